This is an optimization exercise on Yosys and OpenROAD, whose aim is small area, a short achievable clock period and few clock cycles per item, not a production implementation.
RTL that was checked went through simulation tests only; none was proved equivalent to the original.
Order is by start time. A run may have started before the one above it ended, and the first run may already hold edits.
The series may have gaps, and a smaller design here may also do less where the tests do not look.
No functional check of the RTL was part of runs 2, 7, 9, 10, 13 to 15, 17, 21, 23 and 28.
No activity file was given, so power comes from the tool's default toggle rates.

==> flow/design.v <==
module popcount_unit (
    input  wire         clk,
    input  wire         rst,         
    input  wire         in_valid,
    input  wire [1:0]   op,          
    input  wire [127:0] operand,
    output reg          out_valid,
    output reg  [7:0]   result,
    output reg          valid,
    output reg          illegal,
    output reg  [2:0]   strategy
);
    localparam [1:0] OP_POPCNT = 2'b00;
    localparam [1:0] OP_BSF    = 2'b01;
    localparam [1:0] OP_BSR    = 2'b10;
    localparam [2:0] S_SWAR     = 3'b001;
    localparam [2:0] S_TABLE4   = 3'b010;
    localparam [2:0] S_DEBRUIJN = 3'b100;
    localparam [2:0] S_NONE     = 3'b111;
    localparam integer DENSITY_THRESHOLD = 16;
    reg         req_valid;
    reg [1:0]   req_op;
    reg [127:0] req_a;
    always @(posedge clk) begin
        if (rst)
            req_valid <= 1'b0;
        else
            req_valid <= in_valid;
        req_op <= op;
        req_a  <= operand;
    end
    function [2:0] t4;
        input [3:0] nib;
        case (nib)
            4'h0:                      t4 = 3'd0;
            4'h1, 4'h2, 4'h4, 4'h8:    t4 = 3'd1;
            4'h3, 4'h5, 4'h6, 4'h9,
            4'hA, 4'hC:                t4 = 3'd2;
            4'h7, 4'hB, 4'hD, 4'hE:    t4 = 3'd3;
            default:                   t4 = 3'd4;
        endcase
    endfunction
    reg [7:0] pop_lo, pop_hi, pop;
    integer n;
    always @* begin
        pop_lo = 8'd0;
        pop_hi = 8'd0;
        for (n = 0; n < 16; n = n + 1) begin
            pop_lo = pop_lo + t4(req_a[4*n +: 4]);
            pop_hi = pop_hi + t4(req_a[64 + 4*n +: 4]);
        end
        pop = pop_lo + pop_hi;
    end
    reg [6:0] lsb_idx, msb_idx;
    reg       nonzero;
    integer i;
    always @* begin
        lsb_idx = 7'd0;
        for (i = 127; i >= 0; i = i - 1)
            if (req_a[i]) lsb_idx = i[6:0];
        msb_idx = 7'd0;
        for (i = 0; i < 128; i = i + 1)
            if (req_a[i]) msb_idx = i[6:0];
        nonzero = |req_a;
    end
    reg [7:0] nxt_result;
    reg       nxt_valid, nxt_illegal;
    reg [2:0] nxt_strategy;
    always @* begin
        case (req_op)
            OP_POPCNT: begin
                nxt_result   = pop;
                nxt_valid    = 1'b1;
                nxt_illegal  = 1'b0;
                nxt_strategy = (pop < DENSITY_THRESHOLD) ? S_TABLE4 : S_SWAR;
            end
            OP_BSF: begin
                nxt_result   = nonzero ? {1'b0, lsb_idx} : 8'd0;
                nxt_valid    = nonzero;
                nxt_illegal  = 1'b0;
                nxt_strategy = S_DEBRUIJN;
            end
            OP_BSR: begin
                nxt_result   = nonzero ? {1'b0, msb_idx} : 8'd0;
                nxt_valid    = nonzero;
                nxt_illegal  = 1'b0;
                nxt_strategy = S_DEBRUIJN;
            end
            default: begin
                nxt_result   = 8'd0;
                nxt_valid    = 1'b0;
                nxt_illegal  = 1'b1;
                nxt_strategy = S_NONE;
            end
        endcase
    end
    always @(posedge clk) begin
        if (rst)
            out_valid <= 1'b0;
        else
            out_valid <= req_valid;
        result   <= nxt_result;
        valid    <= nxt_valid;
        illegal  <= nxt_illegal;
        strategy <= nxt_strategy;
    end
endmodule
==> flow/constraint.sdc <==
create_clock -name core_clock -period 7.0 [get_ports {clk}]
set_input_delay 1.4000 -clock core_clock [delete_from_list [all_inputs] [get_ports {clk}]]
set_output_delay 1.4000 -clock core_clock [all_outputs]
set_load 0.01 [all_outputs]
==> flow/run.sh <==
#!/bin/bash
# synth_recipe.tcl (not shown) runs the flow's synth.tcl, then flattens the netlist and writes it again
# the make line also repeats each setting of config.mk as NAME=value (left out here)
make -C /OpenROAD-flow-scripts/flow DESIGN_CONFIG=/design/flow/config.mk WORK_HOME=/design/flow/orfs CLKGATE_MAP_FILE= SYNTH_SCRIPT=/design/flow/synth_recipe.tcl finish
==> flow/config.mk <==
export PLATFORM = sky130hd
export DESIGN_NAME = popcount_unit
export DESIGN_NICKNAME = popcount_unit
export VERILOG_FILES = /design/flow/design.v
export SDC_FILE = /design/flow/constraint.sdc
export NUM_CORES = 4
export LEC_CHECK = 0
export CAP_MARGIN = 20
export CORE_MARGIN = 2
export CORE_UTILIZATION = 40
export SLEW_MARGIN = 20
==> results of run 1 <==
through the flow:
stage	instances	worst slack, ns	utilization, %
after floorplan	1437	0.991	-
after global placement	2025	0.791	46.7
after detailed placement	2025	0.714	46.7
after CTS	2073	0.706	49.3
after global routing	2073	0.360	49.3
final	2073	0.693	49.3
placed cells by master (no fill, tap or decap), types with 8 or more instances in the layout:
cell,count
dfxtp_1,241
inv_1,228
clkdlybuf4s50_1,146
ha_1,127
a21oi_1,93
fa_1,91
nor2_1,77
nand2_1,71
o21ai_0,62
nor3_1,58
xor2_1,47
nand3_1,41
o31ai_1,38
clkbuf_16,27
xnor2_1,25
nor4_1,24
or4_1,24
a211oi_1,14
o211ai_1,13
o21bai_1,12
o2111ai_1,11
nand4_1,9
nor2b_1,9
or3_1,9
nand2b_1,9
mux2i_1,9
o21a_1,8
cell usage after synthesis, types with 6 or more instances:
master       n
dfxtp_1    241
inv_1      228
ha_1       127
a21oi_1     93
fa_1        91
nor2_1      77
nand2_1     71
o21ai_0     62
nor3_1      58
xor2_1      47
nand3_1     41
o31ai_1     38
xnor2_1     25
nor4_1      24
or4_1       24
a211oi_1    14
o211ai_1    13
o21bai_1    12
o2111ai_1   11
mux2i_1      9
nand2b_1     9
nand4_1      9
nor2b_1      9
or3_1        9
o21a_1       8
nor4_2       6
routing by layer:
layer	vias to the layer above	wire [microns]	track usage, %
met1	5109	18400	30.6
met3	63	2180	3.15
met2	312	17500	34.8
met4	0	1210	6.95
li1	5260	-	-
met5	-	0	0
cell families after synthesis:
kind of cell	after synthesis	share of synthesized area, %
buf+inv	234	6.41
simple gates	359	14.1
fa+ha+maj	218	24.8
compound gates	304	14.3
flops	241	35.1
mux	9	0.656
xor+xnor	72	4.59
cell type report:
| cell class | instances | area (sq um) | area share [%] |
|---|---|---|---|
| Inverter | 228 | 856 | 5.15 |
| Clock buffer | 35 | 756 | 4.55 |
| Sequential cell | 241 | 4820 | 29.0 |
| Tap cell | 448 | 561 | 3.37 |
| Multi-Input combinational cell | 962 | 8040 | 48.3 |
| Clock inverter | 13 | 133 | 0.798 |
| Timing Repair Buffer | 146 | 1460 | 8.79 |
path summary, 6_finish.rpt:
path	depth (start not counted)	slack (ns)	from	endpoint
setup / recovery	21	0.69	flop	strategy[0]
hold / removal	1	0.45	req_valid	out_valid
setup reg to reg	21	0.69	flop	strategy[0]
hold reg to reg	1	0.45	req_valid	out_valid
==> qor.yml, run 1 <==
first_iter_violations: 687
hp-class: "reg -> reg"
areaGrowthSynthToFinish_pct: 21.0
final_nets: 1956
yosys.area.top_type_share_pct: 35.1
required_ns: 7.42
grt_pass1_wl_mm: 59.4
antenna_cells: 0
wl_per_cell_microns: 19.0
place_congestion: 0.942
h-tree-depth: 1
hold_viol_final: 0
gr-usage-all-layers_pct: 21.9
grt_overflow: 0
cp-end-kind: "flop"
grt_setup_unrepaired: "no"
dieArea_sq_um: 35800
ctsHoldBuffers: 0
ys_seq_elements: 241
ys_warn_count: 1
numCtsBuffers: 26
drcViolationCount: 0
num_io_pins: 147
drt-total-wl_mm: 39.4
synthesis.area_sq_um: 13700
cpMaxStageDelayCell: "fa_1"
fp.dieW_microns: 189
hold_slack_ns: 0.446
ys_async_sr_fraction_pct: 0
dr.pass1.iters: 5
period_share_pct: 90.1
crit_arrival_ns: 6.72
critPathMaxFanout: 3
cts_buffer_depth: 3
synth_flop_cell: "dfxtp_1"
via_count: 10700
ant_nets: 0
cp_cell_sequence: "inv_1, fa_1, inv_1, fa_1, fa_1, inv_1, fa_1, fa_1, fa_1, inv_1, fa_1, fa_1, inv_1, fa_1, inv_1, a21oi_1, o21bai_1, a21o_1, a21oi_1, xnor2_1, o32a_1"
drive_gt1_share_pct: 4.37
port_buffers: 146
dpl_cell_area_sq_um: 15700
syn-num-nets: 1788
finClkSkew_ns: 0.0103
grt_pass1_vias: 10500
fin_area_sq_um: 16600
path_class: "reg -> reg"
cp_common_cell: "fa_1"
slew_headroom_pct: 40.1
synth_cell_types: 66
cts.sinks: 241
insertion_delay_ns: 0.54
critPathBufInv: 6
start_util_pct: 40.8
post_cts_buffers: 0
post-dp-hpwl_mm: 32.9
status: "finished clean"
coreArea_sq_um: 33700
drv_cap: 0
routed_via_density: 5.18
fmax_mhz: 159
synth-edff-count: 0
fp-row-count: 67
period_minus_slack_ns: 6.31
worst_pin_slew_ns: 0.890
report.final.slew_viol_count: 0
grt_max_degree: 16
clk_pin_slew_ns: 0.06
synth_area_leader_cell: "dfxtp_1"
start_kind: "flop"
syn_inst: 1437
max_stage_delay_ns: 0.59
root_buffer: "clkbuf_16"
cts_tree: "done"
syn_avg_cell_area_sq_um: 9.56
die_h_microns: 189
cpLargestDelayFamily: "adder cells"
synth_area_leaders: "dfxtp_1 35%, fa_1 13%, ha_1 12%, inv_1 6.2%, a21oi_1 3.4%"
setup-tns-final_ns: 0
setup_viol: 0
postCtsResizedCells: 0
ys_seq_area_share_pct: 35.1
fillers: 3152
antenna_found_initial: 0
Testbench counts, summed over its fixed seeds: cycles 4,008, items 4,000.
Power of run 1 is not shown: default switching activity piles up to over one toggle a cycle in this logic, so the estimate is an artifact.
==> run 2: changes to the inputs <==
==> flow/design.v (replaced) <==
module popcount_unit (
    input  wire         clk,
    input  wire         rst,         
    input  wire         in_valid,
    input  wire [1:0]   op,          
    input  wire [127:0] operand,
    output reg          out_valid,
    output reg  [7:0]   result,
    output reg          valid,
    output reg          illegal,
    output reg  [2:0]   strategy
);
    wire fs1;
    wire fc2;
    wire fs3;
    wire fc4;
    wire fs5;
    wire fc6;
    wire fs7;
    wire fc8;
    wire fs9;
    wire fc10;
    wire fs11;
    wire fc12;
    wire fs13;
    wire fc14;
    wire fs15;
    wire fc16;
    wire fs17;
    wire fc18;
    wire fs19;
    wire fc20;
    wire fs21;
    wire fc22;
    wire fs23;
    wire fc24;
    wire fs25;
    wire fc26;
    wire fs27;
    wire fc28;
    wire fs29;
    wire fc30;
    wire fs31;
    wire fc32;
    wire fs33;
    wire fc34;
    wire fs35;
    wire fc36;
    wire fs37;
    wire fc38;
    wire fs39;
    wire fc40;
    wire fs41;
    wire fc42;
    wire fs43;
    wire fc44;
    wire fs45;
    wire fc46;
    wire fs47;
    wire fc48;
    wire fs49;
    wire fc50;
    wire fs51;
    wire fc52;
    wire fs53;
    wire fc54;
    wire fs55;
    wire fc56;
    wire fs57;
    wire fc58;
    wire fs59;
    wire fc60;
    wire fs61;
    wire fc62;
    wire fs63;
    wire fc64;
    wire fs65;
    wire fc66;
    wire fs67;
    wire fc68;
    wire fs69;
    wire fc70;
    wire fs71;
    wire fc72;
    wire fs73;
    wire fc74;
    wire fs75;
    wire fc76;
    wire fs77;
    wire fc78;
    wire fs79;
    wire fc80;
    wire fs81;
    wire fc82;
    wire fs83;
    wire fc84;
    wire fs85;
    wire fc86;
    wire fs87;
    wire fc88;
    wire fs89;
    wire fc90;
    wire fs91;
    wire fc92;
    wire fs93;
    wire fc94;
    wire fs95;
    wire fc96;
    wire fs97;
    wire fc98;
    wire fs99;
    wire fc100;
    wire fs101;
    wire fc102;
    wire fs103;
    wire fc104;
    wire fs105;
    wire fc106;
    wire fs107;
    wire fc108;
    wire fs109;
    wire fc110;
    wire fs111;
    wire fc112;
    wire fs113;
    wire fc114;
    wire fs115;
    wire fc116;
    wire fs117;
    wire fc118;
    wire fs119;
    wire fc120;
    wire fs121;
    wire fc122;
    wire fs123;
    wire fc124;
    wire fs125;
    wire fc126;
    wire fs127;
    wire fc128;
    wire fs129;
    wire fc130;
    wire fs131;
    wire fc132;
    wire fs133;
    wire fc134;
    wire fs135;
    wire fc136;
    wire fs137;
    wire fc138;
    wire fs139;
    wire fc140;
    wire fs141;
    wire fc142;
    wire fs143;
    wire fc144;
    wire fs145;
    wire fc146;
    wire fs147;
    wire fc148;
    wire fs149;
    wire fc150;
    wire fs151;
    wire fc152;
    wire fs153;
    wire fc154;
    wire fs155;
    wire fc156;
    wire fs157;
    wire fc158;
    wire fs159;
    wire fc160;
    wire fs161;
    wire fc162;
    wire fs163;
    wire fc164;
    wire fs165;
    wire fc166;
    wire fs167;
    wire fc168;
    wire fs169;
    wire fc170;
    wire fs171;
    wire fc172;
    wire fs173;
    wire fc174;
    wire fs175;
    wire fc176;
    wire fs177;
    wire fc178;
    wire fs179;
    wire fc180;
    wire fs181;
    wire fc182;
    wire fs183;
    wire fc184;
    wire fs185;
    wire fc186;
    wire fs187;
    wire fc188;
    wire fs189;
    wire fc190;
    wire fs191;
    wire fc192;
    wire fs193;
    wire fc194;
    wire fs195;
    wire fc196;
    wire fs197;
    wire fc198;
    wire fs199;
    wire fc200;
    wire fs201;
    wire fc202;
    wire es203;
    wire ez204;
    wire es205;
    wire ez206;
    wire es207;
    wire ez208;
    wire es209;
    wire ez210;
    wire es211;
    wire ez212;
    wire es213;
    wire ez214;
    wire es215;
    wire ez216;
    wire es217;
    wire ez218;
    wire es219;
    wire ez220;
    wire es221;
    wire ez222;
    wire es223;
    wire ez224;
    wire es225;
    wire ez226;
    wire es227;
    wire ez228;
    wire es229;
    wire ez230;
    wire es231;
    wire ez232;
    wire es233;
    wire ez234;
    wire es235;
    wire ez236;
    wire es237;
    wire ez238;
    wire es239;
    wire ez240;
    wire es241;
    wire ez242;
    wire es243;
    wire ez244;
    wire es245;
    wire ez246;
    wire es247;
    wire ez248;
    wire es249;
    wire ez250;
    wire es251;
    wire ez252;
    wire es253;
    wire ez254;
    wire es255;
    wire ez256;
    wire es257;
    wire ez258;
    wire es259;
    wire ez260;
    wire es261;
    wire ez262;
    wire es263;
    wire ez264;
    wire es265;
    wire ez266;
    wire es267;
    wire ez268;
    wire es269;
    wire ez270;
    wire es271;
    wire ez272;
    wire es273;
    wire ez274;
    wire es275;
    wire ez276;
    wire es277;
    wire ez278;
    wire es279;
    wire ez280;
    wire es281;
    wire ez282;
    wire es283;
    wire ez284;
    wire es285;
    wire ez286;
    wire es287;
    wire ez288;
    wire es289;
    wire ez290;
    wire es291;
    wire ez292;
    wire es293;
    wire ez294;
    wire es295;
    wire ez296;
    wire es297;
    wire ez298;
    wire es299;
    wire ez300;
    wire es301;
    wire ez302;
    wire es303;
    wire ez304;
    wire es305;
    wire ez306;
    wire es307;
    wire ez308;
    wire es309;
    wire ez310;
    wire es311;
    wire ez312;
    wire es313;
    wire ez314;
    wire es315;
    wire ez316;
    wire es317;
    wire ez318;
    wire es319;
    wire ez320;
    wire es321;
    wire ez322;
    wire es323;
    wire ez324;
    wire es325;
    wire ez326;
    wire es327;
    wire ez328;
    wire es329;
    wire ez330;
    wire es331;
    wire ez332;
    wire em333;
    wire es334;
    wire ez335;
    wire em336;
    wire es337;
    wire ez338;
    wire em339;
    wire es340;
    wire ez341;
    wire em342;
    wire es343;
    wire ez344;
    wire em345;
    wire es346;
    wire ez347;
    wire em348;
    wire es349;
    wire ez350;
    wire em351;
    wire es352;
    wire ez353;
    wire em354;
    wire es355;
    wire ez356;
    wire em357;
    wire es358;
    wire ez359;
    wire em360;
    wire es361;
    wire ez362;
    wire em363;
    wire es364;
    wire ez365;
    wire em366;
    wire es367;
    wire ez368;
    wire em369;
    wire es370;
    wire ez371;
    wire em372;
    wire es373;
    wire ez374;
    wire em375;
    wire es376;
    wire ez377;
    wire em378;
    wire es379;
    wire ez380;
    wire em381;
    wire es382;
    wire ez383;
    wire em384;
    wire es385;
    wire ez386;
    wire em387;
    wire es388;
    wire ez389;
    wire em390;
    wire es391;
    wire ez392;
    wire em393;
    wire es394;
    wire ez395;
    wire em396;
    wire es397;
    wire ez398;
    wire em399;
    wire es400;
    wire ez401;
    wire em402;
    wire es403;
    wire ez404;
    wire em405;
    wire es406;
    wire ez407;
    wire em408;
    wire es409;
    wire ez410;
    wire em411;
    wire es412;
    wire ez413;
    wire em414;
    wire es415;
    wire ez416;
    wire em417;
    wire es418;
    wire ez419;
    wire em420;
    wire es421;
    wire ez422;
    wire em423;
    wire es424;
    wire ez425;
    wire em426;
    wire es427;
    wire ez428;
    wire em429;
    wire em430;
    wire es431;
    wire ez432;
    wire em433;
    wire em434;
    wire es435;
    wire ez436;
    wire em437;
    wire em438;
    wire es439;
    wire ez440;
    wire em441;
    wire em442;
    wire es443;
    wire ez444;
    wire em445;
    wire em446;
    wire es447;
    wire ez448;
    wire em449;
    wire em450;
    wire es451;
    wire ez452;
    wire em453;
    wire em454;
    wire es455;
    wire ez456;
    wire em457;
    wire em458;
    wire es459;
    wire ez460;
    wire em461;
    wire em462;
    wire es463;
    wire ez464;
    wire em465;
    wire em466;
    wire es467;
    wire ez468;
    wire em469;
    wire em470;
    wire es471;
    wire ez472;
    wire em473;
    wire em474;
    wire es475;
    wire ez476;
    wire em477;
    wire em478;
    wire es479;
    wire ez480;
    wire em481;
    wire em482;
    wire es483;
    wire ez484;
    wire em485;
    wire em486;
    wire es487;
    wire ez488;
    wire em489;
    wire em490;
    wire es491;
    wire ez492;
    wire em493;
    wire em494;
    wire em495;
    wire es496;
    wire ez497;
    wire em498;
    wire em499;
    wire em500;
    wire es501;
    wire ez502;
    wire em503;
    wire em504;
    wire em505;
    wire es506;
    wire ez507;
    wire em508;
    wire em509;
    wire em510;
    wire es511;
    wire ez512;
    wire em513;
    wire em514;
    wire em515;
    wire es516;
    wire ez517;
    wire em518;
    wire em519;
    wire em520;
    wire es521;
    wire ez522;
    wire em523;
    wire em524;
    wire em525;
    wire es526;
    wire ez527;
    wire em528;
    wire em529;
    wire em530;
    wire es531;
    wire ez532;
    wire em533;
    wire em534;
    wire em535;
    wire em536;
    wire es537;
    wire ez538;
    wire em539;
    wire em540;
    wire em541;
    wire em542;
    wire es543;
    wire ez544;
    wire em545;
    wire em546;
    wire em547;
    wire em548;
    wire es549;
    wire ez550;
    wire em551;
    wire em552;
    wire em553;
    wire em554;
    wire fs555;
    wire fc556;
    wire fs557;
    wire fc558;
    wire fs559;
    wire fc560;
    wire fs561;
    wire fc562;
    wire fs563;
    wire fc564;
    wire fs565;
    wire fc566;
    wire fs567;
    wire fc568;
    wire fs569;
    wire fc570;
    wire fs571;
    wire fc572;
    wire fs573;
    wire fc574;
    wire fs575;
    wire fc576;
    wire fs577;
    wire fc578;
    wire fs579;
    wire fc580;
    wire fs581;
    wire fc582;
    wire fs583;
    wire fc584;
    wire fs585;
    wire fc586;
    wire fs587;
    wire fc588;
    wire fs589;
    wire fc590;
    wire fs591;
    wire fc592;
    wire es593;
    wire ez594;
    wire em595;
    wire em596;
    wire em597;
    wire em598;
    wire em599;
    wire es600;
    wire ez601;
    wire em602;
    wire em603;
    wire em604;
    wire em605;
    wire em606;
    wire es607;
    wire ez608;
    wire em609;
    wire em610;
    wire em611;
    wire em612;
    wire em613;
    wire em614;
    wire ispop615;
    wire isscan616;
    wire ra617;
    wire rb618;
    wire ra619;
    wire ra620;
    wire ra621;
    wire ra622;
    wire ra623;
    wire ra624;
    wire ra625;
    wire vl626;
    wire il627;
    reg pc0_r1_0;
    reg pc0_r1_1;
    reg pc1_r1_2;
    reg pc1_r1_3;
    reg pc1_r1_4;
    reg pc1_r1_5;
    reg pc1_r1_6;
    reg pc1_r1_7;
    reg pc1_r1_8;
    reg pc2_r1_9;
    reg pc2_r1_10;
    reg pc2_r1_11;
    reg pc2_r1_12;
    reg pc2_r1_13;
    reg pc2_r1_14;
    reg pc2_r1_15;
    reg pc2_r1_16;
    reg pc2_r1_17;
    reg pc2_r1_18;
    reg pc3_r1_19;
    reg pc3_r1_20;
    reg pc3_r1_21;
    reg pc3_r1_22;
    reg pc3_r1_23;
    reg pc3_r1_24;
    reg pc3_r1_25;
    reg pc4_r1_26;
    reg ez_r1_27;
    reg ei_r1_28;
    reg ei_r1_29;
    reg ei_r1_30;
    reg ei_r1_31;
    reg ei_r1_32;
    reg ez_r1_33;
    reg ei_r1_34;
    reg ei_r1_35;
    reg ei_r1_36;
    reg ei_r1_37;
    reg ei_r1_38;
    reg ez_r1_39;
    reg ei_r1_40;
    reg ei_r1_41;
    reg ei_r1_42;
    reg ei_r1_43;
    reg ei_r1_44;
    reg ez_r1_45;
    reg ei_r1_46;
    reg ei_r1_47;
    reg ei_r1_48;
    reg ei_r1_49;
    reg ei_r1_50;
    reg op0_r1_51;
    reg op1_r1_52;
    reg ra0_r2_53;
    reg rb0_r2_54;
    reg ra1_r2_55;
    reg ra2_r2_56;
    reg ra3_r2_57;
    reg ra4_r2_58;
    reg ra5_r2_59;
    reg ra6_r2_60;
    reg valid_r2_61;
    reg ill_r2_62;
    reg ispop_r2_63;
    reg vld_r1, vld_r2;
    fa3 u_fs1 (.a(operand[0]), .b(operand[100]), .c(operand[101]), .s(fs1), .co(fc2));
    fa3 u_fs3 (.a(operand[102]), .b(operand[103]), .c(operand[104]), .s(fs3), .co(fc4));
    fa3 u_fs5 (.a(operand[105]), .b(operand[106]), .c(operand[107]), .s(fs5), .co(fc6));
    fa3 u_fs7 (.a(operand[108]), .b(operand[109]), .c(operand[10]), .s(fs7), .co(fc8));
    fa3 u_fs9 (.a(operand[110]), .b(operand[111]), .c(operand[112]), .s(fs9), .co(fc10));
    fa3 u_fs11 (.a(operand[113]), .b(operand[114]), .c(operand[115]), .s(fs11), .co(fc12));
    fa3 u_fs13 (.a(operand[116]), .b(operand[117]), .c(operand[118]), .s(fs13), .co(fc14));
    fa3 u_fs15 (.a(operand[119]), .b(operand[11]), .c(operand[120]), .s(fs15), .co(fc16));
    fa3 u_fs17 (.a(operand[121]), .b(operand[122]), .c(operand[123]), .s(fs17), .co(fc18));
    fa3 u_fs19 (.a(operand[124]), .b(operand[125]), .c(operand[126]), .s(fs19), .co(fc20));
    fa3 u_fs21 (.a(operand[127]), .b(operand[12]), .c(operand[13]), .s(fs21), .co(fc22));
    fa3 u_fs23 (.a(operand[14]), .b(operand[15]), .c(operand[16]), .s(fs23), .co(fc24));
    fa3 u_fs25 (.a(operand[17]), .b(operand[18]), .c(operand[19]), .s(fs25), .co(fc26));
    fa3 u_fs27 (.a(operand[1]), .b(operand[20]), .c(operand[21]), .s(fs27), .co(fc28));
    fa3 u_fs29 (.a(operand[22]), .b(operand[23]), .c(operand[24]), .s(fs29), .co(fc30));
    fa3 u_fs31 (.a(operand[25]), .b(operand[26]), .c(operand[27]), .s(fs31), .co(fc32));
    fa3 u_fs33 (.a(operand[28]), .b(operand[29]), .c(operand[2]), .s(fs33), .co(fc34));
    fa3 u_fs35 (.a(operand[30]), .b(operand[31]), .c(operand[32]), .s(fs35), .co(fc36));
    fa3 u_fs37 (.a(operand[33]), .b(operand[34]), .c(operand[35]), .s(fs37), .co(fc38));
    fa3 u_fs39 (.a(operand[36]), .b(operand[37]), .c(operand[38]), .s(fs39), .co(fc40));
    fa3 u_fs41 (.a(operand[39]), .b(operand[3]), .c(operand[40]), .s(fs41), .co(fc42));
    fa3 u_fs43 (.a(operand[41]), .b(operand[42]), .c(operand[43]), .s(fs43), .co(fc44));
    fa3 u_fs45 (.a(operand[44]), .b(operand[45]), .c(operand[46]), .s(fs45), .co(fc46));
    fa3 u_fs47 (.a(operand[47]), .b(operand[48]), .c(operand[49]), .s(fs47), .co(fc48));
    fa3 u_fs49 (.a(operand[4]), .b(operand[50]), .c(operand[51]), .s(fs49), .co(fc50));
    fa3 u_fs51 (.a(operand[52]), .b(operand[53]), .c(operand[54]), .s(fs51), .co(fc52));
    fa3 u_fs53 (.a(operand[55]), .b(operand[56]), .c(operand[57]), .s(fs53), .co(fc54));
    fa3 u_fs55 (.a(operand[58]), .b(operand[59]), .c(operand[5]), .s(fs55), .co(fc56));
    fa3 u_fs57 (.a(operand[60]), .b(operand[61]), .c(operand[62]), .s(fs57), .co(fc58));
    fa3 u_fs59 (.a(operand[63]), .b(operand[64]), .c(operand[65]), .s(fs59), .co(fc60));
    fa3 u_fs61 (.a(operand[66]), .b(operand[67]), .c(operand[68]), .s(fs61), .co(fc62));
    fa3 u_fs63 (.a(operand[69]), .b(operand[6]), .c(operand[70]), .s(fs63), .co(fc64));
    fa3 u_fs65 (.a(operand[71]), .b(operand[72]), .c(operand[73]), .s(fs65), .co(fc66));
    fa3 u_fs67 (.a(operand[74]), .b(operand[75]), .c(operand[76]), .s(fs67), .co(fc68));
    fa3 u_fs69 (.a(operand[77]), .b(operand[78]), .c(operand[79]), .s(fs69), .co(fc70));
    fa3 u_fs71 (.a(operand[7]), .b(operand[80]), .c(operand[81]), .s(fs71), .co(fc72));
    fa3 u_fs73 (.a(operand[82]), .b(operand[83]), .c(operand[84]), .s(fs73), .co(fc74));
    fa3 u_fs75 (.a(operand[85]), .b(operand[86]), .c(operand[87]), .s(fs75), .co(fc76));
    fa3 u_fs77 (.a(operand[88]), .b(operand[89]), .c(operand[8]), .s(fs77), .co(fc78));
    fa3 u_fs79 (.a(operand[90]), .b(operand[91]), .c(operand[92]), .s(fs79), .co(fc80));
    fa3 u_fs81 (.a(operand[93]), .b(operand[94]), .c(operand[95]), .s(fs81), .co(fc82));
    fa3 u_fs83 (.a(operand[96]), .b(operand[97]), .c(operand[98]), .s(fs83), .co(fc84));
    fa3 u_fs85 (.a(fc10), .b(fc12), .c(fc14), .s(fs85), .co(fc86));
    fa3 u_fs87 (.a(fc16), .b(fc18), .c(fc2), .s(fs87), .co(fc88));
    fa3 u_fs89 (.a(fc20), .b(fc22), .c(fc24), .s(fs89), .co(fc90));
    fa3 u_fs91 (.a(fc26), .b(fc28), .c(fc30), .s(fs91), .co(fc92));
    fa3 u_fs93 (.a(fc32), .b(fc34), .c(fc36), .s(fs93), .co(fc94));
    fa3 u_fs95 (.a(fc38), .b(fc4), .c(fc40), .s(fs95), .co(fc96));
    fa3 u_fs97 (.a(fc42), .b(fc44), .c(fc46), .s(fs97), .co(fc98));
    fa3 u_fs99 (.a(fc48), .b(fc50), .c(fc52), .s(fs99), .co(fc100));
    fa3 u_fs101 (.a(fc54), .b(fc56), .c(fc58), .s(fs101), .co(fc102));
    fa3 u_fs103 (.a(fc6), .b(fc60), .c(fc62), .s(fs103), .co(fc104));
    fa3 u_fs105 (.a(fc64), .b(fc66), .c(fc68), .s(fs105), .co(fc106));
    fa3 u_fs107 (.a(fc70), .b(fc72), .c(fc74), .s(fs107), .co(fc108));
    fa3 u_fs109 (.a(fc76), .b(fc78), .c(fc8), .s(fs109), .co(fc110));
    fa3 u_fs111 (.a(fc80), .b(fc82), .c(fc84), .s(fs111), .co(fc112));
    fa3 u_fs113 (.a(operand[99]), .b(operand[9]), .c(fs1), .s(fs113), .co(fc114));
    fa3 u_fs115 (.a(fs11), .b(fs13), .c(fs15), .s(fs115), .co(fc116));
    fa3 u_fs117 (.a(fs17), .b(fs19), .c(fs21), .s(fs117), .co(fc118));
    fa3 u_fs119 (.a(fs23), .b(fs25), .c(fs27), .s(fs119), .co(fc120));
    fa3 u_fs121 (.a(fs29), .b(fs3), .c(fs31), .s(fs121), .co(fc122));
    fa3 u_fs123 (.a(fs33), .b(fs35), .c(fs37), .s(fs123), .co(fc124));
    fa3 u_fs125 (.a(fs39), .b(fs41), .c(fs43), .s(fs125), .co(fc126));
    fa3 u_fs127 (.a(fs45), .b(fs47), .c(fs49), .s(fs127), .co(fc128));
    fa3 u_fs129 (.a(fs5), .b(fs51), .c(fs53), .s(fs129), .co(fc130));
    fa3 u_fs131 (.a(fs55), .b(fs57), .c(fs59), .s(fs131), .co(fc132));
    fa3 u_fs133 (.a(fs61), .b(fs63), .c(fs65), .s(fs133), .co(fc134));
    fa3 u_fs135 (.a(fs67), .b(fs69), .c(fs7), .s(fs135), .co(fc136));
    fa3 u_fs137 (.a(fs71), .b(fs73), .c(fs75), .s(fs137), .co(fc138));
    fa3 u_fs139 (.a(fs77), .b(fs79), .c(fs81), .s(fs139), .co(fc140));
    fa3 u_fs141 (.a(fc100), .b(fc102), .c(fc104), .s(fs141), .co(fc142));
    fa3 u_fs143 (.a(fc106), .b(fc108), .c(fc110), .s(fs143), .co(fc144));
    fa3 u_fs145 (.a(fc112), .b(fc86), .c(fc88), .s(fs145), .co(fc146));
    fa3 u_fs147 (.a(fc90), .b(fc92), .c(fc94), .s(fs147), .co(fc148));
    fa3 u_fs149 (.a(fc114), .b(fc116), .c(fc118), .s(fs149), .co(fc150));
    fa3 u_fs151 (.a(fc120), .b(fc122), .c(fc124), .s(fs151), .co(fc152));
    fa3 u_fs153 (.a(fc126), .b(fc128), .c(fc130), .s(fs153), .co(fc154));
    fa3 u_fs155 (.a(fc132), .b(fc134), .c(fc136), .s(fs155), .co(fc156));
    fa3 u_fs157 (.a(fc138), .b(fc140), .c(fs101), .s(fs157), .co(fc158));
    fa3 u_fs159 (.a(fs103), .b(fs105), .c(fs107), .s(fs159), .co(fc160));
    fa3 u_fs161 (.a(fs109), .b(fs111), .c(fs85), .s(fs161), .co(fc162));
    fa3 u_fs163 (.a(fs87), .b(fs89), .c(fs91), .s(fs163), .co(fc164));
    fa3 u_fs165 (.a(fs93), .b(fs95), .c(fs97), .s(fs165), .co(fc166));
    fa3 u_fs167 (.a(fs83), .b(fs9), .c(fs113), .s(fs167), .co(fc168));
    fa3 u_fs169 (.a(fs115), .b(fs117), .c(fs119), .s(fs169), .co(fc170));
    fa3 u_fs171 (.a(fs121), .b(fs123), .c(fs125), .s(fs171), .co(fc172));
    fa3 u_fs173 (.a(fs127), .b(fs129), .c(fs131), .s(fs173), .co(fc174));
    fa3 u_fs175 (.a(fs133), .b(fs135), .c(fs137), .s(fs175), .co(fc176));
    fa3 u_fs177 (.a(fc142), .b(fc144), .c(fc146), .s(fs177), .co(fc178));
    fa3 u_fs179 (.a(fc96), .b(fc98), .c(fc150), .s(fs179), .co(fc180));
    fa3 u_fs181 (.a(fc152), .b(fc154), .c(fc156), .s(fs181), .co(fc182));
    fa3 u_fs183 (.a(fc158), .b(fc160), .c(fc162), .s(fs183), .co(fc184));
    fa3 u_fs185 (.a(fc164), .b(fc166), .c(fs141), .s(fs185), .co(fc186));
    fa3 u_fs187 (.a(fs143), .b(fs145), .c(fs147), .s(fs187), .co(fc188));
    fa3 u_fs189 (.a(fs99), .b(fc168), .c(fc170), .s(fs189), .co(fc190));
    fa3 u_fs191 (.a(fc172), .b(fc174), .c(fc176), .s(fs191), .co(fc192));
    fa3 u_fs193 (.a(fs149), .b(fs151), .c(fs153), .s(fs193), .co(fc194));
    fa3 u_fs195 (.a(fs155), .b(fs157), .c(fs159), .s(fs195), .co(fc196));
    fa3 u_fs197 (.a(fs161), .b(fs163), .c(fs165), .s(fs197), .co(fc198));
    fa3 u_fs199 (.a(fs139), .b(fs167), .c(fs169), .s(fs199), .co(fc200));
    fa3 u_fs201 (.a(fs171), .b(fs173), .c(fs175), .s(fs201), .co(fc202));
    assign es203 = op[1] ? operand[1] : ~operand[0];
    assign ez204 = operand[0] | operand[1];
    assign es205 = op[1] ? operand[3] : ~operand[2];
    assign ez206 = operand[2] | operand[3];
    assign es207 = op[1] ? operand[5] : ~operand[4];
    assign ez208 = operand[4] | operand[5];
    assign es209 = op[1] ? operand[7] : ~operand[6];
    assign ez210 = operand[6] | operand[7];
    assign es211 = op[1] ? operand[9] : ~operand[8];
    assign ez212 = operand[8] | operand[9];
    assign es213 = op[1] ? operand[11] : ~operand[10];
    assign ez214 = operand[10] | operand[11];
    assign es215 = op[1] ? operand[13] : ~operand[12];
    assign ez216 = operand[12] | operand[13];
    assign es217 = op[1] ? operand[15] : ~operand[14];
    assign ez218 = operand[14] | operand[15];
    assign es219 = op[1] ? operand[17] : ~operand[16];
    assign ez220 = operand[16] | operand[17];
    assign es221 = op[1] ? operand[19] : ~operand[18];
    assign ez222 = operand[18] | operand[19];
    assign es223 = op[1] ? operand[21] : ~operand[20];
    assign ez224 = operand[20] | operand[21];
    assign es225 = op[1] ? operand[23] : ~operand[22];
    assign ez226 = operand[22] | operand[23];
    assign es227 = op[1] ? operand[25] : ~operand[24];
    assign ez228 = operand[24] | operand[25];
    assign es229 = op[1] ? operand[27] : ~operand[26];
    assign ez230 = operand[26] | operand[27];
    assign es231 = op[1] ? operand[29] : ~operand[28];
    assign ez232 = operand[28] | operand[29];
    assign es233 = op[1] ? operand[31] : ~operand[30];
    assign ez234 = operand[30] | operand[31];
    assign es235 = op[1] ? operand[33] : ~operand[32];
    assign ez236 = operand[32] | operand[33];
    assign es237 = op[1] ? operand[35] : ~operand[34];
    assign ez238 = operand[34] | operand[35];
    assign es239 = op[1] ? operand[37] : ~operand[36];
    assign ez240 = operand[36] | operand[37];
    assign es241 = op[1] ? operand[39] : ~operand[38];
    assign ez242 = operand[38] | operand[39];
    assign es243 = op[1] ? operand[41] : ~operand[40];
    assign ez244 = operand[40] | operand[41];
    assign es245 = op[1] ? operand[43] : ~operand[42];
    assign ez246 = operand[42] | operand[43];
    assign es247 = op[1] ? operand[45] : ~operand[44];
    assign ez248 = operand[44] | operand[45];
    assign es249 = op[1] ? operand[47] : ~operand[46];
    assign ez250 = operand[46] | operand[47];
    assign es251 = op[1] ? operand[49] : ~operand[48];
    assign ez252 = operand[48] | operand[49];
    assign es253 = op[1] ? operand[51] : ~operand[50];
    assign ez254 = operand[50] | operand[51];
    assign es255 = op[1] ? operand[53] : ~operand[52];
    assign ez256 = operand[52] | operand[53];
    assign es257 = op[1] ? operand[55] : ~operand[54];
    assign ez258 = operand[54] | operand[55];
    assign es259 = op[1] ? operand[57] : ~operand[56];
    assign ez260 = operand[56] | operand[57];
    assign es261 = op[1] ? operand[59] : ~operand[58];
    assign ez262 = operand[58] | operand[59];
    assign es263 = op[1] ? operand[61] : ~operand[60];
    assign ez264 = operand[60] | operand[61];
    assign es265 = op[1] ? operand[63] : ~operand[62];
    assign ez266 = operand[62] | operand[63];
    assign es267 = op[1] ? operand[65] : ~operand[64];
    assign ez268 = operand[64] | operand[65];
    assign es269 = op[1] ? operand[67] : ~operand[66];
    assign ez270 = operand[66] | operand[67];
    assign es271 = op[1] ? operand[69] : ~operand[68];
    assign ez272 = operand[68] | operand[69];
    assign es273 = op[1] ? operand[71] : ~operand[70];
    assign ez274 = operand[70] | operand[71];
    assign es275 = op[1] ? operand[73] : ~operand[72];
    assign ez276 = operand[72] | operand[73];
    assign es277 = op[1] ? operand[75] : ~operand[74];
    assign ez278 = operand[74] | operand[75];
    assign es279 = op[1] ? operand[77] : ~operand[76];
    assign ez280 = operand[76] | operand[77];
    assign es281 = op[1] ? operand[79] : ~operand[78];
    assign ez282 = operand[78] | operand[79];
    assign es283 = op[1] ? operand[81] : ~operand[80];
    assign ez284 = operand[80] | operand[81];
    assign es285 = op[1] ? operand[83] : ~operand[82];
    assign ez286 = operand[82] | operand[83];
    assign es287 = op[1] ? operand[85] : ~operand[84];
    assign ez288 = operand[84] | operand[85];
    assign es289 = op[1] ? operand[87] : ~operand[86];
    assign ez290 = operand[86] | operand[87];
    assign es291 = op[1] ? operand[89] : ~operand[88];
    assign ez292 = operand[88] | operand[89];
    assign es293 = op[1] ? operand[91] : ~operand[90];
    assign ez294 = operand[90] | operand[91];
    assign es295 = op[1] ? operand[93] : ~operand[92];
    assign ez296 = operand[92] | operand[93];
    assign es297 = op[1] ? operand[95] : ~operand[94];
    assign ez298 = operand[94] | operand[95];
    assign es299 = op[1] ? operand[97] : ~operand[96];
    assign ez300 = operand[96] | operand[97];
    assign es301 = op[1] ? operand[99] : ~operand[98];
    assign ez302 = operand[98] | operand[99];
    assign es303 = op[1] ? operand[101] : ~operand[100];
    assign ez304 = operand[100] | operand[101];
    assign es305 = op[1] ? operand[103] : ~operand[102];
    assign ez306 = operand[102] | operand[103];
    assign es307 = op[1] ? operand[105] : ~operand[104];
    assign ez308 = operand[104] | operand[105];
    assign es309 = op[1] ? operand[107] : ~operand[106];
    assign ez310 = operand[106] | operand[107];
    assign es311 = op[1] ? operand[109] : ~operand[108];
    assign ez312 = operand[108] | operand[109];
    assign es313 = op[1] ? operand[111] : ~operand[110];
    assign ez314 = operand[110] | operand[111];
    assign es315 = op[1] ? operand[113] : ~operand[112];
    assign ez316 = operand[112] | operand[113];
    assign es317 = op[1] ? operand[115] : ~operand[114];
    assign ez318 = operand[114] | operand[115];
    assign es319 = op[1] ? operand[117] : ~operand[116];
    assign ez320 = operand[116] | operand[117];
    assign es321 = op[1] ? operand[119] : ~operand[118];
    assign ez322 = operand[118] | operand[119];
    assign es323 = op[1] ? operand[121] : ~operand[120];
    assign ez324 = operand[120] | operand[121];
    assign es325 = op[1] ? operand[123] : ~operand[122];
    assign ez326 = operand[122] | operand[123];
    assign es327 = op[1] ? operand[125] : ~operand[124];
    assign ez328 = operand[124] | operand[125];
    assign es329 = op[1] ? operand[127] : ~operand[126];
    assign ez330 = operand[126] | operand[127];
    assign es331 = op[1] ? ez206 : ~ez204;
    assign ez332 = ez204 | ez206;
    assign em333 = es331 ? es205 : es203;
    assign es334 = op[1] ? ez210 : ~ez208;
    assign ez335 = ez208 | ez210;
    assign em336 = es334 ? es209 : es207;
    assign es337 = op[1] ? ez214 : ~ez212;
    assign ez338 = ez212 | ez214;
    assign em339 = es337 ? es213 : es211;
    assign es340 = op[1] ? ez218 : ~ez216;
    assign ez341 = ez216 | ez218;
    assign em342 = es340 ? es217 : es215;
    assign es343 = op[1] ? ez222 : ~ez220;
    assign ez344 = ez220 | ez222;
    assign em345 = es343 ? es221 : es219;
    assign es346 = op[1] ? ez226 : ~ez224;
    assign ez347 = ez224 | ez226;
    assign em348 = es346 ? es225 : es223;
    assign es349 = op[1] ? ez230 : ~ez228;
    assign ez350 = ez228 | ez230;
    assign em351 = es349 ? es229 : es227;
    assign es352 = op[1] ? ez234 : ~ez232;
    assign ez353 = ez232 | ez234;
    assign em354 = es352 ? es233 : es231;
    assign es355 = op[1] ? ez238 : ~ez236;
    assign ez356 = ez236 | ez238;
    assign em357 = es355 ? es237 : es235;
    assign es358 = op[1] ? ez242 : ~ez240;
    assign ez359 = ez240 | ez242;
    assign em360 = es358 ? es241 : es239;
    assign es361 = op[1] ? ez246 : ~ez244;
    assign ez362 = ez244 | ez246;
    assign em363 = es361 ? es245 : es243;
    assign es364 = op[1] ? ez250 : ~ez248;
    assign ez365 = ez248 | ez250;
    assign em366 = es364 ? es249 : es247;
    assign es367 = op[1] ? ez254 : ~ez252;
    assign ez368 = ez252 | ez254;
    assign em369 = es367 ? es253 : es251;
    assign es370 = op[1] ? ez258 : ~ez256;
    assign ez371 = ez256 | ez258;
    assign em372 = es370 ? es257 : es255;
    assign es373 = op[1] ? ez262 : ~ez260;
    assign ez374 = ez260 | ez262;
    assign em375 = es373 ? es261 : es259;
    assign es376 = op[1] ? ez266 : ~ez264;
    assign ez377 = ez264 | ez266;
    assign em378 = es376 ? es265 : es263;
    assign es379 = op[1] ? ez270 : ~ez268;
    assign ez380 = ez268 | ez270;
    assign em381 = es379 ? es269 : es267;
    assign es382 = op[1] ? ez274 : ~ez272;
    assign ez383 = ez272 | ez274;
    assign em384 = es382 ? es273 : es271;
    assign es385 = op[1] ? ez278 : ~ez276;
    assign ez386 = ez276 | ez278;
    assign em387 = es385 ? es277 : es275;
    assign es388 = op[1] ? ez282 : ~ez280;
    assign ez389 = ez280 | ez282;
    assign em390 = es388 ? es281 : es279;
    assign es391 = op[1] ? ez286 : ~ez284;
    assign ez392 = ez284 | ez286;
    assign em393 = es391 ? es285 : es283;
    assign es394 = op[1] ? ez290 : ~ez288;
    assign ez395 = ez288 | ez290;
    assign em396 = es394 ? es289 : es287;
    assign es397 = op[1] ? ez294 : ~ez292;
    assign ez398 = ez292 | ez294;
    assign em399 = es397 ? es293 : es291;
    assign es400 = op[1] ? ez298 : ~ez296;
    assign ez401 = ez296 | ez298;
    assign em402 = es400 ? es297 : es295;
    assign es403 = op[1] ? ez302 : ~ez300;
    assign ez404 = ez300 | ez302;
    assign em405 = es403 ? es301 : es299;
    assign es406 = op[1] ? ez306 : ~ez304;
    assign ez407 = ez304 | ez306;
    assign em408 = es406 ? es305 : es303;
    assign es409 = op[1] ? ez310 : ~ez308;
    assign ez410 = ez308 | ez310;
    assign em411 = es409 ? es309 : es307;
    assign es412 = op[1] ? ez314 : ~ez312;
    assign ez413 = ez312 | ez314;
    assign em414 = es412 ? es313 : es311;
    assign es415 = op[1] ? ez318 : ~ez316;
    assign ez416 = ez316 | ez318;
    assign em417 = es415 ? es317 : es315;
    assign es418 = op[1] ? ez322 : ~ez320;
    assign ez419 = ez320 | ez322;
    assign em420 = es418 ? es321 : es319;
    assign es421 = op[1] ? ez326 : ~ez324;
    assign ez422 = ez324 | ez326;
    assign em423 = es421 ? es325 : es323;
    assign es424 = op[1] ? ez330 : ~ez328;
    assign ez425 = ez328 | ez330;
    assign em426 = es424 ? es329 : es327;
    assign es427 = op[1] ? ez335 : ~ez332;
    assign ez428 = ez332 | ez335;
    assign em429 = es427 ? em336 : em333;
    assign em430 = es427 ? es334 : es331;
    assign es431 = op[1] ? ez341 : ~ez338;
    assign ez432 = ez338 | ez341;
    assign em433 = es431 ? em342 : em339;
    assign em434 = es431 ? es340 : es337;
    assign es435 = op[1] ? ez347 : ~ez344;
    assign ez436 = ez344 | ez347;
    assign em437 = es435 ? em348 : em345;
    assign em438 = es435 ? es346 : es343;
    assign es439 = op[1] ? ez353 : ~ez350;
    assign ez440 = ez350 | ez353;
    assign em441 = es439 ? em354 : em351;
    assign em442 = es439 ? es352 : es349;
    assign es443 = op[1] ? ez359 : ~ez356;
    assign ez444 = ez356 | ez359;
    assign em445 = es443 ? em360 : em357;
    assign em446 = es443 ? es358 : es355;
    assign es447 = op[1] ? ez365 : ~ez362;
    assign ez448 = ez362 | ez365;
    assign em449 = es447 ? em366 : em363;
    assign em450 = es447 ? es364 : es361;
    assign es451 = op[1] ? ez371 : ~ez368;
    assign ez452 = ez368 | ez371;
    assign em453 = es451 ? em372 : em369;
    assign em454 = es451 ? es370 : es367;
    assign es455 = op[1] ? ez377 : ~ez374;
    assign ez456 = ez374 | ez377;
    assign em457 = es455 ? em378 : em375;
    assign em458 = es455 ? es376 : es373;
    assign es459 = op[1] ? ez383 : ~ez380;
    assign ez460 = ez380 | ez383;
    assign em461 = es459 ? em384 : em381;
    assign em462 = es459 ? es382 : es379;
    assign es463 = op[1] ? ez389 : ~ez386;
    assign ez464 = ez386 | ez389;
    assign em465 = es463 ? em390 : em387;
    assign em466 = es463 ? es388 : es385;
    assign es467 = op[1] ? ez395 : ~ez392;
    assign ez468 = ez392 | ez395;
    assign em469 = es467 ? em396 : em393;
    assign em470 = es467 ? es394 : es391;
    assign es471 = op[1] ? ez401 : ~ez398;
    assign ez472 = ez398 | ez401;
    assign em473 = es471 ? em402 : em399;
    assign em474 = es471 ? es400 : es397;
    assign es475 = op[1] ? ez407 : ~ez404;
    assign ez476 = ez404 | ez407;
    assign em477 = es475 ? em408 : em405;
    assign em478 = es475 ? es406 : es403;
    assign es479 = op[1] ? ez413 : ~ez410;
    assign ez480 = ez410 | ez413;
    assign em481 = es479 ? em414 : em411;
    assign em482 = es479 ? es412 : es409;
    assign es483 = op[1] ? ez419 : ~ez416;
    assign ez484 = ez416 | ez419;
    assign em485 = es483 ? em420 : em417;
    assign em486 = es483 ? es418 : es415;
    assign es487 = op[1] ? ez425 : ~ez422;
    assign ez488 = ez422 | ez425;
    assign em489 = es487 ? em426 : em423;
    assign em490 = es487 ? es424 : es421;
    assign es491 = op[1] ? ez432 : ~ez428;
    assign ez492 = ez428 | ez432;
    assign em493 = es491 ? em433 : em429;
    assign em494 = es491 ? em434 : em430;
    assign em495 = es491 ? es431 : es427;
    assign es496 = op[1] ? ez440 : ~ez436;
    assign ez497 = ez436 | ez440;
    assign em498 = es496 ? em441 : em437;
    assign em499 = es496 ? em442 : em438;
    assign em500 = es496 ? es439 : es435;
    assign es501 = op[1] ? ez448 : ~ez444;
    assign ez502 = ez444 | ez448;
    assign em503 = es501 ? em449 : em445;
    assign em504 = es501 ? em450 : em446;
    assign em505 = es501 ? es447 : es443;
    assign es506 = op[1] ? ez456 : ~ez452;
    assign ez507 = ez452 | ez456;
    assign em508 = es506 ? em457 : em453;
    assign em509 = es506 ? em458 : em454;
    assign em510 = es506 ? es455 : es451;
    assign es511 = op[1] ? ez464 : ~ez460;
    assign ez512 = ez460 | ez464;
    assign em513 = es511 ? em465 : em461;
    assign em514 = es511 ? em466 : em462;
    assign em515 = es511 ? es463 : es459;
    assign es516 = op[1] ? ez472 : ~ez468;
    assign ez517 = ez468 | ez472;
    assign em518 = es516 ? em473 : em469;
    assign em519 = es516 ? em474 : em470;
    assign em520 = es516 ? es471 : es467;
    assign es521 = op[1] ? ez480 : ~ez476;
    assign ez522 = ez476 | ez480;
    assign em523 = es521 ? em481 : em477;
    assign em524 = es521 ? em482 : em478;
    assign em525 = es521 ? es479 : es475;
    assign es526 = op[1] ? ez488 : ~ez484;
    assign ez527 = ez484 | ez488;
    assign em528 = es526 ? em489 : em485;
    assign em529 = es526 ? em490 : em486;
    assign em530 = es526 ? es487 : es483;
    assign es531 = op[1] ? ez497 : ~ez492;
    assign ez532 = ez492 | ez497;
    assign em533 = es531 ? em498 : em493;
    assign em534 = es531 ? em499 : em494;
    assign em535 = es531 ? em500 : em495;
    assign em536 = es531 ? es496 : es491;
    assign es537 = op[1] ? ez507 : ~ez502;
    assign ez538 = ez502 | ez507;
    assign em539 = es537 ? em508 : em503;
    assign em540 = es537 ? em509 : em504;
    assign em541 = es537 ? em510 : em505;
    assign em542 = es537 ? es506 : es501;
    assign es543 = op[1] ? ez517 : ~ez512;
    assign ez544 = ez512 | ez517;
    assign em545 = es543 ? em518 : em513;
    assign em546 = es543 ? em519 : em514;
    assign em547 = es543 ? em520 : em515;
    assign em548 = es543 ? es516 : es511;
    assign es549 = op[1] ? ez527 : ~ez522;
    assign ez550 = ez522 | ez527;
    assign em551 = es549 ? em528 : em523;
    assign em552 = es549 ? em529 : em524;
    assign em553 = es549 ? em530 : em525;
    assign em554 = es549 ? es526 : es521;
    fa3 u_fs555 (.a(pc1_r1_2), .b(pc1_r1_3), .c(pc1_r1_4), .s(fs555), .co(fc556));
    fa3 u_fs557 (.a(pc1_r1_5), .b(pc1_r1_6), .c(pc1_r1_7), .s(fs557), .co(fc558));
    fa3 u_fs559 (.a(pc2_r1_10), .b(pc2_r1_11), .c(pc2_r1_12), .s(fs559), .co(fc560));
    fa3 u_fs561 (.a(pc2_r1_13), .b(pc2_r1_14), .c(pc2_r1_15), .s(fs561), .co(fc562));
    fa3 u_fs563 (.a(pc2_r1_16), .b(pc2_r1_17), .c(pc2_r1_18), .s(fs563), .co(fc564));
    fa3 u_fs565 (.a(pc3_r1_19), .b(pc3_r1_20), .c(pc3_r1_21), .s(fs565), .co(fc566));
    fa3 u_fs567 (.a(pc3_r1_22), .b(pc3_r1_23), .c(pc3_r1_24), .s(fs567), .co(fc568));
    fa3 u_fs569 (.a(pc2_r1_9), .b(fc556), .c(fc558), .s(fs569), .co(fc570));
    fa3 u_fs571 (.a(pc3_r1_25), .b(fc560), .c(fc562), .s(fs571), .co(fc572));
    fa3 u_fs573 (.a(pc4_r1_26), .b(fc566), .c(fc568), .s(fs573), .co(fc574));
    fa3 u_fs575 (.a(pc1_r1_8), .b(fs555), .c(fs557), .s(fs575), .co(fc576));
    fa3 u_fs577 (.a(fs559), .b(fs561), .c(fs563), .s(fs577), .co(fc578));
    fa3 u_fs579 (.a(fc564), .b(fs565), .c(fs567), .s(fs579), .co(fc580));
    fa3 u_fs581 (.a(fc570), .b(fc578), .c(fs571), .s(fs581), .co(fc582));
    fa3 u_fs583 (.a(fc572), .b(fc580), .c(fs573), .s(fs583), .co(fc584));
    fa3 u_fs585 (.a(fc576), .b(fs569), .c(fs577), .s(fs585), .co(fc586));
    fa3 u_fs587 (.a(fs579), .b(fc586), .c(fs581), .s(fs587), .co(fc588));
    fa3 u_fs589 (.a(fc582), .b(fs583), .c(fc588), .s(fs589), .co(fc590));
    fa3 u_fs591 (.a(fc574), .b(fc584), .c(fc590), .s(fs591), .co(fc592));
    assign es593 = op1_r1_52 ? ez_r1_33 : ~ez_r1_27;
    assign ez594 = ez_r1_27 | ez_r1_33;
    assign em595 = es593 ? ei_r1_34 : ei_r1_28;
    assign em596 = es593 ? ei_r1_35 : ei_r1_29;
    assign em597 = es593 ? ei_r1_36 : ei_r1_30;
    assign em598 = es593 ? ei_r1_37 : ei_r1_31;
    assign em599 = es593 ? ei_r1_38 : ei_r1_32;
    assign es600 = op1_r1_52 ? ez_r1_45 : ~ez_r1_39;
    assign ez601 = ez_r1_39 | ez_r1_45;
    assign em602 = es600 ? ei_r1_46 : ei_r1_40;
    assign em603 = es600 ? ei_r1_47 : ei_r1_41;
    assign em604 = es600 ? ei_r1_48 : ei_r1_42;
    assign em605 = es600 ? ei_r1_49 : ei_r1_43;
    assign em606 = es600 ? ei_r1_50 : ei_r1_44;
    assign es607 = op1_r1_52 ? ez601 : ~ez594;
    assign ez608 = ez594 | ez601;
    assign em609 = es607 ? em602 : em595;
    assign em610 = es607 ? em603 : em596;
    assign em611 = es607 ? em604 : em597;
    assign em612 = es607 ? em605 : em598;
    assign em613 = es607 ? em606 : em599;
    assign em614 = es607 ? es600 : es593;
    assign ispop615 = ~op1_r1_52 & ~op0_r1_51;
    assign isscan616 = (op1_r1_52 ^ op0_r1_51) & ez608;
    assign ra617 = (ispop615 & pc0_r1_0) | (isscan616 & em609);
    assign rb618 = ispop615 & pc0_r1_1;
    assign ra619 = (ispop615 & fs575) | (isscan616 & em610);
    assign ra620 = (ispop615 & fs585) | (isscan616 & em611);
    assign ra621 = (ispop615 & fs587) | (isscan616 & em612);
    assign ra622 = (ispop615 & fs589) | (isscan616 & em613);
    assign ra623 = (ispop615 & fs591) | (isscan616 & em614);
    assign ra624 = (ispop615 & fc592) | (isscan616 & es607);
    assign ra625 = 1'b0;
    assign vl626 = ispop615 | isscan616;
    assign il627 = op1_r1_52 & op0_r1_51;
    always @(posedge clk) begin
        pc0_r1_0 <= fs199;
        pc0_r1_1 <= fs201;
        pc1_r1_2 <= fc200;
        pc1_r1_3 <= fc202;
        pc1_r1_4 <= fs189;
        pc1_r1_5 <= fs191;
        pc1_r1_6 <= fs193;
        pc1_r1_7 <= fs195;
        pc1_r1_8 <= fs197;
        pc2_r1_9 <= fc190;
        pc2_r1_10 <= fc192;
        pc2_r1_11 <= fc194;
        pc2_r1_12 <= fc196;
        pc2_r1_13 <= fc198;
        pc2_r1_14 <= fs179;
        pc2_r1_15 <= fs181;
        pc2_r1_16 <= fs183;
        pc2_r1_17 <= fs185;
        pc2_r1_18 <= fs187;
        pc3_r1_19 <= fc148;
        pc3_r1_20 <= fs177;
        pc3_r1_21 <= fc180;
        pc3_r1_22 <= fc182;
        pc3_r1_23 <= fc184;
        pc3_r1_24 <= fc186;
        pc3_r1_25 <= fc188;
        pc4_r1_26 <= fc178;
        ez_r1_27 <= ez532;
        ei_r1_28 <= em533;
        ei_r1_29 <= em534;
        ei_r1_30 <= em535;
        ei_r1_31 <= em536;
        ei_r1_32 <= es531;
        ez_r1_33 <= ez538;
        ei_r1_34 <= em539;
        ei_r1_35 <= em540;
        ei_r1_36 <= em541;
        ei_r1_37 <= em542;
        ei_r1_38 <= es537;
        ez_r1_39 <= ez544;
        ei_r1_40 <= em545;
        ei_r1_41 <= em546;
        ei_r1_42 <= em547;
        ei_r1_43 <= em548;
        ei_r1_44 <= es543;
        ez_r1_45 <= ez550;
        ei_r1_46 <= em551;
        ei_r1_47 <= em552;
        ei_r1_48 <= em553;
        ei_r1_49 <= em554;
        ei_r1_50 <= es549;
        op0_r1_51 <= op[0];
        op1_r1_52 <= op[1];
        ra0_r2_53 <= ra617;
        rb0_r2_54 <= rb618;
        ra1_r2_55 <= ra619;
        ra2_r2_56 <= ra620;
        ra3_r2_57 <= ra621;
        ra4_r2_58 <= ra622;
        ra5_r2_59 <= ra623;
        ra6_r2_60 <= ra624;
        valid_r2_61 <= vl626;
        ill_r2_62 <= il627;
        ispop_r2_63 <= ispop615;
    end
    always @(posedge clk) begin
        if (rst) begin
            vld_r1 <= 1'b0;
            vld_r2 <= 1'b0;
        end else begin
            vld_r1 <= in_valid;
            vld_r2 <= vld_r1;
        end
    end
    wire [7:0] row_a = {1'b0, ra6_r2_60, ra5_r2_59, ra4_r2_58, ra3_r2_57, ra2_r2_56, ra1_r2_55, ra0_r2_53};
    wire [7:0] row_b = {1'b0, 1'b0, 1'b0, 1'b0, 1'b0, 1'b0, 1'b0, rb0_r2_54};
    wire [7:0] sum = row_a + row_b;
    always @* begin
        out_valid = vld_r2;
        result    = sum;
        valid     = valid_r2_61;
        illegal   = ill_r2_62;
        if (ispop_r2_63)
            strategy = (sum[7:4] == 4'd0) ? 3'b010 : 3'b001;
        else
            strategy = {1'b1, ill_r2_62, ill_r2_62};
    end
endmodule
module fa3 (input wire a, input wire b, input wire c, output wire s, output wire co);
    assign s  = a ^ b ^ c;
    assign co = (a & b) | (a & c) | (b & c);
endmodule
--- a/flow/config.mk
+++ b/flow/config.mk
@@ -9,3 +9,5 @@
 export CORE_MARGIN = 2
 export CORE_UTILIZATION = 40
 export SLEW_MARGIN = 20
+export SYNTH_HIERARCHICAL = 1
+export SYNTH_MINIMUM_KEEP_SIZE = 0
==> run 2 against run 1 <==
Clock-buffer cell count decreased by 25. Critical endpoint is now strategy[1]. Still clean on timing, DRC and antenna. Register-to-register slack improved by 2.9 ns. Via count decreased by 41%. Synthesized area decreased by 46%.
==> qor.yml, run 2 <==
p_comb_share_pct: 61.4
cp-end-kind: "output port"
cts.sinks: 66  # -73%
antenna_found_initial: 0  # unchanged
via_count: 6381  # -41%
cpMaxStageDelayCell: "or4b_2"
grt_pass1_wl_mm: 35.0  # -41%
place_congestion: 0.917  # -2.6%
root_buffer: "clkbuf_16"
dieArea_sq_um: 19500  # -46%
drive_gt1_share_pct: 5.54  # +1.2 points
drt-total-wl_mm: 21.9  # -44%
leakage_uw: 0.00342
ctsHoldBuffers: 0  # unchanged
synth_area_leader_cell: "fa_1"
post-dp-hpwl_mm: 18.5  # -44%
r2r_end: "ra6_r2_60"
ys_warn_count: 7  # +6
gr-usage-all-layers_pct: 22.7  # +0.89 points
ys_seq_elements: 66  # -73%
layout_commonest_cell: "clkdlybuf4s50_1"
status: "finished clean"
min_to: "vld_r2"
crit_arrival_ns: 2.63  # -4.09 ns
syn-num-nets: 964  # -46%
pwr_density_cell_nw_per_um2: 284
worst_pin_slew_ns: 1.11  # +0.217 ns
die_h_microns: 140  # -26%
critPathMaxFanout: 3  # unchanged
report.final.slew_viol_count: 0  # unchanged
p_sw_share_pct: 39.6
ys_top_cells_by_count: "120 x fa_1, 79 x mux2i_1, 66 x dfxtp_1"
post_cts_buffers: 0  # unchanged
cts_tree: "done"
ys_seq_area_share_pct: 18.0  # -17 points
max_stage_delay_ns: 0.60  # about the same
period_minus_slack_ns: 4.03  # -2.28 ns
whs_path_depth: 1  # unchanged
final_nets: 1102  # -44%
insertion_delay_ns: 0.33  # -0.21 ns
coreArea_sq_um: 18000  # -47%
syn_inst: 707  # -51%
routed_via_density: 5.92  # +14%
grt_pass1_vias: 6423  # -39%
setup_viol: 0  # unchanged
antenna_cells: 0  # unchanged
r2r_cells: 7  # -67%
fmax_mhz: 248  # +56%
r2r_setup_slack_ns: 3.64  # +2.95 ns
cp_common_cell: "ha_1"
synth_cell_types: 67  # +1.5%
numCtsBuffers: 9  # -65%
p_clk_share_pct: 16.6
start_kind: "flop"
dr.pass1.iters: 5  # unchanged
cts_buffer_depth: 2  # -1
drv_cap: 0  # unchanged
port_buffers: 146  # unchanged
ir_drop_mv: 0.428
slew_headroom_pct: 25.6  # -15 points
min-delay-start: "vld_r1"
required_ns: 5.60  # -1.82 ns
grt_max_degree: 83  # +67
fp-row-count: 49  # -27%
worst_slack_ns: 2.97  # +2.28 ns
ys_async_sr_fraction_pct: 0  # unchanged
place_ws_ns: 2.75  # +2.04 ns
hold_viol_final: 0  # unchanged
start_util_pct: 40.8  # about the same
yosys.cell_count.top_type: "fa_1"
syn_avg_cell_area_sq_um: 10.4  # +8.8%
internal_power_uw: 1590
h-tree-depth: 3  # +2
wl_per_cell_microns: 20.3  # +6.8%
period_share_pct: 57.6  # -33 points
seq_power_share_pct: 21.9
cp_cell_sequence: "ha_1, ha_1, nand3_1, xnor2_1, nor2_1, or4b_2, o21ai_0, clkdlybuf4s50_1"
synthesis.area_sq_um: 7350  # -46%
ant_nets: 0  # unchanged
drcViolationCount: 0  # unchanged
fin_area_sq_um: 9290  # -44%
clk_pin_slew_ns: 0.05  # about the same
yosys.area.top_type_share_pct: 32.7  # -2.4 points
synth_area_leaders: "fa_1 33%, dfxtp_1 18%, mux2i_1 11%, o21ai_0 2.9%, a22oi_1 2.9%"
p_total_uw: 2640
power_switching_uw: 1040
final_cell_mix: "145 x clkdlybuf4s50_1, 120 x fa_1, 79 x mux2i_1"
path_class: "reg -> out"
setup-tns-final_ns: 0  # unchanged
postCtsResizedCells: 0  # unchanged
synth_flop_cell: "dfxtp_1"
grt_setup_unrepaired: "no"
finClkSkew_ns: 0.00586  # -0.00444 ns
dpl_cell_area_sq_um: 9000  # -43%
first_iter_violations: 451  # -34%
num_io_pins: 147  # unchanged
hp-class: "reg -> reg"
grt_overflow: 0  # unchanged
timing.rr.start: "pc2_r1_10"
synth-edff-count: 0  # unchanged
fp.dieW_microns: 140  # -26%
areaGrowthSynthToFinish_pct: 26.4
-- run 2: changes by cell type after synthesis, sizes merged, moves of 70 or more --
cell,previous run,this run
mux2i,9,79
a21oi,93,14
dfxtp,241,66
inv,228,9
ha,127,4
-- run 2: worst max path at each step --
stage	endpoint	depth (start not counted)	start	slack, ns
final	strategy[1]	8	ra0_r2_53	2.97
after floorplan	pc0_r1_1	4	operand[22]	3.49
after global placement	pc0_r1_1	5	operand[22]	2.76
after CTS	strategy[1]	8	ra0_r2_53	2.95
after detailed placement	pc0_r1_1	5	operand[22]	2.75
after global routing	strategy[1]	8	ra0_r2_53	2.79
-- run 2: through the flow --
step                      util, %  cells  hold slack (ns)
after floorplan                 -    707            0.406
after CTS                    51.6   1078            0.464
after global placement       49.9   1063            0.433
after global routing         51.6   1078            0.474
final                        51.6   1078            0.456
after detailed placement     49.9   1063            0.455
-- run 2: per-layer routing --
metal / GRT usage, % / wire [microns] / vias to the layer above
met3: 2.96 / 1040 / 20
met1: 31.1 / 9670 / 3185
met4: 4.32 / 312 / 0
met5: 0 / 0 / -
li1: - / - / 2948
met2: 39.3 / 10800 / 228
-- run 2: cell families (layout without fill, tap and decap cells) --
family,Yosys count,after routing,share of synthesized area (%)
AO/OA/AOI/OAI,187,187,18.2
XOR/XNOR,5,5,0.596
adder cells (fa/ha/maj),124,124,33.3
buffers and inverters,32,174,2.25
flip-flops,66,66,18.0
multiplexers,81,81,11.1
AND/OR/NAND/NOR,212,212,16.6
-- run 2: power groups by stage --
stage               logic (uW)  registers (uW)  clock network (uW)
floorplan                  994             561                   0
global placement          1560             583                   0
detailed placement        1620             587                   0
CTS                       1620             579                 444
global route              1840             587                 462
finish                    1620             578                 438
-- run 2: area by class of cell --
cell class	instances	area, sq um
inverter	9	33.8
clock inverter	5	55.1
timing repair buffer	150	1490
multi-input combinational	609	5870
fill	1636	8730
tap	229	287
sequential	66	1320
clock buffer	10	239
-- run 2: worst max-delay path: cells and delay by family, from the launching register on --
| family | cells | cell delay, ns |
|---|---|---|
| simple gates | 3 | 0.78 |
| buf+inv | 1 | 0.56 |
| fa+ha+maj | 2 | 0.41 |
| flops | 1 | 0.31 |
| xor+xnor | 1 | 0.15 |
| compound gates | 1 | 0.11 |
-- run 2: modules after synthesis (local to each module, per instance) --
module | times used | flops+latches | area, sq um
fa3 | 120 | 0 | 20.0
popcount_unit | 1 | 66 | 4950
==> run 3: changes to the inputs <==
--- a/flow/design.v
+++ b/flow/design.v
@@ -564,20 +564,20 @@
     wire em552;
     wire em553;
     wire em554;
-    wire fs555;
-    wire fc556;
-    wire fs557;
-    wire fc558;
-    wire fs559;
-    wire fc560;
-    wire fs561;
-    wire fc562;
-    wire fs563;
-    wire fc564;
-    wire fs565;
-    wire fc566;
-    wire fs567;
-    wire fc568;
+    wire es555;
+    wire ez556;
+    wire em557;
+    wire em558;
+    wire em559;
+    wire em560;
+    wire em561;
+    wire es562;
+    wire ez563;
+    wire em564;
+    wire em565;
+    wire em566;
+    wire em567;
+    wire em568;
     wire fs569;
     wire fc570;
     wire fs571;
@@ -602,20 +602,20 @@
     wire fc590;
     wire fs591;
     wire fc592;
-    wire es593;
-    wire ez594;
-    wire em595;
-    wire em596;
-    wire em597;
-    wire em598;
-    wire em599;
-    wire es600;
-    wire ez601;
-    wire em602;
-    wire em603;
-    wire em604;
-    wire em605;
-    wire em606;
+    wire fs593;
+    wire fc594;
+    wire fs595;
+    wire fc596;
+    wire fs597;
+    wire fc598;
+    wire fs599;
+    wire fc600;
+    wire fs601;
+    wire fc602;
+    wire fs603;
+    wire fc604;
+    wire fs605;
+    wire fc606;
     wire es607;
     wire ez608;
     wire em609;
@@ -670,37 +670,27 @@
     reg ei_r1_30;
     reg ei_r1_31;
     reg ei_r1_32;
-    reg ez_r1_33;
-    reg ei_r1_34;
+    reg ei_r1_33;
+    reg ez_r1_34;
     reg ei_r1_35;
     reg ei_r1_36;
     reg ei_r1_37;
     reg ei_r1_38;
-    reg ez_r1_39;
+    reg ei_r1_39;
     reg ei_r1_40;
-    reg ei_r1_41;
-    reg ei_r1_42;
-    reg ei_r1_43;
-    reg ei_r1_44;
-    reg ez_r1_45;
-    reg ei_r1_46;
-    reg ei_r1_47;
-    reg ei_r1_48;
-    reg ei_r1_49;
-    reg ei_r1_50;
-    reg op0_r1_51;
-    reg op1_r1_52;
-    reg ra0_r2_53;
-    reg rb0_r2_54;
-    reg ra1_r2_55;
-    reg ra2_r2_56;
-    reg ra3_r2_57;
-    reg ra4_r2_58;
-    reg ra5_r2_59;
-    reg ra6_r2_60;
-    reg valid_r2_61;
-    reg ill_r2_62;
-    reg ispop_r2_63;
+    reg op0_r1_41;
+    reg op1_r1_42;
+    reg ra0_r2_43;
+    reg rb0_r2_44;
+    reg ra1_r2_45;
+    reg ra2_r2_46;
+    reg ra3_r2_47;
+    reg ra4_r2_48;
+    reg ra5_r2_49;
+    reg ra6_r2_50;
+    reg valid_r2_51;
+    reg ill_r2_52;
+    reg ispop_r2_53;
     reg vld_r1, vld_r2;
     fa3 u_fs1 (.a(operand[0]), .b(operand[100]), .c(operand[101]), .s(fs1), .co(fc2));
     fa3 u_fs3 (.a(operand[102]), .b(operand[103]), .c(operand[104]), .s(fs3), .co(fc4));
@@ -1155,60 +1145,60 @@
     assign em552 = es549 ? em529 : em524;
     assign em553 = es549 ? em530 : em525;
     assign em554 = es549 ? es526 : es521;
-    fa3 u_fs555 (.a(pc1_r1_2), .b(pc1_r1_3), .c(pc1_r1_4), .s(fs555), .co(fc556));
-    fa3 u_fs557 (.a(pc1_r1_5), .b(pc1_r1_6), .c(pc1_r1_7), .s(fs557), .co(fc558));
-    fa3 u_fs559 (.a(pc2_r1_10), .b(pc2_r1_11), .c(pc2_r1_12), .s(fs559), .co(fc560));
-    fa3 u_fs561 (.a(pc2_r1_13), .b(pc2_r1_14), .c(pc2_r1_15), .s(fs561), .co(fc562));
-    fa3 u_fs563 (.a(pc2_r1_16), .b(pc2_r1_17), .c(pc2_r1_18), .s(fs563), .co(fc564));
-    fa3 u_fs565 (.a(pc3_r1_19), .b(pc3_r1_20), .c(pc3_r1_21), .s(fs565), .co(fc566));
-    fa3 u_fs567 (.a(pc3_r1_22), .b(pc3_r1_23), .c(pc3_r1_24), .s(fs567), .co(fc568));
-    fa3 u_fs569 (.a(pc2_r1_9), .b(fc556), .c(fc558), .s(fs569), .co(fc570));
-    fa3 u_fs571 (.a(pc3_r1_25), .b(fc560), .c(fc562), .s(fs571), .co(fc572));
-    fa3 u_fs573 (.a(pc4_r1_26), .b(fc566), .c(fc568), .s(fs573), .co(fc574));
-    fa3 u_fs575 (.a(pc1_r1_8), .b(fs555), .c(fs557), .s(fs575), .co(fc576));
-    fa3 u_fs577 (.a(fs559), .b(fs561), .c(fs563), .s(fs577), .co(fc578));
-    fa3 u_fs579 (.a(fc564), .b(fs565), .c(fs567), .s(fs579), .co(fc580));
-    fa3 u_fs581 (.a(fc570), .b(fc578), .c(fs571), .s(fs581), .co(fc582));
-    fa3 u_fs583 (.a(fc572), .b(fc580), .c(fs573), .s(fs583), .co(fc584));
-    fa3 u_fs585 (.a(fc576), .b(fs569), .c(fs577), .s(fs585), .co(fc586));
-    fa3 u_fs587 (.a(fs579), .b(fc586), .c(fs581), .s(fs587), .co(fc588));
-    fa3 u_fs589 (.a(fc582), .b(fs583), .c(fc588), .s(fs589), .co(fc590));
-    fa3 u_fs591 (.a(fc574), .b(fc584), .c(fc590), .s(fs591), .co(fc592));
-    assign es593 = op1_r1_52 ? ez_r1_33 : ~ez_r1_27;
-    assign ez594 = ez_r1_27 | ez_r1_33;
-    assign em595 = es593 ? ei_r1_34 : ei_r1_28;
-    assign em596 = es593 ? ei_r1_35 : ei_r1_29;
-    assign em597 = es593 ? ei_r1_36 : ei_r1_30;
-    assign em598 = es593 ? ei_r1_37 : ei_r1_31;
-    assign em599 = es593 ? ei_r1_38 : ei_r1_32;
-    assign es600 = op1_r1_52 ? ez_r1_45 : ~ez_r1_39;
-    assign ez601 = ez_r1_39 | ez_r1_45;
-    assign em602 = es600 ? ei_r1_46 : ei_r1_40;
-    assign em603 = es600 ? ei_r1_47 : ei_r1_41;
-    assign em604 = es600 ? ei_r1_48 : ei_r1_42;
-    assign em605 = es600 ? ei_r1_49 : ei_r1_43;
-    assign em606 = es600 ? ei_r1_50 : ei_r1_44;
-    assign es607 = op1_r1_52 ? ez601 : ~ez594;
-    assign ez608 = ez594 | ez601;
-    assign em609 = es607 ? em602 : em595;
-    assign em610 = es607 ? em603 : em596;
-    assign em611 = es607 ? em604 : em597;
-    assign em612 = es607 ? em605 : em598;
-    assign em613 = es607 ? em606 : em599;
-    assign em614 = es607 ? es600 : es593;
-    assign ispop615 = ~op1_r1_52 & ~op0_r1_51;
-    assign isscan616 = (op1_r1_52 ^ op0_r1_51) & ez608;
+    assign es555 = op[1] ? ez538 : ~ez532;
+    assign ez556 = ez532 | ez538;
+    assign em557 = es555 ? em539 : em533;
+    assign em558 = es555 ? em540 : em534;
+    assign em559 = es555 ? em541 : em535;
+    assign em560 = es555 ? em542 : em536;
+    assign em561 = es555 ? es537 : es531;
+    assign es562 = op[1] ? ez550 : ~ez544;
+    assign ez563 = ez544 | ez550;
+    assign em564 = es562 ? em551 : em545;
+    assign em565 = es562 ? em552 : em546;
+    assign em566 = es562 ? em553 : em547;
+    assign em567 = es562 ? em554 : em548;
+    assign em568 = es562 ? es549 : es543;
+    fa3 u_fs569 (.a(pc1_r1_2), .b(pc1_r1_3), .c(pc1_r1_4), .s(fs569), .co(fc570));
+    fa3 u_fs571 (.a(pc1_r1_5), .b(pc1_r1_6), .c(pc1_r1_7), .s(fs571), .co(fc572));
+    fa3 u_fs573 (.a(pc2_r1_10), .b(pc2_r1_11), .c(pc2_r1_12), .s(fs573), .co(fc574));
+    fa3 u_fs575 (.a(pc2_r1_13), .b(pc2_r1_14), .c(pc2_r1_15), .s(fs575), .co(fc576));
+    fa3 u_fs577 (.a(pc2_r1_16), .b(pc2_r1_17), .c(pc2_r1_18), .s(fs577), .co(fc578));
+    fa3 u_fs579 (.a(pc3_r1_19), .b(pc3_r1_20), .c(pc3_r1_21), .s(fs579), .co(fc580));
+    fa3 u_fs581 (.a(pc3_r1_22), .b(pc3_r1_23), .c(pc3_r1_24), .s(fs581), .co(fc582));
+    fa3 u_fs583 (.a(pc2_r1_9), .b(fc570), .c(fc572), .s(fs583), .co(fc584));
+    fa3 u_fs585 (.a(pc3_r1_25), .b(fc574), .c(fc576), .s(fs585), .co(fc586));
+    fa3 u_fs587 (.a(pc4_r1_26), .b(fc580), .c(fc582), .s(fs587), .co(fc588));
+    fa3 u_fs589 (.a(pc1_r1_8), .b(fs569), .c(fs571), .s(fs589), .co(fc590));
+    fa3 u_fs591 (.a(fs573), .b(fs575), .c(fs577), .s(fs591), .co(fc592));
+    fa3 u_fs593 (.a(fc578), .b(fs579), .c(fs581), .s(fs593), .co(fc594));
+    fa3 u_fs595 (.a(fc584), .b(fc592), .c(fs585), .s(fs595), .co(fc596));
+    fa3 u_fs597 (.a(fc586), .b(fc594), .c(fs587), .s(fs597), .co(fc598));
+    fa3 u_fs599 (.a(fc590), .b(fs583), .c(fs591), .s(fs599), .co(fc600));
+    fa3 u_fs601 (.a(fs593), .b(fc600), .c(fs595), .s(fs601), .co(fc602));
+    fa3 u_fs603 (.a(fc596), .b(fs597), .c(fc602), .s(fs603), .co(fc604));
+    fa3 u_fs605 (.a(fc588), .b(fc598), .c(fc604), .s(fs605), .co(fc606));
+    assign es607 = op1_r1_42 ? ez_r1_34 : ~ez_r1_27;
+    assign ez608 = ez_r1_27 | ez_r1_34;
+    assign em609 = es607 ? ei_r1_35 : ei_r1_28;
+    assign em610 = es607 ? ei_r1_36 : ei_r1_29;
+    assign em611 = es607 ? ei_r1_37 : ei_r1_30;
+    assign em612 = es607 ? ei_r1_38 : ei_r1_31;
+    assign em613 = es607 ? ei_r1_39 : ei_r1_32;
+    assign em614 = es607 ? ei_r1_40 : ei_r1_33;
+    assign ispop615 = ~op1_r1_42 & ~op0_r1_41;
+    assign isscan616 = (op1_r1_42 ^ op0_r1_41) & ez608;
     assign ra617 = (ispop615 & pc0_r1_0) | (isscan616 & em609);
     assign rb618 = ispop615 & pc0_r1_1;
-    assign ra619 = (ispop615 & fs575) | (isscan616 & em610);
-    assign ra620 = (ispop615 & fs585) | (isscan616 & em611);
-    assign ra621 = (ispop615 & fs587) | (isscan616 & em612);
-    assign ra622 = (ispop615 & fs589) | (isscan616 & em613);
-    assign ra623 = (ispop615 & fs591) | (isscan616 & em614);
-    assign ra624 = (ispop615 & fc592) | (isscan616 & es607);
+    assign ra619 = (ispop615 & fs589) | (isscan616 & em610);
+    assign ra620 = (ispop615 & fs599) | (isscan616 & em611);
+    assign ra621 = (ispop615 & fs601) | (isscan616 & em612);
+    assign ra622 = (ispop615 & fs603) | (isscan616 & em613);
+    assign ra623 = (ispop615 & fs605) | (isscan616 & em614);
+    assign ra624 = (ispop615 & fc606) | (isscan616 & es607);
     assign ra625 = 1'b0;
     assign vl626 = ispop615 | isscan616;
-    assign il627 = op1_r1_52 & op0_r1_51;
+    assign il627 = op1_r1_42 & op0_r1_41;
     always @(posedge clk) begin
         pc0_r1_0 <= fs199;
         pc0_r1_1 <= fs201;
@@ -1237,43 +1227,33 @@
         pc3_r1_24 <= fc186;
         pc3_r1_25 <= fc188;
         pc4_r1_26 <= fc178;
-        ez_r1_27 <= ez532;
-        ei_r1_28 <= em533;
-        ei_r1_29 <= em534;
-        ei_r1_30 <= em535;
-        ei_r1_31 <= em536;
-        ei_r1_32 <= es531;
-        ez_r1_33 <= ez538;
-        ei_r1_34 <= em539;
-        ei_r1_35 <= em540;
-        ei_r1_36 <= em541;
-        ei_r1_37 <= em542;
-        ei_r1_38 <= es537;
-        ez_r1_39 <= ez544;
-        ei_r1_40 <= em545;
-        ei_r1_41 <= em546;
-        ei_r1_42 <= em547;
-        ei_r1_43 <= em548;
-        ei_r1_44 <= es543;
-        ez_r1_45 <= ez550;
-        ei_r1_46 <= em551;
-        ei_r1_47 <= em552;
-        ei_r1_48 <= em553;
-        ei_r1_49 <= em554;
-        ei_r1_50 <= es549;
-        op0_r1_51 <= op[0];
-        op1_r1_52 <= op[1];
-        ra0_r2_53 <= ra617;
-        rb0_r2_54 <= rb618;
-        ra1_r2_55 <= ra619;
-        ra2_r2_56 <= ra620;
-        ra3_r2_57 <= ra621;
-        ra4_r2_58 <= ra622;
-        ra5_r2_59 <= ra623;
-        ra6_r2_60 <= ra624;
-        valid_r2_61 <= vl626;
-        ill_r2_62 <= il627;
-        ispop_r2_63 <= ispop615;
+        ez_r1_27 <= ez556;
+        ei_r1_28 <= em557;
+        ei_r1_29 <= em558;
+        ei_r1_30 <= em559;
+        ei_r1_31 <= em560;
+        ei_r1_32 <= em561;
+        ei_r1_33 <= es555;
+        ez_r1_34 <= ez563;
+        ei_r1_35 <= em564;
+        ei_r1_36 <= em565;
+        ei_r1_37 <= em566;
+        ei_r1_38 <= em567;
+        ei_r1_39 <= em568;
+        ei_r1_40 <= es562;
+        op0_r1_41 <= op[0];
+        op1_r1_42 <= op[1];
+        ra0_r2_43 <= ra617;
+        rb0_r2_44 <= rb618;
+        ra1_r2_45 <= ra619;
+        ra2_r2_46 <= ra620;
+        ra3_r2_47 <= ra621;
+        ra4_r2_48 <= ra622;
+        ra5_r2_49 <= ra623;
+        ra6_r2_50 <= ra624;
+        valid_r2_51 <= vl626;
+        ill_r2_52 <= il627;
+        ispop_r2_53 <= ispop615;
     end
     always @(posedge clk) begin
         if (rst) begin
@@ -1284,18 +1264,18 @@
             vld_r2 <= vld_r1;
         end
     end
-    wire [7:0] row_a = {1'b0, ra6_r2_60, ra5_r2_59, ra4_r2_58, ra3_r2_57, ra2_r2_56, ra1_r2_55, ra0_r2_53};
-    wire [7:0] row_b = {1'b0, 1'b0, 1'b0, 1'b0, 1'b0, 1'b0, 1'b0, rb0_r2_54};
+    wire [7:0] row_a = {1'b0, ra6_r2_50, ra5_r2_49, ra4_r2_48, ra3_r2_47, ra2_r2_46, ra1_r2_45, ra0_r2_43};
+    wire [7:0] row_b = {1'b0, 1'b0, 1'b0, 1'b0, 1'b0, 1'b0, 1'b0, rb0_r2_44};
     wire [7:0] sum = row_a + row_b;
     always @* begin
         out_valid = vld_r2;
         result    = sum;
-        valid     = valid_r2_61;
-        illegal   = ill_r2_62;
-        if (ispop_r2_63)
+        valid     = valid_r2_51;
+        illegal   = ill_r2_52;
+        if (ispop_r2_53)
             strategy = (sum[7:4] == 4'd0) ? 3'b010 : 3'b001;
         else
-            strategy = {1'b1, ill_r2_62, ill_r2_62};
+            strategy = {1'b1, ill_r2_52, ill_r2_52};
     end
 endmodule
 module fa3 (input wire a, input wire b, input wire c, output wire s, output wire co);
--- a/flow/config.mk
+++ b/flow/config.mk
@@ -7,7 +7,7 @@
 export LEC_CHECK = 0
 export CAP_MARGIN = 20
 export CORE_MARGIN = 2
-export CORE_UTILIZATION = 40
+export CORE_UTILIZATION = 60
 export SLEW_MARGIN = 20
 export SYNTH_HIERARCHICAL = 1
 export SYNTH_MINIMUM_KEEP_SIZE = 0
==> run 3 against run 2 <==
Still clean on timing, DRC and antenna. Clock skew shrank 0.0020 ns. Clock power decreased by 29%. Power decreased by 3.4%. Non-clock buffer count decreased by 3. Design area decreased by 7.7%. First-iteration DRC count up 17%. Worst hold slack better by 0.0037 ns. Synthesized cell count shrank 2.4%. Highest routed layer unchanged.
==> qor.yml, run 3 <==
pwr_density_cell_nw_per_um2: 297  # +4.7%
fp.dieW_microns: 111  # -20%
ys_top_cells_by_count: "120 x fa_1, 57 x nand2_1, 56 x dfxtp_1"
drive_gt1_share_pct: 6.93  # +1.4 points
synth_area_leaders: "fa_1 35%, dfxtp_1 16%, mux2i_1 5.4%, a21oi_1 4.0%, nand2_1 3.1%"
period_minus_slack_ns: 4.09  # +0.0623 ns
synth_compound_area_share_pct: 19.2  # +0.98 points
cts_tree: "done"
met2_usage_pct: 56.8  # +18 points
timing.rr.start: "pc2_r1_10"
min-delay-start: "vld_r1"
synthesis.area_sq_um: 6890  # -6.3%
first_iter_violations: 526  # +17%
min_to: "vld_r2"
period_share_pct: 58.5  # +0.89 points
die_h_microns: 111  # -20%
report.final.slew_viol_count: 0  # unchanged
fmax_mhz: 244  # -1.5%
synth-edff-count: 0  # unchanged
dr.pass1.iters: 7  # +2
r2r_setup_slack_ns: 3.56  # -0.08 ns
ir_drop_mv: 0.360  # -16%
synthSimpleGateAreaFrac_pct: 18.8  # +2.2 points
ys_async_sr_fraction_pct: 0  # unchanged
worst_pin_slew_ns: 0.850  # -0.257 ns
setup-tns-final_ns: 0  # unchanged
yosys.cell_count.top_type: "fa_1"
utilization_pct: 75.8  # +24 points
synth_cell_types: 73  # +9.0%
antenna_found_initial: 0  # unchanged
ant_nets: 0  # unchanged
layout_commonest_cell: "clkdlybuf4s50_1"
via_count: 6322  # -0.92%
cp-end-kind: "flop"
critPathMaxFanout: 82  # +79
syn_avg_cell_area_sq_um: 9.99  # -4.0%
use_met3_pct: 4.43  # +1.5 points
drv_cap: 0  # unchanged
root_buffer: "clkbuf_16"
hp-class: "reg -> reg"
ys_warn_count: 7  # unchanged
startpoint: "op[1]"
numCtsBuffers: 5  # -4
h-tree-depth: 2  # -1
areaGrowthSynthToFinish_pct: 24.4
setup_viol: 0  # unchanged
grt_overflow: 0  # unchanged
synth_area_leader_cell: "fa_1"
syn_inst: 690  # -2.4%
insertion_delay_ns: 0.29  # -0.04 ns
whs_path_depth: 1  # unchanged
met1_usage_pct: 43.0  # +12 points
final_nets: 1079  # -2.1%
yosys.area.top_type_share_pct: 34.9  # +2.2 points
status: "finished clean"
cpMaxStageDelayCell: "buf_4"
synth_comb_area_leader: "adder cells"
synth_mux_area_share_pct: 6.68  # -4.4 points
dieArea_sq_um: 12400  # -37%
port_buffers: 146  # unchanged
wl_per_cell_microns: 20.8  # +2.6%
grt_setup_unrepaired: "no"
r2r_end: "ra5_r2_49"
crit_arrival_ns: 4.21  # +1.58 ns
ctsHoldBuffers: 0  # unchanged
synthAdderAreaFrac_pct: 35.6  # +2.2 points
syn-num-nets: 947  # -1.8%
p_total_uw: 2550  # -3.4%
r2r_cells: 8  # +1
path_class: "in -> reg"
routed_via_density: 6.55  # +11%
ys_seq_area_share_pct: 16.3  # -1.7 points
grt-busiest-layer: "met2"
final_cell_mix: "145 x clkdlybuf4s50_1, 120 x fa_1, 57 x nand2_1"
fp-row-count: 39  # -20%
synth_flop_cell: "dfxtp_1"
slew_headroom_pct: 43.3  # +18 points
cts_buffer_depth: 2  # unchanged
finClkSkew_ns: 0.00382  # -0.00204 ns
antenna_cells: 0  # unchanged
gr-usage-all-layers_pct: 33.0  # +10 points
grt_pass1_wl_mm: 32.4  # -7.4%
grt_max_degree: 83  # unchanged
leakage_uw: 0.00308  # -9.9%
max_stage_delay_ns: 0.62  # +0.02 ns
grt_pass1_vias: 6271  # -2.4%
ys_seq_elements: 56  # -15%
hold_viol_final: 0  # unchanged
coreArea_sq_um: 11300  # -37%
synth_xor_area_share_pct: 0.635  # +0.040 points
required_ns: 7.11  # +1.51 ns
clk_pin_slew_ns: 0.07  # +0.02 ns
post-dp-hpwl_mm: 16.9  # -8.6%
num_io_pins: 147  # unchanged
drcViolationCount: 0  # unchanged
cp_cell_sequence: "buf_4, inv_2, a21oi_1, a31oi_1, and2_1, a221o_1, nor3_1, a31oi_1"
post_cts_buffers: 0  # unchanged
cp_common_cell: "a31oi_1"
start_kind: "primary input"
drt-total-wl_mm: 20.1  # -8.1%
cts.sinks: 56  # -15%
postCtsResizedCells: 0  # unchanged
start_util_pct: 60.9  # +20 points
place_congestion: 0.964  # +5.1%
-- run 3: power by group --
group          total (uW)  internal [uW]  switching [uW]
Combinational        1730            810             917
Sequential            511            445            65.9
Clock                 310            203             107
Total                2550           1460            1090
-- run 3: cell type report --
class                      instances  area [sq um]
timing repair buffer             147          1470
clock buffer                       5           125
fill                             803          2740
sequential                        56          1120
multi-input combinational        598          5570
clock inverter                     2          60.1
tap                              143           179
inverter                          14          52.6
-- run 3: logic make-up after synthesis --
group	after synthesis
AND/OR/NAND/NOR	226
adder cells (fa/ha/maj)	124
XOR/XNOR	5
buffers and inverters	36
flip-flops	56
AO/OA/AOI/OAI	199
multiplexers	44
-- run 3: per-layer routing --
metal	wire length, microns	vias to the layer above	part of all wire (%)
met2	9950	357	50
met4	905	0	4.5
met1	7790	3045	39
met5	0	-	0
met3	1440	76	7.1
li1	-	2844	-
-- run 3: critical path: cells and delay by family --
kind,cells,cell delay [ns]
buffers and inverters,2,1.19
AND/OR/NAND/NOR,2,0.65
AO/OA/AOI/OAI,4,0.89
-- run 3: through the flow --
step	setup slack [ns]	area [sq um]	hold slack [ns]	std cells
final	2.91	8580	0.459	965
after global placement	2.82	8390	0.431	958
after detailed placement	2.74	8390	0.431	958
after CTS	2.99	8580	0.446	965
after floorplan	3.49	6890	0.406	690
after global routing	2.83	8580	0.467	965
-- run 3: modules after synthesis (local to each module, per instance) --
| module | times used | cells inside | flip-flops and latches | area [sq um] |
|---|---|---|---|---|
| popcount_unit | 1 | 570 | 56 | 4490 |
| fa3 | 120 | 1 | 0 | 20.0 |
-- run 3: worst max-delay path by stage --
stage                        endpoint  slack [ns]  depth (start not counted)
after global placement       pc0_r1_0        2.82                          5
after global routing         ei_r1_37        2.83                          8
final                        ei_r1_37        2.91                          8
after detailed placement     pc0_r1_0        2.74                          5
after floorplan              pc0_r1_1        3.49                          4
after CTS                 strategy[1]        2.99                          9
Testbench counts for the RTL of run 3, summed over its fixed seeds: cycles 4,008, items 4,000.
==> run 4: changes to the inputs <==
--- a/flow/config.mk
+++ b/flow/config.mk
@@ -8,6 +8,7 @@
 export CAP_MARGIN = 20
 export CORE_MARGIN = 2
 export CORE_UTILIZATION = 60
+export SETUP_SLACK_MARGIN = 4.0
 export SLEW_MARGIN = 20
 export SYNTH_HIERARCHICAL = 1
 export SYNTH_MINIMUM_KEEP_SIZE = 0
==> run 4 against run 3 <==
Still clean. Synthesized area did not move. Via count grew 7.1%. Worst hold slack lost 0.00098 ns. Fmax grew 19%. Cell count is 4.7% higher. Combinational power rose by 7%. Setup slack better by 0.66 ns. Design area up 12%. Clock-buffer cell count is the same. Critical endpoint is now pc0_r1_0.
==> qor.yml, run 4 <==
fp.dieW_microns: 111  # unchanged
die_h_microns: 111  # unchanged
yosys.cell_count.top_type: "fa_1"
routed_via_density: 6.70  # +2.3%
root_buffer: "clkbuf_16"
dr.pass1.iters: 6  # -1
drive_gt1_share_pct: 42.3  # +35 points
numCtsBuffers: 5  # unchanged
antenna_found_initial: 0  # unchanged
critPathMaxFanout: 4  # -95%
syn_inst: 690  # unchanged
gr-usage-all-layers_pct: 35.3  # +2.3 points
port_buffers: 146  # unchanged
grt_max_degree: 63  # -24%
cts_buffer_depth: 2  # unchanged
place_congestion: 0.973  # +0.98%
setup_viol: 0  # unchanged
slew_headroom_pct: 42.2  # -1.2 points
syn-num-nets: 947  # unchanged
insertion_delay_ns: 0.29  # about the same
hold_slack_ns: 0.458  # -0.000983 ns
grt_pass1_wl_mm: 34.5  # +6.7%
pwr_density_cell_nw_per_um2: 274  # -7.7%
drt-total-wl_mm: 22.9  # +14%
cts_tree: "done"
dieArea_sq_um: 12400  # unchanged
ctsHoldBuffers: 0  # unchanged
p_comb_share_pct: 70.4  # +2.6 points
synth_cell_types: 73  # unchanged
fmax_mhz: 291  # +19%
p_clk_share_pct: 9.4  # -2.8 points
drv_cap: 0  # unchanged
coreArea_sq_um: 11300  # unchanged
ant_nets: 0  # unchanged
areaGrowthSynthToFinish_pct: 39.0
final_nets: 1124  # +4.2%
report.final.slew_viol_count: 0  # unchanged
wl_per_cell_microns: 22.7  # +8.9%
internal_power_uw: 1500  # +2.6%
ys_async_sr_fraction_pct: 0  # unchanged
synth_flop_cell: "dfxtp_1"
h-tree-depth: 2  # unchanged
start_kind: "primary input"
worst_pin_slew_ns: 0.861  # +0.0115 ns
num_io_pins: 147  # unchanged
hold_viol_final: 0  # unchanged
power_switching_uw: 1130  # +3.8%
start_util_pct: 60.9  # unchanged
via_count: 6768  # +7.1%
period_minus_slack_ns: 3.44  # -0.657 ns
p_sw_share_pct: 43.1  # +0.29 points
leakage_uw: 0.00354  # +15%
synth_area_leader_cell: "fa_1"
grt_overflow: 0  # unchanged
crit_arrival_ns: 3.61  # -0.60 ns
status: "finished clean"
drcViolationCount: 0  # unchanged
final_cell_mix: "104 x fa_2, 67 x buf_4, 57 x nand2_1"
grt_pass1_vias: 6578  # +4.9%
clk_pin_slew_ns: 0.07  # about the same
hp-class: "reg -> reg"
path_class: "in -> reg"
synthesis.area_sq_um: 6890  # unchanged
ir_drop_mv: 0.340  # -5.4%
cp-end-kind: "flop"
ys_seq_elements: 56  # unchanged
cts.sinks: 56  # unchanged
grt_setup_unrepaired: "yes"
required_ns: 7.17  # +0.06 ns
seq_power_share_pct: 20.1  # about the same
synth-edff-count: 0  # unchanged
ys_top_cells_by_count: "120 x fa_1, 57 x nand2_1, 56 x dfxtp_1"
setup-tns-final_ns: 0  # unchanged
layout_commonest_cell: "fa_2"
finClkSkew_ns: 0.00530  # +0.00148 ns
syn_avg_cell_area_sq_um: 9.99  # unchanged
ys_warn_count: 7  # unchanged
first_iter_violations: 623  # +18%
synth_area_leaders: "fa_1 35%, dfxtp_1 16%, mux2i_1 5.4%, a21oi_1 4.0%, nand2_1 3.1%"
post-dp-hpwl_mm: 17.2  # +1.3%
period_share_pct: 49.1  # -9.4 points
ys_seq_area_share_pct: 16.3  # unchanged
yosys.area.top_type_share_pct: 34.9  # unchanged
fp-row-count: 39  # unchanged
antenna_cells: 0  # unchanged
==> run 4: layout make-up <==
| class | instances | area (sq um) |
|---|---|---|
| flip-flops and latches | 56 | 1130 |
| repair buffers | 192 | 1900 |
| fillers | 621 | 1740 |
| multi-input cells | 598 | 6180 |
| inverters | 14 | 60.1 |
| clock inverters | 2 | 16.3 |
| well taps | 143 | 179 |
| clock buffers | 5 | 125 |
==> run 4: metrics by stage <==
step	worst slack [ns]	cell area, sq um	utilization [%]	power, uW	instances
6_report	3.56	9580	84.7	2630	1010
4_1_cts	3.60	9110	80.5	2560	994
3_3_place_gp	2.82	8590	75.9	2150	959
2_1_floorplan	3.51	7080	-	1560	690
5_1_grt	3.56	9580	84.7	2810	1010
3_5_place_dp	2.78	8590	75.9	2260	959
==> run 4: path summary, 6_finish.rpt <==
| check | from | endpoint | slack [ns] | cells after the start |
|---|---|---|---|---|
| worst max-delay path | operand[124] | pc0_r1_0 | 3.56 | 5 |
| worst min-delay path | pc0_r1_0 | ra0_r2_43 | 0.46 | 2 |
| worst max register to register | pc2_r1_12 | ra5_r2_49 | 3.77 | 8 |
| worst min register to register | pc0_r1_0 | ra0_r2_43 | 0.46 | 2 |
==> run 4: kinds of logic after synthesis <==
kind of cell	share of synthesized area, %
fa+ha+maj	35.6
xor+xnor	0.635
simple gates	18.8
mux	6.68
compound gates	19.2
buf+inv	2.89
flops	16.3
==> run 4: timing repair <==
| item | CTS | global route |
|---|---|---|
| setup endpoints to repair | 52 | 42 |
| endpoints found under the hold margin | 0 | 0 |
| cloned | 0 | 1 |
| resized for setup | 766 | 100 |
| pin swaps | 116 | 60 |
| setup buffers | 28 | 15 |
==> run 4: per-module statistics from Yosys, one instance, submodules excluded <==
module         times used  flops+latches  cell area, sq um  cells
popcount_unit           1             56              4490    570
fa3                   120              0              20.0      1
==> run 4: critical path, cell delays in order <==
cell	delay, ns
buf_12	0.11
fa_2	0.60
fa_2	0.47
fa_2	0.60
fa_2	0.43
==> run 4: routing by layer <==
layer / vias up / track usage, % / wire (microns)
met5: - / 0 / 0
met4: 0 / 12.7 / 1110
met3: 88 / 3.94 / 1670
met2: 450 / 62.8 / 11700
met1: 3287 / 44.6 / 8420
li1: 2943 / - / -
==> run 4: power groups by stage <==
stage	clock, uW	combinational, uW	sequential [uW]
after floorplan	0	1060	501
after global placement	0	1630	521
after detailed placement	0	1740	525
after CTS	247	1790	522
after global routing	259	2010	535
final	248	1850	529
==> run 5: changes to the inputs <==
--- a/flow/config.mk
+++ b/flow/config.mk
@@ -8,7 +8,7 @@
 export CAP_MARGIN = 20
 export CORE_MARGIN = 2
 export CORE_UTILIZATION = 60
-export SETUP_SLACK_MARGIN = 4.0
+export SETUP_SLACK_MARGIN = 4.5
 export SLEW_MARGIN = 20
 export SYNTH_HIERARCHICAL = 1
 export SYNTH_MINIMUM_KEEP_SIZE = 0
==> run 5 against run 4 <==
Clock power up 7%. Cell count increased by 4.2%. Critical path depth rose by 5. Sequential share of layout area fell by 1.0 points. First-iteration DRC count grew 100%. Synthesized area unchanged. Setup slack got worse by 0.061 ns. Via count grew 15%. Clock skew shrank 0.0018 ns. Non-clock buffer count grew 41. Power is 2.1% higher. Critical endpoint is now strategy[0].
==> qor.yml, run 5 <==
status: "finished clean"
routed_via_density: 7.41  # +11%
grt_overflow: 0  # unchanged
met2_usage_pct: 71.9  # +9.0 points
dieArea_sq_um: 12400  # unchanged
grt_setup_unrepaired: "yes"
setup-tns-final_ns: 0  # unchanged
yosys.area.top_type_share_pct: 34.9  # unchanged
critPathMaxFanout: 3  # -1
synth_mux_area_share_pct: 6.68  # unchanged
syn-num-nets: 947  # unchanged
ys_seq_elements: 56  # unchanged
wl_per_cell_microns: 28.9  # +27%
port_buffers: 146  # unchanged
synth_cell_types: 73  # unchanged
synth-edff-count: 0  # unchanged
period_share_pct: 50.0  # +0.87 points
path_class: "reg -> out"
ys_top_cells_by_count: "120 x fa_1, 57 x nand2_1, 56 x dfxtp_1"
synth_area_leaders: "fa_1 35%, dfxtp_1 16%, mux2i_1 5.4%, a21oi_1 4.0%, nand2_1 3.1%"
cts.sinks: 56  # unchanged
fp-row-count: 39  # unchanged
worst_slack_ns: 3.50  # -0.0612 ns
hp-class: "reg -> reg"
place_ws_ns: 2.71  # -0.0680 ns
pwr_density_cell_nw_per_um2: 255  # -7.1%
antenna_cells: 0  # unchanged
p_total_uw: 2680  # +2.1%
synth_compound_area_share_pct: 19.2  # unchanged
final_cell_mix: "108 x fa_2, 93 x buf_4, 73 x buf_6"
start_kind: "flop"
synthAdderAreaFrac_pct: 35.6  # unchanged
final_nets: 1165  # +3.6%
cp-end-kind: "output port"
worst_pin_slew_ns: 0.809  # -0.0526 ns
dr.pass1.iters: 7  # +1
drive_gt1_share_pct: 50.6  # +8.3 points
via_count: 7798  # +15%
synthSimpleGateAreaFrac_pct: 18.8  # unchanged
h-tree-depth: 2  # unchanged
drv_cap: 0  # unchanged
use_met3_pct: 4.65  # +0.71 points
areaGrowthSynthToFinish_pct: 52.8
root_buffer: "clkbuf_16"
crit_arrival_ns: 2.10  # -1.51 ns
fmax_mhz: 286  # -1.7%
syn_avg_cell_area_sq_um: 9.99  # unchanged
num_io_pins: 147  # unchanged
ys_seq_area_share_pct: 16.3  # unchanged
slew_headroom_pct: 45.5  # +3.3 points
numCtsBuffers: 5  # unchanged
first_iter_violations: 1263  # +100%
layout_commonest_cell: "fa_2"
hold_slack_ns: 0.465  # +0.00639 ns
start_util_pct: 60.9  # unchanged
synth_area_leader_cell: "fa_1"
drcViolationCount: 0  # unchanged
leakage_uw: 0.00390  # +10%
setup_viol: 0  # unchanged
grt_pass1_wl_mm: 38.8  # +12%
post-dp-hpwl_mm: 17.7  # +3.4%
syn_inst: 690  # unchanged
ir_drop_mv: 0.323  # -5.0%
finClkSkew_ns: 0.00346  # -0.00184 ns
synthesis.area_sq_um: 6890  # unchanged
utilization_pct: 93.1  # +8.4 points
coreArea_sq_um: 11300  # unchanged
insertion_delay_ns: 0.29  # about the same
cts_buffer_depth: 2  # unchanged
hold_viol_final: 0  # unchanged
antenna_found_initial: 0  # unchanged
ys_async_sr_fraction_pct: 0  # unchanged
synth_flop_cell: "dfxtp_1"
ys_warn_count: 7  # unchanged
period_minus_slack_ns: 3.50  # +0.0612 ns
grt_pass1_vias: 7286  # +11%
met1_usage_pct: 48.2  # +3.6 points
gr-usage-all-layers_pct: 39.6  # +4.3 points
ant_nets: 0  # unchanged
required_ns: 5.60  # -1.57 ns
ctsHoldBuffers: 0  # unchanged
synth_xor_area_share_pct: 0.635  # unchanged
synth_comb_area_leader: "adder cells"
cts_tree: "done"
grt-busiest-layer: "met2"
clk_pin_slew_ns: 0.07  # about the same
drt-total-wl_mm: 30.4  # +33%
fp.dieW_microns: 111  # unchanged
die_h_microns: 111  # unchanged
place_congestion: 1.01  # +3.9%
grt_max_degree: 63  # unchanged
yosys.cell_count.top_type: "fa_1"
report.final.slew_viol_count: 0  # unchanged
-- run 5: cell count changes in the layout (fill, tap and decap cells not counted), sizes merged --
cell,before,now
buf,173,218
bufbuf,0,1
clkdlybuf4s50,9,3
clkbuf,8,12
dlymetal6s2s,1,0
clkdlybuf4s15,1,0
-- run 5: final cells by class --
| type | instances | area, sq um |
|---|---|---|
| Clock buffer | 6 | 139 |
| Clock inverter | 2 | 18.8 |
| Fill cell | 360 | 786 |
| Inverter | 14 | 65.1 |
| Multi-Input combinational cell | 598 | 6590 |
| Sequential cell | 56 | 1130 |
| Tap cell | 143 | 179 |
| Timing Repair Buffer | 233 | 2410 |
-- run 5: layer usage --
metal / part of all wire, % / vias to the layer above
met5: 0 / -
met4: 10 / 0
met3: 11 / 292
met2: 47 / 868
met1: 31 / 3616
li1: - / 3022
-- run 5: repair_timing --
item,in CTS,in global routing
setup buffers,51,33
setup endpoints to repair,59,56
gates resized for setup,871,149
pin swaps,135,110
gates cloned,1,1
-- run 5: power by group --
group	internal, uW	total (uW)	switching (uW)
clock	145	265	120
sequential	449	548	99.0
combinational	930	1870	940
-- run 5: Yosys stat by module, one instance, submodules excluded --
module / cells inside / copies in the design
fa3: 1 / 120
popcount_unit: 570 / 1
-- run 5: cell families (layout without fill, tap and decap cells) --
logic type               after synthesis  count (layout)
adder cells (fa/ha/maj)              124             124
AND/OR/NAND/NOR                      226             226
flip-flops                            56              56
multiplexers                          44              44
XOR/XNOR                               5               5
AO/OA/AOI/OAI                        199             199
buffers and inverters                 36             255
-- run 5: metrics by stage --
| stage | instances | instance area, sq um |
|---|---|---|
| finish | 1052 | 10500 |
| global route | 1052 | 10500 |
| CTS | 1018 | 9790 |
| detailed placement | 958 | 8870 |
| global placement | 958 | 8870 |
| floorplan | 690 | 7370 |
-- run 5: final timing paths --
path	slack, ns	to	cells after the start	start
min reg2reg	0.46	vld_r2	1	vld_r1
max reg2reg	3.78	ra5_r2_49	8	pc2_r1_17
min	0.46	vld_r2	1	vld_r1
max	3.50	strategy[0]	10	rb0_r2_44
-- run 5: worst max-delay path: stages, from the launching register on --
cell	delay [ns]
dfxtp_2	0.35
ha_4	0.16
ha_4	0.15
buf_6	0.10
nand3_4	0.10
xnor2_4	0.17
nor4_4	0.28
nand2_1	0.10
buf_4	0.15
a21boi_4	0.13
buf_6	0.12
==> run 6: changes to the inputs <==
--- a/flow/config.mk
+++ b/flow/config.mk
@@ -8,7 +8,7 @@
 export CAP_MARGIN = 20
 export CORE_MARGIN = 2
 export CORE_UTILIZATION = 60
-export SETUP_SLACK_MARGIN = 4.5
+export SETUP_SLACK_MARGIN = 3.6
 export SLEW_MARGIN = 20
 export SYNTH_HIERARCHICAL = 1
 export SYNTH_MINIMUM_KEEP_SIZE = 0
==> run 6 against run 5 <==
Global-route usage decreased by 6.0 points. Sequential share of layout area increased by 2.5 points. Combinational power decreased by 14%. Synthesized area unchanged. Critical path depth decreased by 5. Clock-buffer cell count decreased by 1. Power decreased by 8.6%. Die area unchanged. Via count decreased by 18%. Sequential power decreased by 3.8%. First-iteration DRC count decreased by 58%. Largest power group unchanged.
==> qor.yml, run 6 <==
required_ns: 7.17  # +1.57 ns
post-dp-hpwl_mm: 16.9  # -4.7%
routed-wl-met2_mm: 10.6  # -26%
routed_via_density: 6.58  # -11%
min-delay-start: "pc0_r1_0"
dr.pass1.iters: 7  # unchanged
path_class: "in -> reg"
synth-edff-count: 0  # unchanged
synth_xor_area_share_pct: 0.635  # unchanged
syn-num-nets: 947  # unchanged
fillers: 824  # +130%
final_cell_mix: "91 x buf_2, 75 x fa_1, 56 x nand2_1"
internal_power_uw: 1420  # -6.6%
synth_cell_types: 73  # unchanged
hold_viol_final: 0  # unchanged
crit_arrival_ns: 3.58  # +1.48 ns
fp-row-count: 39  # unchanged
antenna_found_initial: 0  # unchanged
wl_met3_mm: 1.40  # -59%
ir_drop_mv: 0.258  # -20%
leakage_uw: 0.00320  # -18%
place_congestion: 0.961  # -4.9%
die_h_microns: 111  # unchanged
first_iter_violations: 534  # -58%
period_minus_slack_ns: 3.41  # -0.0861 ns
numCtsBuffers: 5  # unchanged
startpoint: "operand[55]"
root_buffer: "clkbuf_16"
syn_inst: 690  # unchanged
ctsHoldBuffers: 0  # unchanged
fin_area_sq_um: 8470  # -20%
wl_met1_mm: 8.23  # -14%
highest_layer: "met4"
final_nets: 1088  # -6.6%
seq_power_share_pct: 21.5  # +1.1 points
finClkSkew_ns: 0.00713  # +0.00368 ns
synthSimpleGateAreaFrac_pct: 18.8  # unchanged
synth_area_leader_cell: "fa_1"
gr-usage-all-layers_pct: 33.6  # -6.0 points
setup-tns-final_ns: 0  # unchanged
wl_per_cell_microns: 21.5  # -25%
slew_headroom_pct: 50.6  # +5.1 points
yosys.area.top_type_share_pct: 34.9  # unchanged
syn_avg_cell_area_sq_um: 9.99  # unchanged
synthAdderAreaFrac_pct: 35.6  # unchanged
via_count: 6409  # -18%
insertion_delay_ns: 0.29  # about the same
num_io_pins: 147  # unchanged
setup_viol: 0  # unchanged
cts.sinks: 56  # unchanged
critPathMaxFanout: 4  # +1
status: "finished clean"
worst_pin_slew_ns: 0.733  # -0.0758 ns
antenna_cells: 0  # unchanged
synth_comb_area_leader: "adder cells"
drcViolationCount: 0  # unchanged
p_sw_share_pct: 42.0  # -1.2 points
dieArea_sq_um: 12400  # unchanged
pwr_density_cell_nw_per_um2: 289  # +14%
layout_commonest_cell: "buf_2"
synth_flop_cell: "dfxtp_1"
utilization_pct: 74.8  # -18 points
start_util_pct: 60.9  # unchanged
cts_tree: "done"
synth_mux_area_share_pct: 6.68  # unchanged
h-tree-depth: 2  # unchanged
clk_pin_slew_ns: 0.07  # about the same
p_total_uw: 2450  # -8.6%
ys_seq_elements: 56  # unchanged
grt_pass1_wl_mm: 33.0  # -15%
coreArea_sq_um: 11300  # unchanged
p_comb_share_pct: 65.6  # -4.1 points
timing.rr.start: "pc2_r1_13"
dpl_cell_area_sq_um: 8440  # -4.8%
stdcell_count: 974  # -7.4%
report.final.slew_viol_count: 0  # unchanged
ys_seq_area_share_pct: 16.3  # unchanged
drive_gt1_share_pct: 30.3  # -20 points
start_kind: "primary input"
place_inst: 958  # unchanged
fmax_mhz: 293  # +2.5%
synth_compound_area_share_pct: 19.2  # unchanged
areaGrowthSynthToFinish_pct: 22.9
drv_cap: 0  # unchanged
hp-class: "reg -> reg"
ys_warn_count: 7  # unchanged
synth_area_leaders: "fa_1 35%, dfxtp_1 16%, mux2i_1 5.4%, a21oi_1 4.0%, nand2_1 3.1%"
ys_top_cells_by_count: "120 x fa_1, 57 x nand2_1, 56 x dfxtp_1"
drt-total-wl_mm: 21.0  # -31%
period_share_pct: 48.7  # -1.2 points
power_switching_uw: 1030  # -11%
grt_pass1_vias: 6273  # -14%
ys_async_sr_fraction_pct: 0  # unchanged
grt_max_degree: 87  # +38%
cp-end-kind: "flop"
p_clk_share_pct: 12.9  # +3.0 points
grt_overflow: 0  # unchanged
grt_setup_unrepaired: "yes"
yosys.cell_count.top_type: "fa_1"
fp.dieW_microns: 111  # unchanged
synthesis.area_sq_um: 6890  # unchanged
cts_buffer_depth: 2  # unchanged
ant_nets: 0  # unchanged
port_buffers: 146  # unchanged
-- run 6: worst paths after layout --
path              depth (start not counted)   endpoint  slack (ns)
setup / recovery                          5   pc0_r1_1        3.59
hold / removal                            2  ra0_r2_43        0.45
setup reg to reg                          8  ra5_r2_49        3.66
hold reg to reg                           2  ra0_r2_43        0.45
-- run 6: what timing repair did --
action / in CTS / in global routing
gates resized for setup: 552 / 105
endpoints found under the hold margin: 0 / 0
setup buffers: 3 / 6
pin swaps: 65 / 31
endpoints found under the setup margin: 38 / 19
-- run 6: logic make-up (layout without fill, tap and decap cells) --
family / count (synthesis) / after routing
simple gates: 226 / 226
compound gates: 199 / 199
fa+ha+maj: 124 / 124
flops: 56 / 56
mux: 44 / 44
buf+inv: 36 / 177
xor+xnor: 5 / 5
-- run 6: stage by stage --
stage / hold WS (ns) / worst slack, ns
6_report: 0.449 / 3.59
5_1_grt: 0.478 / 3.50
3_5_place_dp: 0.431 / 2.78
4_1_cts: 0.448 / 3.48
2_1_floorplan: 0.406 / 3.50
3_3_place_gp: 0.427 / 2.81
-- run 6: final cells by class --
class	count	area, sq um	share of cell area (%)
Clock buffer	5	125	1.48
Clock inverter	2	60.1	0.709
Timing Repair Buffer	156	1110	13.1
Multi-Input combinational cell	598	5810	68.5
Tap cell	143	179	2.11
Sequential cell	56	1120	13.3
Inverter	14	65.1	0.768
-- run 6: power groups by stage --
stage | logic (uW) | registers [uW] | clock network (uW)
floorplan | 984 | 499 | 0
global route | 1840 | 537 | 330
global placement | 1450 | 520 | 0
CTS | 1540 | 519 | 317
detailed placement | 1520 | 523 | 0
finish | 1610 | 527 | 317
-- run 6: Yosys stat by module (local to each module, per instance) --
| module | area, sq um | copies in the design |
|---|---|---|
| fa3 | 20.0 | 120 |
| popcount_unit | 4490 | 1 |
-- run 6: routing by layer --
metal	track usage, %	up-vias
met1	44.8	3165
met2	58.9	338
li1	-	2858
met4	9.47	0
met5	0	-
met3	3.06	48
-- run 6: worst max-delay path, stage by stage --
cell   delay [ns]
buf_2        0.13
fa_1         0.57
fa_1         0.48
fa_1         0.51
fa_1         0.49
==> run 7: changes to the inputs <==
--- a/flow/design.v
+++ b/flow/design.v
@@ -578,14 +578,14 @@
     wire em566;
     wire em567;
     wire em568;
-    wire fs569;
-    wire fc570;
-    wire fs571;
-    wire fc572;
-    wire fs573;
-    wire fc574;
-    wire fs575;
-    wire fc576;
+    wire es569;
+    wire ez570;
+    wire em571;
+    wire em572;
+    wire em573;
+    wire em574;
+    wire em575;
+    wire em576;
     wire fs577;
     wire fc578;
     wire fs579;
@@ -616,14 +616,14 @@
     wire fc604;
     wire fs605;
     wire fc606;
-    wire es607;
-    wire ez608;
-    wire em609;
-    wire em610;
-    wire em611;
-    wire em612;
-    wire em613;
-    wire em614;
+    wire fs607;
+    wire fc608;
+    wire fs609;
+    wire fc610;
+    wire fs611;
+    wire fc612;
+    wire fs613;
+    wire fc614;
     wire ispop615;
     wire isscan616;
     wire ra617;
@@ -671,26 +671,20 @@
     reg ei_r1_31;
     reg ei_r1_32;
     reg ei_r1_33;
-    reg ez_r1_34;
-    reg ei_r1_35;
-    reg ei_r1_36;
-    reg ei_r1_37;
-    reg ei_r1_38;
-    reg ei_r1_39;
-    reg ei_r1_40;
-    reg op0_r1_41;
-    reg op1_r1_42;
-    reg ra0_r2_43;
-    reg rb0_r2_44;
-    reg ra1_r2_45;
-    reg ra2_r2_46;
-    reg ra3_r2_47;
-    reg ra4_r2_48;
-    reg ra5_r2_49;
-    reg ra6_r2_50;
-    reg valid_r2_51;
-    reg ill_r2_52;
-    reg ispop_r2_53;
+    reg ei_r1_34;
+    reg op0_r1_35;
+    reg op1_r1_36;
+    reg ra0_r2_37;
+    reg rb0_r2_38;
+    reg ra1_r2_39;
+    reg ra2_r2_40;
+    reg ra3_r2_41;
+    reg ra4_r2_42;
+    reg ra5_r2_43;
+    reg ra6_r2_44;
+    reg valid_r2_45;
+    reg ill_r2_46;
+    reg ispop_r2_47;
     reg vld_r1, vld_r2;
     fa3 u_fs1 (.a(operand[0]), .b(operand[100]), .c(operand[101]), .s(fs1), .co(fc2));
     fa3 u_fs3 (.a(operand[102]), .b(operand[103]), .c(operand[104]), .s(fs3), .co(fc4));
@@ -1159,46 +1153,46 @@
     assign em566 = es562 ? em553 : em547;
     assign em567 = es562 ? em554 : em548;
     assign em568 = es562 ? es549 : es543;
-    fa3 u_fs569 (.a(pc1_r1_2), .b(pc1_r1_3), .c(pc1_r1_4), .s(fs569), .co(fc570));
-    fa3 u_fs571 (.a(pc1_r1_5), .b(pc1_r1_6), .c(pc1_r1_7), .s(fs571), .co(fc572));
-    fa3 u_fs573 (.a(pc2_r1_10), .b(pc2_r1_11), .c(pc2_r1_12), .s(fs573), .co(fc574));
-    fa3 u_fs575 (.a(pc2_r1_13), .b(pc2_r1_14), .c(pc2_r1_15), .s(fs575), .co(fc576));
-    fa3 u_fs577 (.a(pc2_r1_16), .b(pc2_r1_17), .c(pc2_r1_18), .s(fs577), .co(fc578));
-    fa3 u_fs579 (.a(pc3_r1_19), .b(pc3_r1_20), .c(pc3_r1_21), .s(fs579), .co(fc580));
-    fa3 u_fs581 (.a(pc3_r1_22), .b(pc3_r1_23), .c(pc3_r1_24), .s(fs581), .co(fc582));
-    fa3 u_fs583 (.a(pc2_r1_9), .b(fc570), .c(fc572), .s(fs583), .co(fc584));
-    fa3 u_fs585 (.a(pc3_r1_25), .b(fc574), .c(fc576), .s(fs585), .co(fc586));
-    fa3 u_fs587 (.a(pc4_r1_26), .b(fc580), .c(fc582), .s(fs587), .co(fc588));
-    fa3 u_fs589 (.a(pc1_r1_8), .b(fs569), .c(fs571), .s(fs589), .co(fc590));
-    fa3 u_fs591 (.a(fs573), .b(fs575), .c(fs577), .s(fs591), .co(fc592));
-    fa3 u_fs593 (.a(fc578), .b(fs579), .c(fs581), .s(fs593), .co(fc594));
-    fa3 u_fs595 (.a(fc584), .b(fc592), .c(fs585), .s(fs595), .co(fc596));
-    fa3 u_fs597 (.a(fc586), .b(fc594), .c(fs587), .s(fs597), .co(fc598));
-    fa3 u_fs599 (.a(fc590), .b(fs583), .c(fs591), .s(fs599), .co(fc600));
-    fa3 u_fs601 (.a(fs593), .b(fc600), .c(fs595), .s(fs601), .co(fc602));
-    fa3 u_fs603 (.a(fc596), .b(fs597), .c(fc602), .s(fs603), .co(fc604));
-    fa3 u_fs605 (.a(fc588), .b(fc598), .c(fc604), .s(fs605), .co(fc606));
-    assign es607 = op1_r1_42 ? ez_r1_34 : ~ez_r1_27;
-    assign ez608 = ez_r1_27 | ez_r1_34;
-    assign em609 = es607 ? ei_r1_35 : ei_r1_28;
-    assign em610 = es607 ? ei_r1_36 : ei_r1_29;
-    assign em611 = es607 ? ei_r1_37 : ei_r1_30;
-    assign em612 = es607 ? ei_r1_38 : ei_r1_31;
-    assign em613 = es607 ? ei_r1_39 : ei_r1_32;
-    assign em614 = es607 ? ei_r1_40 : ei_r1_33;
-    assign ispop615 = ~op1_r1_42 & ~op0_r1_41;
-    assign isscan616 = (op1_r1_42 ^ op0_r1_41) & ez608;
-    assign ra617 = (ispop615 & pc0_r1_0) | (isscan616 & em609);
+    assign es569 = op[1] ? ez563 : ~ez556;
+    assign ez570 = ez556 | ez563;
+    assign em571 = es569 ? em564 : em557;
+    assign em572 = es569 ? em565 : em558;
+    assign em573 = es569 ? em566 : em559;
+    assign em574 = es569 ? em567 : em560;
+    assign em575 = es569 ? em568 : em561;
+    assign em576 = es569 ? es562 : es555;
+    fa3 u_fs577 (.a(pc1_r1_2), .b(pc1_r1_3), .c(pc1_r1_4), .s(fs577), .co(fc578));
+    fa3 u_fs579 (.a(pc1_r1_5), .b(pc1_r1_6), .c(pc1_r1_7), .s(fs579), .co(fc580));
+    fa3 u_fs581 (.a(pc2_r1_10), .b(pc2_r1_11), .c(pc2_r1_12), .s(fs581), .co(fc582));
+    fa3 u_fs583 (.a(pc2_r1_13), .b(pc2_r1_14), .c(pc2_r1_15), .s(fs583), .co(fc584));
+    fa3 u_fs585 (.a(pc2_r1_16), .b(pc2_r1_17), .c(pc2_r1_18), .s(fs585), .co(fc586));
+    fa3 u_fs587 (.a(pc3_r1_19), .b(pc3_r1_20), .c(pc3_r1_21), .s(fs587), .co(fc588));
+    fa3 u_fs589 (.a(pc3_r1_22), .b(pc3_r1_23), .c(pc3_r1_24), .s(fs589), .co(fc590));
+    fa3 u_fs591 (.a(pc2_r1_9), .b(fc578), .c(fc580), .s(fs591), .co(fc592));
+    fa3 u_fs593 (.a(pc3_r1_25), .b(fc582), .c(fc584), .s(fs593), .co(fc594));
+    fa3 u_fs595 (.a(pc4_r1_26), .b(fc588), .c(fc590), .s(fs595), .co(fc596));
+    fa3 u_fs597 (.a(pc1_r1_8), .b(fs577), .c(fs579), .s(fs597), .co(fc598));
+    fa3 u_fs599 (.a(fs581), .b(fs583), .c(fs585), .s(fs599), .co(fc600));
+    fa3 u_fs601 (.a(fc586), .b(fs587), .c(fs589), .s(fs601), .co(fc602));
+    fa3 u_fs603 (.a(fc592), .b(fc600), .c(fs593), .s(fs603), .co(fc604));
+    fa3 u_fs605 (.a(fc594), .b(fc602), .c(fs595), .s(fs605), .co(fc606));
+    fa3 u_fs607 (.a(fc598), .b(fs591), .c(fs599), .s(fs607), .co(fc608));
+    fa3 u_fs609 (.a(fs601), .b(fc608), .c(fs603), .s(fs609), .co(fc610));
+    fa3 u_fs611 (.a(fc604), .b(fs605), .c(fc610), .s(fs611), .co(fc612));
+    fa3 u_fs613 (.a(fc596), .b(fc606), .c(fc612), .s(fs613), .co(fc614));
+    assign ispop615 = ~op1_r1_36 & ~op0_r1_35;
+    assign isscan616 = (op1_r1_36 ^ op0_r1_35) & ez_r1_27;
+    assign ra617 = (ispop615 & pc0_r1_0) | (isscan616 & ei_r1_28);
     assign rb618 = ispop615 & pc0_r1_1;
-    assign ra619 = (ispop615 & fs589) | (isscan616 & em610);
-    assign ra620 = (ispop615 & fs599) | (isscan616 & em611);
-    assign ra621 = (ispop615 & fs601) | (isscan616 & em612);
-    assign ra622 = (ispop615 & fs603) | (isscan616 & em613);
-    assign ra623 = (ispop615 & fs605) | (isscan616 & em614);
-    assign ra624 = (ispop615 & fc606) | (isscan616 & es607);
+    assign ra619 = (ispop615 & fs597) | (isscan616 & ei_r1_29);
+    assign ra620 = (ispop615 & fs607) | (isscan616 & ei_r1_30);
+    assign ra621 = (ispop615 & fs609) | (isscan616 & ei_r1_31);
+    assign ra622 = (ispop615 & fs611) | (isscan616 & ei_r1_32);
+    assign ra623 = (ispop615 & fs613) | (isscan616 & ei_r1_33);
+    assign ra624 = (ispop615 & fc614) | (isscan616 & ei_r1_34);
     assign ra625 = 1'b0;
     assign vl626 = ispop615 | isscan616;
-    assign il627 = op1_r1_42 & op0_r1_41;
+    assign il627 = op1_r1_36 & op0_r1_35;
     always @(posedge clk) begin
         pc0_r1_0 <= fs199;
         pc0_r1_1 <= fs201;
@@ -1227,33 +1221,27 @@
         pc3_r1_24 <= fc186;
         pc3_r1_25 <= fc188;
         pc4_r1_26 <= fc178;
-        ez_r1_27 <= ez556;
-        ei_r1_28 <= em557;
-        ei_r1_29 <= em558;
-        ei_r1_30 <= em559;
-        ei_r1_31 <= em560;
-        ei_r1_32 <= em561;
-        ei_r1_33 <= es555;
-        ez_r1_34 <= ez563;
-        ei_r1_35 <= em564;
-        ei_r1_36 <= em565;
-        ei_r1_37 <= em566;
-        ei_r1_38 <= em567;
-        ei_r1_39 <= em568;
-        ei_r1_40 <= es562;
-        op0_r1_41 <= op[0];
-        op1_r1_42 <= op[1];
-        ra0_r2_43 <= ra617;
-        rb0_r2_44 <= rb618;
-        ra1_r2_45 <= ra619;
-        ra2_r2_46 <= ra620;
-        ra3_r2_47 <= ra621;
-        ra4_r2_48 <= ra622;
-        ra5_r2_49 <= ra623;
-        ra6_r2_50 <= ra624;
-        valid_r2_51 <= vl626;
-        ill_r2_52 <= il627;
-        ispop_r2_53 <= ispop615;
+        ez_r1_27 <= ez570;
+        ei_r1_28 <= em571;
+        ei_r1_29 <= em572;
+        ei_r1_30 <= em573;
+        ei_r1_31 <= em574;
+        ei_r1_32 <= em575;
+        ei_r1_33 <= em576;
+        ei_r1_34 <= es569;
+        op0_r1_35 <= op[0];
+        op1_r1_36 <= op[1];
+        ra0_r2_37 <= ra617;
+        rb0_r2_38 <= rb618;
+        ra1_r2_39 <= ra619;
+        ra2_r2_40 <= ra620;
+        ra3_r2_41 <= ra621;
+        ra4_r2_42 <= ra622;
+        ra5_r2_43 <= ra623;
+        ra6_r2_44 <= ra624;
+        valid_r2_45 <= vl626;
+        ill_r2_46 <= il627;
+        ispop_r2_47 <= ispop615;
     end
     always @(posedge clk) begin
         if (rst) begin
@@ -1264,18 +1252,18 @@
             vld_r2 <= vld_r1;
         end
     end
-    wire [7:0] row_a = {1'b0, ra6_r2_50, ra5_r2_49, ra4_r2_48, ra3_r2_47, ra2_r2_46, ra1_r2_45, ra0_r2_43};
-    wire [7:0] row_b = {1'b0, 1'b0, 1'b0, 1'b0, 1'b0, 1'b0, 1'b0, rb0_r2_44};
+    wire [7:0] row_a = {1'b0, ra6_r2_44, ra5_r2_43, ra4_r2_42, ra3_r2_41, ra2_r2_40, ra1_r2_39, ra0_r2_37};
+    wire [7:0] row_b = {1'b0, 1'b0, 1'b0, 1'b0, 1'b0, 1'b0, 1'b0, rb0_r2_38};
     wire [7:0] sum = row_a + row_b;
     always @* begin
         out_valid = vld_r2;
         result    = sum;
-        valid     = valid_r2_51;
-        illegal   = ill_r2_52;
-        if (ispop_r2_53)
+        valid     = valid_r2_45;
+        illegal   = ill_r2_46;
+        if (ispop_r2_47)
             strategy = (sum[7:4] == 4'd0) ? 3'b010 : 3'b001;
         else
-            strategy = {1'b1, ill_r2_52, ill_r2_52};
+            strategy = {1'b1, ill_r2_46, ill_r2_46};
     end
 endmodule
 module fa3 (input wire a, input wire b, input wire c, output wire s, output wire co);
==> run 7 against run 6 <==
Still clean. Utilization is 4.3 points higher. Global-route usage is 4.6 points higher. Synthesized area is 0.91% higher. Highest routed layer unchanged.
==> qor.yml, run 7 <==
hold_viol_final: 0  # unchanged
yosys.cell_count.top_type: "fa_1"
setup_viol: 0  # unchanged
critPathMaxFanout: 3  # -1
ctsHoldBuffers: 0  # unchanged
ys_top_cells_by_count: "120 x fa_1, 52 x mux2i_1, 50 x dfxtp_1"
leakage_uw: 0.00343  # +7.3%
drt-total-wl_mm: 23.9  # +14%
syn-num-nets: 966  # +2.0%
status: "finished clean"
drcViolationCount: 0  # unchanged
cts.sinks: 50  # -11%
fp.dieW_microns: 112  # +0.44%
num_io_pins: 147  # unchanged
numCtsBuffers: 5  # unchanged
finClkSkew_ns: 0.00369  # -0.00345 ns
die_h_microns: 112  # +0.44%
insertion_delay_ns: 0.29  # about the same
via_count: 6990  # +9.1%
synthesis.area_sq_um: 6960  # +0.91%
ir_drop_mv: 0.314  # +21%
synth_area_leaders: "fa_1 35%, dfxtp_1 14%, mux2i_1 7.5%, o21ai_0 3.0%, a21oi_1 2.9%"
path_class: "reg -> out"
drive_gt1_share_pct: 33.1  # +2.7 points
start_util_pct: 61.2  # +0.29 points
place_ws_ns: 2.44  # -0.334 ns
yosys.area.top_type_share_pct: 34.5  # -0.31 points
hp-class: "reg -> reg"
fp-row-count: 39  # unchanged
highest_layer: "met4"
required_ns: 5.60  # -1.57 ns
wl_met3_mm: 2.35  # +68%
root_buffer: "clkbuf_16"
ys_async_sr_fraction_pct: 0  # unchanged
pwr_density_cell_nw_per_um2: 275  # -5.1%
routed_via_density: 6.93  # +5.4%
dr.pass1.iters: 6  # -1
routed-wl-met2_mm: 11.8  # +12%
first_iter_violations: 1114  # +110%
wl_met1_mm: 8.67  # +5.4%
syn_inst: 709  # +2.8%
grt_pass1_vias: 7041  # +12%
start_kind: "flop"
clk_pin_slew_ns: 0.07  # about the same
syn_avg_cell_area_sq_um: 9.81  # -1.8%
grt_max_degree: 49  # -44%
worst_pin_slew_ns: 0.523  # -0.210 ns
crit_arrival_ns: 2.10  # -1.48 ns
gr-usage-all-layers_pct: 38.1  # +4.6 points
final_nets: 1121  # +3.0%
synth_area_leader_cell: "fa_1"
antenna_found_initial: 0  # unchanged
slew_headroom_pct: 64.9  # +14 points
period_share_pct: 50.0  # +1.2 points
ys_warn_count: 7  # unchanged
ant_nets: 0  # unchanged
cts_tree: "done"
cp-end-kind: "output port"
grt_setup_unrepaired: "yes"
report.final.slew_viol_count: 0  # unchanged
setup-tns-final_ns: 0  # unchanged
period_minus_slack_ns: 3.50  # +0.0874 ns
wl_per_cell_microns: 23.7  # +10%
areaGrowthSynthToFinish_pct: 29.4
h-tree-depth: 2  # unchanged
coreArea_sq_um: 11400  # +0.43%
p_total_uw: 2470  # +0.81%
final_cell_mix: "83 x buf_2, 72 x fa_1, 51 x mux2i_1"
layout_commonest_cell: "buf_2"
grt_pass1_wl_mm: 37.4  # +13%
place_congestion: 0.966  # +0.53%
synth_flop_cell: "dfxtp_1"
dieArea_sq_um: 12500  # +0.87%
post-dp-hpwl_mm: 18.4  # +9.0%
cts_buffer_depth: 2  # unchanged
hold_slack_ns: 0.450  # +0.00139 ns
drv_cap: 0  # unchanged
synth-edff-count: 0  # unchanged
worst_slack_ns: 3.50  # -0.0874 ns
utilization_pct: 79.2  # +4.3 points
ys_seq_area_share_pct: 14.4  # -1.9 points
port_buffers: 146  # unchanged
fillers: 760  # -7.8%
antenna_cells: 0  # unchanged
grt_overflow: 0  # unchanged
fmax_mhz: 286  # -2.5%
synth_cell_types: 72  # -1.4%
ys_seq_elements: 50  # -11%
-- run 7: power breakdown --
| group | total [uW] | leakage, uW | switching (uW) | internal (uW) |
|---|---|---|---|---|
| Combinational | 1730 | 0.00293 | 880 | 851 |
| Sequential | 486 | 0.000421 | 78.0 | 408 |
| Clock | 254 | 0.0000759 | 118 | 136 |
-- run 7: Yosys stat by module (local to each module, per instance) --
module         times used  area (sq um)  flops+latches  cells inside
popcount_unit           1          4550             50           589
fa3                   120          20.0              0             1
-- run 7: repair_timing --
item	CTS	global route
setup buffers	15	9
gates cloned	1	0
resized for setup	628	100
pin swaps	87	42
setup endpoints to repair	36	19
-- run 7: final cells by class --
| class | instances | area, sq um | share of cell area, % |
|---|---|---|---|
| multi-input combinational | 624 | 6270 | 69.6 |
| tap | 143 | 179 | 1.99 |
| inverter | 9 | 38.8 | 0.431 |
| clock inverter | 3 | 28.8 | 0.320 |
| sequential | 50 | 1010 | 11.2 |
| clock buffer | 5 | 125 | 1.39 |
| timing repair buffer | 174 | 1360 | 15.1 |
-- run 7: layer usage --
layer | vias to the layer above | global-route usage, %
met3 | 93 | 8.87
met2 | 481 | 64.4
li1 | 3015 | -
met1 | 3401 | 48.1
met5 | - | 0
met4 | 0 | 13.8
-- run 7: worst max-delay path, stage by stage (launching register included) --
cell,delay [ns]
dfxtp_1,0.43
nand3_1,0.16
nor2_1,0.21
xor2_1,0.13
or4b_4,0.56
a21boi_2,0.17
buf_2,0.14
-- run 7: worst paths after layout --
check	from	endpoint	slack (ns)	depth (start not counted)
worst max-delay path	ra3_r2_41	strategy[0]	3.50	6
worst min-delay path	pc0_r1_1	rb0_r2_38	0.45	1
worst max register to register	pc1_r1_2	ra5_r2_43	3.68	7
worst min register to register	pc0_r1_1	rb0_r2_38	0.45	1
-- run 7: logic make-up (layout without fill, tap and decap cells) --
logic type	Yosys count	count (layout)	share of synthesized area [%]
AO/OA/AOI/OAI	210	210	20.9
AND/OR/NAND/NOR	231	231	18.8
flip-flops	50	50	14.4
XOR/XNOR	5	5	0.630
buffers and inverters	35	191	2.19
adder cells (fa/ha/maj)	124	124	35.3
multiplexers	54	54	7.81
-- run 7: per-stage QoR --
step	instances	instance area, sq um
5_1_grt	1008	9000
4_1_cts	999	8770
3_5_place_dp	975	8560
6_report	1008	9000
3_3_place_gp	975	8560
2_1_floorplan	709	7020
==> run 8: changes to the inputs <==
==> flow/design.v: back to that of run 3 <==
--- a/flow/config.mk
+++ b/flow/config.mk
@@ -7,8 +7,8 @@
 export LEC_CHECK = 0
 export CAP_MARGIN = 20
 export CORE_MARGIN = 2
-export CORE_UTILIZATION = 60
-export SETUP_SLACK_MARGIN = 3.6
+export CORE_UTILIZATION = 75
+export SETUP_SLACK_MARGIN = 3.7
 export SLEW_MARGIN = 20
 export SYNTH_HIERARCHICAL = 1
 export SYNTH_MINIMUM_KEEP_SIZE = 0
==> run 8 against run 7 <==
The run now fails in 3_3_place_gp. Synthesized cell count decreased by 2.7%. Synthesized area decreased by 0.90%.
==> qor.yml, run 8 <==
num_io_pins: 147  # unchanged
port_buffers: 146  # unchanged
ys_warn_count: 7  # unchanged
synth_area_leaders: "fa_1 35%, dfxtp_1 16%, mux2i_1 5.4%, a21oi_1 4.0%, nand2_1 3.1%"
die_h_microns: 99.9  # -11%
fp-row-count: 34  # -13%
synthesis.area_sq_um: 6890  # -0.90%
ys_seq_elements: 56  # +12%
ys_seq_area_share_pct: 16.3  # +1.9 points
ys_top_cells_by_count: "120 x fa_1, 57 x nand2_1, 56 x dfxtp_1"
failing_step: "3_3_place_gp"
synth_area_leader_cell: "fa_1"
stop_error: "[ERROR GPL-0301] Utilization 103.485 % exceeds 100%."
synth_flop_cell: "dfxtp_1"
syn-num-nets: 947  # -2.0%
yosys.area.top_type_share_pct: 34.9  # +0.31 points
yosys.cell_count.top_type: "fa_1"
syn_avg_cell_area_sq_um: 9.99  # +1.8%
synth_cell_types: 73  # +1.4%
fp.dieW_microns: 99.9  # -11%
start_util_pct: 78.3  # +17 points
synth-edff-count: 0  # unchanged
status: "aborted with a tool error"
syn_inst: 690  # -2.7%
ys_async_sr_fraction_pct: 0  # unchanged
==> run 8: changes by cell type after synthesis, sizes merged, moves of 9 or more <==
cell | previous run | this run
o31ai | 9 | 27
a21oi | 40 | 56
o21bai | 20 | 0
a22o | 9 | 0
clkbuf | 18 | 8
or4 | 20 | 10
a22oi | 23 | 2
mux2i | 52 | 37
nand2b | 21 | 2
nand2 | 37 | 57
==> run 8: kinds of logic after synthesis <==
kind of cell / Yosys count / synth area share (%)
xor gates and xnor gates: 5 / 0.635
muxes: 44 / 6.68
buffers and inverters: 36 / 2.89
and+or+nand+nor: 226 / 18.8
DFF: 56 / 16.3
adders and majority gates: 124 / 35.6
AOI/OAI and AO/OA: 199 / 19.2
==> run 8: per-module statistics from Yosys (local to each module, per instance) <==
| module | area, sq um | flops+latches |
|---|---|---|
| fa3 | 20.0 | 0 |
| popcount_unit | 4490 | 56 |
Testbench counts for the RTL of run 8, summed over its fixed seeds: cycles 4,008, items 4,000.
==> run 9: too many edits to list; what changed since run 8 <==
flow/design.v: 1284 -> 1310 lines; modules unchanged: 1
  popcount_unit: edited, 1280 -> 1306 lines, shown in part
==> module popcount_unit, changes in run 9, first 105 of 1643 lines <==
@@ -186,32 +186,32 @@
     wire fc174;
     wire fs175;
     wire fc176;
-    wire fs177;
-    wire fc178;
-    wire fs179;
-    wire fc180;
-    wire fs181;
-    wire fc182;
-    wire fs183;
-    wire fc184;
-    wire fs185;
-    wire fc186;
-    wire fs187;
-    wire fc188;
-    wire fs189;
-    wire fc190;
-    wire fs191;
-    wire fc192;
-    wire fs193;
-    wire fc194;
-    wire fs195;
-    wire fc196;
-    wire fs197;
-    wire fc198;
-    wire fs199;
-    wire fc200;
-    wire fs201;
-    wire fc202;
+    wire es177;
+    wire ez178;
+    wire es179;
+    wire ez180;
+    wire es181;
+    wire ez182;
+    wire es183;
+    wire ez184;
+    wire es185;
+    wire ez186;
+    wire es187;
+    wire ez188;
+    wire es189;
+    wire ez190;
+    wire es191;
+    wire ez192;
+    wire es193;
+    wire ez194;
+    wire es195;
+    wire ez196;
+    wire es197;
+    wire ez198;
+    wire es199;
+    wire ez200;
+    wire es201;
+    wire ez202;
     wire es203;
     wire ez204;
     wire es205;
@@ -316,207 +316,207 @@
     wire ez304;
     wire es305;
     wire ez306;
-    wire es307;
-    wire ez308;
-    wire es309;
-    wire ez310;
+    wire em307;
+    wire es308;
+    wire ez309;
+    wire em310;
     wire es311;
     wire ez312;
-    wire es313;
-    wire ez314;
-    wire es315;
-    wire ez316;
+    wire em313;
+    wire es314;
+    wire ez315;
+    wire em316;
     wire es317;
     wire ez318;
-    wire es319;
-    wire ez320;
-    wire es321;
-    wire ez322;
+    wire em319;
+    wire es320;
+    wire ez321;
+    wire em322;
     wire es323;
     wire ez324;
-    wire es325;
-    wire ez326;
-    wire es327;
-    wire ez328;
+    wire em325;
+    wire es326;
+    wire ez327;
+    wire em328;
     wire es329;
     wire ez330;
-    wire es331;
-    wire ez332;
--- a/flow/config.mk
+++ b/flow/config.mk
@@ -7,7 +7,7 @@
 export LEC_CHECK = 0
 export CAP_MARGIN = 20
 export CORE_MARGIN = 2
-export CORE_UTILIZATION = 75
+export CORE_UTILIZATION = 60
 export SETUP_SLACK_MARGIN = 3.7
 export SLEW_MARGIN = 20
 export SYNTH_HIERARCHICAL = 1
==> run 9 against run 8 <==
The run now finishes clean. Synthesized area increased by 3.8%. Synthesized cell count grew 1.9%.
==> qor.yml, run 9 <==
worst_slack_ns: 3.32
drv_cap: 0
internal_power_uw: 1880
ys_warn_count: 7  # unchanged
fp-row-count: 39  # +15%
crit_arrival_ns: 3.95
clk_pin_slew_ns: 0.06
port_buffers: 146  # unchanged
startpoint: "pc1_r1_15"
yosys.cell_count.top_type: "fa_1"
r2r_end: "ra5_r2_62"
syn_inst: 703  # +1.9%
via_count: 6781
leakage_uw: 0.00396
critPathMaxFanout: 1
wl_per_cell_microns: 22.4
cts_tree: "done"
synthAdderAreaFrac_pct: 34.3  # -1.3 points
drcViolationCount: 0
syn_avg_cell_area_sq_um: 10.2  # +1.9%
pwr_density_cell_nw_per_um2: 336
first_iter_violations: 493
insertion_delay_ns: 0.34
grt_pass1_vias: 6717
start_util_pct: 62.1  # -16 points
hp-class: "reg -> reg"
antenna_cells: 0
synth_area_leaders: "fa_1 34%, dfxtp_1 19%, mux2i_1 5.2%, a21oi_1 3.8%, nand2_1 3.0%"
synthSimpleGateAreaFrac_pct: 18.1  # -0.68 points
ys_seq_area_share_pct: 19.3  # +3.0 points
drive_gt1_share_pct: 16.0
path_class: "reg -> reg"
worst_pin_slew_ns: 0.767
synthesis.area_sq_um: 7150  # +3.8%
status: "finished clean"
synth_xor_area_share_pct: 0.612  # -0.023 points
grt_pass1_wl_mm: 34.1
h-tree-depth: 3
yosys.area.top_type_share_pct: 33.6  # -1.3 points
dieArea_sq_um: 12800
num_io_pins: 147  # unchanged
synth_cell_types: 73  # unchanged
antenna_found_initial: 0
ys_top_cells_by_count: "120 x fa_1, 69 x dfxtp_1, 57 x nand2_1"
hold_viol_final: 0
layout_commonest_cell: "fa_1"
die_h_microns: 113  # +13%
routed_via_density: 6.66
final_nets: 1127
synth_mux_area_share_pct: 6.44  # -0.24 points
synth_compound_area_share_pct: 18.5  # -0.70 points
ys_async_sr_fraction_pct: 0  # unchanged
period_minus_slack_ns: 3.68
root_buffer: "clkbuf_16"
required_ns: 7.26
fp.dieW_microns: 113  # +13%
areaGrowthSynthToFinish_pct: 35.8
period_share_pct: 52.6
hold_slack_ns: 0.455
min-delay-start: "vld_r1"
place_congestion: 1.02
cts.sinks: 69
setup-tns-final_ns: 0
power_switching_uw: 1380
place_ws_ns: 3.10
synth-edff-count: 0  # unchanged
synth_area_leader_cell: "fa_1"
grt_overflow: 0
seq_power_share_pct: 19.6
gr-usage-all-layers_pct: 34.5
min_to: "vld_r2"
grt_setup_unrepaired: "yes"
dr.pass1.iters: 19
r2r_cells: 9
grt_max_degree: 84
timing.rr.start: "pc1_r1_15"
ys_seq_elements: 69  # +23%
fmax_mhz: 271
slew_headroom_pct: 48.3
p_sw_share_pct: 42.3
synth_flop_cell: "dfxtp_1"
p_comb_share_pct: 66.5
ctsHoldBuffers: 0
numCtsBuffers: 9
coreArea_sq_um: 11500
ir_drop_mv: 0.629
r2r_setup_slack_ns: 3.32
ant_nets: 0
p_clk_share_pct: 13.9
syn-num-nets: 960  # +1.4%
finClkSkew_ns: 0.00517
synth_comb_area_leader: "adder cells"
final_cell_mix: "111 x fa_1, 63 x dfxtp_1, 57 x nand2_1"
report.final.slew_viol_count: 0
drt-total-wl_mm: 22.8
post-dp-hpwl_mm: 17.2
cp-end-kind: "flop"
start_kind: "flop"
whs_path_depth: 1
cts_buffer_depth: 2
setup_viol: 0
-- run 9: cell types whose count changed after synthesis --
cell     before  now
dfxtp_1      56   69
-- run 9: how the worst max path moves through the flow --
stage | end | cells after the start
2_1_floorplan | ra5_r2_62 | 9
3_3_place_gp | ei_r1_49 | 8
3_5_place_dp | ei_r1_43 | 7
4_1_cts | ra5_r2_62 | 9
5_1_grt | ra5_r2_62 | 9
6_report | ra5_r2_62 | 9
-- run 9: area by class of cell --
class / instances / area (sq um)
Clock buffer: 9 / 225
Clock inverter: 7 / 75.1
Fill cell: 636 / 1800
Inverter: 14 / 53.8
Multi-Input combinational cell: 598 / 6030
Sequential cell: 69 / 1390
Tap cell: 143 / 179
Timing Repair Buffer: 178 / 1760
-- run 9: power by group through the flow --
stage | logic, uW | clock network (uW) | registers, uW
after floorplan | 1350 | 0 | 597
after CTS | 2130 | 456 | 635
final | 2170 | 453 | 638
after detailed placement | 2030 | 0 | 634
after global placement | 2010 | 0 | 635
after global routing | 2450 | 472 | 647
-- run 9: per-module statistics from Yosys (local to each module, per instance) --
module / cell area [sq um] / flip-flops and latches / times used / cells inside
popcount_unit: 4750 / 69 / 1 / 583
fa3: 20.0 / 0 / 120 / 1
-- run 9: cell families (layout without fill, tap and decap cells) --
| group | Yosys count | in the layout |
|---|---|---|
| AO/OA/AOI/OAI | 199 | 199 |
| XOR/XNOR | 5 | 5 |
| adder cells (fa/ha/maj) | 124 | 124 |
| buffers and inverters | 36 | 208 |
| flip-flops | 69 | 69 |
| multiplexers | 44 | 44 |
| AND/OR/NAND/NOR | 226 | 226 |
-- run 9: timing repair --
item	CTS	global route
setup buffers	5	23
resized for setup	101	78
cloned	0	0
setup endpoints to repair	27	24
pin swaps	14	20
-- run 9: worst max-delay path: stages (launching register included) --
cell     delay [ns]
dfxtp_1        0.33
fa_1           0.54
fa_1           0.45
fa_1           0.41
fa_1           0.51
fa_2           0.35
fa_2           0.35
fa_2           0.55
nand2_1        0.05
o21ai_1        0.07
-- run 9: per-layer routing --
| metal | wire length [microns] | global-route usage [%] |
|---|---|---|
| met4 | 1110 | 17.2 |
| met2 | 11500 | 58.5 |
| met1 | 8260 | 42.6 |
| met5 | 0 | 0 |
| met3 | 1890 | 6.32 |
-- run 9: through the flow --
stage / area [sq um] / utilization, % / power [uW] / cells
after detailed placement: 8680 / 75.4 / 2660 / 974
after global routing: 9710 / 84.4 / 3570 / 1018
after floorplan: 7160 / - / 1950 / 703
after CTS: 9230 / 80.1 / 3220 / 995
final: 9710 / 84.4 / 3260 / 1018
after global placement: 8680 / 75.4 / 2640 / 974
==> run 10: too many edits to list; what changed since run 9 <==
flow/design.v: 1310 -> 1288 lines; modules unchanged: 1
  popcount_unit: edited, 1306 -> 1284 lines, shown in part
==> module popcount_unit, changes in run 10, first 105 of 1614 lines <==
@@ -186,28 +186,28 @@
     wire fc174;
     wire fs175;
     wire fc176;
-    wire es177;
-    wire ez178;
-    wire es179;
-    wire ez180;
-    wire es181;
-    wire ez182;
-    wire es183;
-    wire ez184;
-    wire es185;
-    wire ez186;
-    wire es187;
-    wire ez188;
-    wire es189;
-    wire ez190;
-    wire es191;
-    wire ez192;
-    wire es193;
-    wire ez194;
-    wire es195;
-    wire ez196;
-    wire es197;
-    wire ez198;
+    wire fs177;
+    wire fc178;
+    wire fs179;
+    wire fc180;
+    wire fs181;
+    wire fc182;
+    wire fs183;
+    wire fc184;
+    wire fs185;
+    wire fc186;
+    wire fs187;
+    wire fc188;
+    wire fs189;
+    wire fc190;
+    wire fs191;
+    wire fc192;
+    wire fs193;
+    wire fc194;
+    wire fs195;
+    wire fc196;
+    wire fs197;
+    wire fc198;
     wire es199;
     wire ez200;
     wire es201;
@@ -316,213 +316,213 @@
     wire ez304;
     wire es305;
     wire ez306;
-    wire em307;
-    wire es308;
-    wire ez309;
-    wire em310;
+    wire es307;
+    wire ez308;
+    wire es309;
+    wire ez310;
     wire es311;
     wire ez312;
-    wire em313;
-    wire es314;
-    wire ez315;
-    wire em316;
+    wire es313;
+    wire ez314;
+    wire es315;
+    wire ez316;
     wire es317;
     wire ez318;
-    wire em319;
-    wire es320;
-    wire ez321;
-    wire em322;
+    wire es319;
+    wire ez320;
+    wire es321;
+    wire ez322;
     wire es323;
     wire ez324;
-    wire em325;
-    wire es326;
-    wire ez327;
-    wire em328;
-    wire es329;
-    wire ez330;
-    wire em331;
-    wire es332;
-    wire ez333;
-    wire em334;
-    wire es335;
-    wire ez336;
-    wire em337;
-    wire es338;
-    wire ez339;
-    wire em340;
-    wire es341;
-    wire ez342;
-    wire em343;
-    wire es344;
==> run 10 against run 9 <==
Still clean. Register-to-register slack improved by 0.35 ns. Sequential power decreased by 12%. Utilization decreased by 6.7 points. Non-clock buffer count decreased by 15. Sequential cell count decreased by 11. Power decreased by 15%. Fmax increased by 8.4%. Design area decreased by 9.1%. Setup slack improved by 0.29 ns. Highest routed layer unchanged.
==> qor.yml, run 10 <==
period_minus_slack_ns: 3.40  # -0.287 ns
ir_drop_mv: 0.373  # -41%
final_nets: 1101  # -2.3%
cts.sinks: 58  # -16%
critPathMaxFanout: 3  # +2
areaGrowthSynthToFinish_pct: 27.4
finClkSkew_ns: 0.00860  # +0.00343 ns
cpLargestDelayFamily: "simple AND/OR/NAND/NOR gates"
cts_tree: "done"
r2r_cells: 9  # unchanged
fmax_mhz: 294  # +8.4%
worst_pin_slew_ns: 0.885  # +0.118 ns
wl_met3_mm: 1.25  # -34%
internal_power_uw: 1650  # -12%
grt_max_degree: 87  # +3.6%
die_h_microns: 111  # -1.5%
ys_async_sr_fraction_pct: 0  # unchanged
p_comb_share_pct: 60.9  # -5.6 points
crit_arrival_ns: 2.00  # -1.95 ns
start_util_pct: 61.0  # -1.1 points
grt_overflow: 0  # unchanged
drcViolationCount: 0  # unchanged
ys_seq_area_share_pct: 16.7  # -2.6 points
place_ws_ns: 2.88  # -0.221 ns
clk_pin_slew_ns: 0.05  # about the same
p_sw_share_pct: 40.2  # -2.1 points
seq_power_share_pct: 20.3  # +0.7 points
min-delay-start: "vld_r1"
report.final.slew_viol_count: 0  # unchanged
p_clk_share_pct: 18.8  # +4.9 points
routed-wl-met2_mm: 11.8  # +2.5%
yosys.area.top_type_share_pct: 34.7  # +1.1 points
worst_slack_ns: 3.60  # +0.287 ns
critPathBufInv: 1  # +1
first_iter_violations: 587  # +19%
cts_buffer_depth: 2  # unchanged
yosys.cell_count.top_type: "fa_1"
hold_viol_final: 0  # unchanged
setup_viol: 0  # unchanged
synth_area_leaders: "fa_1 35%, dfxtp_1 17%, mux2i_1 5.3%, a21oi_1 4.0%, nand2_1 3.1%"
r2r_end: "ra5_r2_51"
layout_commonest_cell: "buf_2"
highest_layer: "met4"
path_class: "reg -> out"
required_ns: 5.60  # -1.66 ns
status: "finished clean"
whs_path_depth: 1  # unchanged
min_to: "vld_r2"
drv_cap: 0  # unchanged
grt_setup_unrepaired: "yes"
drt-total-wl_mm: 22.1  # -2.7%
cp-end-kind: "output port"
numCtsBuffers: 9  # unchanged
drive_gt1_share_pct: 34.5  # +19 points
power_switching_uw: 1110  # -19%
port_buffers: 146  # unchanged
utilization_pct: 77.7  # -6.7 points
setup-tns-final_ns: 0  # unchanged
max_stage_delay_ns: 0.34  # -0.21 ns
root_buffer: "clkbuf_16"
wl_met1_mm: 8.35  # +1.0%
post-dp-hpwl_mm: 17.1  # -0.59%
fp-row-count: 39  # unchanged
timing.rr.start: "pc0_r1_1"
grt_pass1_vias: 6623  # -1.4%
path_depth: 9  # unchanged
place_congestion: 0.950  # -7.0%
via_count: 6502  # -4.1%
dieArea_sq_um: 12400  # -3.0%
syn_inst: 692  # -1.6%
ys_seq_elements: 58  # -16%
ys_top_cells_by_count: "120 x fa_1, 58 x dfxtp_1, 57 x nand2_1"
pwr_density_cell_nw_per_um2: 313  # -6.7%
fp.dieW_microns: 111  # -1.5%
synth-edff-count: 0  # unchanged
routed_via_density: 6.55  # -1.6%
r2r_setup_slack_ns: 3.67  # +0.35 ns
p_total_uw: 2760  # -15%
grt_pass1_wl_mm: 34.7  # +1.6%
hp-class: "reg -> reg"
num_io_pins: 147  # unchanged
coreArea_sq_um: 11400  # -1.3%
syn_avg_cell_area_sq_um: 10.0  # -1.5%
gr-usage-all-layers_pct: 35.9  # +1.3 points
antenna_found_initial: 0  # unchanged
leakage_uw: 0.00331  # -16%
synthesis.area_sq_um: 6930  # -3.1%
start_kind: "flop"
slew_headroom_pct: 40.4  # -8.0 points
synth_area_leader_cell: "fa_1"
insertion_delay_ns: 0.33  # about the same
final_cell_mix: "93 x buf_2, 65 x fa_2, 57 x nand2_1"
antenna_cells: 0  # unchanged
cpMaxStageDelayCell: "dfxtp_2"
ant_nets: 0  # unchanged
place_inst: 962  # -1.2%
wl_per_cell_microns: 22.3  # -0.15%
dr.pass1.iters: 7  # -12
h-tree-depth: 3  # unchanged
synth_flop_cell: "dfxtp_1"
cp_cell_sequence: "ha_4, ha_4, nand2_1, or2_4, xnor2_2, nor4_2, nand2_1, a21boi_1, buf_2"
stdcell_count: 992  # -2.6%
period_share_pct: 48.5  # -4.1 points
ys_warn_count: 7  # unchanged
syn-num-nets: 949  # -1.1%
synth_cell_types: 73  # unchanged
## run 10: cells by family (layout without fill, tap and decap cells)
family,count (synthesis),after routing,synth area share [%]
AND/OR/NAND/NOR,226,226,18.7
AO/OA/AOI/OAI,199,199,19.1
adder cells (fa/ha/maj),124,124,35.4
flip-flops,58,58,16.7
multiplexers,44,44,6.64
buffers and inverters,36,193,2.87
XOR/XNOR,5,5,0.632
## run 10: worst max path at each step
stage | slack (ns) | start | end
3_3_place_gp | 2.91 | operand[25] | pc1_r1_7
6_report | 3.60 | ra0_r2_45 | strategy[0]
3_5_place_dp | 2.88 | operand[114] | pc1_r1_8
4_1_cts | 3.56 | rb0_r2_46 | strategy[0]
2_1_floorplan | 3.60 | operand[102] | pc1_r1_7
5_1_grt | 3.49 | ra0_r2_45 | strategy[0]
## run 10: worst register-to-register path, cell delays in order (launching register included)
cell and delay, ns:
dfxtp_2 0.32, fa_2 0.40, fa_2 0.35, fa_1 0.47
fa_2 0.36, fa_2 0.36, fa_2 0.35, fa_2 0.53
nand2_1 0.05, o21ai_0 0.08
## run 10: what timing repair did
item | 4_1_cts | 5_1_grt
hold buffers | 0 | 0
pin swaps | 76 | 53
gates resized for setup | 572 | 98
endpoints found under the setup margin | 43 | 22
setup buffers | 4 | 10
## run 10: per-stage QoR
stage | instance area, sq um | hold WS (ns)
floorplan | 7040 | 0.414
global placement | 8550 | 0.432
detailed placement | 8550 | 0.447
CTS | 8690 | 0.453
global route | 8830 | 0.460
finish | 8830 | 0.450
## run 10: power by group through the flow
stage	clock (uW)	combinational [uW]	sequential, uW
after global placement	0	1480	546
final	520	1680	561
after floorplan	0	1030	522
after CTS	518	1660	553
after detailed placement	0	1580	552
after global routing	534	1870	571
## run 10: final cells by class
type	count	area, sq um
fillers	750	2540
repair buffers	163	1150
clock buffers	12	256
flip-flops and latches	58	1170
inverters	14	52.6
multi-input cells	598	5930
clock inverters	4	97.6
well taps	143	179
## run 10: routing by layer
layer | vias up | track usage, %
met5 | - | 0
met1 | 3204 | 44.0
met2 | 344 | 65.1
li1 | 2898 | -
met3 | 56 | 4.68
met4 | 0 | 12.8
## run 10: modules after synthesis, one instance, submodules excluded
| module | cells inside | cell area [sq um] |
|---|---|---|
| fa3 | 1 | 20.0 |
| popcount_unit | 572 | 4530 |
==> run 11: changes to the inputs <==
==> flow/design.v: back to that of run 3 <==
--- a/flow/config.mk
+++ b/flow/config.mk
@@ -8,7 +8,7 @@
 export CAP_MARGIN = 20
 export CORE_MARGIN = 2
 export CORE_UTILIZATION = 60
-export SETUP_SLACK_MARGIN = 3.7
+export SETUP_SLACK_MARGIN = 3.5
 export SLEW_MARGIN = 20
 export SYNTH_HIERARCHICAL = 1
 export SYNTH_MINIMUM_KEEP_SIZE = 0
==> run 11 against run 10 <==
Still clean. Largest cell class unchanged. Utilization shrank 2.7 points. Clock power shrank about 40%. Register-to-register slack lost 0.04 ns. Fmax shrank 3.3%. Global-route usage shrank 2.6 points.
==> qor.yml, run 11 <==
path_class: "in -> reg"
grt_max_degree: 83  # -4.6%
required_ns: 7.17  # +1.57 ns
startpoint: "operand[60]"
routed_via_density: 6.50  # -0.78%
ys_seq_area_share_pct: 16.3  # -0.48 points
antenna_found_initial: 0  # unchanged
layout_commonest_cell: "fa_1"
drcViolationCount: 0  # unchanged
power_switching_uw: 1100  # -1.3%
grt_pass1_wl_mm: 32.7  # -5.7%
status: "finished clean"
p_clk_share_pct: 12.2  # -6.6 points
endpoint: "pc0_r1_1"
ys_seq_elements: 56  # -3.4%
final_nets: 1082  # -1.7%
whs_path_depth: 1  # unchanged
hp-class: "reg -> reg"
crit_arrival_ns: 3.68  # +1.68 ns
coreArea_sq_um: 11300  # -0.43%
areaGrowthSynthToFinish_pct: 23.1
num_io_pins: 147  # unchanged
hold_slack_ns: 0.460  # +0.00980 ns
grt_setup_unrepaired: "yes"
yosys.area.top_type_share_pct: 34.9  # +0.20 points
p_comb_share_pct: 67.7  # +6.8 points
die_h_microns: 111  # -0.28%
seq_power_share_pct: 20.1  # -0.2 points
antenna_cells: 0  # unchanged
critPathMaxFanout: 5  # +2
start_kind: "primary input"
first_iter_violations: 570  # -2.9%
slew_headroom_pct: 47.5  # +7.1 points
ys_async_sr_fraction_pct: 0  # unchanged
worst_pin_slew_ns: 0.783  # -0.102 ns
leakage_uw: 0.00316  # -4.6%
wl_per_cell_microns: 21.0  # -5.9%
highest_layer: "met4"
ctsHoldBuffers: 0  # unchanged
fp-row-count: 39  # unchanged
fmax_mhz: 285  # -3.3%
synth_area_leaders: "fa_1 35%, dfxtp_1 16%, mux2i_1 5.4%, a21oi_1 4.0%, nand2_1 3.1%"
synth_area_leader_cell: "fa_1"
post-dp-hpwl_mm: 16.9  # -1.1%
utilization_pct: 74.9  # -2.7 points
root_buffer: "clkbuf_16"
r2r_setup_slack_ns: 3.63  # -0.04 ns
dr.pass1.iters: 5  # -2
grt_pass1_vias: 6312  # -4.7%
start_util_pct: 60.9  # -0.091 points
ys_top_cells_by_count: "120 x fa_1, 57 x nand2_1, 56 x dfxtp_1"
drive_gt1_share_pct: 25.2  # -9.3 points
gr-usage-all-layers_pct: 33.2  # -2.6 points
cts.sinks: 56  # -3.4%
p_sw_share_pct: 42.9  # +2.7 points
timing.rr.start: "pc2_r1_10"
h-tree-depth: 2  # -1
place_congestion: 0.964  # +1.5%
setup_viol: 0  # unchanged
synthesis.area_sq_um: 6890  # -0.58%
yosys.cell_count.top_type: "fa_1"
fillers: 814  # +8.5%
ir_drop_mv: 0.356  # -4.4%
wl_met3_mm: 1.36  # +8.7%
synth-edff-count: 0  # unchanged
syn_inst: 690  # -0.29%
insertion_delay_ns: 0.29  # -0.04 ns
r2r_end: "ra5_r2_49"
period_share_pct: 50.2  # +1.6 points
numCtsBuffers: 5  # -4
clk_pin_slew_ns: 0.07  # +0.02 ns
place_ws_ns: 2.74  # -0.142 ns
port_buffers: 146  # unchanged
wl_met1_mm: 8.00  # -4.2%
cts_buffer_depth: 2  # unchanged
period_minus_slack_ns: 3.51  # +0.115 ns
syn-num-nets: 947  # -0.21%
fp.dieW_microns: 111  # -0.28%
finClkSkew_ns: 0.00413  # -0.00447 ns
via_count: 6295  # -3.2%
syn_avg_cell_area_sq_um: 9.99  # -0.29%
final_cell_mix: "97 x fa_1, 57 x nand2_1, 56 x dfxtp_1"
dieArea_sq_um: 12400  # -0.56%
r2r_cells: 8  # -1
p_total_uw: 2560  # -7.4%
report.final.slew_viol_count: 0  # unchanged
pwr_density_cell_nw_per_um2: 302  # -3.7%
internal_power_uw: 1460  # -12%
cp-end-kind: "flop"
synth_cell_types: 73  # unchanged
ys_warn_count: 7  # unchanged
cts_tree: "done"
drv_cap: 0  # unchanged
setup-tns-final_ns: 0  # unchanged
hold_viol_final: 0  # unchanged
drt-total-wl_mm: 20.3  # -8.2%
routed-wl-met2_mm: 10.1  # -14%
synth_flop_cell: "dfxtp_1"
grt_overflow: 0  # unchanged
ant_nets: 0  # unchanged
worst_slack_ns: 3.49  # -0.115 ns
-- run 11: per-layer routing --
layer / track usage, % / vias up
li1: - / 2853
met1: 43.6 / 3056
met2: 57.0 / 322
met3: 4.10 / 64
met4: 12.2 / 0
met5: 0 / -
-- run 11: worst min-delay path by stage --
stage	startpoint	to	slack [ns]
final	vld_r1	vld_r2	0.46
after global routing	vld_r1	vld_r2	0.47
after CTS	pc0_r1_0	ra0_r2_43	0.45
after detailed placement	pc0_r1_0	ra0_r2_43	0.43
after global placement	vld_r1	vld_r2	0.43
after floorplan	pc0_r1_0	ra0_r2_43	0.41
-- run 11: metrics by stage --
stage               instances  cell area (sq um)
floorplan                 690               6890
global placement          958               8390
detailed placement        958               8390
CTS                       966               8530
global route              968               8480
finish                    968               8480
-- run 11: what timing repair did --
item / 4_1_cts / 5_1_grt
gates cloned: 0 / 0
endpoints found under the setup margin: 37 / 23
gates resized for setup: 411 / 62
setup buffers: 1 / 2
pin swaps: 60 / 28
-- run 11: worst max-delay path: stages --
cell and delay, ns:
clkdlybuf4s15_1 0.28, fa_1 0.48, fa_1 0.58, fa_1 0.45, fa_1 0.48
-- run 11: Yosys stat by module (local to each module, per instance) --
module / copies in the design / cells inside
popcount_unit: 1 / 570
fa3: 120 / 1
-- run 11: power groups by stage --
| stage | clock [uW] | combinational, uW | sequential (uW) |
|---|---|---|---|
| global placement | 0 | 1580 | 515 |
| finish | 312 | 1730 | 513 |
| floorplan | 0 | 978 | 499 |
| global route | 321 | 1890 | 526 |
| detailed placement | 0 | 1680 | 517 |
| CTS | 313 | 1710 | 513 |
-- run 11: cell families after synthesis --
kind of cell,after synthesis,synth area share [%]
buffers and inverters,36,2.89
XOR/XNOR,5,0.635
AND/OR/NAND/NOR,226,18.8
adder cells (fa/ha/maj),124,35.6
AO/OA/AOI/OAI,199,19.2
multiplexers,44,6.68
flip-flops,56,16.3
-- run 11: cell type report --
class	instances	area (sq um)	share of cell area, %
Sequential cell	56	1120	13.2
Clock inverter	2	60.1	0.708
Multi-Input combinational cell	598	5720	67.4
Tap cell	143	179	2.11
Clock buffer	5	125	1.47
Timing Repair Buffer	150	1220	14.4
Inverter	14	60.1	0.708
Testbench counts for the RTL of run 11, summed over its fixed seeds: cycles 4,008, items 4,000.
==> run 12: changes to the inputs <==
--- a/flow/config.mk
+++ b/flow/config.mk
@@ -8,7 +8,7 @@
 export CAP_MARGIN = 20
 export CORE_MARGIN = 2
 export CORE_UTILIZATION = 60
-export SETUP_SLACK_MARGIN = 3.5
+export SETUP_SLACK_MARGIN = 3.7
 export SLEW_MARGIN = 20
 export SYNTH_HIERARCHICAL = 1
 export SYNTH_MINIMUM_KEEP_SIZE = 0
==> run 12 against run 11 <==
Critical path depth did not move. Fmax grew 2.0%. Largest cell class unchanged. Clock-buffer cell count stayed put. Highest routed layer unchanged. Cell count rose by 0.93%.
==> qor.yml, run 12 <==
status: "finished clean"
required_ns: 7.17  # about the same
ys_top_cells_by_count: "120 x fa_1, 57 x nand2_1, 56 x dfxtp_1"
fp.dieW_microns: 111  # unchanged
die_h_microns: 111  # unchanged
dr.pass1.iters: 5  # unchanged
syn_inst: 690  # unchanged
ys_seq_elements: 56  # unchanged
drv_cap: 0  # unchanged
synth_xor_area_share_pct: 0.635  # unchanged
path_class: "in -> reg"
grt_overflow: 0  # unchanged
cp-end-kind: "flop"
worst_pin_slew_ns: 0.828  # +0.0455 ns
yosys.cell_count.top_type: "fa_1"
cts_buffer_depth: 2  # unchanged
coreArea_sq_um: 11300  # unchanged
wl_per_cell_microns: 21.1  # +0.59%
cts.sinks: 56  # unchanged
fmax_mhz: 291  # +2.0%
place_congestion: 0.968  # +0.37%
ys_async_sr_fraction_pct: 0  # unchanged
routed_via_density: 6.42  # -1.3%
areaGrowthSynthToFinish_pct: 26.5
period_share_pct: 49.2  # -1.0 points
final_nets: 1090  # +0.74%
insertion_delay_ns: 0.29  # about the same
numCtsBuffers: 5  # unchanged
cpMaxStageDelayCell: "fa_2"
final_cell_mix: "73 x fa_2, 67 x buf_2, 56 x nand2_1"
hold_viol_final: 0  # unchanged
synth_comb_area_leader: "adder cells"
clk_pin_slew_ns: 0.08  # about the same
synth_cell_types: 73  # unchanged
synth_mux_area_share_pct: 6.68  # unchanged
place_inst: 958  # unchanged
cpLargestDelayFamily: "adder cells"
dieArea_sq_um: 12400  # unchanged
grt_pass1_vias: 6286  # -0.41%
synth_flop_cell: "dfxtp_1"
synthSimpleGateAreaFrac_pct: 18.8  # unchanged
via_count: 6274  # -0.33%
synth_area_leader_cell: "fa_1"
h-tree-depth: 2  # unchanged
hp-class: "reg -> reg"
slew_headroom_pct: 44.4  # -3.1 points
start_util_pct: 60.9  # unchanged
pwr_density_cell_nw_per_um2: 290  # -3.8%
port_buffers: 146  # unchanged
ys_seq_area_share_pct: 16.3  # unchanged
leakage_uw: 0.00328  # +3.9%
setup_viol: 0  # unchanged
syn_avg_cell_area_sq_um: 9.99  # unchanged
finClkSkew_ns: 0.00583  # +0.00170 ns
period_minus_slack_ns: 3.44  # -0.0698 ns
synth_area_leaders: "fa_1 35%, dfxtp_1 16%, mux2i_1 5.4%, a21oi_1 4.0%, nand2_1 3.1%"
layout_commonest_cell: "fa_2"
p_total_uw: 2530  # -1.1%
ant_nets: 0  # unchanged
critPathBufInv: 1  # unchanged
hold_slack_ns: 0.443  # -0.0162 ns
antenna_found_initial: 0  # unchanged
drt-total-wl_mm: 20.6  # +1.5%
grt_max_degree: 82  # -1.2%
cts_tree: "done"
yosys.area.top_type_share_pct: 34.9  # unchanged
utilization_pct: 77.0  # +2.1 points
start_kind: "primary input"
syn-num-nets: 947  # unchanged
drcViolationCount: 0  # unchanged
fillers: 780  # -4.2%
grt_pass1_wl_mm: 33.0  # +0.93%
first_iter_violations: 577  # +1.2%
synthAdderAreaFrac_pct: 35.6  # unchanged
stdcell_count: 977  # +0.93%
antenna_cells: 0  # unchanged
synth_compound_area_share_pct: 19.2  # unchanged
ys_warn_count: 7  # unchanged
report.final.slew_viol_count: 0  # unchanged
setup-tns-final_ns: 0  # unchanged
synthesis.area_sq_um: 6890  # unchanged
synth-edff-count: 0  # unchanged
gr-usage-all-layers_pct: 33.5  # +0.28 points
fp-row-count: 39  # unchanged
ctsHoldBuffers: 0  # unchanged
drive_gt1_share_pct: 33.9  # +8.7 points
crit_arrival_ns: 3.61  # -0.07 ns
critPathMaxFanout: 2  # -3
ir_drop_mv: 0.386  # +8.3%
num_io_pins: 147  # unchanged
cp_cell_sequence: "buf_8, fa_2, fa_2, fa_1, fa_1"
post-dp-hpwl_mm: 16.8  # -1.1%
grt_setup_unrepaired: "yes"
root_buffer: "clkbuf_16"
max_stage_delay_ns: 0.61  # +0.03 ns
## run 12: cell counts after synthesis
No cell type changed its count.
## run 12: metal layers
metal | wire [microns] | GRT usage, % | vias up
met5 | 0 | 0 | -
met4 | 530 | 8.56 | 0
met3 | 1440 | 3.34 | 37
met2 | 10600 | 58.7 | 346
met1 | 8070 | 45.0 | 3029
li1 | - | - | 2862
## run 12: area by class of cell
type / instances / area, sq um / area share (%)
Multi-Input combinational cell: 598 / 5900 / 67.6
Timing Repair Buffer: 158 / 1290 / 14.8
Sequential cell: 56 / 1120 / 12.9
Tap cell: 143 / 179 / 2.05
Clock buffer: 5 / 125 / 1.43
Inverter: 14 / 57.6 / 0.660
Clock inverter: 3 / 50.0 / 0.574
## run 12: per-stage QoR
| stage | setup WS [ns] | area, sq um |
|---|---|---|
| CTS | 3.57 | 8450 |
| global route | 3.54 | 8720 |
| floorplan | 3.51 | 7010 |
| detailed placement | 2.73 | 8510 |
| global placement | 2.78 | 8510 |
| finish | 3.56 | 8720 |
## run 12: cell families (layout without fill, tap and decap cells)
group | Yosys count | count (layout)
AOI/OAI and AO/OA | 199 | 199
xor gates and xnor gates | 5 | 5
adders and majority gates | 124 | 124
buffers and inverters | 36 | 180
DFF | 56 | 56
muxes | 44 | 44
and+or+nand+nor | 226 | 226
## run 12: power breakdown
part | internal, uW | switching, uW
sequential | 445 | 80.1
clock | 173 | 122
combinational | 845 | 864
## run 12: worst reg2reg max path: stages (launching register included)
cell	delay (ns)
dfxtp_1	0.33
fa_1	0.58
fa_2	0.46
fa_2	0.36
fa_2	0.37
fa_2	0.34
fa_1	0.46
nand2_1	0.08
o21ai_0	0.07
## run 12: timing repair
item                       CTS  global route
cloned                       0             0
pin swaps                   84            40
setup endpoints to repair   39            28
setup buffers                7             4
hold endpoints to repair     0             0
resized for setup          632            87
## run 12: worst paths after layout
check	startpoint	to	slack (ns)	cells past startpoint
hold / removal	vld_r1	vld_r2	0.44	1
setup / recovery	operand[107]	pc0_r1_1	3.56	5
hold reg to reg	vld_r1	vld_r2	0.44	1
setup reg to reg	pc2_r1_16	ra5_r2_49	3.82	8
## run 12: modules after synthesis, one instance, submodules excluded
module         cells inside  times used
fa3                       1         120
popcount_unit           570           1
==> run 13: changes to the inputs <==
==> flow/design.v (replaced) <==
module popcount_unit (
    input  wire         clk,
    input  wire         rst,         
    input  wire         in_valid,
    input  wire [1:0]   op,          
    input  wire [127:0] operand,
    output reg          out_valid,
    output reg  [7:0]   result,
    output reg          valid,
    output reg          illegal,
    output reg  [2:0]   strategy
);
    wire fs1;
    wire fc2;
    wire fs3;
    wire fc4;
    wire fs5;
    wire fc6;
    wire fs7;
    wire fc8;
    wire fs9;
    wire fc10;
    wire fs11;
    wire fc12;
    wire fs13;
    wire fc14;
    wire fs15;
    wire fc16;
    wire fs17;
    wire fc18;
    wire fs19;
    wire fc20;
    wire fs21;
    wire fc22;
    wire fs23;
    wire fc24;
    wire fs25;
    wire fc26;
    wire fs27;
    wire fc28;
    wire fs29;
    wire fc30;
    wire fs31;
    wire fc32;
    wire fs33;
    wire fc34;
    wire fs35;
    wire fc36;
    wire fs37;
    wire fc38;
    wire fs39;
    wire fc40;
    wire fs41;
    wire fc42;
    wire fs43;
    wire fc44;
    wire fs45;
    wire fc46;
    wire fs47;
    wire fc48;
    wire fs49;
    wire fc50;
    wire fs51;
    wire fc52;
    wire fs53;
    wire fc54;
    wire fs55;
    wire fc56;
    wire fs57;
    wire fc58;
    wire fs59;
    wire fc60;
    wire fs61;
    wire fc62;
    wire fs63;
    wire fc64;
    wire fs65;
    wire fc66;
    wire fs67;
    wire fc68;
    wire fs69;
    wire fc70;
    wire fs71;
    wire fc72;
    wire fs73;
    wire fc74;
    wire fs75;
    wire fc76;
    wire fs77;
    wire fc78;
    wire fs79;
    wire fc80;
    wire fs81;
    wire fc82;
    wire fs83;
    wire fc84;
    wire fs85;
    wire fc86;
    wire fs87;
    wire fc88;
    wire fs89;
    wire fc90;
    wire fs91;
    wire fc92;
    wire fs93;
    wire fc94;
    wire fs95;
    wire fc96;
    wire fs97;
    wire fc98;
    wire fs99;
    wire fc100;
    wire fs101;
    wire fc102;
    wire fs103;
    wire fc104;
    wire fs105;
    wire fc106;
    wire fs107;
    wire fc108;
    wire fs109;
    wire fc110;
    wire fs111;
    wire fc112;
    wire fs113;
    wire fc114;
    wire fs115;
    wire fc116;
    wire fs117;
    wire fc118;
    wire fs119;
    wire fc120;
    wire fs121;
    wire fc122;
    wire fs123;
    wire fc124;
    wire fs125;
    wire fc126;
    wire fs127;
    wire fc128;
    wire fs129;
    wire fc130;
    wire fs131;
    wire fc132;
    wire fs133;
    wire fc134;
    wire fs135;
    wire fc136;
    wire fs137;
    wire fc138;
    wire fs139;
    wire fc140;
    wire fs141;
    wire fc142;
    wire fs143;
    wire fc144;
    wire fs145;
    wire fc146;
    wire fs147;
    wire fc148;
    wire fs149;
    wire fc150;
    wire fs151;
    wire fc152;
    wire fs153;
    wire fc154;
    wire fs155;
    wire fc156;
    wire fs157;
    wire fc158;
    wire fs159;
    wire fc160;
    wire fs161;
    wire fc162;
    wire fs163;
    wire fc164;
    wire fs165;
    wire fc166;
    wire fs167;
    wire fc168;
    wire fs169;
    wire fc170;
    wire fs171;
    wire fc172;
    wire fs173;
    wire fc174;
    wire fs175;
    wire fc176;
    wire fs177;
    wire fc178;
    wire fs179;
    wire fc180;
    wire fs181;
    wire fc182;
    wire fs183;
    wire fc184;
    wire fs185;
    wire fc186;
    wire fs187;
    wire fc188;
    wire fs189;
    wire fc190;
    wire fs191;
    wire fc192;
    wire fs193;
    wire fc194;
    wire fs195;
    wire fc196;
    wire fs197;
    wire fc198;
    wire fs199;
    wire fc200;
    wire fs201;
    wire fc202;
    wire gz203;
    wire gz204;
    wire gz205;
    wire gz206;
    wire gz207;
    wire gz208;
    wire gz209;
    wire gz210;
    wire gz211;
    wire gz212;
    wire gz213;
    wire gz214;
    wire gz215;
    wire gz216;
    wire gz217;
    wire gz218;
    wire gs219;
    wire gz220;
    wire gd221;
    wire gd222;
    wire gd223;
    wire gd224;
    wire gd225;
    wire gd226;
    wire gd227;
    wire gd228;
    wire gs229;
    wire gz230;
    wire gd231;
    wire gd232;
    wire gd233;
    wire gd234;
    wire gd235;
    wire gd236;
    wire gd237;
    wire gd238;
    wire gs239;
    wire gz240;
    wire gd241;
    wire gd242;
    wire gd243;
    wire gd244;
    wire gd245;
    wire gd246;
    wire gd247;
    wire gd248;
    wire gs249;
    wire gz250;
    wire gd251;
    wire gd252;
    wire gd253;
    wire gd254;
    wire gd255;
    wire gd256;
    wire gd257;
    wire gd258;
    wire gs259;
    wire gz260;
    wire gd261;
    wire gd262;
    wire gd263;
    wire gd264;
    wire gd265;
    wire gd266;
    wire gd267;
    wire gd268;
    wire gs269;
    wire gz270;
    wire gd271;
    wire gd272;
    wire gd273;
    wire gd274;
    wire gd275;
    wire gd276;
    wire gd277;
    wire gd278;
    wire gs279;
    wire gz280;
    wire gd281;
    wire gd282;
    wire gd283;
    wire gd284;
    wire gd285;
    wire gd286;
    wire gd287;
    wire gd288;
    wire gs289;
    wire gz290;
    wire gd291;
    wire gd292;
    wire gd293;
    wire gd294;
    wire gd295;
    wire gd296;
    wire gd297;
    wire gd298;
    wire gs299;
    wire gz300;
    wire gm301;
    wire gd302;
    wire gd303;
    wire gd304;
    wire gd305;
    wire gd306;
    wire gd307;
    wire gd308;
    wire gd309;
    wire gs310;
    wire gz311;
    wire gm312;
    wire gd313;
    wire gd314;
    wire gd315;
    wire gd316;
    wire gd317;
    wire gd318;
    wire gd319;
    wire gd320;
    wire gs321;
    wire gz322;
    wire gm323;
    wire gd324;
    wire gd325;
    wire gd326;
    wire gd327;
    wire gd328;
    wire gd329;
    wire gd330;
    wire gd331;
    wire gs332;
    wire gz333;
    wire gm334;
    wire gd335;
    wire gd336;
    wire gd337;
    wire gd338;
    wire gd339;
    wire gd340;
    wire gd341;
    wire gd342;
    wire gs343;
    wire gz344;
    wire gm345;
    wire gm346;
    wire gd347;
    wire gd348;
    wire gd349;
    wire gd350;
    wire gd351;
    wire gd352;
    wire gd353;
    wire gd354;
    wire gs355;
    wire gz356;
    wire gm357;
    wire gm358;
    wire gd359;
    wire gd360;
    wire gd361;
    wire gd362;
    wire gd363;
    wire gd364;
    wire gd365;
    wire gd366;
    wire gs367;
    wire gz368;
    wire gm369;
    wire gm370;
    wire gm371;
    wire gd372;
    wire gd373;
    wire gd374;
    wire gd375;
    wire gd376;
    wire gd377;
    wire gd378;
    wire gd379;
    wire fs380;
    wire fc381;
    wire fs382;
    wire fc383;
    wire fs384;
    wire fc385;
    wire fs386;
    wire fc387;
    wire fs388;
    wire fc389;
    wire fs390;
    wire fc391;
    wire fs392;
    wire fc393;
    wire fs394;
    wire fc395;
    wire fs396;
    wire fc397;
    wire fs398;
    wire fc399;
    wire fs400;
    wire fc401;
    wire fs402;
    wire fc403;
    wire fs404;
    wire fc405;
    wire fs406;
    wire fc407;
    wire fs408;
    wire fc409;
    wire fs410;
    wire fc411;
    wire fs412;
    wire fc413;
    wire fs414;
    wire fc415;
    wire fs416;
    wire fc417;
    wire es418;
    wire ez419;
    wire es420;
    wire ez421;
    wire es422;
    wire ez423;
    wire es424;
    wire ez425;
    wire es426;
    wire ez427;
    wire em428;
    wire es429;
    wire ez430;
    wire em431;
    wire es432;
    wire ez433;
    wire em434;
    wire em435;
    wire ispop436;
    wire isscan437;
    wire ra438;
    wire rb439;
    wire ra440;
    wire ra441;
    wire ra442;
    wire ra443;
    wire ra444;
    wire ra445;
    wire ra446;
    wire vl447;
    wire il448;
    reg pc0_r1_0;
    reg pc0_r1_1;
    reg pc1_r1_2;
    reg pc1_r1_3;
    reg pc1_r1_4;
    reg pc1_r1_5;
    reg pc1_r1_6;
    reg pc1_r1_7;
    reg pc1_r1_8;
    reg pc2_r1_9;
    reg pc2_r1_10;
    reg pc2_r1_11;
    reg pc2_r1_12;
    reg pc2_r1_13;
    reg pc2_r1_14;
    reg pc2_r1_15;
    reg pc2_r1_16;
    reg pc2_r1_17;
    reg pc2_r1_18;
    reg pc3_r1_19;
    reg pc3_r1_20;
    reg pc3_r1_21;
    reg pc3_r1_22;
    reg pc3_r1_23;
    reg pc3_r1_24;
    reg pc3_r1_25;
    reg pc4_r1_26;
    reg gz_r1_27;
    reg gi_r1_28;
    reg gi_r1_29;
    reg gi_r1_30;
    reg gi_r1_31;
    reg gd_r1_32;
    reg gd_r1_33;
    reg gd_r1_34;
    reg gd_r1_35;
    reg gd_r1_36;
    reg gd_r1_37;
    reg gd_r1_38;
    reg gd_r1_39;
    reg op0_r1_40;
    reg op1_r1_41;
    reg ra0_r2_42;
    reg rb0_r2_43;
    reg ra1_r2_44;
    reg ra2_r2_45;
    reg ra3_r2_46;
    reg ra4_r2_47;
    reg ra5_r2_48;
    reg ra6_r2_49;
    reg valid_r2_50;
    reg ill_r2_51;
    reg ispop_r2_52;
    reg vld_r1, vld_r2;
    fa3 u_fs1 (.a(operand[0]), .b(operand[100]), .c(operand[101]), .s(fs1), .co(fc2));
    fa3 u_fs3 (.a(operand[102]), .b(operand[103]), .c(operand[104]), .s(fs3), .co(fc4));
    fa3 u_fs5 (.a(operand[105]), .b(operand[106]), .c(operand[107]), .s(fs5), .co(fc6));
    fa3 u_fs7 (.a(operand[108]), .b(operand[109]), .c(operand[10]), .s(fs7), .co(fc8));
    fa3 u_fs9 (.a(operand[110]), .b(operand[111]), .c(operand[112]), .s(fs9), .co(fc10));
    fa3 u_fs11 (.a(operand[113]), .b(operand[114]), .c(operand[115]), .s(fs11), .co(fc12));
    fa3 u_fs13 (.a(operand[116]), .b(operand[117]), .c(operand[118]), .s(fs13), .co(fc14));
    fa3 u_fs15 (.a(operand[119]), .b(operand[11]), .c(operand[120]), .s(fs15), .co(fc16));
    fa3 u_fs17 (.a(operand[121]), .b(operand[122]), .c(operand[123]), .s(fs17), .co(fc18));
    fa3 u_fs19 (.a(operand[124]), .b(operand[125]), .c(operand[126]), .s(fs19), .co(fc20));
    fa3 u_fs21 (.a(operand[127]), .b(operand[12]), .c(operand[13]), .s(fs21), .co(fc22));
    fa3 u_fs23 (.a(operand[14]), .b(operand[15]), .c(operand[16]), .s(fs23), .co(fc24));
    fa3 u_fs25 (.a(operand[17]), .b(operand[18]), .c(operand[19]), .s(fs25), .co(fc26));
    fa3 u_fs27 (.a(operand[1]), .b(operand[20]), .c(operand[21]), .s(fs27), .co(fc28));
    fa3 u_fs29 (.a(operand[22]), .b(operand[23]), .c(operand[24]), .s(fs29), .co(fc30));
    fa3 u_fs31 (.a(operand[25]), .b(operand[26]), .c(operand[27]), .s(fs31), .co(fc32));
    fa3 u_fs33 (.a(operand[28]), .b(operand[29]), .c(operand[2]), .s(fs33), .co(fc34));
    fa3 u_fs35 (.a(operand[30]), .b(operand[31]), .c(operand[32]), .s(fs35), .co(fc36));
    fa3 u_fs37 (.a(operand[33]), .b(operand[34]), .c(operand[35]), .s(fs37), .co(fc38));
    fa3 u_fs39 (.a(operand[36]), .b(operand[37]), .c(operand[38]), .s(fs39), .co(fc40));
    fa3 u_fs41 (.a(operand[39]), .b(operand[3]), .c(operand[40]), .s(fs41), .co(fc42));
    fa3 u_fs43 (.a(operand[41]), .b(operand[42]), .c(operand[43]), .s(fs43), .co(fc44));
    fa3 u_fs45 (.a(operand[44]), .b(operand[45]), .c(operand[46]), .s(fs45), .co(fc46));
    fa3 u_fs47 (.a(operand[47]), .b(operand[48]), .c(operand[49]), .s(fs47), .co(fc48));
    fa3 u_fs49 (.a(operand[4]), .b(operand[50]), .c(operand[51]), .s(fs49), .co(fc50));
    fa3 u_fs51 (.a(operand[52]), .b(operand[53]), .c(operand[54]), .s(fs51), .co(fc52));
    fa3 u_fs53 (.a(operand[55]), .b(operand[56]), .c(operand[57]), .s(fs53), .co(fc54));
    fa3 u_fs55 (.a(operand[58]), .b(operand[59]), .c(operand[5]), .s(fs55), .co(fc56));
    fa3 u_fs57 (.a(operand[60]), .b(operand[61]), .c(operand[62]), .s(fs57), .co(fc58));
    fa3 u_fs59 (.a(operand[63]), .b(operand[64]), .c(operand[65]), .s(fs59), .co(fc60));
    fa3 u_fs61 (.a(operand[66]), .b(operand[67]), .c(operand[68]), .s(fs61), .co(fc62));
    fa3 u_fs63 (.a(operand[69]), .b(operand[6]), .c(operand[70]), .s(fs63), .co(fc64));
    fa3 u_fs65 (.a(operand[71]), .b(operand[72]), .c(operand[73]), .s(fs65), .co(fc66));
    fa3 u_fs67 (.a(operand[74]), .b(operand[75]), .c(operand[76]), .s(fs67), .co(fc68));
    fa3 u_fs69 (.a(operand[77]), .b(operand[78]), .c(operand[79]), .s(fs69), .co(fc70));
    fa3 u_fs71 (.a(operand[7]), .b(operand[80]), .c(operand[81]), .s(fs71), .co(fc72));
    fa3 u_fs73 (.a(operand[82]), .b(operand[83]), .c(operand[84]), .s(fs73), .co(fc74));
    fa3 u_fs75 (.a(operand[85]), .b(operand[86]), .c(operand[87]), .s(fs75), .co(fc76));
    fa3 u_fs77 (.a(operand[88]), .b(operand[89]), .c(operand[8]), .s(fs77), .co(fc78));
    fa3 u_fs79 (.a(operand[90]), .b(operand[91]), .c(operand[92]), .s(fs79), .co(fc80));
    fa3 u_fs81 (.a(operand[93]), .b(operand[94]), .c(operand[95]), .s(fs81), .co(fc82));
    fa3 u_fs83 (.a(operand[96]), .b(operand[97]), .c(operand[98]), .s(fs83), .co(fc84));
    fa3 u_fs85 (.a(fc10), .b(fc12), .c(fc14), .s(fs85), .co(fc86));
    fa3 u_fs87 (.a(fc16), .b(fc18), .c(fc2), .s(fs87), .co(fc88));
    fa3 u_fs89 (.a(fc20), .b(fc22), .c(fc24), .s(fs89), .co(fc90));
    fa3 u_fs91 (.a(fc26), .b(fc28), .c(fc30), .s(fs91), .co(fc92));
    fa3 u_fs93 (.a(fc32), .b(fc34), .c(fc36), .s(fs93), .co(fc94));
    fa3 u_fs95 (.a(fc38), .b(fc4), .c(fc40), .s(fs95), .co(fc96));
    fa3 u_fs97 (.a(fc42), .b(fc44), .c(fc46), .s(fs97), .co(fc98));
    fa3 u_fs99 (.a(fc48), .b(fc50), .c(fc52), .s(fs99), .co(fc100));
    fa3 u_fs101 (.a(fc54), .b(fc56), .c(fc58), .s(fs101), .co(fc102));
    fa3 u_fs103 (.a(fc6), .b(fc60), .c(fc62), .s(fs103), .co(fc104));
    fa3 u_fs105 (.a(fc64), .b(fc66), .c(fc68), .s(fs105), .co(fc106));
    fa3 u_fs107 (.a(fc70), .b(fc72), .c(fc74), .s(fs107), .co(fc108));
    fa3 u_fs109 (.a(fc76), .b(fc78), .c(fc8), .s(fs109), .co(fc110));
    fa3 u_fs111 (.a(fc80), .b(fc82), .c(fc84), .s(fs111), .co(fc112));
    fa3 u_fs113 (.a(operand[99]), .b(operand[9]), .c(fs1), .s(fs113), .co(fc114));
    fa3 u_fs115 (.a(fs11), .b(fs13), .c(fs15), .s(fs115), .co(fc116));
    fa3 u_fs117 (.a(fs17), .b(fs19), .c(fs21), .s(fs117), .co(fc118));
    fa3 u_fs119 (.a(fs23), .b(fs25), .c(fs27), .s(fs119), .co(fc120));
    fa3 u_fs121 (.a(fs29), .b(fs3), .c(fs31), .s(fs121), .co(fc122));
    fa3 u_fs123 (.a(fs33), .b(fs35), .c(fs37), .s(fs123), .co(fc124));
    fa3 u_fs125 (.a(fs39), .b(fs41), .c(fs43), .s(fs125), .co(fc126));
    fa3 u_fs127 (.a(fs45), .b(fs47), .c(fs49), .s(fs127), .co(fc128));
    fa3 u_fs129 (.a(fs5), .b(fs51), .c(fs53), .s(fs129), .co(fc130));
    fa3 u_fs131 (.a(fs55), .b(fs57), .c(fs59), .s(fs131), .co(fc132));
    fa3 u_fs133 (.a(fs61), .b(fs63), .c(fs65), .s(fs133), .co(fc134));
    fa3 u_fs135 (.a(fs67), .b(fs69), .c(fs7), .s(fs135), .co(fc136));
    fa3 u_fs137 (.a(fs71), .b(fs73), .c(fs75), .s(fs137), .co(fc138));
    fa3 u_fs139 (.a(fs77), .b(fs79), .c(fs81), .s(fs139), .co(fc140));
    fa3 u_fs141 (.a(fc100), .b(fc102), .c(fc104), .s(fs141), .co(fc142));
    fa3 u_fs143 (.a(fc106), .b(fc108), .c(fc110), .s(fs143), .co(fc144));
    fa3 u_fs145 (.a(fc112), .b(fc86), .c(fc88), .s(fs145), .co(fc146));
    fa3 u_fs147 (.a(fc90), .b(fc92), .c(fc94), .s(fs147), .co(fc148));
    fa3 u_fs149 (.a(fc114), .b(fc116), .c(fc118), .s(fs149), .co(fc150));
    fa3 u_fs151 (.a(fc120), .b(fc122), .c(fc124), .s(fs151), .co(fc152));
    fa3 u_fs153 (.a(fc126), .b(fc128), .c(fc130), .s(fs153), .co(fc154));
    fa3 u_fs155 (.a(fc132), .b(fc134), .c(fc136), .s(fs155), .co(fc156));
    fa3 u_fs157 (.a(fc138), .b(fc140), .c(fs101), .s(fs157), .co(fc158));
    fa3 u_fs159 (.a(fs103), .b(fs105), .c(fs107), .s(fs159), .co(fc160));
    fa3 u_fs161 (.a(fs109), .b(fs111), .c(fs85), .s(fs161), .co(fc162));
    fa3 u_fs163 (.a(fs87), .b(fs89), .c(fs91), .s(fs163), .co(fc164));
    fa3 u_fs165 (.a(fs93), .b(fs95), .c(fs97), .s(fs165), .co(fc166));
    fa3 u_fs167 (.a(fs83), .b(fs9), .c(fs113), .s(fs167), .co(fc168));
    fa3 u_fs169 (.a(fs115), .b(fs117), .c(fs119), .s(fs169), .co(fc170));
    fa3 u_fs171 (.a(fs121), .b(fs123), .c(fs125), .s(fs171), .co(fc172));
    fa3 u_fs173 (.a(fs127), .b(fs129), .c(fs131), .s(fs173), .co(fc174));
    fa3 u_fs175 (.a(fs133), .b(fs135), .c(fs137), .s(fs175), .co(fc176));
    fa3 u_fs177 (.a(fc142), .b(fc144), .c(fc146), .s(fs177), .co(fc178));
    fa3 u_fs179 (.a(fc96), .b(fc98), .c(fc150), .s(fs179), .co(fc180));
    fa3 u_fs181 (.a(fc152), .b(fc154), .c(fc156), .s(fs181), .co(fc182));
    fa3 u_fs183 (.a(fc158), .b(fc160), .c(fc162), .s(fs183), .co(fc184));
    fa3 u_fs185 (.a(fc164), .b(fc166), .c(fs141), .s(fs185), .co(fc186));
    fa3 u_fs187 (.a(fs143), .b(fs145), .c(fs147), .s(fs187), .co(fc188));
    fa3 u_fs189 (.a(fs99), .b(fc168), .c(fc170), .s(fs189), .co(fc190));
    fa3 u_fs191 (.a(fc172), .b(fc174), .c(fc176), .s(fs191), .co(fc192));
    fa3 u_fs193 (.a(fs149), .b(fs151), .c(fs153), .s(fs193), .co(fc194));
    fa3 u_fs195 (.a(fs155), .b(fs157), .c(fs159), .s(fs195), .co(fc196));
    fa3 u_fs197 (.a(fs161), .b(fs163), .c(fs165), .s(fs197), .co(fc198));
    fa3 u_fs199 (.a(fs139), .b(fs167), .c(fs169), .s(fs199), .co(fc200));
    fa3 u_fs201 (.a(fs171), .b(fs173), .c(fs175), .s(fs201), .co(fc202));
    assign gz203 = |operand[7:0];
    assign gz204 = |operand[15:8];
    assign gz205 = |operand[23:16];
    assign gz206 = |operand[31:24];
    assign gz207 = |operand[39:32];
    assign gz208 = |operand[47:40];
    assign gz209 = |operand[55:48];
    assign gz210 = |operand[63:56];
    assign gz211 = |operand[71:64];
    assign gz212 = |operand[79:72];
    assign gz213 = |operand[87:80];
    assign gz214 = |operand[95:88];
    assign gz215 = |operand[103:96];
    assign gz216 = |operand[111:104];
    assign gz217 = |operand[119:112];
    assign gz218 = |operand[127:120];
    assign gs219 = op[1] ? gz204 : ~gz203;
    assign gz220 = gz203 | gz204;
    assign gd221 = gs219 ? operand[8] : operand[0];
    assign gd222 = gs219 ? operand[9] : operand[1];
    assign gd223 = gs219 ? operand[10] : operand[2];
    assign gd224 = gs219 ? operand[11] : operand[3];
    assign gd225 = gs219 ? operand[12] : operand[4];
    assign gd226 = gs219 ? operand[13] : operand[5];
    assign gd227 = gs219 ? operand[14] : operand[6];
    assign gd228 = gs219 ? operand[15] : operand[7];
    assign gs229 = op[1] ? gz206 : ~gz205;
    assign gz230 = gz205 | gz206;
    assign gd231 = gs229 ? operand[24] : operand[16];
    assign gd232 = gs229 ? operand[25] : operand[17];
    assign gd233 = gs229 ? operand[26] : operand[18];
    assign gd234 = gs229 ? operand[27] : operand[19];
    assign gd235 = gs229 ? operand[28] : operand[20];
    assign gd236 = gs229 ? operand[29] : operand[21];
    assign gd237 = gs229 ? operand[30] : operand[22];
    assign gd238 = gs229 ? operand[31] : operand[23];
    assign gs239 = op[1] ? gz208 : ~gz207;
    assign gz240 = gz207 | gz208;
    assign gd241 = gs239 ? operand[40] : operand[32];
    assign gd242 = gs239 ? operand[41] : operand[33];
    assign gd243 = gs239 ? operand[42] : operand[34];
    assign gd244 = gs239 ? operand[43] : operand[35];
    assign gd245 = gs239 ? operand[44] : operand[36];
    assign gd246 = gs239 ? operand[45] : operand[37];
    assign gd247 = gs239 ? operand[46] : operand[38];
    assign gd248 = gs239 ? operand[47] : operand[39];
    assign gs249 = op[1] ? gz210 : ~gz209;
    assign gz250 = gz209 | gz210;
    assign gd251 = gs249 ? operand[56] : operand[48];
    assign gd252 = gs249 ? operand[57] : operand[49];
    assign gd253 = gs249 ? operand[58] : operand[50];
    assign gd254 = gs249 ? operand[59] : operand[51];
    assign gd255 = gs249 ? operand[60] : operand[52];
    assign gd256 = gs249 ? operand[61] : operand[53];
    assign gd257 = gs249 ? operand[62] : operand[54];
    assign gd258 = gs249 ? operand[63] : operand[55];
    assign gs259 = op[1] ? gz212 : ~gz211;
    assign gz260 = gz211 | gz212;
    assign gd261 = gs259 ? operand[72] : operand[64];
    assign gd262 = gs259 ? operand[73] : operand[65];
    assign gd263 = gs259 ? operand[74] : operand[66];
    assign gd264 = gs259 ? operand[75] : operand[67];
    assign gd265 = gs259 ? operand[76] : operand[68];
    assign gd266 = gs259 ? operand[77] : operand[69];
    assign gd267 = gs259 ? operand[78] : operand[70];
    assign gd268 = gs259 ? operand[79] : operand[71];
    assign gs269 = op[1] ? gz214 : ~gz213;
    assign gz270 = gz213 | gz214;
    assign gd271 = gs269 ? operand[88] : operand[80];
    assign gd272 = gs269 ? operand[89] : operand[81];
    assign gd273 = gs269 ? operand[90] : operand[82];
    assign gd274 = gs269 ? operand[91] : operand[83];
    assign gd275 = gs269 ? operand[92] : operand[84];
    assign gd276 = gs269 ? operand[93] : operand[85];
    assign gd277 = gs269 ? operand[94] : operand[86];
    assign gd278 = gs269 ? operand[95] : operand[87];
    assign gs279 = op[1] ? gz216 : ~gz215;
    assign gz280 = gz215 | gz216;
    assign gd281 = gs279 ? operand[104] : operand[96];
    assign gd282 = gs279 ? operand[105] : operand[97];
    assign gd283 = gs279 ? operand[106] : operand[98];
    assign gd284 = gs279 ? operand[107] : operand[99];
    assign gd285 = gs279 ? operand[108] : operand[100];
    assign gd286 = gs279 ? operand[109] : operand[101];
    assign gd287 = gs279 ? operand[110] : operand[102];
    assign gd288 = gs279 ? operand[111] : operand[103];
    assign gs289 = op[1] ? gz218 : ~gz217;
    assign gz290 = gz217 | gz218;
    assign gd291 = gs289 ? operand[120] : operand[112];
    assign gd292 = gs289 ? operand[121] : operand[113];
    assign gd293 = gs289 ? operand[122] : operand[114];
    assign gd294 = gs289 ? operand[123] : operand[115];
    assign gd295 = gs289 ? operand[124] : operand[116];
    assign gd296 = gs289 ? operand[125] : operand[117];
    assign gd297 = gs289 ? operand[126] : operand[118];
    assign gd298 = gs289 ? operand[127] : operand[119];
    assign gs299 = op[1] ? gz230 : ~gz220;
    assign gz300 = gz220 | gz230;
    assign gm301 = gs299 ? gs229 : gs219;
    assign gd302 = gs299 ? gd231 : gd221;
    assign gd303 = gs299 ? gd232 : gd222;
    assign gd304 = gs299 ? gd233 : gd223;
    assign gd305 = gs299 ? gd234 : gd224;
    assign gd306 = gs299 ? gd235 : gd225;
    assign gd307 = gs299 ? gd236 : gd226;
    assign gd308 = gs299 ? gd237 : gd227;
    assign gd309 = gs299 ? gd238 : gd228;
    assign gs310 = op[1] ? gz250 : ~gz240;
    assign gz311 = gz240 | gz250;
    assign gm312 = gs310 ? gs249 : gs239;
    assign gd313 = gs310 ? gd251 : gd241;
    assign gd314 = gs310 ? gd252 : gd242;
    assign gd315 = gs310 ? gd253 : gd243;
    assign gd316 = gs310 ? gd254 : gd244;
    assign gd317 = gs310 ? gd255 : gd245;
    assign gd318 = gs310 ? gd256 : gd246;
    assign gd319 = gs310 ? gd257 : gd247;
    assign gd320 = gs310 ? gd258 : gd248;
    assign gs321 = op[1] ? gz270 : ~gz260;
    assign gz322 = gz260 | gz270;
    assign gm323 = gs321 ? gs269 : gs259;
    assign gd324 = gs321 ? gd271 : gd261;
    assign gd325 = gs321 ? gd272 : gd262;
    assign gd326 = gs321 ? gd273 : gd263;
    assign gd327 = gs321 ? gd274 : gd264;
    assign gd328 = gs321 ? gd275 : gd265;
    assign gd329 = gs321 ? gd276 : gd266;
    assign gd330 = gs321 ? gd277 : gd267;
    assign gd331 = gs321 ? gd278 : gd268;
    assign gs332 = op[1] ? gz290 : ~gz280;
    assign gz333 = gz280 | gz290;
    assign gm334 = gs332 ? gs289 : gs279;
    assign gd335 = gs332 ? gd291 : gd281;
    assign gd336 = gs332 ? gd292 : gd282;
    assign gd337 = gs332 ? gd293 : gd283;
    assign gd338 = gs332 ? gd294 : gd284;
    assign gd339 = gs332 ? gd295 : gd285;
    assign gd340 = gs332 ? gd296 : gd286;
    assign gd341 = gs332 ? gd297 : gd287;
    assign gd342 = gs332 ? gd298 : gd288;
    assign gs343 = op[1] ? gz311 : ~gz300;
    assign gz344 = gz300 | gz311;
    assign gm345 = gs343 ? gm312 : gm301;
    assign gm346 = gs343 ? gs310 : gs299;
    assign gd347 = gs343 ? gd313 : gd302;
    assign gd348 = gs343 ? gd314 : gd303;
    assign gd349 = gs343 ? gd315 : gd304;
    assign gd350 = gs343 ? gd316 : gd305;
    assign gd351 = gs343 ? gd317 : gd306;
    assign gd352 = gs343 ? gd318 : gd307;
    assign gd353 = gs343 ? gd319 : gd308;
    assign gd354 = gs343 ? gd320 : gd309;
    assign gs355 = op[1] ? gz333 : ~gz322;
    assign gz356 = gz322 | gz333;
    assign gm357 = gs355 ? gm334 : gm323;
    assign gm358 = gs355 ? gs332 : gs321;
    assign gd359 = gs355 ? gd335 : gd324;
    assign gd360 = gs355 ? gd336 : gd325;
    assign gd361 = gs355 ? gd337 : gd326;
    assign gd362 = gs355 ? gd338 : gd327;
    assign gd363 = gs355 ? gd339 : gd328;
    assign gd364 = gs355 ? gd340 : gd329;
    assign gd365 = gs355 ? gd341 : gd330;
    assign gd366 = gs355 ? gd342 : gd331;
    assign gs367 = op[1] ? gz356 : ~gz344;
    assign gz368 = gz344 | gz356;
    assign gm369 = gs367 ? gm357 : gm345;
    assign gm370 = gs367 ? gm358 : gm346;
    assign gm371 = gs367 ? gs355 : gs343;
    assign gd372 = gs367 ? gd359 : gd347;
    assign gd373 = gs367 ? gd360 : gd348;
    assign gd374 = gs367 ? gd361 : gd349;
    assign gd375 = gs367 ? gd362 : gd350;
    assign gd376 = gs367 ? gd363 : gd351;
    assign gd377 = gs367 ? gd364 : gd352;
    assign gd378 = gs367 ? gd365 : gd353;
    assign gd379 = gs367 ? gd366 : gd354;
    fa3 u_fs380 (.a(pc1_r1_2), .b(pc1_r1_3), .c(pc1_r1_4), .s(fs380), .co(fc381));
    fa3 u_fs382 (.a(pc1_r1_5), .b(pc1_r1_6), .c(pc1_r1_7), .s(fs382), .co(fc383));
    fa3 u_fs384 (.a(pc2_r1_10), .b(pc2_r1_11), .c(pc2_r1_12), .s(fs384), .co(fc385));
    fa3 u_fs386 (.a(pc2_r1_13), .b(pc2_r1_14), .c(pc2_r1_15), .s(fs386), .co(fc387));
    fa3 u_fs388 (.a(pc2_r1_16), .b(pc2_r1_17), .c(pc2_r1_18), .s(fs388), .co(fc389));
    fa3 u_fs390 (.a(pc3_r1_19), .b(pc3_r1_20), .c(pc3_r1_21), .s(fs390), .co(fc391));
    fa3 u_fs392 (.a(pc3_r1_22), .b(pc3_r1_23), .c(pc3_r1_24), .s(fs392), .co(fc393));
    fa3 u_fs394 (.a(pc2_r1_9), .b(fc381), .c(fc383), .s(fs394), .co(fc395));
    fa3 u_fs396 (.a(pc3_r1_25), .b(fc385), .c(fc387), .s(fs396), .co(fc397));
    fa3 u_fs398 (.a(pc4_r1_26), .b(fc391), .c(fc393), .s(fs398), .co(fc399));
    fa3 u_fs400 (.a(pc1_r1_8), .b(fs380), .c(fs382), .s(fs400), .co(fc401));
    fa3 u_fs402 (.a(fs384), .b(fs386), .c(fs388), .s(fs402), .co(fc403));
    fa3 u_fs404 (.a(fc389), .b(fs390), .c(fs392), .s(fs404), .co(fc405));
    fa3 u_fs406 (.a(fc395), .b(fc403), .c(fs396), .s(fs406), .co(fc407));
    fa3 u_fs408 (.a(fc397), .b(fc405), .c(fs398), .s(fs408), .co(fc409));
    fa3 u_fs410 (.a(fc401), .b(fs394), .c(fs402), .s(fs410), .co(fc411));
    fa3 u_fs412 (.a(fs404), .b(fc411), .c(fs406), .s(fs412), .co(fc413));
    fa3 u_fs414 (.a(fc407), .b(fs408), .c(fc413), .s(fs414), .co(fc415));
    fa3 u_fs416 (.a(fc399), .b(fc409), .c(fc415), .s(fs416), .co(fc417));
    assign es418 = op1_r1_41 ? gd_r1_33 : ~gd_r1_32;
    assign ez419 = gd_r1_32 | gd_r1_33;
    assign es420 = op1_r1_41 ? gd_r1_35 : ~gd_r1_34;
    assign ez421 = gd_r1_34 | gd_r1_35;
    assign es422 = op1_r1_41 ? gd_r1_37 : ~gd_r1_36;
    assign ez423 = gd_r1_36 | gd_r1_37;
    assign es424 = op1_r1_41 ? gd_r1_39 : ~gd_r1_38;
    assign ez425 = gd_r1_38 | gd_r1_39;
    assign es426 = op1_r1_41 ? ez421 : ~ez419;
    assign ez427 = ez419 | ez421;
    assign em428 = es426 ? es420 : es418;
    assign es429 = op1_r1_41 ? ez425 : ~ez423;
    assign ez430 = ez423 | ez425;
    assign em431 = es429 ? es424 : es422;
    assign es432 = op1_r1_41 ? ez430 : ~ez427;
    assign ez433 = ez427 | ez430;
    assign em434 = es432 ? em431 : em428;
    assign em435 = es432 ? es429 : es426;
    assign ispop436 = ~op1_r1_41 & ~op0_r1_40;
    assign isscan437 = (op1_r1_41 ^ op0_r1_40) & gz_r1_27;
    assign ra438 = (ispop436 & pc0_r1_0) | (isscan437 & em434);
    assign rb439 = ispop436 & pc0_r1_1;
    assign ra440 = (ispop436 & fs400) | (isscan437 & em435);
    assign ra441 = (ispop436 & fs410) | (isscan437 & es432);
    assign ra442 = (ispop436 & fs412) | (isscan437 & gi_r1_28);
    assign ra443 = (ispop436 & fs414) | (isscan437 & gi_r1_29);
    assign ra444 = (ispop436 & fs416) | (isscan437 & gi_r1_30);
    assign ra445 = (ispop436 & fc417) | (isscan437 & gi_r1_31);
    assign ra446 = 1'b0;
    assign vl447 = ispop436 | isscan437;
    assign il448 = op1_r1_41 & op0_r1_40;
    always @(posedge clk) begin
        pc0_r1_0 <= fs199;
        pc0_r1_1 <= fs201;
        pc1_r1_2 <= fc200;
        pc1_r1_3 <= fc202;
        pc1_r1_4 <= fs189;
        pc1_r1_5 <= fs191;
        pc1_r1_6 <= fs193;
        pc1_r1_7 <= fs195;
        pc1_r1_8 <= fs197;
        pc2_r1_9 <= fc190;
        pc2_r1_10 <= fc192;
        pc2_r1_11 <= fc194;
        pc2_r1_12 <= fc196;
        pc2_r1_13 <= fc198;
        pc2_r1_14 <= fs179;
        pc2_r1_15 <= fs181;
        pc2_r1_16 <= fs183;
        pc2_r1_17 <= fs185;
        pc2_r1_18 <= fs187;
        pc3_r1_19 <= fc148;
        pc3_r1_20 <= fs177;
        pc3_r1_21 <= fc180;
        pc3_r1_22 <= fc182;
        pc3_r1_23 <= fc184;
        pc3_r1_24 <= fc186;
        pc3_r1_25 <= fc188;
        pc4_r1_26 <= fc178;
        gz_r1_27 <= gz368;
        gi_r1_28 <= gm369;
        gi_r1_29 <= gm370;
        gi_r1_30 <= gm371;
        gi_r1_31 <= gs367;
        gd_r1_32 <= gd372;
        gd_r1_33 <= gd373;
        gd_r1_34 <= gd374;
        gd_r1_35 <= gd375;
        gd_r1_36 <= gd376;
        gd_r1_37 <= gd377;
        gd_r1_38 <= gd378;
        gd_r1_39 <= gd379;
        op0_r1_40 <= op[0];
        op1_r1_41 <= op[1];
        ra0_r2_42 <= ra438;
        rb0_r2_43 <= rb439;
        ra1_r2_44 <= ra440;
        ra2_r2_45 <= ra441;
        ra3_r2_46 <= ra442;
        ra4_r2_47 <= ra443;
        ra5_r2_48 <= ra444;
        ra6_r2_49 <= ra445;
        valid_r2_50 <= vl447;
        ill_r2_51 <= il448;
        ispop_r2_52 <= ispop436;
    end
    always @(posedge clk) begin
        if (rst) begin
            vld_r1 <= 1'b0;
            vld_r2 <= 1'b0;
        end else begin
            vld_r1 <= in_valid;
            vld_r2 <= vld_r1;
        end
    end
    wire [7:0] row_a = {1'b0, ra6_r2_49, ra5_r2_48, ra4_r2_47, ra3_r2_46, ra2_r2_45, ra1_r2_44, ra0_r2_42};
    wire [7:0] row_b = {1'b0, 1'b0, 1'b0, 1'b0, 1'b0, 1'b0, 1'b0, rb0_r2_43};
    wire [7:0] sum = row_a + row_b;
    always @* begin
        out_valid = vld_r2;
        result    = sum;
        valid     = valid_r2_50;
        illegal   = ill_r2_51;
        if (ispop_r2_52)
            strategy = (sum[7:4] == 4'd0) ? 3'b010 : 3'b001;
        else
            strategy = {1'b1, ill_r2_51, ill_r2_51};
    end
endmodule
module fa3 (input wire a, input wire b, input wire c, output wire s, output wire co);
    assign s  = a ^ b ^ c;
    assign co = (a & b) | (a & c) | (b & c);
endmodule
--- a/flow/config.mk
+++ b/flow/config.mk
@@ -7,8 +7,8 @@
 export LEC_CHECK = 0
 export CAP_MARGIN = 20
 export CORE_MARGIN = 2
-export CORE_UTILIZATION = 60
-export SETUP_SLACK_MARGIN = 3.7
+export CORE_UTILIZATION = 45
+export SETUP_SLACK_MARGIN = 3.6
 export SLEW_MARGIN = 20
 export SYNTH_HIERARCHICAL = 1
 export SYNTH_MINIMUM_KEEP_SIZE = 0
==> run 13 against run 12 <==
Still clean on timing, DRC and antenna. Synthesized cell count decreased by 25%. Die area increased by 15%. Worst hold slack got worse by 0.0017 ns. Clock skew decreased by 0.00093 ns. Global-route usage decreased by 0.61 points. Fmax decreased by 2.3%. First-iteration DRC count increased by 12%. Design area about the same. Clock power increased by 1%. Cell count decreased by 7.8%. Synthesized area decreased by 13%.
==> qor.yml, run 13 <==
cp_common_cell: "o41ai_4"
layout_commonest_cell: "buf_2"
via_count: 5818  # -7.3%
numCtsBuffers: 5  # unchanged
grt_max_degree: 38  # -54%
timing.rr.start: "pc2_r1_10"
status: "finished clean"
place_congestion: 0.988  # +2.2%
h-tree-depth: 2  # unchanged
fillers: 986  # +26%
required_ns: 7.18  # about the same
grt_setup_unrepaired: "yes"
synth_area_leader_cell: "fa_1"
hp-class: "reg -> reg"
ys_seq_elements: 55  # -1.8%
fmax_mhz: 284  # -2.3%
critPathMaxFanout: 5  # +3
dr.pass1.iters: 8  # +3
grt_pass1_vias: 6028  # -4.1%
pwr_density_cell_nw_per_um2: 275  # -5.1%
drive_gt1_share_pct: 48.8  # +15 points
min-delay-start: "gi_r1_28"
synth_flop_cell: "dfxtp_1"
syn_inst: 516  # -25%
slew_headroom_pct: 51.3  # +6.9 points
ys_async_sr_fraction_pct: 0  # unchanged
critPathBufInv: 2  # +1
yosys.area.top_type_share_pct: 40.2  # +5.4 points
path_class: "in -> reg"
num_io_pins: 147  # unchanged
worst_pin_slew_ns: 0.724  # -0.105 ns
hold_viol_final: 0  # unchanged
ys_warn_count: 7  # unchanged
synth_area_leaders: "fa_1 40%, dfxtp_1 18%, a211oi_1 4.3%, a221oi_1 2.6%, nor4_1 2.2%"
leakage_uw: 0.00335  # +2.2%
cpMaxStageDelayCell: "or4_4"
period_minus_slack_ns: 3.52  # +0.0824 ns
cts.sinks: 55  # -1.8%
syn_avg_cell_area_sq_um: 11.6  # +16%
drv_cap: 0  # unchanged
internal_power_uw: 1400  # -4.3%
start_kind: "primary input"
cpLargestDelayFamily: "simple AND/OR/NAND/NOR gates"
root_buffer: "clkbuf_16"
first_iter_violations: 644  # +12%
insertion_delay_ns: 0.30  # about the same
crit_arrival_ns: 3.70  # +0.09 ns
fin_area_sq_um: 8720  # about the same
grt_overflow: 0  # unchanged
synth_cell_types: 57  # -22%
start_util_pct: 45.6  # -15 points
synth-edff-count: 0  # unchanged
dieArea_sq_um: 14200  # +15%
power_switching_uw: 1000  # -6.2%
cts_tree: "done"
port_buffers: 146  # unchanged
p_sw_share_pct: 41.7  # -0.49 points
fp.dieW_microns: 119  # +7.2%
syn-num-nets: 773  # -18%
grt_pass1_wl_mm: 35.1  # +6.2%
utilization_pct: 66.6  # -10 points
ant_nets: 0  # unchanged
post-dp-hpwl_mm: 18.5  # +10%
yosys.cell_count.top_type: "fa_1"
cp-end-kind: "flop"
clk_pin_slew_ns: 0.08  # about the same
gr-usage-all-layers_pct: 32.9  # -0.61 points
wl_per_cell_microns: 26.1  # +24%
finClkSkew_ns: 0.00489  # -0.000935 ns
drcViolationCount: 0  # unchanged
synthesis.area_sq_um: 5970  # -13%
p_clk_share_pct: 12.4  # +0.7 points
setup-tns-final_ns: 0  # unchanged
areaGrowthSynthToFinish_pct: 46.0
routed_via_density: 6.46  # +0.55%
p_comb_share_pct: 66.3  # -1.3 points
die_h_microns: 119  # +7.2%
seq_power_share_pct: 21.2  # +0.4 points
antenna_cells: 0  # unchanged
cp_cell_sequence: "buf_8, or4_4, o41ai_4, o41ai_4, buf_4, a221oi_4, a311oi_2, or4_1"
report.final.slew_viol_count: 0  # unchanged
ys_top_cells_by_count: "120 x fa_1, 55 x dfxtp_1, 34 x a211oi_1"
setup_viol: 0  # unchanged
dpl_cell_area_sq_um: 7650  # -10%
ir_drop_mv: 0.342  # -11%
startpoint: "operand[61]"
drt-total-wl_mm: 23.6  # +14%
final_nets: 981  # -10%
cts_buffer_depth: 2  # unchanged
period_share_pct: 50.3  # +1.2 points
antenna_found_initial: 0  # unchanged
ys_seq_area_share_pct: 18.4  # +2.2 points
final_cell_mix: "79 x buf_2, 69 x fa_1, 60 x buf_4"
max_stage_delay_ns: 0.58  # -0.03 ns
ctsHoldBuffers: 0  # unchanged
fp-row-count: 42  # +7.7%
coreArea_sq_um: 13100  # +16%
-- run 13: cell count changes after synthesis, sizes merged, moves of 10 or more --
cell and delta:
a21oi -49, nor2 -34, mux2i -30, a211oi +28
nor3 -28, nand2 -27, o31ai -26, or4 +16
a221oi +15, and2 +12, a22oi +10
-- run 13: cell type report --
class                           instances  area, sq um  area share [%]
Multi-Input combinational cell        447         5540            63.5
Timing Repair Buffer                  208         1660            19.0
Sequential cell                        55         1100            12.7
Tap cell                              176          220            2.53
Clock buffer                            5          125            1.43
Clock inverter                          3         50.0           0.574
Inverter                                7         30.0           0.344
-- run 13: per-layer routing --
metal	GRT usage (%)	vias up	share of wire [%]
met5	0	-	0
met4	11.8	0	4.3
met3	4.55	68	8.6
met2	55.2	424	48
met1	43.8	2888	39
li1	-	2438	-
-- run 13: cells by family (layout without fill, tap and decap cells) --
logic type | after synthesis | in the layout | synth area share, %
AO/OA/AOI/OAI | 162 | 166 | 21.1
XOR/XNOR | 5 | 5 | 0.733
adder cells (fa/ha/maj) | 124 | 124 | 41.1
buffers and inverters | 19 | 223 | 1.47
flip-flops | 55 | 55 | 18.4
multiplexers | 10 | 11 | 2.05
AND/OR/NAND/NOR | 141 | 141 | 15.1
-- run 13: power by group through the flow --
stage                     Combinational [uW]  Sequential (uW)  Clock [uW]
after floorplan                          952              495           0
after global placement                  1460              509           0
after detailed placement                1530              515           0
after CTS                               1570              509         302
after global routing                    1770              522         313
final                                   1590              510         299
-- run 13: final timing paths --
kind / depth (start not counted) / to / slack, ns
min: 1 / ra3_r2_46 / 0.44
min reg2reg: 1 / ra3_r2_46 / 0.44
max: 8 / gd_r1_32 / 3.48
max reg2reg: 7 / ra5_r2_48 / 3.66
-- run 13: metrics by stage --
stage / total power, uW / cells / setup WS, ns / hold slack, ns
after floorplan: 1450 / 516 / 3.50 / 0.412
after global placement: 1970 / 827 / 2.56 / 0.428
after detailed placement: 2050 / 827 / 2.51 / 0.426
after CTS: 2380 / 876 / 3.48 / 0.444
after global routing: 2600 / 901 / 3.43 / 0.450
final: 2400 / 901 / 3.48 / 0.442
-- run 13: modules after synthesis (local to each module, per instance) --
| module | flip-flops and latches | cell area (sq um) | times used |
|---|---|---|---|
| fa3 | 0 | 20.0 | 120 |
| popcount_unit | 55 | 3570 | 1 |
-- run 13: timing repair --
item / in CTS / in global routing
cloned: 5 / 1
gates resized for setup: 621 / 114
pin swaps: 100 / 65
setup buffers: 36 / 24
endpoints found under the setup margin: 40 / 24
==> run 14: changes to the inputs <==
--- a/flow/config.mk
+++ b/flow/config.mk
@@ -8,7 +8,7 @@
 export CAP_MARGIN = 20
 export CORE_MARGIN = 2
 export CORE_UTILIZATION = 45
-export SETUP_SLACK_MARGIN = 3.6
+export SETUP_SLACK_MARGIN = 3.45
 export SLEW_MARGIN = 20
 export SYNTH_HIERARCHICAL = 1
 export SYNTH_MINIMUM_KEEP_SIZE = 0
==> run 14 against run 13 <==
First-iteration DRC count shrank 26%. Wire length decreased by 0.26%. Sequential share of layout area down 0.14 points. Setup slack got worse by 0.12 ns. Fmax shrank 3.2%. Register-to-register slack worse by 0.05 ns. Largest power group unchanged. Via count fell by 2.5%. Critical path type unchanged. Still clean on timing, DRC and antenna. Synthesized cell count unchanged. Non-clock buffer count fell by 4. Worst hold slack improved by 0.011 ns. Global-route usage is essentially flat. Utilization is 0.61 points higher.
==> qor.yml, run 14 <==
status: "finished clean"
cts_buffer_depth: 2  # unchanged
die_h_microns: 119  # unchanged
root_buffer: "clkbuf_16"
ys_seq_area_share_pct: 18.4  # unchanged
gr-usage-all-layers_pct: 32.9  # about the same
finClkSkew_ns: 0.00648  # +0.00159 ns
antenna_found_initial: 0  # unchanged
grt_max_degree: 21  # -45%
path_class: "in -> reg"
grt_setup_unrepaired: "yes"
period_share_pct: 52.0  # +1.7 points
leakage_uw: 0.00335  # -0.14%
seq_power_share_pct: 21.2  # about the same
grt-busiest-layer: "met2"
port_buffers: 146  # unchanged
slew_headroom_pct: 49.5  # -1.8 points
setup_viol: 0  # unchanged
synthesis.area_sq_um: 5970  # unchanged
ys_async_sr_fraction_pct: 0  # unchanged
grt_pass1_wl_mm: 34.7  # -1.2%
start_util_pct: 45.6  # unchanged
yosys.cell_count.top_type: "fa_1"
num_io_pins: 147  # unchanged
via_count: 5675  # -2.5%
fp.dieW_microns: 119  # unchanged
cts.sinks: 55  # unchanged
drive_gt1_share_pct: 42.3  # -6.5 points
cp-end-kind: "flop"
ant_nets: 0  # unchanged
areaGrowthSynthToFinish_pct: 47.3
yosys.area.top_type_share_pct: 40.2  # unchanged
ys_top_cells_by_count: "120 x fa_1, 55 x dfxtp_1, 34 x a211oi_1"
first_iter_violations: 479  # -26%
ir_drop_mv: 0.307  # -10%
synth-edff-count: 0  # unchanged
synth_area_leader_cell: "fa_1"
fmax_mhz: 275  # -3.2%
drt-total-wl_mm: 23.5  # -0.26%
period_minus_slack_ns: 3.64  # +0.116 ns
dieArea_sq_um: 14200  # unchanged
synth_area_leaders: "fa_1 40%, dfxtp_1 18%, a211oi_1 4.3%, a221oi_1 2.6%, nor4_1 2.2%"
hp-class: "reg -> reg"
syn_avg_cell_area_sq_um: 11.6  # unchanged
drv_cap: 0  # unchanged
cpMaxStageDelayCell: "or4_4"
max_stage_delay_ns: 0.57  # about the same
clk_pin_slew_ns: 0.08  # about the same
setup-tns-final_ns: 0  # unchanged
whs_path_depth: 1  # unchanged
hold_viol_final: 0  # unchanged
antenna_cells: 0  # unchanged
p_clk_share_pct: 10.9  # -1.5 points
drcViolationCount: 0  # unchanged
coreArea_sq_um: 13100  # unchanged
syn_inst: 516  # unchanged
p_sw_share_pct: 42.8  # +1.1 points
grt_overflow: 0  # unchanged
pwr_density_cell_nw_per_um2: 272  # -1.1%
ys_warn_count: 7  # unchanged
layout_commonest_cell: "fa_1"
grt_pass1_vias: 5976  # -0.86%
start_kind: "primary input"
synth_flop_cell: "dfxtp_1"
place_congestion: 0.927  # -6.2%
critPathBufInv: 3  # +1
h-tree-depth: 2  # unchanged
cp_cell_sequence: "buf_2, or4_4, o41ai_4, o41ai_4, buf_12, buf_6, a221oi_4, a311oi_2, or4_1"
utilization_pct: 67.3  # +0.61 points
cts_tree: "done"
use_met3_pct: 5.56  # +1.0 points
ys_seq_elements: 55  # unchanged
final_nets: 975  # -0.61%
fp-row-count: 42  # unchanged
insertion_delay_ns: 0.30  # about the same
required_ns: 7.17  # about the same
syn-num-nets: 773  # unchanged
cpLargestDelayFamily: "simple AND/OR/NAND/NOR gates"
path_depth: 9  # +1
cp_common_cell: "o41ai_4"
power_switching_uw: 1030  # +2.5%
synth_cell_types: 57  # unchanged
final_cell_mix: "86 x fa_1, 55 x dfxtp_1, 46 x buf_4"
p_comb_share_pct: 68.0  # +1.7 points
met1_usage_pct: 43.8  # about the same
routed_via_density: 6.34  # -1.8%
r2r_cells: 7  # unchanged
report.final.slew_viol_count: 0  # unchanged
met2_usage_pct: 52.7  # -2.6 points
worst_pin_slew_ns: 0.758  # +0.0340 ns
internal_power_uw: 1370  # -2.1%
critPathMaxFanout: 5  # unchanged
numCtsBuffers: 5  # unchanged
crit_arrival_ns: 3.81  # +0.11 ns
wl_per_cell_microns: 26.2  # +0.41%
dr.pass1.iters: 5  # -3
post-dp-hpwl_mm: 18.5  # about the same
[run 14: cell count changes in the layout (fill, tap and decap cells not counted), moves of 4 or more]
cell,delta
clkbuf_2,+30
fa_2,-17
nor4_2,+4
fa_1,+17
buf_8,-7
buf_6,-21
clkdlybuf4s15_2,+28
clkdlybuf4s15_1,+12
nor4_1,-5
buf_2,-52
buf_4,-14
dlygate4sd2_1,+17
a211oi_1,-4
[run 14: routing by layer]
layer	vias to the layer above	part of all wire, %	wire, microns
li1	2409	-	-
met1	2809	39	9140
met2	370	47	11000
met3	87	8.5	2000
met4	0	5.7	1340
met5	-	0	0
[run 14: area by class of cell]
cell class	count	area [sq um]
inverters	7	30.0
multi-input cells	445	5530
fillers	1026	4280
clock buffers	5	125
clock inverters	3	31.3
repair buffers	204	1760
flip-flops and latches	55	1100
well taps	176	220
[run 14: worst paths after layout]
path | from | slack, ns | endpoint
setup / recovery | operand[57] | 3.36 | gd_r1_39
hold / removal | pc0_r1_1 | 0.45 | rb0_r2_43
setup reg to reg | pc2_r1_10 | 3.61 | ra5_r2_48
hold reg to reg | pc0_r1_1 | 0.45 | rb0_r2_43
[run 14: timing repair]
item                                    CTS  global route
endpoints found under the setup margin   39            18
pin swaps                                85            62
setup buffers                            40            16
gates resized for setup                 400           121
hold buffers                              0             0
hold endpoints to repair                  0             0
cloned                                    4             0
[run 14: kinds of logic (layout without fill, tap and decap cells)]
kind of cell               count (synthesis)  count (layout)  share of synthesized area (%)
buffers and inverters                     19             219                           1.47
and+or+nand+nor                          141             141                           15.1
DFF                                       55              55                           18.4
muxes                                     10              11                           2.05
xor gates and xnor gates                   5               5                          0.733
adders and majority gates                124             124                           41.1
AOI/OAI and AO/OA                        162             164                           21.1
[run 14: power groups by stage]
stage	combinational, uW	clock, uW	sequential (uW)
2_1_floorplan	946	0	495
3_3_place_gp	1490	0	507
3_5_place_dp	1530	0	513
4_1_cts	1610	263	508
5_1_grt	1800	279	519
6_report	1630	261	507
[run 14: worst register-to-register path, stage by stage, from the launching register on]
cell	delay, ns
dfxtp_1	0.32
fa_1	0.53
fa_1	0.48
fa_1	0.48
fa_1	0.40
fa_1	0.39
fa_1	0.44
a22o_1	0.24
[run 14: Yosys stat by module, one instance, submodules excluded]
module	area, sq um	times used	cells
popcount_unit	3570	1	396
fa3	20.0	120	1
[run 14: metrics by stage]
stage                     setup WS, ns  cells  hold WS [ns]  power [uW]  instance area [sq um]
final                             3.36    895         0.453        2400                   8800
after global routing              3.33    895         0.482        2600                   8800
after CTS                         3.41    879         0.467        2380                   8570
after detailed placement          2.32    827         0.448        2040                   7600
after global placement            2.37    827         0.430        2000                   7600
after floorplan                   3.49    516         0.412        1440                   5970
==> run 15: changes to the inputs <==
--- a/flow/config.mk
+++ b/flow/config.mk
@@ -8,7 +8,7 @@
 export CAP_MARGIN = 20
 export CORE_MARGIN = 2
 export CORE_UTILIZATION = 45
-export SETUP_SLACK_MARGIN = 3.45
+export SETUP_SLACK_MARGIN = 3.3
 export SLEW_MARGIN = 20
 export SYNTH_HIERARCHICAL = 1
 export SYNTH_MINIMUM_KEEP_SIZE = 0
==> run 15 against run 14 <==
Clock skew down 0.0019 ns. Cell count fell by 3.4%. Sequential cell count unchanged. Synthesized cell count unchanged. Non-clock buffer count shrank 29. Clock-buffer cell count unchanged. Sequential share of layout area increased by 0.73 points. Clock power is essentially flat. Critical path depth is 4 lower. Sequential power about the same.
==> qor.yml, run 15 <==
status: "finished clean"
ir_drop_mv: 0.301  # -1.9%
pwr_density_cell_nw_per_um2: 283  # +4.0%
cpMaxStageDelayCell: "fa_2"
port_buffers: 146  # unchanged
fp-row-count: 42  # unchanged
syn-num-nets: 773  # unchanged
final_nets: 945  # -3.1%
synth_mux_area_share_pct: 2.05  # unchanged
root_buffer: "clkbuf_16"
synth_compound_area_share_pct: 21.1  # unchanged
grt_pass1_vias: 5805  # -2.9%
finClkSkew_ns: 0.00459  # -0.00189 ns
cts_tree: "done"
fp.dieW_microns: 119  # unchanged
synth-edff-count: 0  # unchanged
crit_arrival_ns: 3.87  # +0.06 ns
die_h_microns: 119  # unchanged
path_class: "in -> reg"
hold_slack_ns: 0.461  # +0.00793 ns
period_minus_slack_ns: 3.69  # +0.0505 ns
critPathBufInv: 1  # -2
drv_cap: 0  # unchanged
gr-usage-all-layers_pct: 32.1  # -0.83 points
ys_async_sr_fraction_pct: 0  # unchanged
via_count: 5416  # -4.6%
first_iter_violations: 415  # -13%
start_kind: "primary input"
place_congestion: 0.927  # unchanged
hold_viol_final: 0  # unchanged
hp-class: "reg -> reg"
drive_gt1_share_pct: 22.9  # -19 points
synth_cell_types: 57  # unchanged
num_io_pins: 147  # unchanged
required_ns: 7.18  # about the same
drcViolationCount: 0  # unchanged
post-dp-hpwl_mm: 18.5  # unchanged
register_area_sq_um: 1100  # unchanged
routed_via_density: 6.26  # -1.3%
synth_comb_area_leader: "adder cells"
syn_avg_cell_area_sq_um: 11.6  # unchanged
fin_area_sq_um: 8310  # -5.5%
numCtsBuffers: 5  # unchanged
slew_headroom_pct: 56.7  # +7.2 points
synthesis.area_sq_um: 5970  # unchanged
report.final.slew_viol_count: 0  # unchanged
h-tree-depth: 2  # unchanged
setup_viol: 0  # unchanged
grt_setup_unrepaired: "yes"
dieArea_sq_um: 14200  # unchanged
worst_pin_slew_ns: 0.648  # -0.110 ns
clk_pin_slew_ns: 0.07  # about the same
setup-tns-final_ns: 0  # unchanged
ys_warn_count: 7  # unchanged
period_share_pct: 52.7  # +0.72 points
cts.sinks: 55  # unchanged
synth_area_leaders: "fa_1 40%, dfxtp_1 18%, a211oi_1 4.3%, a221oi_1 2.6%, nor4_1 2.2%"
ys_seq_area_share_pct: 18.4  # unchanged
cts_buffer_depth: 2  # unchanged
insertion_delay_ns: 0.29  # about the same
syn_inst: 516  # unchanged
fillers: 1088  # +6.0%
grt_max_degree: 36  # +71%
synthAdderAreaFrac_pct: 41.1  # unchanged
ys_top_cells_by_count: "120 x fa_1, 55 x dfxtp_1, 34 x a211oi_1"
leakage_uw: 0.00320  # -4.3%
antenna_cells: 0  # unchanged
layout_commonest_cell: "dlygate4sd2_1"
multiInputGateArea_sq_um: 5250  # -5.1%
ant_nets: 0  # unchanged
fmax_mhz: 271  # -1.4%
yosys.area.top_type_share_pct: 40.2  # unchanged
grt_overflow: 0  # unchanged
synthSimpleGateAreaFrac_pct: 15.1  # unchanged
dpl_cell_area_sq_um: 7600  # unchanged
antenna_found_initial: 0  # unchanged
synth_flop_cell: "dfxtp_1"
cpLargestDelayFamily: "adder cells"
synth_xor_area_share_pct: 0.733  # unchanged
cp_cell_sequence: "dlygate4sd2_1, fa_1, fa_2, fa_2, fa_1"
grt_pass1_wl_mm: 33.8  # -2.4%
yosys.cell_count.top_type: "fa_1"
areaGrowthSynthToFinish_pct: 39.2
drt-total-wl_mm: 22.1  # -6.0%
dr.pass1.iters: 5  # unchanged
ys_seq_elements: 55  # unchanged
coreArea_sq_um: 13100  # unchanged
final_cell_mix: "109 x dlygate4sd2_1, 98 x fa_1, 55 x dfxtp_1"
synth_area_leader_cell: "fa_1"
start_util_pct: 45.6  # unchanged
max_stage_delay_ns: 0.61  # +0.04 ns
critPathMaxFanout: 4  # -1
ctsHoldBuffers: 0  # unchanged
cp-end-kind: "flop"
wl_per_cell_microns: 25.5  # -2.8%
==> run 15: metrics by stage <==
| step | power (uW) | cells | worst slack, ns | utilization (%) |
|---|---|---|---|---|
| 2_1_floorplan | 1440 | 516 | 3.49 | - |
| 3_3_place_gp | 2000 | 827 | 2.37 | 58.1 |
| 3_5_place_dp | 2040 | 827 | 2.32 | 58.1 |
| 6_report | 2350 | 865 | 3.31 | 63.5 |
| 5_1_grt | 2560 | 865 | 3.24 | 63.5 |
| 4_1_cts | 2360 | 862 | 3.26 | 62.7 |
==> run 15: modules after synthesis, one instance, submodules excluded <==
| module | cell area, sq um | copies in the design | flops+latches |
|---|---|---|---|
| popcount_unit | 3570 | 1 | 55 |
| fa3 | 20.0 | 120 | 0 |
==> run 15: layout make-up <==
| cell class | instances | area share, % |
|---|---|---|
| multi-input cells | 444 | 63.2 |
| repair buffers | 175 | 18.7 |
| flip-flops and latches | 55 | 13.2 |
| well taps | 176 | 2.65 |
| clock buffers | 5 | 1.51 |
| clock inverters | 3 | 0.376 |
| inverters | 7 | 0.361 |
==> run 15: power breakdown <==
group / internal (uW) / switching (uW) / total (uW)
Combinational: 772 / 815 / 1590
Clock: 138 / 122 / 260
Sequential: 439 / 68.2 / 507
==> run 15: path summary, 6_finish.rpt <==
| path | slack, ns | depth (start not counted) | end | from |
|---|---|---|---|---|
| setup / recovery | 3.31 | 5 | pc0_r1_1 | operand[22] |
| hold / removal | 0.46 | 1 | rb0_r2_43 | pc0_r1_1 |
| setup reg to reg | 3.62 | 7 | ra5_r2_48 | pc2_r1_10 |
| hold reg to reg | 0.46 | 1 | rb0_r2_43 | pc0_r1_1 |
==> run 15: logic make-up (layout without fill, tap and decap cells) <==
kind of cell | count (synthesis) | after routing
AO/OA/AOI/OAI | 162 | 163
adder cells (fa/ha/maj) | 124 | 124
XOR/XNOR | 5 | 5
flip-flops | 55 | 55
buffers and inverters | 19 | 190
AND/OR/NAND/NOR | 141 | 141
multiplexers | 10 | 11
==> run 15: routing by layer <==
layer	routed length [microns]	global-route usage (%)
met1	8820	42.2
met2	10600	52.2
met3	1650	6.18
met4	1020	13.2
met5	0	0
==> run 15: timing repair <==
item                                    CTS  global route
endpoints found under the setup margin   34            15
resized for setup                       199            42
pin swaps                                48            15
setup buffers                            25             3
cloned                                    2             0
==> run 16: changes to the inputs <==
==> flow/design.v: back to that of run 3 <==
==> flow/flow/run.sh (new file) <==
#!/bin/bash
# Layout flow: the standard layout (standard.sh, all ORFS steps from
# synthesis to finish), with the input and output port buffers placed as
# sky130_fd_sc_hd__buf_1 cells instead of the cell buffer_ports picks by
# itself. Each step's full log stays under orfs/logs/; the output of make
# goes to flow_make.log in this folder.
set -euo pipefail
export BUFFER_PORTS_ARGS="-buffer_cell sky130_fd_sc_hd__buf_1"
bash standard.sh > flow_make.log 2>&1
==> flow/standard.sh (new file) <==
#!/bin/bash
# synth_recipe.tcl (not shown) runs the flow's synth.tcl, then flattens the netlist and writes it again
# the make line also repeats each setting of config.mk as NAME=value (left out here)
make -C /OpenROAD-flow-scripts/flow DESIGN_CONFIG=/design/flow/config.mk WORK_HOME=/design/flow/orfs CLKGATE_MAP_FILE= SYNTH_SCRIPT=/design/flow/synth_recipe.tcl "${@:-finish}"
--- a/flow/config.mk
+++ b/flow/config.mk
@@ -7,8 +7,8 @@
 export LEC_CHECK = 0
 export CAP_MARGIN = 20
 export CORE_MARGIN = 2
-export CORE_UTILIZATION = 45
-export SETUP_SLACK_MARGIN = 3.3
+export CORE_UTILIZATION = 60
+export SETUP_SLACK_MARGIN = 3.6
 export SLEW_MARGIN = 20
 export SYNTH_HIERARCHICAL = 1
 export SYNTH_MINIMUM_KEEP_SIZE = 0
removed: flow/run.sh
==> run 16 against run 15 <==
Clock skew grew 0.0018 ns. Utilization grew 9.5 points. Critical path type unchanged. Still clean. Setup slack gained 0.26 ns. Register-to-register slack gained 0.08 ns.
==> qor.yml, run 16 <==
fp-row-count: 39  # -7.1%
ys_seq_area_share_pct: 16.3  # -2.2 points
coreArea_sq_um: 11300  # -13%
areaGrowthSynthToFinish_pct: 19.9
required_ns: 7.18  # about the same
first_iter_violations: 452  # +8.9%
crit_arrival_ns: 3.61  # -0.26 ns
syn_inst: 690  # +34%
synth-edff-count: 0  # unchanged
leakage_uw: 0.00310  # -3.2%
ys_seq_elements: 56  # +1.8%
layout_commonest_cell: "fa_1"
ir_drop_mv: 0.300  # -0.28%
synth_area_leaders: "fa_1 35%, dfxtp_1 16%, mux2i_1 5.4%, a21oi_1 4.0%, nand2_1 3.1%"
r2r_cells: 8  # +1
min-delay-start: "pc0_r1_1"
grt_pass1_wl_mm: 31.1  # -8.0%
synth_cell_types: 73  # +28%
hp-class: "reg -> reg"
ys_warn_count: 7  # unchanged
cp-end-kind: "flop"
syn_avg_cell_area_sq_um: 9.99  # -14%
yosys.area.top_type_share_pct: 34.9  # -5.4 points
num_io_pins: 147  # unchanged
grt_setup_unrepaired: "yes"
drive_gt1_share_pct: 26.8  # +3.9 points
cts.sinks: 56  # +1.8%
final_cell_mix: "86 x fa_1, 56 x nand2_1, 55 x a21oi_1"
ys_top_cells_by_count: "120 x fa_1, 57 x nand2_1, 56 x dfxtp_1"
grt_pass1_vias: 6033  # +3.9%
max_stage_delay_ns: 0.63  # +0.02 ns
h-tree-depth: 2  # unchanged
endpoint: "pc0_r1_1"
wl_met3_mm: 1.32  # -20%
cpMaxStageDelayCell: "fa_2"
drv_cap: 0  # unchanged
hold_viol_final: 0  # unchanged
report.final.slew_viol_count: 0  # unchanged
place_congestion: 0.942  # +1.6%
post-dp-hpwl_mm: 16.2  # -12%
fillers: 822  # -24%
cp_cell_sequence: "buf_6, fa_2, fa_2, fa_2, fa_1"
drcViolationCount: 0  # unchanged
critPathMaxFanout: 4  # unchanged
grt_max_degree: 91  # +150%
pwr_density_cell_nw_per_um2: 281  # -0.65%
yosys.cell_count.top_type: "fa_1"
via_count: 6202  # +15%
slew_headroom_pct: 48.0  # -8.6 points
port_buffers: 146  # unchanged
final_nets: 1087  # +15%
insertion_delay_ns: 0.30  # about the same
period_share_pct: 49.0  # -3.7 points
setup-tns-final_ns: 0  # unchanged
setup_viol: 0  # unchanged
antenna_cells: 0  # unchanged
r2r_setup_slack_ns: 3.70  # +0.08 ns
status: "finished clean"
cts_buffer_depth: 2  # unchanged
wl_per_cell_microns: 20.0  # -21%
worst_pin_slew_ns: 0.775  # +0.127 ns
finClkSkew_ns: 0.00635  # +0.00175 ns
gr-usage-all-layers_pct: 31.9  # -0.21 points
drt-total-wl_mm: 19.5  # -12%
ys_async_sr_fraction_pct: 0  # unchanged
r2r_end: "ra5_r2_49"
period_minus_slack_ns: 3.43  # -0.262 ns
fp.dieW_microns: 111  # -6.7%
syn-num-nets: 947  # +23%
synth_area_leader_cell: "fa_1"
clk_pin_slew_ns: 0.08  # about the same
die_h_microns: 111  # -6.7%
grt_overflow: 0  # unchanged
ant_nets: 0  # unchanged
cp_common_cell: "fa_2"
startpoint: "operand[87]"
timing.rr.start: "pc2_r1_13"
highest_layer: "met4"
cts_tree: "done"
synth_flop_cell: "dfxtp_1"
root_buffer: "clkbuf_16"
synthesis.area_sq_um: 6890  # +15%
routed_via_density: 6.37  # +1.7%
antenna_found_initial: 0  # unchanged
p_total_uw: 2320  # -1.2%
start_kind: "primary input"
wl_met1_mm: 7.86  # -11%
path_class: "in -> reg"
routed-wl-met2_mm: 9.81  # -7.3%
numCtsBuffers: 5  # unchanged
dieArea_sq_um: 12400  # -13%
dr.pass1.iters: 5  # unchanged
fmax_mhz: 292  # +7.6%
start_util_pct: 60.9  # +15 points
## run 16: cell types whose count changed after synthesis, sizes merged, moves of 9 or more
cell,previous run,this run
a221oi,19,4
o21ai,38,47
a21o,12,3
or4,26,10
nor3,1,29
nor2,13,47
a21oi,7,56
a211oi,34,6
o31ai,1,27
a22oi,12,2
and2,15,3
nor4,24,33
nand2,30,57
mux2i,7,37
## run 16: routing by layer
metal / track usage, % / vias to the layer above
met5: 0 / -
met4: 8.15 / 0
met3: 3.66 / 37
met1: 43.1 / 3013
li1: - / 2853
met2: 55.2 / 299
## run 16: modules after synthesis, one instance, submodules excluded
module         copies in the design  area (sq um)  cells
fa3                             120          20.0      1
popcount_unit                     1          4490    570
## run 16: repair_timing
item,CTS,global route
gates resized for setup,157,90
pin swaps,32,36
endpoints found under the setup margin,28,15
setup buffers,3,5
hold buffers,0,0
## run 16: final cells by class
cell class	count	area (sq um)	area share (%)
multi-input cells	598	5710	69.1
inverters	14	55.1	0.666
clock inverters	3	27.5	0.333
well taps	143	179	2.17
repair buffers	155	1040	12.6
clock buffers	5	125	1.51
flip-flops and latches	56	1120	13.6
## run 16: through the flow
step | hold WS (ns) | area, sq um | cells | setup slack (ns) | util, %
6_report | 0.449 | 8260 | 974 | 3.57 | 73.0
5_1_grt | 0.479 | 8260 | 974 | 3.43 | 73.0
4_1_cts | 0.442 | 8040 | 969 | 3.58 | 71.0
3_5_place_dp | 0.425 | 7530 | 958 | 2.90 | 66.6
3_3_place_gp | 0.429 | 7530 | 958 | 2.99 | 66.6
2_1_floorplan | 0.406 | 6940 | 690 | 3.50 | -
## run 16: kinds of logic (layout without fill, tap and decap cells)
family,count (synthesis),after routing,share of synthesized area (%)
AND/OR/NAND/NOR,226,226,18.8
flip-flops,56,56,16.3
AO/OA/AOI/OAI,199,199,19.2
buffers and inverters,36,177,2.89
XOR/XNOR,5,5,0.635
adder cells (fa/ha/maj),124,124,35.6
multiplexers,44,44,6.68
## run 16: worst min path at each step
| stage | slack, ns | end | depth (start not counted) |
|---|---|---|---|
| after floorplan | 0.41 | ra0_r2_43 | 2 |
| after global placement | 0.43 | vld_r2 | 1 |
| after detailed placement | 0.42 | rb0_r2_44 | 1 |
| after CTS | 0.44 | rb0_r2_44 | 1 |
| after global routing | 0.48 | vld_r2 | 1 |
| final | 0.45 | rb0_r2_44 | 1 |
## run 16: report_power, final
part | switching [uW] | total, uW | internal [uW]
combinational | 814 | 1540 | 730
clock | 124 | 261 | 136
sequential | 74.0 | 520 | 446
## run 16: critical path: cells and delay by family
kind	cells	cell delay [ns]
adders and majority gates	4	2.10
buffers and inverters	1	0.11
Testbench counts for the RTL of run 16, summed over its fixed seeds: cycles 4,008, items 4,000.
==> run 17: changes to the inputs <==
==> flow/design.v: back to that of run 13 <==
--- a/flow/config.mk
+++ b/flow/config.mk
@@ -7,7 +7,7 @@
 export LEC_CHECK = 0
 export CAP_MARGIN = 20
 export CORE_MARGIN = 2
-export CORE_UTILIZATION = 60
+export CORE_UTILIZATION = 45
 export SETUP_SLACK_MARGIN = 3.6
 export SLEW_MARGIN = 20
 export SYNTH_HIERARCHICAL = 1
==> run 17 against run 16 <==
Still clean. Non-clock buffer count rose by 45. Cell count fell by 8.2%. Sequential share of layout area fell by 0.15 points. Critical path type unchanged.
==> qor.yml, run 17 <==
port_buffers: 146  # unchanged
setup-tns-final_ns: 0  # unchanged
wl_per_cell_microns: 25.0  # +25%
ys_seq_elements: 55  # -1.8%
ir_drop_mv: 0.265  # -12%
ys_warn_count: 7  # unchanged
synth_cell_types: 57  # -22%
r2r_end: "ra5_r2_48"
fillers: 1101  # +34%
gr-usage-all-layers_pct: 31.0  # -0.91 points
drv_cap: 0  # unchanged
syn_inst: 516  # -25%
insertion_delay_ns: 0.30  # about the same
final_nets: 973  # -10%
slew_headroom_pct: 59.7  # +12 points
coreArea_sq_um: 13100  # +16%
antenna_found_initial: 1  # +1
drt-total-wl_mm: 22.4  # +15%
first_iter_violations: 537  # +19%
worst_pin_slew_ns: 0.598  # -0.176 ns
period_share_pct: 50.1  # +1.1 points
h-tree-depth: 2  # unchanged
grt_pass1_wl_mm: 32.7  # +4.9%
hold_viol_final: 0  # unchanged
dr.pass1.iters: 5  # unchanged
syn_avg_cell_area_sq_um: 11.6  # +16%
critPathBufInv: 2  # +1
fp.dieW_microns: 119  # +7.2%
leakage_uw: 0.00305  # -1.6%
ys_async_sr_fraction_pct: 0  # unchanged
r2r_setup_slack_ns: 3.68  # -0.02 ns
min-delay-start: "gi_r1_28"
dieArea_sq_um: 14200  # +15%
required_ns: 7.18  # about the same
start_kind: "primary input"
hold_slack_ns: 0.450  # +0.000996 ns
synth_flop_cell: "dfxtp_1"
status: "finished clean"
fp-row-count: 42  # +7.7%
grt_pass1_vias: 5664  # -6.1%
whs_path_depth: 1  # unchanged
num_io_pins: 147  # unchanged
layout_commonest_cell: "fa_1"
drcViolationCount: 0  # unchanged
post-dp-hpwl_mm: 18.1  # +11%
r2r_cells: 7  # -1
max_stage_delay_ns: 0.67  # +0.04 ns
synth-edff-count: 0  # unchanged
utilization_pct: 62.5  # -10 points
period_minus_slack_ns: 3.50  # +0.0756 ns
root_buffer: "clkbuf_16"
setup_viol: 0  # unchanged
register_area_sq_um: 1100  # -2.1%
numCtsBuffers: 5  # unchanged
path_class: "in -> reg"
synth_area_leaders: "fa_1 40%, dfxtp_1 18%, a211oi_1 4.3%, a221oi_1 2.6%, nor4_1 2.2%"
place_congestion: 0.984  # +4.5%
fmax_mhz: 285  # -2.2%
syn-num-nets: 773  # -18%
via_count: 5608  # -9.6%
final_cell_mix: "75 x fa_1, 55 x dfxtp_1, 53 x buf_4"
cpLargestDelayFamily: "simple AND/OR/NAND/NOR gates"
cts.sinks: 55  # -1.8%
ant_nets: 0  # unchanged
ys_top_cells_by_count: "120 x fa_1, 55 x dfxtp_1, 34 x a211oi_1"
cpMaxStageDelayCell: "or4_1"
pwr_density_cell_nw_per_um2: 280  # -0.56%
min_to: "ra3_r2_46"
cp_cell_sequence: "buf_1, or4_1, o41ai_4, o41ai_4, buf_4, a221oi_2, a311oi_2, or4_1"
multiInputGateArea_sq_um: 5380  # -5.8%
timing.rr.start: "pc2_r1_10"
synth_area_leader_cell: "fa_1"
cp-end-kind: "flop"
yosys.cell_count.top_type: "fa_1"
clk_pin_slew_ns: 0.08  # about the same
yosys.area.top_type_share_pct: 40.2  # +5.4 points
synthesis.area_sq_um: 5970  # -13%
routed_via_density: 6.27  # -1.5%
cts_buffer_depth: 2  # unchanged
drive_gt1_share_pct: 41.8  # +15 points
report.final.slew_viol_count: 0  # unchanged
ys_seq_area_share_pct: 18.4  # +2.2 points
grt_setup_unrepaired: "yes"
cts_tree: "done"
grt_max_degree: 37  # -59%
start_util_pct: 45.6  # -15 points
critPathMaxFanout: 6  # +2
areaGrowthSynthToFinish_pct: 37.0
finClkSkew_ns: 0.00543  # -0.000913 ns
hp-class: "reg -> reg"
crit_arrival_ns: 3.68  # +0.07 ns
die_h_microns: 119  # +7.2%
grt_overflow: 0  # unchanged
run 17: cell count changes in the layout (fill, tap and decap cells not counted), moves of 14 or more:
cell,delta
a211oi_1,+15
a21oi_1,-48
buf_1,+17
buf_4,+36
mux2i_1,-32
nand2_1,-27
nor2_1,-34
nor3_1,-29
nor4_2,-15
o21ai_0,-14
o31ai_1,-24
run 17: how the worst max path moves through the flow:
stage                            from  endpoint  cells after the start
final                     operand[49]  gd_r1_34                      8
after global routing      operand[85]  gd_r1_38                      7
after CTS                 operand[65]  gd_r1_39                      8
after detailed placement  operand[69]  gd_r1_38                      7
after global placement    operand[69]  gd_r1_39                      7
after floorplan           operand[44]  pc0_r1_1                      4
run 17: timing repair:
action	in CTS	in global routing
hold buffers	0	0
setup buffers	29	24
cloned	2	3
setup endpoints to repair	26	18
pin swaps	57	41
resized for setup	155	113
run 17: Yosys stat by module (local to each module, per instance):
module         cell area [sq um]  flip-flops and latches
fa3                         20.0                       0
popcount_unit               3570                      55
run 17: metrics by stage:
stage | total power (uW) | cell area [sq um] | std cells | worst slack (ns)
after CTS | 2270 | 7560 | 866 | 3.52
after global routing | 2520 | 8180 | 894 | 3.40
after floorplan | 1450 | 6030 | 516 | 3.50
after detailed placement | 1950 | 6740 | 827 | 2.81
after global placement | 1920 | 6740 | 827 | 2.81
final | 2290 | 8180 | 894 | 3.50
run 17: metal layers:
layer,global-route usage [%],wire (microns),share of wire [%],up-vias
li1,-,-,-,2420
met1,39.9,8810,39,2798
met2,51.3,10800,48,336
met3,6.27,1780,8.0,54
met4,12.5,1000,4.5,0
met5,0,0,0,-
run 17: cell families after synthesis:
family	count (synthesis)	synth area share (%)
AOI/OAI and AO/OA	162	21.1
and+or+nand+nor	141	15.1
adders and majority gates	124	41.1
DFF	55	18.4
buffers and inverters	19	1.47
muxes	10	2.05
xor gates and xnor gates	5	0.733
run 17: report_power, final:
group          internal, uW  leakage (uW)  switching, uW
clock network           138     0.0000772            127
logic                   733       0.00251            785
registers               438      0.000463           66.2
total                  1310       0.00305            978
run 17: worst register-to-register path: stages (launching register included):
cell and delay (ns):
dfxtp_1 0.32, fa_1 0.51, fa_1 0.46, fa_1 0.49, fa_1 0.39, fa_1 0.39
fa_1 0.44, a22o_1 0.23
run 17: final cells by class:
cell class,instances,area share (%)
Sequential cell,55,13.5
Clock buffer,5,1.53
Antenna cell,1,0.0306
Clock inverter,3,0.413
Timing Repair Buffer,200,15.7
Tap cell,176,2.69
Inverter,7,0.367
Multi-Input combinational cell,447,65.8
==> run 18: changes to the inputs <==
==> flow/design.v (replaced) <==
module popcount_unit (
    input  wire         clk,
    input  wire         rst,         
    input  wire         in_valid,
    input  wire [1:0]   op,          
    input  wire [127:0] operand,
    output reg          out_valid,
    output reg  [7:0]   result,
    output reg          valid,
    output reg          illegal,
    output reg  [2:0]   strategy
);
    wire fs1;
    wire fc2;
    wire fs3;
    wire fc4;
    wire fs5;
    wire fc6;
    wire fs7;
    wire fc8;
    wire fs9;
    wire fc10;
    wire fs11;
    wire fc12;
    wire fs13;
    wire fc14;
    wire fs15;
    wire fc16;
    wire fs17;
    wire fc18;
    wire fs19;
    wire fc20;
    wire fs21;
    wire fc22;
    wire fs23;
    wire fc24;
    wire fs25;
    wire fc26;
    wire fs27;
    wire fc28;
    wire fs29;
    wire fc30;
    wire fs31;
    wire fc32;
    wire fs33;
    wire fc34;
    wire fs35;
    wire fc36;
    wire fs37;
    wire fc38;
    wire fs39;
    wire fc40;
    wire fs41;
    wire fc42;
    wire fs43;
    wire fc44;
    wire fs45;
    wire fc46;
    wire fs47;
    wire fc48;
    wire fs49;
    wire fc50;
    wire fs51;
    wire fc52;
    wire fs53;
    wire fc54;
    wire fs55;
    wire fc56;
    wire fs57;
    wire fc58;
    wire fs59;
    wire fc60;
    wire fs61;
    wire fc62;
    wire fs63;
    wire fc64;
    wire fs65;
    wire fc66;
    wire fs67;
    wire fc68;
    wire fs69;
    wire fc70;
    wire fs71;
    wire fc72;
    wire fs73;
    wire fc74;
    wire fs75;
    wire fc76;
    wire fs77;
    wire fc78;
    wire fs79;
    wire fc80;
    wire fs81;
    wire fc82;
    wire fs83;
    wire fc84;
    wire fs85;
    wire fc86;
    wire fs87;
    wire fc88;
    wire fs89;
    wire fc90;
    wire fs91;
    wire fc92;
    wire fs93;
    wire fc94;
    wire fs95;
    wire fc96;
    wire fs97;
    wire fc98;
    wire fs99;
    wire fc100;
    wire fs101;
    wire fc102;
    wire fs103;
    wire fc104;
    wire fs105;
    wire fc106;
    wire fs107;
    wire fc108;
    wire fs109;
    wire fc110;
    wire fs111;
    wire fc112;
    wire fs113;
    wire fc114;
    wire fs115;
    wire fc116;
    wire fs117;
    wire fc118;
    wire fs119;
    wire fc120;
    wire fs121;
    wire fc122;
    wire fs123;
    wire fc124;
    wire fs125;
    wire fc126;
    wire fs127;
    wire fc128;
    wire fs129;
    wire fc130;
    wire fs131;
    wire fc132;
    wire fs133;
    wire fc134;
    wire fs135;
    wire fc136;
    wire fs137;
    wire fc138;
    wire fs139;
    wire fc140;
    wire fs141;
    wire fc142;
    wire fs143;
    wire fc144;
    wire fs145;
    wire fc146;
    wire fs147;
    wire fc148;
    wire fs149;
    wire fc150;
    wire fs151;
    wire fc152;
    wire fs153;
    wire fc154;
    wire fs155;
    wire fc156;
    wire fs157;
    wire fc158;
    wire fs159;
    wire fc160;
    wire fs161;
    wire fc162;
    wire fs163;
    wire fc164;
    wire fs165;
    wire fc166;
    wire fs167;
    wire fc168;
    wire fs169;
    wire fc170;
    wire fs171;
    wire fc172;
    wire fs173;
    wire fc174;
    wire fs175;
    wire fc176;
    wire fs177;
    wire fc178;
    wire fs179;
    wire fc180;
    wire fs181;
    wire fc182;
    wire fs183;
    wire fc184;
    wire fs185;
    wire fc186;
    wire fs187;
    wire fc188;
    wire fs189;
    wire fc190;
    wire fs191;
    wire fc192;
    wire fs193;
    wire fc194;
    wire fs195;
    wire fc196;
    wire fs197;
    wire fc198;
    wire fs199;
    wire fc200;
    wire fs201;
    wire fc202;
    wire gz203;
    wire gz204;
    wire gz205;
    wire gz206;
    wire gz207;
    wire gz208;
    wire gz209;
    wire gz210;
    wire gs211;
    wire gz212;
    wire gd213;
    wire gd214;
    wire gd215;
    wire gd216;
    wire gd217;
    wire gd218;
    wire gd219;
    wire gd220;
    wire gd221;
    wire gd222;
    wire gd223;
    wire gd224;
    wire gd225;
    wire gd226;
    wire gd227;
    wire gd228;
    wire gs229;
    wire gz230;
    wire gd231;
    wire gd232;
    wire gd233;
    wire gd234;
    wire gd235;
    wire gd236;
    wire gd237;
    wire gd238;
    wire gd239;
    wire gd240;
    wire gd241;
    wire gd242;
    wire gd243;
    wire gd244;
    wire gd245;
    wire gd246;
    wire gs247;
    wire gz248;
    wire gd249;
    wire gd250;
    wire gd251;
    wire gd252;
    wire gd253;
    wire gd254;
    wire gd255;
    wire gd256;
    wire gd257;
    wire gd258;
    wire gd259;
    wire gd260;
    wire gd261;
    wire gd262;
    wire gd263;
    wire gd264;
    wire gs265;
    wire gz266;
    wire gd267;
    wire gd268;
    wire gd269;
    wire gd270;
    wire gd271;
    wire gd272;
    wire gd273;
    wire gd274;
    wire gd275;
    wire gd276;
    wire gd277;
    wire gd278;
    wire gd279;
    wire gd280;
    wire gd281;
    wire gd282;
    wire gs283;
    wire gz284;
    wire gm285;
    wire gd286;
    wire gd287;
    wire gd288;
    wire gd289;
    wire gd290;
    wire gd291;
    wire gd292;
    wire gd293;
    wire gd294;
    wire gd295;
    wire gd296;
    wire gd297;
    wire gd298;
    wire gd299;
    wire gd300;
    wire gd301;
    wire gs302;
    wire gz303;
    wire gm304;
    wire gd305;
    wire gd306;
    wire gd307;
    wire gd308;
    wire gd309;
    wire gd310;
    wire gd311;
    wire gd312;
    wire gd313;
    wire gd314;
    wire gd315;
    wire gd316;
    wire gd317;
    wire gd318;
    wire gd319;
    wire gd320;
    wire gs321;
    wire gz322;
    wire gm323;
    wire gm324;
    wire gd325;
    wire gd326;
    wire gd327;
    wire gd328;
    wire gd329;
    wire gd330;
    wire gd331;
    wire gd332;
    wire gd333;
    wire gd334;
    wire gd335;
    wire gd336;
    wire gd337;
    wire gd338;
    wire gd339;
    wire gd340;
    wire fs341;
    wire fc342;
    wire fs343;
    wire fc344;
    wire fs345;
    wire fc346;
    wire fs347;
    wire fc348;
    wire fs349;
    wire fc350;
    wire fs351;
    wire fc352;
    wire fs353;
    wire fc354;
    wire fs355;
    wire fc356;
    wire fs357;
    wire fc358;
    wire fs359;
    wire fc360;
    wire fs361;
    wire fc362;
    wire fs363;
    wire fc364;
    wire fs365;
    wire fc366;
    wire fs367;
    wire fc368;
    wire fs369;
    wire fc370;
    wire fs371;
    wire fc372;
    wire fs373;
    wire fc374;
    wire fs375;
    wire fc376;
    wire fs377;
    wire fc378;
    wire es379;
    wire ez380;
    wire es381;
    wire ez382;
    wire es383;
    wire ez384;
    wire es385;
    wire ez386;
    wire es387;
    wire ez388;
    wire es389;
    wire ez390;
    wire es391;
    wire ez392;
    wire es393;
    wire ez394;
    wire es395;
    wire ez396;
    wire em397;
    wire es398;
    wire ez399;
    wire em400;
    wire es401;
    wire ez402;
    wire em403;
    wire es404;
    wire ez405;
    wire em406;
    wire es407;
    wire ez408;
    wire em409;
    wire em410;
    wire es411;
    wire ez412;
    wire em413;
    wire em414;
    wire es415;
    wire ez416;
    wire em417;
    wire em418;
    wire em419;
    wire ispop420;
    wire isscan421;
    wire ra422;
    wire rb423;
    wire ra424;
    wire ra425;
    wire ra426;
    wire ra427;
    wire ra428;
    wire ra429;
    wire ra430;
    wire vl431;
    wire il432;
    reg pc0_r1_0;
    reg pc0_r1_1;
    reg pc1_r1_2;
    reg pc1_r1_3;
    reg pc1_r1_4;
    reg pc1_r1_5;
    reg pc1_r1_6;
    reg pc1_r1_7;
    reg pc1_r1_8;
    reg pc2_r1_9;
    reg pc2_r1_10;
    reg pc2_r1_11;
    reg pc2_r1_12;
    reg pc2_r1_13;
    reg pc2_r1_14;
    reg pc2_r1_15;
    reg pc2_r1_16;
    reg pc2_r1_17;
    reg pc2_r1_18;
    reg pc3_r1_19;
    reg pc3_r1_20;
    reg pc3_r1_21;
    reg pc3_r1_22;
    reg pc3_r1_23;
    reg pc3_r1_24;
    reg pc3_r1_25;
    reg pc4_r1_26;
    reg gz_r1_27;
    reg gi_r1_28;
    reg gi_r1_29;
    reg gi_r1_30;
    reg gd_r1_31;
    reg gd_r1_32;
    reg gd_r1_33;
    reg gd_r1_34;
    reg gd_r1_35;
    reg gd_r1_36;
    reg gd_r1_37;
    reg gd_r1_38;
    reg gd_r1_39;
    reg gd_r1_40;
    reg gd_r1_41;
    reg gd_r1_42;
    reg gd_r1_43;
    reg gd_r1_44;
    reg gd_r1_45;
    reg gd_r1_46;
    reg op0_r1_47;
    reg op1_r1_48;
    reg ra0_r2_49;
    reg rb0_r2_50;
    reg ra1_r2_51;
    reg ra2_r2_52;
    reg ra3_r2_53;
    reg ra4_r2_54;
    reg ra5_r2_55;
    reg ra6_r2_56;
    reg valid_r2_57;
    reg ill_r2_58;
    reg ispop_r2_59;
    reg vld_r1, vld_r2;
    fa3 u_fs1 (.a(operand[0]), .b(operand[100]), .c(operand[101]), .s(fs1), .co(fc2));
    fa3 u_fs3 (.a(operand[102]), .b(operand[103]), .c(operand[104]), .s(fs3), .co(fc4));
    fa3 u_fs5 (.a(operand[105]), .b(operand[106]), .c(operand[107]), .s(fs5), .co(fc6));
    fa3 u_fs7 (.a(operand[108]), .b(operand[109]), .c(operand[10]), .s(fs7), .co(fc8));
    fa3 u_fs9 (.a(operand[110]), .b(operand[111]), .c(operand[112]), .s(fs9), .co(fc10));
    fa3 u_fs11 (.a(operand[113]), .b(operand[114]), .c(operand[115]), .s(fs11), .co(fc12));
    fa3 u_fs13 (.a(operand[116]), .b(operand[117]), .c(operand[118]), .s(fs13), .co(fc14));
    fa3 u_fs15 (.a(operand[119]), .b(operand[11]), .c(operand[120]), .s(fs15), .co(fc16));
    fa3 u_fs17 (.a(operand[121]), .b(operand[122]), .c(operand[123]), .s(fs17), .co(fc18));
    fa3 u_fs19 (.a(operand[124]), .b(operand[125]), .c(operand[126]), .s(fs19), .co(fc20));
    fa3 u_fs21 (.a(operand[127]), .b(operand[12]), .c(operand[13]), .s(fs21), .co(fc22));
    fa3 u_fs23 (.a(operand[14]), .b(operand[15]), .c(operand[16]), .s(fs23), .co(fc24));
    fa3 u_fs25 (.a(operand[17]), .b(operand[18]), .c(operand[19]), .s(fs25), .co(fc26));
    fa3 u_fs27 (.a(operand[1]), .b(operand[20]), .c(operand[21]), .s(fs27), .co(fc28));
    fa3 u_fs29 (.a(operand[22]), .b(operand[23]), .c(operand[24]), .s(fs29), .co(fc30));
    fa3 u_fs31 (.a(operand[25]), .b(operand[26]), .c(operand[27]), .s(fs31), .co(fc32));
    fa3 u_fs33 (.a(operand[28]), .b(operand[29]), .c(operand[2]), .s(fs33), .co(fc34));
    fa3 u_fs35 (.a(operand[30]), .b(operand[31]), .c(operand[32]), .s(fs35), .co(fc36));
    fa3 u_fs37 (.a(operand[33]), .b(operand[34]), .c(operand[35]), .s(fs37), .co(fc38));
    fa3 u_fs39 (.a(operand[36]), .b(operand[37]), .c(operand[38]), .s(fs39), .co(fc40));
    fa3 u_fs41 (.a(operand[39]), .b(operand[3]), .c(operand[40]), .s(fs41), .co(fc42));
    fa3 u_fs43 (.a(operand[41]), .b(operand[42]), .c(operand[43]), .s(fs43), .co(fc44));
    fa3 u_fs45 (.a(operand[44]), .b(operand[45]), .c(operand[46]), .s(fs45), .co(fc46));
    fa3 u_fs47 (.a(operand[47]), .b(operand[48]), .c(operand[49]), .s(fs47), .co(fc48));
    fa3 u_fs49 (.a(operand[4]), .b(operand[50]), .c(operand[51]), .s(fs49), .co(fc50));
    fa3 u_fs51 (.a(operand[52]), .b(operand[53]), .c(operand[54]), .s(fs51), .co(fc52));
    fa3 u_fs53 (.a(operand[55]), .b(operand[56]), .c(operand[57]), .s(fs53), .co(fc54));
    fa3 u_fs55 (.a(operand[58]), .b(operand[59]), .c(operand[5]), .s(fs55), .co(fc56));
    fa3 u_fs57 (.a(operand[60]), .b(operand[61]), .c(operand[62]), .s(fs57), .co(fc58));
    fa3 u_fs59 (.a(operand[63]), .b(operand[64]), .c(operand[65]), .s(fs59), .co(fc60));
    fa3 u_fs61 (.a(operand[66]), .b(operand[67]), .c(operand[68]), .s(fs61), .co(fc62));
    fa3 u_fs63 (.a(operand[69]), .b(operand[6]), .c(operand[70]), .s(fs63), .co(fc64));
    fa3 u_fs65 (.a(operand[71]), .b(operand[72]), .c(operand[73]), .s(fs65), .co(fc66));
    fa3 u_fs67 (.a(operand[74]), .b(operand[75]), .c(operand[76]), .s(fs67), .co(fc68));
    fa3 u_fs69 (.a(operand[77]), .b(operand[78]), .c(operand[79]), .s(fs69), .co(fc70));
    fa3 u_fs71 (.a(operand[7]), .b(operand[80]), .c(operand[81]), .s(fs71), .co(fc72));
    fa3 u_fs73 (.a(operand[82]), .b(operand[83]), .c(operand[84]), .s(fs73), .co(fc74));
    fa3 u_fs75 (.a(operand[85]), .b(operand[86]), .c(operand[87]), .s(fs75), .co(fc76));
    fa3 u_fs77 (.a(operand[88]), .b(operand[89]), .c(operand[8]), .s(fs77), .co(fc78));
    fa3 u_fs79 (.a(operand[90]), .b(operand[91]), .c(operand[92]), .s(fs79), .co(fc80));
    fa3 u_fs81 (.a(operand[93]), .b(operand[94]), .c(operand[95]), .s(fs81), .co(fc82));
    fa3 u_fs83 (.a(operand[96]), .b(operand[97]), .c(operand[98]), .s(fs83), .co(fc84));
    fa3 u_fs85 (.a(fc10), .b(fc12), .c(fc14), .s(fs85), .co(fc86));
    fa3 u_fs87 (.a(fc16), .b(fc18), .c(fc2), .s(fs87), .co(fc88));
    fa3 u_fs89 (.a(fc20), .b(fc22), .c(fc24), .s(fs89), .co(fc90));
    fa3 u_fs91 (.a(fc26), .b(fc28), .c(fc30), .s(fs91), .co(fc92));
    fa3 u_fs93 (.a(fc32), .b(fc34), .c(fc36), .s(fs93), .co(fc94));
    fa3 u_fs95 (.a(fc38), .b(fc4), .c(fc40), .s(fs95), .co(fc96));
    fa3 u_fs97 (.a(fc42), .b(fc44), .c(fc46), .s(fs97), .co(fc98));
    fa3 u_fs99 (.a(fc48), .b(fc50), .c(fc52), .s(fs99), .co(fc100));
    fa3 u_fs101 (.a(fc54), .b(fc56), .c(fc58), .s(fs101), .co(fc102));
    fa3 u_fs103 (.a(fc6), .b(fc60), .c(fc62), .s(fs103), .co(fc104));
    fa3 u_fs105 (.a(fc64), .b(fc66), .c(fc68), .s(fs105), .co(fc106));
    fa3 u_fs107 (.a(fc70), .b(fc72), .c(fc74), .s(fs107), .co(fc108));
    fa3 u_fs109 (.a(fc76), .b(fc78), .c(fc8), .s(fs109), .co(fc110));
    fa3 u_fs111 (.a(fc80), .b(fc82), .c(fc84), .s(fs111), .co(fc112));
    fa3 u_fs113 (.a(operand[99]), .b(operand[9]), .c(fs1), .s(fs113), .co(fc114));
    fa3 u_fs115 (.a(fs11), .b(fs13), .c(fs15), .s(fs115), .co(fc116));
    fa3 u_fs117 (.a(fs17), .b(fs19), .c(fs21), .s(fs117), .co(fc118));
    fa3 u_fs119 (.a(fs23), .b(fs25), .c(fs27), .s(fs119), .co(fc120));
    fa3 u_fs121 (.a(fs29), .b(fs3), .c(fs31), .s(fs121), .co(fc122));
    fa3 u_fs123 (.a(fs33), .b(fs35), .c(fs37), .s(fs123), .co(fc124));
    fa3 u_fs125 (.a(fs39), .b(fs41), .c(fs43), .s(fs125), .co(fc126));
    fa3 u_fs127 (.a(fs45), .b(fs47), .c(fs49), .s(fs127), .co(fc128));
    fa3 u_fs129 (.a(fs5), .b(fs51), .c(fs53), .s(fs129), .co(fc130));
    fa3 u_fs131 (.a(fs55), .b(fs57), .c(fs59), .s(fs131), .co(fc132));
    fa3 u_fs133 (.a(fs61), .b(fs63), .c(fs65), .s(fs133), .co(fc134));
    fa3 u_fs135 (.a(fs67), .b(fs69), .c(fs7), .s(fs135), .co(fc136));
    fa3 u_fs137 (.a(fs71), .b(fs73), .c(fs75), .s(fs137), .co(fc138));
    fa3 u_fs139 (.a(fs77), .b(fs79), .c(fs81), .s(fs139), .co(fc140));
    fa3 u_fs141 (.a(fc100), .b(fc102), .c(fc104), .s(fs141), .co(fc142));
    fa3 u_fs143 (.a(fc106), .b(fc108), .c(fc110), .s(fs143), .co(fc144));
    fa3 u_fs145 (.a(fc112), .b(fc86), .c(fc88), .s(fs145), .co(fc146));
    fa3 u_fs147 (.a(fc90), .b(fc92), .c(fc94), .s(fs147), .co(fc148));
    fa3 u_fs149 (.a(fc114), .b(fc116), .c(fc118), .s(fs149), .co(fc150));
    fa3 u_fs151 (.a(fc120), .b(fc122), .c(fc124), .s(fs151), .co(fc152));
    fa3 u_fs153 (.a(fc126), .b(fc128), .c(fc130), .s(fs153), .co(fc154));
    fa3 u_fs155 (.a(fc132), .b(fc134), .c(fc136), .s(fs155), .co(fc156));
    fa3 u_fs157 (.a(fc138), .b(fc140), .c(fs101), .s(fs157), .co(fc158));
    fa3 u_fs159 (.a(fs103), .b(fs105), .c(fs107), .s(fs159), .co(fc160));
    fa3 u_fs161 (.a(fs109), .b(fs111), .c(fs85), .s(fs161), .co(fc162));
    fa3 u_fs163 (.a(fs87), .b(fs89), .c(fs91), .s(fs163), .co(fc164));
    fa3 u_fs165 (.a(fs93), .b(fs95), .c(fs97), .s(fs165), .co(fc166));
    fa3 u_fs167 (.a(fs83), .b(fs9), .c(fs113), .s(fs167), .co(fc168));
    fa3 u_fs169 (.a(fs115), .b(fs117), .c(fs119), .s(fs169), .co(fc170));
    fa3 u_fs171 (.a(fs121), .b(fs123), .c(fs125), .s(fs171), .co(fc172));
    fa3 u_fs173 (.a(fs127), .b(fs129), .c(fs131), .s(fs173), .co(fc174));
    fa3 u_fs175 (.a(fs133), .b(fs135), .c(fs137), .s(fs175), .co(fc176));
    fa3 u_fs177 (.a(fc142), .b(fc144), .c(fc146), .s(fs177), .co(fc178));
    fa3 u_fs179 (.a(fc96), .b(fc98), .c(fc150), .s(fs179), .co(fc180));
    fa3 u_fs181 (.a(fc152), .b(fc154), .c(fc156), .s(fs181), .co(fc182));
    fa3 u_fs183 (.a(fc158), .b(fc160), .c(fc162), .s(fs183), .co(fc184));
    fa3 u_fs185 (.a(fc164), .b(fc166), .c(fs141), .s(fs185), .co(fc186));
    fa3 u_fs187 (.a(fs143), .b(fs145), .c(fs147), .s(fs187), .co(fc188));
    fa3 u_fs189 (.a(fs99), .b(fc168), .c(fc170), .s(fs189), .co(fc190));
    fa3 u_fs191 (.a(fc172), .b(fc174), .c(fc176), .s(fs191), .co(fc192));
    fa3 u_fs193 (.a(fs149), .b(fs151), .c(fs153), .s(fs193), .co(fc194));
    fa3 u_fs195 (.a(fs155), .b(fs157), .c(fs159), .s(fs195), .co(fc196));
    fa3 u_fs197 (.a(fs161), .b(fs163), .c(fs165), .s(fs197), .co(fc198));
    fa3 u_fs199 (.a(fs139), .b(fs167), .c(fs169), .s(fs199), .co(fc200));
    fa3 u_fs201 (.a(fs171), .b(fs173), .c(fs175), .s(fs201), .co(fc202));
    assign gz203 = |operand[15:0];
    assign gz204 = |operand[31:16];
    assign gz205 = |operand[47:32];
    assign gz206 = |operand[63:48];
    assign gz207 = |operand[79:64];
    assign gz208 = |operand[95:80];
    assign gz209 = |operand[111:96];
    assign gz210 = |operand[127:112];
    assign gs211 = op[1] ? gz204 : ~gz203;
    assign gz212 = gz203 | gz204;
    assign gd213 = gs211 ? operand[16] : operand[0];
    assign gd214 = gs211 ? operand[17] : operand[1];
    assign gd215 = gs211 ? operand[18] : operand[2];
    assign gd216 = gs211 ? operand[19] : operand[3];
    assign gd217 = gs211 ? operand[20] : operand[4];
    assign gd218 = gs211 ? operand[21] : operand[5];
    assign gd219 = gs211 ? operand[22] : operand[6];
    assign gd220 = gs211 ? operand[23] : operand[7];
    assign gd221 = gs211 ? operand[24] : operand[8];
    assign gd222 = gs211 ? operand[25] : operand[9];
    assign gd223 = gs211 ? operand[26] : operand[10];
    assign gd224 = gs211 ? operand[27] : operand[11];
    assign gd225 = gs211 ? operand[28] : operand[12];
    assign gd226 = gs211 ? operand[29] : operand[13];
    assign gd227 = gs211 ? operand[30] : operand[14];
    assign gd228 = gs211 ? operand[31] : operand[15];
    assign gs229 = op[1] ? gz206 : ~gz205;
    assign gz230 = gz205 | gz206;
    assign gd231 = gs229 ? operand[48] : operand[32];
    assign gd232 = gs229 ? operand[49] : operand[33];
    assign gd233 = gs229 ? operand[50] : operand[34];
    assign gd234 = gs229 ? operand[51] : operand[35];
    assign gd235 = gs229 ? operand[52] : operand[36];
    assign gd236 = gs229 ? operand[53] : operand[37];
    assign gd237 = gs229 ? operand[54] : operand[38];
    assign gd238 = gs229 ? operand[55] : operand[39];
    assign gd239 = gs229 ? operand[56] : operand[40];
    assign gd240 = gs229 ? operand[57] : operand[41];
    assign gd241 = gs229 ? operand[58] : operand[42];
    assign gd242 = gs229 ? operand[59] : operand[43];
    assign gd243 = gs229 ? operand[60] : operand[44];
    assign gd244 = gs229 ? operand[61] : operand[45];
    assign gd245 = gs229 ? operand[62] : operand[46];
    assign gd246 = gs229 ? operand[63] : operand[47];
    assign gs247 = op[1] ? gz208 : ~gz207;
    assign gz248 = gz207 | gz208;
    assign gd249 = gs247 ? operand[80] : operand[64];
    assign gd250 = gs247 ? operand[81] : operand[65];
    assign gd251 = gs247 ? operand[82] : operand[66];
    assign gd252 = gs247 ? operand[83] : operand[67];
    assign gd253 = gs247 ? operand[84] : operand[68];
    assign gd254 = gs247 ? operand[85] : operand[69];
    assign gd255 = gs247 ? operand[86] : operand[70];
    assign gd256 = gs247 ? operand[87] : operand[71];
    assign gd257 = gs247 ? operand[88] : operand[72];
    assign gd258 = gs247 ? operand[89] : operand[73];
    assign gd259 = gs247 ? operand[90] : operand[74];
    assign gd260 = gs247 ? operand[91] : operand[75];
    assign gd261 = gs247 ? operand[92] : operand[76];
    assign gd262 = gs247 ? operand[93] : operand[77];
    assign gd263 = gs247 ? operand[94] : operand[78];
    assign gd264 = gs247 ? operand[95] : operand[79];
    assign gs265 = op[1] ? gz210 : ~gz209;
    assign gz266 = gz209 | gz210;
    assign gd267 = gs265 ? operand[112] : operand[96];
    assign gd268 = gs265 ? operand[113] : operand[97];
    assign gd269 = gs265 ? operand[114] : operand[98];
    assign gd270 = gs265 ? operand[115] : operand[99];
    assign gd271 = gs265 ? operand[116] : operand[100];
    assign gd272 = gs265 ? operand[117] : operand[101];
    assign gd273 = gs265 ? operand[118] : operand[102];
    assign gd274 = gs265 ? operand[119] : operand[103];
    assign gd275 = gs265 ? operand[120] : operand[104];
    assign gd276 = gs265 ? operand[121] : operand[105];
    assign gd277 = gs265 ? operand[122] : operand[106];
    assign gd278 = gs265 ? operand[123] : operand[107];
    assign gd279 = gs265 ? operand[124] : operand[108];
    assign gd280 = gs265 ? operand[125] : operand[109];
    assign gd281 = gs265 ? operand[126] : operand[110];
    assign gd282 = gs265 ? operand[127] : operand[111];
    assign gs283 = op[1] ? gz230 : ~gz212;
    assign gz284 = gz212 | gz230;
    assign gm285 = gs283 ? gs229 : gs211;
    assign gd286 = gs283 ? gd231 : gd213;
    assign gd287 = gs283 ? gd232 : gd214;
    assign gd288 = gs283 ? gd233 : gd215;
    assign gd289 = gs283 ? gd234 : gd216;
    assign gd290 = gs283 ? gd235 : gd217;
    assign gd291 = gs283 ? gd236 : gd218;
    assign gd292 = gs283 ? gd237 : gd219;
    assign gd293 = gs283 ? gd238 : gd220;
    assign gd294 = gs283 ? gd239 : gd221;
    assign gd295 = gs283 ? gd240 : gd222;
    assign gd296 = gs283 ? gd241 : gd223;
    assign gd297 = gs283 ? gd242 : gd224;
    assign gd298 = gs283 ? gd243 : gd225;
    assign gd299 = gs283 ? gd244 : gd226;
    assign gd300 = gs283 ? gd245 : gd227;
    assign gd301 = gs283 ? gd246 : gd228;
    assign gs302 = op[1] ? gz266 : ~gz248;
    assign gz303 = gz248 | gz266;
    assign gm304 = gs302 ? gs265 : gs247;
    assign gd305 = gs302 ? gd267 : gd249;
    assign gd306 = gs302 ? gd268 : gd250;
    assign gd307 = gs302 ? gd269 : gd251;
    assign gd308 = gs302 ? gd270 : gd252;
    assign gd309 = gs302 ? gd271 : gd253;
    assign gd310 = gs302 ? gd272 : gd254;
    assign gd311 = gs302 ? gd273 : gd255;
    assign gd312 = gs302 ? gd274 : gd256;
    assign gd313 = gs302 ? gd275 : gd257;
    assign gd314 = gs302 ? gd276 : gd258;
    assign gd315 = gs302 ? gd277 : gd259;
    assign gd316 = gs302 ? gd278 : gd260;
    assign gd317 = gs302 ? gd279 : gd261;
    assign gd318 = gs302 ? gd280 : gd262;
    assign gd319 = gs302 ? gd281 : gd263;
    assign gd320 = gs302 ? gd282 : gd264;
    assign gs321 = op[1] ? gz303 : ~gz284;
    assign gz322 = gz284 | gz303;
    assign gm323 = gs321 ? gm304 : gm285;
    assign gm324 = gs321 ? gs302 : gs283;
    assign gd325 = gs321 ? gd305 : gd286;
    assign gd326 = gs321 ? gd306 : gd287;
    assign gd327 = gs321 ? gd307 : gd288;
    assign gd328 = gs321 ? gd308 : gd289;
    assign gd329 = gs321 ? gd309 : gd290;
    assign gd330 = gs321 ? gd310 : gd291;
    assign gd331 = gs321 ? gd311 : gd292;
    assign gd332 = gs321 ? gd312 : gd293;
    assign gd333 = gs321 ? gd313 : gd294;
    assign gd334 = gs321 ? gd314 : gd295;
    assign gd335 = gs321 ? gd315 : gd296;
    assign gd336 = gs321 ? gd316 : gd297;
    assign gd337 = gs321 ? gd317 : gd298;
    assign gd338 = gs321 ? gd318 : gd299;
    assign gd339 = gs321 ? gd319 : gd300;
    assign gd340 = gs321 ? gd320 : gd301;
    fa3 u_fs341 (.a(pc1_r1_2), .b(pc1_r1_3), .c(pc1_r1_4), .s(fs341), .co(fc342));
    fa3 u_fs343 (.a(pc1_r1_5), .b(pc1_r1_6), .c(pc1_r1_7), .s(fs343), .co(fc344));
    fa3 u_fs345 (.a(pc2_r1_10), .b(pc2_r1_11), .c(pc2_r1_12), .s(fs345), .co(fc346));
    fa3 u_fs347 (.a(pc2_r1_13), .b(pc2_r1_14), .c(pc2_r1_15), .s(fs347), .co(fc348));
    fa3 u_fs349 (.a(pc2_r1_16), .b(pc2_r1_17), .c(pc2_r1_18), .s(fs349), .co(fc350));
    fa3 u_fs351 (.a(pc3_r1_19), .b(pc3_r1_20), .c(pc3_r1_21), .s(fs351), .co(fc352));
    fa3 u_fs353 (.a(pc3_r1_22), .b(pc3_r1_23), .c(pc3_r1_24), .s(fs353), .co(fc354));
    fa3 u_fs355 (.a(pc2_r1_9), .b(fc342), .c(fc344), .s(fs355), .co(fc356));
    fa3 u_fs357 (.a(pc3_r1_25), .b(fc346), .c(fc348), .s(fs357), .co(fc358));
    fa3 u_fs359 (.a(pc4_r1_26), .b(fc352), .c(fc354), .s(fs359), .co(fc360));
    fa3 u_fs361 (.a(pc1_r1_8), .b(fs341), .c(fs343), .s(fs361), .co(fc362));
    fa3 u_fs363 (.a(fs345), .b(fs347), .c(fs349), .s(fs363), .co(fc364));
    fa3 u_fs365 (.a(fc350), .b(fs351), .c(fs353), .s(fs365), .co(fc366));
    fa3 u_fs367 (.a(fc356), .b(fc364), .c(fs357), .s(fs367), .co(fc368));
    fa3 u_fs369 (.a(fc358), .b(fc366), .c(fs359), .s(fs369), .co(fc370));
    fa3 u_fs371 (.a(fc362), .b(fs355), .c(fs363), .s(fs371), .co(fc372));
    fa3 u_fs373 (.a(fs365), .b(fc372), .c(fs367), .s(fs373), .co(fc374));
    fa3 u_fs375 (.a(fc368), .b(fs369), .c(fc374), .s(fs375), .co(fc376));
    fa3 u_fs377 (.a(fc360), .b(fc370), .c(fc376), .s(fs377), .co(fc378));
    assign es379 = op1_r1_48 ? gd_r1_32 : ~gd_r1_31;
    assign ez380 = gd_r1_31 | gd_r1_32;
    assign es381 = op1_r1_48 ? gd_r1_34 : ~gd_r1_33;
    assign ez382 = gd_r1_33 | gd_r1_34;
    assign es383 = op1_r1_48 ? gd_r1_36 : ~gd_r1_35;
    assign ez384 = gd_r1_35 | gd_r1_36;
    assign es385 = op1_r1_48 ? gd_r1_38 : ~gd_r1_37;
    assign ez386 = gd_r1_37 | gd_r1_38;
    assign es387 = op1_r1_48 ? gd_r1_40 : ~gd_r1_39;
    assign ez388 = gd_r1_39 | gd_r1_40;
    assign es389 = op1_r1_48 ? gd_r1_42 : ~gd_r1_41;
    assign ez390 = gd_r1_41 | gd_r1_42;
    assign es391 = op1_r1_48 ? gd_r1_44 : ~gd_r1_43;
    assign ez392 = gd_r1_43 | gd_r1_44;
    assign es393 = op1_r1_48 ? gd_r1_46 : ~gd_r1_45;
    assign ez394 = gd_r1_45 | gd_r1_46;
    assign es395 = op1_r1_48 ? ez382 : ~ez380;
    assign ez396 = ez380 | ez382;
    assign em397 = es395 ? es381 : es379;
    assign es398 = op1_r1_48 ? ez386 : ~ez384;
    assign ez399 = ez384 | ez386;
    assign em400 = es398 ? es385 : es383;
    assign es401 = op1_r1_48 ? ez390 : ~ez388;
    assign ez402 = ez388 | ez390;
    assign em403 = es401 ? es389 : es387;
    assign es404 = op1_r1_48 ? ez394 : ~ez392;
    assign ez405 = ez392 | ez394;
    assign em406 = es404 ? es393 : es391;
    assign es407 = op1_r1_48 ? ez399 : ~ez396;
    assign ez408 = ez396 | ez399;
    assign em409 = es407 ? em400 : em397;
    assign em410 = es407 ? es398 : es395;
    assign es411 = op1_r1_48 ? ez405 : ~ez402;
    assign ez412 = ez402 | ez405;
    assign em413 = es411 ? em406 : em403;
    assign em414 = es411 ? es404 : es401;
    assign es415 = op1_r1_48 ? ez412 : ~ez408;
    assign ez416 = ez408 | ez412;
    assign em417 = es415 ? em413 : em409;
    assign em418 = es415 ? em414 : em410;
    assign em419 = es415 ? es411 : es407;
    assign ispop420 = ~op1_r1_48 & ~op0_r1_47;
    assign isscan421 = (op1_r1_48 ^ op0_r1_47) & gz_r1_27;
    assign ra422 = (ispop420 & pc0_r1_0) | (isscan421 & em417);
    assign rb423 = ispop420 & pc0_r1_1;
    assign ra424 = (ispop420 & fs361) | (isscan421 & em418);
    assign ra425 = (ispop420 & fs371) | (isscan421 & em419);
    assign ra426 = (ispop420 & fs373) | (isscan421 & es415);
    assign ra427 = (ispop420 & fs375) | (isscan421 & gi_r1_28);
    assign ra428 = (ispop420 & fs377) | (isscan421 & gi_r1_29);
    assign ra429 = (ispop420 & fc378) | (isscan421 & gi_r1_30);
    assign ra430 = 1'b0;
    assign vl431 = ispop420 | isscan421;
    assign il432 = op1_r1_48 & op0_r1_47;
    always @(posedge clk) begin
        pc0_r1_0 <= fs199;
        pc0_r1_1 <= fs201;
        pc1_r1_2 <= fc200;
        pc1_r1_3 <= fc202;
        pc1_r1_4 <= fs189;
        pc1_r1_5 <= fs191;
        pc1_r1_6 <= fs193;
        pc1_r1_7 <= fs195;
        pc1_r1_8 <= fs197;
        pc2_r1_9 <= fc190;
        pc2_r1_10 <= fc192;
        pc2_r1_11 <= fc194;
        pc2_r1_12 <= fc196;
        pc2_r1_13 <= fc198;
        pc2_r1_14 <= fs179;
        pc2_r1_15 <= fs181;
        pc2_r1_16 <= fs183;
        pc2_r1_17 <= fs185;
        pc2_r1_18 <= fs187;
        pc3_r1_19 <= fc148;
        pc3_r1_20 <= fc180;
        pc3_r1_21 <= fc182;
        pc3_r1_22 <= fc184;
        pc3_r1_23 <= fc186;
        pc3_r1_24 <= fc188;
        pc3_r1_25 <= fs177;
        pc4_r1_26 <= fc178;
        gz_r1_27 <= gz322;
        gi_r1_28 <= gm323;
        gi_r1_29 <= gm324;
        gi_r1_30 <= gs321;
        gd_r1_31 <= gd325;
        gd_r1_32 <= gd326;
        gd_r1_33 <= gd327;
        gd_r1_34 <= gd328;
        gd_r1_35 <= gd329;
        gd_r1_36 <= gd330;
        gd_r1_37 <= gd331;
        gd_r1_38 <= gd332;
        gd_r1_39 <= gd333;
        gd_r1_40 <= gd334;
        gd_r1_41 <= gd335;
        gd_r1_42 <= gd336;
        gd_r1_43 <= gd337;
        gd_r1_44 <= gd338;
        gd_r1_45 <= gd339;
        gd_r1_46 <= gd340;
        op0_r1_47 <= op[0];
        op1_r1_48 <= op[1];
        ra0_r2_49 <= ra422;
        rb0_r2_50 <= rb423;
        ra1_r2_51 <= ra424;
        ra2_r2_52 <= ra425;
        ra3_r2_53 <= ra426;
        ra4_r2_54 <= ra427;
        ra5_r2_55 <= ra428;
        ra6_r2_56 <= ra429;
        valid_r2_57 <= vl431;
        ill_r2_58 <= il432;
        ispop_r2_59 <= ispop420;
    end
    always @(posedge clk) begin
        if (rst) begin
            vld_r1 <= 1'b0;
            vld_r2 <= 1'b0;
        end else begin
            vld_r1 <= in_valid;
            vld_r2 <= vld_r1;
        end
    end
    wire [7:0] row_a = {1'b0, ra6_r2_56, ra5_r2_55, ra4_r2_54, ra3_r2_53, ra2_r2_52, ra1_r2_51, ra0_r2_49};
    wire [7:0] row_b = {1'b0, 1'b0, 1'b0, 1'b0, 1'b0, 1'b0, 1'b0, rb0_r2_50};
    wire [7:0] sum = row_a + row_b;
    always @* begin
        out_valid = vld_r2;
        result    = sum;
        valid     = valid_r2_57;
        illegal   = ill_r2_58;
        if (ispop_r2_59)
            strategy = (sum[7:4] == 4'd0) ? 3'b010 : 3'b001;
        else
            strategy = {1'b1, ill_r2_58, ill_r2_58};
    end
endmodule
module fa3 (input wire a, input wire b, input wire c, output wire s, output wire co);
    assign s  = a ^ b ^ c;
    assign co = (a & b) | (a & c) | (b & c);
endmodule
--- a/flow/config.mk
+++ b/flow/config.mk
@@ -7,7 +7,7 @@
 export LEC_CHECK = 0
 export CAP_MARGIN = 20
 export CORE_MARGIN = 2
-export CORE_UTILIZATION = 45
+export CORE_UTILIZATION = 50
 export SETUP_SLACK_MARGIN = 3.6
 export SLEW_MARGIN = 20
 export SYNTH_HIERARCHICAL = 1
==> run 18 against run 17 <==
Still clean on timing, DRC and antenna. Sequential share of layout area rose by 2.4 points. Sequential power rose by 12%. Synthesized cell count rose by 17%. Critical path depth fell by 3. Clock skew fell by 0.00053 ns. Power rose by 14%. Register-to-register slack improved by 0.04 ns. Die area fell by 5.7%. Wire length rose by 24%. Setup slack improved by 0.070 ns. Combinational power rose by 6%. Largest power group unchanged.
==> qor.yml, run 18 <==
fillers: 1033  # -6.2%
required_ns: 7.20  # +0.02 ns
place_ws_ns: 2.53  # -0.282 ns
cp_cell_sequence: "buf_2, fa_2, fa_1, fa_1, fa_1"
num_io_pins: 147  # unchanged
die_h_microns: 116  # -2.9%
antenna_cells: 0  # -1
period_minus_slack_ns: 3.43  # -0.0701 ns
ant_nets: 0  # unchanged
setup_viol: 0  # unchanged
synth_area_leader_cell: "fa_1"
ys_warn_count: 7  # unchanged
setup-tns-final_ns: 0  # unchanged
antenna_found_initial: 0  # -1
hold_viol_final: 0  # unchanged
p_total_uw: 2600  # +14%
port_buffers: 146  # unchanged
cp_common_cell: "fa_1"
dr.pass1.iters: 6  # +1
finClkSkew_ns: 0.00490  # -0.000528 ns
layout_commonest_cell: "fa_1"
areaGrowthSynthToFinish_pct: 25.1
via_count: 6442  # +15%
drive_gt1_share_pct: 30.8  # -11 points
r2r_setup_slack_ns: 3.72  # +0.04 ns
ys_async_sr_fraction_pct: 0  # unchanged
fp.dieW_microns: 116  # -2.9%
period_share_pct: 49.1  # -1.0 points
gr-usage-all-layers_pct: 42.2  # +11 points
critPathMaxFanout: 4  # -2
grt_overflow: 0  # unchanged
slew_headroom_pct: 51.6  # -8.1 points
syn_inst: 603  # +17%
fp-row-count: 40  # -4.8%
routed_via_density: 6.99  # +12%
cpLargestDelayFamily: "adder cells"
max_stage_delay_ns: 0.59  # -0.08 ns
synth_flop_cell: "dfxtp_1"
cts_tree: "done"
syn_avg_cell_area_sq_um: 10.4  # -11%
grt_setup_unrepaired: "yes"
ctsHoldBuffers: 0  # unchanged
drt-total-wl_mm: 27.8  # +24%
grt_pass1_wl_mm: 40.0  # +22%
final_nets: 1005  # +3.3%
yosys.area.top_type_share_pct: 38.5  # -1.7 points
grt_pass1_vias: 6391  # +13%
insertion_delay_ns: 0.34  # +0.04 ns
post-dp-hpwl_mm: 22.4  # +24%
numCtsBuffers: 9  # +4
path_class: "in -> reg"
cp-end-kind: "flop"
first_iter_violations: 910  # +69%
cpMaxStageDelayCell: "fa_2"
place_congestion: 1.09  # +11%
crit_arrival_ns: 3.64  # -0.04 ns
ir_drop_mv: 0.323  # +22%
report.final.slew_viol_count: 0  # unchanged
start_kind: "primary input"
synthesis.area_sq_um: 6240  # +4.5%
cts.sinks: 62  # +13%
h-tree-depth: 3  # +1
worst_slack_ns: 3.57  # +0.0701 ns
clk_pin_slew_ns: 0.05  # -0.03 ns
synth_area_leaders: "fa_1 38%, dfxtp_1 20%, a21oi_1 4.5%, nor4_1 3.3%, nor2_1 3.1%"
cts_buffer_depth: 2  # unchanged
drcViolationCount: 0  # unchanged
syn-num-nets: 860  # +11%
final_cell_mix: "84 x fa_1, 62 x dfxtp_1, 57 x buf_2"
wl_per_cell_microns: 30.2  # +20%
root_buffer: "clkbuf_16"
synth_cell_types: 56  # -1.8%
dieArea_sq_um: 13400  # -5.7%
ys_seq_area_share_pct: 19.9  # +1.5 points
yosys.cell_count.top_type: "fa_1"
worst_pin_slew_ns: 0.726  # +0.127 ns
critPathBufInv: 1  # -1
synth-edff-count: 0  # unchanged
pwr_density_cell_nw_per_um2: 333  # +19%
leakage_uw: 0.00294  # -3.7%
coreArea_sq_um: 12100  # -7.4%
drv_cap: 0  # unchanged
grt_max_degree: 36  # -2.7%
ys_seq_elements: 62  # +13%
hp-class: "reg -> reg"
start_util_pct: 51.5  # +5.9 points
status: "finished clean"
ys_top_cells_by_count: "120 x fa_1, 62 x dfxtp_1, 56 x a21oi_1"
fmax_mhz: 291  # +2.0%
[run 18: changes by cell type in the layout (fill, tap and decap cells not counted), moves of 15 or more]
cell,change
a211oi_1,-18
a21oi_1,+49
buf_4,-21
nor2_1,+32
o22ai_1,+30
or4_4,-15
[run 18: routing by layer]
layer	track usage (%)	vias up	wire length [microns]
li1	-	2567	-
met1	52.3	3116	9560
met2	64.3	583	12400
met3	11.8	176	3420
met4	29.2	0	2440
met5	0	-	0
[run 18: layout make-up]
type | count | area, sq um | area share [%]
Inverter | 11 | 46.3 | 0.593
Sequential cell | 62 | 1240 | 15.9
Clock buffer | 10 | 239 | 3.06
Multi-Input combinational cell | 500 | 5010 | 64.1
Tap cell | 168 | 210 | 2.69
Clock inverter | 6 | 46.3 | 0.593
Timing Repair Buffer | 164 | 1020 | 13.0
[run 18: Yosys stat by module, one instance, submodules excluded]
module | cells | times used | cell area [sq um]
fa3 | 1 | 120 | 20.0
popcount_unit | 483 | 1 | 3840
[run 18: path summary, 6_finish.rpt]
kind,from,to,cells after the start
setup reg to reg,pc1_r1_2,ra5_r2_55,7
setup / recovery,operand[12],pc0_r1_0,5
hold / removal,gi_r1_29,ra5_r2_55,1
hold reg to reg,gi_r1_29,ra5_r2_55,1
[run 18: stage by stage]
| stage | util (%) | instance area, sq um | hold slack, ns | cells |
|---|---|---|---|---|
| detailed placement | 57.1 | 6910 | 0.424 | 889 |
| floorplan | - | 6290 | 0.412 | 603 |
| global route | 64.5 | 7810 | 0.442 | 921 |
| global placement | 57.1 | 6910 | 0.419 | 889 |
| CTS | 62.3 | 7540 | 0.437 | 907 |
| finish | 64.5 | 7810 | 0.436 | 921 |
[run 18: cells by family after synthesis]
group	Yosys count	synth area share (%)
adder cells (fa/ha/maj)	124	39.3
AO/OA/AOI/OAI	205	22.9
multiplexers	1	0.240
flip-flops	62	19.9
XOR/XNOR	5	0.702
AND/OR/NAND/NOR	165	13.8
buffers and inverters	41	3.21
[run 18: what timing repair did]
item | 4_1_cts | 5_1_grt
setup buffers | 2 | 14
gates resized for setup | 164 | 62
pin swaps | 48 | 24
endpoints found under the setup margin | 35 | 26
[run 18: power by group]
part / internal (uW) / total (uW) / switching (uW)
Combinational: 769 / 1610 / 838
Clock: 251 / 429 / 178
Sequential: 483 / 565 / 82.0
Testbench counts for the RTL of run 18, summed over its fixed seeds: cycles 4,008, items 4,000.
==> run 19: changes to the inputs <==
==> flow/design.v (replaced) <==
module popcount_unit (
    input  wire         clk,
    input  wire         rst,         
    input  wire         in_valid,
    input  wire [1:0]   op,          
    input  wire [127:0] operand,
    output reg          out_valid,
    output reg  [7:0]   result,
    output reg          valid,
    output reg          illegal,
    output reg  [2:0]   strategy
);
    wire fs1;
    wire fc2;
    wire fs3;
    wire fc4;
    wire fs5;
    wire fc6;
    wire fs7;
    wire fc8;
    wire fs9;
    wire fc10;
    wire fs11;
    wire fc12;
    wire fs13;
    wire fc14;
    wire fs15;
    wire fc16;
    wire fs17;
    wire fc18;
    wire fs19;
    wire fc20;
    wire fs21;
    wire fc22;
    wire fs23;
    wire fc24;
    wire fs25;
    wire fc26;
    wire fs27;
    wire fc28;
    wire fs29;
    wire fc30;
    wire fs31;
    wire fc32;
    wire fs33;
    wire fc34;
    wire fs35;
    wire fc36;
    wire fs37;
    wire fc38;
    wire fs39;
    wire fc40;
    wire fs41;
    wire fc42;
    wire fs43;
    wire fc44;
    wire fs45;
    wire fc46;
    wire fs47;
    wire fc48;
    wire fs49;
    wire fc50;
    wire fs51;
    wire fc52;
    wire fs53;
    wire fc54;
    wire fs55;
    wire fc56;
    wire fs57;
    wire fc58;
    wire fs59;
    wire fc60;
    wire fs61;
    wire fc62;
    wire fs63;
    wire fc64;
    wire fs65;
    wire fc66;
    wire fs67;
    wire fc68;
    wire fs69;
    wire fc70;
    wire fs71;
    wire fc72;
    wire fs73;
    wire fc74;
    wire fs75;
    wire fc76;
    wire fs77;
    wire fc78;
    wire fs79;
    wire fc80;
    wire fs81;
    wire fc82;
    wire fs83;
    wire fc84;
    wire fs85;
    wire fc86;
    wire fs87;
    wire fc88;
    wire fs89;
    wire fc90;
    wire fs91;
    wire fc92;
    wire fs93;
    wire fc94;
    wire fs95;
    wire fc96;
    wire fs97;
    wire fc98;
    wire fs99;
    wire fc100;
    wire fs101;
    wire fc102;
    wire fs103;
    wire fc104;
    wire fs105;
    wire fc106;
    wire fs107;
    wire fc108;
    wire fs109;
    wire fc110;
    wire fs111;
    wire fc112;
    wire fs113;
    wire fc114;
    wire fs115;
    wire fc116;
    wire fs117;
    wire fc118;
    wire fs119;
    wire fc120;
    wire fs121;
    wire fc122;
    wire fs123;
    wire fc124;
    wire fs125;
    wire fc126;
    wire fs127;
    wire fc128;
    wire fs129;
    wire fc130;
    wire fs131;
    wire fc132;
    wire fs133;
    wire fc134;
    wire fs135;
    wire fc136;
    wire fs137;
    wire fc138;
    wire fs139;
    wire fc140;
    wire fs141;
    wire fc142;
    wire fs143;
    wire fc144;
    wire fs145;
    wire fc146;
    wire fs147;
    wire fc148;
    wire fs149;
    wire fc150;
    wire fs151;
    wire fc152;
    wire fs153;
    wire fc154;
    wire fs155;
    wire fc156;
    wire fs157;
    wire fc158;
    wire fs159;
    wire fc160;
    wire fs161;
    wire fc162;
    wire fs163;
    wire fc164;
    wire fs165;
    wire fc166;
    wire fs167;
    wire fc168;
    wire fs169;
    wire fc170;
    wire fs171;
    wire fc172;
    wire fs173;
    wire fc174;
    wire fs175;
    wire fc176;
    wire fs177;
    wire fc178;
    wire fs179;
    wire fc180;
    wire fs181;
    wire fc182;
    wire fs183;
    wire fc184;
    wire fs185;
    wire fc186;
    wire fs187;
    wire fc188;
    wire fs189;
    wire fc190;
    wire fs191;
    wire fc192;
    wire fs193;
    wire fc194;
    wire fs195;
    wire fc196;
    wire fs197;
    wire fc198;
    wire gz199;
    wire gz200;
    wire gz201;
    wire gz202;
    wire gz203;
    wire gz204;
    wire gz205;
    wire gz206;
    wire gz207;
    wire gz208;
    wire gz209;
    wire gz210;
    wire gz211;
    wire gz212;
    wire gz213;
    wire gz214;
    wire gs215;
    wire gz216;
    wire gd217;
    wire gd218;
    wire gd219;
    wire gd220;
    wire gd221;
    wire gd222;
    wire gd223;
    wire gd224;
    wire gs225;
    wire gz226;
    wire gd227;
    wire gd228;
    wire gd229;
    wire gd230;
    wire gd231;
    wire gd232;
    wire gd233;
    wire gd234;
    wire gs235;
    wire gz236;
    wire gd237;
    wire gd238;
    wire gd239;
    wire gd240;
    wire gd241;
    wire gd242;
    wire gd243;
    wire gd244;
    wire gs245;
    wire gz246;
    wire gd247;
    wire gd248;
    wire gd249;
    wire gd250;
    wire gd251;
    wire gd252;
    wire gd253;
    wire gd254;
    wire gs255;
    wire gz256;
    wire gd257;
    wire gd258;
    wire gd259;
    wire gd260;
    wire gd261;
    wire gd262;
    wire gd263;
    wire gd264;
    wire gs265;
    wire gz266;
    wire gd267;
    wire gd268;
    wire gd269;
    wire gd270;
    wire gd271;
    wire gd272;
    wire gd273;
    wire gd274;
    wire gs275;
    wire gz276;
    wire gd277;
    wire gd278;
    wire gd279;
    wire gd280;
    wire gd281;
    wire gd282;
    wire gd283;
    wire gd284;
    wire gs285;
    wire gz286;
    wire gd287;
    wire gd288;
    wire gd289;
    wire gd290;
    wire gd291;
    wire gd292;
    wire gd293;
    wire gd294;
    wire gs295;
    wire gz296;
    wire gm297;
    wire gd298;
    wire gd299;
    wire gd300;
    wire gd301;
    wire gd302;
    wire gd303;
    wire gd304;
    wire gd305;
    wire gs306;
    wire gz307;
    wire gm308;
    wire gd309;
    wire gd310;
    wire gd311;
    wire gd312;
    wire gd313;
    wire gd314;
    wire gd315;
    wire gd316;
    wire gs317;
    wire gz318;
    wire gm319;
    wire gd320;
    wire gd321;
    wire gd322;
    wire gd323;
    wire gd324;
    wire gd325;
    wire gd326;
    wire gd327;
    wire gs328;
    wire gz329;
    wire gm330;
    wire gd331;
    wire gd332;
    wire gd333;
    wire gd334;
    wire gd335;
    wire gd336;
    wire gd337;
    wire gd338;
    wire gs339;
    wire gz340;
    wire gm341;
    wire gm342;
    wire gd343;
    wire gd344;
    wire gd345;
    wire gd346;
    wire gd347;
    wire gd348;
    wire gd349;
    wire gd350;
    wire gs351;
    wire gz352;
    wire gm353;
    wire gm354;
    wire gd355;
    wire gd356;
    wire gd357;
    wire gd358;
    wire gd359;
    wire gd360;
    wire gd361;
    wire gd362;
    wire gs363;
    wire gz364;
    wire gm365;
    wire gm366;
    wire gm367;
    wire gd368;
    wire gd369;
    wire gd370;
    wire gd371;
    wire gd372;
    wire gd373;
    wire gd374;
    wire gd375;
    wire fs376;
    wire fc377;
    wire fs378;
    wire fc379;
    wire fs380;
    wire fc381;
    wire fs382;
    wire fc383;
    wire fs384;
    wire fc385;
    wire fs386;
    wire fc387;
    wire fs388;
    wire fc389;
    wire fs390;
    wire fc391;
    wire fs392;
    wire fc393;
    wire fs394;
    wire fc395;
    wire fs396;
    wire fc397;
    wire fs398;
    wire fc399;
    wire fs400;
    wire fc401;
    wire fs402;
    wire fc403;
    wire fs404;
    wire fc405;
    wire fs406;
    wire fc407;
    wire fs408;
    wire fc409;
    wire fs410;
    wire fc411;
    wire fs412;
    wire fc413;
    wire fs414;
    wire fc415;
    wire fs416;
    wire fc417;
    wire es418;
    wire ez419;
    wire es420;
    wire ez421;
    wire es422;
    wire ez423;
    wire es424;
    wire ez425;
    wire es426;
    wire ez427;
    wire em428;
    wire es429;
    wire ez430;
    wire em431;
    wire es432;
    wire ez433;
    wire em434;
    wire em435;
    wire ispop436;
    wire isscan437;
    wire ra438;
    wire rb439;
    wire ra440;
    wire ra441;
    wire ra442;
    wire ra443;
    wire ra444;
    wire ra445;
    wire ra446;
    wire vl447;
    wire il448;
    reg pc0_r1_0;
    reg pc0_r1_1;
    reg pc0_r1_2;
    reg pc0_r1_3;
    reg pc0_r1_4;
    reg pc0_r1_5;
    reg pc1_r1_6;
    reg pc1_r1_7;
    reg pc1_r1_8;
    reg pc1_r1_9;
    reg pc1_r1_10;
    reg pc2_r1_11;
    reg pc2_r1_12;
    reg pc2_r1_13;
    reg pc2_r1_14;
    reg pc2_r1_15;
    reg pc2_r1_16;
    reg pc2_r1_17;
    reg pc2_r1_18;
    reg pc2_r1_19;
    reg pc2_r1_20;
    reg pc3_r1_21;
    reg pc3_r1_22;
    reg pc3_r1_23;
    reg pc3_r1_24;
    reg pc3_r1_25;
    reg pc3_r1_26;
    reg pc3_r1_27;
    reg pc4_r1_28;
    reg gz_r1_29;
    reg gi_r1_30;
    reg gi_r1_31;
    reg gi_r1_32;
    reg gi_r1_33;
    reg gd_r1_34;
    reg gd_r1_35;
    reg gd_r1_36;
    reg gd_r1_37;
    reg gd_r1_38;
    reg gd_r1_39;
    reg gd_r1_40;
    reg gd_r1_41;
    reg op0_r1_42;
    reg op1_r1_43;
    reg ra0_r2_44;
    reg rb0_r2_45;
    reg ra1_r2_46;
    reg ra2_r2_47;
    reg ra3_r2_48;
    reg ra4_r2_49;
    reg ra5_r2_50;
    reg ra6_r2_51;
    reg valid_r2_52;
    reg ill_r2_53;
    reg ispop_r2_54;
    reg vld_r1, vld_r2;
    fa3 u_fs1 (.a(operand[0]), .b(operand[100]), .c(operand[101]), .s(fs1), .co(fc2));
    fa3 u_fs3 (.a(operand[102]), .b(operand[103]), .c(operand[104]), .s(fs3), .co(fc4));
    fa3 u_fs5 (.a(operand[105]), .b(operand[106]), .c(operand[107]), .s(fs5), .co(fc6));
    fa3 u_fs7 (.a(operand[108]), .b(operand[109]), .c(operand[10]), .s(fs7), .co(fc8));
    fa3 u_fs9 (.a(operand[110]), .b(operand[111]), .c(operand[112]), .s(fs9), .co(fc10));
    fa3 u_fs11 (.a(operand[113]), .b(operand[114]), .c(operand[115]), .s(fs11), .co(fc12));
    fa3 u_fs13 (.a(operand[116]), .b(operand[117]), .c(operand[118]), .s(fs13), .co(fc14));
    fa3 u_fs15 (.a(operand[119]), .b(operand[11]), .c(operand[120]), .s(fs15), .co(fc16));
    fa3 u_fs17 (.a(operand[121]), .b(operand[122]), .c(operand[123]), .s(fs17), .co(fc18));
    fa3 u_fs19 (.a(operand[124]), .b(operand[125]), .c(operand[126]), .s(fs19), .co(fc20));
    fa3 u_fs21 (.a(operand[127]), .b(operand[12]), .c(operand[13]), .s(fs21), .co(fc22));
    fa3 u_fs23 (.a(operand[14]), .b(operand[15]), .c(operand[16]), .s(fs23), .co(fc24));
    fa3 u_fs25 (.a(operand[17]), .b(operand[18]), .c(operand[19]), .s(fs25), .co(fc26));
    fa3 u_fs27 (.a(operand[1]), .b(operand[20]), .c(operand[21]), .s(fs27), .co(fc28));
    fa3 u_fs29 (.a(operand[22]), .b(operand[23]), .c(operand[24]), .s(fs29), .co(fc30));
    fa3 u_fs31 (.a(operand[25]), .b(operand[26]), .c(operand[27]), .s(fs31), .co(fc32));
    fa3 u_fs33 (.a(operand[28]), .b(operand[29]), .c(operand[2]), .s(fs33), .co(fc34));
    fa3 u_fs35 (.a(operand[30]), .b(operand[31]), .c(operand[32]), .s(fs35), .co(fc36));
    fa3 u_fs37 (.a(operand[33]), .b(operand[34]), .c(operand[35]), .s(fs37), .co(fc38));
    fa3 u_fs39 (.a(operand[36]), .b(operand[37]), .c(operand[38]), .s(fs39), .co(fc40));
    fa3 u_fs41 (.a(operand[39]), .b(operand[3]), .c(operand[40]), .s(fs41), .co(fc42));
    fa3 u_fs43 (.a(operand[41]), .b(operand[42]), .c(operand[43]), .s(fs43), .co(fc44));
    fa3 u_fs45 (.a(operand[44]), .b(operand[45]), .c(operand[46]), .s(fs45), .co(fc46));
    fa3 u_fs47 (.a(operand[47]), .b(operand[48]), .c(operand[49]), .s(fs47), .co(fc48));
    fa3 u_fs49 (.a(operand[4]), .b(operand[50]), .c(operand[51]), .s(fs49), .co(fc50));
    fa3 u_fs51 (.a(operand[52]), .b(operand[53]), .c(operand[54]), .s(fs51), .co(fc52));
    fa3 u_fs53 (.a(operand[55]), .b(operand[56]), .c(operand[57]), .s(fs53), .co(fc54));
    fa3 u_fs55 (.a(operand[58]), .b(operand[59]), .c(operand[5]), .s(fs55), .co(fc56));
    fa3 u_fs57 (.a(operand[60]), .b(operand[61]), .c(operand[62]), .s(fs57), .co(fc58));
    fa3 u_fs59 (.a(operand[63]), .b(operand[64]), .c(operand[65]), .s(fs59), .co(fc60));
    fa3 u_fs61 (.a(operand[66]), .b(operand[67]), .c(operand[68]), .s(fs61), .co(fc62));
    fa3 u_fs63 (.a(operand[69]), .b(operand[6]), .c(operand[70]), .s(fs63), .co(fc64));
    fa3 u_fs65 (.a(operand[71]), .b(operand[72]), .c(operand[73]), .s(fs65), .co(fc66));
    fa3 u_fs67 (.a(operand[74]), .b(operand[75]), .c(operand[76]), .s(fs67), .co(fc68));
    fa3 u_fs69 (.a(operand[77]), .b(operand[78]), .c(operand[79]), .s(fs69), .co(fc70));
    fa3 u_fs71 (.a(operand[7]), .b(operand[80]), .c(operand[81]), .s(fs71), .co(fc72));
    fa3 u_fs73 (.a(operand[82]), .b(operand[83]), .c(operand[84]), .s(fs73), .co(fc74));
    fa3 u_fs75 (.a(operand[85]), .b(operand[86]), .c(operand[87]), .s(fs75), .co(fc76));
    fa3 u_fs77 (.a(operand[88]), .b(operand[89]), .c(operand[8]), .s(fs77), .co(fc78));
    fa3 u_fs79 (.a(operand[90]), .b(operand[91]), .c(operand[92]), .s(fs79), .co(fc80));
    fa3 u_fs81 (.a(operand[93]), .b(operand[94]), .c(operand[95]), .s(fs81), .co(fc82));
    fa3 u_fs83 (.a(operand[96]), .b(operand[97]), .c(operand[98]), .s(fs83), .co(fc84));
    fa3 u_fs85 (.a(fc10), .b(fc12), .c(fc14), .s(fs85), .co(fc86));
    fa3 u_fs87 (.a(fc16), .b(fc18), .c(fc2), .s(fs87), .co(fc88));
    fa3 u_fs89 (.a(fc20), .b(fc22), .c(fc24), .s(fs89), .co(fc90));
    fa3 u_fs91 (.a(fc26), .b(fc28), .c(fc30), .s(fs91), .co(fc92));
    fa3 u_fs93 (.a(fc32), .b(fc34), .c(fc36), .s(fs93), .co(fc94));
    fa3 u_fs95 (.a(fc38), .b(fc4), .c(fc40), .s(fs95), .co(fc96));
    fa3 u_fs97 (.a(fc42), .b(fc44), .c(fc46), .s(fs97), .co(fc98));
    fa3 u_fs99 (.a(fc48), .b(fc50), .c(fc52), .s(fs99), .co(fc100));
    fa3 u_fs101 (.a(fc54), .b(fc56), .c(fc58), .s(fs101), .co(fc102));
    fa3 u_fs103 (.a(fc6), .b(fc60), .c(fc62), .s(fs103), .co(fc104));
    fa3 u_fs105 (.a(fc64), .b(fc66), .c(fc68), .s(fs105), .co(fc106));
    fa3 u_fs107 (.a(fc70), .b(fc72), .c(fc74), .s(fs107), .co(fc108));
    fa3 u_fs109 (.a(fc76), .b(fc78), .c(fc8), .s(fs109), .co(fc110));
    fa3 u_fs111 (.a(fc80), .b(fc82), .c(fc84), .s(fs111), .co(fc112));
    fa3 u_fs113 (.a(operand[99]), .b(operand[9]), .c(fs1), .s(fs113), .co(fc114));
    fa3 u_fs115 (.a(fs11), .b(fs13), .c(fs15), .s(fs115), .co(fc116));
    fa3 u_fs117 (.a(fs17), .b(fs19), .c(fs21), .s(fs117), .co(fc118));
    fa3 u_fs119 (.a(fs23), .b(fs25), .c(fs27), .s(fs119), .co(fc120));
    fa3 u_fs121 (.a(fs29), .b(fs3), .c(fs31), .s(fs121), .co(fc122));
    fa3 u_fs123 (.a(fs33), .b(fs35), .c(fs37), .s(fs123), .co(fc124));
    fa3 u_fs125 (.a(fs39), .b(fs41), .c(fs43), .s(fs125), .co(fc126));
    fa3 u_fs127 (.a(fs45), .b(fs47), .c(fs49), .s(fs127), .co(fc128));
    fa3 u_fs129 (.a(fs5), .b(fs51), .c(fs53), .s(fs129), .co(fc130));
    fa3 u_fs131 (.a(fs55), .b(fs57), .c(fs59), .s(fs131), .co(fc132));
    fa3 u_fs133 (.a(fs61), .b(fs63), .c(fs65), .s(fs133), .co(fc134));
    fa3 u_fs135 (.a(fs67), .b(fs69), .c(fs7), .s(fs135), .co(fc136));
    fa3 u_fs137 (.a(fs71), .b(fs73), .c(fs75), .s(fs137), .co(fc138));
    fa3 u_fs139 (.a(fs77), .b(fs79), .c(fs81), .s(fs139), .co(fc140));
    fa3 u_fs141 (.a(fc100), .b(fc102), .c(fc104), .s(fs141), .co(fc142));
    fa3 u_fs143 (.a(fc106), .b(fc108), .c(fc110), .s(fs143), .co(fc144));
    fa3 u_fs145 (.a(fc112), .b(fc86), .c(fc88), .s(fs145), .co(fc146));
    fa3 u_fs147 (.a(fc90), .b(fc92), .c(fc94), .s(fs147), .co(fc148));
    fa3 u_fs149 (.a(fc114), .b(fc116), .c(fc118), .s(fs149), .co(fc150));
    fa3 u_fs151 (.a(fc120), .b(fc122), .c(fc124), .s(fs151), .co(fc152));
    fa3 u_fs153 (.a(fc126), .b(fc128), .c(fc130), .s(fs153), .co(fc154));
    fa3 u_fs155 (.a(fc132), .b(fc134), .c(fc136), .s(fs155), .co(fc156));
    fa3 u_fs157 (.a(fc138), .b(fc140), .c(fs101), .s(fs157), .co(fc158));
    fa3 u_fs159 (.a(fs103), .b(fs105), .c(fs107), .s(fs159), .co(fc160));
    fa3 u_fs161 (.a(fs109), .b(fs111), .c(fs85), .s(fs161), .co(fc162));
    fa3 u_fs163 (.a(fs87), .b(fs89), .c(fs91), .s(fs163), .co(fc164));
    fa3 u_fs165 (.a(fs93), .b(fs95), .c(fs97), .s(fs165), .co(fc166));
    fa3 u_fs167 (.a(fs83), .b(fs9), .c(fs113), .s(fs167), .co(fc168));
    fa3 u_fs169 (.a(fs115), .b(fs117), .c(fs119), .s(fs169), .co(fc170));
    fa3 u_fs171 (.a(fs121), .b(fs123), .c(fs125), .s(fs171), .co(fc172));
    fa3 u_fs173 (.a(fs127), .b(fs129), .c(fs131), .s(fs173), .co(fc174));
    fa3 u_fs175 (.a(fs133), .b(fs135), .c(fs137), .s(fs175), .co(fc176));
    fa3 u_fs177 (.a(fc142), .b(fc144), .c(fc146), .s(fs177), .co(fc178));
    fa3 u_fs179 (.a(fc96), .b(fc98), .c(fc150), .s(fs179), .co(fc180));
    fa3 u_fs181 (.a(fc152), .b(fc154), .c(fc156), .s(fs181), .co(fc182));
    fa3 u_fs183 (.a(fc158), .b(fc160), .c(fc162), .s(fs183), .co(fc184));
    fa3 u_fs185 (.a(fc164), .b(fc166), .c(fs141), .s(fs185), .co(fc186));
    fa3 u_fs187 (.a(fs143), .b(fs145), .c(fs147), .s(fs187), .co(fc188));
    fa3 u_fs189 (.a(fs99), .b(fc168), .c(fc170), .s(fs189), .co(fc190));
    fa3 u_fs191 (.a(fc172), .b(fc174), .c(fc176), .s(fs191), .co(fc192));
    fa3 u_fs193 (.a(fs149), .b(fs151), .c(fs153), .s(fs193), .co(fc194));
    fa3 u_fs195 (.a(fs155), .b(fs157), .c(fs159), .s(fs195), .co(fc196));
    fa3 u_fs197 (.a(fs161), .b(fs163), .c(fs165), .s(fs197), .co(fc198));
    assign gz199 = |operand[7:0];
    assign gz200 = |operand[15:8];
    assign gz201 = |operand[23:16];
    assign gz202 = |operand[31:24];
    assign gz203 = |operand[39:32];
    assign gz204 = |operand[47:40];
    assign gz205 = |operand[55:48];
    assign gz206 = |operand[63:56];
    assign gz207 = |operand[71:64];
    assign gz208 = |operand[79:72];
    assign gz209 = |operand[87:80];
    assign gz210 = |operand[95:88];
    assign gz211 = |operand[103:96];
    assign gz212 = |operand[111:104];
    assign gz213 = |operand[119:112];
    assign gz214 = |operand[127:120];
    assign gs215 = op[1] ? gz200 : ~gz199;
    assign gz216 = gz199 | gz200;
    assign gd217 = gs215 ? operand[8] : operand[0];
    assign gd218 = gs215 ? operand[9] : operand[1];
    assign gd219 = gs215 ? operand[10] : operand[2];
    assign gd220 = gs215 ? operand[11] : operand[3];
    assign gd221 = gs215 ? operand[12] : operand[4];
    assign gd222 = gs215 ? operand[13] : operand[5];
    assign gd223 = gs215 ? operand[14] : operand[6];
    assign gd224 = gs215 ? operand[15] : operand[7];
    assign gs225 = op[1] ? gz202 : ~gz201;
    assign gz226 = gz201 | gz202;
    assign gd227 = gs225 ? operand[24] : operand[16];
    assign gd228 = gs225 ? operand[25] : operand[17];
    assign gd229 = gs225 ? operand[26] : operand[18];
    assign gd230 = gs225 ? operand[27] : operand[19];
    assign gd231 = gs225 ? operand[28] : operand[20];
    assign gd232 = gs225 ? operand[29] : operand[21];
    assign gd233 = gs225 ? operand[30] : operand[22];
    assign gd234 = gs225 ? operand[31] : operand[23];
    assign gs235 = op[1] ? gz204 : ~gz203;
    assign gz236 = gz203 | gz204;
    assign gd237 = gs235 ? operand[40] : operand[32];
    assign gd238 = gs235 ? operand[41] : operand[33];
    assign gd239 = gs235 ? operand[42] : operand[34];
    assign gd240 = gs235 ? operand[43] : operand[35];
    assign gd241 = gs235 ? operand[44] : operand[36];
    assign gd242 = gs235 ? operand[45] : operand[37];
    assign gd243 = gs235 ? operand[46] : operand[38];
    assign gd244 = gs235 ? operand[47] : operand[39];
    assign gs245 = op[1] ? gz206 : ~gz205;
    assign gz246 = gz205 | gz206;
    assign gd247 = gs245 ? operand[56] : operand[48];
    assign gd248 = gs245 ? operand[57] : operand[49];
    assign gd249 = gs245 ? operand[58] : operand[50];
    assign gd250 = gs245 ? operand[59] : operand[51];
    assign gd251 = gs245 ? operand[60] : operand[52];
    assign gd252 = gs245 ? operand[61] : operand[53];
    assign gd253 = gs245 ? operand[62] : operand[54];
    assign gd254 = gs245 ? operand[63] : operand[55];
    assign gs255 = op[1] ? gz208 : ~gz207;
    assign gz256 = gz207 | gz208;
    assign gd257 = gs255 ? operand[72] : operand[64];
    assign gd258 = gs255 ? operand[73] : operand[65];
    assign gd259 = gs255 ? operand[74] : operand[66];
    assign gd260 = gs255 ? operand[75] : operand[67];
    assign gd261 = gs255 ? operand[76] : operand[68];
    assign gd262 = gs255 ? operand[77] : operand[69];
    assign gd263 = gs255 ? operand[78] : operand[70];
    assign gd264 = gs255 ? operand[79] : operand[71];
    assign gs265 = op[1] ? gz210 : ~gz209;
    assign gz266 = gz209 | gz210;
    assign gd267 = gs265 ? operand[88] : operand[80];
    assign gd268 = gs265 ? operand[89] : operand[81];
    assign gd269 = gs265 ? operand[90] : operand[82];
    assign gd270 = gs265 ? operand[91] : operand[83];
    assign gd271 = gs265 ? operand[92] : operand[84];
    assign gd272 = gs265 ? operand[93] : operand[85];
    assign gd273 = gs265 ? operand[94] : operand[86];
    assign gd274 = gs265 ? operand[95] : operand[87];
    assign gs275 = op[1] ? gz212 : ~gz211;
    assign gz276 = gz211 | gz212;
    assign gd277 = gs275 ? operand[104] : operand[96];
    assign gd278 = gs275 ? operand[105] : operand[97];
    assign gd279 = gs275 ? operand[106] : operand[98];
    assign gd280 = gs275 ? operand[107] : operand[99];
    assign gd281 = gs275 ? operand[108] : operand[100];
    assign gd282 = gs275 ? operand[109] : operand[101];
    assign gd283 = gs275 ? operand[110] : operand[102];
    assign gd284 = gs275 ? operand[111] : operand[103];
    assign gs285 = op[1] ? gz214 : ~gz213;
    assign gz286 = gz213 | gz214;
    assign gd287 = gs285 ? operand[120] : operand[112];
    assign gd288 = gs285 ? operand[121] : operand[113];
    assign gd289 = gs285 ? operand[122] : operand[114];
    assign gd290 = gs285 ? operand[123] : operand[115];
    assign gd291 = gs285 ? operand[124] : operand[116];
    assign gd292 = gs285 ? operand[125] : operand[117];
    assign gd293 = gs285 ? operand[126] : operand[118];
    assign gd294 = gs285 ? operand[127] : operand[119];
    assign gs295 = op[1] ? gz226 : ~gz216;
    assign gz296 = gz216 | gz226;
    assign gm297 = gs295 ? gs225 : gs215;
    assign gd298 = gs295 ? gd227 : gd217;
    assign gd299 = gs295 ? gd228 : gd218;
    assign gd300 = gs295 ? gd229 : gd219;
    assign gd301 = gs295 ? gd230 : gd220;
    assign gd302 = gs295 ? gd231 : gd221;
    assign gd303 = gs295 ? gd232 : gd222;
    assign gd304 = gs295 ? gd233 : gd223;
    assign gd305 = gs295 ? gd234 : gd224;
    assign gs306 = op[1] ? gz246 : ~gz236;
    assign gz307 = gz236 | gz246;
    assign gm308 = gs306 ? gs245 : gs235;
    assign gd309 = gs306 ? gd247 : gd237;
    assign gd310 = gs306 ? gd248 : gd238;
    assign gd311 = gs306 ? gd249 : gd239;
    assign gd312 = gs306 ? gd250 : gd240;
    assign gd313 = gs306 ? gd251 : gd241;
    assign gd314 = gs306 ? gd252 : gd242;
    assign gd315 = gs306 ? gd253 : gd243;
    assign gd316 = gs306 ? gd254 : gd244;
    assign gs317 = op[1] ? gz266 : ~gz256;
    assign gz318 = gz256 | gz266;
    assign gm319 = gs317 ? gs265 : gs255;
    assign gd320 = gs317 ? gd267 : gd257;
    assign gd321 = gs317 ? gd268 : gd258;
    assign gd322 = gs317 ? gd269 : gd259;
    assign gd323 = gs317 ? gd270 : gd260;
    assign gd324 = gs317 ? gd271 : gd261;
    assign gd325 = gs317 ? gd272 : gd262;
    assign gd326 = gs317 ? gd273 : gd263;
    assign gd327 = gs317 ? gd274 : gd264;
    assign gs328 = op[1] ? gz286 : ~gz276;
    assign gz329 = gz276 | gz286;
    assign gm330 = gs328 ? gs285 : gs275;
    assign gd331 = gs328 ? gd287 : gd277;
    assign gd332 = gs328 ? gd288 : gd278;
    assign gd333 = gs328 ? gd289 : gd279;
    assign gd334 = gs328 ? gd290 : gd280;
    assign gd335 = gs328 ? gd291 : gd281;
    assign gd336 = gs328 ? gd292 : gd282;
    assign gd337 = gs328 ? gd293 : gd283;
    assign gd338 = gs328 ? gd294 : gd284;
    assign gs339 = op[1] ? gz307 : ~gz296;
    assign gz340 = gz296 | gz307;
    assign gm341 = gs339 ? gm308 : gm297;
    assign gm342 = gs339 ? gs306 : gs295;
    assign gd343 = gs339 ? gd309 : gd298;
    assign gd344 = gs339 ? gd310 : gd299;
    assign gd345 = gs339 ? gd311 : gd300;
    assign gd346 = gs339 ? gd312 : gd301;
    assign gd347 = gs339 ? gd313 : gd302;
    assign gd348 = gs339 ? gd314 : gd303;
    assign gd349 = gs339 ? gd315 : gd304;
    assign gd350 = gs339 ? gd316 : gd305;
    assign gs351 = op[1] ? gz329 : ~gz318;
    assign gz352 = gz318 | gz329;
    assign gm353 = gs351 ? gm330 : gm319;
    assign gm354 = gs351 ? gs328 : gs317;
    assign gd355 = gs351 ? gd331 : gd320;
    assign gd356 = gs351 ? gd332 : gd321;
    assign gd357 = gs351 ? gd333 : gd322;
    assign gd358 = gs351 ? gd334 : gd323;
    assign gd359 = gs351 ? gd335 : gd324;
    assign gd360 = gs351 ? gd336 : gd325;
    assign gd361 = gs351 ? gd337 : gd326;
    assign gd362 = gs351 ? gd338 : gd327;
    assign gs363 = op[1] ? gz352 : ~gz340;
    assign gz364 = gz340 | gz352;
    assign gm365 = gs363 ? gm353 : gm341;
    assign gm366 = gs363 ? gm354 : gm342;
    assign gm367 = gs363 ? gs351 : gs339;
    assign gd368 = gs363 ? gd355 : gd343;
    assign gd369 = gs363 ? gd356 : gd344;
    assign gd370 = gs363 ? gd357 : gd345;
    assign gd371 = gs363 ? gd358 : gd346;
    assign gd372 = gs363 ? gd359 : gd347;
    assign gd373 = gs363 ? gd360 : gd348;
    assign gd374 = gs363 ? gd361 : gd349;
    assign gd375 = gs363 ? gd362 : gd350;
    fa3 u_fs376 (.a(pc0_r1_0), .b(pc0_r1_1), .c(pc0_r1_2), .s(fs376), .co(fc377));
    fa3 u_fs378 (.a(pc0_r1_3), .b(pc0_r1_4), .c(pc0_r1_5), .s(fs378), .co(fc379));
    fa3 u_fs380 (.a(pc1_r1_10), .b(pc1_r1_6), .c(pc1_r1_7), .s(fs380), .co(fc381));
    fa3 u_fs382 (.a(pc2_r1_11), .b(pc2_r1_12), .c(pc2_r1_13), .s(fs382), .co(fc383));
    fa3 u_fs384 (.a(pc2_r1_14), .b(pc2_r1_15), .c(pc2_r1_16), .s(fs384), .co(fc385));
    fa3 u_fs386 (.a(pc2_r1_17), .b(pc2_r1_18), .c(pc2_r1_19), .s(fs386), .co(fc387));
    fa3 u_fs388 (.a(pc3_r1_21), .b(pc3_r1_22), .c(pc3_r1_23), .s(fs388), .co(fc389));
    fa3 u_fs390 (.a(pc3_r1_24), .b(pc3_r1_25), .c(pc3_r1_26), .s(fs390), .co(fc391));
    fa3 u_fs392 (.a(pc1_r1_8), .b(pc1_r1_9), .c(fc377), .s(fs392), .co(fc393));
    fa3 u_fs394 (.a(pc3_r1_27), .b(fc383), .c(fc385), .s(fs394), .co(fc395));
    fa3 u_fs396 (.a(pc4_r1_28), .b(fc389), .c(fc391), .s(fs396), .co(fc397));
    fa3 u_fs398 (.a(pc2_r1_20), .b(fc381), .c(fs382), .s(fs398), .co(fc399));
    fa3 u_fs400 (.a(fc387), .b(fs388), .c(fs390), .s(fs400), .co(fc401));
    fa3 u_fs402 (.a(fs384), .b(fs386), .c(fc393), .s(fs402), .co(fc403));
    fa3 u_fs404 (.a(fc379), .b(fs380), .c(fs392), .s(fs404), .co(fc405));
    fa3 u_fs406 (.a(fc395), .b(fc401), .c(fs396), .s(fs406), .co(fc407));
    fa3 u_fs408 (.a(fc399), .b(fs394), .c(fs400), .s(fs408), .co(fc409));
    fa3 u_fs410 (.a(fs398), .b(fc405), .c(fs402), .s(fs410), .co(fc411));
    fa3 u_fs412 (.a(fc403), .b(fs408), .c(fc411), .s(fs412), .co(fc413));
    fa3 u_fs414 (.a(fc409), .b(fs406), .c(fc413), .s(fs414), .co(fc415));
    fa3 u_fs416 (.a(fc397), .b(fc407), .c(fc415), .s(fs416), .co(fc417));
    assign es418 = op1_r1_43 ? gd_r1_35 : ~gd_r1_34;
    assign ez419 = gd_r1_34 | gd_r1_35;
    assign es420 = op1_r1_43 ? gd_r1_37 : ~gd_r1_36;
    assign ez421 = gd_r1_36 | gd_r1_37;
    assign es422 = op1_r1_43 ? gd_r1_39 : ~gd_r1_38;
    assign ez423 = gd_r1_38 | gd_r1_39;
    assign es424 = op1_r1_43 ? gd_r1_41 : ~gd_r1_40;
    assign ez425 = gd_r1_40 | gd_r1_41;
    assign es426 = op1_r1_43 ? ez421 : ~ez419;
    assign ez427 = ez419 | ez421;
    assign em428 = es426 ? es420 : es418;
    assign es429 = op1_r1_43 ? ez425 : ~ez423;
    assign ez430 = ez423 | ez425;
    assign em431 = es429 ? es424 : es422;
    assign es432 = op1_r1_43 ? ez430 : ~ez427;
    assign ez433 = ez427 | ez430;
    assign em434 = es432 ? em431 : em428;
    assign em435 = es432 ? es429 : es426;
    assign ispop436 = ~op1_r1_43 & ~op0_r1_42;
    assign isscan437 = (op1_r1_43 ^ op0_r1_42) & gz_r1_29;
    assign ra438 = (ispop436 & fs376) | (isscan437 & em434);
    assign rb439 = ispop436 & fs378;
    assign ra440 = (ispop436 & fs404) | (isscan437 & em435);
    assign ra441 = (ispop436 & fs410) | (isscan437 & es432);
    assign ra442 = (ispop436 & fs412) | (isscan437 & gi_r1_30);
    assign ra443 = (ispop436 & fs414) | (isscan437 & gi_r1_31);
    assign ra444 = (ispop436 & fs416) | (isscan437 & gi_r1_32);
    assign ra445 = (ispop436 & fc417) | (isscan437 & gi_r1_33);
    assign ra446 = 1'b0;
    assign vl447 = ispop436 | isscan437;
    assign il448 = op1_r1_43 & op0_r1_42;
    always @(posedge clk) begin
        pc0_r1_0 <= fs139;
        pc0_r1_1 <= fs167;
        pc0_r1_2 <= fs169;
        pc0_r1_3 <= fs171;
        pc0_r1_4 <= fs173;
        pc0_r1_5 <= fs175;
        pc1_r1_6 <= fs189;
        pc1_r1_7 <= fs191;
        pc1_r1_8 <= fs193;
        pc1_r1_9 <= fs195;
        pc1_r1_10 <= fs197;
        pc2_r1_11 <= fc190;
        pc2_r1_12 <= fc192;
        pc2_r1_13 <= fc194;
        pc2_r1_14 <= fc196;
        pc2_r1_15 <= fc198;
        pc2_r1_16 <= fs179;
        pc2_r1_17 <= fs181;
        pc2_r1_18 <= fs183;
        pc2_r1_19 <= fs185;
        pc2_r1_20 <= fs187;
        pc3_r1_21 <= fc148;
        pc3_r1_22 <= fc180;
        pc3_r1_23 <= fc182;
        pc3_r1_24 <= fc184;
        pc3_r1_25 <= fc186;
        pc3_r1_26 <= fc188;
        pc3_r1_27 <= fs177;
        pc4_r1_28 <= fc178;
        gz_r1_29 <= gz364;
        gi_r1_30 <= gm365;
        gi_r1_31 <= gm366;
        gi_r1_32 <= gm367;
        gi_r1_33 <= gs363;
        gd_r1_34 <= gd368;
        gd_r1_35 <= gd369;
        gd_r1_36 <= gd370;
        gd_r1_37 <= gd371;
        gd_r1_38 <= gd372;
        gd_r1_39 <= gd373;
        gd_r1_40 <= gd374;
        gd_r1_41 <= gd375;
        op0_r1_42 <= op[0];
        op1_r1_43 <= op[1];
        ra0_r2_44 <= ra438;
        rb0_r2_45 <= rb439;
        ra1_r2_46 <= ra440;
        ra2_r2_47 <= ra441;
        ra3_r2_48 <= ra442;
        ra4_r2_49 <= ra443;
        ra5_r2_50 <= ra444;
        ra6_r2_51 <= ra445;
        valid_r2_52 <= vl447;
        ill_r2_53 <= il448;
        ispop_r2_54 <= ispop436;
    end
    always @(posedge clk) begin
        if (rst) begin
            vld_r1 <= 1'b0;
            vld_r2 <= 1'b0;
        end else begin
            vld_r1 <= in_valid;
            vld_r2 <= vld_r1;
        end
    end
    wire [7:0] row_a = {1'b0, ra6_r2_51, ra5_r2_50, ra4_r2_49, ra3_r2_48, ra2_r2_47, ra1_r2_46, ra0_r2_44};
    wire [7:0] row_b = {1'b0, 1'b0, 1'b0, 1'b0, 1'b0, 1'b0, 1'b0, rb0_r2_45};
    wire [7:0] sum = row_a + row_b;
    always @* begin
        out_valid = vld_r2;
        result    = sum;
        valid     = valid_r2_52;
        illegal   = ill_r2_53;
        if (ispop_r2_54)
            strategy = (sum[7:4] == 4'd0) ? 3'b010 : 3'b001;
        else
            strategy = {1'b1, ill_r2_53, ill_r2_53};
    end
endmodule
module fa3 (input wire a, input wire b, input wire c, output wire s, output wire co);
    assign s  = a ^ b ^ c;
    assign co = (a & b) | (a & c) | (b & c);
endmodule
==> run 19 against run 18 <==
Largest cell class unchanged. Non-clock buffer count rose by 10. Design area fell by 1.4%. Clock-buffer cell count did not move. Largest power group unchanged. Critical path depth rose by 2. Clock skew rose by 0.00079 ns. Critical endpoint is now gd_r1_40. Fmax barely moved. First-iteration DRC count fell by 33%. Sequential share of layout area fell by 1.1 points. Synthesized cell count fell by 14%. Die area fell by 3.5%. Sequential power fell by 5.5%.
==> qor.yml, run 19 <==
status: "finished clean"
syn_inst: 518  # -14%
leakage_uw: 0.00274  # -6.8%
period_minus_slack_ns: 3.43  # -0.00179 ns
die_h_microns: 114  # -1.8%
required_ns: 7.19  # about the same
gr-usage-all-layers_pct: 32.8  # -9.5 points
hold_viol_final: 0  # unchanged
r2r_setup_slack_ns: 3.63  # -0.09 ns
seq_power_share_pct: 21.9  # +0.2 points
worst_pin_slew_ns: 0.636  # -0.0898 ns
via_count: 5486  # -15%
final_nets: 949  # -5.6%
ys_seq_elements: 57  # -8.1%
worst_slack_ns: 3.57  # +0.00179 ns
start_util_pct: 50.7  # -0.84 points
num_io_pins: 147  # unchanged
cts_tree: "done"
yosys.area.top_type_share_pct: 40.0  # +1.5 points
p_sw_share_pct: 39.9  # -2.3 points
root_buffer: "clkbuf_16"
synthAdderAreaFrac_pct: 40.8  # +1.5 points
dr.pass1.iters: 5  # -1
post-dp-hpwl_mm: 17.4  # -22%
port_buffers: 146  # unchanged
fp.dieW_microns: 114  # -1.8%
grt_max_degree: 37  # +2.8%
clk_pin_slew_ns: 0.05  # about the same
cp-end-kind: "flop"
ir_drop_mv: 0.245  # -24%
fin_area_sq_um: 7700  # -1.4%
synth-edff-count: 0  # unchanged
yosys.cell_count.top_type: "fa_1"
syn-num-nets: 775  # -9.9%
power_switching_uw: 975  # -11%
synth_comb_area_leader: "adder cells"
drt-total-wl_mm: 20.8  # -25%
grt_overflow: 0  # unchanged
place_ws_ns: 2.87  # +0.342 ns
hp-class: "reg -> reg"
drv_cap: 0  # unchanged
pwr_density_cell_nw_per_um2: 318  # -4.6%
numCtsBuffers: 9  # unchanged
ys_seq_area_share_pct: 19.0  # -0.91 points
synthSimpleGateAreaFrac_pct: 15.0  # +1.3 points
place_congestion: 0.980  # -10%
critPathMaxFanout: 7  # +3
crit_arrival_ns: 3.62  # -0.02 ns
ant_nets: 0  # unchanged
start_kind: "primary input"
drive_gt1_share_pct: 27.7  # -3.1 points
synth_flop_cell: "dfxtp_1"
antenna_found_initial: 0  # unchanged
layout_commonest_cell: "buf_1"
p_clk_share_pct: 17.4  # +0.9 points
path_class: "in -> reg"
grt_setup_unrepaired: "yes"
cts.sinks: 57  # -8.1%
dieArea_sq_um: 12900  # -3.5%
routed_via_density: 6.51  # -7.0%
drcViolationCount: 0  # unchanged
antenna_cells: 0  # unchanged
setup-tns-final_ns: 0  # unchanged
insertion_delay_ns: 0.32  # -0.02 ns
ys_warn_count: 7  # unchanged
synthesis.area_sq_um: 6010  # -3.7%
synth_area_leader_cell: "fa_1"
h-tree-depth: 3  # unchanged
wl_per_cell_microns: 24.7  # -18%
slew_headroom_pct: 57.5  # +5.8 points
synth_cell_types: 57  # +1.8%
internal_power_uw: 1470  # -2.2%
setup_viol: 0  # unchanged
coreArea_sq_um: 11900  # -2.1%
ys_async_sr_fraction_pct: 0  # unchanged
synth_mux_area_share_pct: 2.04  # +1.8 points
syn_avg_cell_area_sq_um: 11.6  # +12%
cts_buffer_depth: 2  # unchanged
areaGrowthSynthToFinish_pct: 28.0
final_cell_mix: "116 x buf_1, 72 x fa_1, 57 x dfxtp_1"
synth_area_leaders: "fa_1 40%, dfxtp_1 19%, a211oi_1 4.2%, a221oi_1 2.6%, nor4_1 2.2%"
first_iter_violations: 614  # -33%
fmax_mhz: 291  # about the same
dpl_cell_area_sq_um: 6760  # -2.2%
fp-row-count: 40  # unchanged
grt_pass1_wl_mm: 31.1  # -22%
ys_top_cells_by_count: "120 x fa_1, 57 x dfxtp_1, 34 x a211oi_1"
report.final.slew_viol_count: 0  # unchanged
synth_compound_area_share_pct: 21.0  # -1.9 points
p_comb_share_pct: 60.8  # -1.0 points
grt_pass1_vias: 5549  # -13%
synth_xor_area_share_pct: 0.728  # +0.027 points
finClkSkew_ns: 0.00569  # +0.000788 ns
period_share_pct: 49.0  # about the same
## run 19: area by class of cell
class	count	area [sq um]
multi-input combinational	443	5200
fill	945	4160
sequential	57	1140
timing repair buffer	174	845
clock buffer	10	239
tap	147	184
clock inverter	5	56.3
inverter	7	30.0
## run 19: kinds of logic (layout without fill, tap and decap cells)
kind of cell | Yosys count | count (layout)
DFF | 57 | 57
muxes | 10 | 10
buffers and inverters | 19 | 196
and+or+nand+nor | 141 | 141
AOI/OAI and AO/OA | 162 | 163
adders and majority gates | 124 | 124
xor gates and xnor gates | 5 | 5
## run 19: power groups by stage
stage / registers, uW / logic (uW) / clock network, uW
6_report: 534 / 1490 / 424
5_1_grt: 547 / 1760 / 445
4_1_cts: 535 / 1500 / 432
3_5_place_dp: 539 / 1430 / 0
3_3_place_gp: 538 / 1400 / 0
2_1_floorplan: 517 / 980 / 0
## run 19: per-layer routing
| metal | track usage [%] | vias to the layer above | wire, microns |
|---|---|---|---|
| li1 | - | 2370 | - |
| met1 | 42.6 | 2698 | 8060 |
| met2 | 55.5 | 360 | 10100 |
| met3 | 5.63 | 58 | 1840 |
| met4 | 12.0 | 0 | 806 |
| met5 | 0 | - | 0 |
## run 19: path summary, 6_finish.rpt
check	startpoint	cells past startpoint	endpoint
setup / recovery	operand[117]	7	gd_r1_40
hold / removal	gi_r1_31	1	ra4_r2_49
setup reg to reg	pc0_r1_0	8	ra5_r2_50
hold reg to reg	gi_r1_31	1	ra4_r2_49
## run 19: metrics by stage
stage	power, uW	instances	utilization (%)	hold slack [ns]
2_1_floorplan	1500	518	-	0.414
3_3_place_gp	1940	800	57.0	0.426
3_5_place_dp	1970	800	57.0	0.422
4_1_cts	2470	835	62.9	0.432
5_1_grt	2750	843	64.9	0.450
6_report	2440	843	64.9	0.433
## run 19: critical path: stages
cell      delay [ns]
buf_4           0.13
or4_4           0.54
nor4_4          0.33
nand2b_1        0.15
a22oi_2         0.45
a211oi_2        0.07
or4_1           0.55
## run 19: modules after synthesis (local to each module, per instance)
module | cells | times used | cell area [sq um]
fa3 | 1 | 120 | 20.0
popcount_unit | 398 | 1 | 3610
## run 19: repair_timing
| item | 4_1_cts | 5_1_grt |
|---|---|---|
| gates resized for setup | 65 | 56 |
| gates cloned | 1 | 0 |
| pin swaps | 21 | 27 |
| hold buffers | 0 | 0 |
| setup buffers | 19 | 8 |
| setup endpoints to repair | 21 | 17 |
Testbench counts for the RTL of run 19, summed over its fixed seeds: cycles 4,008, items 4,000.
==> run 20: changes to the inputs <==
--- a/flow/config.mk
+++ b/flow/config.mk
@@ -8,6 +8,7 @@
 export CAP_MARGIN = 20
 export CORE_MARGIN = 2
 export CORE_UTILIZATION = 50
+export CTS_BUF_LIST = sky130_fd_sc_hd__clkbuf_4
 export SETUP_SLACK_MARGIN = 3.6
 export SLEW_MARGIN = 20
 export SYNTH_HIERARCHICAL = 1
==> run 20 against run 19 <==
Synthesized area is the same. Cell count shrank 0.24%. Largest cell class unchanged. Sequential cell count unchanged. Wire length shrank 0.71%. Synthesized cell count is the same. Utilization decreased by 2.8 points. Clock-buffer cell count down 1. Fmax rose by 0.46%. Global-route usage fell by 0.81 points. Via count fell by 0.22%. Setup slack better by 0.016 ns. First-iteration DRC count grew 5.9%. Highest routed layer unchanged.
==> qor.yml, run 20 <==
status: "finished clean"
report.final.slew_viol_count: 0  # unchanged
setup-tns-final_ns: 0  # unchanged
port_buffers: 146  # unchanged
syn_inst: 518  # unchanged
path_class: "in -> reg"
die_h_microns: 114  # unchanged
drive_gt1_share_pct: 20.9  # -6.8 points
synth-edff-count: 0  # unchanged
leakage_uw: 0.00256  # -6.5%
ys_seq_elements: 57  # unchanged
synth_area_leader_cell: "fa_1"
grt_pass1_vias: 5396  # -2.8%
internal_power_uw: 1290  # -12%
insertion_delay_ns: 0.40  # +0.08 ns
numCtsBuffers: 9  # unchanged
num_io_pins: 147  # unchanged
cts.sinks: 57  # unchanged
p_total_uw: 2250  # -7.9%
wl_per_cell_microns: 24.6  # -0.48%
seq_power_share_pct: 24.0  # +2.1 points
fp-row-count: 40  # unchanged
synth_area_leaders: "fa_1 40%, dfxtp_1 19%, a211oi_1 4.2%, a221oi_1 2.6%, nor4_1 2.2%"
ir_drop_mv: 0.239  # -2.7%
critPathMaxFanout: 6  # -1
finClkSkew_ns: 0.00987  # +0.00418 ns
drv_cap: 0  # unchanged
final_nets: 947  # -0.21%
ant_nets: 0  # unchanged
setup_viol: 0  # unchanged
layout_commonest_cell: "buf_1"
first_iter_violations: 650  # +5.9%
period_minus_slack_ns: 3.42  # -0.0156 ns
post-dp-hpwl_mm: 17.4  # unchanged
hp-class: "reg -> reg"
p_comb_share_pct: 65.9  # +5.1 points
via_count: 5474  # -0.22%
p_sw_share_pct: 42.6  # +2.7 points
drt-total-wl_mm: 20.7  # -0.71%
ctsHoldBuffers: 0  # unchanged
synth_flop_cell: "dfxtp_1"
routed_via_density: 6.51  # about the same
cts_tree: "done"
drcViolationCount: 0  # unchanged
start_kind: "primary input"
cts_buffer_depth: 2  # unchanged
antenna_cells: 0  # unchanged
place_congestion: 0.980  # unchanged
max_stage_delay_ns: 0.54  # about the same
fillers: 1008  # +6.7%
yosys.cell_count.top_type: "fa_1"
ys_seq_area_share_pct: 19.0  # unchanged
dr.pass1.iters: 6  # +1
fp.dieW_microns: 114  # unchanged
antenna_found_initial: 0  # unchanged
final_cell_mix: "137 x buf_1, 89 x fa_1, 53 x dfxtp_1"
cp-end-kind: "flop"
crit_arrival_ns: 3.70  # +0.08 ns
critPathBufInv: 2  # +1
yosys.area.top_type_share_pct: 40.0  # unchanged
power_switching_uw: 959  # -1.7%
ys_warn_count: 7  # unchanged
fmax_mhz: 293  # +0.46%
coreArea_sq_um: 11900  # unchanged
slew_headroom_pct: 60.6  # +3.1 points
grt_setup_unrepaired: "yes"
syn_avg_cell_area_sq_um: 11.6  # unchanged
grt_pass1_wl_mm: 30.3  # -2.7%
grt_overflow: 0  # unchanged
dieArea_sq_um: 12900  # unchanged
h-tree-depth: 3  # unchanged
grt_max_degree: 36  # -2.7%
cpMaxStageDelayCell: "or4_4"
cpLargestDelayFamily: "simple AND/OR/NAND/NOR gates"
synth_cell_types: 57  # unchanged
required_ns: 7.29  # +0.10 ns
worst_pin_slew_ns: 0.589  # -0.0470 ns
pwr_density_cell_nw_per_um2: 306  # -3.8%
p_clk_share_pct: 10.0  # -7.4 points
hold_viol_final: 0  # unchanged
period_share_pct: 48.8  # -0.22 points
syn-num-nets: 775  # unchanged
gr-usage-all-layers_pct: 31.9  # -0.81 points
ys_top_cells_by_count: "120 x fa_1, 57 x dfxtp_1, 34 x a211oi_1"
r2r_setup_slack_ns: 3.65  # +0.02 ns
synthesis.area_sq_um: 6010  # unchanged
ys_async_sr_fraction_pct: 0  # unchanged
root_buffer: "clkbuf_4"
clk_pin_slew_ns: 0.10  # +0.05 ns
cp_cell_sequence: "buf_4, or4_4, nor4_4, nand2b_1, a22oi_2, buf_6, a211oi_4, or4_1"
start_util_pct: 50.7  # unchanged
areaGrowthSynthToFinish_pct: 22.5
==> run 20: what timing repair did <==
item	CTS	global route
endpoints found under the setup margin	14	14
resized for setup	21	45
cloned	0	3
pin swaps	5	20
setup buffers	7	16
==> run 20: cell type report <==
| cell class | instances | area [sq um] | area share [%] |
|---|---|---|---|
| Clock buffer | 9 | 67.6 | 0.918 |
| Clock inverter | 6 | 60.1 | 0.816 |
| Timing Repair Buffer | 170 | 763 | 10.4 |
| Sequential cell | 57 | 1150 | 15.6 |
| Tap cell | 147 | 184 | 2.50 |
| Multi-Input combinational cell | 445 | 5110 | 69.4 |
| Inverter | 7 | 30.0 | 0.408 |
==> run 20: path summary, 6_finish.rpt <==
| path | from | depth (start not counted) | end |
|---|---|---|---|
| max | operand[122] | 8 | gd_r1_34 |
| min | gi_r1_31 | 1 | ra4_r2_49 |
| max reg2reg | pc0_r1_0 | 8 | ra5_r2_50 |
| min reg2reg | gi_r1_31 | 1 | ra4_r2_49 |
==> run 20: metrics by stage <==
step	cells	hold slack [ns]	setup slack, ns	cell area, sq um	util, %
after detailed placement	800	0.422	2.87	6760	57.0
after CTS	822	0.441	3.58	7030	59.2
after global routing	841	0.469	3.54	7360	62.1
after floorplan	518	0.414	3.57	6080	-
after global placement	800	0.426	2.93	6760	57.0
final	841	0.450	3.58	7360	62.1
==> run 20: logic make-up (layout without fill, tap and decap cells) <==
| group | count (synthesis) | after routing | synth area share, % |
|---|---|---|---|
| compound gates | 162 | 164 | 21.0 |
| xor+xnor | 5 | 5 | 0.728 |
| fa+ha+maj | 124 | 124 | 40.8 |
| buf+inv | 19 | 192 | 1.46 |
| flops | 57 | 57 | 19.0 |
| mux | 10 | 11 | 2.04 |
| simple gates | 141 | 141 | 15.0 |
==> run 20: metal layers <==
metal  global-route usage [%]  vias up  routed length, microns  share of wire [%]
met5                        0        -                       0                  0
met4                     11.0        0                     801                3.9
met3                     5.05       69                    1700                8.2
met2                     54.0      353                   10000                 49
met1                     42.2     2695                    8140                 39
li1                         -     2357                       -                  -
==> run 20: modules after synthesis (local to each module, per instance) <==
module	copies in the design	cells inside	flops+latches
fa3	120	1	0
popcount_unit	1	398	57
==> run 20: power groups by stage <==
stage / Combinational [uW] / Sequential [uW] / Clock (uW)
floorplan: 980 / 517 / 0
global placement: 1400 / 538 / 0
detailed placement: 1430 / 539 / 0
CTS: 1480 / 535 / 230
global route: 1760 / 553 / 244
finish: 1480 / 541 / 226
==> run 21: changes to the inputs <==
--- a/flow/design.v
+++ b/flow/design.v
@@ -911,13 +911,15 @@
     wire [7:0] row_a = {1'b0, ra6_r2_51, ra5_r2_50, ra4_r2_49, ra3_r2_48, ra2_r2_47, ra1_r2_46, ra0_r2_44};
     wire [7:0] row_b = {1'b0, 1'b0, 1'b0, 1'b0, 1'b0, 1'b0, 1'b0, rb0_r2_45};
     wire [7:0] sum = row_a + row_b;
+    wire [4:0] sum_lo = {1'b0, row_a[3:0]} + {1'b0, row_b[3:0]};
+    wire       lt16 = ~(|row_a[7:4] | |row_b[7:4] | sum_lo[4]);
     always @* begin
         out_valid = vld_r2;
         result    = sum;
         valid     = valid_r2_52;
         illegal   = ill_r2_53;
         if (ispop_r2_54)
-            strategy = (sum[7:4] == 4'd0) ? 3'b010 : 3'b001;
+            strategy = lt16 ? 3'b010 : 3'b001;
         else
             strategy = {1'b1, ill_r2_53, ill_r2_53};
     end
==> run 21 against run 20 <==
Fmax decreased by 1.2%. Power grew 2.4%. Clock skew fell by 0.0020 ns. Critical path depth stayed put.
==> qor.yml, run 21 <==
ys_warn_count: 7  # unchanged
p_clk_share_pct: 9.6  # -0.4 points
h-tree-depth: 3  # unchanged
synth_area_leader_cell: "fa_1"
pwr_density_cell_nw_per_um2: 300  # -1.8%
synth_area_leaders: "fa_1 40%, dfxtp_1 19%, or4_1 3.0%, o21ai_0 2.2%, a221oi_1 2.2%"
leakage_uw: 0.00275  # +7.3%
slew_headroom_pct: 52.0  # -8.6 points
root_buffer: "clkbuf_4"
synth_cell_types: 56  # -1.8%
setup-tns-final_ns: 0  # unchanged
drive_gt1_share_pct: 25.1  # +4.2 points
syn_avg_cell_area_sq_um: 11.3  # -2.6%
power_switching_uw: 1010  # +5.5%
cp-end-kind: "flop"
grt_max_degree: 38  # +5.6%
fp-row-count: 40  # unchanged
ys_seq_area_share_pct: 18.8  # -0.14 points
grt_pass1_vias: 5578  # +3.4%
p_comb_share_pct: 67.2  # +1.3 points
ir_drop_mv: 0.337  # +41%
start_util_pct: 50.9  # +0.18 points
crit_arrival_ns: 3.76  # +0.06 ns
required_ns: 7.30  # about the same
r2r_setup_slack_ns: 3.63  # -0.02 ns
cts.sinks: 57  # unchanged
internal_power_uw: 1290  # +0.17%
finClkSkew_ns: 0.00788  # -0.00199 ns
fmax_mhz: 289  # -1.2%
hold_viol_final: 0  # unchanged
numCtsBuffers: 9  # unchanged
num_io_pins: 147  # unchanged
ys_async_sr_fraction_pct: 0  # unchanged
ant_nets: 0  # unchanged
whs_path_depth: 1  # unchanged
synth-edff-count: 0  # unchanged
synthesis.area_sq_um: 6060  # +0.77%
max_stage_delay_ns: 0.63  # +0.09 ns
fillers: 993  # -1.5%
ctsHoldBuffers: 0  # unchanged
status: "finished clean"
synth_flop_cell: "dfxtp_1"
seq_power_share_pct: 23.2  # -0.8 points
ys_top_cells_by_count: "120 x fa_1, 57 x dfxtp_1, 34 x nand2_1"
start_kind: "primary input"
final_cell_mix: "125 x buf_1, 90 x fa_1, 55 x dfxtp_1"
period_minus_slack_ns: 3.46  # +0.0426 ns
drt-total-wl_mm: 20.8  # +0.85%
place_congestion: 0.999  # +1.9%
path_class: "in -> reg"
r2r_cells: 8  # unchanged
dieArea_sq_um: 13000  # +0.74%
antenna_cells: 0  # unchanged
post-dp-hpwl_mm: 17.5  # +0.56%
dr.pass1.iters: 5  # -1
areaGrowthSynthToFinish_pct: 26.8
critPathMaxFanout: 4  # -2
layout_commonest_cell: "buf_1"
wl_per_cell_microns: 23.8  # -3.1%
worst_pin_slew_ns: 0.712  # +0.123 ns
cts_buffer_depth: 2  # unchanged
drcViolationCount: 0  # unchanged
cts_tree: "done"
coreArea_sq_um: 11900  # +0.42%
timing.rr.start: "pc0_r1_0"
min_to: "ra5_r2_50"
grt_overflow: 0  # unchanged
final_nets: 980  # +3.5%
syn-num-nets: 793  # +2.3%
antenna_found_initial: 1  # +1
drv_cap: 0  # unchanged
via_count: 5673  # +3.6%
clk_pin_slew_ns: 0.11  # about the same
first_iter_violations: 488  # -25%
grt_pass1_wl_mm: 30.9  # +1.9%
critPathBufInv: 2  # unchanged
syn_inst: 536  # +3.5%
yosys.area.top_type_share_pct: 39.6  # -0.31 points
r2r_end: "ra5_r2_50"
cpMaxStageDelayCell: "or4_4"
gr-usage-all-layers_pct: 32.5  # +0.52 points
fin_area_sq_um: 7680  # +4.3%
hp-class: "reg -> reg"
report.final.slew_viol_count: 0  # unchanged
ys_seq_elements: 57  # unchanged
yosys.cell_count.top_type: "fa_1"
grt_setup_unrepaired: "yes"
fp.dieW_microns: 114  # +0.37%
cpLargestDelayFamily: "simple AND/OR/NAND/NOR gates"
min-delay-start: "gi_r1_32"
setup_viol: 0  # unchanged
die_h_microns: 114  # +0.37%
cp_cell_sequence: "buf_8, or4_4, or4_4, buf_6, o21ai_4, o21ai_4, o211a_1, or4_1"
routed_via_density: 6.48  # -0.39%
period_share_pct: 49.4  # +0.61 points
dpl_cell_area_sq_um: 6840  # +1.1%
port_buffers: 146  # unchanged
p_sw_share_pct: 43.9  # +1.3 points
insertion_delay_ns: 0.42  # +0.02 ns
-- run 21: kinds of logic (layout without fill, tap and decap cells) --
group | count (synthesis) | after routing | synth area share [%]
mux | 11 | 12 | 2.29
flops | 57 | 57 | 18.8
compound gates | 151 | 152 | 18.9
fa+ha+maj | 124 | 124 | 40.5
xor+xnor | 5 | 5 | 0.723
simple gates | 167 | 167 | 16.8
buf+inv | 21 | 211 | 1.96
-- run 21: power by group through the flow --
stage	clock network (uW)	logic, uW	registers, uW
2_1_floorplan	0	980	519
3_3_place_gp	0	1470	539
3_5_place_dp	0	1510	543
4_1_cts	226	1570	536
5_1_grt	241	1750	548
6_report	220	1550	535
-- run 21: cell type report --
class	instances	area, sq um	share of cell area (%)
clock buffers	9	67.6	0.880
well taps	147	184	2.39
multi-input cells	460	5200	67.7
flip-flops and latches	57	1140	14.9
clock inverters	7	61.3	0.798
inverters	6	22.5	0.293
repair buffers	189	1000	13.0
-- run 21: how the worst max path moves through the flow --
| stage | startpoint | to | slack, ns | cells past startpoint |
|---|---|---|---|---|
| after global routing | operand[7] | gd_r1_38 | 3.51 | 8 |
| after CTS | pc0_r1_2 | ra5_r2_50 | 3.54 | 8 |
| after global placement | operand[97] | gd_r1_39 | 2.79 | 6 |
| final | operand[60] | gd_r1_38 | 3.54 | 8 |
| after floorplan | operand[54] | gd_r1_39 | 3.44 | 6 |
| after detailed placement | operand[41] | gd_r1_34 | 2.89 | 7 |
-- run 21: timing repair --
item | CTS | global route
resized for setup | 39 | 69
pin swaps | 19 | 27
hold endpoints to repair | 0 | 0
setup endpoints to repair | 12 | 14
setup buffers | 20 | 20
gates cloned | 1 | 1
-- run 21: through the flow --
stage	utilization [%]	power [uW]	cells	setup WS, ns	hold WS, ns
final	64.5	2310	875	3.54	0.448
after global routing	64.5	2540	875	3.51	0.477
after CTS	61.4	2330	854	3.54	0.452
after detailed placement	57.4	2060	817	2.89	0.426
after global placement	57.4	2010	817	2.79	0.423
after floorplan	-	1500	536	3.44	0.414
-- run 21: metal layers --
layer	share of wire, %	global-route usage (%)	up-vias
met1	38	42.2	2808
met3	8.4	4.61	55
met5	0	0	-
met4	4.1	14.9	0
met2	49	54.2	348
li1	-	-	2462
-- run 21: Yosys stat by module, one instance, submodules excluded --
module / area, sq um / flip-flops and latches
fa3: 20.0 / 0
popcount_unit: 3660 / 57
==> run 22: changes to the inputs <==
--- a/flow/design.v
+++ b/flow/design.v
@@ -911,15 +911,13 @@
     wire [7:0] row_a = {1'b0, ra6_r2_51, ra5_r2_50, ra4_r2_49, ra3_r2_48, ra2_r2_47, ra1_r2_46, ra0_r2_44};
     wire [7:0] row_b = {1'b0, 1'b0, 1'b0, 1'b0, 1'b0, 1'b0, 1'b0, rb0_r2_45};
     wire [7:0] sum = row_a + row_b;
-    wire [4:0] sum_lo = {1'b0, row_a[3:0]} + {1'b0, row_b[3:0]};
-    wire       lt16 = ~(|row_a[7:4] | |row_b[7:4] | sum_lo[4]);
     always @* begin
         out_valid = vld_r2;
         result    = sum;
         valid     = valid_r2_52;
         illegal   = ill_r2_53;
         if (ispop_r2_54)
-            strategy = lt16 ? 3'b010 : 3'b001;
+            strategy = (sum[7:4] == 4'd0) ? 3'b010 : 3'b001;
         else
             strategy = {1'b1, ill_r2_53, ill_r2_53};
     end
--- a/flow/config.mk
+++ b/flow/config.mk
@@ -9,7 +9,7 @@
 export CORE_MARGIN = 2
 export CORE_UTILIZATION = 50
 export CTS_BUF_LIST = sky130_fd_sc_hd__clkbuf_4
-export SETUP_SLACK_MARGIN = 3.6
+export SETUP_SLACK_MARGIN = 3.5
 export SLEW_MARGIN = 20
 export SYNTH_HIERARCHICAL = 1
 export SYNTH_MINIMUM_KEEP_SIZE = 0
==> run 22 against run 21 <==
Still clean on timing, DRC and antenna. Synthesized cell count is 3.4% lower. Clock power is about 20% higher. Sequential share of layout area is 0.94 points higher. Non-clock buffer count is 21 lower. Wire length is 1.8% lower. Clock skew is 0.0013 ns lower. Combinational power hardly changed. Power is 2.4% higher.
==> qor.yml, run 22 <==
status: "finished clean"
cts_tree: "done"
antenna_found_initial: 0  # -1
routed_via_density: 6.50  # +0.23%
met2_usage_pct: 54.1  # -0.11 points
grt_setup_unrepaired: "yes"
critPathMaxFanout: 5  # +1
setup-tns-final_ns: 0  # unchanged
areaGrowthSynthToFinish_pct: 20.0
path_class: "in -> reg"
grt_pass1_vias: 5450  # -2.3%
fp.dieW_microns: 114  # -0.37%
cts_buffer_depth: 2  # unchanged
worst_slack_ns: 3.50  # -0.0371 ns
via_count: 5439  # -4.1%
setup_viol: 0  # unchanged
final_nets: 942  # -3.9%
synth_area_leaders: "fa_1 40%, dfxtp_1 19%, a211oi_1 4.2%, a221oi_1 2.6%, nor4_1 2.2%"
period_share_pct: 49.9  # +0.53 points
clk_pin_slew_ns: 0.10  # about the same
hp-class: "reg -> reg"
ys_warn_count: 7  # unchanged
ys_top_cells_by_count: "120 x fa_1, 57 x dfxtp_1, 34 x a211oi_1"
synth_xor_area_share_pct: 0.728  # +0.0056 points
drcViolationCount: 0  # unchanged
drt-total-wl_mm: 20.5  # -1.8%
yosys.cell_count.top_type: "fa_1"
grt_max_degree: 36  # -5.3%
multiInputGateArea_sq_um: 4990  # -4.0%
crit_arrival_ns: 3.77  # about the same
synth-edff-count: 0  # unchanged
first_iter_violations: 571  # +17%
gr-usage-all-layers_pct: 31.8  # -0.63 points
synth_mux_area_share_pct: 2.04  # -0.25 points
insertion_delay_ns: 0.39  # -0.03 ns
start_util_pct: 50.7  # -0.18 points
period_minus_slack_ns: 3.50  # +0.0371 ns
layout_commonest_cell: "buf_1"
synthesis.area_sq_um: 6010  # -0.76%
root_buffer: "clkbuf_4"
wl_per_cell_microns: 24.4  # +2.6%
critPathBufInv: 2  # unchanged
synth_cell_types: 57  # +1.8%
synthAdderAreaFrac_pct: 40.8  # +0.31 points
dieArea_sq_um: 12900  # -0.74%
final_cell_mix: "143 x buf_1, 114 x fa_1, 56 x dfxtp_1"
die_h_microns: 114  # -0.37%
finClkSkew_ns: 0.00660  # -0.00128 ns
place_congestion: 1.03  # +3.5%
max_stage_delay_ns: 0.60  # -0.03 ns
hold_viol_final: 0  # unchanged
report.final.slew_viol_count: 0  # unchanged
synthSimpleGateAreaFrac_pct: 15.0  # -1.8 points
h-tree-depth: 3  # unchanged
register_area_sq_um: 1140  # -0.11%
met1_usage_pct: 41.3  # -0.84 points
slew_headroom_pct: 53.6  # +1.6 points
r2r_setup_slack_ns: 3.53  # -0.10 ns
num_io_pins: 147  # unchanged
syn_inst: 518  # -3.4%
drive_gt1_share_pct: 15.5  # -9.6 points
cpMaxStageDelayCell: "or4_4"
synth_comb_area_leader: "adder cells"
start_kind: "primary input"
dr.pass1.iters: 6  # +1
cp_cell_sequence: "buf_2, or4_4, o41ai_4, o41ai_4, buf_4, a221oi_2, a311oi_1, or4_1"
drv_cap: 0  # unchanged
ant_nets: 0  # unchanged
cts.sinks: 57  # unchanged
synth_compound_area_share_pct: 21.0  # +2.1 points
ys_seq_area_share_pct: 19.0  # +0.14 points
cpLargestDelayFamily: "simple AND/OR/NAND/NOR gates"
synth_area_leader_cell: "fa_1"
place_ws_ns: 2.81  # -0.0787 ns
worst_pin_slew_ns: 0.691  # -0.0205 ns
cp_common_cell: "o41ai_4"
ir_drop_mv: 0.373  # +11%
ys_seq_elements: 57  # unchanged
ys_async_sr_fraction_pct: 0  # unchanged
fp-row-count: 40  # unchanged
pwr_density_cell_nw_per_um2: 327  # +9.0%
numCtsBuffers: 9  # unchanged
fmax_mhz: 286  # -1.1%
post-dp-hpwl_mm: 17.4  # -0.96%
coreArea_sq_um: 11900  # -0.42%
grt_pass1_wl_mm: 30.4  # -1.7%
synth_flop_cell: "dfxtp_1"
port_buffers: 146  # unchanged
required_ns: 7.28  # -0.02 ns
yosys.area.top_type_share_pct: 40.0  # +0.31 points
syn_avg_cell_area_sq_um: 11.6  # +2.7%
grt_overflow: 0  # unchanged
grt-busiest-layer: "met2"
syn-num-nets: 775  # -2.3%
antenna_cells: 0  # unchanged
leakage_uw: 0.00255  # -7.2%
fillers: 1014  # +2.1%
cp-end-kind: "flop"
use_met3_pct: 5.31  # +0.71 points
## run 22: logic make-up after synthesis
logic type	count (synthesis)
AOI/OAI and AO/OA	162
xor gates and xnor gates	5
adders and majority gates	124
buffers and inverters	19
DFF	57
muxes	10
and+or+nand+nor	141
## run 22: worst paths after layout
path | startpoint | endpoint | depth (start not counted)
worst min register to register | gi_r1_30 | ra3_r2_48 | 1
worst max-delay path | operand[63] | gd_r1_34 | 8
worst max register to register | pc0_r1_0 | ra5_r2_50 | 8
worst min-delay path | gi_r1_30 | ra3_r2_48 | 1
## run 22: report_power, final
group / total [uW] / switching [uW] / internal, uW
registers: 530 / 73.8 / 456
logic: 1570 / 818 / 750
clock network: 264 / 122 / 141
## run 22: worst register-to-register path, cell delays in order, from the launching register on
cell     delay, ns
dfxtp_2       0.34
fa_2          0.42
fa_2          0.44
fa_2          0.38
fa_2          0.37
fa_2          0.37
fa_2          0.35
fa_1          0.45
a22o_1        0.24
## run 22: per-module statistics from Yosys (local to each module, per instance)
| module | copies in the design | flops+latches | cells |
|---|---|---|---|
| popcount_unit | 1 | 57 | 398 |
| fa3 | 120 | 0 | 1 |
## run 22: through the flow
step	hold slack (ns)	util, %	std cells	total power, uW	area [sq um]
floorplan	0.414	-	518	1470	6010
global placement	0.421	56.4	800	2030	6690
detailed placement	0.423	56.4	800	2050	6690
CTS	0.445	58.4	822	2380	6930
global route	0.468	60.8	837	2560	7220
finish	0.449	60.8	837	2360	7220
## run 22: timing repair
action | CTS | global route
resized for setup | 10 | 35
pin swaps | 5 | 14
endpoints found under the setup margin | 10 | 8
setup buffers | 6 | 15
hold endpoints to repair | 0 | 0
hold buffers | 0 | 0
## run 22: routing by layer
metal	wire length (microns)	vias up
met5	0	-
met1	8120	2697
met3	1620	74
li1	-	2338
met4	901	0
met2	9820	330
## run 22: final cells by class
cell class / count / share of cell area, %
Clock buffer: 9 / 0.936
Clock inverter: 7 / 1.18
Inverter: 7 / 0.416
Multi-Input combinational cell: 442 / 69.2
Sequential cell: 57 / 15.8
Tap cell: 147 / 2.55
Timing Repair Buffer: 168 / 9.94
Testbench counts for the RTL of run 22, summed over its fixed seeds: cycles 4,008, items 4,000.
==> run 23: changes to the inputs <==
==> flow/design.v (replaced) <==
module popcount_unit (
    input  wire         clk,
    input  wire         rst,         
    input  wire         in_valid,
    input  wire [1:0]   op,          
    input  wire [127:0] operand,
    output reg          out_valid,
    output reg  [7:0]   result,
    output reg          valid,
    output reg          illegal,
    output reg  [2:0]   strategy
);
    wire fs1;
    wire fc2;
    wire fs3;
    wire fc4;
    wire fs5;
    wire fc6;
    wire fs7;
    wire fc8;
    wire fs9;
    wire fc10;
    wire fs11;
    wire fc12;
    wire fs13;
    wire fc14;
    wire fs15;
    wire fc16;
    wire fs17;
    wire fc18;
    wire fs19;
    wire fc20;
    wire fs21;
    wire fc22;
    wire fs23;
    wire fc24;
    wire fs25;
    wire fc26;
    wire fs27;
    wire fc28;
    wire fs29;
    wire fc30;
    wire fs31;
    wire fc32;
    wire fs33;
    wire fc34;
    wire fs35;
    wire fc36;
    wire fs37;
    wire fc38;
    wire fs39;
    wire fc40;
    wire fs41;
    wire fc42;
    wire fs43;
    wire fc44;
    wire fs45;
    wire fc46;
    wire fs47;
    wire fc48;
    wire fs49;
    wire fc50;
    wire fs51;
    wire fc52;
    wire fs53;
    wire fc54;
    wire fs55;
    wire fc56;
    wire fs57;
    wire fc58;
    wire fs59;
    wire fc60;
    wire fs61;
    wire fc62;
    wire fs63;
    wire fc64;
    wire fs65;
    wire fc66;
    wire fs67;
    wire fc68;
    wire fs69;
    wire fc70;
    wire fs71;
    wire fc72;
    wire fs73;
    wire fc74;
    wire fs75;
    wire fc76;
    wire fs77;
    wire fc78;
    wire fs79;
    wire fc80;
    wire fs81;
    wire fc82;
    wire fs83;
    wire fc84;
    wire fs85;
    wire fc86;
    wire fs87;
    wire fc88;
    wire fs89;
    wire fc90;
    wire fs91;
    wire fc92;
    wire fs93;
    wire fc94;
    wire fs95;
    wire fc96;
    wire fs97;
    wire fc98;
    wire fs99;
    wire fc100;
    wire fs101;
    wire fc102;
    wire fs103;
    wire fc104;
    wire fs105;
    wire fc106;
    wire fs107;
    wire fc108;
    wire fs109;
    wire fc110;
    wire fs111;
    wire fc112;
    wire fs113;
    wire fc114;
    wire fs115;
    wire fc116;
    wire fs117;
    wire fc118;
    wire fs119;
    wire fc120;
    wire fs121;
    wire fc122;
    wire fs123;
    wire fc124;
    wire fs125;
    wire fc126;
    wire fs127;
    wire fc128;
    wire fs129;
    wire fc130;
    wire fs131;
    wire fc132;
    wire fs133;
    wire fc134;
    wire fs135;
    wire fc136;
    wire fs137;
    wire fc138;
    wire fs139;
    wire fc140;
    wire fs141;
    wire fc142;
    wire fs143;
    wire fc144;
    wire fs145;
    wire fc146;
    wire fs147;
    wire fc148;
    wire fs149;
    wire fc150;
    wire fs151;
    wire fc152;
    wire fs153;
    wire fc154;
    wire fs155;
    wire fc156;
    wire fs157;
    wire fc158;
    wire fs159;
    wire fc160;
    wire fs161;
    wire fc162;
    wire fs163;
    wire fc164;
    wire fs165;
    wire fc166;
    wire fs167;
    wire fc168;
    wire fs169;
    wire fc170;
    wire fs171;
    wire fc172;
    wire fs173;
    wire fc174;
    wire fs175;
    wire fc176;
    wire fs177;
    wire fc178;
    wire fs179;
    wire fc180;
    wire fs181;
    wire fc182;
    wire fs183;
    wire fc184;
    wire fs185;
    wire fc186;
    wire fs187;
    wire fc188;
    wire fs189;
    wire fc190;
    wire fs191;
    wire fc192;
    wire fs193;
    wire fc194;
    wire fs195;
    wire fc196;
    wire fs197;
    wire fc198;
    wire gz199;
    wire gz200;
    wire gz201;
    wire gz202;
    wire gz203;
    wire gz204;
    wire gz205;
    wire gz206;
    wire gz207;
    wire gz208;
    wire gz209;
    wire gz210;
    wire gz211;
    wire gz212;
    wire gz213;
    wire gz214;
    wire [15:0] gnz, gsel;
    wire gi215;
    wire gi216;
    wire gi217;
    wire gi218;
    wire gd219;
    wire gd220;
    wire gd221;
    wire gd222;
    wire gd223;
    wire gd224;
    wire gd225;
    wire gd226;
    wire gz227;
    wire fs228;
    wire fc229;
    wire fs230;
    wire fc231;
    wire fs232;
    wire fc233;
    wire fs234;
    wire fc235;
    wire fs236;
    wire fc237;
    wire fs238;
    wire fc239;
    wire fs240;
    wire fc241;
    wire fs242;
    wire fc243;
    wire fs244;
    wire fc245;
    wire fs246;
    wire fc247;
    wire fs248;
    wire fc249;
    wire fs250;
    wire fc251;
    wire fs252;
    wire fc253;
    wire fs254;
    wire fc255;
    wire fs256;
    wire fc257;
    wire fs258;
    wire fc259;
    wire fs260;
    wire fc261;
    wire fs262;
    wire fc263;
    wire fs264;
    wire fc265;
    wire fs266;
    wire fc267;
    wire fs268;
    wire fc269;
    wire es270;
    wire ez271;
    wire es272;
    wire ez273;
    wire es274;
    wire ez275;
    wire es276;
    wire ez277;
    wire es278;
    wire ez279;
    wire em280;
    wire es281;
    wire ez282;
    wire em283;
    wire es284;
    wire ez285;
    wire em286;
    wire em287;
    wire ispop288;
    wire isscan289;
    wire ra290;
    wire rb291;
    wire ra292;
    wire ra293;
    wire ra294;
    wire ra295;
    wire ra296;
    wire ra297;
    wire ra298;
    wire vl299;
    wire il300;
    reg pc0_r1_0;
    reg pc0_r1_1;
    reg pc0_r1_2;
    reg pc0_r1_3;
    reg pc0_r1_4;
    reg pc0_r1_5;
    reg pc1_r1_6;
    reg pc1_r1_7;
    reg pc1_r1_8;
    reg pc1_r1_9;
    reg pc1_r1_10;
    reg pc2_r1_11;
    reg pc2_r1_12;
    reg pc2_r1_13;
    reg pc2_r1_14;
    reg pc2_r1_15;
    reg pc2_r1_16;
    reg pc2_r1_17;
    reg pc2_r1_18;
    reg pc2_r1_19;
    reg pc2_r1_20;
    reg pc3_r1_21;
    reg pc3_r1_22;
    reg pc3_r1_23;
    reg pc3_r1_24;
    reg pc3_r1_25;
    reg pc3_r1_26;
    reg pc3_r1_27;
    reg pc4_r1_28;
    reg gz_r1_29;
    reg gi_r1_30;
    reg gi_r1_31;
    reg gi_r1_32;
    reg gi_r1_33;
    reg gd_r1_34;
    reg gd_r1_35;
    reg gd_r1_36;
    reg gd_r1_37;
    reg gd_r1_38;
    reg gd_r1_39;
    reg gd_r1_40;
    reg gd_r1_41;
    reg op0_r1_42;
    reg op1_r1_43;
    reg ra0_r2_44;
    reg rb0_r2_45;
    reg ra1_r2_46;
    reg ra2_r2_47;
    reg ra3_r2_48;
    reg ra4_r2_49;
    reg ra5_r2_50;
    reg ra6_r2_51;
    reg valid_r2_52;
    reg ill_r2_53;
    reg ispop_r2_54;
    reg vld_r1, vld_r2;
    fa3 u_fs1 (.a(operand[0]), .b(operand[100]), .c(operand[101]), .s(fs1), .co(fc2));
    fa3 u_fs3 (.a(operand[102]), .b(operand[103]), .c(operand[104]), .s(fs3), .co(fc4));
    fa3 u_fs5 (.a(operand[105]), .b(operand[106]), .c(operand[107]), .s(fs5), .co(fc6));
    fa3 u_fs7 (.a(operand[108]), .b(operand[109]), .c(operand[10]), .s(fs7), .co(fc8));
    fa3 u_fs9 (.a(operand[110]), .b(operand[111]), .c(operand[112]), .s(fs9), .co(fc10));
    fa3 u_fs11 (.a(operand[113]), .b(operand[114]), .c(operand[115]), .s(fs11), .co(fc12));
    fa3 u_fs13 (.a(operand[116]), .b(operand[117]), .c(operand[118]), .s(fs13), .co(fc14));
    fa3 u_fs15 (.a(operand[119]), .b(operand[11]), .c(operand[120]), .s(fs15), .co(fc16));
    fa3 u_fs17 (.a(operand[121]), .b(operand[122]), .c(operand[123]), .s(fs17), .co(fc18));
    fa3 u_fs19 (.a(operand[124]), .b(operand[125]), .c(operand[126]), .s(fs19), .co(fc20));
    fa3 u_fs21 (.a(operand[127]), .b(operand[12]), .c(operand[13]), .s(fs21), .co(fc22));
    fa3 u_fs23 (.a(operand[14]), .b(operand[15]), .c(operand[16]), .s(fs23), .co(fc24));
    fa3 u_fs25 (.a(operand[17]), .b(operand[18]), .c(operand[19]), .s(fs25), .co(fc26));
    fa3 u_fs27 (.a(operand[1]), .b(operand[20]), .c(operand[21]), .s(fs27), .co(fc28));
    fa3 u_fs29 (.a(operand[22]), .b(operand[23]), .c(operand[24]), .s(fs29), .co(fc30));
    fa3 u_fs31 (.a(operand[25]), .b(operand[26]), .c(operand[27]), .s(fs31), .co(fc32));
    fa3 u_fs33 (.a(operand[28]), .b(operand[29]), .c(operand[2]), .s(fs33), .co(fc34));
    fa3 u_fs35 (.a(operand[30]), .b(operand[31]), .c(operand[32]), .s(fs35), .co(fc36));
    fa3 u_fs37 (.a(operand[33]), .b(operand[34]), .c(operand[35]), .s(fs37), .co(fc38));
    fa3 u_fs39 (.a(operand[36]), .b(operand[37]), .c(operand[38]), .s(fs39), .co(fc40));
    fa3 u_fs41 (.a(operand[39]), .b(operand[3]), .c(operand[40]), .s(fs41), .co(fc42));
    fa3 u_fs43 (.a(operand[41]), .b(operand[42]), .c(operand[43]), .s(fs43), .co(fc44));
    fa3 u_fs45 (.a(operand[44]), .b(operand[45]), .c(operand[46]), .s(fs45), .co(fc46));
    fa3 u_fs47 (.a(operand[47]), .b(operand[48]), .c(operand[49]), .s(fs47), .co(fc48));
    fa3 u_fs49 (.a(operand[4]), .b(operand[50]), .c(operand[51]), .s(fs49), .co(fc50));
    fa3 u_fs51 (.a(operand[52]), .b(operand[53]), .c(operand[54]), .s(fs51), .co(fc52));
    fa3 u_fs53 (.a(operand[55]), .b(operand[56]), .c(operand[57]), .s(fs53), .co(fc54));
    fa3 u_fs55 (.a(operand[58]), .b(operand[59]), .c(operand[5]), .s(fs55), .co(fc56));
    fa3 u_fs57 (.a(operand[60]), .b(operand[61]), .c(operand[62]), .s(fs57), .co(fc58));
    fa3 u_fs59 (.a(operand[63]), .b(operand[64]), .c(operand[65]), .s(fs59), .co(fc60));
    fa3 u_fs61 (.a(operand[66]), .b(operand[67]), .c(operand[68]), .s(fs61), .co(fc62));
    fa3 u_fs63 (.a(operand[69]), .b(operand[6]), .c(operand[70]), .s(fs63), .co(fc64));
    fa3 u_fs65 (.a(operand[71]), .b(operand[72]), .c(operand[73]), .s(fs65), .co(fc66));
    fa3 u_fs67 (.a(operand[74]), .b(operand[75]), .c(operand[76]), .s(fs67), .co(fc68));
    fa3 u_fs69 (.a(operand[77]), .b(operand[78]), .c(operand[79]), .s(fs69), .co(fc70));
    fa3 u_fs71 (.a(operand[7]), .b(operand[80]), .c(operand[81]), .s(fs71), .co(fc72));
    fa3 u_fs73 (.a(operand[82]), .b(operand[83]), .c(operand[84]), .s(fs73), .co(fc74));
    fa3 u_fs75 (.a(operand[85]), .b(operand[86]), .c(operand[87]), .s(fs75), .co(fc76));
    fa3 u_fs77 (.a(operand[88]), .b(operand[89]), .c(operand[8]), .s(fs77), .co(fc78));
    fa3 u_fs79 (.a(operand[90]), .b(operand[91]), .c(operand[92]), .s(fs79), .co(fc80));
    fa3 u_fs81 (.a(operand[93]), .b(operand[94]), .c(operand[95]), .s(fs81), .co(fc82));
    fa3 u_fs83 (.a(operand[96]), .b(operand[97]), .c(operand[98]), .s(fs83), .co(fc84));
    fa3 u_fs85 (.a(fc10), .b(fc12), .c(fc14), .s(fs85), .co(fc86));
    fa3 u_fs87 (.a(fc16), .b(fc18), .c(fc2), .s(fs87), .co(fc88));
    fa3 u_fs89 (.a(fc20), .b(fc22), .c(fc24), .s(fs89), .co(fc90));
    fa3 u_fs91 (.a(fc26), .b(fc28), .c(fc30), .s(fs91), .co(fc92));
    fa3 u_fs93 (.a(fc32), .b(fc34), .c(fc36), .s(fs93), .co(fc94));
    fa3 u_fs95 (.a(fc38), .b(fc4), .c(fc40), .s(fs95), .co(fc96));
    fa3 u_fs97 (.a(fc42), .b(fc44), .c(fc46), .s(fs97), .co(fc98));
    fa3 u_fs99 (.a(fc48), .b(fc50), .c(fc52), .s(fs99), .co(fc100));
    fa3 u_fs101 (.a(fc54), .b(fc56), .c(fc58), .s(fs101), .co(fc102));
    fa3 u_fs103 (.a(fc6), .b(fc60), .c(fc62), .s(fs103), .co(fc104));
    fa3 u_fs105 (.a(fc64), .b(fc66), .c(fc68), .s(fs105), .co(fc106));
    fa3 u_fs107 (.a(fc70), .b(fc72), .c(fc74), .s(fs107), .co(fc108));
    fa3 u_fs109 (.a(fc76), .b(fc78), .c(fc8), .s(fs109), .co(fc110));
    fa3 u_fs111 (.a(fc80), .b(fc82), .c(fc84), .s(fs111), .co(fc112));
    fa3 u_fs113 (.a(operand[99]), .b(operand[9]), .c(fs1), .s(fs113), .co(fc114));
    fa3 u_fs115 (.a(fs11), .b(fs13), .c(fs15), .s(fs115), .co(fc116));
    fa3 u_fs117 (.a(fs17), .b(fs19), .c(fs21), .s(fs117), .co(fc118));
    fa3 u_fs119 (.a(fs23), .b(fs25), .c(fs27), .s(fs119), .co(fc120));
    fa3 u_fs121 (.a(fs29), .b(fs3), .c(fs31), .s(fs121), .co(fc122));
    fa3 u_fs123 (.a(fs33), .b(fs35), .c(fs37), .s(fs123), .co(fc124));
    fa3 u_fs125 (.a(fs39), .b(fs41), .c(fs43), .s(fs125), .co(fc126));
    fa3 u_fs127 (.a(fs45), .b(fs47), .c(fs49), .s(fs127), .co(fc128));
    fa3 u_fs129 (.a(fs5), .b(fs51), .c(fs53), .s(fs129), .co(fc130));
    fa3 u_fs131 (.a(fs55), .b(fs57), .c(fs59), .s(fs131), .co(fc132));
    fa3 u_fs133 (.a(fs61), .b(fs63), .c(fs65), .s(fs133), .co(fc134));
    fa3 u_fs135 (.a(fs67), .b(fs69), .c(fs7), .s(fs135), .co(fc136));
    fa3 u_fs137 (.a(fs71), .b(fs73), .c(fs75), .s(fs137), .co(fc138));
    fa3 u_fs139 (.a(fs77), .b(fs79), .c(fs81), .s(fs139), .co(fc140));
    fa3 u_fs141 (.a(fc100), .b(fc102), .c(fc104), .s(fs141), .co(fc142));
    fa3 u_fs143 (.a(fc106), .b(fc108), .c(fc110), .s(fs143), .co(fc144));
    fa3 u_fs145 (.a(fc112), .b(fc86), .c(fc88), .s(fs145), .co(fc146));
    fa3 u_fs147 (.a(fc90), .b(fc92), .c(fc94), .s(fs147), .co(fc148));
    fa3 u_fs149 (.a(fc114), .b(fc116), .c(fc118), .s(fs149), .co(fc150));
    fa3 u_fs151 (.a(fc120), .b(fc122), .c(fc124), .s(fs151), .co(fc152));
    fa3 u_fs153 (.a(fc126), .b(fc128), .c(fc130), .s(fs153), .co(fc154));
    fa3 u_fs155 (.a(fc132), .b(fc134), .c(fc136), .s(fs155), .co(fc156));
    fa3 u_fs157 (.a(fc138), .b(fc140), .c(fs101), .s(fs157), .co(fc158));
    fa3 u_fs159 (.a(fs103), .b(fs105), .c(fs107), .s(fs159), .co(fc160));
    fa3 u_fs161 (.a(fs109), .b(fs111), .c(fs85), .s(fs161), .co(fc162));
    fa3 u_fs163 (.a(fs87), .b(fs89), .c(fs91), .s(fs163), .co(fc164));
    fa3 u_fs165 (.a(fs93), .b(fs95), .c(fs97), .s(fs165), .co(fc166));
    fa3 u_fs167 (.a(fs83), .b(fs9), .c(fs113), .s(fs167), .co(fc168));
    fa3 u_fs169 (.a(fs115), .b(fs117), .c(fs119), .s(fs169), .co(fc170));
    fa3 u_fs171 (.a(fs121), .b(fs123), .c(fs125), .s(fs171), .co(fc172));
    fa3 u_fs173 (.a(fs127), .b(fs129), .c(fs131), .s(fs173), .co(fc174));
    fa3 u_fs175 (.a(fs133), .b(fs135), .c(fs137), .s(fs175), .co(fc176));
    fa3 u_fs177 (.a(fc142), .b(fc144), .c(fc146), .s(fs177), .co(fc178));
    fa3 u_fs179 (.a(fc96), .b(fc98), .c(fc150), .s(fs179), .co(fc180));
    fa3 u_fs181 (.a(fc152), .b(fc154), .c(fc156), .s(fs181), .co(fc182));
    fa3 u_fs183 (.a(fc158), .b(fc160), .c(fc162), .s(fs183), .co(fc184));
    fa3 u_fs185 (.a(fc164), .b(fc166), .c(fs141), .s(fs185), .co(fc186));
    fa3 u_fs187 (.a(fs143), .b(fs145), .c(fs147), .s(fs187), .co(fc188));
    fa3 u_fs189 (.a(fs99), .b(fc168), .c(fc170), .s(fs189), .co(fc190));
    fa3 u_fs191 (.a(fc172), .b(fc174), .c(fc176), .s(fs191), .co(fc192));
    fa3 u_fs193 (.a(fs149), .b(fs151), .c(fs153), .s(fs193), .co(fc194));
    fa3 u_fs195 (.a(fs155), .b(fs157), .c(fs159), .s(fs195), .co(fc196));
    fa3 u_fs197 (.a(fs161), .b(fs163), .c(fs165), .s(fs197), .co(fc198));
    assign gz199 = |operand[7:0];
    assign gz200 = |operand[15:8];
    assign gz201 = |operand[23:16];
    assign gz202 = |operand[31:24];
    assign gz203 = |operand[39:32];
    assign gz204 = |operand[47:40];
    assign gz205 = |operand[55:48];
    assign gz206 = |operand[63:56];
    assign gz207 = |operand[71:64];
    assign gz208 = |operand[79:72];
    assign gz209 = |operand[87:80];
    assign gz210 = |operand[95:88];
    assign gz211 = |operand[103:96];
    assign gz212 = |operand[111:104];
    assign gz213 = |operand[119:112];
    assign gz214 = |operand[127:120];
    assign gnz[0] = gz199;
    assign gnz[1] = gz200;
    assign gnz[2] = gz201;
    assign gnz[3] = gz202;
    assign gnz[4] = gz203;
    assign gnz[5] = gz204;
    assign gnz[6] = gz205;
    assign gnz[7] = gz206;
    assign gnz[8] = gz207;
    assign gnz[9] = gz208;
    assign gnz[10] = gz209;
    assign gnz[11] = gz210;
    assign gnz[12] = gz211;
    assign gnz[13] = gz212;
    assign gnz[14] = gz213;
    assign gnz[15] = gz214;
    assign gsel[0] = gnz[0] & (op[1] ? ~(|gnz[15:1]) : ~(1'b0));
    assign gsel[1] = gnz[1] & (op[1] ? ~(|gnz[15:2]) : ~(|gnz[0:0]));
    assign gsel[2] = gnz[2] & (op[1] ? ~(|gnz[15:3]) : ~(|gnz[1:0]));
    assign gsel[3] = gnz[3] & (op[1] ? ~(|gnz[15:4]) : ~(|gnz[2:0]));
    assign gsel[4] = gnz[4] & (op[1] ? ~(|gnz[15:5]) : ~(|gnz[3:0]));
    assign gsel[5] = gnz[5] & (op[1] ? ~(|gnz[15:6]) : ~(|gnz[4:0]));
    assign gsel[6] = gnz[6] & (op[1] ? ~(|gnz[15:7]) : ~(|gnz[5:0]));
    assign gsel[7] = gnz[7] & (op[1] ? ~(|gnz[15:8]) : ~(|gnz[6:0]));
    assign gsel[8] = gnz[8] & (op[1] ? ~(|gnz[15:9]) : ~(|gnz[7:0]));
    assign gsel[9] = gnz[9] & (op[1] ? ~(|gnz[15:10]) : ~(|gnz[8:0]));
    assign gsel[10] = gnz[10] & (op[1] ? ~(|gnz[15:11]) : ~(|gnz[9:0]));
    assign gsel[11] = gnz[11] & (op[1] ? ~(|gnz[15:12]) : ~(|gnz[10:0]));
    assign gsel[12] = gnz[12] & (op[1] ? ~(|gnz[15:13]) : ~(|gnz[11:0]));
    assign gsel[13] = gnz[13] & (op[1] ? ~(|gnz[15:14]) : ~(|gnz[12:0]));
    assign gsel[14] = gnz[14] & (op[1] ? ~(|gnz[15:15]) : ~(|gnz[13:0]));
    assign gsel[15] = gnz[15] & (op[1] ? ~(1'b0) : ~(|gnz[14:0]));
    assign gi215 = gsel[1] | gsel[3] | gsel[5] | gsel[7] | gsel[9] | gsel[11] | gsel[13] | gsel[15];
    assign gi216 = gsel[2] | gsel[3] | gsel[6] | gsel[7] | gsel[10] | gsel[11] | gsel[14] | gsel[15];
    assign gi217 = gsel[4] | gsel[5] | gsel[6] | gsel[7] | gsel[12] | gsel[13] | gsel[14] | gsel[15];
    assign gi218 = gsel[8] | gsel[9] | gsel[10] | gsel[11] | gsel[12] | gsel[13] | gsel[14] | gsel[15];
    assign gd219 = (gsel[0] & operand[0]) | (gsel[1] & operand[8]) | (gsel[2] & operand[16]) | (gsel[3] & operand[24]) | (gsel[4] & operand[32]) | (gsel[5] & operand[40]) | (gsel[6] & operand[48]) | (gsel[7] & operand[56]) | (gsel[8] & operand[64]) | (gsel[9] & operand[72]) | (gsel[10] & operand[80]) | (gsel[11] & operand[88]) | (gsel[12] & operand[96]) | (gsel[13] & operand[104]) | (gsel[14] & operand[112]) | (gsel[15] & operand[120]);
    assign gd220 = (gsel[0] & operand[1]) | (gsel[1] & operand[9]) | (gsel[2] & operand[17]) | (gsel[3] & operand[25]) | (gsel[4] & operand[33]) | (gsel[5] & operand[41]) | (gsel[6] & operand[49]) | (gsel[7] & operand[57]) | (gsel[8] & operand[65]) | (gsel[9] & operand[73]) | (gsel[10] & operand[81]) | (gsel[11] & operand[89]) | (gsel[12] & operand[97]) | (gsel[13] & operand[105]) | (gsel[14] & operand[113]) | (gsel[15] & operand[121]);
    assign gd221 = (gsel[0] & operand[2]) | (gsel[1] & operand[10]) | (gsel[2] & operand[18]) | (gsel[3] & operand[26]) | (gsel[4] & operand[34]) | (gsel[5] & operand[42]) | (gsel[6] & operand[50]) | (gsel[7] & operand[58]) | (gsel[8] & operand[66]) | (gsel[9] & operand[74]) | (gsel[10] & operand[82]) | (gsel[11] & operand[90]) | (gsel[12] & operand[98]) | (gsel[13] & operand[106]) | (gsel[14] & operand[114]) | (gsel[15] & operand[122]);
    assign gd222 = (gsel[0] & operand[3]) | (gsel[1] & operand[11]) | (gsel[2] & operand[19]) | (gsel[3] & operand[27]) | (gsel[4] & operand[35]) | (gsel[5] & operand[43]) | (gsel[6] & operand[51]) | (gsel[7] & operand[59]) | (gsel[8] & operand[67]) | (gsel[9] & operand[75]) | (gsel[10] & operand[83]) | (gsel[11] & operand[91]) | (gsel[12] & operand[99]) | (gsel[13] & operand[107]) | (gsel[14] & operand[115]) | (gsel[15] & operand[123]);
    assign gd223 = (gsel[0] & operand[4]) | (gsel[1] & operand[12]) | (gsel[2] & operand[20]) | (gsel[3] & operand[28]) | (gsel[4] & operand[36]) | (gsel[5] & operand[44]) | (gsel[6] & operand[52]) | (gsel[7] & operand[60]) | (gsel[8] & operand[68]) | (gsel[9] & operand[76]) | (gsel[10] & operand[84]) | (gsel[11] & operand[92]) | (gsel[12] & operand[100]) | (gsel[13] & operand[108]) | (gsel[14] & operand[116]) | (gsel[15] & operand[124]);
    assign gd224 = (gsel[0] & operand[5]) | (gsel[1] & operand[13]) | (gsel[2] & operand[21]) | (gsel[3] & operand[29]) | (gsel[4] & operand[37]) | (gsel[5] & operand[45]) | (gsel[6] & operand[53]) | (gsel[7] & operand[61]) | (gsel[8] & operand[69]) | (gsel[9] & operand[77]) | (gsel[10] & operand[85]) | (gsel[11] & operand[93]) | (gsel[12] & operand[101]) | (gsel[13] & operand[109]) | (gsel[14] & operand[117]) | (gsel[15] & operand[125]);
    assign gd225 = (gsel[0] & operand[6]) | (gsel[1] & operand[14]) | (gsel[2] & operand[22]) | (gsel[3] & operand[30]) | (gsel[4] & operand[38]) | (gsel[5] & operand[46]) | (gsel[6] & operand[54]) | (gsel[7] & operand[62]) | (gsel[8] & operand[70]) | (gsel[9] & operand[78]) | (gsel[10] & operand[86]) | (gsel[11] & operand[94]) | (gsel[12] & operand[102]) | (gsel[13] & operand[110]) | (gsel[14] & operand[118]) | (gsel[15] & operand[126]);
    assign gd226 = (gsel[0] & operand[7]) | (gsel[1] & operand[15]) | (gsel[2] & operand[23]) | (gsel[3] & operand[31]) | (gsel[4] & operand[39]) | (gsel[5] & operand[47]) | (gsel[6] & operand[55]) | (gsel[7] & operand[63]) | (gsel[8] & operand[71]) | (gsel[9] & operand[79]) | (gsel[10] & operand[87]) | (gsel[11] & operand[95]) | (gsel[12] & operand[103]) | (gsel[13] & operand[111]) | (gsel[14] & operand[119]) | (gsel[15] & operand[127]);
    assign gz227 = |gnz;
    fa3 u_fs228 (.a(pc0_r1_0), .b(pc0_r1_1), .c(pc0_r1_2), .s(fs228), .co(fc229));
    fa3 u_fs230 (.a(pc0_r1_3), .b(pc0_r1_4), .c(pc0_r1_5), .s(fs230), .co(fc231));
    fa3 u_fs232 (.a(pc1_r1_10), .b(pc1_r1_6), .c(pc1_r1_7), .s(fs232), .co(fc233));
    fa3 u_fs234 (.a(pc2_r1_11), .b(pc2_r1_12), .c(pc2_r1_13), .s(fs234), .co(fc235));
    fa3 u_fs236 (.a(pc2_r1_14), .b(pc2_r1_15), .c(pc2_r1_16), .s(fs236), .co(fc237));
    fa3 u_fs238 (.a(pc2_r1_17), .b(pc2_r1_18), .c(pc2_r1_19), .s(fs238), .co(fc239));
    fa3 u_fs240 (.a(pc3_r1_21), .b(pc3_r1_22), .c(pc3_r1_23), .s(fs240), .co(fc241));
    fa3 u_fs242 (.a(pc3_r1_24), .b(pc3_r1_25), .c(pc3_r1_26), .s(fs242), .co(fc243));
    fa3 u_fs244 (.a(pc1_r1_8), .b(pc1_r1_9), .c(fc229), .s(fs244), .co(fc245));
    fa3 u_fs246 (.a(pc3_r1_27), .b(fc235), .c(fc237), .s(fs246), .co(fc247));
    fa3 u_fs248 (.a(pc4_r1_28), .b(fc241), .c(fc243), .s(fs248), .co(fc249));
    fa3 u_fs250 (.a(pc2_r1_20), .b(fc233), .c(fs234), .s(fs250), .co(fc251));
    fa3 u_fs252 (.a(fc239), .b(fs240), .c(fs242), .s(fs252), .co(fc253));
    fa3 u_fs254 (.a(fs236), .b(fs238), .c(fc245), .s(fs254), .co(fc255));
    fa3 u_fs256 (.a(fc231), .b(fs232), .c(fs244), .s(fs256), .co(fc257));
    fa3 u_fs258 (.a(fc247), .b(fc253), .c(fs248), .s(fs258), .co(fc259));
    fa3 u_fs260 (.a(fc251), .b(fs246), .c(fs252), .s(fs260), .co(fc261));
    fa3 u_fs262 (.a(fs250), .b(fc257), .c(fs254), .s(fs262), .co(fc263));
    fa3 u_fs264 (.a(fc255), .b(fs260), .c(fc263), .s(fs264), .co(fc265));
    fa3 u_fs266 (.a(fc261), .b(fs258), .c(fc265), .s(fs266), .co(fc267));
    fa3 u_fs268 (.a(fc249), .b(fc259), .c(fc267), .s(fs268), .co(fc269));
    assign es270 = op1_r1_43 ? gd_r1_35 : ~gd_r1_34;
    assign ez271 = gd_r1_34 | gd_r1_35;
    assign es272 = op1_r1_43 ? gd_r1_37 : ~gd_r1_36;
    assign ez273 = gd_r1_36 | gd_r1_37;
    assign es274 = op1_r1_43 ? gd_r1_39 : ~gd_r1_38;
    assign ez275 = gd_r1_38 | gd_r1_39;
    assign es276 = op1_r1_43 ? gd_r1_41 : ~gd_r1_40;
    assign ez277 = gd_r1_40 | gd_r1_41;
    assign es278 = op1_r1_43 ? ez273 : ~ez271;
    assign ez279 = ez271 | ez273;
    assign em280 = es278 ? es272 : es270;
    assign es281 = op1_r1_43 ? ez277 : ~ez275;
    assign ez282 = ez275 | ez277;
    assign em283 = es281 ? es276 : es274;
    assign es284 = op1_r1_43 ? ez282 : ~ez279;
    assign ez285 = ez279 | ez282;
    assign em286 = es284 ? em283 : em280;
    assign em287 = es284 ? es281 : es278;
    assign ispop288 = ~op1_r1_43 & ~op0_r1_42;
    assign isscan289 = (op1_r1_43 ^ op0_r1_42) & gz_r1_29;
    assign ra290 = (ispop288 & fs228) | (isscan289 & em286);
    assign rb291 = ispop288 & fs230;
    assign ra292 = (ispop288 & fs256) | (isscan289 & em287);
    assign ra293 = (ispop288 & fs262) | (isscan289 & es284);
    assign ra294 = (ispop288 & fs264) | (isscan289 & gi_r1_30);
    assign ra295 = (ispop288 & fs266) | (isscan289 & gi_r1_31);
    assign ra296 = (ispop288 & fs268) | (isscan289 & gi_r1_32);
    assign ra297 = (ispop288 & fc269) | (isscan289 & gi_r1_33);
    assign ra298 = 1'b0;
    assign vl299 = ispop288 | isscan289;
    assign il300 = op1_r1_43 & op0_r1_42;
    always @(posedge clk) begin
        pc0_r1_0 <= fs139;
        pc0_r1_1 <= fs167;
        pc0_r1_2 <= fs169;
        pc0_r1_3 <= fs171;
        pc0_r1_4 <= fs173;
        pc0_r1_5 <= fs175;
        pc1_r1_6 <= fs189;
        pc1_r1_7 <= fs191;
        pc1_r1_8 <= fs193;
        pc1_r1_9 <= fs195;
        pc1_r1_10 <= fs197;
        pc2_r1_11 <= fc190;
        pc2_r1_12 <= fc192;
        pc2_r1_13 <= fc194;
        pc2_r1_14 <= fc196;
        pc2_r1_15 <= fc198;
        pc2_r1_16 <= fs179;
        pc2_r1_17 <= fs181;
        pc2_r1_18 <= fs183;
        pc2_r1_19 <= fs185;
        pc2_r1_20 <= fs187;
        pc3_r1_21 <= fc148;
        pc3_r1_22 <= fc180;
        pc3_r1_23 <= fc182;
        pc3_r1_24 <= fc184;
        pc3_r1_25 <= fc186;
        pc3_r1_26 <= fc188;
        pc3_r1_27 <= fs177;
        pc4_r1_28 <= fc178;
        gz_r1_29 <= gz227;
        gi_r1_30 <= gi215;
        gi_r1_31 <= gi216;
        gi_r1_32 <= gi217;
        gi_r1_33 <= gi218;
        gd_r1_34 <= gd219;
        gd_r1_35 <= gd220;
        gd_r1_36 <= gd221;
        gd_r1_37 <= gd222;
        gd_r1_38 <= gd223;
        gd_r1_39 <= gd224;
        gd_r1_40 <= gd225;
        gd_r1_41 <= gd226;
        op0_r1_42 <= op[0];
        op1_r1_43 <= op[1];
        ra0_r2_44 <= ra290;
        rb0_r2_45 <= rb291;
        ra1_r2_46 <= ra292;
        ra2_r2_47 <= ra293;
        ra3_r2_48 <= ra294;
        ra4_r2_49 <= ra295;
        ra5_r2_50 <= ra296;
        ra6_r2_51 <= ra297;
        valid_r2_52 <= vl299;
        ill_r2_53 <= il300;
        ispop_r2_54 <= ispop288;
    end
    always @(posedge clk) begin
        if (rst) begin
            vld_r1 <= 1'b0;
            vld_r2 <= 1'b0;
        end else begin
            vld_r1 <= in_valid;
            vld_r2 <= vld_r1;
        end
    end
    wire [7:0] row_a = {1'b0, ra6_r2_51, ra5_r2_50, ra4_r2_49, ra3_r2_48, ra2_r2_47, ra1_r2_46, ra0_r2_44};
    wire [7:0] row_b = {1'b0, 1'b0, 1'b0, 1'b0, 1'b0, 1'b0, 1'b0, rb0_r2_45};
    wire [7:0] sum = row_a + row_b;
    always @* begin
        out_valid = vld_r2;
        result    = sum;
        valid     = valid_r2_52;
        illegal   = ill_r2_53;
        if (ispop_r2_54)
            strategy = (sum[7:4] == 4'd0) ? 3'b010 : 3'b001;
        else
            strategy = {1'b1, ill_r2_53, ill_r2_53};
    end
endmodule
module fa3 (input wire a, input wire b, input wire c, output wire s, output wire co);
    assign s  = a ^ b ^ c;
    assign co = (a & b) | (a & c) | (b & c);
endmodule
==> run 23 against run 22 <==
Global-route usage grew 12 points. Fmax shrank 5.3%. Power grew 11%. Combinational power grew about 20%. Clock skew grew 0.012 ns. Clock-buffer cell count is the same. Highest routed layer unchanged. Die area shrank 5.1%. Non-clock buffer count grew 13. Wire length grew 32%. Synthesized area shrank 5.3%. Critical endpoint is now gd_r1_35. Synthesized cell count shrank 0.19%.
==> qor.yml, run 23 <==
h-tree-depth: 3  # unchanged
critPathMaxFanout: 8  # +3
insertion_delay_ns: 0.43  # +0.04 ns
grt_pass1_wl_mm: 39.1  # +29%
numCtsBuffers: 9  # unchanged
drv_cap: 0  # unchanged
die_h_microns: 111  # -2.6%
dieArea_sq_um: 12300  # -5.1%
period_share_pct: 52.7  # +2.8 points
gr-usage-all-layers_pct: 43.6  # +12 points
status: "finished clean"
synth_cell_types: 52  # -8.8%
r2r_cells: 8  # unchanged
cpMaxStageDelayCell: "nor4_1"
wl_per_cell_microns: 32.0  # +31%
clk_pin_slew_ns: 0.12  # +0.02 ns
antenna_found_initial: 3  # +3
routed_via_density: 7.12  # +9.5%
syn_avg_cell_area_sq_um: 11.0  # -5.1%
slew_headroom_pct: 28.8  # -25 points
r2r_end: "ra5_r2_50"
pwr_density_cell_nw_per_um2: 361  # +10%
synth_flop_cell: "dfxtp_1"
place_congestion: 1.08  # +4.0%
ys_seq_area_share_pct: 20.0  # +1.1 points
grt_setup_unrepaired: "yes"
path_class: "in -> reg"
required_ns: 7.38  # +0.10 ns
setup_viol: 0  # unchanged
yosys.area.top_type_share_pct: 42.2  # +2.2 points
fmax_mhz: 271  # -5.3%
finClkSkew_ns: 0.0185  # +0.0119 ns
ant_nets: 0  # unchanged
port_buffers: 146  # unchanged
cts.sinks: 57  # unchanged
grt_pass1_vias: 6518  # +20%
syn_inst: 517  # -0.19%
ys_async_sr_fraction_pct: 0  # unchanged
drive_gt1_share_pct: 24.7  # +9.2 points
worst_pin_slew_ns: 1.06  # +0.369 ns
min-delay-start: "gi_r1_31"
cp-end-kind: "flop"
max_stage_delay_ns: 0.75  # +0.15 ns
final_cell_mix: "113 x fa_1, 95 x buf_1, 57 x dfxtp_1"
final_nets: 953  # +1.2%
hold_viol_final: 0  # unchanged
r2r_setup_slack_ns: 3.52  # about the same
cts_tree: "done"
grt_overflow: 0  # unchanged
whs_path_depth: 1  # unchanged
post-dp-hpwl_mm: 22.3  # +29%
timing.rr.start: "pc0_r1_0"
coreArea_sq_um: 11000  # -7.4%
fp.dieW_microns: 111  # -2.6%
synth_area_leaders: "fa_1 42%, dfxtp_1 20%, a22oi_1 4.4%, nor4_1 4.0%, nand4_1 2.5%"
period_minus_slack_ns: 3.69  # +0.196 ns
num_io_pins: 147  # unchanged
start_util_pct: 51.8  # +1.1 points
start_kind: "primary input"
hp-class: "reg -> reg"
drcViolationCount: 0  # unchanged
layout_commonest_cell: "fa_1"
synthesis.area_sq_um: 5690  # -5.3%
min_to: "ra4_r2_49"
hold_slack_ns: 0.448  # -0.00147 ns
dr.pass1.iters: 9  # +3
ctsHoldBuffers: 0  # unchanged
ys_top_cells_by_count: "120 x fa_1, 57 x dfxtp_1, 38 x nand2_1"
report.final.slew_viol_count: 0  # unchanged
ys_seq_elements: 57  # unchanged
syn-num-nets: 774  # -0.13%
startpoint: "operand[25]"
yosys.cell_count.top_type: "fa_1"
synth-edff-count: 0  # unchanged
grt_max_degree: 14  # -61%
cts_buffer_depth: 2  # unchanged
crit_arrival_ns: 4.07  # +0.30 ns
areaGrowthSynthToFinish_pct: 27.6
ir_drop_mv: 1.18  # +220%
via_count: 6000  # +10%
fp-row-count: 38  # -5.0%
synth_area_leader_cell: "fa_1"
cp_cell_sequence: "buf_1, nor4_1, nand2_2, or3_4, o22ai_2, nand2_1, and4_1, nand4_1"
root_buffer: "clkbuf_4"
ys_warn_count: 7  # unchanged
first_iter_violations: 1065  # +87%
drt-total-wl_mm: 27.0  # +32%
setup-tns-final_ns: 0  # unchanged
leakage_uw: 0.00264  # +3.4%
-- run 23: changes by cell type after synthesis, moves of 13 or more --
cell,change
nand3_1,+15
a22oi_1,+22
a221oi_1,-13
nand4_1,+17
o21ai_0,-18
a211oi_1,-32
or4_1,-14
nor4_1,+15
-- run 23: worst max path at each step --
stage | end | cells after the start
floorplan | gd_r1_41 | 9
global placement | gd_r1_36 | 8
detailed placement | gd_r1_36 | 8
CTS | gd_r1_41 | 8
global route | gd_r1_39 | 9
finish | gd_r1_35 | 8
-- run 23: kinds of logic after synthesis --
| kind of cell | after synthesis | synth area share [%] |
|---|---|---|
| buffers and inverters | 22 | 1.63 |
| xor gates and xnor gates | 5 | 0.769 |
| adders and majority gates | 124 | 43.1 |
| and+or+nand+nor | 199 | 19.2 |
| AOI/OAI and AO/OA | 110 | 15.3 |
| DFF | 57 | 20.0 |
-- run 23: critical path, delay by kind of cell --
family	cells	cell delay, ns
AO/OA/AOI/OAI	1	0.44
buffers and inverters	1	0.17
AND/OR/NAND/NOR	6	2.06
-- run 23: metrics by stage --
stage	cell area [sq um]	worst slack (ns)	instances	util, %	power (uW)
6_report	7260	3.31	843	66.1	2620
5_1_grt	7260	3.35	842	66.1	2810
4_1_cts	6910	3.49	827	62.9	2600
3_5_place_dp	6380	2.42	792	58.1	2270
3_3_place_gp	6370	2.16	791	58.0	2130
2_1_floorplan	5700	3.40	517	-	1420
-- run 23: Yosys stat by module, one instance, submodules excluded --
module | times used | cell area (sq um) | flip-flops and latches
fa3 | 120 | 20.0 | 0
popcount_unit | 1 | 3290 | 57
-- run 23: timing repair --
| item | 4_1_cts | 5_1_grt |
|---|---|---|
| setup buffers | 19 | 14 |
| setup endpoints to repair | 18 | 16 |
| gates cloned | 0 | 0 |
| pin swaps | 21 | 28 |
| gates resized for setup | 58 | 82 |
-- run 23: power breakdown --
part	leakage (uW)	switching [uW]	internal, uW	total [uW]
combinational	0.00210	1010	870	1880
clock	0.0000617	139	71.8	211
sequential	0.000480	75.4	454	529
total	0.00264	1230	1400	2620
-- run 23: cell type report --
class / instances / area [sq um]
Clock buffer: 9 / 67.6
Timing Repair Buffer: 181 / 966
Tap cell: 140 / 175
Sequential cell: 57 / 1140
Inverter: 9 / 37.5
Multi-Input combinational cell: 438 / 4820
Clock inverter: 7 / 47.5
Antenna cell: 2 / 5.00
Fill cell: 850 / 3720
-- run 23: per-layer routing --
layer / vias up / track usage (%) / routed length, microns
li1: 2340 / - / -
met1: 2801 / 50.2 / 8790
met2: 680 / 67.2 / 11900
met3: 179 / 17.7 / 4150
met4: 0 / 28.2 / 2200
met5: - / 0 / 0
==> run 24: changes to the inputs <==
==> flow/design.v: back to that of run 19 <==
--- a/flow/config.mk
+++ b/flow/config.mk
@@ -8,7 +8,7 @@
 export CAP_MARGIN = 20
 export CORE_MARGIN = 2
 export CORE_UTILIZATION = 50
-export CTS_BUF_LIST = sky130_fd_sc_hd__clkbuf_4
+export CTS_BUF_LIST = sky130_fd_sc_hd__clkbuf_4 sky130_fd_sc_hd__clkbuf_8
 export SETUP_SLACK_MARGIN = 3.5
 export SLEW_MARGIN = 20
 export SYNTH_HIERARCHICAL = 1
==> run 24 against run 23 <==
Power fell by 5.8%. Via count fell by 7.8%. Clock-buffer cell count rose by 2. Setup slack better by 0.21 ns. Utilization fell by 2.0 points. Synthesized area up 5.6%. Die area rose by 5.4%. Critical path type unchanged. Clock power rose by 67%. Combinational power fell by 15%. Global-route usage fell by 11 points.
==> qor.yml, run 24 <==
status: "finished clean"
setup_viol: 0  # unchanged
ys_top_cells_by_count: "120 x fa_1, 57 x dfxtp_1, 34 x a211oi_1"
grt_pass1_wl_mm: 30.7  # -21%
yosys.cell_count.top_type: "fa_1"
syn_avg_cell_area_sq_um: 11.6  # +5.4%
leakage_uw: 0.00274  # +4.0%
slew_headroom_pct: 55.3  # +26 points
required_ns: 7.21  # -0.17 ns
syn_inst: 518  # +0.19%
synth_cell_types: 57  # +9.6%
fmax_mhz: 287  # +5.9%
r2r_cells: 8  # unchanged
final_cell_mix: "134 x buf_1, 111 x fa_1, 57 x dfxtp_1"
die_h_microns: 114  # +2.7%
yosys.area.top_type_share_pct: 40.0  # -2.2 points
grt_max_degree: 37  # +23
syn-num-nets: 775  # +0.13%
cts_tree: "done"
fillers: 976  # +15%
pwr_density_cell_nw_per_um2: 325  # -10%
areaGrowthSynthToFinish_pct: 26.6
synth_area_leaders: "fa_1 40%, dfxtp_1 19%, a211oi_1 4.2%, a221oi_1 2.6%, nor4_1 2.2%"
register_area_sq_um: 1140  # unchanged
place_congestion: 1.03  # -3.9%
seq_power_share_pct: 21.5  # +1.3 points
crit_arrival_ns: 3.69  # -0.38 ns
p_comb_share_pct: 64.3  # -7.5 points
period_minus_slack_ns: 3.49  # -0.205 ns
fp.dieW_microns: 114  # +2.7%
ys_seq_area_share_pct: 19.0  # -1.1 points
ys_async_sr_fraction_pct: 0  # unchanged
dr.pass1.iters: 5  # -4
hold_viol_final: 0  # unchanged
antenna_cells: 0  # -2
post-dp-hpwl_mm: 17.4  # -22%
h-tree-depth: 3  # unchanged
first_iter_violations: 522  # -51%
drcViolationCount: 0  # unchanged
p_clk_share_pct: 14.2  # +6.2 points
wl_per_cell_microns: 24.7  # -23%
fp-row-count: 40  # +5.3%
report.final.slew_viol_count: 0  # unchanged
path_class: "in -> reg"
via_count: 5535  # -7.8%
synth_flop_cell: "dfxtp_1"
insertion_delay_ns: 0.34  # -0.09 ns
synthesis.area_sq_um: 6010  # +5.6%
power_switching_uw: 1030  # -16%
p_total_uw: 2470  # -5.8%
port_buffers: 146  # unchanged
critPathMaxFanout: 8  # unchanged
ys_seq_elements: 57  # unchanged
dieArea_sq_um: 12900  # +5.4%
root_buffer: "clkbuf_8"
internal_power_uw: 1440  # +3.0%
multiInputGateArea_sq_um: 5170  # +7.2%
gr-usage-all-layers_pct: 32.4  # -11 points
ant_nets: 0  # unchanged
synth-edff-count: 0  # unchanged
final_nets: 958  # +0.52%
ir_drop_mv: 0.362  # -69%
antenna_found_initial: 0  # -3
period_share_pct: 49.8  # -2.9 points
finClkSkew_ns: 0.00427  # -0.0143 ns
start_util_pct: 50.7  # -1.1 points
routed_via_density: 6.49  # -8.8%
grt_setup_unrepaired: "yes"
num_io_pins: 147  # unchanged
cts_buffer_depth: 2  # unchanged
hp-class: "reg -> reg"
coreArea_sq_um: 11900  # +8.0%
layout_commonest_cell: "buf_1"
clk_pin_slew_ns: 0.06  # -0.06 ns
cts.sinks: 57  # unchanged
drv_cap: 0  # unchanged
worst_pin_slew_ns: 0.666  # -0.394 ns
p_sw_share_pct: 41.9  # -5.0 points
grt_pass1_vias: 5509  # -15%
setup-tns-final_ns: 0  # unchanged
numCtsBuffers: 9  # unchanged
synth_area_leader_cell: "fa_1"
start_kind: "primary input"
grt_overflow: 0  # unchanged
drive_gt1_share_pct: 22.0  # -2.7 points
cp-end-kind: "flop"
ys_warn_count: 7  # unchanged
drt-total-wl_mm: 21.0  # -22%
whs_path_depth: 1  # unchanged
run 24: changes by cell type after synthesis, sizes merged, moves of 15 or more:
cell and change:
a22oi -21, a211oi +32, nand3 -15, nand4 -17, or4 +23, o21ai +29
run 24: layout make-up:
type | instances | share of cell area (%)
clock inverters | 5 | 1.02
well taps | 147 | 2.42
repair buffers | 180 | 11.2
clock buffers | 11 | 1.99
flip-flops and latches | 57 | 15.0
multi-input cells | 446 | 67.9
inverters | 7 | 0.395
run 24: modules after synthesis, one instance, submodules excluded:
module | flops+latches | copies in the design | area (sq um) | cells inside
popcount_unit | 57 | 1 | 3610 | 398
fa3 | 0 | 120 | 20.0 | 1
run 24: kinds of logic after synthesis:
kind of cell               count (synthesis)  synth area share (%)
muxes                                     10                  2.04
buffers and inverters                     19                  1.46
adders and majority gates                124                  40.8
xor gates and xnor gates                   5                 0.728
DFF                                       57                  19.0
AOI/OAI and AO/OA                        162                  21.0
and+or+nand+nor                          141                  15.0
run 24: power groups by stage:
stage | clock [uW] | sequential, uW | combinational [uW]
after floorplan | 0 | 517 | 956
after global placement | 0 | 535 | 1500
after detailed placement | 0 | 539 | 1520
after CTS | 360 | 533 | 1590
after global routing | 372 | 541 | 1770
final | 352 | 530 | 1590
run 24: final timing paths:
path | from | to | slack [ns]
worst min register to register | gi_r1_30 | ra3_r2_48 | 0.44
worst max-delay path | operand[68] | gd_r1_36 | 3.51
worst min-delay path | gi_r1_30 | ra3_r2_48 | 0.44
worst max register to register | pc0_r1_0 | ra5_r2_50 | 3.54
run 24: routing by layer:
metal	vias to the layer above	wire, microns	track usage, %
li1	2377	-	-
met1	2733	8240	40.7
met2	358	10300	55.1
met3	67	1670	7.17
met4	0	853	12.6
met5	-	0	0
run 24: worst max-delay path, cell delays in order:
cell and delay (ns):
clkbuf_2 0.12, or4_4 0.53, nor4_4 0.40, buf_6 0.19, nand2_4 0.06, a31oi_4 0.37, buf_6 0.15, a211oi_2 0.03
or4_1 0.43
run 24: what timing repair did:
action                     in CTS  in global routing
hold buffers                    0                  0
pin swaps                       7                 28
gates cloned                    1                  3
hold endpoints to repair        0                  0
setup endpoints to repair      10                 13
setup buffers                  13                 20
resized for setup              13                 79
run 24: through the flow:
stage	cell area, sq um	setup slack (ns)	instances	utilization (%)	hold slack, ns
2_1_floorplan	6010	3.51	518	-	0.414
3_3_place_gp	6690	2.73	800	56.4	0.421
3_5_place_dp	6690	2.81	800	56.4	0.423
4_1_cts	7090	3.50	830	59.8	0.437
5_1_grt	7610	3.46	853	64.2	0.461
6_report	7610	3.51	853	64.2	0.439
Testbench counts for the RTL of run 24, summed over its fixed seeds: cycles 4,008, items 4,000.
==> run 25: changes to the inputs <==
==> flow/design.v: back to that of run 18 <==
--- a/flow/config.mk
+++ b/flow/config.mk
@@ -9,7 +9,7 @@
 export CORE_MARGIN = 2
 export CORE_UTILIZATION = 50
 export CTS_BUF_LIST = sky130_fd_sc_hd__clkbuf_4 sky130_fd_sc_hd__clkbuf_8
-export SETUP_SLACK_MARGIN = 3.5
+export SETUP_SLACK_MARGIN = 3.45
 export SLEW_MARGIN = 20
 export SYNTH_HIERARCHICAL = 1
 export SYNTH_MINIMUM_KEEP_SIZE = 0
==> run 25 against run 24 <==
Cell count is 6.3% higher. Critical path depth is 4 lower. Clock-buffer cell count shrank 1. Sequential power up 5.7%. Design area decreased by 5.7%. Combinational power decreased by 6%. Synthesized area rose by 3.8%. Sequential cell count increased by 5. Wire length is 26% higher. Utilization down 4.9 points.
==> qor.yml, run 25 <==
finClkSkew_ns: 0.00583  # +0.00156 ns
final_nets: 991  # +3.4%
hp-class: "reg -> reg"
cp-end-kind: "flop"
cp_common_cell: "fa_1"
drv_cap: 0  # unchanged
ant_nets: 0  # unchanged
grt_pass1_vias: 6274  # +14%
post-dp-hpwl_mm: 22.2  # +28%
ys_warn_count: 7  # unchanged
yosys.area.top_type_share_pct: 38.5  # -1.5 points
ys_async_sr_fraction_pct: 0  # unchanged
final_cell_mix: "126 x buf_1, 119 x fa_1, 62 x dfxtp_1"
routed_via_density: 7.00  # +7.9%
grt_overflow: 0  # unchanged
coreArea_sq_um: 12100  # +2.1%
leakage_uw: 0.00257  # -6.4%
r2r_setup_slack_ns: 3.63  # +0.09 ns
seq_power_share_pct: 23.5  # +2.0 points
die_h_microns: 116  # +1.8%
wl_per_cell_microns: 29.2  # +18%
place_congestion: 1.08  # +4.3%
synth_cell_types: 56  # -1.8%
first_iter_violations: 821  # +57%
areaGrowthSynthToFinish_pct: 14.9
fp-row-count: 40  # unchanged
antenna_cells: 0  # unchanged
cp_cell_sequence: "buf_1, fa_1, fa_1, fa_1, fa_1"
stdcell_count: 907  # +6.3%
ys_top_cells_by_count: "120 x fa_1, 62 x dfxtp_1, 56 x a21oi_1"
ir_drop_mv: 0.257  # -29%
p_clk_share_pct: 13.7  # -0.5 points
grt_max_degree: 36  # -2.7%
critPathBufInv: 1  # -2
syn_avg_cell_area_sq_um: 10.4  # -11%
grt_setup_unrepaired: "yes"
period_share_pct: 50.7  # +0.85 points
via_count: 6348  # +15%
start_kind: "primary input"
synth_flop_cell: "dfxtp_1"
p_comb_share_pct: 62.8  # -1.5 points
gr-usage-all-layers_pct: 40.7  # +8.3 points
path_depth: 5  # -4
cpMaxStageDelayCell: "fa_1"
dr.pass1.iters: 5  # unchanged
drive_gt1_share_pct: 11.0  # -11 points
setup-tns-final_ns: 0  # unchanged
ys_seq_area_share_pct: 19.9  # +0.91 points
cts_buffer_depth: 2  # unchanged
worst_pin_slew_ns: 0.793  # +0.126 ns
antenna_found_initial: 0  # unchanged
startpoint: "operand[70]"
synthesis.area_sq_um: 6240  # +3.8%
ys_seq_elements: 62  # +8.8%
pwr_density_cell_nw_per_um2: 332  # +2.3%
num_io_pins: 147  # unchanged
fmax_mhz: 282  # -1.7%
cts_tree: "done"
syn-num-nets: 860  # +11%
port_buffers: 146  # unchanged
power_switching_uw: 1030  # -0.41%
crit_arrival_ns: 3.77  # +0.08 ns
r2r_end: "ra5_r2_55"
drt-total-wl_mm: 26.5  # +26%
setup_viol: 0  # unchanged
insertion_delay_ns: 0.35  # about the same
clk_pin_slew_ns: 0.07  # about the same
internal_power_uw: 1350  # -5.8%
synth_area_leaders: "fa_1 38%, dfxtp_1 20%, a21oi_1 4.5%, nor4_1 3.3%, nor2_1 3.1%"
root_buffer: "clkbuf_8"
start_util_pct: 51.5  # +0.84 points
critPathMaxFanout: 4  # -4
h-tree-depth: 3  # unchanged
period_minus_slack_ns: 3.55  # +0.0593 ns
cpLargestDelayFamily: "adder cells"
numCtsBuffers: 9  # unchanged
grt_pass1_wl_mm: 38.5  # +25%
utilization_pct: 59.2  # -4.9 points
endpoint: "pc0_r1_1"
fp.dieW_microns: 116  # +1.8%
required_ns: 7.23  # +0.02 ns
syn_inst: 603  # +16%
cts.sinks: 62  # +8.8%
yosys.cell_count.top_type: "fa_1"
timing.rr.start: "pc1_r1_2"
place_inst: 890  # +11%
p_sw_share_pct: 43.2  # +1.4 points
drcViolationCount: 0  # unchanged
synth-edff-count: 0  # unchanged
max_stage_delay_ns: 0.57  # +0.04 ns
path_class: "in -> reg"
hold_viol_final: 0  # unchanged
status: "finished clean"
synth_area_leader_cell: "fa_1"
dieArea_sq_um: 13400  # +3.7%
report.final.slew_viol_count: 0  # unchanged
layout_commonest_cell: "buf_1"
r2r_cells: 7  # -1
slew_headroom_pct: 46.8  # -8.5 points
[run 25: cell families (layout without fill, tap and decap cells)]
group                    Yosys count  count (layout)  synth area share, %
AND/OR/NAND/NOR                  165             165                 13.8
AO/OA/AOI/OAI                    205             205                 22.9
buffers and inverters             41             177                 3.21
multiplexers                       1               1                0.240
adder cells (fa/ha/maj)          124             124                 39.3
flip-flops                        62              62                 19.9
XOR/XNOR                           5               5                0.702
[run 25: layer usage]
metal	track usage (%)	share of wire (%)
met1	51.8	35
met2	63.4	45
met3	10.5	12
met4	23.7	7.0
met5	0	0
[run 25: layout make-up]
| class | count | area, sq um |
|---|---|---|
| Clock buffer | 10 | 138 |
| Fill cell | 1071 | 4940 |
| Inverter | 11 | 46.3 |
| Tap cell | 168 | 210 |
| Sequential cell | 62 | 1240 |
| Multi-Input combinational cell | 500 | 4850 |
| Timing Repair Buffer | 150 | 616 |
| Clock inverter | 6 | 70.1 |
[run 25: worst min path at each step]
stage                        start   endpoint  depth (start not counted)
after floorplan           pc0_r1_1  rb0_r2_50                          1
after global placement    pc0_r1_1  rb0_r2_50                          1
after detailed placement    vld_r1     vld_r2                          1
after CTS                 gi_r1_28  ra4_r2_54                          1
after global routing        vld_r1     vld_r2                          1
final                       vld_r1     vld_r2                          1
[run 25: repair_timing]
action | CTS | global route
resized for setup | 7 | 30
setup endpoints to repair | 18 | 21
pin swaps | 1 | 1
setup buffers | 1 | 0
hold buffers | 0 | 0
gates cloned | 0 | 0
[run 25: power by group through the flow]
| stage | logic [uW] | registers (uW) | clock network (uW) |
|---|---|---|---|
| 4_1_cts | 1500 | 560 | 329 |
| 5_1_grt | 1670 | 571 | 343 |
| 2_1_floorplan | 940 | 541 | 0 |
| 3_3_place_gp | 1430 | 556 | 0 |
| 6_report | 1500 | 560 | 326 |
| 3_5_place_dp | 1500 | 568 | 0 |
[run 25: worst register-to-register path, delay by kind of cell (launching register included)]
kind	cells	cell delay (ns)
fa+ha+maj	6	2.70
flops	1	0.33
compound gates	1	0.24
[run 25: per-stage QoR]
step,worst slack (ns),hold WS [ns],area (sq um),total power (uW)
2_1_floorplan,3.49,0.412,6240,1480
3_3_place_gp,2.76,0.418,6870,1990
3_5_place_dp,2.68,0.434,6870,2070
4_1_cts,3.46,0.449,7100,2390
5_1_grt,3.42,0.455,7170,2590
6_report,3.45,0.442,7170,2380
[run 25: Yosys stat by module, one instance, submodules excluded]
module	copies in the design	cells inside	area (sq um)	flip-flops and latches
fa3	120	1	20.0	0
popcount_unit	1	483	3840	62
Testbench counts for the RTL of run 25, summed over its fixed seeds: cycles 4,008, items 4,000.
==> run 26: changes to the inputs <==
--- a/flow/config.mk
+++ b/flow/config.mk
@@ -9,7 +9,7 @@
 export CORE_MARGIN = 2
 export CORE_UTILIZATION = 50
 export CTS_BUF_LIST = sky130_fd_sc_hd__clkbuf_4 sky130_fd_sc_hd__clkbuf_8
-export SETUP_SLACK_MARGIN = 3.45
+export SETUP_SLACK_MARGIN = 3.5
 export SLEW_MARGIN = 20
 export SYNTH_HIERARCHICAL = 1
 export SYNTH_MINIMUM_KEEP_SIZE = 0
==> run 26 against run 25 <==
Still clean on timing, DRC and antenna. First-iteration DRC count is 17% lower. Die area stayed put. Synthesized area stayed put. Setup slack better by 0.062 ns. Critical path depth stayed put. Cell count is 0.11% higher. Clock skew is 0.00060 ns higher. Via count is 0.39% lower.
==> qor.yml, run 26 <==
status: "finished clean"
startpoint: "operand[12]"
wl_per_cell_microns: 29.2  # +0.10%
gr-usage-all-layers_pct: 40.7  # about the same
ys_warn_count: 7  # unchanged
post-dp-hpwl_mm: 22.2  # unchanged
hold_viol_final: 0  # unchanged
routed_via_density: 6.96  # -0.50%
internal_power_uw: 1360  # +0.58%
r2r_setup_slack_ns: 3.63  # about the same
ys_async_sr_fraction_pct: 0  # unchanged
fp-row-count: 40  # unchanged
min_to: "vld_r2"
cts_buffer_depth: 2  # unchanged
required_ns: 7.21  # -0.02 ns
h-tree-depth: 3  # unchanged
ys_top_cells_by_count: "120 x fa_1, 62 x dfxtp_1, 56 x a21oi_1"
start_util_pct: 51.5  # unchanged
p_comb_share_pct: 63.0  # +0.2 points
period_minus_slack_ns: 3.49  # -0.0615 ns
final_nets: 992  # +0.10%
p_total_uw: 2390  # +0.44%
leakage_uw: 0.00267  # +3.8%
drcViolationCount: 0  # unchanged
grt_setup_unrepaired: "no"
syn_inst: 603  # unchanged
syn_avg_cell_area_sq_um: 10.4  # unchanged
drt-total-wl_mm: 26.5  # +0.21%
synth_area_leaders: "fa_1 38%, dfxtp_1 20%, a21oi_1 4.5%, nor4_1 3.3%, nor2_1 3.1%"
ys_seq_area_share_pct: 19.9  # unchanged
hp-class: "reg -> reg"
clk_pin_slew_ns: 0.07  # about the same
drive_gt1_share_pct: 16.8  # +5.8 points
die_h_microns: 116  # unchanged
coreArea_sq_um: 12100  # unchanged
grt_max_degree: 36  # unchanged
finClkSkew_ns: 0.00643  # +0.000601 ns
ant_nets: 0  # unchanged
numCtsBuffers: 9  # unchanged
cts_tree: "done"
grt_pass1_vias: 6293  # +0.30%
start_kind: "primary input"
first_iter_violations: 684  # -17%
report.final.slew_viol_count: 0  # unchanged
crit_arrival_ns: 3.70  # -0.07 ns
fillers: 1075  # +0.37%
cp-end-kind: "flop"
num_io_pins: 147  # unchanged
grt_overflow: 0  # unchanged
port_buffers: 146  # unchanged
period_share_pct: 49.8  # -0.88 points
p_clk_share_pct: 13.6  # about the same
place_congestion: 1.08  # unchanged
ys_seq_elements: 62  # unchanged
r2r_cells: 7  # unchanged
whs_path_depth: 1  # unchanged
yosys.area.top_type_share_pct: 38.5  # unchanged
worst_pin_slew_ns: 0.788  # -0.00438 ns
final_cell_mix: "115 x fa_1, 94 x buf_1, 62 x dfxtp_1"
p_sw_share_pct: 43.1  # -0.077 points
via_count: 6323  # -0.39%
drv_cap: 0  # unchanged
seq_power_share_pct: 23.4  # about the same
ir_drop_mv: 0.257  # about the same
synth_flop_cell: "dfxtp_1"
antenna_found_initial: 0  # unchanged
fp.dieW_microns: 116  # unchanged
fmax_mhz: 287  # +1.8%
yosys.cell_count.top_type: "fa_1"
layout_commonest_cell: "fa_1"
power_switching_uw: 1030  # +0.26%
ctsHoldBuffers: 0  # unchanged
antenna_cells: 0  # unchanged
areaGrowthSynthToFinish_pct: 16.4
r2r_end: "ra5_r2_55"
pwr_density_cell_nw_per_um2: 329  # -0.86%
synth_cell_types: 56  # unchanged
syn-num-nets: 860  # unchanged
setup_viol: 0  # unchanged
synthesis.area_sq_um: 6240  # unchanged
setup-tns-final_ns: 0  # unchanged
dieArea_sq_um: 13400  # unchanged
path_class: "in -> reg"
dr.pass1.iters: 7  # +2
hold_slack_ns: 0.442  # -0.000352 ns
synth-edff-count: 0  # unchanged
timing.rr.start: "pc1_r1_2"
insertion_delay_ns: 0.35  # about the same
slew_headroom_pct: 47.1  # +0.29 points
root_buffer: "clkbuf_8"
cts.sinks: 62  # unchanged
synth_area_leader_cell: "fa_1"
critPathMaxFanout: 4  # unchanged
min-delay-start: "vld_r1"
grt_pass1_wl_mm: 38.5  # about the same
-- run 26: kinds of logic after synthesis --
group / synth area share (%)
AO/OA/AOI/OAI: 22.9
XOR/XNOR: 0.702
adder cells (fa/ha/maj): 39.3
buffers and inverters: 3.21
flip-flops: 19.9
multiplexers: 0.240
AND/OR/NAND/NOR: 13.8
-- run 26: metal layers --
layer	up-vias	wire length, microns	GRT usage [%]
met3	144	3370	9.62
met5	-	0	0
met1	3076	9320	52.3
met4	0	1850	22.9
li1	2535	-	-
met2	568	12000	63.9
-- run 26: repair_timing --
item,4_1_cts,5_1_grt
setup endpoints to repair,23,26
resized for setup,20,73
setup buffers,1,1
pin swaps,1,13
-- run 26: worst max-delay path by stage --
stage / to / slack (ns) / cells past startpoint
after floorplan: pc0_r1_1 / 3.49 / 4
after global placement: gd_r1_35 / 2.76 / 7
after detailed placement: gd_r1_31 / 2.68 / 7
after CTS: pc0_r1_1 / 3.50 / 5
after global routing: pc0_r1_1 / 3.50 / 5
final: pc0_r1_0 / 3.51 / 5
-- run 26: per-module statistics from Yosys (local to each module, per instance) --
module,cells,cell area (sq um),copies in the design
popcount_unit,483,3840,1
fa3,1,20.0,120
-- run 26: stage by stage --
stage / worst slack (ns) / cells / utilization, % / instance area (sq um)
4_1_cts: 3.50 / 907 / 58.8 / 7120
6_report: 3.51 / 908 / 60.0 / 7270
5_1_grt: 3.50 / 908 / 60.0 / 7270
3_3_place_gp: 2.76 / 890 / 56.7 / 6870
2_1_floorplan: 3.49 / 603 / - / 6240
3_5_place_dp: 2.68 / 890 / 56.7 / 6870
-- run 26: worst max-delay path, cell delays in order --
cell	delay (ns)
clkbuf_2	0.17
fa_2	0.50
fa_2	0.63
fa_1	0.46
fa_1	0.52
-- run 26: power groups by stage --
stage	logic [uW]	registers, uW	clock network, uW
after detailed placement	1500	568	0
final	1510	560	326
after global routing	1680	571	343
after floorplan	940	541	0
after CTS	1500	560	329
after global placement	1430	556	0
-- run 26: final cells by class --
type,instances,area (sq um),share of cell area [%]
multi-input cells,500,4880,67.2
flip-flops and latches,62,1240,17.1
repair buffers,151,677,9.31
well taps,168,210,2.89
clock buffers,10,138,1.89
clock inverters,6,70.1,0.964
inverters,11,46.3,0.637
==> run 27: changes to the inputs <==
--- a/flow/config.mk
+++ b/flow/config.mk
@@ -9,7 +9,7 @@
 export CORE_MARGIN = 2
 export CORE_UTILIZATION = 50
 export CTS_BUF_LIST = sky130_fd_sc_hd__clkbuf_4 sky130_fd_sc_hd__clkbuf_8
-export SETUP_SLACK_MARGIN = 3.5
+export SETUP_SLACK_MARGIN = 3.6
 export SLEW_MARGIN = 20
 export SYNTH_HIERARCHICAL = 1
 export SYNTH_MINIMUM_KEEP_SIZE = 0
==> run 27 against run 26 <==
Still clean on timing, DRC and antenna. First-iteration DRC count increased by 45%. Global-route usage increased by 1.1 points. Wire length increased by 4.4%. Via count increased by 1.9%. Sequential share of layout area decreased by 0.86 points. Clock power decreased by 8.9%. Power increased by 2.7%. Clock-buffer cell count unchanged. Non-clock buffer count increased by 15.
==> qor.yml, run 27 <==
place_congestion: 1.09  # +1.1%
path_class: "in -> reg"
start_kind: "primary input"
ys_top_cells_by_count: "120 x fa_1, 62 x dfxtp_1, 56 x a21oi_1"
fmax_mhz: 291  # +1.5%
grt_pass1_vias: 6312  # +0.30%
grt_setup_unrepaired: "yes"
yosys.area.top_type_share_pct: 38.5  # unchanged
finClkSkew_ns: 0.00761  # +0.00117 ns
wl_per_cell_microns: 30.0  # +2.7%
cts_buffer_depth: 2  # unchanged
hold_viol_final: 0  # unchanged
startpoint: "operand[8]"
p_comb_share_pct: 65.0  # +2.0 points
ys_warn_count: 7  # unchanged
dieArea_sq_um: 13400  # unchanged
fillers: 1071  # -0.37%
die_h_microns: 116  # unchanged
synth_cell_types: 56  # unchanged
port_buffers: 146  # unchanged
h-tree-depth: 3  # unchanged
drcViolationCount: 0  # unchanged
synth_area_leader_cell: "fa_1"
required_ns: 7.24  # +0.03 ns
grt_pass1_wl_mm: 39.5  # +2.5%
report.final.slew_viol_count: 0  # unchanged
layout_commonest_cell: "fa_1"
ys_seq_area_share_pct: 19.9  # unchanged
synthesis.area_sq_um: 6240  # unchanged
critPathMaxFanout: 4  # unchanged
power_switching_uw: 1070  # +4.0%
final_nets: 1007  # +1.5%
ys_async_sr_fraction_pct: 0  # unchanged
whs_path_depth: 1  # unchanged
antenna_found_initial: 0  # unchanged
ant_nets: 0  # unchanged
dr.pass1.iters: 5  # -2
clk_pin_slew_ns: 0.07  # about the same
root_buffer: "clkbuf_8"
setup-tns-final_ns: 0  # unchanged
timing.rr.start: "pc2_r1_10"
antenna_cells: 0  # unchanged
slew_headroom_pct: 52.5  # +5.4 points
p_clk_share_pct: 12.1  # -1.5 points
synth-edff-count: 0  # unchanged
first_iter_violations: 990  # +45%
syn_inst: 603  # unchanged
ys_seq_elements: 62  # unchanged
status: "finished clean"
hp-class: "reg -> reg"
cts.sinks: 62  # unchanged
ir_drop_mv: 0.327  # +27%
drive_gt1_share_pct: 29.4  # +13 points
numCtsBuffers: 9  # unchanged
routed_via_density: 6.98  # +0.26%
post-dp-hpwl_mm: 22.4  # +0.80%
areaGrowthSynthToFinish_pct: 22.6
coreArea_sq_um: 12100  # unchanged
pwr_density_cell_nw_per_um2: 321  # -2.5%
drt-total-wl_mm: 27.7  # +4.4%
grt_max_degree: 36  # unchanged
syn_avg_cell_area_sq_um: 10.4  # unchanged
fp.dieW_microns: 116  # unchanged
p_sw_share_pct: 43.7  # +0.56 points
final_cell_mix: "85 x fa_1, 62 x dfxtp_1, 61 x buf_2"
start_util_pct: 51.5  # unchanged
grt_overflow: 0  # unchanged
internal_power_uw: 1380  # +1.6%
synth_area_leaders: "fa_1 38%, dfxtp_1 20%, a21oi_1 4.5%, nor4_1 3.3%, nor2_1 3.1%"
drv_cap: 0  # unchanged
via_count: 6444  # +1.9%
num_io_pins: 147  # unchanged
r2r_cells: 7  # unchanged
syn-num-nets: 860  # unchanged
fp-row-count: 40  # unchanged
cts_tree: "done"
insertion_delay_ns: 0.36  # about the same
gr-usage-all-layers_pct: 41.8  # +1.1 points
yosys.cell_count.top_type: "fa_1"
leakage_uw: 0.00288  # +7.8%
min-delay-start: "gi_r1_28"
seq_power_share_pct: 23.0  # -0.4 points
hold_slack_ns: 0.439  # -0.00258 ns
crit_arrival_ns: 3.67  # -0.03 ns
cp-end-kind: "flop"
worst_pin_slew_ns: 0.712  # -0.0762 ns
period_minus_slack_ns: 3.43  # -0.0510 ns
synth_flop_cell: "dfxtp_1"
setup_viol: 0  # unchanged
period_share_pct: 49.1  # -0.73 points
==> run 27: changes by cell type in the layout (fill, tap and decap cells not counted), sizes merged <==
| cell | before | now |
|---|---|---|
| buf | 117 | 154 |
| clkinv | 4 | 3 |
| clkbuf | 44 | 22 |
| clkinvlp | 0 | 2 |
| bufinv | 1 | 0 |
==> run 27: Yosys stat by module (local to each module, per instance) <==
module,area (sq um),cells inside,times used
popcount_unit,3840,483,1
fa3,20.0,1,120
==> run 27: what timing repair did <==
item	4_1_cts	5_1_grt
hold buffers	0	0
setup endpoints to repair	29	25
setup buffers	2	16
resized for setup	133	64
pin swaps	32	22
==> run 27: final timing paths <==
kind | endpoint | slack, ns
worst max-delay path | pc1_r1_7 | 3.57
worst min-delay path | ra4_r2_54 | 0.44
worst max register to register | ra5_r2_55 | 3.72
worst min register to register | ra4_r2_54 | 0.44
==> run 27: power groups by stage <==
stage | logic [uW] | clock network [uW] | registers [uW]
2_1_floorplan | 945 | 0 | 541
3_3_place_gp | 1440 | 0 | 558
3_5_place_dp | 1520 | 0 | 568
4_1_cts | 1590 | 300 | 560
5_1_grt | 1770 | 317 | 575
6_report | 1600 | 297 | 565
==> run 27: metrics by stage <==
| stage | instances | utilization, % | setup slack [ns] | total power [uW] | instance area [sq um] |
|---|---|---|---|---|---|
| CTS | 907 | 60.8 | 3.58 | 2450 | 7360 |
| global placement | 889 | 57.1 | 2.51 | 1990 | 6910 |
| global route | 923 | 63.2 | 3.52 | 2660 | 7650 |
| finish | 923 | 63.2 | 3.57 | 2460 | 7650 |
| floorplan | 603 | - | 3.50 | 1490 | 6290 |
| detailed placement | 889 | 57.1 | 2.53 | 2090 | 6910 |
==> run 27: cell families after synthesis <==
group                    Yosys count  share of synthesized area, %
AO/OA/AOI/OAI                    205                          22.9
XOR/XNOR                           5                         0.702
adder cells (fa/ha/maj)          124                          39.3
buffers and inverters             41                          3.21
flip-flops                        62                          19.9
multiplexers                       1                         0.240
AND/OR/NAND/NOR                  165                          13.8
==> run 27: final cells by class <==
cell class / count / area, sq um / share of cell area (%)
clock buffer: 10 / 138 / 1.80
sequential: 62 / 1240 / 16.2
timing repair buffer: 166 / 975 / 12.7
clock inverter: 6 / 46.3 / 0.605
multi-input combinational: 500 / 4990 / 65.3
tap: 168 / 210 / 2.75
inverter: 11 / 46.3 / 0.605
==> run 27: critical path, cell delays in order <==
cell and delay (ns):
buf_1 0.33, fa_1 0.54, fa_2 0.42, fa_1 0.57, fa_1 0.42
==> run 27: per-layer routing <==
layer | vias up | part of all wire, % | track usage, %
met5 | - | 0 | 0
met4 | 0 | 8.1 | 27.1
met3 | 157 | 13 | 10.5
met2 | 598 | 45 | 64.7
met1 | 3117 | 34 | 52.4
li1 | 2572 | - | -
==> run 28: changes to the inputs <==
--- a/flow/design.v
+++ b/flow/design.v
@@ -350,34 +350,34 @@
     wire gd338;
     wire gd339;
     wire gd340;
-    wire fs341;
-    wire fc342;
-    wire fs343;
-    wire fc344;
-    wire fs345;
-    wire fc346;
-    wire fs347;
-    wire fc348;
-    wire fs349;
-    wire fc350;
-    wire fs351;
-    wire fc352;
-    wire fs353;
-    wire fc354;
-    wire fs355;
-    wire fc356;
-    wire fs357;
-    wire fc358;
-    wire fs359;
-    wire fc360;
-    wire fs361;
-    wire fc362;
-    wire fs363;
-    wire fc364;
-    wire fs365;
-    wire fc366;
-    wire fs367;
-    wire fc368;
+    wire es341;
+    wire ez342;
+    wire es343;
+    wire ez344;
+    wire es345;
+    wire ez346;
+    wire es347;
+    wire ez348;
+    wire es349;
+    wire ez350;
+    wire es351;
+    wire ez352;
+    wire es353;
+    wire ez354;
+    wire es355;
+    wire ez356;
+    wire es357;
+    wire ez358;
+    wire em359;
+    wire es360;
+    wire ez361;
+    wire em362;
+    wire es363;
+    wire ez364;
+    wire em365;
+    wire es366;
+    wire ez367;
+    wire em368;
     wire fs369;
     wire fc370;
     wire fs371;
@@ -388,34 +388,34 @@
     wire fc376;
     wire fs377;
     wire fc378;
-    wire es379;
-    wire ez380;
-    wire es381;
-    wire ez382;
-    wire es383;
-    wire ez384;
-    wire es385;
-    wire ez386;
-    wire es387;
-    wire ez388;
-    wire es389;
-    wire ez390;
-    wire es391;
-    wire ez392;
-    wire es393;
-    wire ez394;
-    wire es395;
-    wire ez396;
-    wire em397;
-    wire es398;
-    wire ez399;
-    wire em400;
-    wire es401;
-    wire ez402;
-    wire em403;
-    wire es404;
-    wire ez405;
-    wire em406;
+    wire fs379;
+    wire fc380;
+    wire fs381;
+    wire fc382;
+    wire fs383;
+    wire fc384;
+    wire fs385;
+    wire fc386;
+    wire fs387;
+    wire fc388;
+    wire fs389;
+    wire fc390;
+    wire fs391;
+    wire fc392;
+    wire fs393;
+    wire fc394;
+    wire fs395;
+    wire fc396;
+    wire fs397;
+    wire fc398;
+    wire fs399;
+    wire fc400;
+    wire fs401;
+    wire fc402;
+    wire fs403;
+    wire fc404;
+    wire fs405;
+    wire fc406;
     wire es407;
     wire ez408;
     wire em409;
@@ -469,39 +469,35 @@
     reg pc3_r1_24;
     reg pc3_r1_25;
     reg pc4_r1_26;
-    reg gz_r1_27;
-    reg gi_r1_28;
-    reg gi_r1_29;
-    reg gi_r1_30;
-    reg gd_r1_31;
-    reg gd_r1_32;
-    reg gd_r1_33;
-    reg gd_r1_34;
-    reg gd_r1_35;
-    reg gd_r1_36;
-    reg gd_r1_37;
-    reg gd_r1_38;
-    reg gd_r1_39;
-    reg gd_r1_40;
-    reg gd_r1_41;
-    reg gd_r1_42;
-    reg gd_r1_43;
-    reg gd_r1_44;
-    reg gd_r1_45;
-    reg gd_r1_46;
-    reg op0_r1_47;
-    reg op1_r1_48;
-    reg ra0_r2_49;
-    reg rb0_r2_50;
-    reg ra1_r2_51;
-    reg ra2_r2_52;
-    reg ra3_r2_53;
-    reg ra4_r2_54;
-    reg ra5_r2_55;
-    reg ra6_r2_56;
-    reg valid_r2_57;
-    reg ill_r2_58;
-    reg ispop_r2_59;
+    reg fz_r1_27;
+    reg fi_r1_28;
+    reg fi_r1_29;
+    reg fz_r1_30;
+    reg fi_r1_31;
+    reg fi_r1_32;
+    reg fz_r1_33;
+    reg fi_r1_34;
+    reg fi_r1_35;
+    reg fz_r1_36;
+    reg fi_r1_37;
+    reg fi_r1_38;
+    reg gz_r1_39;
+    reg gi_r1_40;
+    reg gi_r1_41;
+    reg gi_r1_42;
+    reg op0_r1_43;
+    reg op1_r1_44;
+    reg ra0_r2_45;
+    reg rb0_r2_46;
+    reg ra1_r2_47;
+    reg ra2_r2_48;
+    reg ra3_r2_49;
+    reg ra4_r2_50;
+    reg ra5_r2_51;
+    reg ra6_r2_52;
+    reg valid_r2_53;
+    reg ill_r2_54;
+    reg ispop_r2_55;
     reg vld_r1, vld_r2;
     fa3 u_fs1 (.a(operand[0]), .b(operand[100]), .c(operand[101]), .s(fs1), .co(fc2));
     fa3 u_fs3 (.a(operand[102]), .b(operand[103]), .c(operand[104]), .s(fs3), .co(fc4));
@@ -742,79 +738,79 @@
     assign gd338 = gs321 ? gd318 : gd299;
     assign gd339 = gs321 ? gd319 : gd300;
     assign gd340 = gs321 ? gd320 : gd301;
-    fa3 u_fs341 (.a(pc1_r1_2), .b(pc1_r1_3), .c(pc1_r1_4), .s(fs341), .co(fc342));
-    fa3 u_fs343 (.a(pc1_r1_5), .b(pc1_r1_6), .c(pc1_r1_7), .s(fs343), .co(fc344));
-    fa3 u_fs345 (.a(pc2_r1_10), .b(pc2_r1_11), .c(pc2_r1_12), .s(fs345), .co(fc346));
-    fa3 u_fs347 (.a(pc2_r1_13), .b(pc2_r1_14), .c(pc2_r1_15), .s(fs347), .co(fc348));
-    fa3 u_fs349 (.a(pc2_r1_16), .b(pc2_r1_17), .c(pc2_r1_18), .s(fs349), .co(fc350));
-    fa3 u_fs351 (.a(pc3_r1_19), .b(pc3_r1_20), .c(pc3_r1_21), .s(fs351), .co(fc352));
-    fa3 u_fs353 (.a(pc3_r1_22), .b(pc3_r1_23), .c(pc3_r1_24), .s(fs353), .co(fc354));
-    fa3 u_fs355 (.a(pc2_r1_9), .b(fc342), .c(fc344), .s(fs355), .co(fc356));
-    fa3 u_fs357 (.a(pc3_r1_25), .b(fc346), .c(fc348), .s(fs357), .co(fc358));
-    fa3 u_fs359 (.a(pc4_r1_26), .b(fc352), .c(fc354), .s(fs359), .co(fc360));
-    fa3 u_fs361 (.a(pc1_r1_8), .b(fs341), .c(fs343), .s(fs361), .co(fc362));
-    fa3 u_fs363 (.a(fs345), .b(fs347), .c(fs349), .s(fs363), .co(fc364));
-    fa3 u_fs365 (.a(fc350), .b(fs351), .c(fs353), .s(fs365), .co(fc366));
-    fa3 u_fs367 (.a(fc356), .b(fc364), .c(fs357), .s(fs367), .co(fc368));
-    fa3 u_fs369 (.a(fc358), .b(fc366), .c(fs359), .s(fs369), .co(fc370));
-    fa3 u_fs371 (.a(fc362), .b(fs355), .c(fs363), .s(fs371), .co(fc372));
-    fa3 u_fs373 (.a(fs365), .b(fc372), .c(fs367), .s(fs373), .co(fc374));
-    fa3 u_fs375 (.a(fc368), .b(fs369), .c(fc374), .s(fs375), .co(fc376));
-    fa3 u_fs377 (.a(fc360), .b(fc370), .c(fc376), .s(fs377), .co(fc378));
-    assign es379 = op1_r1_48 ? gd_r1_32 : ~gd_r1_31;
-    assign ez380 = gd_r1_31 | gd_r1_32;
-    assign es381 = op1_r1_48 ? gd_r1_34 : ~gd_r1_33;
-    assign ez382 = gd_r1_33 | gd_r1_34;
-    assign es383 = op1_r1_48 ? gd_r1_36 : ~gd_r1_35;
-    assign ez384 = gd_r1_35 | gd_r1_36;
-    assign es385 = op1_r1_48 ? gd_r1_38 : ~gd_r1_37;
-    assign ez386 = gd_r1_37 | gd_r1_38;
-    assign es387 = op1_r1_48 ? gd_r1_40 : ~gd_r1_39;
-    assign ez388 = gd_r1_39 | gd_r1_40;
-    assign es389 = op1_r1_48 ? gd_r1_42 : ~gd_r1_41;
-    assign ez390 = gd_r1_41 | gd_r1_42;
-    assign es391 = op1_r1_48 ? gd_r1_44 : ~gd_r1_43;
-    assign ez392 = gd_r1_43 | gd_r1_44;
-    assign es393 = op1_r1_48 ? gd_r1_46 : ~gd_r1_45;
-    assign ez394 = gd_r1_45 | gd_r1_46;
-    assign es395 = op1_r1_48 ? ez382 : ~ez380;
-    assign ez396 = ez380 | ez382;
-    assign em397 = es395 ? es381 : es379;
-    assign es398 = op1_r1_48 ? ez386 : ~ez384;
-    assign ez399 = ez384 | ez386;
-    assign em400 = es398 ? es385 : es383;
-    assign es401 = op1_r1_48 ? ez390 : ~ez388;
-    assign ez402 = ez388 | ez390;
-    assign em403 = es401 ? es389 : es387;
-    assign es404 = op1_r1_48 ? ez394 : ~ez392;
-    assign ez405 = ez392 | ez394;
-    assign em406 = es404 ? es393 : es391;
-    assign es407 = op1_r1_48 ? ez399 : ~ez396;
-    assign ez408 = ez396 | ez399;
-    assign em409 = es407 ? em400 : em397;
-    assign em410 = es407 ? es398 : es395;
-    assign es411 = op1_r1_48 ? ez405 : ~ez402;
-    assign ez412 = ez402 | ez405;
-    assign em413 = es411 ? em406 : em403;
-    assign em414 = es411 ? es404 : es401;
-    assign es415 = op1_r1_48 ? ez412 : ~ez408;
+    assign es341 = op[1] ? gd326 : ~gd325;
+    assign ez342 = gd325 | gd326;
+    assign es343 = op[1] ? gd328 : ~gd327;
+    assign ez344 = gd327 | gd328;
+    assign es345 = op[1] ? gd330 : ~gd329;
+    assign ez346 = gd329 | gd330;
+    assign es347 = op[1] ? gd332 : ~gd331;
+    assign ez348 = gd331 | gd332;
+    assign es349 = op[1] ? gd334 : ~gd333;
+    assign ez350 = gd333 | gd334;
+    assign es351 = op[1] ? gd336 : ~gd335;
+    assign ez352 = gd335 | gd336;
+    assign es353 = op[1] ? gd338 : ~gd337;
+    assign ez354 = gd337 | gd338;
+    assign es355 = op[1] ? gd340 : ~gd339;
+    assign ez356 = gd339 | gd340;
+    assign es357 = op[1] ? ez344 : ~ez342;
+    assign ez358 = ez342 | ez344;
+    assign em359 = es357 ? es343 : es341;
+    assign es360 = op[1] ? ez348 : ~ez346;
+    assign ez361 = ez346 | ez348;
+    assign em362 = es360 ? es347 : es345;
+    assign es363 = op[1] ? ez352 : ~ez350;
+    assign ez364 = ez350 | ez352;
+    assign em365 = es363 ? es351 : es349;
+    assign es366 = op[1] ? ez356 : ~ez354;
+    assign ez367 = ez354 | ez356;
+    assign em368 = es366 ? es355 : es353;
+    fa3 u_fs369 (.a(pc1_r1_2), .b(pc1_r1_3), .c(pc1_r1_4), .s(fs369), .co(fc370));
+    fa3 u_fs371 (.a(pc1_r1_5), .b(pc1_r1_6), .c(pc1_r1_7), .s(fs371), .co(fc372));
+    fa3 u_fs373 (.a(pc2_r1_10), .b(pc2_r1_11), .c(pc2_r1_12), .s(fs373), .co(fc374));
+    fa3 u_fs375 (.a(pc2_r1_13), .b(pc2_r1_14), .c(pc2_r1_15), .s(fs375), .co(fc376));
+    fa3 u_fs377 (.a(pc2_r1_16), .b(pc2_r1_17), .c(pc2_r1_18), .s(fs377), .co(fc378));
+    fa3 u_fs379 (.a(pc3_r1_19), .b(pc3_r1_20), .c(pc3_r1_21), .s(fs379), .co(fc380));
+    fa3 u_fs381 (.a(pc3_r1_22), .b(pc3_r1_23), .c(pc3_r1_24), .s(fs381), .co(fc382));
+    fa3 u_fs383 (.a(pc2_r1_9), .b(fc370), .c(fc372), .s(fs383), .co(fc384));
+    fa3 u_fs385 (.a(pc3_r1_25), .b(fc374), .c(fc376), .s(fs385), .co(fc386));
+    fa3 u_fs387 (.a(pc4_r1_26), .b(fc380), .c(fc382), .s(fs387), .co(fc388));
+    fa3 u_fs389 (.a(pc1_r1_8), .b(fs369), .c(fs371), .s(fs389), .co(fc390));
+    fa3 u_fs391 (.a(fs373), .b(fs375), .c(fs377), .s(fs391), .co(fc392));
+    fa3 u_fs393 (.a(fc378), .b(fs379), .c(fs381), .s(fs393), .co(fc394));
+    fa3 u_fs395 (.a(fc384), .b(fc392), .c(fs385), .s(fs395), .co(fc396));
+    fa3 u_fs397 (.a(fc386), .b(fc394), .c(fs387), .s(fs397), .co(fc398));
+    fa3 u_fs399 (.a(fc390), .b(fs383), .c(fs391), .s(fs399), .co(fc400));
+    fa3 u_fs401 (.a(fs393), .b(fc400), .c(fs395), .s(fs401), .co(fc402));
+    fa3 u_fs403 (.a(fc396), .b(fs397), .c(fc402), .s(fs403), .co(fc404));
+    fa3 u_fs405 (.a(fc388), .b(fc398), .c(fc404), .s(fs405), .co(fc406));
+    assign es407 = op1_r1_44 ? fz_r1_30 : ~fz_r1_27;
+    assign ez408 = fz_r1_27 | fz_r1_30;
+    assign em409 = es407 ? fi_r1_31 : fi_r1_28;
+    assign em410 = es407 ? fi_r1_32 : fi_r1_29;
+    assign es411 = op1_r1_44 ? fz_r1_36 : ~fz_r1_33;
+    assign ez412 = fz_r1_33 | fz_r1_36;
+    assign em413 = es411 ? fi_r1_37 : fi_r1_34;
+    assign em414 = es411 ? fi_r1_38 : fi_r1_35;
+    assign es415 = op1_r1_44 ? ez412 : ~ez408;
     assign ez416 = ez408 | ez412;
     assign em417 = es415 ? em413 : em409;
     assign em418 = es415 ? em414 : em410;
     assign em419 = es415 ? es411 : es407;
-    assign ispop420 = ~op1_r1_48 & ~op0_r1_47;
-    assign isscan421 = (op1_r1_48 ^ op0_r1_47) & gz_r1_27;
+    assign ispop420 = ~op1_r1_44 & ~op0_r1_43;
+    assign isscan421 = (op1_r1_44 ^ op0_r1_43) & gz_r1_39;
     assign ra422 = (ispop420 & pc0_r1_0) | (isscan421 & em417);
     assign rb423 = ispop420 & pc0_r1_1;
-    assign ra424 = (ispop420 & fs361) | (isscan421 & em418);
-    assign ra425 = (ispop420 & fs371) | (isscan421 & em419);
-    assign ra426 = (ispop420 & fs373) | (isscan421 & es415);
-    assign ra427 = (ispop420 & fs375) | (isscan421 & gi_r1_28);
-    assign ra428 = (ispop420 & fs377) | (isscan421 & gi_r1_29);
-    assign ra429 = (ispop420 & fc378) | (isscan421 & gi_r1_30);
+    assign ra424 = (ispop420 & fs389) | (isscan421 & em418);
+    assign ra425 = (ispop420 & fs399) | (isscan421 & em419);
+    assign ra426 = (ispop420 & fs401) | (isscan421 & es415);
+    assign ra427 = (ispop420 & fs403) | (isscan421 & gi_r1_40);
+    assign ra428 = (ispop420 & fs405) | (isscan421 & gi_r1_41);
+    assign ra429 = (ispop420 & fc406) | (isscan421 & gi_r1_42);
     assign ra430 = 1'b0;
     assign vl431 = ispop420 | isscan421;
-    assign il432 = op1_r1_48 & op0_r1_47;
+    assign il432 = op1_r1_44 & op0_r1_43;
     always @(posedge clk) begin
         pc0_r1_0 <= fs199;
         pc0_r1_1 <= fs201;
@@ -843,39 +839,35 @@
         pc3_r1_24 <= fc188;
         pc3_r1_25 <= fs177;
         pc4_r1_26 <= fc178;
-        gz_r1_27 <= gz322;
-        gi_r1_28 <= gm323;
-        gi_r1_29 <= gm324;
-        gi_r1_30 <= gs321;
-        gd_r1_31 <= gd325;
-        gd_r1_32 <= gd326;
-        gd_r1_33 <= gd327;
-        gd_r1_34 <= gd328;
-        gd_r1_35 <= gd329;
-        gd_r1_36 <= gd330;
-        gd_r1_37 <= gd331;
-        gd_r1_38 <= gd332;
-        gd_r1_39 <= gd333;
-        gd_r1_40 <= gd334;
-        gd_r1_41 <= gd335;
-        gd_r1_42 <= gd336;
-        gd_r1_43 <= gd337;
-        gd_r1_44 <= gd338;
-        gd_r1_45 <= gd339;
-        gd_r1_46 <= gd340;
-        op0_r1_47 <= op[0];
-        op1_r1_48 <= op[1];
-        ra0_r2_49 <= ra422;
-        rb0_r2_50 <= rb423;
-        ra1_r2_51 <= ra424;
-        ra2_r2_52 <= ra425;
-        ra3_r2_53 <= ra426;
-        ra4_r2_54 <= ra427;
-        ra5_r2_55 <= ra428;
-        ra6_r2_56 <= ra429;
-        valid_r2_57 <= vl431;
-        ill_r2_58 <= il432;
-        ispop_r2_59 <= ispop420;
+        fz_r1_27 <= ez358;
+        fi_r1_28 <= em359;
+        fi_r1_29 <= es357;
+        fz_r1_30 <= ez361;
+        fi_r1_31 <= em362;
+        fi_r1_32 <= es360;
+        fz_r1_33 <= ez364;
+        fi_r1_34 <= em365;
+        fi_r1_35 <= es363;
+        fz_r1_36 <= ez367;
+        fi_r1_37 <= em368;
+        fi_r1_38 <= es366;
+        gz_r1_39 <= gz322;
+        gi_r1_40 <= gm323;
+        gi_r1_41 <= gm324;
+        gi_r1_42 <= gs321;
+        op0_r1_43 <= op[0];
+        op1_r1_44 <= op[1];
+        ra0_r2_45 <= ra422;
+        rb0_r2_46 <= rb423;
+        ra1_r2_47 <= ra424;
+        ra2_r2_48 <= ra425;
+        ra3_r2_49 <= ra426;
+        ra4_r2_50 <= ra427;
+        ra5_r2_51 <= ra428;
+        ra6_r2_52 <= ra429;
+        valid_r2_53 <= vl431;
+        ill_r2_54 <= il432;
+        ispop_r2_55 <= ispop420;
     end
     always @(posedge clk) begin
         if (rst) begin
@@ -886,18 +878,18 @@
             vld_r2 <= vld_r1;
         end
     end
-    wire [7:0] row_a = {1'b0, ra6_r2_56, ra5_r2_55, ra4_r2_54, ra3_r2_53, ra2_r2_52, ra1_r2_51, ra0_r2_49};
-    wire [7:0] row_b = {1'b0, 1'b0, 1'b0, 1'b0, 1'b0, 1'b0, 1'b0, rb0_r2_50};
+    wire [7:0] row_a = {1'b0, ra6_r2_52, ra5_r2_51, ra4_r2_50, ra3_r2_49, ra2_r2_48, ra1_r2_47, ra0_r2_45};
+    wire [7:0] row_b = {1'b0, 1'b0, 1'b0, 1'b0, 1'b0, 1'b0, 1'b0, rb0_r2_46};
     wire [7:0] sum = row_a + row_b;
     always @* begin
         out_valid = vld_r2;
         result    = sum;
-        valid     = valid_r2_57;
-        illegal   = ill_r2_58;
-        if (ispop_r2_59)
+        valid     = valid_r2_53;
+        illegal   = ill_r2_54;
+        if (ispop_r2_55)
             strategy = (sum[7:4] == 4'd0) ? 3'b010 : 3'b001;
         else
-            strategy = {1'b1, ill_r2_58, ill_r2_58};
+            strategy = {1'b1, ill_r2_54, ill_r2_54};
     end
 endmodule
 module fa3 (input wire a, input wire b, input wire c, output wire s, output wire co);
--- a/flow/config.mk
+++ b/flow/config.mk
@@ -9,7 +9,7 @@
 export CORE_MARGIN = 2
 export CORE_UTILIZATION = 50
 export CTS_BUF_LIST = sky130_fd_sc_hd__clkbuf_4 sky130_fd_sc_hd__clkbuf_8
-export SETUP_SLACK_MARGIN = 3.6
+export SETUP_SLACK_MARGIN = 3.5
 export SLEW_MARGIN = 20
 export SYNTH_HIERARCHICAL = 1
 export SYNTH_MINIMUM_KEEP_SIZE = 0
==> run 28 against run 27 <==
Still clean on timing, DRC and antenna. Utilization is 3.5 points higher. Highest routed layer unchanged. Critical path depth grew 5. Clock-buffer cell count decreased by 1. Power rose by 1.9%. Largest cell class unchanged. Global-route usage is 1.7 points lower. Cell count is 8.8% lower.
==> qor.yml, run 28 <==
fillers: 901  # -16%
ir_drop_mv: 0.342  # +4.6%
ys_top_cells_by_count: "120 x fa_1, 58 x dfxtp_1, 47 x mux2i_1"
status: "finished clean"
path_class: "in -> reg"
start_util_pct: 51.9  # +0.34 points
synth_area_leaders: "fa_1 40%, dfxtp_1 19%, mux2i_1 7.9%, nor4_1 3.5%, mux2_2 2.5%"
gr-usage-all-layers_pct: 40.1  # -1.7 points
drive_gt1_share_pct: 26.8  # -2.7 points
clk_pin_slew_ns: 0.08  # about the same
worst_slack_ns: 3.14  # -0.422 ns
cts_tree: "done"
fin_area_sq_um: 7680  # +0.33%
syn-num-nets: 769  # -11%
syn_avg_cell_area_sq_um: 11.7  # +13%
synth_mux_area_share_pct: 10.7  # +10 points
ant_nets: 0  # unchanged
fp.dieW_microns: 113  # -2.1%
dieArea_sq_um: 12800  # -4.1%
grt_overflow: 0  # unchanged
post-dp-hpwl_mm: 20.3  # -9.3%
synth_cell_types: 63  # +13%
areaGrowthSynthToFinish_pct: 28.5
ctsHoldBuffers: 0  # unchanged
ys_async_sr_fraction_pct: 0  # unchanged
numCtsBuffers: 9  # unchanged
grt_setup_unrepaired: "yes"
antenna_cells: 0  # unchanged
synth_compound_area_share_pct: 13.9  # -9.1 points
final_cell_mix: "111 x fa_1, 111 x buf_1, 56 x dfxtp_1"
synthAdderAreaFrac_pct: 41.0  # +1.8 points
synth_xor_area_share_pct: 0.733  # +0.031 points
min_to: "ra5_r2_51"
ys_seq_elements: 58  # -6.5%
grt_pass1_vias: 6065  # -3.9%
grt_pass1_wl_mm: 37.1  # -6.0%
synth_flop_cell: "dfxtp_1"
cts_buffer_depth: 2  # unchanged
yosys.cell_count.top_type: "fa_1"
place_inst: 787  # -11%
antenna_found_initial: 0  # unchanged
yosys.area.top_type_share_pct: 40.2  # +1.7 points
place_congestion: 1.11  # +2.0%
period_minus_slack_ns: 3.86  # +0.422 ns
hold_slack_ns: 0.438  # -0.00180 ns
hold_viol_final: 0  # unchanged
drv_cap: 0  # unchanged
insertion_delay_ns: 0.34  # -0.02 ns
via_count: 5627  # -13%
port_buffers: 146  # unchanged
synth_comb_area_leader: "adder cells"
syn_inst: 512  # -15%
dpl_cell_area_sq_um: 6670  # -3.5%
leakage_uw: 0.00293  # +1.7%
crit_arrival_ns: 4.14  # +0.47 ns
h-tree-depth: 3  # unchanged
cp-end-kind: "flop"
cts.sinks: 58  # -6.5%
root_buffer: "clkbuf_8"
r2r_cells: 7  # unchanged
stdcell_count: 842  # -8.8%
coreArea_sq_um: 11500  # -4.9%
die_h_microns: 113  # -2.1%
start_kind: "primary input"
period_share_pct: 55.1  # +6.0 points
report.final.slew_viol_count: 0  # unchanged
whs_path_depth: 1  # unchanged
final_nets: 951  # -5.6%
worst_pin_slew_ns: 0.553  # -0.159 ns
grt_max_degree: 26  # -28%
hp-class: "reg -> reg"
required_ns: 7.28  # +0.04 ns
drt-total-wl_mm: 25.0  # -9.7%
slew_headroom_pct: 62.7  # +10 points
routed_via_density: 6.68  # -4.3%
timing.rr.start: "pc2_r1_13"
ys_warn_count: 7  # unchanged
setup-tns-final_ns: 0  # unchanged
finClkSkew_ns: 0.0131  # +0.00546 ns
synthesis.area_sq_um: 5970  # -4.3%
first_iter_violations: 571  # -42%
num_io_pins: 147  # unchanged
r2r_setup_slack_ns: 3.61  # -0.11 ns
critPathMaxFanout: 7  # +3
place_ws_ns: 2.08  # -0.455 ns
pwr_density_cell_nw_per_um2: 326  # +1.6%
setup_viol: 0  # unchanged
synth_area_leader_cell: "fa_1"
r2r_end: "ra5_r2_51"
min-delay-start: "gi_r1_41"
drcViolationCount: 0  # unchanged
dr.pass1.iters: 5  # unchanged
synthSimpleGateAreaFrac_pct: 12.4  # -1.4 points
fmax_mhz: 259  # -11%
wl_per_cell_microns: 29.7  # -1.0%
ys_seq_area_share_pct: 19.4  # -0.45 points
fp-row-count: 39  # -2.5%
synth-edff-count: 0  # unchanged
==> run 28: worst max-delay path, stage by stage <==
cell and delay, ns:
buf_4 0.15, or4_4 0.53, nor4_4 0.38, or4b_4 0.57, mux2i_4 0.27, inv_4 0.14
buf_6 0.17, a21oi_2 0.16, a21boi_0 0.19, mux2_2 0.17
==> run 28: timing repair <==
action | 4_1_cts | 5_1_grt
pin swaps | 27 | 8
endpoints found under the setup margin | 27 | 24
resized for setup | 96 | 43
gates cloned | 1 | 0
setup buffers | 31 | 7
==> run 28: cell type report <==
type / instances / area, sq um / share of cell area, %
multi-input combinational: 428 / 5070 / 66.0
sequential: 58 / 1160 / 15.2
tap: 143 / 179 / 2.33
inverter: 9 / 41.3 / 0.538
clock buffer: 9 / 124 / 1.61
timing repair buffer: 188 / 976 / 12.7
clock inverter: 7 / 125 / 1.63
==> run 28: logic make-up (layout without fill, tap and decap cells) <==
| logic type | after synthesis | after routing |
|---|---|---|
| adders and majority gates | 124 | 124 |
| buffers and inverters | 26 | 213 |
| and+or+nand+nor | 128 | 128 |
| AOI/OAI and AO/OA | 110 | 110 |
| muxes | 61 | 61 |
| DFF | 58 | 58 |
| xor gates and xnor gates | 5 | 5 |
==> run 28: layer usage <==
| layer | wire [microns] | track usage [%] | share of wire [%] | vias up |
|---|---|---|---|---|
| li1 | - | - | - | 2288 |
| met1 | 9060 | 50.2 | 36 | 2751 |
| met2 | 11600 | 64.3 | 47 | 490 |
| met3 | 2690 | 9.64 | 11 | 98 |
| met4 | 1640 | 22.0 | 6.5 | 0 |
| met5 | 0 | 0 | 0 | - |
==> run 28: Yosys stat by module (local to each module, per instance) <==
module | area, sq um | cells
fa3 | 20.0 | 1
popcount_unit | 3570 | 392
==> run 28: where the power goes <==
| group | total, uW | internal, uW | switching (uW) |
|---|---|---|---|
| clock network | 382 | 239 | 143 |
| logic | 1590 | 740 | 851 |
| registers | 532 | 458 | 74.4 |
==> run 28: how the worst max path moves through the flow <==
stage                 start  endpoint  cells past startpoint
6_report       operand[126]  fi_r1_31                     10
5_1_grt        operand[123]  fz_r1_33                     10
4_1_cts        operand[116]  fi_r1_29                     10
3_5_place_dp   operand[126]  fi_r1_31                      9
3_3_place_gp   operand[126]  fi_r1_31                      9
2_1_floorplan  operand[126]  fi_r1_29                      9
==> run 28: metrics by stage <==
step	util, %	total power (uW)
final	66.7	2500
after global routing	66.7	2740
after CTS	65.1	2480
after detailed placement	57.9	2050
after global placement	57.9	1950
after floorplan	-	1470

## static timing again, ports no longer ideal
The results above use ideal ports. As a check the final layouts listed here were re-extracted and re-timed, cells and wires unchanged. Step 1 assumes that a clkbuf_16 drives the clock port and a buf_2 every other input. Step 2 adds t to the input delays and takes it off the output delays; t is the mean of the earliest and latest rising clock arrival at the registers after step 1. Input paths then give back, and output paths get back, about the clock's delay inside the block. Three values: ideal ports, drivers, drivers and shift; two values: the first two.
| run | t (ns) | setup WS [ns] | clock arrival spread, ns |
|---|---|---|---|
| run 1 | 0.588 | 0.693 / 0.693 / 0.693 | 0.010 / 0.010 |
| run 2 | 0.360 | 2.970 / 2.932 / 2.745 | 0.007 / 0.006 |
| run 3 | 0.320 | 2.908 / 2.916 / 2.596 | 0.004 / 0.004 |
| run 4 | 0.328 | 3.564 / 3.559 / 3.231 | 0.007 / 0.007 |
| run 5 | 0.326 | 3.503 / 3.469 / 3.183 | 0.005 / 0.005 |
| run 6 | 0.321 | 3.589 / 3.559 / 3.271 | 0.008 / 0.008 |
| run 7 | 0.333 | 3.502 / 3.462 / 3.194 | 0.004 / 0.005 |
| run 9 | 0.378 | 3.317 / 3.317 / 3.315 | 0.005 / 0.005 |
| run 10 | 0.365 | 3.604 / 3.566 / 3.305 | 0.009 / 0.009 |
| run 11 | 0.325 | 3.489 / 3.499 / 3.174 | 0.004 / 0.004 |
| run 12 | 0.325 | 3.559 / 3.554 / 3.230 | 0.006 / 0.007 |
| run 13 | 0.332 | 3.476 / 3.465 / 3.133 | 0.005 / 0.005 |
| run 14 | 0.332 | 3.360 / 3.363 / 3.031 | 0.008 / 0.008 |
| run 15 | 0.329 | 3.310 / 3.322 / 2.993 | 0.005 / 0.005 |
| run 16 | 0.326 | 3.571 / 3.547 / 3.247 | 0.007 / 0.006 |
| run 17 | 0.330 | 3.496 / 3.497 / 3.167 | 0.006 / 0.005 |
| run 18 | 0.377 | 3.566 / 3.552 / 3.175 | 0.005 / 0.006 |
| run 19 | 0.358 | 3.568 / 3.580 / 3.222 | 0.006 / 0.006 |
| run 20 | 0.426 | 3.583 / 3.592 / 3.165 | 0.012 / 0.013 |
| run 21 | 0.444 | 3.541 / 3.527 / 3.083 | 0.014 / 0.014 |
| run 22 | 0.416 | 3.504 / 3.509 / 3.093 | 0.008 / 0.008 |
| run 23 | 0.451 | 3.308 / 3.318 / 2.868 | 0.019 / 0.019 |
| run 24 | 0.372 | 3.513 / 3.518 / 3.146 | 0.005 / 0.004 |
| run 25 | 0.380 | 3.453 / 3.466 / 3.086 | 0.007 / 0.007 |
| run 26 | 0.379 | 3.515 / 3.526 / 3.147 | 0.007 / 0.007 |
| run 27 | 0.390 | 3.566 / 3.563 / 3.173 | 0.008 / 0.008 |
| run 28 | 0.366 | 3.144 / 3.139 / 2.773 | 0.013 / 0.013 |
After both steps every run listed still meets setup and hold. For run 21, which loses most, drivers alone change the setup slack by -0.014 ns; drivers and shift together by -0.458 ns.
